Source: an optimization exercise on an open RTL-to-GDS flow (aim: small area, a short achievable clock period and few clock cycles). Production flows keep margins and buffers that such runs may drop.
RTL that was checked went through simulation tests only; none was proved equivalent to the original.
Order is by start time. A run may have started before the one above it ended, and the first run may already hold edits.
Not every run is shown, and edits may drop behaviour that the tests do not exercise.
Function not checked in runs 2, 6, 8, 16, 17, 23 and 27 to 29: the RTL went through the layout flow alone.
No driver is modelled on the clock port, so clocking that relies on it looks cheaper here than on a real chip.
No activity file was given, so power comes from the tool's default toggle rates.

==> design.v <==
module fpp (
    input  wire         clk,
    input  wire         rst,           
    input  wire         in_valid,
    output wire         in_ready,
    input  wire [2:0]   in_kind,
    input  wire [7:0]   in_data,
    output wire [3:0]   status,
    output wire [6:0]   rxlen,
    output wire [191:0] sb             
);
    localparam STALL = 0;    
    localparam [2:0] K_START = 3'd0;
    localparam [2:0] K_BYTE  = 3'd1;
    localparam [2:0] K_END   = 3'd2;
    localparam [2:0] K_ERROR = 3'd3;
    localparam [2:0] K_PARSE = 3'd4;
    localparam [1:0] P_NF  = 2'd0;    
    localparam [1:0] P_INC = 2'd1;    
    localparam [1:0] P_CHK = 2'd2;    
    localparam [1:0] P_OK  = 2'd3;    
    reg [6:0]   wptr;
    reg [6:0]   rxlen_r;
    reg [3:0]   status_r;
    reg [191:0] sb_r;
    reg [191:0] cand;        
    reg         clr;         
    reg         ldp;         
    reg         pbv;         
    reg [7:0]   pbd;         
    reg [1:0]   pst;
    reg         prev42;
    reg [4:0]   j;
    reg [15:0]  acc;
    reg         hi_ok;
    assign in_ready = ~clr & ~ldp;
    wire acc_ok = in_valid & in_ready;
    wire a_start = acc_ok & (in_kind == K_START);
    wire a_byte  = acc_ok & (in_kind == K_BYTE);
    wire a_end   = acc_ok & (in_kind == K_END);
    wire a_error = acc_ok & (in_kind == K_ERROR);
    wire a_parse = acc_ok & (in_kind == K_PARSE);
    wire infr  = (pst == P_INC);
    wire shift = clr | (pbv & infr & (j >= 5'd4) & (j < 5'd28));
    wire [7:0] sbyte = clr ? 8'd0 : pbd;
    wire load  = (clr & (j == 5'd24)) | (STALL ? ldp : (a_parse & (pst == P_OK)));
    always @(posedge clk) begin
        if (shift)
            cand <= {cand[183:0], sbyte};
    end
    integer k;
    always @(posedge clk) begin
        if (load)
            for (k = 0; k < 12; k = k + 1)
                sb_r[16*k +: 16] <= cand[191 - 16*k -: 16];
    end
    always @(posedge clk) begin
        pbd <= in_data;
        if (rst) begin
            clr      <= 1'b1;
            ldp      <= 1'b0;
            j        <= 5'd0;
            wptr     <= 7'd0;
            rxlen_r  <= 7'd0;
            status_r <= 4'd0;
            pbv      <= 1'b0;
            pst      <= P_NF;
            prev42   <= 1'b0;
        end else if (clr) begin
            j <= j + 5'd1;
            if (j == 5'd24)
                clr <= 1'b0;
        end else begin
            ldp <= STALL && a_parse && (pst == P_OK);
            pbv <= a_byte & ~wptr[6];
            if (pbv) begin
                prev42 <= (pbd == 8'h42);
                case (pst)
                    P_NF: if (prev42 && pbd == 8'h4D) begin
                        pst <= P_INC;
                        j   <= 5'd2;
                        acc <= 16'h008F;     
                    end
                    P_INC: begin
                        if (j < 5'd30)
                            acc <= acc + {8'd0, pbd};
                        if (j == 5'd30)
                            hi_ok <= (acc[15:8] == pbd);
                        if (j == 5'd31)
                            pst <= (hi_ok && acc[7:0] == pbd) ? P_OK : P_CHK;
                        j <= j + 5'd1;
                    end
                    default: ;
                endcase
            end
            if (a_start) begin
                wptr   <= 7'd0;
                pst    <= P_NF;
                prev42 <= 1'b0;
            end
            if (a_byte && !wptr[6])
                wptr <= wptr + 7'd1;
            if (a_end) begin
                rxlen_r  <= wptr;
                status_r <= 4'd0;
            end
            if (a_error) begin
                rxlen_r  <= 7'd0;
                status_r <= 4'd8;
                pst      <= P_NF;
            end
            if (a_parse)
                case (pst)
                    P_NF:    status_r <= 4'd4;
                    P_INC:   status_r <= 4'd5;
                    P_CHK:   status_r <= 4'd3;
                    default: status_r <= 4'd0;
                endcase
        end
    end
    assign status = status_r;
    assign rxlen  = rxlen_r;
    assign sb     = sb_r;
endmodule
==> run.sh <==
#!/bin/bash
# synth_recipe.tcl (not shown) runs the flow's synth.tcl, then flattens the netlist and writes it again
# the make line also repeats each setting of config.mk as NAME=value (left out here)
make -C /OpenROAD-flow-scripts/flow DESIGN_CONFIG=/design/flow/config.mk WORK_HOME=/design/flow/orfs CLKGATE_MAP_FILE= SYNTH_SCRIPT=/design/flow/synth_recipe.tcl finish
==> config.mk <==
export PLATFORM = sky130hd
export DESIGN_NAME = fpp
export DESIGN_NICKNAME = fpp
export VERILOG_FILES = /design/flow/design.v
export SDC_FILE = /design/flow/constraint.sdc
export NUM_CORES = 4
export LEC_CHECK = 0
export CAP_MARGIN = 20
export CORE_MARGIN = 2
export CORE_UTILIZATION = 40
export SLEW_MARGIN = 20
==> constraint.sdc <==
create_clock -name core_clock -period 6.0 [get_ports {clk}]
set_input_delay 1.2000 -clock core_clock [delete_from_list [all_inputs] [get_ports {clk}]]
set_output_delay 1.2000 -clock core_clock [all_outputs]
set_load 0.01 [all_outputs]
==> flow_results.org, run 1 <==
** Yosys
- Of the synthesized area, sequential elements account for 0.882.
- In the synthesized netlist the dominant register cell turns out to be sky130_fd_sc_hd__edfxtp_1.
- Yosys reg bits :: 437
- Number of synthesized flops with an enable pin :: 401
- Of all cell types, the one taking the most synthesized area is sky130_fd_sc_hd__edfxtp_1.
- Post-synthesis net count :: 723
- Of the post-synthesis cell area, the dominant cell type holds 0.832.
- For this run, the number of Yosys warnings is 1.
- The cell area that synthesis handed to floorplanning was 0.0145 mm^2.
- Distinct cells, synth :: 55
- By area the synthesized netlist is led by sky130_fd_sc_hd__edfxtp_1 83%, sky130_fd_sc_hd__dfxtp_1 5.0%, sky130_fd_sc_hd__ha_1 1.4%, sky130_fd_sc_hd__nand2_1 0.78%, sky130_fd_sc_hd__a21oi_1 0.73%.
- Top cells by instance count after synthesis :: 401 x sky130_fd_sc_hd__edfxtp_1, 36 x sky130_fd_sc_hd__dfxtp_1, 30 x sky130_fd_sc_hd__nand2_1
- Synthesis produced a netlist whose cell count is 692.
- Proportion of register bits with asynchronous set or reset after synthesis :: 0
- After synthesis, the mean cell area works out to 20.9 um^2.
- Most frequent cell after synthesis :: sky130_fd_sc_hd__edfxtp_1

** Outcome
- The run finished with no timing, DRC or antenna violations.

** STA
- Aggregate negative setup slack :: 0 ns
- The worst path in the final design needs a cycle of 3.38 ns, including I/O delays and setup.
- Between clock sinks in the finished design, the worst skew comes to 0.0135 ns.
- Fmax :: 296 MHz
- In the finished design, the share of the clock period the worst path needs comes to 0.563.
- RSZ-0062 raised after global routing :: no
- Setup slack after layout :: 2.62 ns
- For the pin with the worst max-slew slack, the measured transition is 1.03 ns.
- The count of final max-slew check failures came to 0.
- Final setup violation count :: 0
- Relative max-transition margin :: 0.314
- The final number of hold-violating endpoints is 0.

** Clocking
- CTS Root Cell :: sky130_fd_sc_hd__clkbuf_16
- The clock tree synthesis step divided the H-tree into 2 levels.
- Gates resized during post-CTS repair numbered 0.
- The number of hold buffers added after CTS was 0.
- Clock-pin slew was measured on the worst setup and hold paths at 0.06 ns.
- Number of buffers created by CTS :: 44
- Setup repair bufs after CTS :: 0
- Worst-case clock buffer depth :: 3
- CTS tree :: built
- Clock sinks :: 437
- For the worst-skew pair, the clock arrives at the later sink with an insertion delay of 0.54 ns.

** Finish
- N_diodes :: 0
- Measured on the finished design, the core utilization comes to 0.527.
- Design Area, Final :: 0.0187 mm^2
- Number of nets in the final layout :: 983
- Fraction of final layout cells with drive strength greater than 1 :: 0.0790
- Area Overhead vs Synth :: 29.5%

** Route
- Average routed wire per standard cell :: 17.4 um
- Detailed Route WL :: 25,200 um
- Number of remaining DRC errors :: 0
- DR iter-0 viols :: 406
- DR vias/cell :: 4.78
- The routed layout has 6,916 vias.
- Post-DRT Antenna Nets :: 0
- The first detailed-routing pass took 4 iterations.

** Global route
- Vias in the first global route :: 6,784
- Maximum number of pins on one net before global-route repair :: 120
- After global routing the overflow that remains totals 0.
- Across every metal layer, demand over resource in global routing totals 0.131.
- The first global-routing pass estimated 38,800 um of wire.
- The number of antenna violations at the first check in global routing came to 0.

** Critical path
- WS Path Type :: in2reg
- The worst setup path is launched from an input pin.
- Crit path arrival time :: 3.56 ns
- Highest-delay cell along the critical path :: sky130_fd_sc_hd__a22o_4
- The largest single stage delay on the critical path is 0.67 ns.
- For the worst setup path, the data required time is 6.18 ns.
- Worst-path cell chain :: clkdlybuf4s50_1 > nor2_1 > and4_1 > a22o_4 > buf_4
- Worst Setup End Kind :: flip-flop
- Along the worst path, the maximum fanout reaches 46.

** Floorplanning
- I/O pin count :: 218
- The floorplan step defined a core boundary enclosing 0.0356 mm^2.
- Initial core utilization :: 0.407
- Row count :: 69
- Height of the chip :: 194 um
- The die covers 0.0377 mm^2.
- The die is 194 um wide.

** Placement
- Count of buffers from port buffering :: 217
- Detailed Place HPWL :: 15,800 um
- Routability cong. :: 0.736
- In this run the cell area measured after placement is 0.0173 mm^2.
- OpenSTA, run right after detailed placement, puts the worst setup slack at 2.03 ns.

** Flow run
- The tool flagged a number of max-cap violations equal to 0.

** Worst hold path
- Hold/Removal Path Class :: reg2reg
## path summary, 6_finish.rpt
kind / startpoint / to / slack, ns / depth (start not counted)
min reg2reg: cand[187] / sb_r[11] / 0.42 / 0
max: in_kind[0] / sb_r[110] / 2.62 / 5
max reg2reg: clr / sb_r[110] / 3.26 / 4
min: cand[187] / sb_r[11] / 0.42 / 0
## cells by family (layout without fill, tap and decap cells)
group,count (synthesis),after routing,share of synthesized area
compound gates,59,59,0.0289
xor+xnor,19,19,0.0115
fa+ha+maj,17,17,0.0152
buf+inv,20,315,0.00519
flops,437,437,0.882
mux,5,5,0.00354
simple gates,135,135,0.0541
## per-layer routing
layer  track usage  vias to the layer above  wire, um
met5             0                        -         0
met1         0.184                     3422     11400
met2         0.203                      218     11500
met4        0.0390                        0       528
met3        0.0325                       46      1690
li1              -                     3230         -
## per-stage QoR
step | std cells | hold WS (ns)
2_1_floorplan | 692 | 0.400
3_3_place_gp | 1367 | 0.402
3_5_place_dp | 1367 | 0.407
4_1_cts | 1448 | 0.422
5_1_grt | 1448 | 0.425
6_report | 1448 | 0.420
## registers in the layout (all words and copies together), names as in the netlist, 2 cells and up
name and count:
status_r 4, wptr 7, acc 16, pbd 8, cand 192, j 5
sb_r 192, pst 2, rxlen_r 7
## critical path: cells and delay by family
kind / cells / cell delay [ns]
buffers and inverters: 2 / 1.13
AND/OR/NAND/NOR: 2 / 0.51
AO/OA/AOI/OAI: 1 / 0.67
## layout make-up
cell class                 instances  area, um^2
fill                            2900       16800
multi-input combinational        235        1660
tap                              461         577
clock inverter                    26         256
sequential                       437       12800
inverter                           8        30.0
clock buffer                      55        1180
timing repair buffer             226        2280
## placed cells by master, fill, tap and decap left out, types with 5 or more instances in the layout
cell / instances
sky130_fd_sc_hd__a21o_1: 5
sky130_fd_sc_hd__a21oi_1: 21
sky130_fd_sc_hd__and2_1: 6
sky130_fd_sc_hd__and3_1: 7
sky130_fd_sc_hd__buf_4: 6
sky130_fd_sc_hd__bufinv_16: 5
sky130_fd_sc_hd__clkbuf_1: 9
sky130_fd_sc_hd__clkbuf_16: 46
sky130_fd_sc_hd__clkdlybuf4s50_1: 217
sky130_fd_sc_hd__clkinv_1: 13
sky130_fd_sc_hd__clkinv_2: 5
sky130_fd_sc_hd__dfxtp_1: 36
sky130_fd_sc_hd__edfxtp_1: 401
sky130_fd_sc_hd__ha_1: 16
sky130_fd_sc_hd__inv_1: 8
sky130_fd_sc_hd__nand2_1: 29
sky130_fd_sc_hd__nand2b_1: 6
sky130_fd_sc_hd__nand3b_1: 13
sky130_fd_sc_hd__nand4_1: 8
sky130_fd_sc_hd__nor2_1: 21
sky130_fd_sc_hd__nor2b_1: 12
sky130_fd_sc_hd__nor3_1: 6
sky130_fd_sc_hd__xnor2_1: 12
sky130_fd_sc_hd__xor2_1: 7
Testbench counts, summed over its fixed seeds: cycles 15,751.
Power of run 1 is not shown: the default activity estimate is doubtful for this run.
==> inputs of run 2 (changes only) <==
--- a/design.v
+++ b/design.v
@@ -10,5 +10,5 @@
     output wire [191:0] sb             
 );
-    localparam STALL = 0;    
+    localparam STALL = 1;    
     localparam [2:0] K_START = 3'd0;
     localparam [2:0] K_BYTE  = 3'd1;
@@ -20,6 +20,5 @@
     localparam [1:0] P_CHK = 2'd2;    
     localparam [1:0] P_OK  = 2'd3;    
-    reg [6:0]   wptr;
-    reg [6:0]   rxlen_r;
+    reg [6:0]   rxlen_r;     
     reg [3:0]   status_r;
     reg [191:0] sb_r;
@@ -32,5 +31,5 @@
     reg         prev42;
     reg [4:0]   j;
-    reg [15:0]  acc;
+    reg [12:0]  acc;         
     reg         hi_ok;
     assign in_ready = ~clr & ~ldp;
@@ -61,5 +60,4 @@
             ldp      <= 1'b0;
             j        <= 5'd0;
-            wptr     <= 7'd0;
             rxlen_r  <= 7'd0;
             status_r <= 4'd0;
@@ -73,5 +71,5 @@
         end else begin
             ldp <= STALL && a_parse && (pst == P_OK);
-            pbv <= a_byte & ~wptr[6];
+            pbv <= a_byte & ~rxlen_r[6];
             if (pbv) begin
                 prev42 <= (pbd == 8'h42);
@@ -80,11 +78,11 @@
                         pst <= P_INC;
                         j   <= 5'd2;
-                        acc <= 16'h008F;     
+                        acc <= 13'h008F;     
                     end
                     P_INC: begin
                         if (j < 5'd30)
-                            acc <= acc + {8'd0, pbd};
+                            acc <= acc + {5'd0, pbd};
                         if (j == 5'd30)
-                            hi_ok <= (acc[15:8] == pbd);
+                            hi_ok <= ({3'd0, acc[12:8]} == pbd);
                         if (j == 5'd31)
                             pst <= (hi_ok && acc[7:0] == pbd) ? P_OK : P_CHK;
@@ -95,14 +93,12 @@
             end
             if (a_start) begin
-                wptr   <= 7'd0;
+                rxlen_r <= 7'd0;
                 pst    <= P_NF;
                 prev42 <= 1'b0;
             end
-            if (a_byte && !wptr[6])
-                wptr <= wptr + 7'd1;
-            if (a_end) begin
-                rxlen_r  <= wptr;
+            if (a_byte && !rxlen_r[6])
+                rxlen_r <= rxlen_r + 7'd1;
+            if (a_end)
                 status_r <= 4'd0;
-            end
             if (a_error) begin
                 rxlen_r  <= 7'd0;
--- a/config.mk
+++ b/config.mk
@@ -9,3 +9,4 @@
 export CORE_MARGIN = 2
 export CORE_UTILIZATION = 40
+export SETUP_SLACK_MARGIN = 3.5
 export SLEW_MARGIN = 20
==> run 2 against run 1 <==
Critical path depth down 3. Final cell count down 3.0%. Count of clock-buffer cells in the layout down 1. Worst hold slack about the same. Non-clock buffer count down 1. Clock skew up 0.012 ns. First-iteration DRC count up 24%. Setup slack better by 0.89 ns. Still clean. Maximum frequency up 36%. Wire length down 2.6%. Register-to-register slack better by 0.27 ns. Final area down 3.1%.
==> flow_results.org, run 2 <==
** Outcome
- Result of the run :: timing/DRC/antenna clean

** Clocking
- Clock tree synthesis selected as its root buffer the cell sky130_fd_sc_hd__clkbuf_16.
- TritonCTS built the clock tree.
- After clock tree synthesis, the clock-pin slew on the worst setup and hold paths is 0.06 ns.
- The H-tree generated during clock tree synthesis spans 2 levels.
- Clock latency on the worst-skew pair :: 0.54 ns
- Number of buffers created by CTS :: 44
- Worst-case clock buffer depth :: 3
- Counting every sink on the clock net gives 428.

** STA
- Transition time at the pin with the least slew margin :: 1.21 ns
- Setup total negative slack on the finished layout was measured at 0 ns.
- RSZ-0062 raised after global routing :: yes
- Period utilization :: 0.414
- The count of final max-slew check failures was 0.
- Hold is met by 0.420 ns.
- Between clock sinks in the finished design, the worst skew comes to 0.0256 ns.
- Setup violations remaining at the end of the flow were counted as 0.
- Hold Vio Cnt, Final :: 0
- Final Critical Period :: 2.48 ns
- Relative max-transition margin :: 0.195
- Fmax :: 403 MHz

** Finish
- The library cell used most frequently in the layout, excluding fill and tap cells, is sky130_fd_sc_hd__edfxtp_1.
- Most frequent cells in the layout :: 398 x sky130_fd_sc_hd__edfxtp_1, 197 x sky130_fd_sc_hd__dlygate4sd2_1, 45 x sky130_fd_sc_hd__clkbuf_16, 22 x sky130_fd_sc_hd__dfxtp_1, 20 x sky130_fd_sc_hd__nand2_1
- Number of nets in the final layout :: 946
- Post-layout util :: 0.524
- Of the cells placed in the final design, the portion with a size suffix greater than 1 is 0.105.
- Fill cells in the final layout number 2,851.
- N_diodes :: 0
- Relative to the synthesized area, the layout overhead comes to 28.8%.
- The finished cells cover 0.0182 mm^2.
- The count of cells in the finished layout, fillers not included, comes to 1,405.
- Largest registers in the final layout :: cand x192, sb_r x192, acc x13

** Yosys
- For this run, asynchronously set or reset flops after synthesis account for 0.
- Summing every instance area after synthesis gives 0.0141 mm^2.
- Of the synthesized area, sequential elements account for 0.891.
- Of the post-synthesis cell area, the dominant cell type holds 0.848.
- For this run, the number of Yosys warnings is 1.
- In this run, synthesis produced a sequential element count of 428.
- sky130_fd_sc_hd__edfxtp_1 is the most common cell in the netlist.
- Syn Inst Count :: 656
- The average instance in the mapped netlist occupies 21.5 um^2.
- Distinct cells, synth :: 56
- The number of nets in the synthesized netlist is 687.
- Leading cell types by total area after synthesis :: sky130_fd_sc_hd__edfxtp_1 85%, sky130_fd_sc_hd__dfxtp_1 4.3%, sky130_fd_sc_hd__ha_1 1.4%, sky130_fd_sc_hd__a21oi_1 0.60%, sky130_fd_sc_hd__mux2i_1 0.57%
- For this run, the leading register cell type out of synthesis is sky130_fd_sc_hd__edfxtp_1.
- Top cells by instance count after synthesis :: 398 x sky130_fd_sc_hd__edfxtp_1, 30 x sky130_fd_sc_hd__dfxtp_1, 21 x sky130_fd_sc_hd__nand2_1
- Number of synthesized flops with an enable pin :: 398
- Cell type contributing the most total cell area after synthesis :: sky130_fd_sc_hd__edfxtp_1

** Route
- Average routed wire per standard cell :: 17.4 um
- The detail route stage leaves a number of antenna-violating nets equal to 0.
- The routed layout has 6,785 vias.
- In the routed design, unresolved DRC markers number 0.
- The first detailed-routing pass took 4 iterations.
- DR vias/cell :: 4.83
- The first routing iteration left 505 violations.
- Detailed Route WL :: 24,500 um

** Critical path
- Required time of the critical path :: 4.80 ns
- The worst setup path is launched from a flip-flop.
- The worst register-to-register path begins at pst[1].
- Register-to-register path setup slack :: 3.53 ns
- Critical Path Sink :: in_ready
- The critical path starts at clr.
- WS Path Type :: reg2out
- Reg-to-reg critical path endpoint :: cand[9]
- Crit path arrival time :: 1.28 ns
- STA classifies the critical path endpoint as a primary output.
- R2r worst-path depth :: 5
- CP max FO :: 18

** Global route
- Summed over all layers, the global routing overflow is 0.
- Vias in the first global route :: 6,481
- Entering global routing, the biggest net connects 193 pins.
- The number of antenna violations at the first check in global routing came to 0.
- Overall track demand over capacity in global routing :: 0.131
- First-pass GRT wire length :: 37,000 um

** Floorplanning
- The die is 192 um tall.
- I/O pin count :: 218
- From left edge to right edge, the die measures 192 um.
- In this run the standard cell core region covers 0.0346 mm^2.
- The floorplan step defined a die boundary enclosing 0.0368 mm^2.
- Initial core utilization :: 0.407
- After floorplanning, the core was divided into 68 placement rows.

** Placement
- At the end of routability-driven placement, the weighted congestion stood at 0.793.
- Count of buffers from port buffering :: 217
- Once placement completed, the tool counted placed cells totaling 1,318.
- In this run the cell area measured after placement is 0.0169 mm^2.
- Detailed placement finished with a half-perimeter wire length of 14,700 um.

** Power
- For this design the static power due to leakage is 0.00698 uW.
- Power density over the cells :: 322 mW/mm^2
- IR analysis of the VDD net gives a maximum drop of 0.197 mV.

** Worst hold path
- The min-delay analysis places its worst path in the category reg2reg.

** Flow run
- Maximum Capacitance Violations :: 0
run 2: changes by cell type after synthesis, sizes merged, moves of 6 or more:
cell	before	now
nand3b	13	3
nor2	21	11
dfxtp	36	30
nand2	30	21
xor2	7	1
run 2: how the worst min path moves through the flow:
stage	startpoint	endpoint	slack (ns)	cells after the start
finish	cand[184]	sb_r[8]	0.42	0
global route	cand[184]	sb_r[8]	0.43	0
CTS	cand[184]	sb_r[8]	0.42	0
detailed placement	cand[184]	sb_r[8]	0.41	0
global placement	cand[191]	sb_r[15]	0.40	0
floorplan	cand[186]	sb_r[10]	0.40	0
run 2: cell type report:
type	count	area, um^2	area share
Clock buffer	54	1160	0.0639
Clock inverter	27	221	0.0122
Inverter	11	41.3	0.00227
Multi-Input combinational cell	205	1560	0.0859
Sequential cell	428	12600	0.692
Tap cell	455	569	0.0314
Timing Repair Buffer	225	2040	0.112
run 2: per-layer routing:
metal | GRT usage | vias up | part of all wire
li1 | - | 3124 | -
met1 | 0.185 | 3353 | 0.44
met2 | 0.200 | 267 | 0.46
met3 | 0.0389 | 41 | 0.085
met4 | 0.0370 | 0 | 0.018
met5 | 0 | - | 0
run 2: what timing repair did:
action,CTS,global route
resized for setup,212,16
pin swaps,2,3
setup buffers,3,2
endpoints found under the setup margin,367,85
hold buffers,0,0
cloned,0,0
run 2: worst max-delay path, cell delays in order (launching register included):
cell and delay (ns):
sky130_fd_sc_hd__dfxtp_4 0.42, sky130_fd_sc_hd__nor2_2 0.16, sky130_fd_sc_hd__clkbuf_2 0.15
run 2: power by group:
group / leakage (uW) / internal, uW / total (uW) / switching, uW
Combinational: 0.00179 / 23.3 / 46.3 / 23.0
Sequential: 0.00452 / 3220 / 3220 / 9.09
Clock: 0.000676 / 1510 / 2580 / 1070
Total: 0.00698 / 4750 / 5850 / 1100
run 2: through the flow:
| step | setup slack, ns | power (uW) |
|---|---|---|
| 2_1_floorplan | 0.0601 | 3310 |
| 3_3_place_gp | 2.55 | 3330 |
| 3_5_place_dp | 2.49 | 3330 |
| 4_1_cts | 3.36 | 5930 |
| 5_1_grt | 3.44 | 6060 |
| 6_report | 3.52 | 5850 |
run 2: cells by family after synthesis:
logic type                 share of synthesized area
and+or+nand+nor                               0.0452
muxes                                        0.00648
adders and majority gates                     0.0156
DFF                                            0.891
buffers and inverters                        0.00666
xor gates and xnor gates                     0.00559
AOI/OAI and AO/OA                             0.0298
==> inputs of run 3 (changes only) <==
--- a/design.v
+++ b/design.v
@@ -10,5 +10,5 @@
     output wire [191:0] sb             
 );
-    localparam STALL = 1;    
+    localparam STALL = 0;    
     localparam [2:0] K_START = 3'd0;
     localparam [2:0] K_BYTE  = 3'd1;
==> run 3 against run 2 <==
Sequential share of layout area is 0.34 points lower. Sequential power is essentially flat. Synthesized cell count down 2.9%. Still clean. Count of clock-buffer cells in the layout is 2 higher. Highest routed layer unchanged. Global-route usage rose by 1.2 points. Clock power up 2%. Worst hold slack got worse by 0.00067 ns.
==> flow_results.org, run 3 <==
** STA
- In the finished design, the share of the clock period the worst path needs comes to 0.411.
- Final setup violation count :: 0
- Transition time at the pin with the least slew margin :: 0.938 ns
- Final Critical Period :: 2.47 ns
- RSZ-0062 raised after global routing :: yes
- The final number of hold-violating endpoints came to 0.
- The count of final max-slew check failures came to 0.
- Worst clock skew on the final layout :: 0.0177 ns
- Measured against its own limit, the worst slew margin works out to 0.375.
- Static timing analysis puts the maximum clock frequency at 405 MHz.
- Aggregate negative setup slack :: 0 ns
- Setup slack after layout :: 3.53 ns

** Clocking
- Clock latency on the worst-skew pair :: 0.55 ns
- TritonCTS built the clock tree.
- In this run the clock root is driven by a sky130_fd_sc_hd__clkbuf_16.
- After clock tree synthesis, the flow added hold-fix buffers numbering 0.
- CTS saw 427 sinks.
- TritonCTS created 44 clock buffers.
- After clock tree synthesis, the clock-pin slew on the worst setup and hold paths is 0.06 ns.
- CTS H-Tree Depth :: 2
- The clock passes through at most 3 buffers.

** Finish
- Registers take 0.0125 mm^2.
- For this run, the post-layout net count is 944.
- Once layout is complete, the utilization of the core stands at 0.530.
- In the layout the commonest cells are 398 x sky130_fd_sc_hd__edfxtp_1, 185 x sky130_fd_sc_hd__dlygate4sd2_1, 44 x sky130_fd_sc_hd__clkbuf_16, 24 x sky130_fd_sc_hd__dfxtp_1, 23 x sky130_fd_sc_hd__nor2_1.
- In the final layout, the share of cells above drive strength 1 is 0.117.
- N_diodes :: 0
- Summing all multi-input logic gate instances after layout gives 0.00144 mm^2.
- Leaving out fill and tap cells, the most frequent cell in the layout is sky130_fd_sc_hd__edfxtp_1.
- Largest registers in the final layout :: cand x192, sb_r x192, acc x13
- Area Overhead vs Synth :: 30.8%
- Filler instances :: 2,844

** Route
- The first detailed-routing pass took 4 iterations.
- Detailed Route WL :: 26,100 um
- Average routed wire per standard cell :: 18.6 um
- The detailed router finished its first iteration with 399 violations.
- DR vias/cell :: 4.74
- Vias after detailed routing :: 6,645
- Post-DRT Antenna Nets :: 0
- After detailed routing, the number of remaining DRC violations is 0.

** Yosys
- Of the total synthesized cell area, the portion taken by XOR and XNOR cells is 0.00881.
- Cell type contributing the most total cell area after synthesis :: sky130_fd_sc_hd__edfxtp_1
- After synthesis, the largest family of logic cells by area is simple AND/OR/NAND/NOR gates.
- Yosys reg bits :: 427
- The post-synthesis compound-gate area fraction came to 0.0303.
- Main synth FF type :: sky130_fd_sc_hd__edfxtp_1
- Leading cell types by total area after synthesis :: sky130_fd_sc_hd__edfxtp_1 86%, sky130_fd_sc_hd__dfxtp_1 4.2%, sky130_fd_sc_hd__ha_1 1.4%, sky130_fd_sc_hd__a21oi_1 0.65%, sky130_fd_sc_hd__nor2_1 0.62%
- The average instance in the mapped netlist occupies 21.9 um^2.
- Simple-Gate Fraction of Synth Area :: 0.0385
- Adder and majority gate portion of the synthesized area :: 0.0158
- After technology mapping, the gate count stands at 637.
- Area share of the largest cell type after synthesis :: 0.858
- Most frequent cell after synthesis :: sky130_fd_sc_hd__edfxtp_1
- Counting flops with a built-in enable in the synthesized netlist gives 398.
- Distinct cells, synth :: 53
- For this run, the number of Yosys warnings is 1.
- Post-synthesis net count :: 668
- The share of the Yosys chip area taken by registers is 0.900.
- Proportion of register bits with asynchronous set or reset after synthesis :: 0
- Summed instance area of the synthesized netlist :: 0.0139 mm^2
- Measured against the total synthesized area, the mux share comes to 0.00225.
- Top cells by instance count after synthesis :: 398 x sky130_fd_sc_hd__edfxtp_1, 29 x sky130_fd_sc_hd__dfxtp_1, 23 x sky130_fd_sc_hd__nor2_1

** Floorplanning
- Initial core utilization :: 0.405
- Die outline width :: 191 um
- The core region is 0.0344 mm^2.
- Die area :: 0.0363 mm^2
- The die is 191 um tall.
- In this run the count of I/O pins placed on the die edge is 218.
- Row count :: 68

** Global route
- Number of antenna violations at the first check in global routing :: 0
- Overall track demand over capacity in global routing :: 0.143
- The total overflow left after global routing is 0.
- Vias in the first global route :: 6,603
- First-pass GRT wire length :: 39,100 um
- Maximum number of pins on one net before global-route repair :: 67

** Critical path
- At the worst endpoint, the arrival time is 1.27 ns.
- In this run the critical register-to-register path is captured at cand[0].
- Startpoint class of the critical path :: flip-flop
- CP max FO :: 1
- The critical path is of the reg2out type.
- R2r worst-path depth :: 5
- Worst-path cell chain :: dlygate4sd2_1
- Required time of the critical path :: 4.80 ns
- The worst register-to-register path begins at pst[1].
- On the worst path, the slowest cell contributes a delay of 0.41 ns.
- Highest-delay cell along the critical path :: sky130_fd_sc_hd__edfxtp_1
- The number of buffers and inverters on the critical path is 1.
- Register-to-register path setup slack :: 3.56 ns
- The worst setup path is captured at a primary output.
- The kind of cell with the highest combined delay along the critical path is flip-flops.

** Power
- Cell-internal power :: 4750 uW
- Power spread over the standard cell area amounts to 323 mW/mm^2.
- Lkg Pwr :: 0.00701 uW
- Part of the power in the clock network :: 0.444
- Summed over all nets, the switching power comes to 1140 uW.
- Sequential Power Share :: 0.546
- Maximum vdd drop :: 0.186 mV
- Combinational share of power :: 0.010
- Pwr Total :: 5890 uW
- Of the total power, the share spent switching nets is 0.194.

** Outcome
- Result of the run :: timing/DRC/antenna clean

** Placement
- Dpl ws :: 2.10 ns
- Routability-driven placement finished with a final weighted congestion of 0.800.
- Detailed Place HPWL :: 15,000 um
- Count of buffers from port buffering :: 217

** Worst hold path
- Hold/Removal Path Class :: reg2reg
- In this run the most critical hold path is launched from cand[189].
- Along the worst hold path, the cell count comes to 0.
- For hold timing, the worst endpoint is sb_r[13].

** Flow run
- Maximum Capacitance Violations :: 0
==> run 3: how the worst max path moves through the flow <==
stage / startpoint / to / slack [ns] / cells after the start
floorplan: in_kind[0] / sb_r[0] / 2.52 / 3
global placement: in_valid / sb_r[10] / 2.15 / 5
detailed placement: in_valid / sb_r[10] / 2.10 / 5
CTS: clr / in_ready / 3.28 / 2
global route: pst[1] / cand[100] / 3.44 / 5
finish: sb_r[109] / sb[109] / 3.53 / 1
==> run 3: routing by layer <==
| metal | global-route usage | up-vias | routed length [um] |
|---|---|---|---|
| met4 | 0.0501 | 0 | 713 |
| met5 | 0 | - | 0 |
| met1 | 0.197 | 3285 | 11600 |
| li1 | - | 3090 | - |
| met3 | 0.0335 | 45 | 1730 |
| met2 | 0.225 | 225 | 12100 |
==> run 3: logic make-up after synthesis <==
group | after synthesis
compound gates | 60
buf+inv | 16
fa+ha+maj | 17
mux | 3
xor+xnor | 14
simple gates | 100
flops | 427
==> run 3: layout make-up <==
class,count,area share
Clock buffer,56,0.0635
Timing Repair Buffer,236,0.122
Clock inverter,25,0.0135
Tap cell,455,0.0313
Multi-Input combinational cell,198,0.0793
Sequential cell,427,0.689
Inverter,6,0.00165
==> run 3: per-stage QoR <==
step / std cells / hold WS (ns) / area, um^2
2_1_floorplan: 637 / 0.400 / 14000
3_3_place_gp: 1304 / 0.401 / 16700
3_5_place_dp: 1304 / 0.406 / 16700
4_1_cts: 1403 / 0.419 / 18200
5_1_grt: 1403 / 0.430 / 18200
6_report: 1403 / 0.419 / 18200
==> run 3: timing repair <==
item | in CTS | in global routing
setup endpoints to repair | 513 | 132
cloned | 8 | 0
pin swaps | 3 | 0
gates resized for setup | 240 | 17
setup buffers | 10 | 0
hold endpoints to repair | 0 | 0
==> run 3: power groups by stage <==
stage / clock network [uW] / registers (uW) / logic [uW]
detailed placement: 0 / 3280 / 56.9
global placement: 0 / 3280 / 54.9
finish: 2620 / 3220 / 57.5
floorplan: 0 / 3280 / 41.1
global route: 2800 / 3220 / 65.1
CTS: 2680 / 3220 / 56.3
Testbench counts for the RTL of run 3, summed over its fixed seeds: cycles 15,751.
==> inputs of run 4 (changes only) <==
==> flow/run.sh (new file) <==
#!/bin/bash
# The standard layout (standard.sh), with the port buffers made of buf_1
# cells instead of the slow delay cells buffer_ports picks by default.
set -euo pipefail
export BUFFER_PORTS_ARGS="-buffer_cell sky130_fd_sc_hd__buf_1"
bash standard.sh finish > flow_make.log 2>&1
==> standard.sh (new file) <==
#!/bin/bash
# synth_recipe.tcl (not shown) runs the flow's synth.tcl, then flattens the netlist and writes it again
# the make line also repeats each setting of config.mk as NAME=value (left out here)
make -C /OpenROAD-flow-scripts/flow DESIGN_CONFIG=/design/flow/config.mk WORK_HOME=/design/flow/orfs CLKGATE_MAP_FILE= SYNTH_SCRIPT=/design/flow/synth_recipe.tcl "${@:-finish}"
removed: run.sh
==> run 4 against run 3 <==
Clock skew fell by 0.0020 ns. Wire length fell by 6.1%. Largest power group unchanged. Clock power rose by 4%. Utilization fell by 3.4 points. Still clean. Highest routed layer unchanged.
==> flow_results.org, run 4 <==
** STA
- The final number of hold-violating endpoints came to 0.
- Transition time at the pin with the least slew margin :: 1.13 ns
- In this run the tightest slew margin relative to its limit is 0.248.
- Setup violations remaining at the end of the flow were counted as 0.
- Fmax :: 421 MHz
- Aggregate negative setup slack :: 0 ns
- Setup repair after global routing left no endpoint under its margin.
- Period utilization :: 0.396
- Worst-case hold slack :: 0.418 ns
- The smallest clock period supported by the final layout is computed as 2.37 ns.
- The count of final max-slew check failures was 0.
- Worst clock skew on the final layout :: 0.0157 ns

** Critical path
- The slowest stage of the critical path belongs to the cell sky130_fd_sc_hd__dfxtp_1.
- WS Path Type :: reg2out
- Combined buffer and inverter count along the critical path :: 1
- Startpoint class of the critical path :: flip-flop
- Worst Setup End Kind :: primary output
- Along the worst path, the maximum fanout reaches 8.
- Crit path arrival time :: 1.17 ns
- Maximum cell stage delay along the critical path :: 0.46 ns
- Top Family by Delay on Critical Path :: flip-flops
- Traced cell by cell, the critical path runs through buf_1.
- Required time of the critical path :: 4.80 ns

** Floorplanning
- For this configuration, the core starts out at a cell density of 0.405.
- I/O pin count :: 218
- Height of the chip :: 191 um
- The floorplan step defined a core boundary enclosing 0.0344 mm^2.
- The floorplan has 68 rows.
- The die covers 0.0363 mm^2.
- Die outline width :: 191 um

** Yosys
- Proportion of register bits with asynchronous set or reset after synthesis :: 0
- By instance count, the leading cell after synthesis is sky130_fd_sc_hd__edfxtp_1.
- The synthesized netlist contains 53 unique library cells.
- Synthesis produced 637 cells.
- Main synth FF type :: sky130_fd_sc_hd__edfxtp_1
- Counting every net in the synthesized netlist gives 668.
- Seq/Total Area, Yosys :: 0.900
- Top cells by instance count after synthesis :: 398 x sky130_fd_sc_hd__edfxtp_1, 29 x sky130_fd_sc_hd__dfxtp_1, 23 x sky130_fd_sc_hd__nor2_1
- The synthesized design contains 427 register bits.
- For this run, the number of Yosys warnings is 1.
- Number of synthesized flops with an enable pin :: 398
- Cell type contributing the most total cell area after synthesis :: sky130_fd_sc_hd__edfxtp_1
- Area share of the largest cell type after synthesis :: 0.858
- Synthesized area per cell :: 21.9 um^2
- The synthesized netlist occupies a cell area of 0.0139 mm^2.
- By area the synthesized netlist is led by sky130_fd_sc_hd__edfxtp_1 86%, sky130_fd_sc_hd__dfxtp_1 4.2%, sky130_fd_sc_hd__ha_1 1.4%, sky130_fd_sc_hd__a21oi_1 0.65%, sky130_fd_sc_hd__nor2_1 0.62%.

** Clocking
- The tree built by TritonCTS fans out to 427 sinks.
- CTS Root Cell :: sky130_fd_sc_hd__clkbuf_16
- The number of hold buffers added after CTS was 0.
- Worst-case clock buffer depth :: 3
- CTS H-Tree Depth :: 2
- CTS tree :: built
- Clock latency on the worst-skew pair :: 0.54 ns
- Clock-pin slew on the worst setup and hold paths :: 0.06 ns
- Number of buffers created by CTS :: 44

** Route
- DR vias/cell :: 4.69
- After detailed routing, the total wire length is 24,600 um.
- First-pass iteration count of the detailed router :: 4
- After detailed routing, the average wire length per cell comes to 17.6 um.
- Number of remaining DRC errors :: 0
- DR iter-0 viols :: 456
- Vias after detailed routing :: 6,551
- Once detail routing completed, the nets flagged for antenna violations numbered 0.

** Power
- Power density over the cells :: 352 mW/mm^2
- For this design the static power due to leakage is 0.00610 uW.
- IR analysis of the VDD net gives a maximum drop of 0.218 mV.

** Finish
- The library cell used most frequently in the layout, excluding fill and tap cells, is sky130_fd_sc_hd__edfxtp_1.
- In the final layout, the share of cells above drive strength 1 is 0.108.
- Relative to the synthesized area, the layout overhead comes to 22.4%.
- Number of nets in the final layout :: 938
- Most frequent cells in the layout :: 398 x sky130_fd_sc_hd__edfxtp_1, 217 x sky130_fd_sc_hd__buf_1, 46 x sky130_fd_sc_hd__clkbuf_16, 28 x sky130_fd_sc_hd__dfxtp_1, 23 x sky130_fd_sc_hd__nor2_1
- Largest registers in the final layout :: cand x192, sb_r x192, acc x13
- Final non-filler cell total :: 1,398
- The repair_antennas step left the layout with diodes totalling 0.
- Design Area, Final :: 0.0170 mm^2
- Post-layout util :: 0.496

** Placement
- Cell area reported after detailed placement :: 0.0154 mm^2
- The congestion estimate from routability-driven global placement came to 0.802.
- Count of buffers from port buffering :: 217
- Cell Count Post-Placement :: 1,304
- Detailed Place HPWL :: 14,400 um

** Global route
- The first global-routing pass estimated 36,800 um of wire.
- Maximum number of pins on one net before global-route repair :: 66
- Number of antenna violations at the first check in global routing :: 0
- Vias in the first global route :: 6,284
- Overall track demand over capacity in global routing :: 0.133
- Grt total ovfl :: 0

** Worst hold path
- The worst hold path belongs to the class reg2reg.

** Flow run
- Maximum Capacitance Violations :: 0

** Outcome
- The run finished with no timing, DRC or antenna violations.
## run 4: cell counts after synthesis
No cell type changed its count.
## run 4: cell type report
type	instances	area (um^2)
timing repair buffer	231	997
inverter	6	26.3
clock buffer	58	1220
sequential	427	12500
clock inverter	24	259
fill	2842	17300
multi-input combinational	197	1440
tap	455	569
## run 4: repair_timing
item / in CTS / in global routing
pin swaps: 3 / 0
setup buffers: 6 / 2
cloned: 4 / 0
resized for setup: 13 / 6
endpoints found under the setup margin: 330 / 228
## run 4: cells by family (layout without fill, tap and decap cells)
kind of cell             count (synthesis)  in the layout  synth area share
adder cells (fa/ha/maj)                 17             17            0.0158
XOR/XNOR                                14             14           0.00881
AO/OA/AOI/OAI                           60             62            0.0303
flip-flops                             427            427             0.900
multiplexers                             3              3           0.00225
buffers and inverters                   16            319           0.00440
AND/OR/NAND/NOR                        100            101            0.0385
## run 4: report_power, final
part           switching [uW]  total [uW]  internal, uW  leakage, uW
Clock                    1070        2720          1650     0.000720
Combinational            30.0        52.6          22.6     0.000864
Sequential               8.07        3220          3210      0.00452
## run 4: metrics by stage
stage | power (uW) | setup WS (ns)
after global placement | 3330 | 2.31
after global routing | 6200 | 3.52
final | 5990 | 3.63
after CTS | 6070 | 3.50
after detailed placement | 3330 | 2.25
after floorplan | 3320 | 2.52
## run 4: worst paths after layout
kind / start / to / slack (ns) / cells past startpoint
min reg2reg: cand[191] / sb_r[15] / 0.42 / 0
max reg2reg: pst[1] / cand[170] / 3.70 / 5
min: cand[191] / sb_r[15] / 0.42 / 0
max: rxlen_r[3] / rxlen[3] / 3.63 / 1
## run 4: per-layer routing
layer,routed length (um),track usage,vias to the layer above
met2,11300,0.206,225
met5,0,0,-
li1,-,-,3076
met1,10600,0.179,3193
met3,1880,0.0375,57
met4,728,0.0483,0
==> inputs of run 5 (changes only) <==
--- a/config.mk
+++ b/config.mk
@@ -8,5 +8,6 @@
 export CAP_MARGIN = 20
 export CORE_MARGIN = 2
-export CORE_UTILIZATION = 40
-export SETUP_SLACK_MARGIN = 3.5
+export CORE_UTILIZATION = 65
+export CTS_BUF_LIST = sky130_fd_sc_hd__clkbuf_8
+export SETUP_SLACK_MARGIN = 3.8
 export SLEW_MARGIN = 20
==> run 5 against run 4 <==
Still clean on timing, DRC and antenna. Via count up 3.5%. Global-route usage up 9.1 points. Sequential share of layout area up 0.61 points. Critical endpoint is now in_ready. Largest power group unchanged.
==> flow_results.org, run 5 <==
** Outcome
- Result of the run :: timing/DRC/antenna clean

** Floorplanning
- The die covers 0.0226 mm^2.
- From bottom edge to top edge, the die measures 150 um.
- Row count :: 53
- In this run the count of I/O pins placed on the die edge is 218.
- Initial core utilization :: 0.662
- The die is 150 um wide.
- Core Region :: 0.0210 mm^2

** Global route
- The via count of the first global-routing pass is 6,762.
- First-pass GRT wire length :: 37,600 um
- Maximum number of pins on one net before global-route repair :: 76
- Grt total ovfl :: 0
- The number of antenna violations at the first check in global routing was 0.
- For this run, the total global-route usage over all layers was measured as 0.224.

** Yosys
- Distinct cells, synth :: 53
- In the synthesized netlist, the cells that appear most often are 398 x sky130_fd_sc_hd__edfxtp_1, 29 x sky130_fd_sc_hd__dfxtp_1, 23 x sky130_fd_sc_hd__nor2_1.
- Syn Inst Count :: 637
- Area share of the largest cell type after synthesis :: 0.858
- The most common cell in the synthesized netlist is sky130_fd_sc_hd__edfxtp_1.
- In this run the mean area of a mapped cell was 21.9 um^2.
- For this run, asynchronously set or reset flops after synthesis account for 0.
- The synthesized design contains 398 enable-type register cells.
- Leading cell types by total area after synthesis :: sky130_fd_sc_hd__edfxtp_1 86%, sky130_fd_sc_hd__dfxtp_1 4.2%, sky130_fd_sc_hd__ha_1 1.4%, sky130_fd_sc_hd__a21oi_1 0.65%, sky130_fd_sc_hd__nor2_1 0.62%
- Seq/Total Area, Yosys :: 0.900
- For this run, the number of Yosys warnings is 1.
- The largest total area in the synthesized netlist belongs to sky130_fd_sc_hd__edfxtp_1.
- Synthesis inferred 427 register bits.
- In the synthesized netlist the dominant register cell turns out to be sky130_fd_sc_hd__edfxtp_1.
- The cell area that synthesis handed to floorplanning was 0.0139 mm^2.
- Post-synthesis net count :: 668

** STA
- In the final timing run, aggregate negative setup slack is 0 ns.
- Final setup violation count :: 0
- The final number of hold-violating endpoints came to 0.
- Setup repair after global routing could not meet its margin everywhere.
- The count of final max-slew check failures is 0.
- For the final database, setup skew stands at 0.0229 ns.
- Relative max-transition margin :: 0.595
- At the pin with the least slew margin, the transition time is 0.608 ns.
- Based on the critical path, the design can be clocked at up to 425 MHz.
- Final Critical Period :: 2.35 ns
- Of the available clock period, the critical path in the final layout requires 0.392.
- After layout, the worst setup slack is 3.65 ns.

** Placement
- Summed over all nets, the half-perimeter wirelength after detailed placement is 14,500 um.
- At the placement stage, the worst setup path has a slack of 2.40 ns.
- Count of buffers from port buffering :: 217
- At the end of routability-driven placement, the weighted congestion stood at 0.797.

** Finish
- The repair_antennas step left the layout with diodes totalling 0.
- Filler instances :: 1,056
- At the end of the flow, the number of nets in the layout was 966.
- Fraction of final layout cells with drive strength greater than 1 :: 0.333
- Largest registers in the final layout :: cand x192, sb_r x192, acc x13
- Relative to the synthesized area, the layout overhead comes to 21.7%.
- In the layout the commonest cells are 398 x sky130_fd_sc_hd__edfxtp_1, 136 x sky130_fd_sc_hd__clkbuf_2, 62 x sky130_fd_sc_hd__clkbuf_8, 42 x sky130_fd_sc_hd__buf_2, 28 x sky130_fd_sc_hd__inv_1.
- The library cell used most frequently in the layout, excluding fill and tap cells, is sky130_fd_sc_hd__edfxtp_1.

** Clocking
- Counting the buffers created by CTS gives 60.
- Clock sinks :: 427
- At the later pin of the worst-skew pair, clock insertion delay measures 0.59 ns.
- TritonCTS built the clock tree.
- The H-tree was split into 2 levels.
- Clock-pin slew was measured on the worst setup and hold paths at 0.06 ns.
- Clock tree synthesis selected as its root buffer the cell sky130_fd_sc_hd__clkbuf_8.
- Worst-case clock buffer depth :: 3
- Hold repair after CTS inserted 0 buffers.

** Power
- In this run the power density over the cells is 314 mW/mm^2.
- The analysis attributes to net switching a power of 1050 uW.
- The share of total power dissipated in sequential elements is 0.604.
- Part of the power in the clock network :: 0.385
- Combinational share of power :: 0.011
- Cell-internal power :: 4280 uW
- VDD sags by at most 0.289 mV.
- Net Sw Frac :: 0.197
- The analysis attributes to cell leakage a power of 0.00668 uW.

** Route
- The first TritonRoute pass finished after 5 iterations.
- The detailed router placed 6,778 vias in this run.
- After detailed routing, the number of remaining DRC violations is 0.
- DR vias/cell :: 5.38
- Post-DRT Antenna Nets :: 0
- After detailed routing, the average wire length per cell comes to 20.1 um.
- Wires add up to 25,300 um.
- DR iter-0 viols :: 461

** Critical path
- At the worst endpoint, the required time is 4.80 ns.
- Launching element of the worst setup path :: clr
- In this run the critical register-to-register path is launched from pbd[2].
- STA classifies the critical path endpoint as a primary output.
- At the worst endpoint, the arrival time is 1.15 ns.
- CP max FO :: 2
- Worst-path cell chain :: clkinvlp_4 > buf_6
- The largest single stage delay on the critical path is 0.36 ns.
- The setup path with the least slack is of type reg2out.
- Highest-delay cell along the critical path :: sky130_fd_sc_hd__dfxtp_4
- Startpoint class of the critical path :: flip-flop

** Worst hold path
- Worst min-delay path startpoint :: cand[184]
- The min-delay analysis places its worst path in the category reg2reg.

** Flow run
- Maximum Capacitance Violations :: 0
==> run 5: metal layers <==
metal,wire length [um],part of all wire,up-vias,global-route usage
li1,-,-,3141,-
met1,9850,0.39,3353,0.292
met2,13100,0.52,247,0.377
met3,1870,0.074,37,0.0533
met4,469,0.019,0,0.0750
met5,0,0,-,0
==> run 5: layout make-up <==
type	instances	area, um^2	share of cell area
flip-flops and latches	427	12600	0.742
well taps	275	344	0.0203
repair buffers	241	1380	0.0815
inverters	6	27.5	0.00162
clock buffers	62	853	0.0504
multi-input cells	199	1520	0.0896
clock inverters	50	254	0.0150
==> run 5: final timing paths <==
| path | endpoint | slack (ns) | cells past startpoint |
|---|---|---|---|
| hold / removal | sb_r[8] | 0.42 | 0 |
| hold reg to reg | sb_r[8] | 0.42 | 0 |
| setup / recovery | in_ready | 3.65 | 2 |
| setup reg to reg | acc[11] | 3.89 | 6 |
==> run 5: power groups by stage <==
stage               Sequential (uW)  Combinational, uW  Clock [uW]
global placement               3280               49.0           0
CTS                            3220               55.6        2080
global route                   3220               62.9        2220
floorplan                      3280               41.5           0
finish                         3220               57.3        2050
detailed placement             3280               52.0           0
==> run 5: what timing repair did <==
item	CTS	global route
endpoints found under the setup margin	618	395
setup buffers	17	2
resized for setup	105	148
pin swaps	5	4
cloned	6	0
==> run 5: metrics by stage <==
step                instances  hold slack [ns]   util  cell area (um^2)  total power (uW)
detailed placement       1123            0.405  0.720             15100              3330
floorplan                 637            0.400      -             14000              3320
CTS                      1258            0.417  0.796             16700              5350
global route             1260            0.445  0.806             16900              5490
global placement         1123            0.404  0.720             15100              3330
finish                   1260            0.421  0.806             16900              5330
==> run 5: cells by family (layout without fill, tap and decap cells) <==
family / after synthesis / count (layout) / share of synthesized area
DFF: 427 / 427 / 0.900
and+or+nand+nor: 100 / 103 / 0.0385
AOI/OAI and AO/OA: 60 / 62 / 0.0303
adders and majority gates: 17 / 17 / 0.0158
buffers and inverters: 16 / 359 / 0.00440
xor gates and xnor gates: 14 / 14 / 0.00881
muxes: 3 / 3 / 0.00225
==> run 5: worst max-delay path: cells and delay by family, from the launching register on <==
kind     cells  cell delay (ns)
buf+inv      2             0.21
flops        1             0.36
==> inputs of run 6 (changes only) <==
==> design.v (replaced) <==
module fpp (
    input  wire         clk,
    input  wire         rst,           
    input  wire         in_valid,
    output wire         in_ready,
    input  wire [2:0]   in_kind,
    input  wire [7:0]   in_data,
    output wire [3:0]   status,
    output wire [6:0]   rxlen,
    output wire [191:0] sb             
);
    localparam [1:0] P_NF  = 2'd0;    
    localparam [1:0] P_INC = 2'd1;    
    localparam [1:0] P_CHK = 2'd2;    
    localparam [1:0] P_OK  = 2'd3;    
    reg [6:0]   rxlen_r;     
    reg [3:0]   status_r;
    reg [191:0] sb_r;
    reg [191:0] cand;        
    reg         clr;         
    reg         clr_ld;      
    reg         pbv;         
    reg [7:0]   pbd;         
    reg [1:0]   pst;
    reg         pok;         
    reg         fld;         
    reg         prev42;
    reg [4:0]   j;           
    reg [12:0]  acc;         
    reg         hi_ok;
    assign in_ready = ~clr;
    wire go      = in_valid & ~clr;
    wire a_start = go & ~in_kind[2] & ~in_kind[1] & ~in_kind[0];
    wire a_byte  = go & ~in_kind[2] & ~in_kind[1] &  in_kind[0];
    wire a_end   = go & ~in_kind[2] &  in_kind[1] & ~in_kind[0];
    wire a_error = go & ~in_kind[2] &  in_kind[1] &  in_kind[0];
    wire a_parse = go &  in_kind[2];
    wire shift = clr | (pbv & fld);
    always @(posedge clk)
        if (shift)
            cand <= {cand[183:0], pbd & {8{~clr}}};
    wire load = clr_ld | (in_valid & in_kind[2] & pok);
    integer k;
    always @(posedge clk)
        if (load)
            for (k = 0; k < 12; k = k + 1)
                sb_r[16*k +: 16] <= cand[191 - 16*k -: 16];
    reg [1:0] pst_n;
    reg [4:0] j_n;
    always @* begin
        pst_n = pst;
        j_n   = j;
        if (pbv) begin
            if (pst == P_NF) begin
                if (prev42 && pbd == 8'h4D) begin
                    pst_n = P_INC;
                    j_n   = 5'd2;
                end
            end else if (pst == P_INC) begin
                j_n = j + 5'd1;
                if (j == 5'd31)
                    pst_n = (hi_ok && acc[7:0] == pbd) ? P_OK : P_CHK;
            end
        end
        if (a_start || a_error)
            pst_n = P_NF;
    end
    always @(posedge clk) begin
        pbd <= in_data;
        if (rst) begin
            clr      <= 1'b1;
            clr_ld   <= 1'b0;
            j        <= 5'd0;
            rxlen_r  <= 7'd0;
            status_r <= 4'd0;
            pbv      <= 1'b0;
            pst      <= P_NF;
            pok      <= 1'b0;
            fld      <= 1'b0;
            prev42   <= 1'b0;
        end else if (clr) begin
            j      <= j + 5'd1;
            clr_ld <= (j == 5'd23);
            if (clr_ld)
                clr <= 1'b0;
        end else begin
            pbv <= a_byte & ~rxlen_r[6];
            pst <= pst_n;
            j   <= j_n;
            pok <= (pst_n == P_OK);
            fld <= (pst_n == P_INC) && (j_n >= 5'd4) && (j_n < 5'd28);
            if (pbv) begin
                prev42 <= (pbd == 8'h42);
                if (pst == P_NF)
                    acc <= 13'h008F;     
                else if (j < 5'd30)
                    acc <= acc + {5'd0, pbd};
                if (j == 5'd30)
                    hi_ok <= ({3'd0, acc[12:8]} == pbd);
            end
            if (a_start) begin
                rxlen_r <= 7'd0;
                prev42  <= 1'b0;
            end
            if (a_byte && !rxlen_r[6])
                rxlen_r <= rxlen_r + 7'd1;
            if (a_end)
                status_r <= 4'd0;
            if (a_error) begin
                rxlen_r  <= 7'd0;
                status_r <= 4'd8;
            end
            if (a_parse)
                case (pst)
                    P_NF:    status_r <= 4'd4;
                    P_INC:   status_r <= 4'd5;
                    P_CHK:   status_r <= 4'd3;
                    default: status_r <= 4'd0;
                endcase
        end
    end
    assign status = status_r;
    assign rxlen  = rxlen_r;
    assign sb     = sb_r;
endmodule
==> run 6 against run 5 <==
Maximum frequency is 1.4% lower. Register-to-register slack worse by 0.03 ns. Worst hold slack gained 0.0074 ns. Final area grew 1.7%. Still clean. Utilization is 0.90 points higher. Synthesized area grew 1.5%. Clock power decreased by 2%. Clock skew rose by 0.0056 ns. Largest cell class unchanged. Final cell count rose by 2.3%.
==> flow_results.org, run 6 <==
** Outcome
- Result of the run :: timing/DRC/antenna clean

** STA
- The worst path needs 2.39 ns of the cycle, external delays included.
- The clock arrives with 0.0285 ns of skew.
- Summed over all failing endpoints, the final setup total negative slack is 0 ns.
- Transition time at the pin with the least slew margin :: 0.776 ns
- Timing would allow up to 419 MHz.
- Relative max-transition margin :: 0.482
- RSZ-0062 raised after global routing :: yes
- Setup violations remaining at the end of the flow were counted as 0.
- The final number of hold-violating endpoints was 0.
- Number of max-slew violations in the final report :: 0
- Dividing the final minimum period by the clock period gives 0.398.
- The worst path meets setup with 3.61 ns of slack.

** Power
- Net Sw Frac :: 0.197
- Of the total power, combinational logic draws 0.009.
- Pwr Total :: 5300 uW
- The analysis attributes to cell leakage a power of 0.00681 uW.
- Power spread over the standard cell area amounts to 307 mW/mm^2.
- Cell-internal power :: 4260 uW
- Of the total power, the clock network draws 0.380.
- The analysis attributes to net switching a power of 1040 uW.
- Across the VDD grid, the largest voltage drop is 0.255 mV.
- Sequential Power Share :: 0.611

** Finish
- Most common cell after layout, fill and taps aside :: sky130_fd_sc_hd__edfxtp_1
- Most frequent cells in the layout :: 398 x sky130_fd_sc_hd__edfxtp_1, 141 x sky130_fd_sc_hd__clkbuf_2, 62 x sky130_fd_sc_hd__clkbuf_8, 44 x sky130_fd_sc_hd__inv_1, 35 x sky130_fd_sc_hd__buf_2
- In the final layout, the multi-input gates occupy 0.00168 mm^2.
- Filler instances :: 1,086
- Seq. cell area :: 0.0126 mm^2
- Largest registers in the final layout :: cand x192, sb_r x192, acc x13
- Fraction of final layout cells with drive strength greater than 1 :: 0.353
- At the end of the flow the core is filled with cells to 0.815.
- N_diodes :: 0
- In the final design database the tool counted 994 nets.
- Compared with the post-synthesis result, the final layout area differs by 21.9%.

** Yosys
- Cell type contributing the most total cell area after synthesis :: sky130_fd_sc_hd__edfxtp_1
- Syn Inst Count :: 666
- Proportion of register bits with asynchronous set or reset after synthesis :: 0
- Among all flip-flop cells after synthesis, the most frequent one is sky130_fd_sc_hd__edfxtp_1.
- Sorting the synthesized cells by area gives the leading types as sky130_fd_sc_hd__edfxtp_1 85%, sky130_fd_sc_hd__dfxtp_1 4.5%, sky130_fd_sc_hd__ha_1 1.3%, sky130_fd_sc_hd__nor2_1 0.74%, sky130_fd_sc_hd__nor2b_1 0.66%.
- For this run, the number of Yosys warnings is 1.
- The synthesized netlist occupies a cell area of 0.0141 mm^2.
- Distinct cells, synth :: 58
- Number of synthesized flops with an enable pin :: 398
- Post-synthesis net count :: 696
- Each instance of the synthesized netlist takes up on average 21.2 um^2.
- Most frequent cell after synthesis :: sky130_fd_sc_hd__edfxtp_1
- The share of synthesized area in the top cell type comes to 0.845.
- Top cells by instance count after synthesis :: 398 x sky130_fd_sc_hd__edfxtp_1, 32 x sky130_fd_sc_hd__dfxtp_1, 28 x sky130_fd_sc_hd__nor2_1
- For this run, the register share of the synthesized area comes to 0.891.
- Synthesis inferred 430 register bits.

** Clocking
- For the worst-skew pair, the clock arrives at the later sink with an insertion delay of 0.59 ns.
- Clock-pin slew was measured on the worst setup and hold paths at 0.06 ns.
- No sink is reached through more buffers than the 3 on the longest clock path.
- CTS tree :: built
- Number of buffers created by CTS :: 61
- CTS saw 430 sinks.
- CTS H-Tree Depth :: 2
- The tree is rooted in a sky130_fd_sc_hd__clkbuf_8.

** Critical path
- At the worst endpoint, the arrival time is 1.19 ns.
- For this design, the slowest cell found on the critical path is sky130_fd_sc_hd__edfxtp_1.
- The kind of cell with the highest combined delay along the critical path is flip-flops.
- Data on the critical path is required at its endpoint by 4.80 ns.
- The setup path with the least slack is of type reg2out.
- Combined buffer and inverter count along the critical path :: 1
- Worst-path cell chain :: buf_1
- Startpoint class of the critical path :: flip-flop
- Of all nets on the critical path, the largest fanout is 1.
- Maximum cell stage delay along the critical path :: 0.45 ns
- The worst setup path is captured at a primary output.

** Route
- The detail route stage leaves a number of antenna-violating nets equal to 0.
- First-pass iteration count of the detailed router :: 5
- Vias after detailed routing :: 7,017
- DR vias/cell :: 5.44
- Average routed wire per standard cell :: 19.4 um
- Number of remaining DRC errors :: 0
- DR iter-0 viols :: 571
- Wires add up to 24,900 um.

** Global route
- The first global-routing pass estimated 36,600 um of wire.
- In the global route stage, overall resource usage came out at 0.213.
- Number of antenna violations at the first check in global routing :: 0
- Global routing finished with a remaining overflow of 0.
- Vias in the first global route :: 6,832
- Maximum number of pins on one net before global-route repair :: 97

** Floorplanning
- Initial core utilization :: 0.668
- In this run the core area contains 53 standard-cell rows.
- The die is 151 um tall.
- Die outline width :: 151 um
- Die area :: 0.0229 mm^2
- Core Region :: 0.0212 mm^2
- For this design the top-level I/O count stands at 218.

** Placement
- Buffers placed on the I/O ports in this run total 217.
- Routability cong. :: 0.872
- Once detailed placement completed, the half-perimeter wirelength came to 14,900 um.
- Timing analysis after detailed placement gives a worst setup slack of 2.97 ns.

** Flow run
- Maximum Capacitance Violations :: 0

** Worst hold path
- Hold/Removal Path Class :: reg2reg
[run 6: path summary, 6_finish.rpt]
| check | start | endpoint | slack, ns | cells past startpoint |
|---|---|---|---|---|
| hold / removal | cand[52] | sb_r[132] | 0.43 | 0 |
| setup reg to reg | acc[0] | acc[9] | 3.86 | 7 |
| hold reg to reg | cand[52] | sb_r[132] | 0.43 | 0 |
| setup / recovery | sb_r[182] | sb[182] | 3.61 | 1 |
[run 6: area by class of cell]
cell class	count	share of cell area
well taps	275	0.0200
clock buffers	62	0.0495
clock inverters	51	0.0139
multi-input cells	211	0.0972
flip-flops and latches	430	0.733
inverters	13	0.00305
repair buffers	247	0.0837
[run 6: power by group through the flow]
stage | Combinational (uW) | Sequential [uW] | Clock (uW)
global route | 55.1 | 3230 | 2190
finish | 49.9 | 3240 | 2010
CTS | 45.4 | 3240 | 2050
detailed placement | 38.9 | 3300 | 0
floorplan | 32.1 | 3300 | 0
global placement | 37.5 | 3300 | 0
[run 6: what timing repair did]
action | CTS | global route
hold buffers | 0 | 0
setup buffers | 20 | 5
pin swaps | 9 | 10
setup endpoints to repair | 612 | 499
cloned | 1 | 1
gates resized for setup | 115 | 173
[run 6: cell families (layout without fill, tap and decap cells)]
logic type | count (synthesis) | in the layout | share of synthesized area
flops | 430 | 430 | 0.891
simple gates | 113 | 114 | 0.0452
compound gates | 62 | 62 | 0.0300
buf+inv | 26 | 373 | 0.00690
fa+ha+maj | 16 | 16 | 0.0147
xor+xnor | 12 | 12 | 0.00743
mux | 7 | 7 | 0.00522
[run 6: per-stage QoR]
step,instances,hold slack [ns],cell area (um^2)
4_1_cts,1283,0.426,16900
3_5_place_dp,1149,0.410,15300
3_3_place_gp,1149,0.403,15300
5_1_grt,1289,0.439,17200
6_report,1289,0.428,17200
2_1_floorplan,666,0.400,14200
[run 6: per-layer routing]
layer | up-vias | GRT usage | routed length (um)
met5 | - | 0 | 0
met4 | 0 | 0.0667 | 571
met3 | 44 | 0.0542 | 1950
met2 | 292 | 0.345 | 12400
met1 | 3445 | 0.291 | 10000
li1 | 3236 | - | -
==> inputs of run 7 (changes only) <==
==> design.v: back to that of run 3 <==
--- a/config.mk
+++ b/config.mk
@@ -8,6 +8,7 @@
 export CAP_MARGIN = 20
 export CORE_MARGIN = 2
-export CORE_UTILIZATION = 65
+export CORE_UTILIZATION = 40
 export CTS_BUF_LIST = sky130_fd_sc_hd__clkbuf_8
-export SETUP_SLACK_MARGIN = 3.8
+export CTS_CLUSTER_SIZE = 30
+export SETUP_SLACK_MARGIN = 3.5
 export SLEW_MARGIN = 20
==> run 7 against run 6 <==
Count of clock-buffer cells in the layout is 9 higher. Via count is 4.7% lower. First-iteration DRC count is 29% lower. Setup slack better by 0.0069 ns. Synthesized cell count is 4.4% lower. Sequential power hardly changed. Final cell count is 12% higher. Power is 4.3% higher. Worst hold slack worse by 0.011 ns. Global-route usage is 7.9 points lower. Highest routed layer unchanged.
==> flow_results.org, run 7 <==
** Critical path
- WS Path Type :: reg2out
- In this run the worst path has a maximum fanout of 1.
- Required time of the critical path :: 4.80 ns
- STA classifies the critical path endpoint as a primary output.
- Maximum cell stage delay along the critical path :: 0.45 ns
- The cell family contributing the most delay on the critical path is flip-flops.
- STA puts the critical path data arrival time at 1.18 ns.
- The worst setup path is launched from a flip-flop.
- Worst-path cell chain :: buf_1
- Highest-delay cell along the critical path :: sky130_fd_sc_hd__edfxtp_1
- Combined buffer and inverter count along the critical path :: 1

** Global route
- In the global route stage, overall resource usage came out at 0.134.
- For this run the aggregate overflow at the end of global routing stands at 0.
- Maximum number of pins on one net before global-route repair :: 91
- First-pass GRT wire length :: 36,900 um
- Vias in the first global route :: 6,485
- The number of antenna violations at the first check in global routing is 0.

** Finish
- The repair_antennas step left the layout with diodes totalling 0.
- Of the cells placed in the final design, the portion with a size suffix greater than 1 is 0.125.
- Area Overhead vs Synth :: 20.8%
- In the final layout, the registers with the most flip-flops are cand x192, sb_r x192, acc x13.
- For this run, the post-layout net count is 964.
- Most common cell after layout, fill and taps aside :: sky130_fd_sc_hd__edfxtp_1
- The filler cells instantiated in the layout total 2,900.
- Most frequent cells in the layout :: 398 x sky130_fd_sc_hd__edfxtp_1, 217 x sky130_fd_sc_hd__buf_1, 71 x sky130_fd_sc_hd__clkbuf_8, 27 x sky130_fd_sc_hd__dfxtp_1, 25 x sky130_fd_sc_hd__inv_1
- Final non-filler cell total :: 1,442
- At the end of the flow the core is filled with cells to 0.489.

** Route
- DR iter-0 viols :: 403
- First-pass iteration count of the detailed router :: 5
- Average routed wire per standard cell :: 17.5 um
- In the routed design, unresolved DRC markers number 0.
- Once detail routing completed, the nets flagged for antenna violations numbered 0.
- Detailed routing inserted a total of 6,688 vias.
- After detailed routing, the total wire length is 25,200 um.
- DR vias/cell :: 4.64

** Yosys
- After synthesis the cells add up to 0.0139 mm^2.
- Proportion of register bits with asynchronous set or reset after synthesis :: 0
- Of the post-synthesis cell area, the dominant cell type holds 0.858.
- The synthesized design contains 398 enable-type register cells.
- Seq/Total Area, Yosys :: 0.900
- Main synth FF type :: sky130_fd_sc_hd__edfxtp_1
- Yosys reg bits :: 427
- Among all cell types in the netlist, the one instantiated most often is sky130_fd_sc_hd__edfxtp_1.
- Yosys warning count :: 1
- Cell type contributing the most total cell area after synthesis :: sky130_fd_sc_hd__edfxtp_1
- Counting distinct cell types in the post-synthesis netlist gives 53.
- Synthesized area per cell :: 21.9 um^2
- Syn Inst Count :: 637
- Top cells by instance count after synthesis :: 398 x sky130_fd_sc_hd__edfxtp_1, 29 x sky130_fd_sc_hd__dfxtp_1, 23 x sky130_fd_sc_hd__nor2_1
- By area the synthesized netlist is led by sky130_fd_sc_hd__edfxtp_1 86%, sky130_fd_sc_hd__dfxtp_1 4.2%, sky130_fd_sc_hd__ha_1 1.4%, sky130_fd_sc_hd__a21oi_1 0.65%, sky130_fd_sc_hd__nor2_1 0.62%.
- When the netlist entered floorplanning its net count stood at 668.

** STA
- Setup repair after global routing left no endpoint under its margin.
- For the final database, setup skew stands at 0.0202 ns.
- Transition time at the pin with the least slew margin :: 0.611 ns
- Worst-case hold slack :: 0.417 ns
- Hold Vio Cnt, Final :: 0
- Summed over all failing endpoints, the final setup total negative slack is 0 ns.
- Timing would allow up to 420 MHz.
- Final setup violation count :: 0
- The clock period could shrink to 2.38 ns.
- In the finished design, the share of the clock period the worst path needs comes to 0.397.
- Setup slack closes at 3.62 ns.
- Number of max-slew violations in the final report :: 0
- In this run the tightest slew margin relative to its limit is 0.589.

** Clocking
- CTS Root Cell :: sky130_fd_sc_hd__clkbuf_8
- Cts hold-fix bufs :: 0
- In this run, CTS created clock tree buffers numbering 70.
- Clock sinks :: 427
- Clock-pin slew on the worst setup and hold paths :: 0.06 ns
- CTS tree :: built
- The clock reaches the later pin of the worst-skew pair after 0.57 ns.
- CTS built an H-tree with a depth of 3.
- Worst-case clock buffer depth :: 3

** Power
- Lkg Pwr :: 0.00608 uW
- Across the VDD grid, the largest voltage drop is 0.181 mV.
- Dividing total power by cell area gives a power density of 329 mW/mm^2.

** Floorplanning
- Measured along the y axis, the die boundary spans 191 um.
- The die covers 0.0363 mm^2.
- Die outline width :: 191 um
- Row count :: 68
- The initial utilization of the core area, before any placement, comes to 0.405.
- The region available for standard cell placement spans 0.0344 mm^2.
- 218 I/O pins were placed.

** Placement
- Including well taps, the total number of placed cells is 1,304.
- Port buffering added 217 buffers.
- At the end of routability-driven placement, the weighted congestion stood at 0.802.
- The wire-length estimate of the detail-placed layout is 14,400 um.
- Dpl ws :: 2.25 ns

** Worst hold path
- In this run the worst hold path is classified as reg2reg.

** Flow run
- Maximum Capacitance Violations :: 0

** Outcome
- The run finished with no timing, DRC or antenna violations.
-- run 7: final timing paths --
check	startpoint	to	slack, ns	depth (start not counted)
max	sb_r[188]	sb[188]	3.62	1
min	cand[191]	sb_r[15]	0.42	0
max reg2reg	pst[1]	cand[93]	3.67	5
min reg2reg	cand[191]	sb_r[15]	0.42	0
-- run 7: timing repair --
item                                   CTS  global route
setup buffers                            5             1
endpoints found under the hold margin    0             0
setup endpoints to repair              330           218
pin swaps                                3             1
gates cloned                             3             2
resized for setup                       14             5
-- run 7: power breakdown --
part | internal, uW | switching (uW) | total (uW)
sequential | 3210 | 7.97 | 3220
clock | 1160 | 1100 | 2250
combinational | 23.3 | 30.5 | 53.8
-- run 7: stage by stage --
| step | total power, uW | instance area [um^2] |
|---|---|---|
| finish | 5530 | 16800 |
| global route | 5750 | 16800 |
| CTS | 5610 | 16700 |
| detailed placement | 3330 | 15400 |
| global placement | 3330 | 15400 |
| floorplan | 3320 | 14000 |
-- run 7: final cells by class --
class	count	area, um^2	share of cell area
well taps	455	569	0.0338
inverters	6	26.3	0.00156
flip-flops and latches	427	12500	0.745
repair buffers	230	981	0.0583
clock inverters	55	280	0.0167
clock buffers	71	977	0.0581
multi-input cells	198	1450	0.0862
-- run 7: per-layer routing --
layer,share of wire,vias to the layer above,global-route usage
li1,-,3132,-
met1,0.44,3279,0.180
met5,0,-,0
met4,0.015,0,0.0450
met2,0.47,235,0.206
met3,0.079,42,0.0438
-- run 7: worst register-to-register path: stages, from the launching register on --
cell                      delay (ns)
sky130_fd_sc_hd__dfxtp_1        0.33
sky130_fd_sc_hd__inv_1          0.11
sky130_fd_sc_hd__ha_2           0.40
sky130_fd_sc_hd__nand3_2        0.36
sky130_fd_sc_hd__nand2_8        0.32
sky130_fd_sc_hd__buf_8          0.43
-- run 7: logic make-up (layout without fill, tap and decap cells) --
logic type | after synthesis | count (layout) | share of synthesized area
AO/OA/AOI/OAI | 60 | 62 | 0.0303
XOR/XNOR | 14 | 14 | 0.00881
adder cells (fa/ha/maj) | 17 | 17 | 0.0158
buffers and inverters | 16 | 362 | 0.00440
flip-flops | 427 | 427 | 0.900
multiplexers | 3 | 3 | 0.00225
AND/OR/NAND/NOR | 100 | 102 | 0.0385
Testbench counts for the RTL of run 7, summed over its fixed seeds: cycles 15,751.
==> inputs of run 8 (changes only) <==
==> design.v (replaced) <==
module fpp (
    input  wire         clk,
    input  wire         rst,           
    input  wire         in_valid,
    output wire         in_ready,
    input  wire [2:0]   in_kind,
    input  wire [7:0]   in_data,
    output wire [3:0]   status,
    output wire [6:0]   rxlen,
    output wire [191:0] sb             
);
    localparam [2:0] K_START = 3'd0;
    localparam [2:0] K_BYTE  = 3'd1;
    localparam [2:0] K_END   = 3'd2;
    localparam [2:0] K_ERROR = 3'd3;
    localparam [2:0] K_PARSE = 3'd4;
    localparam [1:0] P_NF  = 2'd0;    
    localparam [1:0] P_INC = 2'd1;    
    localparam [1:0] P_CHK = 2'd2;    
    localparam [1:0] P_OK  = 2'd3;    
    reg [6:0]   rxlen_r;     
    reg [3:0]   status_r;
    reg [191:0] sb_r;
    reg [191:0] cand;        
    reg         clr;         
    reg         rdy;         
    reg [1:0]   pst;
    reg         prev42;      
    reg [4:0]   j;           
    reg [12:0]  acc;         
    reg         hi_ok;       
    assign in_ready = rdy;
    wire go      = in_valid & rdy;
    wire a_start = go & (in_kind == K_START);
    wire a_byte  = go & (in_kind == K_BYTE);
    wire a_end   = go & (in_kind == K_END);
    wire a_error = go & (in_kind == K_ERROR);
    wire a_parse = go & (in_kind == K_PARSE);
    wire keep  = a_byte & ~rxlen_r[6];
    wire infr  = (pst == P_INC);
    wire shift = clr | (keep & infr & (j >= 5'd4) & (j < 5'd28));
    always @(posedge clk)
        if (shift)
            cand <= {cand[183:0], in_data & {8{~clr}}};
    wire load = (clr & (j == 5'd24)) | (a_parse & (pst == P_OK));
    integer k;
    always @(posedge clk)
        if (load)
            for (k = 0; k < 12; k = k + 1)
                sb_r[16*k +: 16] <= cand[191 - 16*k -: 16];
    always @(posedge clk) begin
        if (rst) begin
            clr      <= 1'b1;
            rdy      <= 1'b0;
            j        <= 5'd0;
            rxlen_r  <= 7'd0;
            status_r <= 4'd0;
            pst      <= P_NF;
            prev42   <= 1'b0;
        end else if (clr) begin
            j <= j + 5'd1;
            if (j == 5'd24) begin
                clr <= 1'b0;
                rdy <= 1'b1;
            end
        end else begin
            if (keep) begin
                rxlen_r <= rxlen_r + 7'd1;
                prev42  <= (in_data == 8'h42);
                case (pst)
                    P_NF: if (prev42 && in_data == 8'h4D) begin
                        pst <= P_INC;
                        j   <= 5'd2;
                        acc <= 13'h008F;     
                    end
                    P_INC: begin
                        if (j < 5'd30)
                            acc <= acc + {5'd0, in_data};
                        if (j == 5'd30)
                            hi_ok <= ({3'd0, acc[12:8]} == in_data);
                        if (j == 5'd31)
                            pst <= (hi_ok && acc[7:0] == in_data) ? P_OK : P_CHK;
                        j <= j + 5'd1;
                    end
                    default: ;
                endcase
            end
            if (a_start) begin
                rxlen_r <= 7'd0;
                pst     <= P_NF;
                prev42  <= 1'b0;
            end
            if (a_end)
                status_r <= 4'd0;
            if (a_error) begin
                rxlen_r  <= 7'd0;
                status_r <= 4'd8;
                pst      <= P_NF;
            end
            if (a_parse)
                case (pst)
                    P_NF:    status_r <= 4'd4;
                    P_INC:   status_r <= 4'd5;
                    P_CHK:   status_r <= 4'd3;
                    default: status_r <= 4'd0;
                endcase
        end
    end
    assign status = status_r;
    assign rxlen  = rxlen_r;
    assign sb     = sb_r;
endmodule
==> flow/run.sh (replaced) <==
#!/bin/bash
# The standard layout (standard.sh) with two changes:
#  - the port buffers are buf_1 cells instead of the slow delay cells that
#    buffer_ports picks by default;
#  - the clock tree uses larger sink clusters of clkbuf_16 (fewer buffers).
set -euo pipefail
export BUFFER_PORTS_ARGS="-buffer_cell sky130_fd_sc_hd__buf_1"
export CTS_ARGS="-sink_clustering_enable -repair_clock_nets -buf_list sky130_fd_sc_hd__clkbuf_16 -sink_clustering_size 30 -sink_clustering_max_diameter 100 -sink_buffer_max_cap_derate 1.0"
bash standard.sh finish > flow_make.log 2>&1
--- a/config.mk
+++ b/config.mk
@@ -9,6 +9,4 @@
 export CORE_MARGIN = 2
 export CORE_UTILIZATION = 40
-export CTS_BUF_LIST = sky130_fd_sc_hd__clkbuf_8
-export CTS_CLUSTER_SIZE = 30
 export SETUP_SLACK_MARGIN = 3.5
 export SLEW_MARGIN = 20
==> run 8 against run 7 <==
Die area grew 0.33%. Setup slack got worse by 0.14 ns. Still clean. Count of clock-buffer cells in the layout decreased by 52. Critical endpoint is now cand[84]. Synthesized cell count is 1.6% higher. Clock power decreased by 36%. Power down 16%. Clock skew rose by 0.0010 ns. Flip-flop and latch count down 8. Non-clock buffer count is 19 higher. Wire length fell by 2.1%. Critical path depth is 7 higher.
==> flow_results.org, run 8 <==
** Critical path
- STA classifies the critical path endpoint as a flip-flop.
- Startpoint of the worst register-to-register path :: pst[1]
- Crit path arrival time :: 2.77 ns
- STA puts the critical path data required time at 6.24 ns.
- Launching element of the worst setup path :: in_kind[1]
- The critical path is of the in2reg type.
- CP max FO :: 6
- The worst setup path is launched from an input pin.

** Yosys
- Distinct cells, synth :: 59
- Leading cell types by total area after synthesis :: sky130_fd_sc_hd__edfxtp_1 86%, sky130_fd_sc_hd__dfxtp_1 3.0%, sky130_fd_sc_hd__ha_1 1.4%, sky130_fd_sc_hd__nand2_1 0.70%, sky130_fd_sc_hd__a21oi_1 0.64%
- Syn Inst Count :: 647
- Of the post-synthesis cell area, the dominant cell type holds 0.855.
- After synthesis, the share of flip-flops with an asynchronous set or reset is 0.
- Summed instance area of the synthesized netlist :: 0.0140 mm^2
- sky130_fd_sc_hd__edfxtp_1 is the most common cell in the netlist.
- Post-synthesis net count :: 678
- Counting flops and latches in the post-synthesis netlist gives 419.
- In the synthesized netlist the dominant register cell turns out to be sky130_fd_sc_hd__edfxtp_1.
- Top cells by instance count after synthesis :: 398 x sky130_fd_sc_hd__edfxtp_1, 26 x sky130_fd_sc_hd__nand2_1, 21 x sky130_fd_sc_hd__dfxtp_1
- Counting flops with a built-in enable in the synthesized netlist gives 398.
- Summed over all instances, the cell type with the most area after synthesis is sky130_fd_sc_hd__edfxtp_1.
- For this run, the number of Yosys warnings is 1.
- Seq/Total Area, Yosys :: 0.886
- The average instance in the mapped netlist occupies 21.6 um^2.

** Power
- In this run the power density over the cells is 279 mW/mm^2.
- Pwr Total :: 4630 uW
- Lkg Pwr :: 0.00590 uW
- Maximum vdd drop :: 0.172 mV

** Floorplanning
- After floorplanning, the core was divided into 68 placement rows.
- The die covers 0.0364 mm^2.
- For this configuration, the core starts out at a cell density of 0.405.
- From left edge to right edge, the die measures 191 um.
- Height of the chip :: 191 um
- Pin placement for this block handled 218 I/O pins.
- After floorplanning, the core was sized to cover 0.0345 mm^2.

** Route
- Post-DRT Antenna Nets :: 0
- Average routed wire per standard cell :: 18.0 um
- DR vias/cell :: 4.70
- Number of remaining DRC errors :: 0
- DR iter-0 viols :: 649
- For this block, the via count after detailed routing is 6,429.
- Summed over all layers, the routed wires come to 24,700 um.
- The first detailed-routing pass ran for 4 iterations.

** Finish
- In the final layout, flip-flops and latches occupy 0.0124 mm^2.
- In the final layout, the share of cells above drive strength 1 is 0.102.
- Compared with the post-synthesis result, the final layout area differs by 19.0%.
- 0 antenna diodes ended up in the layout.
- Summing all multi-input logic gate instances after layout gives 0.00167 mm^2.
- After the last flow step, the layout net total stands at 936.
- Most frequent cells in the layout :: 398 x sky130_fd_sc_hd__edfxtp_1, 212 x sky130_fd_sc_hd__buf_1, 26 x sky130_fd_sc_hd__nand2_1, 23 x sky130_fd_sc_hd__clkbuf_16, 20 x sky130_fd_sc_hd__dfxtp_1
- The filler cells instantiated in the layout total 2,937.
- The largest registers in the layout are cand x192, sb_r x192, acc x13.
- Most common cell after layout, fill and taps aside :: sky130_fd_sc_hd__edfxtp_1

** STA
- The worst pin sits at a relative slew slack of 0.580.
- The worst path meets setup with 3.48 ns of slack.
- The count of final max-slew check failures came to 0.
- Of the available clock period, the critical path in the final layout requires 0.421.
- Between clock sinks in the finished design, the worst skew comes to 0.0213 ns.
- Counting I/O delays and the setup requirement, the final critical path takes 2.52 ns.
- Hold Vio Cnt, Final :: 0
- Transition time at the pin with the least slew margin :: 0.630 ns
- Fmax :: 396 MHz
- Aggregate negative setup slack :: 0 ns
- Setup repair after global routing could not meet its margin everywhere.
- Final setup violation count :: 0

** Placement
- Detailed Place HPWL :: 14,700 um
- Count of buffers from port buffering :: 217
- Dpl ws :: 2.64 ns
- Routability cong. :: 0.851

** Worst hold path
- In this run the worst hold path is classified as reg2reg.
- Worst min-delay path startpoint :: cand[189]

** Global route
- The number of antenna violations at the first check in global routing was 0.
- The first global-routing pass estimated 35,700 um of wire.
- The total overflow left after global routing is 0.
- The via count of the first global-routing pass is 6,094.
- Overall track demand over capacity in global routing :: 0.128
- Entering global routing, the biggest net connects 102 pins.

** Clocking
- The clock drives 419 sinks.
- Clock latency on the worst-skew pair, taken at its later pin, is 0.52 ns.
- CTS Root Cell :: sky130_fd_sc_hd__clkbuf_16
- In this run, CTS created clock tree buffers numbering 18.
- CTS built an H-tree with a depth of 1.
- Cts hold-fix bufs :: 0
- After clock tree synthesis, the clock-pin slew on the worst setup and hold paths is 0.10 ns.
- CTS tree :: built
- No sink is reached through more buffers than the 3 on the longest clock path.

** Flow run
- Max-cap violations in this run came to 0.

** Outcome
- Result of the run :: timing/DRC/antenna clean
## run 8: cell types whose count changed in the layout (fill, tap and decap cells not counted), moves of 6 or more
| cell | before | now |
|---|---|---|
| sky130_fd_sc_hd__clkinvlp_4 | 6 | 0 |
| sky130_fd_sc_hd__buf_16 | 1 | 10 |
| sky130_fd_sc_hd__nor2_1 | 23 | 17 |
| sky130_fd_sc_hd__clkinv_2 | 7 | 0 |
| sky130_fd_sc_hd__dfxtp_1 | 27 | 20 |
| sky130_fd_sc_hd__ha_4 | 0 | 6 |
| sky130_fd_sc_hd__inv_1 | 25 | 17 |
| sky130_fd_sc_hd__clkbuf_8 | 71 | 0 |
| sky130_fd_sc_hd__clkbuf_16 | 1 | 23 |
| sky130_fd_sc_hd__clkinv_1 | 19 | 1 |
| sky130_fd_sc_hd__nand2_1 | 18 | 26 |
## run 8: cell type report
type | count | area share
inverters | 13 | 0.00294
well taps | 455 | 0.0343
repair buffers | 249 | 0.0860
clock inverters | 8 | 0.00354
multi-input cells | 204 | 0.100
clock buffers | 19 | 0.0286
flip-flops and latches | 419 | 0.744
## run 8: final timing paths
path	endpoint	slack, ns	depth (start not counted)
worst max-delay path	cand[84]	3.48	8
worst min-delay path	sb_r[13]	0.43	0
worst max register to register	cand[84]	3.64	8
worst min register to register	sb_r[13]	0.43	0
## run 8: cell families after synthesis
| logic type | count (synthesis) | share of synthesized area |
|---|---|---|
| flip-flops | 419 | 0.886 |
| AND/OR/NAND/NOR | 109 | 0.0458 |
| AO/OA/AOI/OAI | 62 | 0.0347 |
| buffers and inverters | 24 | 0.00770 |
| adder cells (fa/ha/maj) | 17 | 0.0158 |
| XOR/XNOR | 12 | 0.00752 |
| multiplexers | 4 | 0.00304 |
## run 8: per-stage QoR
step	instances	utilization	hold slack, ns	cell area, um^2
floorplan	647	-	0.400	14100
global route	1367	0.482	0.439	16600
finish	1367	0.482	0.430	16600
CTS	1358	0.477	0.430	16400
global placement	1313	0.451	0.402	15500
detailed placement	1313	0.451	0.406	15500
## run 8: repair_timing
| item | in CTS | in global routing |
|---|---|---|
| setup buffers | 10 | 5 |
| resized for setup | 21 | 13 |
| cloned | 8 | 4 |
| endpoints found under the setup margin | 400 | 183 |
| pin swaps | 3 | 2 |
## run 8: critical path: stages
cell and delay [ns]:
sky130_fd_sc_hd__buf_12 0.11, sky130_fd_sc_hd__nor4b_4 0.33, sky130_fd_sc_hd__nand3_4 0.14, sky130_fd_sc_hd__o41ai_4 0.37, sky130_fd_sc_hd__buf_6 0.16, sky130_fd_sc_hd__buf_6 0.11, sky130_fd_sc_hd__buf_12 0.17, sky130_fd_sc_hd__clkbuf_16 0.17
## run 8: metal layers
metal  up-vias  track usage  part of all wire
met5         -            0                 0
met3        20       0.0248             0.058
met4         0       0.0236             0.011
met2       164        0.197              0.46
li1       3042            -                 -
met1      3203        0.192              0.47
## run 8: power breakdown
group	total, uW	switching [uW]	internal, uW
registers	3150	2.60	3150
clock network	1430	837	592
logic	52.5	29.4	23.2
total	4630	869	3760
==> inputs of run 9 (changes only) <==
--- a/design.v
+++ b/design.v
@@ -10,4 +10,5 @@
     output wire [191:0] sb             
 );
+    localparam STALL = 0;    
     localparam [2:0] K_START = 3'd0;
     localparam [2:0] K_BYTE  = 3'd1;
@@ -25,35 +26,43 @@
     reg         clr;         
     reg         rdy;         
+    reg         ldp;         
+    reg         pbv;         
+    reg [7:0]   pbd;         
     reg [1:0]   pst;
-    reg         prev42;      
-    reg [4:0]   j;           
+    reg         prev42;
+    reg [4:0]   j;
     reg [12:0]  acc;         
-    reg         hi_ok;       
-    assign in_ready = rdy;
-    wire go      = in_valid & rdy;
-    wire a_start = go & (in_kind == K_START);
-    wire a_byte  = go & (in_kind == K_BYTE);
-    wire a_end   = go & (in_kind == K_END);
-    wire a_error = go & (in_kind == K_ERROR);
-    wire a_parse = go & (in_kind == K_PARSE);
-    wire keep  = a_byte & ~rxlen_r[6];
+    reg         hi_ok;
+    assign in_ready = rdy & ~ldp;
+    wire acc_ok = in_valid & rdy & ~ldp;
+    wire a_start = acc_ok & (in_kind == K_START);
+    wire a_byte  = acc_ok & (in_kind == K_BYTE);
+    wire a_end   = acc_ok & (in_kind == K_END);
+    wire a_error = acc_ok & (in_kind == K_ERROR);
+    wire a_parse = acc_ok & (in_kind == K_PARSE);
     wire infr  = (pst == P_INC);
-    wire shift = clr | (keep & infr & (j >= 5'd4) & (j < 5'd28));
-    always @(posedge clk)
+    wire shift = clr | (pbv & infr & (j >= 5'd4) & (j < 5'd28));
+    wire [7:0] sbyte = clr ? 8'd0 : pbd;
+    wire load  = (clr & (j == 5'd24)) | (STALL ? ldp : (a_parse & (pst == P_OK)));
+    always @(posedge clk) begin
         if (shift)
-            cand <= {cand[183:0], in_data & {8{~clr}}};
-    wire load = (clr & (j == 5'd24)) | (a_parse & (pst == P_OK));
+            cand <= {cand[183:0], sbyte};
+    end
     integer k;
-    always @(posedge clk)
+    always @(posedge clk) begin
         if (load)
             for (k = 0; k < 12; k = k + 1)
                 sb_r[16*k +: 16] <= cand[191 - 16*k -: 16];
+    end
     always @(posedge clk) begin
+        pbd <= in_data;
         if (rst) begin
             clr      <= 1'b1;
             rdy      <= 1'b0;
+            ldp      <= 1'b0;
             j        <= 5'd0;
             rxlen_r  <= 7'd0;
             status_r <= 4'd0;
+            pbv      <= 1'b0;
             pst      <= P_NF;
             prev42   <= 1'b0;
@@ -65,9 +74,10 @@
             end
         end else begin
-            if (keep) begin
-                rxlen_r <= rxlen_r + 7'd1;
-                prev42  <= (in_data == 8'h42);
+            ldp <= STALL && a_parse && (pst == P_OK);
+            pbv <= a_byte & ~rxlen_r[6];
+            if (pbv) begin
+                prev42 <= (pbd == 8'h42);
                 case (pst)
-                    P_NF: if (prev42 && in_data == 8'h4D) begin
+                    P_NF: if (prev42 && pbd == 8'h4D) begin
                         pst <= P_INC;
                         j   <= 5'd2;
@@ -76,9 +86,9 @@
                     P_INC: begin
                         if (j < 5'd30)
-                            acc <= acc + {5'd0, in_data};
+                            acc <= acc + {5'd0, pbd};
                         if (j == 5'd30)
-                            hi_ok <= ({3'd0, acc[12:8]} == in_data);
+                            hi_ok <= ({3'd0, acc[12:8]} == pbd);
                         if (j == 5'd31)
-                            pst <= (hi_ok && acc[7:0] == in_data) ? P_OK : P_CHK;
+                            pst <= (hi_ok && acc[7:0] == pbd) ? P_OK : P_CHK;
                         j <= j + 5'd1;
                     end
@@ -88,7 +98,9 @@
             if (a_start) begin
                 rxlen_r <= 7'd0;
-                pst     <= P_NF;
-                prev42  <= 1'b0;
+                pst    <= P_NF;
+                prev42 <= 1'b0;
             end
+            if (a_byte && !rxlen_r[6])
+                rxlen_r <= rxlen_r + 7'd1;
             if (a_end)
                 status_r <= 4'd0;
--- a/config.mk
+++ b/config.mk
@@ -9,4 +9,4 @@
 export CORE_MARGIN = 2
 export CORE_UTILIZATION = 40
-export SETUP_SLACK_MARGIN = 3.5
+export SETUP_SLACK_MARGIN = 3.8
 export SLEW_MARGIN = 20
==> run 9 against run 8 <==
Sequential share of layout area is 1.1 points higher. Global-route usage fell by 0.88 points. Flip-flop and latch count increased by 9. Count of clock-buffer cells in the layout is the same. Utilization grew 0.080 points. Critical path type is now reg2out. Largest cell class unchanged. Largest power group unchanged.
==> flow_results.org, run 9 <==
** Outcome
- The run finished with no timing, DRC or antenna violations.

** Flow run
- Across the run, the number of max-cap violations was 0.

** Route
- The highest metal layer carrying signal wires in the routed design is met4.
- Detailed routing placed a total of 11,000 um of wire on met2.
- After detailed routing, the met3 layer carries 1410 um of wire.
- After detailed routing, the wire length on met1 is 10,600 um.
- Summed over all layers, the routed wires come to 23,300 um.
- After detailed routing, the average wire length per cell comes to 17.2 um.
- The detailed router finished its first iteration with 501 violations.
- Number of remaining DRC errors :: 0
- The detail route stage leaves a number of antenna-violating nets equal to 0.
- The routed layout has 6,437 vias.
- The pre-antenna-repair detailed-routing pass consisted of 5 iterations.
- After detailed routing, the number of vias per cell comes to 4.75.

** Critical path
- Together, buffers and inverters on the worst path number 1.
- R2r worst-path depth :: 5
- Tracing the worst setup path back leads to its startpoint at sb_r[85].
- Setup slack on the worst reg-to-reg path comes out at 3.90 ns.
- Worst Setup End Kind :: primary output
- Worst-path cell chain :: clkbuf_2
- Top Family by Delay on Critical Path :: flip-flops
- The worst setup path is of the reg2out kind.
- In this run the worst setup path terminates at sb[85].
- STA classifies the critical path startpoint as a flip-flop.
- The worst register-to-register path ends at cand[180].
- The worst register-to-register path begins at pst[1].
- In this run the number of cells on the critical path is 1.
- STA puts the critical path data required time at 4.80 ns.
- For this run, the slowest stage of the critical path takes 0.44 ns.
- Crit path arrival time :: 1.10 ns
- Highest-delay cell along the critical path :: sky130_fd_sc_hd__edfxtp_1
- CP max FO :: 1

** Global route
- After global routing the overflow that remains totals 0.
- For this run, the total global-route usage over all layers was measured as 0.119.
- The number of antenna violations at the first check in global routing is 0.
- The first global-routing pass estimated 34,100 um of wire.
- Entering global routing, the biggest net connects 84 pins.
- The via count of the first global-routing pass was 6,085.

** Finish
- In the final layout, the multi-input gates occupy 0.00146 mm^2.
- Fraction of final layout cells with drive strength greater than 1 :: 0.305
- Largest registers in the final layout :: cand x192, sb_r x192, acc x13
- Most common cell after layout, fill and taps aside :: sky130_fd_sc_hd__edfxtp_1
- Fill cells in the final layout number 2,887.
- Design Area, Final :: 0.0166 mm^2
- Area Overhead vs Synth :: 19.4%
- Seq. cell area :: 0.0126 mm^2
- Final non-filler cell total :: 1,356
- N_diodes :: 0
- Most frequent cells in the layout :: 398 x sky130_fd_sc_hd__edfxtp_1, 117 x sky130_fd_sc_hd__clkbuf_2, 50 x sky130_fd_sc_hd__buf_2, 34 x sky130_fd_sc_hd__buf_1
- The net count of the finished layout is 930.

** Floorplanning
- Die area :: 0.0364 mm^2
- 218 I/O pins were placed.
- Core Region :: 0.0345 mm^2
- Initial core utilization :: 0.405
- Row count :: 68
- Height of the chip :: 191 um
- In this run the horizontal extent of the chip is 191 um.

** Yosys
- Simple-Gate Fraction of Synth Area :: 0.0388
- sky130_fd_sc_hd__edfxtp_1 takes more of the synthesized area than any other cell.
- Top cells by instance count after synthesis :: 398 x sky130_fd_sc_hd__edfxtp_1, 30 x sky130_fd_sc_hd__dfxtp_1, 25 x sky130_fd_sc_hd__nor2_1
- The post-synthesis compound-gate area fraction was 0.0302.
- Of the total synthesized cell area, the portion taken by XOR and XNOR cells is 0.00942.
- Yosys reg bits :: 428
- The share of synthesized area in the top cell type comes to 0.857.
- Among all flip-flop cells after synthesis, the most frequent one is sky130_fd_sc_hd__edfxtp_1.
- Synthesis handed over a netlist of 641 instances.
- Main combinational cell family by area after synthesis :: simple AND/OR/NAND/NOR gates
- Post-synthesis net count :: 672
- Yosys attributes the largest share of cell area to sky130_fd_sc_hd__edfxtp_1 86%, sky130_fd_sc_hd__dfxtp_1 4.3%, sky130_fd_sc_hd__ha_1 1.4%, sky130_fd_sc_hd__nor2_1 0.67%, sky130_fd_sc_hd__a21oi_1 0.65%.
- Most frequent cell after synthesis :: sky130_fd_sc_hd__edfxtp_1
- Share of cell area taken by muxes after synthesis :: 0.00144
- Proportion of register bits with asynchronous set or reset after synthesis :: 0
- Distinct cells, synth :: 49
- For this run, the number of Yosys warnings is 1.
- The synthesized design contains 398 enable-type register cells.
- Of the total synthesized cell area, the portion taken by full adders, half adders and majority gates is 0.0158.
- Summing every instance area after synthesis gives 0.0139 mm^2.
- For this run, the register share of the synthesized area comes to 0.900.
- The average instance in the mapped netlist occupies 21.8 um^2.

** Clocking
- CTS H-Tree Depth :: 1
- Worst-case clock buffer depth :: 3
- In this run, CTS created clock tree buffers numbering 18.
- CTS tree :: built
- Clock sinks :: 428
- At the later pin of the worst-skew pair, clock insertion delay measures 0.52 ns.
- Clock tree synthesis selected as its root buffer the cell sky130_fd_sc_hd__clkbuf_16.
- Clock-pin slew on the worst setup and hold paths :: 0.10 ns

** Worst hold path
- Hold/Removal Path Class :: reg2reg
- The worst hold path was traced through 0 stages.
- Worst min-delay path startpoint :: cand[184]

** STA
- Setup repair after global routing could not meet its margin everywhere.
- Worst clock skew on the final layout :: 0.0162 ns
- Final setup violation count :: 0
- Period utilization :: 0.383
- The final number of hold-violating endpoints is 0.
- Fmax :: 435 MHz
- At the pin with the least slew margin, the transition time is 0.662 ns.
- After layout, the minimum clock period comes to 2.30 ns.
- Final hold analysis gives a worst-case slack of 0.429 ns.
- Aggregate negative setup slack :: 0 ns
- In this run the tightest slew margin relative to its limit is 0.559.
- Number of max-slew violations in the final report :: 0

** Placement
- In this run the cell area measured after placement is 0.0154 mm^2.
- Once placement completed, the tool counted placed cells totaling 1,313.
- Detailed placement finished with a half-perimeter wire length of 14,300 um.
- Port buffering added 217 buffers.
- At the end of routability-driven placement, the weighted congestion stood at 0.806.

** Power
- Maximum vdd drop :: 0.152 mV
- Pwr Total :: 4670 uW
- Power density over the cells :: 280 mW/mm^2
- Lkg Pwr :: 0.00628 uW
run 9: cell types whose count changed after synthesis, sizes merged, moves of 5 or more:
cell / change
a211oi: +5
dfxtp: +9
nand2: -10
nor2: +8
run 9: timing repair:
action,4_1_cts,5_1_grt
gates resized for setup,104,141
setup buffers,10,6
setup endpoints to repair,601,465
pin swaps,1,6
hold buffers,0,0
cloned,1,4
run 9: routing by layer:
layer,track usage,up-vias
met3,0.0228,23
met5,0,-
met1,0.171,3208
met2,0.190,182
met4,0.0268,0
li1,-,3024
run 9: power by group:
part           switching [uW]  leakage, uW  internal [uW]
Combinational            22.9      0.00150           18.5
Clock                     826     0.000249            582
Sequential               7.43      0.00453           3210
run 9: worst min path at each step:
stage / to / slack [ns]
floorplan: sb_r[10] / 0.40
global placement: sb_r[12] / 0.40
detailed placement: sb_r[8] / 0.41
CTS: sb_r[8] / 0.43
global route: sb_r[8] / 0.44
finish: sb_r[8] / 0.43
run 9: logic make-up after synthesis:
logic type / Yosys count
flops: 428
simple gates: 100
compound gates: 63
fa+ha+maj: 17
buf+inv: 16
xor+xnor: 15
mux: 2
run 9: area by class of cell:
type	instances	share of cell area
sequential	428	0.755
timing repair buffer	244	0.0903
multi-input combinational	197	0.0877
tap	455	0.0342
clock buffer	19	0.0286
inverter	10	0.00248
clock inverter	3	0.00150
run 9: metrics by stage:
step | util | setup slack (ns)
after floorplan | - | 0.142
after global placement | 0.448 | 3.11
after detailed placement | 0.448 | 3.03
after CTS | 0.472 | 3.67
after global routing | 0.483 | 3.64
final | 0.483 | 3.70
Testbench counts for the RTL of run 9, summed over its fixed seeds: cycles 15,751.
==> inputs of run 10 (changes only) <==
--- a/config.mk
+++ b/config.mk
@@ -9,4 +9,4 @@
 export CORE_MARGIN = 2
 export CORE_UTILIZATION = 40
-export SETUP_SLACK_MARGIN = 3.8
+export SETUP_SLACK_MARGIN = 3.5
 export SLEW_MARGIN = 20
==> run 10 against run 9 <==
Synthesized area stayed put. Wire length is 3.7% lower. Synthesized cell count stayed put. Worst hold slack better by 0.00066 ns. Largest cell class unchanged.
==> flow_results.org, run 10 <==
** Outcome
- Result of the run :: timing/DRC/antenna clean

** Route
- Average routed wire per standard cell :: 16.8 um
- Number of remaining DRC errors :: 0
- After detailed routing, the number of vias per cell comes to 4.65.
- The first detailed-routing pass took 4 iterations.
- Post-DRT Antenna Nets :: 0
- DR iter-0 viols :: 462
- The final route contains 6,221 vias.
- Wires add up to 22,500 um.

** Critical path
- The critical path crosses 5 cells after its start point.
- Tracing the worst setup path back leads to its startpoint at pst[1].
- Worst-path cell chain :: inv_2 > ha_4 > nand2_4 > o31ai_4 > buf_16
- Maximum cell stage delay along the critical path :: 0.56 ns
- The worst setup path is captured at a flip-flop.
- STA classifies the critical path startpoint as a flip-flop.
- The startpoint identified for the worst register-to-register timing path is pst[1].
- Combined buffer and inverter count along the critical path :: 2
- Following the worst setup path forward leads to its endpoint at cand[191].
- Reg-to-reg critical path endpoint :: cand[191]
- Highest-delay cell along the critical path :: sky130_fd_sc_hd__buf_16
- STA puts the critical path data arrival time at 2.48 ns.
- WS Path Type :: reg2reg
- Required time of the critical path :: 6.14 ns
- Grouping stages by cell kind, the critical path spends the most delay in buffers and inverters.
- R2r worst-path depth :: 5
- In this run the register-to-register setup slack is 3.66 ns.
- CP max FO :: 192

** Floorplanning
- Row count :: 68
- I/O pin count :: 218
- The initial utilization of the core area, before any placement, comes to 0.405.
- The floorplan step set the die height to 191 um.
- The die is 191 um wide.
- The total area inside the core boundary comes to 0.0345 mm^2.
- Die area :: 0.0364 mm^2

** Global route
- Met1 track utilization from global routing :: 0.172
- Grt total ovfl :: 0
- For this run, global-route usage on met3 was measured as 0.0228.
- Met2 Use GR :: 0.189
- Number of antenna violations at the first check in global routing :: 0
- Overall track demand over capacity in global routing :: 0.118
- The via count of the first global-routing pass was 5,935.
- Maximum number of pins on one net before global-route repair :: 193
- In this run the most used layer during global routing was met2.
- First-pass GRT wire length :: 34,000 um

** STA
- The worst path in the final design needs a cycle of 2.34 ns, including I/O delays and setup.
- RSZ-0062 raised after global routing :: no
- Setup slack after layout :: 3.66 ns
- Relative max-transition margin :: 0.232
- Hold Vio Cnt, Final :: 0
- Dividing the final minimum period by the clock period gives 0.391.
- Transition time at the pin with the least slew margin :: 1.15 ns
- Derived from the worst setup path, the maximum achievable clock frequency is 427 MHz.
- Setup violations remaining at the end of the flow were counted as 0.
- The count of final max-slew check failures is 0.
- Summed over all failing endpoints, the final setup total negative slack is 0 ns.
- For the final database, setup skew stands at 0.0180 ns.

** Clocking
- TritonCTS built the clock tree.
- Clock sinks :: 428
- CTS built an H-tree with a depth of 1.
- The longest clock path from root to sink contains 3 buffers.
- CTS Root Cell :: sky130_fd_sc_hd__clkbuf_16
- Clock latency on the worst-skew pair :: 0.52 ns
- Clock-pin slew on the worst setup and hold paths :: 0.12 ns
- Number of buffers created by CTS :: 18
- Cts hold-fix bufs :: 0

** Yosys
- Distinct cells, synth :: 49
- In the post-synthesis netlist, the biggest area contributors are sky130_fd_sc_hd__edfxtp_1 86%, sky130_fd_sc_hd__dfxtp_1 4.3%, sky130_fd_sc_hd__ha_1 1.4%, sky130_fd_sc_hd__nor2_1 0.67%, sky130_fd_sc_hd__a21oi_1 0.65%.
- Syn Inst Count :: 641
- Cell type contributing the most total cell area after synthesis :: sky130_fd_sc_hd__edfxtp_1
- The cell area that synthesis handed to floorplanning was 0.0139 mm^2.
- The share of the Yosys chip area taken by registers is 0.900.
- The most used flip-flop cell after synthesis is sky130_fd_sc_hd__edfxtp_1.
- Sorting the synthesized cells by how often they occur yields 398 x sky130_fd_sc_hd__edfxtp_1, 30 x sky130_fd_sc_hd__dfxtp_1, 25 x sky130_fd_sc_hd__nor2_1.
- sky130_fd_sc_hd__edfxtp_1 is the most common cell in the netlist.
- Synthesized area per cell :: 21.8 um^2
- Area share of the largest cell type after synthesis :: 0.857
- The number of nets handed over by synthesis was 672.
- Yosys mapped a number of flops with a built-in enable equal to 398.
- After synthesis, the share of flip-flops with an asynchronous set or reset is 0.
- Counting flops and latches in the post-synthesis netlist gives 428.
- For this run, the number of Yosys warnings is 1.

** Placement
- Detailed Place HPWL :: 14,200 um
- Dpl ws :: 3.18 ns
- Count of buffers from port buffering :: 217
- The congestion estimate from routability-driven global placement came to 0.803.

** Finish
- Number of nets in the final layout :: 908
- Summing all flip-flop and latch instances after layout gives 0.0126 mm^2.
- Filler instances :: 2,964
- The repair_antennas step left the layout with diodes totalling 0.
- In the final layout, the multi-input gates occupy 0.00140 mm^2.
- Most common cell after layout, fill and taps aside :: sky130_fd_sc_hd__edfxtp_1
- Most frequent cells in the layout :: 398 x sky130_fd_sc_hd__edfxtp_1, 217 x sky130_fd_sc_hd__buf_1, 27 x sky130_fd_sc_hd__dfxtp_1, 24 x sky130_fd_sc_hd__nor2_1, 19 x sky130_fd_sc_hd__clkbuf_16
- Area Overhead vs Synth :: 14.7%
- Fraction of final layout cells with drive strength greater than 1 :: 0.0520
- Largest registers in the final layout :: cand x192, sb_r x192, acc x13

** Power
- IR analysis of the VDD net gives a maximum drop of 0.218 mV.
- Lkg Pwr :: 0.00559 uW
- Power density over the cells :: 293 mW/mm^2

** Flow run
- Max-cap violations in this run came to 0.

** Worst hold path
- The path class of the tightest hold or removal check is reg2reg.
-- run 10: cell counts after synthesis --
Identical to the previous run, type by type.
-- run 10: what timing repair did --
item	in CTS	in global routing
setup endpoints to repair	13	267
pin swaps	1	0
resized for setup	1	3
setup buffers	1	0
hold endpoints to repair	0	0
cloned	0	0
-- run 10: stage by stage --
stage	hold slack [ns]	utilization	instances	power, uW	cell area (um^2)
6_report	0.429	0.464	1339	4690	16000
5_1_grt	0.444	0.464	1339	4860	16000
4_1_cts	0.432	0.464	1339	4750	16000
3_5_place_dp	0.406	0.448	1311	3320	15400
3_3_place_gp	0.401	0.448	1311	3320	15400
2_1_floorplan	0.400	-	641	3310	14000
-- run 10: kinds of logic after synthesis --
family                     share of synthesized area
DFF                                            0.900
and+or+nand+nor                               0.0388
AOI/OAI and AO/OA                             0.0302
adders and majority gates                     0.0158
buffers and inverters                        0.00431
xor gates and xnor gates                     0.00942
muxes                                        0.00144
-- run 10: layer usage --
layer  wire length [um]  vias up  share of wire
li1                   -     2956              -
met1              10400     3069           0.46
met2              10500      173           0.47
met3               1290       23          0.057
met4                261        0          0.012
met5                  0        -              0
-- run 10: worst min path at each step --
stage,start,to,slack (ns),cells past startpoint
2_1_floorplan,cand[186],sb_r[10],0.40,0
3_3_place_gp,cand[191],sb_r[15],0.40,0
3_5_place_dp,cand[191],sb_r[15],0.41,0
4_1_cts,cand[191],sb_r[15],0.43,0
5_1_grt,cand[187],sb_r[11],0.44,0
6_report,cand[187],sb_r[11],0.43,0
-- run 10: area by class of cell --
cell class,count,share of cell area
tap,455,0.0356
multi-input combinational,197,0.0877
sequential,428,0.785
timing repair buffer,222,0.0569
inverter,10,0.00235
clock buffer,19,0.0297
clock inverter,8,0.00297
-- run 10: power by group --
group	switching (uW)	internal, uW
combinational	22.4	17.7
clock	843	589
sequential	6.86	3210
==> inputs of run 11 (changes only) <==
--- a/config.mk
+++ b/config.mk
@@ -8,5 +8,5 @@
 export CAP_MARGIN = 20
 export CORE_MARGIN = 2
-export CORE_UTILIZATION = 40
-export SETUP_SLACK_MARGIN = 3.5
+export CORE_UTILIZATION = 55
+export SETUP_SLACK_MARGIN = 3.6
 export SLEW_MARGIN = 20
==> run 11 against run 10 <==
Final cell count fell by 9.0%. Wire length up 0.36%. Global-route usage rose by 4.7 points. Worst hold slack better by 0.0015 ns. Non-clock buffer count stayed put. Final area shrank 0.74%. Critical endpoint is now rxlen[0].
==> flow_results.org, run 11 <==
** Critical path
- Worst-path cell chain :: buf_1
- The slowest stage of the critical path belongs to the cell sky130_fd_sc_hd__dfxtp_1.
- At the worst endpoint, the required time is 4.80 ns.
- Broken down by cell family, the worst path's largest delay share belongs to flip-flops.
- Startpoint class of the critical path :: flip-flop
- WS Path Type :: reg2out
- STA classifies the critical path endpoint as a primary output.
- On the worst path, the slowest cell contributes a delay of 0.42 ns.
- Combined buffer and inverter count along the critical path :: 1
- Data arrives at the worst endpoint at 1.12 ns.
- CP max FO :: 4

** Yosys
- Top cells by instance count after synthesis :: 398 x sky130_fd_sc_hd__edfxtp_1, 30 x sky130_fd_sc_hd__dfxtp_1, 25 x sky130_fd_sc_hd__nor2_1
- Of the synthesized area, sequential elements account for 0.900.
- Yosys reg bits :: 428
- Of all flip-flops after synthesis, the portion carrying an async set or reset was 0.
- Number of synthesized flops with an enable pin :: 398
- The synthesized design spends more area on one cell type than any other, namely sky130_fd_sc_hd__edfxtp_1.
- For this run, the leading register cell type out of synthesis is sky130_fd_sc_hd__edfxtp_1.
- Each instance of the synthesized netlist takes up on average 21.8 um^2.
- Counting every net in the synthesized netlist gives 672.
- Distinct cells, synth :: 49
- For this run, the number of Yosys warnings is 1.
- The cell count after synthesis came out at 641.
- By instance count, the leading cell after synthesis is sky130_fd_sc_hd__edfxtp_1.
- The synthesized netlist occupies a cell area of 0.0139 mm^2.
- By area the synthesized netlist is led by sky130_fd_sc_hd__edfxtp_1 86%, sky130_fd_sc_hd__dfxtp_1 4.3%, sky130_fd_sc_hd__ha_1 1.4%, sky130_fd_sc_hd__nor2_1 0.67%, sky130_fd_sc_hd__a21oi_1 0.65%.
- Area share of the largest cell type after synthesis :: 0.857

** STA
- Aggregate negative setup slack :: 0 ns
- The final number of hold-violating endpoints is 0.
- Setup violations remaining at the end of the flow were counted as 0.
- On the final layout, the worst hold slack is 0.431 ns.
- Headroom to the max-slew limit came out at 0.337.
- Final Critical Period :: 2.32 ns
- Setup repair after global routing left no endpoint under its margin.
- Transition time at the pin with the least slew margin :: 0.995 ns
- The count of final max-slew check failures came to 0.
- Period utilization :: 0.387
- On the final layout, the worst clock skew is 0.0240 ns.
- Fmax :: 431 MHz

** Worst hold path
- Hold/Removal Path Class :: reg2reg

** Outcome
- Result of the run :: timing/DRC/antenna clean

** Finish
- Compared with the post-synthesis result, the final layout area differs by 13.9%.
- Leaving out fill and tap cells, the most frequent cells in the layout are 398 x sky130_fd_sc_hd__edfxtp_1, 216 x sky130_fd_sc_hd__buf_1, 27 x sky130_fd_sc_hd__dfxtp_1, 24 x sky130_fd_sc_hd__nor2_1, 20 x sky130_fd_sc_hd__inv_1.
- Largest registers in the final layout :: cand x192, sb_r x192, acc x13
- Leaving out fill and tap cells, the most frequent cell in the layout is sky130_fd_sc_hd__edfxtp_1.
- In the final design database the tool counted 908 nets.
- Post-layout util :: 0.634
- Design Area, Final :: 0.0159 mm^2
- The number of antenna diodes in the final layout is 0.
- In the final layout, the share of cells above drive strength 1 is 0.0529.

** Power
- Net Sw Frac :: 0.183
- Summed over all nets, the switching power comes to 855 uW.
- The share of total power dissipated in the clock network is 0.303.
- Internal power comes to 3820 uW.
- Sequential Power Share :: 0.688
- VDD sags by at most 0.193 mV.
- Of the total power, combinational logic draws 0.008.
- Power density over the cells :: 294 mW/mm^2
- Lkg Pwr :: 0.00563 uW

** Placement
- Detailed placement ended at an HPWL of 14,200 um.
- At the end of routability-driven placement, the weighted congestion stood at 0.880.
- Cell area reported after detailed placement :: 0.0153 mm^2
- In this run the tool buffered the top-level ports with 217 buffer cells.

** Global route
- For met3 alone, demand over resource in global routing was 0.0234.
- Across every metal layer, demand over resource in global routing totals 0.165.
- GR peak layer :: met2
- The via count of the first global-routing pass came to 6,199.
- For met1 alone, demand over resource in global routing was 0.229.
- The first global-routing pass estimated 34,300 um of wire.
- Met2 Use GR :: 0.286
- Maximum number of pins on one net before global-route repair :: 193
- Grt total ovfl :: 0
- The number of antenna violations at the first check in global routing is 0.

** Floorplanning
- Die outline width :: 163 um
- 218 I/O pins were placed.
- Height of the chip :: 163 um
- In this run the core area contains 58 standard-cell rows.
- Die area :: 0.0266 mm^2
- Core Region :: 0.0250 mm^2
- Initial core utilization :: 0.557

** Flow run
- Maximum Capacitance Violations :: 0

** Route
- Detailed Route WL :: 22,500 um
- Average routed wire per standard cell :: 18.5 um
- Number of remaining DRC errors :: 0
- The first routing iteration left 574 violations.
- The detail route stage leaves a number of antenna-violating nets equal to 0.
- First-pass iteration count of the detailed router :: 4
- Dividing the detail-routed via count by the number of cells gives 5.17.
- Vias after detailed routing :: 6,308

** Clocking
- At the later pin of the worst-skew pair, clock insertion delay measures 0.51 ns.
- Clock-pin slew on the worst setup and hold paths :: 0.11 ns
- Clock tree synthesis found a total of 428 sinks.
- In this run the number of H-tree levels came out at 1.
- For this design, the CTS-stage hold fixing added 0 buffers.
- Number of buffers created by CTS :: 18
- The tree is rooted in a sky130_fd_sc_hd__clkbuf_16.
- Counting along the longest clock path gives a buffer depth of 3.
- CTS tree :: built
run 11: stage by stage:
step | power [uW] | worst slack (ns) | instances
finish | 4670 | 3.68 | 1219
floorplan | 3310 | 0.142 | 641
detailed placement | 3320 | 2.94 | 1184
CTS | 4720 | 3.65 | 1219
global route | 4830 | 3.61 | 1219
global placement | 3320 | 3.05 | 1184
run 11: layout make-up:
type	instances	area, um^2
flip-flops and latches	428	12600
fillers	1833	9160
multi-input cells	197	1410
repair buffers	222	913
clock buffers	19	475
well taps	330	413
clock inverters	13	75.1
inverters	10	37.5
run 11: layer usage:
metal	share of wire	routed length, um	up-vias
li1	-	-	2969
met1	0.41	9210	3147
met2	0.52	11700	169
met3	0.059	1330	23
met4	0.012	271	0
met5	0	0	-
run 11: logic make-up (layout without fill, tap and decap cells):
logic type	count (synthesis)	after routing	synth area share
buffers and inverters	16	264	0.00431
adder cells (fa/ha/maj)	17	17	0.0158
flip-flops	428	428	0.900
AO/OA/AOI/OAI	63	63	0.0302
AND/OR/NAND/NOR	100	100	0.0388
XOR/XNOR	15	15	0.00942
multiplexers	2	2	0.00144
run 11: path summary, 6_finish.rpt:
kind | endpoint | slack [ns] | cells after the start | startpoint
max | rxlen[0] | 3.68 | 1 | rxlen_r[0]
min | sb_r[15] | 0.43 | 0 | cand[191]
max reg2reg | cand[39] | 3.77 | 5 | pst[1]
min reg2reg | sb_r[15] | 0.43 | 0 | cand[191]
run 11: what timing repair did:
| action | in CTS | in global routing |
|---|---|---|
| cloned | 1 | 0 |
| gates resized for setup | 2 | 4 |
| setup buffers | 2 | 0 |
| pin swaps | 1 | 0 |
| setup endpoints to repair | 205 | 142 |
run 11: power groups by stage:
| stage | combinational (uW) | clock, uW | sequential, uW |
|---|---|---|---|
| 3_3_place_gp | 36.8 | 0 | 3280 |
| 5_1_grt | 44.4 | 1570 | 3220 |
| 2_1_floorplan | 28.3 | 0 | 3280 |
| 4_1_cts | 39.1 | 1460 | 3220 |
| 3_5_place_dp | 38.8 | 0 | 3290 |
| 6_report | 39.6 | 1420 | 3220 |
==> inputs of run 12 (changes only) <==
==> design.v (replaced) <==
module fpp (
    input  wire         clk,
    input  wire         rst,           
    input  wire         in_valid,
    output wire         in_ready,
    input  wire [2:0]   in_kind,
    input  wire [7:0]   in_data,
    output wire [3:0]   status,
    output wire [6:0]   rxlen,
    output wire [191:0] sb             
);
    localparam [2:0] K_START = 3'd0;
    localparam [2:0] K_BYTE  = 3'd1;
    localparam [2:0] K_END   = 3'd2;
    localparam [2:0] K_ERROR = 3'd3;
    localparam [1:0] P_NF  = 2'd0;    
    localparam [1:0] P_INC = 2'd1;    
    localparam [1:0] P_CHK = 2'd2;    
    localparam [1:0] P_OK  = 2'd3;    
    reg [6:0]   rxlen_r;     
    reg [3:0]   status_r;
    reg [191:0] sb_r;
    reg [191:0] cand;        
    reg         clr;         
    reg         clr_ld;      
    reg         rdy;         
    reg         pbv;         
    reg [7:0]   pbd;         
    reg [1:0]   pst;
    reg         pok;         
    reg         prev42;      
    reg [4:0]   j;           
    reg [12:0]  acc;         
    reg         hi_ok;       
    assign in_ready = rdy;
    wire go      = in_valid & rdy;
    wire a_start = go & (in_kind == K_START);
    wire a_byte  = go & (in_kind == K_BYTE);
    wire a_end   = go & (in_kind == K_END);
    wire a_error = go & (in_kind == K_ERROR);
    wire a_parse = go & in_kind[2];
    wire infr  = (pst == P_INC);
    wire shift = clr | (pbv & infr & (j >= 5'd4) & (j < 5'd28));
    always @(posedge clk)
        if (shift)
            cand <= {cand[183:0], pbd & {8{~clr}}};
    wire load = clr_ld | (in_valid & in_kind[2] & pok);
    integer k;
    always @(posedge clk)
        if (load)
            for (k = 0; k < 12; k = k + 1)
                sb_r[16*k +: 16] <= cand[191 - 16*k -: 16];
    reg [1:0] pst_n;
    always @* begin
        pst_n = pst;
        if (pbv) begin
            if (pst == P_NF && prev42 && pbd == 8'h4D)
                pst_n = P_INC;
            if (pst == P_INC && j == 5'd31)
                pst_n = (hi_ok && acc[7:0] == pbd) ? P_OK : P_CHK;
        end
        if (a_start || a_error)
            pst_n = P_NF;
    end
    always @(posedge clk) begin
        pbd <= in_data;
        if (rst) begin
            clr      <= 1'b1;
            clr_ld   <= 1'b0;
            rdy      <= 1'b0;
            j        <= 5'd0;
            rxlen_r  <= 7'd0;
            status_r <= 4'd0;
            pbv      <= 1'b0;
            pst      <= P_NF;
            pok      <= 1'b0;
            prev42   <= 1'b0;
        end else if (clr) begin
            j      <= j + 5'd1;
            clr_ld <= (j == 5'd23);
            if (clr_ld) begin
                clr <= 1'b0;
                rdy <= 1'b1;
            end
        end else begin
            pbv <= a_byte & ~rxlen_r[6];
            pst <= pst_n;
            pok <= (pst_n == P_OK);
            if (pbv) begin
                prev42 <= (pbd == 8'h42);
                if (pst == P_NF) begin
                    j   <= 5'd2;
                    acc <= 13'h008F;     
                end else begin
                    j <= j + 5'd1;
                    if (j < 5'd30)
                        acc <= acc + {5'd0, pbd};
                    if (j == 5'd30)
                        hi_ok <= ({3'd0, acc[12:8]} == pbd);
                end
            end
            if (a_start) begin
                rxlen_r <= 7'd0;
                prev42  <= 1'b0;
            end
            if (a_byte && !rxlen_r[6])
                rxlen_r <= rxlen_r + 7'd1;
            if (a_end)
                status_r <= 4'd0;
            if (a_error) begin
                rxlen_r  <= 7'd0;
                status_r <= 4'd8;
            end
            if (a_parse)
                case (pst)
                    P_NF:    status_r <= 4'd4;
                    P_INC:   status_r <= 4'd5;
                    P_CHK:   status_r <= 4'd3;
                    default: status_r <= 4'd0;
                endcase
        end
    end
    assign status = status_r;
    assign rxlen  = rxlen_r;
    assign sb     = sb_r;
endmodule
==> run 12 against run 11 <==
Still clean. Final cell count increased by 0.66%. Non-clock buffer count unchanged. Synthesized area increased by 0.88%. Wire length increased by 3.4%. Register-to-register slack got worse by 0.04 ns. First-iteration DRC count increased by 13%. Critical path type unchanged. Largest cell class unchanged.
==> flow_results.org, run 12 <==
** STA
- RSZ-0062 raised after global routing :: no
- Dividing the final minimum period by the clock period gives 0.389.
- Final Critical Period :: 2.33 ns
- Aggregate negative setup slack :: 0 ns
- For the pin with the worst max-slew slack, the measured transition is 0.897 ns.
- Final setup violation count :: 0
- The final number of hold-violating endpoints is 0.
- Relative max-transition margin :: 0.402
- Timing would allow up to 429 MHz.
- Number of max-slew violations in the final report :: 0
- Worst clock skew on the final layout :: 0.0243 ns

** Power
- Cell-internal power :: 3830 uW
- Of the total power, the share spent switching nets is 0.183.
- The analysis attributes to net switching a power of 859 uW.
- Power density over the cells :: 294 mW/mm^2
- VDD sags by at most 0.223 mV.
- The analysis attributes to cell leakage a power of 0.00566 uW.
- Combinational share of power :: 0.008
- Of the total power, the clock network draws 0.303.
- Sequential Power Share :: 0.689

** Finish
- Fraction of final layout cells with drive strength greater than 1 :: 0.0535
- Number of nets in the final layout :: 915
- Largest registers in the final layout :: cand x192, sb_r x192, acc x13
- The top cell types in the final layout, fill and taps aside, are 398 x sky130_fd_sc_hd__edfxtp_1, 217 x sky130_fd_sc_hd__buf_1, 31 x sky130_fd_sc_hd__dfxtp_1, 28 x sky130_fd_sc_hd__nor2_1, 23 x sky130_fd_sc_hd__inv_1.
- Post-layout util :: 0.634
- The finished cells cover 0.0160 mm^2.
- Most common cell after layout, fill and taps aside :: sky130_fd_sc_hd__edfxtp_1
- Area Overhead vs Synth :: 13.6%
- N_diodes :: 0

** Floorplanning
- 218 I/O pins were placed.
- In this run the vertical extent of the chip is 164 um.
- Row count :: 58
- The core region is 0.0252 mm^2.
- The initial utilization of the core area, before any placement, comes to 0.559.
- Die area :: 0.0269 mm^2
- From left edge to right edge, the die measures 164 um.

** Critical path
- Maximum cell stage delay along the critical path :: 0.43 ns
- Crit path arrival time :: 1.13 ns
- CP max FO :: 5
- Required time of the critical path :: 4.80 ns
- STA classifies the critical path startpoint as a flip-flop.
- The critical path goes through buf_1.
- In this design, the largest share of critical-path delay is due to flip-flops.
- Worst Setup End Kind :: primary output
- The number of buffers and inverters on the critical path is 1.
- Among all stages on the critical path, the largest delay is contributed by sky130_fd_sc_hd__dfxtp_1.
- By startpoint and endpoint, the worst setup path is classified as reg2out.

** Global route
- For this run, the total global-route usage over all layers was measured as 0.167.
- Number of antenna violations at the first check in global routing :: 0
- Maximum number of pins on one net before global-route repair :: 154
- After global routing the overflow that remains totals 0.
- The first global-routing pass estimated 34,700 um of wire.
- Vias in the first global route :: 6,306

** Yosys
- The most used flip-flop cell after synthesis is sky130_fd_sc_hd__edfxtp_1.
- Summed instance area of the synthesized netlist :: 0.0141 mm^2
- Post-synthesis net count :: 682
- Seq/Total Area, Yosys :: 0.895
- Top cells by instance count after synthesis :: 398 x sky130_fd_sc_hd__edfxtp_1, 32 x sky130_fd_sc_hd__dfxtp_1, 30 x sky130_fd_sc_hd__nor2_1
- Area share of the largest cell type after synthesis :: 0.849
- Yosys mapped the design onto 53 distinct sky130hd cell types.
- Sorting the synthesized cells by area gives the leading types as sky130_fd_sc_hd__edfxtp_1 85%, sky130_fd_sc_hd__dfxtp_1 4.6%, sky130_fd_sc_hd__ha_1 1.3%, sky130_fd_sc_hd__nor2_1 0.80%, sky130_fd_sc_hd__xnor2_1 0.75%.
- Number of synthesized flops with an enable pin :: 398
- Syn Inst Count :: 652
- Among all cell types in the netlist, the one instantiated most often is sky130_fd_sc_hd__edfxtp_1.
- For this run, the number of Yosys warnings is 1.
- Dividing the synthesized area by the synthesized cell count gives 21.6 um^2.
- Of all flip-flops after synthesis, the portion carrying an async set or reset was 0.
- The synthesized design spends more area on one cell type than any other, namely sky130_fd_sc_hd__edfxtp_1.
- After synthesis the netlist holds a flip-flop and latch count of 430.

** Route
- In this run the remaining antenna-violating nets after routing total 0.
- The detailed router finished its first iteration with 646 violations.
- Vias after detailed routing :: 6,504
- After detailed routing, the number of remaining DRC violations is 0.
- After detailed routing, the average wire length per cell comes to 19.0 um.
- First-pass iteration count of the detailed router :: 5
- Summed over all layers, the routed wires come to 23,300 um.
- DR vias/cell :: 5.30

** Placement
- Count of buffers from port buffering :: 217
- Detailed Place HPWL :: 14,600 um
- Cell area reported after detailed placement :: 0.0154 mm^2
- At the end of routability-driven placement, the weighted congestion stood at 0.832.

** Clocking
- Clock-pin slew on the worst setup and hold paths :: 0.10 ns
- CTS tree :: built
- Setup repair bufs after CTS :: 0
- Worst-case clock buffer depth :: 3
- Cts hold-fix bufs :: 0
- Counting the buffers created by CTS gives 18.
- CTS Root Cell :: sky130_fd_sc_hd__clkbuf_16
- At the later pin of the worst-skew pair, clock insertion delay measures 0.52 ns.
- The clock net in this run drives a total of 430 sinks.
- In this run the number of H-tree levels came out at 1.

** Worst hold path
- In this run the worst hold path is classified as reg2reg.

** Flow run
- The tool flagged a number of max-cap violations equal to 0.

** Outcome
- The run finished with no timing, DRC or antenna violations.
-- run 12: cell count changes after synthesis, moves of 3 or more --
| cell | change |
|---|---|
| sky130_fd_sc_hd__nor2_1 | +5 |
| sky130_fd_sc_hd__nand3_1 | -3 |
| sky130_fd_sc_hd__inv_1 | +4 |
| sky130_fd_sc_hd__a21o_1 | -3 |
| sky130_fd_sc_hd__o211ai_1 | -5 |
| sky130_fd_sc_hd__nand2_1 | +3 |
| sky130_fd_sc_hd__o31ai_1 | -3 |
| sky130_fd_sc_hd__nand3b_1 | -3 |
| sky130_fd_sc_hd__nand4_1 | +6 |
-- run 12: cells by family (layout without fill, tap and decap cells) --
kind of cell	Yosys count	in the layout	share of synthesized area
xor gates and xnor gates	19	19	0.0118
muxes	1	1	0.000711
buffers and inverters	24	267	0.00703
DFF	430	430	0.895
and+or+nand+nor	105	107	0.0403
AOI/OAI and AO/OA	57	57	0.0304
adders and majority gates	16	16	0.0148
-- run 12: cell type report --
class | count | area (um^2)
flip-flops and latches | 430 | 12600
well taps | 330 | 413
multi-input cells | 200 | 1480
repair buffers | 222 | 893
fillers | 1802 | 9210
clock inverters | 13 | 68.8
inverters | 13 | 48.8
clock buffers | 19 | 475
-- run 12: power groups by stage --
stage	Combinational (uW)	Clock [uW]	Sequential, uW
floorplan	27.0	0	3300
global placement	34.1	0	3300
detailed placement	35.7	0	3300
CTS	36.1	1460	3230
global route	41.8	1560	3230
finish	37.1	1420	3230
-- run 12: worst paths after layout --
path,cells after the start,slack (ns),endpoint,startpoint
hold / removal,0,0.43,sb_r[15],cand[191]
setup / recovery,1,3.67,rxlen[2],rxlen_r[2]
hold reg to reg,0,0.43,sb_r[15],cand[191]
setup reg to reg,6,3.73,acc[8],pbd[2]
-- run 12: metrics by stage --
step	cells	hold slack, ns	setup slack [ns]	total power, uW
after floorplan	652	0.400	3.54	3320
after global placement	1192	0.407	2.72	3330
after detailed placement	1192	0.405	2.61	3340
after CTS	1226	0.429	3.60	4730
after global routing	1227	0.450	3.61	4830
final	1227	0.427	3.67	4690
-- run 12: timing repair --
item | in CTS | in global routing
pin swaps | 1 | 0
gates cloned | 2 | 1
resized for setup | 1 | 6
setup endpoints to repair | 62 | 222
-- run 12: metal layers --
layer	vias up	track usage	routed length (um)	share of wire
li1	3002	-	-	-
met2	187	0.294	12100	0.52
met1	3290	0.227	9730	0.42
met5	-	0	0	0
met4	0	0.0343	337	0.014
met3	25	0.0212	1170	0.050
Testbench counts for the RTL of run 12, summed over its fixed seeds: cycles 15,751.
==> inputs of run 13 (changes only) <==
--- a/config.mk
+++ b/config.mk
@@ -9,4 +9,4 @@
 export CORE_MARGIN = 2
 export CORE_UTILIZATION = 55
-export SETUP_SLACK_MARGIN = 3.6
+export SETUP_SLACK_MARGIN = 3.75
 export SLEW_MARGIN = 20
==> run 13 against run 12 <==
Utilization is 1.8 points higher. Global-route usage is 0.56 points higher. Largest power group unchanged. Clock power hardly changed. Worst hold slack worse by 0.0020 ns. Still clean on timing, DRC and antenna. Critical path depth stayed put. Sequential power hardly changed. Flip-flop and latch count stayed put. Sequential share of layout area is 2.1 points lower. Setup slack better by 0.0095 ns. Power is 0.10% higher.
==> flow_results.org, run 13 <==
** Outcome
- Result of the run :: timing/DRC/antenna clean

** Clocking
- Clock sinks :: 430
- CTS H-Tree Depth :: 1
- The later pin in the worst-skew pair is clocked with a latency of 0.52 ns.
- Buffers inserted during clock tree synthesis total 18.
- Clock-pin slew on the worst setup and hold paths :: 0.11 ns
- Hold repair after CTS inserted 0 buffers.
- TritonCTS built the clock tree.
- Worst-case clock buffer depth :: 3
- CTS Root Cell :: sky130_fd_sc_hd__clkbuf_16

** Yosys
- Yosys instantiated no cell more often than sky130_fd_sc_hd__edfxtp_1.
- After synthesis, the largest family of logic cells by area is simple AND/OR/NAND/NOR gates.
- Top cells by instance count after synthesis :: 398 x sky130_fd_sc_hd__edfxtp_1, 32 x sky130_fd_sc_hd__dfxtp_1, 30 x sky130_fd_sc_hd__nor2_1
- Simple-Gate Fraction of Synth Area :: 0.0403
- Synthesized-area fraction occupied by ao, oa, aoi and oai cells :: 0.0304
- Number of synthesized flops with an enable pin :: 398
- Of the total synthesized cell area, the portion taken by XOR and XNOR cells is 0.0118.
- Leading cell types by total area after synthesis :: sky130_fd_sc_hd__edfxtp_1 85%, sky130_fd_sc_hd__dfxtp_1 4.6%, sky130_fd_sc_hd__ha_1 1.3%, sky130_fd_sc_hd__nor2_1 0.80%, sky130_fd_sc_hd__xnor2_1 0.75%
- The synthesized design contains 430 register bits.
- Synthesized area per cell :: 21.6 um^2
- Seq/Total Area, Yosys :: 0.895
- Measured against the total synthesized area, the mux share comes to 0.000711.
- Adder and majority gate portion of the synthesized area :: 0.0148
- Summed over all instances, the cell type with the most area after synthesis is sky130_fd_sc_hd__edfxtp_1.
- For this run, the number of Yosys warnings is 1.
- Proportion of register bits with asynchronous set or reset after synthesis :: 0
- Area share of the largest cell type after synthesis :: 0.849
- When the netlist entered floorplanning its net count stood at 682.
- Main synth FF type :: sky130_fd_sc_hd__edfxtp_1
- Distinct cells, synth :: 53
- The synthesized netlist occupies a cell area of 0.0141 mm^2.
- Counting every instance in the synthesized netlist gives 652.

** Route
- DR vias/cell :: 5.21
- First-pass iteration count of the detailed router :: 6
- After detailed routing, the number of remaining DRC violations is 0.
- Vias after detailed routing :: 6,447
- Detailed Route WL :: 23,800 um
- Post-DRT Antenna Nets :: 0
- In this run, the number of DRC markers left after iteration 0 of detailed routing was 621.
- Average routed wire per standard cell :: 19.2 um

** Placement
- At the end of routability-driven placement, the weighted congestion stood at 0.794.
- Input and output buffers added on the ports amount to 217.
- Detailed Place HPWL :: 14,500 um
- Dpl ws :: 2.88 ns

** Power
- Net Sw Frac :: 0.184
- For this design the ratio of total power to cell area is 286 mW/mm^2.
- Switching pwr :: 864 uW
- Total power for the finished layout comes to 4690 uW.
- For this design the static power due to leakage is 0.00631 uW.
- Part of the power in the clock network :: 0.303
- Combinational share of power :: 0.008
- The share of total power dissipated in sequential elements is 0.688.
- Cell internal power was estimated by the tool at 3830 uW.
- Maximum vdd drop :: 0.215 mV

** Finish
- Most frequent cells in the layout :: 398 x sky130_fd_sc_hd__edfxtp_1, 128 x sky130_fd_sc_hd__clkbuf_2, 59 x sky130_fd_sc_hd__buf_2, 28 x sky130_fd_sc_hd__nor2_1
- The largest registers in the layout are cand x192, sb_r x192, acc x13.
- The number of antenna diodes in the final layout is 0.
- Relative to the synthesized area, the layout overhead comes to 16.8%.
- In the final layout, the share of cells above drive strength 1 is 0.294.
- In the final design database the tool counted 925 nets.
- The library cell used most frequently in the layout, excluding fill and tap cells, is sky130_fd_sc_hd__edfxtp_1.
- Post-layout util :: 0.653

** Critical path
- CP max FO :: 1
- Maximum cell stage delay along the critical path :: 0.45 ns
- The startpoint identified for the worst register-to-register timing path is acc[1].
- The worst setup path is launched from a flip-flop.
- Top Family by Delay on Critical Path :: flip-flops
- Register-to-register path setup slack :: 3.78 ns
- Reg-to-reg critical path endpoint :: acc[7]
- Highest-delay cell along the critical path :: sky130_fd_sc_hd__edfxtp_1
- The worst setup path is captured at a primary output.
- The critical path goes through clkbuf_2.
- The critical path is of the reg2out type.
- Required time of the critical path :: 4.80 ns
- For the worst flop-to-flop path, the logic depth is 6.
- The number of buffers and inverters on the critical path is 1.
- Crit path arrival time :: 1.12 ns

** Global route
- First-pass GRT wire length :: 35,500 um
- Overall track demand over capacity in global routing :: 0.173
- Entering global routing, the biggest net connects 73 pins.
- Vias in the first global route :: 6,301
- Grt total ovfl :: 0
- The number of antenna violations at the first check in global routing was 0.

** STA
- Setup slack after layout :: 3.68 ns
- The worst pin sits at a relative slew slack of 0.380.
- Number of max-slew violations in the final report :: 0
- Of the available clock period, the critical path in the final layout requires 0.387.
- The final number of hold-violating endpoints was 0.
- Setup repair after global routing could not meet its margin everywhere.
- Worst-case hold slack :: 0.425 ns
- For the finished layout, the period the worst path requires is 2.32 ns.
- After routing, the total negative slack on setup checks comes to 0 ns.
- For this run, the top clock speed supported by timing is 431 MHz.
- Worst clock skew on the final layout :: 0.0303 ns
- For the pin with the worst max-slew slack, the measured transition is 0.930 ns.
- Setup violations remaining at the end of the flow were counted as 0.

** Floorplanning
- The floorplan has 58 rows.
- For this configuration, the core starts out at a cell density of 0.559.
- I/O pin count :: 218
- In this run the vertical extent of the chip is 164 um.
- Measured along the x axis, the die boundary spans 164 um.
- The core region is 0.0252 mm^2.
- The floorplan step defined a die boundary enclosing 0.0269 mm^2.

** Flow run
- The tool flagged a number of max-cap violations equal to 0.

** Worst hold path
- Worst hold path cell count :: 0
- Worst min-delay path startpoint :: cand[17]
- The path class of the tightest hold or removal check is reg2reg.
- The worst hold path terminates at cand[25].
## run 13: cell counts after synthesis
No cell type changed its count.
## run 13: worst max path at each step
stage / start / end / slack [ns] / cells past startpoint
floorplan: in_kind[0] / rxlen_r[4] / 3.55 / 6
global route: sb_r[183] / sb[183] / 3.64 / 1
CTS: sb_r[183] / sb[183] / 3.66 / 1
finish: sb_r[181] / sb[181] / 3.68 / 1
detailed placement: in_kind[2] / sb_r[19] / 2.88 / 4
global placement: in_kind[2] / sb_r[11] / 2.97 / 4
## run 13: layer usage
metal	track usage	up-vias	wire, um	part of all wire
li1	-	3030	-	-
met1	0.231	3207	9900	0.42
met2	0.299	179	12100	0.51
met3	0.0273	31	1330	0.056
met4	0.0486	0	473	0.020
met5	0	-	0	0
## run 13: cell type report
cell class,count,area (um^2)
Clock inverter,13,65.1
Tap cell,330,413
Fill cell,1767,8750
Clock buffer,19,475
Timing Repair Buffer,231,1300
Sequential cell,430,12600
Multi-Input combinational cell,201,1530
Inverter,13,48.8
## run 13: kinds of logic after synthesis
logic type | after synthesis
AOI/OAI and AO/OA | 57
adders and majority gates | 16
DFF | 430
muxes | 1
and+or+nand+nor | 105
xor gates and xnor gates | 19
buffers and inverters | 24
## run 13: timing repair
item | in CTS | in global routing
pin swaps | 1 | 2
hold endpoints to repair | 0 | 0
setup buffers | 6 | 3
endpoints found under the setup margin | 450 | 326
gates cloned | 4 | 1
resized for setup | 79 | 147
## run 13: power groups by stage
stage	Combinational (uW)	Sequential [uW]	Clock, uW
6_report	39.0	3230	1420
5_1_grt	43.9	3230	1560
4_1_cts	37.3	3230	1470
3_5_place_dp	36.3	3300	0
3_3_place_gp	34.8	3300	0
2_1_floorplan	27.8	3300	0
## run 13: per-stage QoR
step	std cells	area, um^2
final	1237	16400
after global placement	1191	15400
after detailed placement	1191	15400
after CTS	1233	16200
after floorplan	652	14200
after global routing	1237	16400
==> inputs of run 14 (changes only) <==
--- a/config.mk
+++ b/config.mk
@@ -8,5 +8,6 @@
 export CAP_MARGIN = 20
 export CORE_MARGIN = 2
-export CORE_UTILIZATION = 55
-export SETUP_SLACK_MARGIN = 3.75
+export CORE_UTILIZATION = 70
+export PLACE_DENSITY = 0.75
+export SETUP_SLACK_MARGIN = 3.6
 export SLEW_MARGIN = 20
==> run 14 against run 13 <==
Still clean on timing, DRC and antenna. Count of clock-buffer cells in the layout did not move. Register-to-register slack is essentially flat. Maximum frequency down 0.72%. First-iteration DRC count shrank 20%. Sequential share of layout area grew 2.6 points. Non-clock buffer count shrank 10. Synthesized cell count did not move. Utilization rose by 16 points. Clock skew decreased by 0.0098 ns. Final cell count decreased by 6.1%. Critical path depth unchanged. Highest routed layer unchanged.
==> flow_results.org, run 14 <==
** Outcome
- Result of the run :: timing/DRC/antenna clean

** Global route
- Maximum number of pins on one net before global-route repair :: 114
- The via count of the first global-routing pass came to 6,420.
- In the global route stage, overall resource usage came out at 0.230.
- Number of antenna violations at the first check in global routing :: 0
- For this run the aggregate overflow at the end of global routing stands at 0.
- First-pass GRT wire length :: 37,300 um

** Yosys
- The most common cell in the synthesized netlist is sky130_fd_sc_hd__edfxtp_1.
- Distinct cells, synth :: 53
- The synthesized design spends more area on one cell type than any other, namely sky130_fd_sc_hd__edfxtp_1.
- Synthesized area per cell :: 21.6 um^2
- The synthesized design contains 430 register bits.
- Syn Inst Count :: 652
- Leading cell types by total area after synthesis :: sky130_fd_sc_hd__edfxtp_1 85%, sky130_fd_sc_hd__dfxtp_1 4.6%, sky130_fd_sc_hd__ha_1 1.3%, sky130_fd_sc_hd__nor2_1 0.80%, sky130_fd_sc_hd__xnor2_1 0.75%
- After synthesis, the most frequently instantiated cells are 398 x sky130_fd_sc_hd__edfxtp_1, 32 x sky130_fd_sc_hd__dfxtp_1, 30 x sky130_fd_sc_hd__nor2_1.
- Proportion of register bits with asynchronous set or reset after synthesis :: 0
- The number of nets in the synthesized netlist is 682.
- For this run, the register share of the synthesized area comes to 0.895.
- Main synth FF type :: sky130_fd_sc_hd__edfxtp_1
- The cell area that synthesis handed to floorplanning was 0.0141 mm^2.
- Number of synthesized flops with an enable pin :: 398
- For this run, the number of Yosys warnings is 1.
- Area share of the largest cell type after synthesis :: 0.849

** Critical path
- By startpoint and endpoint, the worst setup path is classified as reg2out.
- STA puts the critical path data arrival time at 1.14 ns.
- On the critical path, the stage with the largest delay is an instance of sky130_fd_sc_hd__edfxtp_1.
- STA classifies the critical path startpoint as a flip-flop.
- Maximum cell stage delay along the critical path :: 0.36 ns
- CP max FO :: 1
- Worst-path cell chain :: buf_1
- Required time of the critical path :: 4.80 ns
- Combined buffer and inverter count along the critical path :: 1
- STA classifies the critical path endpoint as a primary output.
- On the critical path the largest part of the delay comes from flip-flops.

** Finish
- From synthesis to final layout, the design area changed by 12.8%.
- Fraction of final layout cells with drive strength greater than 1 :: 0.0524
- Largest registers in the final layout :: cand x192, sb_r x192, acc x13
- At the end of the flow, the number of nets in the layout was 915.
- Most common cell after layout, fill and taps aside :: sky130_fd_sc_hd__edfxtp_1
- Leaving out fill and tap cells, the most frequent cells in the layout are 398 x sky130_fd_sc_hd__edfxtp_1, 217 x sky130_fd_sc_hd__buf_1, 31 x sky130_fd_sc_hd__dfxtp_1, 28 x sky130_fd_sc_hd__nor2_1, 24 x sky130_fd_sc_hd__inv_1.
- The repair_antennas step left the layout with diodes totalling 0.

** STA
- Setup repair after global routing could not meet its margin everywhere.
- On the final layout, the worst clock skew is 0.0205 ns.
- Transition time at the pin with the least slew margin :: 0.880 ns
- Number of max-slew violations in the final report :: 0
- Of the available clock period, the critical path in the final layout requires 0.390.
- The final number of hold-violating endpoints was 0.
- In this run the tightest slew margin relative to its limit is 0.414.
- Setup violations remaining at the end of the flow were counted as 0.
- Setup total negative slack on the finished layout was measured at 0 ns.
- For this run, the top clock speed supported by timing is 428 MHz.
- Final Critical Period :: 2.34 ns

** Worst hold path
- The path class of the tightest hold or removal check is reg2reg.

** Placement
- The count of buffers added on input and output ports is 217.
- The wire-length estimate of the detail-placed layout is 15,200 um.
- Routability-driven placement finished with a final weighted congestion of 0.852.

** Route
- Summing over every cut layer, the via total after detailed routing is 6,527.
- The first detailed-routing pass ran for 5 iterations.
- Number of remaining DRC errors :: 0
- Dividing the detail-routed via count by the number of cells gives 5.62.
- Post-DRT Antenna Nets :: 0
- Average routed wire per standard cell :: 21.0 um
- DR iter-0 viols :: 494
- The routed design has 24,400 um of wire.

** Floorplanning
- Core Region :: 0.0196 mm^2
- Die area :: 0.0213 mm^2
- In this run the count of I/O pins placed on the die edge is 218.
- Height of the chip :: 146 um
- Row count :: 51
- Initial core utilization :: 0.718
- Die outline width :: 146 um

** Clocking
- The clock passes through at most 3 buffers.
- Number of buffers created by CTS :: 18
- Clock latency on the worst-skew pair :: 0.52 ns
- The clock net in this run drives a total of 430 sinks.
- CTS H-Tree Depth :: 1
- Clock-pin slew on the worst setup and hold paths :: 0.11 ns
- Cts hold-fix bufs :: 0
- CTS Root Cell :: sky130_fd_sc_hd__clkbuf_16
- TritonCTS built the clock tree.
- Setup repair bufs after CTS :: 0

** Power
- The completed layout was analyzed and its total power is 4680 uW.
- In this run the static leakage power is 0.00564 uW.
- Maximum vdd drop :: 0.234 mV
- Power density over the cells :: 295 mW/mm^2

** Flow run
- Across the run, the number of max-cap violations was 0.
run 14: path summary, 6_finish.rpt:
check | startpoint | endpoint | slack [ns] | cells after the start
max | sb_r[132] | sb[132] | 3.66 | 1
min | cand[187] | sb_r[11] | 0.43 | 0
max reg2reg | pbd[1] | acc[7] | 3.78 | 6
min reg2reg | cand[187] | sb_r[11] | 0.43 | 0
run 14: repair_timing:
action | in CTS | in global routing
pin swaps | 1 | 1
setup endpoints to repair | 196 | 160
cloned | 2 | 1
gates resized for setup | 2 | 7
run 14: per-layer routing:
metal / share of wire / GRT usage / vias to the layer above
met3: 0.066 / 0.0511 / 40
li1: - / - / 3002
met2: 0.52 / 0.398 / 235
met5: 0 / 0 / -
met4: 0.026 / 0.0760 / 0
met1: 0.38 / 0.296 / 3250
run 14: cell families (layout without fill, tap and decap cells):
group           count (synthesis)  count (layout)  synth area share
compound gates                 57              59            0.0304
xor+xnor                       19              19            0.0118
fa+ha+maj                      16              16            0.0148
buf+inv                        24             266           0.00703
flops                         430             430             0.895
mux                             1               1          0.000711
simple gates                  105             106            0.0403
run 14: through the flow:
| stage | setup WS [ns] | util | instance area (um^2) | std cells | hold WS, ns |
|---|---|---|---|---|---|
| 2_1_floorplan | 3.54 | - | 14100 | 652 | 0.400 |
| 3_3_place_gp | 2.78 | 0.780 | 15300 | 1127 | 0.402 |
| 3_5_place_dp | 2.72 | 0.780 | 15300 | 1127 | 0.405 |
| 4_1_cts | 3.64 | 0.809 | 15800 | 1161 | 0.432 |
| 5_1_grt | 3.60 | 0.810 | 15900 | 1162 | 0.434 |
| 6_report | 3.66 | 0.810 | 15900 | 1162 | 0.431 |
run 14: cell type report:
cell class | instances | area, um^2
timing repair buffer | 221 | 876
clock inverter | 13 | 65.1
multi-input combinational | 201 | 1490
tap | 265 | 332
fill | 945 | 3710
sequential | 430 | 12600
inverter | 13 | 48.8
clock buffer | 19 | 475
run 14: report_power, final:
| group | total (uW) | switching [uW] | internal (uW) |
|---|---|---|---|
| logic | 37.8 | 22.1 | 15.6 |
| registers | 3230 | 7.66 | 3220 |
| clock network | 1410 | 817 | 591 |
==> inputs of run 15 (changes only) <==
==> flow/run.sh (replaced) <==
#!/bin/bash
# The standard layout (standard.sh) with three changes:
#  - the port buffers are buf_1 cells instead of the slow delay cells that
#    buffer_ports picks by default;
#  - the clock tree uses larger sink clusters of clkbuf_16 (fewer buffers);
#  - after CTS, the clock port drives the tree's second level directly and
#    the root buffer is removed (clk_root.tcl), one buffer fewer on every
#    register's clock path.
# Each step writes its full output to a log file of its own here.
set -euo pipefail
export BUFFER_PORTS_ARGS="-buffer_cell sky130_fd_sc_hd__buf_1"
export CTS_ARGS="-sink_clustering_enable -repair_clock_nets -buf_list sky130_fd_sc_hd__clkbuf_16 -sink_clustering_size 30 -sink_clustering_max_diameter 100 -sink_buffer_max_cap_derate 1.0"
bash standard.sh cts > make_to_cts.log 2>&1
R=orfs/results/${FLOW_PLATFORM}/fpp/base
ODB_IN=$R/4_1_cts.odb ODB_OUT=$R/4_1_cts.odb openroad -no_init -exit flow/clk_root.tcl > clk_root.log 2>&1
cp $R/4_1_cts.odb $R/4_cts.odb
bash standard.sh finish > make_finish.log 2>&1
==> flow/clk_root.tcl (new file) <==
read_db $::env(ODB_IN)
set block [ord::get_db_block]
set clknet [[$block findBTerm clk] getNet]
set roots {}
foreach it [$clknet getITerms] { lappend roots $it }
if {[llength $roots] != 1} { puts "clock port drives [llength $roots] pins; nothing done"; write_db $::env(ODB_OUT); exit }
set root [[lindex $roots 0] getInst]
set rootnet ""
foreach it [$root getITerms] { if {[$it isOutputSignal]} { set rootnet [$it getNet] } }
set loads {}
set ok 1
foreach it [$rootnet getITerms] {
  if {![$it isInputSignal]} continue
  lappend loads $it
  if {![string match "sky130_fd_sc_hd__clkbuf*" [[[$it getInst] getMaster] getName]]} { set ok 0 }
}
if {!$ok || [llength $loads] > 4 || [llength $loads] == 0} { puts "root drives [llength $loads] pins (all buffers: $ok); nothing done"; write_db $::env(ODB_OUT); exit }
foreach it $loads { $it disconnect; $it connect $clknet }
puts "removed root [$root getName]: [llength $loads] buffers now driven by the clock port"
odb::dbInst_destroy $root
odb::dbNet_destroy $rootnet
write_db $::env(ODB_OUT)
--- a/config.mk
+++ b/config.mk
@@ -8,6 +8,5 @@
 export CAP_MARGIN = 20
 export CORE_MARGIN = 2
-export CORE_UTILIZATION = 70
-export PLACE_DENSITY = 0.75
-export SETUP_SLACK_MARGIN = 3.6
+export CORE_UTILIZATION = 55
+export SETUP_SLACK_MARGIN = 3.75
 export SLEW_MARGIN = 20
==> run 15 against run 14 <==
Critical endpoint is now rxlen_r[5]. Via count shrank 1.1%. Synthesized cell count unchanged. Synthesized area did not move. First-iteration DRC count increased by 30%. Non-clock buffer count is 10 higher. Register-to-register slack better by 0.10 ns. Largest cell class unchanged. Maximum frequency grew 4.7%. Final cell count grew 6.4%. Still clean. Count of clock-buffer cells in the layout is 1 lower. Sequential power barely moved. Largest power group unchanged. Setup slack gained 0.10 ns. Clock skew rose by 0.014 ns.
==> flow_results.org, run 15 <==
** Outcome
- The flow ran to the end and the layout has no timing, DRC or antenna violations.

** Floorplanning
- I/O pin count :: 218
- After floorplanning, the core was sized to cover 0.0252 mm^2.
- Height of the chip :: 164 um
- Die area :: 0.0269 mm^2
- For this configuration, the core starts out at a cell density of 0.559.
- Die outline width :: 164 um
- Row count :: 58

** Worst hold path
- Hold/Removal Path Class :: reg2reg
- The startpoint identified for the worst hold timing path is cand[17].

** STA
- Final Critical Period :: 2.23 ns
- Aggregate negative setup slack :: 0 ns
- Setup violations remaining at the end of the flow were counted as 0.
- Once routing completed, OpenROAD measured the worst setup slack at 3.77 ns.
- Headroom to the max-slew limit came out at 0.609.
- At the pin with the least slew margin, the transition time is 0.587 ns.
- The final number of hold-violating endpoints is 0.
- The clock arrives with 0.0347 ns of skew.
- Fmax :: 447 MHz
- Setup repair after global routing could not meet its margin everywhere.
- In the finished design, the share of the clock period the worst path needs comes to 0.372.
- Number of max-slew violations in the final report :: 0

** Clocking
- Hold repair after CTS inserted 0 buffers.
- CTS H-Tree Depth :: 1
- Number of buffers created by CTS :: 18
- Clock-pin slew on the worst setup and hold paths :: 0.11 ns
- The clock passes through at most 3 buffers.
- The tree built by TritonCTS fans out to 430 sinks.
- Clock latency on the worst-skew pair :: 0.40 ns
- The tree is rooted in a sky130_fd_sc_hd__clkbuf_16.
- TritonCTS built the clock tree.

** Yosys
- sky130_fd_sc_hd__edfxtp_1 is the most common cell in the netlist.
- Ranked by total cell area, the synthesized netlist is headed by sky130_fd_sc_hd__edfxtp_1 85%, sky130_fd_sc_hd__dfxtp_1 4.6%, sky130_fd_sc_hd__ha_1 1.3%, sky130_fd_sc_hd__nor2_1 0.80%, sky130_fd_sc_hd__xnor2_1 0.75%.
- Each instance of the synthesized netlist takes up on average 21.6 um^2.
- Cell type contributing the most total cell area after synthesis :: sky130_fd_sc_hd__edfxtp_1
- Measured against the total synthesized area, the mux share comes to 0.000711.
- By area, the combinational part of the netlist is dominated by simple AND/OR/NAND/NOR gates.
- For this run, the number of Yosys warnings is 1.
- Synthesis produced a netlist whose cell count is 652.
- Summed instance area of the synthesized netlist :: 0.0141 mm^2
- Adder and majority gate portion of the synthesized area :: 0.0148
- For this run, the register share of the synthesized area comes to 0.895.
- Yosys reg bits :: 430
- Top cells by instance count after synthesis :: 398 x sky130_fd_sc_hd__edfxtp_1, 32 x sky130_fd_sc_hd__dfxtp_1, 30 x sky130_fd_sc_hd__nor2_1
- The number of nets handed over by synthesis was 682.
- Yosys mapped the design onto 53 distinct sky130hd cell types.
- Proportion of register bits with asynchronous set or reset after synthesis :: 0
- Area share of the largest cell type after synthesis :: 0.849
- Of the total synthesized cell area, the portion taken by XOR and XNOR cells is 0.0118.
- Synthesized-area fraction occupied by ao, oa, aoi and oai cells :: 0.0304
- Of the total synthesized cell area, the portion taken by AND, OR, NAND and NOR gates is 0.0403.
- Main synth FF type :: sky130_fd_sc_hd__edfxtp_1
- Number of synthesized flops with an enable pin :: 398

** Route
- Vias after detailed routing :: 6,452
- Detailed Route WL :: 23,800 um
- DR iter-0 viols :: 644
- In the routed design, unresolved DRC markers number 0.
- The pre-antenna-repair detailed-routing pass consisted of 6 iterations.
- Average routed wire per standard cell :: 19.2 um
- DR vias/cell :: 5.22
- Post-DRT Antenna Nets :: 0

** Global route
- The first global-routing pass estimated 35,500 um of wire.
- Overall track demand over capacity in global routing :: 0.172
- The via count of the first global-routing pass was 6,279.
- Entering global routing, the biggest net connects 73 pins.
- Number of antenna violations at the first check in global routing :: 0
- Grt total ovfl :: 0

** Finish
- The repair_antennas step left the layout with diodes totalling 0.
- Most common cell after layout, fill and taps aside :: sky130_fd_sc_hd__edfxtp_1
- Post-layout util :: 0.645
- Filler instances :: 1,808
- Of the cells placed in the final design, the portion with a size suffix greater than 1 is 0.157.
- The net count of the finished layout is 924.
- Area Overhead vs Synth :: 15.4%
- Largest registers in the final layout :: cand x192, sb_r x192, acc x13
- In the layout the commonest cells are 398 x sky130_fd_sc_hd__edfxtp_1, 147 x sky130_fd_sc_hd__buf_1, 65 x sky130_fd_sc_hd__buf_2, 28 x sky130_fd_sc_hd__nor2_1, 24 x sky130_fd_sc_hd__inv_1.

** Critical path
- Worst Setup End Kind :: flip-flop
- Startpoint of the worst register-to-register path :: j[2]
- The setup path with the least slack is of type in2reg.
- CP max FO :: 4
- Data on the critical path is required at its endpoint by 6.29 ns.
- STA classifies the critical path startpoint as an input pin.
- Crit path arrival time :: 2.52 ns
- Tracing the worst setup path back leads to its startpoint at in_kind[0].

** Power
- The share of total power dissipated in sequential elements is 0.694.
- Lkg Pwr :: 0.00593 uW
- VDD sags by at most 0.215 mV.
- Power density over the cells :: 287 mW/mm^2
- Part of the power in the clock network :: 0.297
- The analysis attributes to net switching a power of 852 uW.
- Cell-internal power :: 3800 uW
- Net Sw Frac :: 0.183
- Combinational share of power :: 0.009

** Placement
- Detailed Place HPWL :: 14,500 um
- Input and output buffers added on the ports amount to 217.
- The congestion estimate from routability-driven global placement came to 0.794.
- Dpl ws :: 2.88 ns

** Flow run
- Maximum Capacitance Violations :: 0
## run 15: cell types whose count changed in the layout (fill, tap and decap cells not counted), moves of 2 or more
cell / before / now
sky130_fd_sc_hd__a211oi_2: 1 / 3
sky130_fd_sc_hd__buf_4: 1 / 10
sky130_fd_sc_hd__dfxtp_2: 1 / 8
sky130_fd_sc_hd__buf_2: 0 / 65
sky130_fd_sc_hd__buf_16: 1 / 3
sky130_fd_sc_hd__a211oi_1: 7 / 5
sky130_fd_sc_hd__dfxtp_1: 31 / 23
sky130_fd_sc_hd__buf_1: 217 / 147
## run 15: worst paths after layout
path | to | slack (ns) | cells after the start
worst max-delay path | rxlen_r[5] | 3.77 | 7
worst min-delay path | cand[25] | 0.43 | 0
worst max register to register | cand[131] | 3.88 | 3
worst min register to register | cand[25] | 0.43 | 0
## run 15: area by class of cell
type | count | area [um^2] | share of cell area
sequential | 430 | 12600 | 0.776
multi-input combinational | 201 | 1530 | 0.0941
timing repair buffer | 231 | 1130 | 0.0696
clock buffer | 18 | 450 | 0.0277
tap | 330 | 413 | 0.0254
clock inverter | 13 | 65.1 | 0.00401
inverter | 13 | 48.8 | 0.00300
## run 15: timing repair
item | in CTS | in global routing
pin swaps | 1 | 5
setup endpoints to repair | 450 | 236
gates cloned | 4 | 1
setup buffers | 6 | 3
gates resized for setup | 79 | 28
## run 15: logic make-up (layout without fill, tap and decap cells)
logic type                 count (synthesis)  after routing
DFF                                      430            430
and+or+nand+nor                          105            106
AOI/OAI and AO/OA                         57             59
buffers and inverters                     24            275
xor gates and xnor gates                  19             19
adders and majority gates                 16             16
muxes                                      1              1
## run 15: stage by stage
| step | std cells | hold slack [ns] | instance area, um^2 | total power (uW) |
|---|---|---|---|---|
| after floorplan | 652 | 0.400 | 14200 | 3320 |
| after global placement | 1191 | 0.408 | 15400 | 3330 |
| after detailed placement | 1191 | 0.407 | 15400 | 3340 |
| after CTS | 1233 | 0.428 | 16200 | 4740 |
| after global routing | 1236 | 0.444 | 16200 | 4790 |
| final | 1236 | 0.427 | 16200 | 4660 |
## run 15: worst max-delay path: stages
cell	delay (ns)
sky130_fd_sc_hd__buf_8	0.10
sky130_fd_sc_hd__xor2_1	0.14
sky130_fd_sc_hd__or3_4	0.37
sky130_fd_sc_hd__buf_12	0.15
sky130_fd_sc_hd__a2111oi_4	0.34
sky130_fd_sc_hd__xnor2_1	0.15
sky130_fd_sc_hd__nor2_1	0.07
## run 15: power groups by stage
stage               Clock, uW  Combinational, uW  Sequential (uW)
detailed placement          0               36.3             3300
CTS                      1470               37.3             3230
global route             1510               47.2             3230
floorplan                   0               27.8             3300
finish                   1380               42.1             3230
global placement            0               34.8             3300
## run 15: per-layer routing
layer / vias up / wire [um] / GRT usage
met1: 3219 / 9790 / 0.231
met2: 171 / 12100 / 0.300
met5: - / 0 / 0
met3: 34 / 1400 / 0.0263
met4: 0 / 537 / 0.0439
li1: 3028 / - / -
==> inputs of run 16 (changes only) <==
--- a/design.v
+++ b/design.v
@@ -23,5 +23,5 @@
     reg [191:0] cand;        
     reg         clr;         
-    reg         clr_ld;      
+    reg         ldp;         
     reg         rdy;         
     reg         pbv;         
@@ -45,5 +45,5 @@
         if (shift)
             cand <= {cand[183:0], pbd & {8{~clr}}};
-    wire load = clr_ld | (in_valid & in_kind[2] & pok);
+    wire load = ldp;
     integer k;
     always @(posedge clk)
@@ -67,5 +67,5 @@
         if (rst) begin
             clr      <= 1'b1;
-            clr_ld   <= 1'b0;
+            ldp      <= 1'b0;
             rdy      <= 1'b0;
             j        <= 5'd0;
@@ -77,11 +77,13 @@
             prev42   <= 1'b0;
         end else if (clr) begin
-            j      <= j + 5'd1;
-            clr_ld <= (j == 5'd23);
-            if (clr_ld) begin
+            j   <= j + 5'd1;
+            ldp <= (j == 5'd23);
+            if (ldp) begin
                 clr <= 1'b0;
                 rdy <= 1'b1;
             end
         end else begin
+            ldp <= a_parse & pok;
+            rdy <= ~(a_parse & pok);
             pbv <= a_byte & ~rxlen_r[6];
             pst <= pst_n;
==> run 16 against run 15 <==
Critical endpoint is now acc[10]. Final area decreased by 1.6%. Via count decreased by 0.71%. Sequential power about the same. Still clean on timing, DRC and antenna.
==> flow_results.org, run 16 <==
** Floorplanning
- For this configuration, the core starts out at a cell density of 0.558.
- I/O pin count :: 218
- Measured along the x axis, the die boundary spans 163 um.
- Row count :: 58
- Height of the chip :: 163 um
- The floorplan step defined a die boundary enclosing 0.0267 mm^2.
- Core Region :: 0.0250 mm^2

** Yosys
- Main synth FF type :: sky130_fd_sc_hd__edfxtp_1
- The synthesized netlist occupies a cell area of 0.0140 mm^2.
- Post-synthesis net count :: 685
- Most frequent cell after synthesis :: sky130_fd_sc_hd__edfxtp_1
- Number of synthesized flops with an enable pin :: 398
- Yosys reg bits :: 430
- Of the synthesized area, sequential elements account for 0.901.
- Leading cell types by total area after synthesis :: sky130_fd_sc_hd__edfxtp_1 85%, sky130_fd_sc_hd__dfxtp_1 4.6%, sky130_fd_sc_hd__ha_1 1.3%, sky130_fd_sc_hd__nor2_1 1.1%, sky130_fd_sc_hd__a21oi_1 0.79%
- Synthesized area per cell :: 21.3 um^2
- Yosys warning count :: 1
- Cell type contributing the most total cell area after synthesis :: sky130_fd_sc_hd__edfxtp_1
- Distinct cells, synth :: 48
- In the synthesized netlist, the cells that appear most often are 398 x sky130_fd_sc_hd__edfxtp_1, 40 x sky130_fd_sc_hd__nor2_1, 32 x sky130_fd_sc_hd__dfxtp_1.
- Syn Inst Count :: 655
- Of the post-synthesis cell area, the dominant cell type holds 0.855.
- In the synthesized netlist the async set-or-reset flop fraction comes to 0.

** Finish
- In the final design database the tool counted 925 nets.
- Most common cell after layout, fill and taps aside :: sky130_fd_sc_hd__edfxtp_1
- N_diodes :: 0
- Fill cells in the final layout number 1,824.
- Combined area of the multi-input logic cells :: 0.00136 mm^2
- In the final layout, the registers with the most flip-flops are cand x192, sb_r x192, acc x13.
- Fraction of final layout cells with drive strength greater than 1 :: 0.134
- Most frequent cells in the layout :: 398 x sky130_fd_sc_hd__edfxtp_1, 151 x sky130_fd_sc_hd__buf_1, 66 x sky130_fd_sc_hd__buf_2, 39 x sky130_fd_sc_hd__nor2_1, 22 x sky130_fd_sc_hd__dfxtp_1
- In the final layout, flip-flops and latches occupy 0.0126 mm^2.
- Post-layout util :: 0.638
- The finished cells cover 0.0160 mm^2.
- From synthesis to final layout, the design area changed by 14.3%.

** STA
- Period utilization :: 0.372
- Number of max-slew violations in the final report :: 0
- On the final layout, the worst clock skew is 0.0359 ns.
- The tightest hold path in the finished design has a slack of 0.431 ns.
- Relative max-transition margin :: 0.301
- The worst path needs 2.23 ns of the cycle, external delays included.
- Aggregate negative setup slack :: 0 ns
- For this run, the top clock speed supported by timing is 448 MHz.
- At the pin with the least slew margin, the transition time is 1.05 ns.
- Setup repair after global routing could not meet its margin everywhere.
- Setup violations remaining at the end of the flow were counted as 0.
- The final number of hold-violating endpoints came to 0.

** Route
- For this block, the initial DRC count from the detailed router was 640.
- First-pass iteration count of the detailed router :: 5
- DR vias/cell :: 5.21
- The count of nets left with antenna violations once routing finished came out at 0.
- Wires add up to 22,700 um.
- After detailed routing, the average wire length per cell comes to 18.4 um.
- Number of remaining DRC errors :: 0
- The routed layout has 6,406 vias.

** Global route
- The number of antenna violations at the first check in global routing is 0.
- Global routing finished with a remaining overflow of 0.
- For this run, the total global-route usage over all layers was measured as 0.167.
- The via count of the first global-routing pass was 6,202.
- Maximum number of pins on one net before global-route repair :: 193
- The first global-routing pass estimated 34,400 um of wire.

** Placement
- Count of buffers from port buffering :: 217
- Once placement finished, the instance area stood at 0.0153 mm^2.
- Routability-driven placement finished with a final weighted congestion of 0.817.
- Detailed Place HPWL :: 14,400 um

** Critical path
- WS Path Type :: reg2reg
- Of all nets on the critical path, the largest fanout is 5.
- Worst Setup End Kind :: flip-flop
- Required time of the critical path :: 6.15 ns
- R2r worst-path depth :: 8
- STA puts the critical path data arrival time at 2.38 ns.
- Startpoint class of the critical path :: flip-flop

** Power
- Power density over the cells :: 290 mW/mm^2
- Maximum vdd drop :: 0.232 mV
- The design draws 4630 uW.
- Lkg Pwr :: 0.00585 uW

** Worst hold path
- The worst hold path belongs to the class reg2reg.
- Worst hold path cell count :: 0

** Flow run
- The tool flagged a number of max-cap violations equal to 0.

** Outcome
- Result of the run :: timing/DRC/antenna clean

** Clocking
- Counting along the longest clock path gives a buffer depth of 3.
- Clock sinks :: 430
- CTS tree :: built
- The number of clock buffers added by TritonCTS is 18.
- CTS H-Tree Depth :: 1
- Buffers inserted to repair hold after CTS numbered 0.
- CTS placed an instance of sky130_fd_sc_hd__clkbuf_16 at the clock tree root.
- Clock latency on the worst-skew pair :: 0.40 ns
- After clock tree synthesis, the clock-pin slew on the worst setup and hold paths is 0.12 ns.
run 16: cell types whose count changed in the layout (fill, tap and decap cells not counted), sizes merged, moves of 5 or more:
cell   previous run  this run
inv              26        19
xnor2            12         6
nor2             30        40
nand2            20        15
run 16: report_power, final:
part	switching (uW)	leakage, uW	internal (uW)
clock	810	0.000258	557
sequential	7.50	0.00458	3220
combinational	20.2	0.00102	16.5
total	837	0.00585	3790
run 16: cell type report:
| class | count | area share |
|---|---|---|
| Clock buffer | 18 | 0.0282 |
| Multi-Input combinational cell | 204 | 0.0854 |
| Tap cell | 330 | 0.0258 |
| Sequential cell | 430 | 0.790 |
| Clock inverter | 6 | 0.00243 |
| Inverter | 13 | 0.00305 |
| Timing Repair Buffer | 229 | 0.0654 |
run 16: logic make-up (layout without fill, tap and decap cells):
kind of cell | after synthesis | count (layout) | share of synthesized area
DFF | 430 | 430 | 0.901
and+or+nand+nor | 114 | 114 | 0.0417
buffers and inverters | 21 | 266 | 0.00573
muxes | 5 | 5 | 0.00367
AOI/OAI and AO/OA | 57 | 57 | 0.0259
xor gates and xnor gates | 12 | 12 | 0.00752
adders and majority gates | 16 | 16 | 0.0149
run 16: stage by stage:
step | std cells | worst slack (ns)
floorplan | 655 | 3.58
global placement | 1197 | 3.17
detailed placement | 1197 | 3.10
CTS | 1230 | 3.66
global route | 1230 | 3.68
finish | 1230 | 3.77
run 16: worst max-delay path: stages, from the launching register on:
cell,delay (ns)
sky130_fd_sc_hd__dfxtp_4,0.39
sky130_fd_sc_hd__ha_2,0.19
sky130_fd_sc_hd__inv_1,0.05
sky130_fd_sc_hd__fa_2,0.34
sky130_fd_sc_hd__nand2b_1,0.18
sky130_fd_sc_hd__a21o_1,0.21
sky130_fd_sc_hd__a21oi_4,0.19
sky130_fd_sc_hd__nand3_1,0.10
sky130_fd_sc_hd__mux2_1,0.32
run 16: timing repair:
action / in CTS / in global routing
pin swaps: 1 / 1
resized for setup: 81 / 9
endpoints found under the hold margin: 0 / 0
endpoints found under the setup margin: 179 / 26
setup buffers: 8 / 1
run 16: routing by layer:
metal / routed length [um] / share of wire / GRT usage / up-vias
met5: 0 / 0 / 0 / -
met4: 482 / 0.021 / 0.0398 / 0
met3: 1310 / 0.058 / 0.0249 / 28
met2: 11400 / 0.50 / 0.280 / 171
met1: 9460 / 0.42 / 0.234 / 3194
li1: - / - / - / 3013
run 16: final timing paths:
kind | start | to | slack, ns
max | pbd[0] | acc[10] | 3.77
min | cand[189] | sb_r[13] | 0.43
max reg2reg | pbd[0] | acc[10] | 3.77
min reg2reg | cand[189] | sb_r[13] | 0.43
==> inputs of run 17 (changes only) <==
--- a/flow/run.sh
+++ b/flow/run.sh
@@ -10,5 +10,5 @@
 set -euo pipefail
 export BUFFER_PORTS_ARGS="-buffer_cell sky130_fd_sc_hd__buf_1"
-export CTS_ARGS="-sink_clustering_enable -repair_clock_nets -buf_list sky130_fd_sc_hd__clkbuf_16 -sink_clustering_size 30 -sink_clustering_max_diameter 100 -sink_buffer_max_cap_derate 1.0"
+export CTS_ARGS="-sink_clustering_enable -repair_clock_nets -buf_list sky130_fd_sc_hd__clkbuf_16 -sink_clustering_size 25 -sink_clustering_max_diameter 100 -sink_buffer_max_cap_derate 1.0"
 bash standard.sh cts > make_to_cts.log 2>&1
 R=orfs/results/${FLOW_PLATFORM}/fpp/base
==> run 17 against run 16 <==
Power is 2.1% higher. Worst hold slack worse by 0.0071 ns. Critical path depth stayed put. Count of clock-buffer cells in the layout rose by 2. Clock skew shrank 0.0080 ns. Critical path type unchanged. Non-clock buffer count shrank 1. Still clean. Die area is the same. Maximum frequency down 2.0%. Global-route usage increased by 0.12 points.
==> flow_results.org, run 17 <==
** Placement
- Cell Count Post-Placement :: 1,197
- In this run the tool buffered the top-level ports with 217 buffer cells.
- Once detailed placement completed, the half-perimeter wirelength came to 14,400 um.
- Routability cong. :: 0.817
- Cell area reported after detailed placement :: 0.0153 mm^2

** Floorplanning
- Die outline width :: 163 um
- In this run the core area contains 58 standard-cell rows.
- The core region is 0.0250 mm^2.
- The die covers 0.0267 mm^2.
- For this design the top-level I/O count stands at 218.
- Height of the chip :: 163 um
- Initial core utilization :: 0.558

** Yosys
- For this run, the number of Yosys warnings is 1.
- Proportion of register bits with asynchronous set or reset after synthesis :: 0
- Cell type contributing the most total cell area after synthesis :: sky130_fd_sc_hd__edfxtp_1
- Of the synthesized area, sequential elements account for 0.901.
- Most frequent cell after synthesis :: sky130_fd_sc_hd__edfxtp_1
- Leading cell types by total area after synthesis :: sky130_fd_sc_hd__edfxtp_1 85%, sky130_fd_sc_hd__dfxtp_1 4.6%, sky130_fd_sc_hd__ha_1 1.3%, sky130_fd_sc_hd__nor2_1 1.1%, sky130_fd_sc_hd__a21oi_1 0.79%
- Synthesized area per cell :: 21.3 um^2
- The number of nets in the synthesized netlist is 685.
- Counting flops and latches in the post-synthesis netlist gives 430.
- Top cells by instance count after synthesis :: 398 x sky130_fd_sc_hd__edfxtp_1, 40 x sky130_fd_sc_hd__nor2_1, 32 x sky130_fd_sc_hd__dfxtp_1
- After synthesis the cells add up to 0.0140 mm^2.
- Of the post-synthesis cell area, the dominant cell type holds 0.855.
- Among all flip-flop cells after synthesis, the most frequent one is sky130_fd_sc_hd__edfxtp_1.
- Counting distinct cell types in the post-synthesis netlist gives 48.
- Syn Inst Count :: 655
- The synthesized design contains 398 enable-type register cells.

** Global route
- The number of antenna violations at the first check in global routing was 0.
- The first global-routing pass estimated 34,700 um of wire.
- In the global route stage, overall resource usage came out at 0.168.
- Grt total ovfl :: 0
- Vias in the first global route :: 6,228
- Maximum number of pins on one net before global-route repair :: 193

** Clocking
- Clock latency on the worst-skew pair, taken at its later pin, is 0.40 ns.
- CTS tree :: built
- After clock tree synthesis, the clock-pin slew on the worst setup and hold paths is 0.10 ns.
- Clock sinks :: 430
- The clock passes through at most 3 buffers.
- Cts hold-fix bufs :: 0
- CTS built an H-tree with a depth of 1.
- The cell sitting at the root of the clock tree is a sky130_fd_sc_hd__clkbuf_16.
- Clock tree synthesis inserted a total of 21 buffers.

** STA
- Adding up every negative setup slack in the final design gives 0 ns.
- At the pin with the least slew margin, the transition time is 1.02 ns.
- Setup violations remaining at the end of the flow were counted as 0.
- The final number of hold-violating endpoints was 0.
- Worst clock skew on the final layout :: 0.0279 ns
- Final Critical Period :: 2.28 ns
- Relative max-transition margin :: 0.323
- Fmax :: 439 MHz
- Number of max-slew violations in the final report :: 0
- In the finished design, the share of the clock period the worst path needs comes to 0.379.
- Setup repair after global routing could not meet its margin everywhere.

** Power
- Power density over the cells :: 295 mW/mm^2
- Power comes to 4730 uW.
- Summed over all cells, the static leakage comes to 0.00592 uW.
- Across the VDD grid, the largest voltage drop is 0.239 mV.

** Finish
- From synthesis to final layout, the design area changed by 14.8%.
- Design Area, Final :: 0.0160 mm^2
- The sequential cells in the finished layout cover a total of 0.0126 mm^2.
- The largest registers in the layout are cand x192, sb_r x192, acc x13.
- The final layout contains 927 nets.
- Filler instances :: 1,818
- Most frequent cells in the layout :: 398 x sky130_fd_sc_hd__edfxtp_1, 156 x sky130_fd_sc_hd__buf_1, 61 x sky130_fd_sc_hd__buf_2, 39 x sky130_fd_sc_hd__nor2_1, 26 x sky130_fd_sc_hd__inv_1
- Leaving out fill and tap cells, the most frequent cell in the layout is sky130_fd_sc_hd__edfxtp_1.
- After the flow finishes, the layout carries non-filler instances totaling 1,241.
- The number of antenna diodes in the final layout is 0.
- Of the cells placed in the final design, the portion with a size suffix greater than 1 is 0.126.
- Combined area of the multi-input logic cells :: 0.00136 mm^2

** Route
- After detailed routing, the number of remaining DRC violations is 0.
- The routed layout has 6,404 vias.
- Average routed wire per standard cell :: 18.4 um
- Post-DRT Antenna Nets :: 0
- After detailed routing, the total wire length is 22,800 um.
- For this block, the initial DRC count from the detailed router was 603.
- Dividing the detail-routed via count by the number of cells gives 5.16.
- First-pass iteration count of the detailed router :: 6

** Critical path
- STA classifies the critical path endpoint as a flip-flop.
- The worst setup path is launched from a flip-flop.
- Of all nets on the critical path, the largest fanout is 5.
- Required time of the critical path :: 6.14 ns
- WS Path Type :: reg2reg
- STA puts the critical path data arrival time at 2.42 ns.

** Worst hold path
- The path class of the tightest hold or removal check is reg2reg.

** Flow run
- Maximum Capacitance Violations :: 0

** Outcome
- Result of the run :: timing/DRC/antenna clean
## run 17: cell types whose count changed in the layout (fill, tap and decap cells not counted), sizes merged
| cell | before | now |
|---|---|---|
| buf | 229 | 228 |
| inv | 19 | 29 |
| clkbuf | 18 | 20 |
## run 17: per-stage QoR
| step | setup slack (ns) | utilization | hold slack (ns) |
|---|---|---|---|
| after global placement | 3.17 | 0.609 | 0.410 |
| after CTS | 3.66 | 0.641 | 0.427 |
| after detailed placement | 3.10 | 0.609 | 0.405 |
| final | 3.72 | 0.641 | 0.424 |
| after floorplan | 3.58 | - | 0.400 |
| after global routing | 3.63 | 0.641 | 0.439 |
## run 17: final timing paths
| check | startpoint | to | slack [ns] | cells past startpoint |
|---|---|---|---|---|
| max reg2reg | pbd[0] | acc[10] | 3.72 | 8 |
| max | pbd[0] | acc[10] | 3.72 | 8 |
| min | cand[1] | sb_r[177] | 0.42 | 0 |
| min reg2reg | cand[1] | sb_r[177] | 0.42 | 0 |
## run 17: area by class of cell
class                      count  share of cell area
clock buffer                  20              0.0312
multi-input combinational    204              0.0846
clock inverter                16             0.00476
inverter                      13             0.00304
tap                          330              0.0257
sequential                   430               0.786
timing repair buffer         228              0.0643
## run 17: layer usage
metal  share of wire  track usage  vias up
met5               0            0        -
met4           0.021       0.0406        0
met3           0.066       0.0254       33
met2            0.50        0.283      178
met1            0.42        0.235     3167
li1                -            -     3026
## run 17: cell families (layout without fill, tap and decap cells)
group	count (synthesis)	after routing	synth area share
DFF	430	430	0.901
and+or+nand+nor	114	114	0.0417
AOI/OAI and AO/OA	57	57	0.0259
buffers and inverters	21	277	0.00573
adders and majority gates	16	16	0.0149
xor gates and xnor gates	12	12	0.00752
muxes	5	5	0.00367
## run 17: timing repair
item,4_1_cts,5_1_grt
resized for setup,76,7
endpoints found under the setup margin,169,125
pin swaps,1,0
setup buffers,8,0
## run 17: critical path, cell delays in order, from the launching register on
cell,delay (ns)
sky130_fd_sc_hd__dfxtp_4,0.39
sky130_fd_sc_hd__ha_2,0.19
sky130_fd_sc_hd__inv_1,0.05
sky130_fd_sc_hd__fa_1,0.39
sky130_fd_sc_hd__nand2b_1,0.19
sky130_fd_sc_hd__a21o_1,0.21
sky130_fd_sc_hd__a21oi_4,0.18
sky130_fd_sc_hd__nand3_1,0.11
sky130_fd_sc_hd__mux2_1,0.32
## run 17: report_power, final
| part | leakage, uW | switching (uW) | internal, uW |
|---|---|---|---|
| sequential | 0.00458 | 7.62 | 3220 |
| combinational | 0.00100 | 20.1 | 16.0 |
| clock | 0.000336 | 842 | 622 |
==> inputs of run 18 (changes only) <==
--- a/design.v
+++ b/design.v
@@ -23,5 +23,5 @@
     reg [191:0] cand;        
     reg         clr;         
-    reg         ldp;         
+    reg         clr_ld;      
     reg         rdy;         
     reg         pbv;         
@@ -45,5 +45,5 @@
         if (shift)
             cand <= {cand[183:0], pbd & {8{~clr}}};
-    wire load = ldp;
+    wire load = clr_ld | (in_valid & in_kind[2] & pok);
     integer k;
     always @(posedge clk)
@@ -67,5 +67,5 @@
         if (rst) begin
             clr      <= 1'b1;
-            ldp      <= 1'b0;
+            clr_ld   <= 1'b0;
             rdy      <= 1'b0;
             j        <= 5'd0;
@@ -77,13 +77,11 @@
             prev42   <= 1'b0;
         end else if (clr) begin
-            j   <= j + 5'd1;
-            ldp <= (j == 5'd23);
-            if (ldp) begin
+            j      <= j + 5'd1;
+            clr_ld <= (j == 5'd23);
+            if (clr_ld) begin
                 clr <= 1'b0;
                 rdy <= 1'b1;
             end
         end else begin
-            ldp <= a_parse & pok;
-            rdy <= ~(a_parse & pok);
             pbv <= a_byte & ~rxlen_r[6];
             pst <= pst_n;
==> run 18 against run 17 <==
Still clean. Critical path depth is 1 lower. Clock power hardly changed. Non-clock buffer count is 5 higher. Synthesized cell count is 0.46% lower. Final cell count is 0.48% lower. Die area is 0.62% higher.
==> flow_results.org, run 18 <==
** Critical path
- Worst-path cell chain :: buf_8 > xor2_1 > or3_4 > buf_12 > a2111oi_4 > xnor2_1 > nor2_1
- Startpoint class of the critical path :: input pin
- The worst setup path is captured at a flip-flop.
- Crit path arrival time :: 2.52 ns
- CP max FO :: 4
- Combined buffer and inverter count along the critical path :: 2
- Highest-delay cell along the critical path :: sky130_fd_sc_hd__or3_4
- STA puts the critical path data required time at 6.28 ns.
- WS Path Type :: in2reg
- Maximum cell stage delay along the critical path :: 0.37 ns
- Top Family by Delay on Critical Path :: simple AND/OR/NAND/NOR gates

** Placement
- After detailed placement, the total cell area comes to 0.0154 mm^2.
- Detailed placement ended at an HPWL of 14,500 um.
- The congestion estimate from routability-driven global placement came to 0.794.
- Count of buffers from port buffering :: 217

** Flow run
- Maximum Capacitance Violations :: 0

** Yosys
- Xor-xnor portion of the synthesized cell area :: 0.0118
- Of the synthesized area, sequential elements account for 0.895.
- Synthesized area per cell :: 21.6 um^2
- After synthesis, the share of cell area in mux cells is 0.000711.
- Counting distinct cell types in the post-synthesis netlist gives 53.
- Of the total synthesized cell area, the portion taken by AND, OR, NAND and NOR gates is 0.0403.
- Syn Inst Count :: 652
- For this run, the number of Yosys warnings is 1.
- The biggest area contributor in the post-synthesis netlist is sky130_fd_sc_hd__edfxtp_1.
- Area share of the largest cell type after synthesis :: 0.849
- Main combinational cell family by area after synthesis :: simple AND/OR/NAND/NOR gates
- For this run, the leading register cell type out of synthesis is sky130_fd_sc_hd__edfxtp_1.
- Of all flip-flops after synthesis, the portion carrying an async set or reset was 0.
- The cell area that synthesis handed to floorplanning was 0.0141 mm^2.
- Post-synthesis net count :: 682
- Yosys reg bits :: 430
- By area the synthesized netlist is led by sky130_fd_sc_hd__edfxtp_1 85%, sky130_fd_sc_hd__dfxtp_1 4.6%, sky130_fd_sc_hd__ha_1 1.3%, sky130_fd_sc_hd__nor2_1 0.80%, sky130_fd_sc_hd__xnor2_1 0.75%.
- The post-synthesis compound-gate area fraction was 0.0304.
- Top cells by instance count after synthesis :: 398 x sky130_fd_sc_hd__edfxtp_1, 32 x sky130_fd_sc_hd__dfxtp_1, 30 x sky130_fd_sc_hd__nor2_1
- Yosys mapped a number of flops with a built-in enable equal to 398.
- Of the total synthesized cell area, the portion taken by full adders, half adders and majority gates is 0.0148.
- sky130_fd_sc_hd__edfxtp_1 is the most common cell in the netlist.

** Clocking
- Number of buffers created by CTS :: 21
- TritonCTS built the clock tree.
- CTS built an H-tree with a depth of 1.
- Worst-case clock buffer depth :: 3
- Clock sinks :: 430
- Clock-pin slew on the worst setup and hold paths :: 0.10 ns
- Clock tree synthesis selected as its root buffer the cell sky130_fd_sc_hd__clkbuf_16.
- Clock latency on the worst-skew pair :: 0.40 ns

** STA
- The final number of hold-violating endpoints is 0.
- Fmax :: 447 MHz
- RSZ-0062 raised after global routing :: yes
- Number of max-slew violations in the final report :: 0
- Final Critical Period :: 2.24 ns
- Setup total negative slack on the finished layout was measured at 0 ns.
- At the pin with the least slew margin, the transition time is 0.562 ns.
- Period utilization :: 0.373
- Relative max-transition margin :: 0.625
- Setup violations remaining at the end of the flow were counted as 0.
- The clock arrives with 0.0275 ns of skew.

** Floorplanning
- The die is 164 um tall.
- Die area :: 0.0269 mm^2
- The initial utilization of the core area, before any placement, comes to 0.559.
- I/O pin count :: 218
- The floorplan has 58 rows.
- Die outline width :: 164 um
- Core Region :: 0.0252 mm^2

** Global route
- Maximum number of pins on one net before global-route repair :: 73
- The first global-routing pass estimated 35,800 um of wire.
- The number of antenna violations at the first check in global routing is 0.
- The via count of the first global-routing pass is 6,302.
- Grt total ovfl :: 0
- Overall track demand over capacity in global routing :: 0.174

** Route
- Post-DRT Antenna Nets :: 0
- Routed met1 length :: 10,100 um
- DR vias/cell :: 5.23
- First-pass iteration count of the detailed router :: 4
- Average routed wire per standard cell :: 19.6 um
- In the routed design, unresolved DRC markers number 0.
- DR top layer :: met4
- Detailed Route WL :: 24,200 um
- Total met2 wirelength after detailed routing :: 12,000 um
- After the first detailed-routing iteration, the DRC count stood at 534.
- Vias after detailed routing :: 6,460
- Wire segments on met3 add up to 1360 um in the final route.

** Finish
- From synthesis to final layout, the design area changed by 16.0%.
- After routing the design area is 0.0163 mm^2.
- Leaving out fill and tap cells, the most frequent cell in the layout is sky130_fd_sc_hd__edfxtp_1.
- Most frequent cells in the layout :: 398 x sky130_fd_sc_hd__edfxtp_1, 149 x sky130_fd_sc_hd__buf_1, 64 x sky130_fd_sc_hd__buf_2, 28 x sky130_fd_sc_hd__nor2_1, 23 x sky130_fd_sc_hd__dfxtp_1
- Number of nets in the final layout :: 929
- In the final layout, the share of cells above drive strength 1 is 0.160.
- The repair_antennas step left the layout with diodes totalling 0.
- Filler instances :: 1,803
- The largest registers in the layout are cand x192, sb_r x192, acc x13.

** Outcome
- Result of the run :: timing/DRC/antenna clean

** Power
- For this design the static power due to leakage is 0.00594 uW.
- For this design the ratio of total power to cell area is 290 mW/mm^2.
- The worst-case IR drop observed on VDD is 0.292 mV.

** Worst hold path
- The tightest min-delay check is of the reg2reg type.
-- run 18: changes by cell type after synthesis, sizes merged, moves of 4 or more --
| cell | before | now |
|---|---|---|
| nor2 | 40 | 30 |
| nand2 | 15 | 19 |
| xnor2 | 6 | 12 |
| a211oi | 4 | 8 |
| a2111oi | 0 | 4 |
| a31oi | 4 | 0 |
| nand3 | 9 | 5 |
-- run 18: layer usage --
metal / global-route usage / up-vias
met3: 0.0268 / 35
met5: 0 / -
li1: - / 3033
met4: 0.0550 / 0
met1: 0.239 / 3227
met2: 0.291 / 165
-- run 18: timing repair --
item / CTS / global route
setup endpoints to repair: 469 / 236
gates resized for setup: 76 / 28
cloned: 4 / 3
pin swaps: 1 / 5
hold buffers: 0 / 0
setup buffers: 6 / 3
-- run 18: worst paths after layout --
check / start / end / slack (ns) / cells past startpoint
worst max register to register: pbd[0] / acc[12] / 3.86 / 8
worst min register to register: cand[188] / sb_r[12] / 0.43 / 0
worst max-delay path: in_kind[0] / rxlen_r[5] / 3.76 / 7
worst min-delay path: cand[188] / sb_r[12] / 0.43 / 0
-- run 18: layout make-up --
cell class | instances | area, um^2 | share of cell area
multi-input cells | 201 | 1530 | 0.0936
clock buffers | 20 | 500 | 0.0307
repair buffers | 233 | 1170 | 0.0718
well taps | 330 | 413 | 0.0253
flip-flops and latches | 430 | 12600 | 0.772
inverters | 13 | 48.8 | 0.00299
clock inverters | 8 | 51.3 | 0.00314
-- run 18: logic make-up after synthesis --
family | count (synthesis)
AO/OA/AOI/OAI | 57
XOR/XNOR | 19
adder cells (fa/ha/maj) | 16
buffers and inverters | 24
flip-flops | 430
multiplexers | 1
AND/OR/NAND/NOR | 105
-- run 18: metrics by stage --
| step | instances | power [uW] | util | hold slack [ns] | setup WS, ns |
|---|---|---|---|---|---|
| after global placement | 1191 | 3330 | 0.610 | 0.408 | 2.97 |
| after floorplan | 652 | 3320 | - | 0.400 | 3.55 |
| after CTS | 1230 | 4810 | 0.643 | 0.429 | 3.65 |
| after global routing | 1235 | 4880 | 0.648 | 0.423 | 3.74 |
| final | 1235 | 4730 | 0.648 | 0.428 | 3.76 |
| after detailed placement | 1191 | 3340 | 0.610 | 0.407 | 2.88 |
-- run 18: power breakdown --
| group | leakage [uW] | switching, uW | internal, uW |
|---|---|---|---|
| combinational | 0.00111 | 23.7 | 18.6 |
| sequential | 0.00454 | 7.83 | 3220 |
| clock | 0.000293 | 842 | 618 |
| total | 0.00594 | 873 | 3860 |
Testbench counts for the RTL of run 18, summed over its fixed seeds: cycles 15,751.
==> inputs of run 19 (changes only) <==
--- a/config.mk
+++ b/config.mk
@@ -9,4 +9,4 @@
 export CORE_MARGIN = 2
 export CORE_UTILIZATION = 55
-export SETUP_SLACK_MARGIN = 3.75
+export SETUP_SLACK_MARGIN = 3.85
 export SLEW_MARGIN = 20
==> run 19 against run 18 <==
Still clean. Clock power about the same. Synthesized area unchanged. Final cell count up 1.1%. Die area unchanged. Synthesized cell count is the same. Via count is 2.7% higher. Wire length grew 5.4%. Worst hold slack improved by 0.0044 ns. Setup slack lost 0.057 ns. Critical path depth did not move. Utilization increased by 1.2 points. Count of clock-buffer cells in the layout unchanged. Largest cell class unchanged. Highest routed layer unchanged.
==> flow_results.org, run 19 <==
** Yosys
- Leading cell types by total area after synthesis :: sky130_fd_sc_hd__edfxtp_1 85%, sky130_fd_sc_hd__dfxtp_1 4.6%, sky130_fd_sc_hd__ha_1 1.3%, sky130_fd_sc_hd__nor2_1 0.80%, sky130_fd_sc_hd__xnor2_1 0.75%
- Among all cell types in the netlist, the one instantiated most often is sky130_fd_sc_hd__edfxtp_1.
- Counting flops with a built-in enable in the synthesized netlist gives 398.
- Distinct cells, synth :: 53
- Top cells by instance count after synthesis :: 398 x sky130_fd_sc_hd__edfxtp_1, 32 x sky130_fd_sc_hd__dfxtp_1, 30 x sky130_fd_sc_hd__nor2_1
- After synthesis, the share of flip-flops with an asynchronous set or reset is 0.
- After synthesis the netlist holds a flip-flop and latch count of 430.
- Yosys warning count :: 1
- Synthesis handed over a netlist of 652 instances.
- Of the post-synthesis cell area, the dominant cell type holds 0.849.
- Synthesized area per cell :: 21.6 um^2
- Of the synthesized area, sequential elements account for 0.895.
- Among all flip-flop cells after synthesis, the most frequent one is sky130_fd_sc_hd__edfxtp_1.
- After synthesis the cells add up to 0.0141 mm^2.
- Post-synthesis net count :: 682
- sky130_fd_sc_hd__edfxtp_1 takes more of the synthesized area than any other cell.

** Power
- Sequential Power Share :: 0.680
- Of the total power, the clock network draws 0.311.
- Maximum vdd drop :: 0.231 mV
- In this run the power spent charging and discharging nets is 884 uW.
- In this run the power density over the cells is 286 mW/mm^2.
- Combinational share of power :: 0.010
- Cell-internal power :: 3870 uW
- For this design the static power due to leakage is 0.00628 uW.
- Net Sw Frac :: 0.186

** Route
- Summed over all layers, the routed wires come to 25,600 um.
- Across all layers, the routed design uses 6,635 vias.
- Number of remaining DRC errors :: 0
- The first routing iteration left 640 violations.
- Before antenna repair, the detailed router went through 4 iterations.
- Using the TritonRoute via totals, the vias-per-cell ratio works out to 5.31.
- After detailed routing, the average wire length per cell comes to 20.5 um.
- Post-DRT Antenna Nets :: 0

** Critical path
- The worst setup path is captured at a flip-flop.
- Register-to-register path setup slack :: 3.97 ns
- Startpoint of the worst register-to-register path :: pbd[0]
- The number of cells on the worst reg-to-reg path is 8.
- STA classifies the critical path startpoint as an input pin.
- The critical path starts at in_kind[0].
- Along the worst path, the maximum fanout reaches 6.
- The critical path is of the in2reg type.
- For the worst setup path, the data required time is 6.29 ns.
- Reg-to-reg critical path endpoint :: acc[10]
- Crit path arrival time :: 2.59 ns

** Global route
- Vias in the first global route :: 6,439
- Grt total ovfl :: 0
- Maximum number of pins on one net before global-route repair :: 64
- The number of antenna violations at the first check in global routing was 0.
- The first global-routing pass estimated 37,300 um of wire.
- For this run, the total global-route usage over all layers was measured as 0.183.

** Floorplanning
- From bottom edge to top edge, the die measures 164 um.
- Row count :: 58
- Die area :: 0.0269 mm^2
- For this design the top-level I/O count stands at 218.
- Core Region :: 0.0252 mm^2
- Initial core utilization :: 0.559
- The die is 164 um wide.

** STA
- For the pin with the worst max-slew slack, the measured transition is 0.977 ns.
- Relative max-transition margin :: 0.348
- Worst clock skew on the final layout :: 0.0247 ns
- In the finished design, the share of the clock period the worst path needs comes to 0.382.
- Final setup violation count :: 0
- Fmax :: 436 MHz
- For the finished layout, the period the worst path requires is 2.29 ns.
- The count of final max-slew check failures is 0.
- Setup repair after global routing could not meet its margin everywhere.
- Aggregate negative setup slack :: 0 ns
- Hold Vio Cnt, Final :: 0

** Worst hold path
- Worst min-delay path startpoint :: cand[187]
- Hold-critical path endpoint :: sb_r[11]
- Worst hold path cell count :: 0
- The path class of the tightest hold or removal check is reg2reg.

** Finish
- The filler cells instantiated in the layout total 1,762.
- N_diodes :: 0
- After the last flow step, the layout net total stands at 935.
- Area Overhead vs Synth :: 18.1%
- In the final layout, the share of cells above drive strength 1 is 0.277.
- Largest registers in the final layout :: cand x192, sb_r x192, acc x13
- In the layout the commonest cells are 398 x sky130_fd_sc_hd__edfxtp_1, 101 x sky130_fd_sc_hd__clkbuf_2, 58 x sky130_fd_sc_hd__buf_1, 43 x sky130_fd_sc_hd__buf_2, 28 x sky130_fd_sc_hd__nor2_1.
- Final non-filler cell total :: 1,249
- The library cell used most frequently in the layout, excluding fill and tap cells, is sky130_fd_sc_hd__edfxtp_1.

** Flow run
- The tool flagged a number of max-cap violations equal to 0.

** Placement
- Summed over all nets, the half-perimeter wirelength after detailed placement is 15,400 um.
- Port buffering added 217 buffers.
- Cell Count Post-Placement :: 1,193
- The congestion estimate from routability-driven global placement came to 0.791.

** Clocking
- The tree built by TritonCTS fans out to 430 sinks.
- CTS H-Tree Depth :: 1
- Clock-pin slew on the worst setup and hold paths :: 0.10 ns
- Worst-case clock buffer depth :: 3
- Number of buffers created by CTS :: 21
- Clock latency on the worst-skew pair :: 0.41 ns
- The cell sitting at the root of the clock tree is a sky130_fd_sc_hd__clkbuf_16.
- TritonCTS built the clock tree.

** Outcome
- The run finished with no timing, DRC or antenna violations.
-- run 19: cell counts after synthesis --
Identical to the previous run, type by type.
-- run 19: worst max path at each step --
stage | slack [ns] | end
after floorplan | 3.55 | rxlen_r[4]
after global placement | 2.77 | sb_r[134]
after detailed placement | 2.67 | sb_r[156]
after CTS | 3.65 | sb[183]
after global routing | 3.68 | rxlen_r[3]
final | 3.71 | rxlen_r[5]
-- run 19: logic make-up (layout without fill, tap and decap cells) --
kind of cell / count (synthesis) / in the layout / share of synthesized area
flops: 430 / 430 / 0.895
simple gates: 105 / 109 / 0.0403
compound gates: 57 / 59 / 0.0304
buf+inv: 24 / 285 / 0.00703
xor+xnor: 19 / 19 / 0.0118
fa+ha+maj: 16 / 16 / 0.0148
mux: 1 / 1 / 0.000711
-- run 19: power by group through the flow --
stage,Clock (uW),Combinational (uW),Sequential [uW]
after floorplan,0,29.1,3300
after global placement,0,34.7,3300
after detailed placement,0,36.7,3300
after CTS,1550,39.5,3230
after global routing,1620,49.7,3230
final,1480,45.3,3230
-- run 19: repair_timing --
| action | 4_1_cts | 5_1_grt |
|---|---|---|
| gates resized for setup | 102 | 131 |
| hold buffers | 0 | 0 |
| gates cloned | 4 | 2 |
| setup buffers | 9 | 5 |
| pin swaps | 4 | 7 |
| setup endpoints to repair | 523 | 472 |
-- run 19: cell type report --
cell class                 instances  area (um^2)  share of cell area
tap                              330          413              0.0248
inverter                          13         48.8             0.00294
sequential                       430        12600               0.759
clock inverter                    16         81.3             0.00489
clock buffer                      20          500              0.0301
timing repair buffer             236         1330              0.0799
multi-input combinational        204         1630              0.0980
-- run 19: metrics by stage --
| stage | power, uW | setup slack, ns | util | hold WS [ns] | instance area (um^2) |
|---|---|---|---|---|---|
| 2_1_floorplan | 3320 | 3.55 | - | 0.400 | 14200 |
| 6_report | 4750 | 3.71 | 0.660 | 0.432 | 16600 |
| 5_1_grt | 4900 | 3.68 | 0.660 | 0.445 | 16600 |
| 4_1_cts | 4820 | 3.65 | 0.649 | 0.437 | 16300 |
| 3_3_place_gp | 3330 | 2.77 | 0.610 | 0.402 | 15400 |
| 3_5_place_dp | 3340 | 2.67 | 0.610 | 0.410 | 15400 |
-- run 19: critical path, cell delays in order --
cell and delay [ns]:
sky130_fd_sc_hd__buf_8 0.10, sky130_fd_sc_hd__xor2_1 0.15, sky130_fd_sc_hd__or3_4 0.44, sky130_fd_sc_hd__buf_4 0.18, sky130_fd_sc_hd__a2111oi_4 0.30, sky130_fd_sc_hd__xnor2_1 0.16
sky130_fd_sc_hd__nor2_1 0.05
-- run 19: routing by layer --
layer,track usage,routed length (um),vias to the layer above
met5,0,0,-
met4,0.0371,429,0
met3,0.0225,1270,31
met2,0.311,13000,179
met1,0.260,10900,3378
li1,-,-,3047
==> inputs of run 20 (changes only) <==
--- a/config.mk
+++ b/config.mk
@@ -9,4 +9,4 @@
 export CORE_MARGIN = 2
 export CORE_UTILIZATION = 55
-export SETUP_SLACK_MARGIN = 3.85
+export SETUP_SLACK_MARGIN = 3.65
 export SLEW_MARGIN = 20
==> run 20 against run 19 <==
Clock power is essentially flat. Global-route usage shrank 1.2 points. Clock skew grew 0.0072 ns. Sequential share of layout area grew 2.4 points. Synthesized area is the same. Worst hold slack lost 0.0031 ns. Synthesized cell count is the same. First-iteration DRC count shrank 12%.
==> flow_results.org, run 20 <==
** Critical path
- Worst Setup End Kind :: flip-flop
- In this run the worst path has a maximum fanout of 11.
- Required time of the critical path :: 6.33 ns
- Crit path top cell by count :: sky130_fd_sc_hd__xor2_1
- The setup check on the worst reg-to-reg path leaves a slack of 3.75 ns.
- On the critical path, the stage with the largest delay is an instance of sky130_fd_sc_hd__or3_4.
- Crit path arrival time :: 2.62 ns
- In this design, the stage delay of the slowest critical-path cell is 0.47 ns.
- Startpoint class of the critical path :: input pin
- WS Path Type :: in2reg
- For the worst flop-to-flop path, the logic depth is 6.
- Traced cell by cell, the critical path runs through clkbuf_2 > xor2_1 > or3_4 > a2111oi_4 > xor2_1 > nor2b_1.

** Yosys
- The biggest area contributor in the post-synthesis netlist is sky130_fd_sc_hd__edfxtp_1.
- Of the synthesized area, sequential elements account for 0.895.
- The number of different library cells used by synthesis comes to 53.
- Syn Inst Count :: 652
- Summed instance area of the synthesized netlist :: 0.0141 mm^2
- The synthesized design contains 398 enable-type register cells.
- Yosys warning count :: 1
- Top cells by instance count after synthesis :: 398 x sky130_fd_sc_hd__edfxtp_1, 32 x sky130_fd_sc_hd__dfxtp_1, 30 x sky130_fd_sc_hd__nor2_1
- Proportion of register bits with asynchronous set or reset after synthesis :: 0
- Most frequent cell after synthesis :: sky130_fd_sc_hd__edfxtp_1
- In this run, synthesis produced a sequential element count of 430.
- Post-synthesis net count :: 682
- Leading cell types by total area after synthesis :: sky130_fd_sc_hd__edfxtp_1 85%, sky130_fd_sc_hd__dfxtp_1 4.6%, sky130_fd_sc_hd__ha_1 1.3%, sky130_fd_sc_hd__nor2_1 0.80%, sky130_fd_sc_hd__xnor2_1 0.75%
- For this run, the leading register cell type out of synthesis is sky130_fd_sc_hd__edfxtp_1.
- The share of synthesized area in the top cell type comes to 0.849.
- Synthesized area per cell :: 21.6 um^2

** Route
- The first detailed-routing pass ran for 5 iterations.
- Post-DRT Antenna Nets :: 0
- Detailed Route WL :: 24,000 um
- The first routing iteration left 564 violations.
- Number of remaining DRC errors :: 0
- Dividing the detail-routed wire length by the instance count gives 19.4 um.
- After detailed routing, the number of vias per cell comes to 5.27.
- Vias after detailed routing :: 6,503

** STA
- Aggregate negative setup slack :: 0 ns
- Transition time at the pin with the least slew margin :: 0.933 ns
- Setup violations remaining at the end of the flow were counted as 0.
- Setup repair after global routing left no endpoint under its margin.
- Fmax :: 437 MHz
- The final number of hold-violating endpoints came to 0.
- Worst clock skew on the final layout :: 0.0319 ns
- Once routing completed, OpenROAD measured the worst setup slack at 3.71 ns.
- The count of final max-slew check failures was 0.
- Period utilization :: 0.381
- Final Critical Period :: 2.29 ns
- Relative max-transition margin :: 0.378

** Global route
- Met3 track demand over resource :: 0.0247
- The via count of the first global-routing pass was 6,273.
- The number of antenna violations at the first check in global routing is 0.
- Maximum number of pins on one net before global-route repair :: 125
- Met1 track utilization from global routing :: 0.235
- First-pass GRT wire length :: 35,500 um
- For this run, the total global-route usage over all layers was measured as 0.171.
- After global routing the overflow that remains totals 0.
- GR peak layer :: met2
- Met2 Use GR :: 0.296

** Clocking
- CTS H-Tree Depth :: 1
- CTS tree :: built
- Counting along the longest clock path gives a buffer depth of 3.
- Clock tree synthesis selected as its root buffer the cell sky130_fd_sc_hd__clkbuf_16.
- Number of buffers created by CTS :: 21
- Clock latency on the worst-skew pair :: 0.40 ns
- Clock-pin slew on the worst setup and hold paths :: 0.10 ns
- Clock sinks :: 430
- Cts hold-fix bufs :: 0

** Finish
- The largest registers in the layout are cand x192, sb_r x192, acc x13.
- The area growth from synthesis to layout is 14.3%.
- Number of nets in the final layout :: 919
- Fraction of final layout cells with drive strength greater than 1 :: 0.0620
- The number of antenna diodes in the final layout is 0.
- Leaving out fill and tap cells, the most frequent cell in the layout is sky130_fd_sc_hd__edfxtp_1.
- Fill cells in the final layout number 1,789.
- The top cell types in the final layout, fill and taps aside, are 398 x sky130_fd_sc_hd__edfxtp_1, 216 x sky130_fd_sc_hd__buf_1, 29 x sky130_fd_sc_hd__dfxtp_1, 28 x sky130_fd_sc_hd__nor2_1, 27 x sky130_fd_sc_hd__inv_1.

** Floorplanning
- The die is 164 um tall.
- The initial utilization of the core area, before any placement, comes to 0.559.
- From left edge to right edge, the die measures 164 um.
- Row count :: 58
- The die covers 0.0269 mm^2.
- The total area inside the core boundary comes to 0.0252 mm^2.
- I/O pin count :: 218

** Power
- In this run the static leakage power is 0.00571 uW.
- Power spread over the standard cell area amounts to 294 mW/mm^2.
- The worst-case IR drop observed on VDD is 0.225 mV.

** Placement
- The count of buffers added on input and output ports is 217.
- Detailed Place HPWL :: 14,800 um
- Dpl ws :: 2.67 ns
- The congestion estimate from routability-driven global placement came to 0.772.

** Worst hold path
- Worst hold path cell count :: 0
- Hold/Removal Path Class :: reg2reg

** Outcome
- Result of the run :: timing/DRC/antenna clean

** Flow run
- Maximum Capacitance Violations :: 0
run 20: layout make-up:
| class | instances | area (um^2) | area share |
|---|---|---|---|
| well taps | 330 | 413 | 0.0257 |
| inverters | 13 | 48.8 | 0.00303 |
| multi-input cells | 201 | 1510 | 0.0936 |
| clock buffers | 20 | 500 | 0.0311 |
| clock inverters | 16 | 76.3 | 0.00475 |
| repair buffers | 223 | 943 | 0.0587 |
| flip-flops and latches | 430 | 12600 | 0.783 |
run 20: cells by family after synthesis:
group / synth area share
and+or+nand+nor: 0.0403
buffers and inverters: 0.00703
adders and majority gates: 0.0148
AOI/OAI and AO/OA: 0.0304
DFF: 0.895
xor gates and xnor gates: 0.0118
muxes: 0.000711
run 20: what timing repair did:
| item | in CTS | in global routing |
|---|---|---|
| resized for setup | 7 | 12 |
| setup buffers | 0 | 1 |
| gates cloned | 2 | 2 |
| endpoints found under the setup margin | 229 | 245 |
| pin swaps | 2 | 2 |
run 20: power by group:
part	internal, uW	switching, uW	leakage, uW	total [uW]
Combinational	16.0	21.9	0.000838	37.9
Clock	622	837	0.000336	1460
Sequential	3220	8.32	0.00454	3230
run 20: routing by layer:
metal	part of all wire	up-vias	wire, um
li1	-	3010	-
met4	0.015	0	365
met1	0.42	3265	9960
met3	0.056	34	1330
met2	0.51	194	12300
met5	0	-	0
run 20: final timing paths:
| path | endpoint | start |
|---|---|---|
| hold reg to reg | sb_r[15] | cand[191] |
| setup reg to reg | acc[10] | pbd[2] |
| hold / removal | sb_r[15] | cand[191] |
| setup / recovery | rxlen_r[3] | in_kind[0] |
run 20: metrics by stage:
step | hold WS, ns | util | total power, uW | std cells | instance area, um^2
floorplan | 0.400 | - | 3320 | 652 | 14200
global placement | 0.406 | 0.610 | 3330 | 1192 | 15400
detailed placement | 0.407 | 0.610 | 3340 | 1192 | 15400
CTS | 0.429 | 0.635 | 4820 | 1231 | 16000
global route | 0.442 | 0.639 | 4880 | 1233 | 16100
finish | 0.429 | 0.639 | 4730 | 1233 | 16100
run 20: worst max-delay path, delay by kind of cell:
family	cells	cell delay (ns)
xor gates and xnor gates	2	0.33
buffers and inverters	1	0.13
AOI/OAI and AO/OA	1	0.34
and+or+nand+nor	2	0.61
==> inputs of run 21 (changes only) <==
--- a/config.mk
+++ b/config.mk
@@ -6,7 +6,8 @@
 export NUM_CORES = 4
 export LEC_CHECK = 0
+export ABC_CLOCK_PERIOD_IN_PS = 2200
 export CAP_MARGIN = 20
 export CORE_MARGIN = 2
 export CORE_UTILIZATION = 55
-export SETUP_SLACK_MARGIN = 3.65
+export SETUP_SLACK_MARGIN = 3.75
 export SLEW_MARGIN = 20
==> run 21 against run 20 <==
Final area rose by 1.5%. Global-route usage is 0.30 points higher. Critical path depth rose by 1. Power about the same. Sequential share of layout area is 1.1 points lower. Via count shrank 0.66%. First-iteration DRC count decreased by 5.3%. Synthesized area is the same. Non-clock buffer count increased by 10. Largest power group unchanged. Utilization rose by 0.93 points.
==> flow_results.org, run 21 <==
** Outcome
- Result of the run :: timing/DRC/antenna clean

** Finish
- Of the cells placed in the final design, the portion with a size suffix greater than 1 is 0.160.
- 0 antenna diodes ended up in the layout.
- In the final layout, the registers with the most flip-flops are cand x192, sb_r x192, acc x13.
- Summing all non-filler instances in the final layout gives an area of 0.0163 mm^2.
- After the last flow step, the layout net total stands at 929.
- Area Overhead vs Synth :: 16.0%
- Most frequent cells in the layout :: 398 x sky130_fd_sc_hd__edfxtp_1, 149 x sky130_fd_sc_hd__buf_1, 64 x sky130_fd_sc_hd__buf_2, 28 x sky130_fd_sc_hd__nor2_1, 23 x sky130_fd_sc_hd__dfxtp_1
- The library cell used most frequently in the layout, excluding fill and tap cells, is sky130_fd_sc_hd__edfxtp_1.

** Global route
- In the global route stage, met2 resource usage came out at 0.291.
- For met1 alone, demand over resource in global routing was 0.239.
- Met3 track demand over resource :: 0.0268
- Number of antenna violations at the first check in global routing :: 0
- The via count of the first global-routing pass was 6,302.
- GR peak layer :: met2
- Entering global routing, the biggest net connects 73 pins.
- First-pass GRT wire length :: 35,800 um
- The total overflow left after global routing is 0.
- Across every metal layer, demand over resource in global routing totals 0.174.

** Yosys
- sky130_fd_sc_hd__edfxtp_1 takes more of the synthesized area than any other cell.
- For this run, the number of Yosys warnings is 1.
- Most frequent cell after synthesis :: sky130_fd_sc_hd__edfxtp_1
- Distinct cells, synth :: 53
- The share of the Yosys chip area taken by registers is 0.895.
- After technology mapping, the gate count stands at 652.
- Synthesized area per cell :: 21.6 um^2
- Number of synthesized flops with an enable pin :: 398
- Post-synthesis net count :: 682
- The share of synthesized area in the top cell type comes to 0.849.
- Proportion of register bits with asynchronous set or reset after synthesis :: 0
- After synthesis, the most frequently instantiated cells are 398 x sky130_fd_sc_hd__edfxtp_1, 32 x sky130_fd_sc_hd__dfxtp_1, 30 x sky130_fd_sc_hd__nor2_1.
- After synthesis the netlist holds a flip-flop and latch count of 430.
- Among all flip-flop cells after synthesis, the most frequent one is sky130_fd_sc_hd__edfxtp_1.
- Ranked by total cell area, the synthesized netlist is headed by sky130_fd_sc_hd__edfxtp_1 85%, sky130_fd_sc_hd__dfxtp_1 4.6%, sky130_fd_sc_hd__ha_1 1.3%, sky130_fd_sc_hd__nor2_1 0.80%, sky130_fd_sc_hd__xnor2_1 0.75%.
- The cell area that synthesis handed to floorplanning was 0.0141 mm^2.

** STA
- The count of final max-slew check failures came to 0.
- Period utilization :: 0.373
- Fmax :: 447 MHz
- Relative max-transition margin :: 0.625
- Setup total negative slack on the finished layout was measured at 0 ns.
- For the finished layout, the period the worst path requires is 2.24 ns.
- Transition time at the pin with the least slew margin :: 0.562 ns
- The final number of hold-violating endpoints came to 0.
- Worst clock skew on the final layout :: 0.0275 ns
- Final setup violation count :: 0
- RSZ-0062 raised after global routing :: yes

** Clocking
- Counting every sink on the clock net gives 430.
- In this run the clock root is driven by a sky130_fd_sc_hd__clkbuf_16.
- CTS built an H-tree with a depth of 1.
- CTS tree :: built
- Clock-pin slew on the worst setup and hold paths :: 0.10 ns
- Clock latency on the worst-skew pair :: 0.40 ns
- For this design, the CTS-stage hold fixing added 0 buffers.
- Number of buffers created by CTS :: 21
- In this run the deepest clock path goes through 3 buffers.

** Route
- The pre-antenna-repair detailed-routing pass consisted of 4 iterations.
- Vias after detailed routing :: 6,460
- Average routed wire per standard cell :: 19.6 um
- In this run the remaining antenna-violating nets after routing total 0.
- The routed design has 24,200 um of wire.
- Using the TritonRoute via totals, the vias-per-cell ratio works out to 5.23.
- DR iter-0 viols :: 534
- For this run, design rule violations remaining after detail routing come to 0.

** Power
- Power density over the cells :: 290 mW/mm^2
- For this design the static power due to leakage is 0.00594 uW.
- Across the VDD grid, the largest voltage drop is 0.292 mV.
- After layout, the design draws a total of 4730 uW.

** Critical path
- Reg-to-reg critical path endpoint :: acc[12]
- Worst Setup End Kind :: flip-flop
- The worst register-to-register path has a depth of 8.
- STA classifies the critical path startpoint as an input pin.
- Required time of the critical path :: 6.28 ns
- Register-to-register path setup slack :: 3.86 ns
- CP max FO :: 4
- Startpoint of the worst register-to-register path :: pbd[0]
- Crit path arrival time :: 2.52 ns
- WS Path Type :: in2reg

** Floorplanning
- The floorplan step defined a core boundary enclosing 0.0252 mm^2.
- Die area :: 0.0269 mm^2
- The initialized floorplan defines 58 standard-cell rows.
- Height of the chip :: 164 um
- Initial core utilization :: 0.559
- Measured along the x axis, the die boundary spans 164 um.
- I/O pin count :: 218

** Placement
- Routability cong. :: 0.794
- Once placement finished, the instance area stood at 0.0154 mm^2.
- Count of buffers from port buffering :: 217
- Detailed placement finished with a half-perimeter wire length of 14,500 um.

** Worst hold path
- The worst hold path was traced through 0 stages.
- Hold/Removal Path Class :: reg2reg
- Worst min-delay path startpoint :: cand[188]
- The path with the worst hold slack has its endpoint at sb_r[12].

** Flow run
- Maximum Capacitance Violations :: 0
## run 21: cells by family after synthesis
| group | Yosys count | share of synthesized area |
|---|---|---|
| xor gates and xnor gates | 19 | 0.0118 |
| adders and majority gates | 16 | 0.0148 |
| buffers and inverters | 24 | 0.00703 |
| AOI/OAI and AO/OA | 57 | 0.0304 |
| and+or+nand+nor | 105 | 0.0403 |
| DFF | 430 | 0.895 |
| muxes | 1 | 0.000711 |
## run 21: repair_timing
item	4_1_cts	5_1_grt
pin swaps	1	5
resized for setup	76	28
endpoints found under the setup margin	469	236
cloned	4	3
hold endpoints to repair	0	0
setup buffers	6	3
## run 21: worst max-delay path by stage
stage | startpoint | endpoint | cells past startpoint
floorplan | in_kind[0] | rxlen_r[4] | 6
global placement | in_kind[2] | sb_r[11] | 4
detailed placement | in_kind[2] | sb_r[19] | 4
CTS | sb_r[181] | sb[181] | 1
global route | in_kind[0] | rxlen_r[5] | 7
finish | in_kind[0] | rxlen_r[5] | 7
## run 21: critical path, stage by stage
cell and delay, ns:
sky130_fd_sc_hd__buf_8 0.10, sky130_fd_sc_hd__xor2_1 0.14, sky130_fd_sc_hd__or3_4 0.37, sky130_fd_sc_hd__buf_12 0.15, sky130_fd_sc_hd__a2111oi_4 0.34, sky130_fd_sc_hd__xnor2_1 0.15, sky130_fd_sc_hd__nor2_1 0.07
## run 21: per-stage QoR
step	std cells	hold WS, ns	utilization	setup slack, ns
after floorplan	652	0.400	-	3.55
after global placement	1191	0.408	0.610	2.97
after detailed placement	1191	0.407	0.610	2.88
after CTS	1230	0.429	0.643	3.65
after global routing	1235	0.423	0.648	3.74
final	1235	0.428	0.648	3.76
## run 21: area by class of cell
type / instances / area, um^2
flip-flops and latches: 430 / 12600
repair buffers: 233 / 1170
clock buffers: 20 / 500
fillers: 1803 / 8860
well taps: 330 / 413
inverters: 13 / 48.8
multi-input cells: 201 / 1530
clock inverters: 8 / 51.3
## run 21: power breakdown
group | internal, uW | leakage, uW | switching [uW]
clock network | 618 | 0.000293 | 842
registers | 3220 | 0.00454 | 7.83
logic | 18.6 | 0.00111 | 23.7
## run 21: routing by layer
layer,part of all wire,vias to the layer above
li1,-,3033
met5,0,-
met3,0.056,35
met2,0.50,165
met1,0.42,3227
met4,0.032,0
==> inputs of run 22 (changes only) <==
--- a/config.mk
+++ b/config.mk
@@ -6,8 +6,7 @@
 export NUM_CORES = 4
 export LEC_CHECK = 0
-export ABC_CLOCK_PERIOD_IN_PS = 2200
 export CAP_MARGIN = 20
 export CORE_MARGIN = 2
-export CORE_UTILIZATION = 55
+export CORE_UTILIZATION = 65
 export SETUP_SLACK_MARGIN = 3.75
 export SLEW_MARGIN = 20
==> run 22 against run 21 <==
Synthesized cell count unchanged. Critical path type unchanged. Count of clock-buffer cells in the layout stayed put. Critical endpoint is now rxlen_r[3]. Non-clock buffer count fell by 5. Still clean.
==> flow_results.org, run 22 <==
** Outcome
- Result of the run :: timing/DRC/antenna clean

** Route
- DR vias/cell :: 5.58
- Number of remaining DRC errors :: 0
- Dividing the detail-routed wire length by the instance count gives 20.0 um.
- For this run, the detailed router's first-pass iteration total came to 5.
- Detailed Route WL :: 23,500 um
- Vias after detailed routing :: 6,551
- DR iter-0 viols :: 424
- Post-DRT Antenna Nets :: 0

** Clocking
- Counting the buffers created by CTS gives 21.
- Clock latency on the worst-skew pair :: 0.39 ns
- Clock-pin slew on the worst setup and hold paths :: 0.10 ns
- Clock sinks :: 430
- Hold repair after CTS inserted 0 buffers.
- The longest clock path from root to sink contains 3 buffers.
- CTS H-Tree Depth :: 1
- TritonCTS built the clock tree.
- Clock tree synthesis selected as its root buffer the cell sky130_fd_sc_hd__clkbuf_16.

** Finish
- Fraction of final layout cells with drive strength greater than 1 :: 0.139
- Area Overhead vs Synth :: 14.8%
- Most frequent cells in the layout :: 398 x sky130_fd_sc_hd__edfxtp_1, 164 x sky130_fd_sc_hd__buf_1, 44 x sky130_fd_sc_hd__buf_2, 28 x sky130_fd_sc_hd__nor2_1, 22 x sky130_fd_sc_hd__dfxtp_1
- Number of nets in the final layout :: 924
- After routing the design area is 0.0161 mm^2.
- Leaving out fill and tap cells, the most frequent cell in the layout is sky130_fd_sc_hd__edfxtp_1.
- Summing all multi-input logic gate instances after layout gives 0.00154 mm^2.
- Across the whole layout, storage elements account for 0.0126 mm^2.
- Filler instances :: 1,174
- Largest registers in the final layout :: cand x192, sb_r x192, acc x13
- The repair_antennas step left the layout with diodes totalling 0.
- Final non-filler cell total :: 1,175

** STA
- Final setup violation count :: 0
- Transition time at the pin with the least slew margin :: 0.932 ns
- Relative max-transition margin :: 0.379
- Fmax :: 448 MHz
- The count of final max-slew check failures came to 0.
- Worst clock skew on the final layout :: 0.0182 ns
- Setup total negative slack on the finished layout was measured at 0 ns.
- Hold Vio Cnt, Final :: 0
- RSZ-0062 raised after global routing :: yes
- In the finished design, the share of the clock period the worst path needs comes to 0.372.
- Final Critical Period :: 2.23 ns

** Global route
- The via count of the first global-routing pass was 6,308.
- Grt total ovfl :: 0
- GR peak layer :: met2
- Met3 track demand over resource :: 0.0259
- For this run, global-route usage on met2 was measured as 0.352.
- Met1 track utilization from global routing :: 0.270
- First-pass GRT wire length :: 35,000 um
- In the global route stage, overall resource usage came out at 0.202.
- The number of antenna violations at the first check in global routing came to 0.
- Maximum number of pins on one net before global-route repair :: 193

** Yosys
- Sorting the synthesized cells by area gives the leading types as sky130_fd_sc_hd__edfxtp_1 85%, sky130_fd_sc_hd__dfxtp_1 4.6%, sky130_fd_sc_hd__ha_1 1.3%, sky130_fd_sc_hd__nor2_1 0.80%, sky130_fd_sc_hd__xnor2_1 0.75%.
- Yosys reg bits :: 430
- In the synthesized netlist the async set-or-reset flop fraction comes to 0.
- Top cells by instance count after synthesis :: 398 x sky130_fd_sc_hd__edfxtp_1, 32 x sky130_fd_sc_hd__dfxtp_1, 30 x sky130_fd_sc_hd__nor2_1
- Number of synthesized flops with an enable pin :: 398
- Among all cell types in the netlist, the one instantiated most often is sky130_fd_sc_hd__edfxtp_1.
- Summed instance area of the synthesized netlist :: 0.0141 mm^2
- Main synth FF type :: sky130_fd_sc_hd__edfxtp_1
- Seq/Total Area, Yosys :: 0.895
- Synthesized area per cell :: 21.6 um^2
- The number of nets in the synthesized netlist is 682.
- Syn Inst Count :: 652
- Yosys warning count :: 1
- The biggest area contributor in the post-synthesis netlist is sky130_fd_sc_hd__edfxtp_1.
- Area share of the largest cell type after synthesis :: 0.849
- The netlist uses 53 different library cells.

** Critical path
- Of all nets on the critical path, the largest fanout is 6.
- Launching element of the worst setup path :: in_kind[1]
- The worst setup path is captured at a flip-flop.
- WS Path Type :: in2reg
- In this run the critical register-to-register path is launched from pbd[0].
- Startpoint class of the critical path :: input pin
- Required time of the critical path :: 6.33 ns
- For the worst setup path, the data arrival time is 2.57 ns.

** Flow run
- Across the run, the number of max-cap violations was 0.

** Power
- Lkg Pwr :: 0.00585 uW
- In this run the power density over the cells is 291 mW/mm^2.
- VDD sags by at most 0.360 mV.

** Floorplanning
- Die area :: 0.0228 mm^2
- Die outline width :: 151 um
- Core Region :: 0.0212 mm^2
- After floorplanning, the core was divided into 53 placement rows.
- Initial core utilization :: 0.665
- The die is 151 um tall.
- 218 I/O pins were placed.

** Worst hold path
- In this run the most critical hold path is launched from cand[191].
- The min-delay analysis places its worst path in the category reg2reg.

** Placement
- Including well taps, the total number of placed cells is 1,138.
- Detailed Place HPWL :: 14,800 um
- Count of buffers from port buffering :: 217
- At the end of routability-driven placement, the weighted congestion stood at 0.823.
- Cell area reported after detailed placement :: 0.0153 mm^2
==> run 22: power breakdown <==
part           total, uW  switching [uW]  internal [uW]  leakage (uW)
clock network       1430             814            615      0.000294
registers           3230            7.80           3220       0.00454
logic               42.3            23.7           18.6       0.00101
total               4700             845           3850       0.00585
==> run 22: final timing paths <==
kind           endpoint  slack, ns  cells after the start
max          rxlen_r[3]       3.77                      6
min            sb_r[15]       0.42                      0
max reg2reg     acc[10]       3.88                      8
min reg2reg    sb_r[15]       0.42                      0
==> run 22: kinds of logic after synthesis <==
group           after synthesis  share of synthesized area
compound gates               57                     0.0304
xor+xnor                     19                     0.0118
fa+ha+maj                    16                     0.0148
buf+inv                      24                    0.00703
flops                       430                      0.895
mux                           1                   0.000711
simple gates                105                     0.0403
==> run 22: layout make-up <==
cell class | count | share of cell area
timing repair buffer | 228 | 0.0652
multi-input combinational | 201 | 0.0955
sequential | 430 | 0.781
inverter | 13 | 0.00302
clock inverter | 8 | 0.00287
clock buffer | 20 | 0.0310
tap | 275 | 0.0213
==> run 22: critical path, cell delays in order <==
cell	delay [ns]
sky130_fd_sc_hd__buf_8	0.10
sky130_fd_sc_hd__xor2_2	0.17
sky130_fd_sc_hd__or3_4	0.41
sky130_fd_sc_hd__a2111oi_4	0.37
sky130_fd_sc_hd__xor2_1	0.16
sky130_fd_sc_hd__nor2b_1	0.14
==> run 22: stage by stage <==
stage	setup slack, ns	power (uW)	utilization	hold slack [ns]
after floorplan	3.55	3320	-	0.400
after global placement	2.75	3330	0.723	0.408
after detailed placement	2.66	3340	0.723	0.405
after CTS	3.66	4770	0.759	0.424
after global routing	3.72	4830	0.763	0.434
final	3.77	4700	0.763	0.424
==> run 22: what timing repair did <==
action | 4_1_cts | 5_1_grt
setup buffers | 6 | 0
pin swaps | 1 | 5
cloned | 2 | 1
resized for setup | 73 | 29
endpoints found under the hold margin | 0 | 0
setup endpoints to repair | 233 | 188
==> run 22: per-layer routing <==
layer	share of wire	routed length [um]
met5	0	0
met4	0.029	680
met3	0.056	1310
met2	0.53	12500
met1	0.38	9030
==> inputs of run 23 (changes only) <==
--- a/design.v
+++ b/design.v
@@ -63,4 +63,9 @@
             pst_n = P_NF;
     end
+    always @(posedge clk)
+        if (pst == P_NF)
+            acc <= 13'h008F;             
+        else
+            acc <= acc + {5'd0, pbd & {8{pbv & (j < 5'd30)}}};
     always @(posedge clk) begin
         pbd <= in_data;
@@ -90,10 +95,7 @@
                 prev42 <= (pbd == 8'h42);
                 if (pst == P_NF) begin
-                    j   <= 5'd2;
-                    acc <= 13'h008F;     
+                    j <= 5'd2;
                 end else begin
                     j <= j + 5'd1;
-                    if (j < 5'd30)
-                        acc <= acc + {5'd0, pbd};
                     if (j == 5'd30)
                         hi_ok <= ({3'd0, acc[12:8]} == pbd);
==> run 23 against run 22 <==
Critical path depth rose by 3. Largest cell class unchanged. Via count rose by 3.8%. Global-route usage rose by 1.6 points.
==> flow_results.org, run 23 <==
** Outcome
- Result of the run :: timing/DRC/antenna clean

** Placement
- After detailed placement, the design holds a cell count of 1,157.
- Detailed Place HPWL :: 15,200 um
- Routability cong. :: 0.832
- Buffers placed on the I/O ports in this run total 217.
- Before CTS, the worst setup slack after placement is 2.69 ns.

** STA
- For the pin with the worst max-slew slack, the measured transition is 0.716 ns.
- Dividing the final minimum period by the clock period gives 0.390.
- For the final routed database, the setup TNS stands at 0 ns.
- Hold Vio Cnt, Final :: 0
- Number of max-slew violations in the final report :: 0
- Fmax :: 427 MHz
- Hold timing on the final database bottoms out at a slack of 0.429 ns.
- Worst clock skew on the final layout :: 0.0222 ns
- Final setup violation count :: 0
- RSZ-0062 raised after global routing :: yes
- The worst pin sits at a relative slew slack of 0.522.
- Counting I/O delays and the setup requirement, the final critical path takes 2.34 ns.
- Setup slack on the critical path of the routed design comes to 3.66 ns.

** Critical path
- STA classifies the critical path startpoint as a flip-flop.
- In this run the worst setup path begins at j[4].
- Data on the critical path arrives at its endpoint at 2.61 ns.
- Required time of the critical path :: 6.27 ns
- Startpoint of the worst register-to-register path :: j[4]
- Worst Setup End Kind :: flip-flop
- CP max FO :: 4
- Measured in cells, the most critical reg-to-reg path has a length of 9.
- WS Path Type :: reg2reg

** Finish
- Once layout is complete, the cells apart from fillers number 1,214.
- The final layout contains 955 nets.
- Largest registers in the final layout :: cand x192, sb_r x192, acc x13
- Area Overhead vs Synth :: 16.1%
- Filler instances :: 1,197
- Fraction of final layout cells with drive strength greater than 1 :: 0.152
- Most frequent cells in the layout :: 385 x sky130_fd_sc_hd__edfxtp_1, 170 x sky130_fd_sc_hd__buf_1, 44 x sky130_fd_sc_hd__buf_2, 30 x sky130_fd_sc_hd__dfxtp_1, 27 x sky130_fd_sc_hd__nor2_1
- N_diodes :: 0
- Leaving out fill and tap cells, the most frequent cell in the layout is sky130_fd_sc_hd__edfxtp_1.

** Worst hold path
- Worst hold path cell count :: 0
- Worst min-delay path startpoint :: cand[191]
- Hold/Removal Path Class :: reg2reg

** Clocking
- CTS tree :: built
- Clock-pin slew on the worst setup and hold paths :: 0.10 ns
- Buffers inserted during clock tree synthesis total 21.
- Worst-case clock buffer depth :: 3
- CTS H-Tree Depth :: 1
- CTS Root Cell :: sky130_fd_sc_hd__clkbuf_16
- Cts hold-fix bufs :: 0
- Clock latency on the worst-skew pair :: 0.40 ns
- Clock sinks :: 430

** Floorplanning
- For this configuration, the core starts out at a cell density of 0.664.
- The die is 151 um wide.
- Die area :: 0.0227 mm^2
- Row count :: 53
- The total area inside the core boundary comes to 0.0211 mm^2.
- Height of the chip :: 151 um
- I/O pin count :: 218

** Yosys
- By instance count, the leading cell after synthesis is sky130_fd_sc_hd__edfxtp_1.
- Yosys mapped a number of flops with a built-in enable equal to 385.
- Synthesized area per cell :: 20.9 um^2
- The share of the Yosys chip area taken by registers is 0.890.
- Post-synthesis net count :: 701
- Proportion of register bits with asynchronous set or reset after synthesis :: 0
- Of all cell types, the one taking the most synthesized area is sky130_fd_sc_hd__edfxtp_1.
- In this run, distinct cell masters in the synthesized netlist total 51.
- Sorting the synthesized cells by how often they occur yields 385 x sky130_fd_sc_hd__edfxtp_1, 45 x sky130_fd_sc_hd__dfxtp_1, 29 x sky130_fd_sc_hd__nor2_1.
- Syn Inst Count :: 671
- Yosys reg bits :: 430
- For this run, the number of Yosys warnings is 1.
- By area the synthesized netlist is led by sky130_fd_sc_hd__edfxtp_1 83%, sky130_fd_sc_hd__dfxtp_1 6.4%, sky130_fd_sc_hd__ha_1 1.3%, sky130_fd_sc_hd__a21oi_1 0.82%, sky130_fd_sc_hd__nor2_1 0.78%.
- For this run, the leading register cell type out of synthesis is sky130_fd_sc_hd__edfxtp_1.
- Summed instance area of the synthesized netlist :: 0.0140 mm^2
- Of the post-synthesis cell area, the dominant cell type holds 0.826.

** Route
- DR vias/cell :: 5.60
- Post-DRT Antenna Nets :: 0
- DR iter-0 viols :: 460
- Average routed wire per standard cell :: 21.4 um
- For this run, design rule violations remaining after detail routing come to 0.
- Detailed Route WL :: 26,000 um
- Vias after detailed routing :: 6,797
- First-pass iteration count of the detailed router :: 5

** Global route
- Overall track demand over capacity in global routing :: 0.218
- The first global-routing pass estimated 37,100 um of wire.
- The number of antenna violations at the first check in global routing was 0.
- The via count of the first global-routing pass was 6,381.
- Entering global routing, the biggest net connects 141 pins.
- Grt total ovfl :: 0

** Flow run
- Across the run, the number of max-cap violations was 0.
==> run 23: cell count changes in the layout (fill, tap and decap cells not counted), moves of 4 or more <==
cell	delta
sky130_fd_sc_hd__edfxtp_1	-13
sky130_fd_sc_hd__and3_1	+12
sky130_fd_sc_hd__buf_4	+8
sky130_fd_sc_hd__dfxtp_1	+8
sky130_fd_sc_hd__buf_1	+6
sky130_fd_sc_hd__a21oi_2	+4
sky130_fd_sc_hd__buf_6	-4
sky130_fd_sc_hd__ha_1	-4
sky130_fd_sc_hd__xor2_1	+4
==> run 23: what timing repair did <==
item	CTS	global route
gates resized for setup	79	25
setup endpoints to repair	413	295
pin swaps	15	11
cloned	3	2
setup buffers	12	4
==> run 23: critical path: stages (launching register included) <==
cell	delay, ns
sky130_fd_sc_hd__dfxtp_4	0.36
sky130_fd_sc_hd__nand4_1	0.19
sky130_fd_sc_hd__and3_1	0.26
sky130_fd_sc_hd__ha_2	0.18
sky130_fd_sc_hd__fa_2	0.37
sky130_fd_sc_hd__a211oi_4	0.29
sky130_fd_sc_hd__o211ai_1	0.19
sky130_fd_sc_hd__nand4_1	0.16
sky130_fd_sc_hd__xor2_1	0.15
sky130_fd_sc_hd__nor2_1	0.05
==> run 23: metrics by stage <==
step | util | instance area, um^2
6_report | 0.771 | 16300
5_1_grt | 0.771 | 16300
4_1_cts | 0.764 | 16100
3_5_place_dp | 0.722 | 15200
3_3_place_gp | 0.722 | 15200
2_1_floorplan | - | 14100
==> run 23: area by class of cell <==
cell class	instances	area [um^2]	area share
Sequential cell	430	12500	0.768
Multi-Input combinational cell	227	1710	0.105
Timing Repair Buffer	238	1100	0.0676
Clock buffer	20	500	0.0308
Tap cell	275	344	0.0212
Clock inverter	16	81.3	0.00500
Inverter	8	30.0	0.00185
==> run 23: final timing paths <==
| check | endpoint | slack (ns) |
|---|---|---|
| hold / removal | sb_r[15] | 0.43 |
| setup / recovery | acc[12] | 3.66 |
| hold reg to reg | sb_r[15] | 0.43 |
| setup reg to reg | acc[12] | 3.66 |
==> run 23: logic make-up after synthesis <==
kind of cell / count (synthesis) / share of synthesized area
flops: 430 / 0.890
simple gates: 122 / 0.0472
compound gates: 64 / 0.0296
xor+xnor: 19 / 0.0119
buf+inv: 18 / 0.00491
fa+ha+maj: 16 / 0.0148
mux: 2 / 0.00161
==> run 23: per-layer routing <==
layer / share of wire / track usage
met1: 0.40 / 0.308
met2: 0.52 / 0.370
met3: 0.060 / 0.0274
met4: 0.020 / 0.0565
met5: 0 / 0
Power of run 23 is not shown: the default activity estimate is doubtful for this run.
==> inputs of run 24 (changes only) <==
--- a/design.v
+++ b/design.v
@@ -63,9 +63,4 @@
             pst_n = P_NF;
     end
-    always @(posedge clk)
-        if (pst == P_NF)
-            acc <= 13'h008F;             
-        else
-            acc <= acc + {5'd0, pbd & {8{pbv & (j < 5'd30)}}};
     always @(posedge clk) begin
         pbd <= in_data;
@@ -95,7 +90,10 @@
                 prev42 <= (pbd == 8'h42);
                 if (pst == P_NF) begin
-                    j <= 5'd2;
+                    j   <= 5'd2;
+                    acc <= 13'h008F;     
                 end else begin
                     j <= j + 5'd1;
+                    if (j < 5'd30)
+                        acc <= acc + {5'd0, pbd};
                     if (j == 5'd30)
                         hi_ok <= ({3'd0, acc[12:8]} == pbd);
--- a/flow/run.sh
+++ b/flow/run.sh
@@ -1,10 +1,12 @@
 #!/bin/bash
-# The standard layout (standard.sh) with three changes:
+# The standard layout (standard.sh) with these changes:
 #  - the port buffers are buf_1 cells instead of the slow delay cells that
 #    buffer_ports picks by default;
 #  - the clock tree uses larger sink clusters of clkbuf_16 (fewer buffers);
 #  - after CTS, the clock port drives the tree's second level directly and
-#    the root buffer is removed (clk_root.tcl), one buffer fewer on every
-#    register's clock path.
+#    the root buffer is removed (clk_root.tcl), and each second-level
+#    buffer is split in two, each half near its loads (clk_split.tcl): the
+#    port drives 4 buffers, and every register still has the same number
+#    of buffers on its clock path.
 # Each step writes its full output to a log file of its own here.
 set -euo pipefail
@@ -14,4 +16,5 @@
 R=orfs/results/${FLOW_PLATFORM}/fpp/base
 ODB_IN=$R/4_1_cts.odb ODB_OUT=$R/4_1_cts.odb openroad -no_init -exit flow/clk_root.tcl > clk_root.log 2>&1
+ODB_IN=$R/4_1_cts.odb ODB_OUT=$R/4_1_cts.odb openroad -no_init -exit flow/clk_split.tcl > clk_split.log 2>&1
 cp $R/4_1_cts.odb $R/4_cts.odb
 bash standard.sh finish > make_finish.log 2>&1
==> flow/clk_split.tcl (new file) <==
read_db $::env(ODB_IN)
set block [ord::get_db_block]
set clknet [[$block findBTerm clk] getNet]
set mids {}
foreach it [$clknet getITerms] { lappend mids [$it getInst] }
if {[llength $mids] > 2} { puts "port drives [llength $mids] pins; nothing done"; write_db $::env(ODB_OUT); exit }
proc centroid {its} {
  set sx 0; set sy 0
  foreach it $its { set b [[$it getInst] getBBox]; set sx [expr {$sx + ([$b xMin] + [$b xMax]) / 2}]; set sy [expr {$sy + ([$b yMin] + [$b yMax]) / 2}] }
  return [list [expr {$sx / [llength $its]}] [expr {$sy / [llength $its]}]]
}
set n 0
foreach mid $mids {
  set out ""
  foreach it [$mid getITerms] { if {[$it isOutputSignal]} { set out [$it getNet] } }
  set loads {}
  foreach it [$out getITerms] { if {[$it isInputSignal]} { lappend loads $it } }
  if {[llength $loads] < 4} continue
  set xs {}; set ys {}
  foreach it $loads { set b [[$it getInst] getBBox]; lappend xs [$b xMin]; lappend ys [$b yMin] }
  set dx [expr {[tcl::mathfunc::max {*}$xs] - [tcl::mathfunc::min {*}$xs]}]
  set dy [expr {[tcl::mathfunc::max {*}$ys] - [tcl::mathfunc::min {*}$ys]}]
  set key [expr {$dx >= $dy ? "xMin" : "yMin"}]
  set sorted [lsort -command [list apply {{key a b} { expr {[[[$a getInst] getBBox] $key] - [[[$b getInst] getBBox] $key]} }} $key] $loads]
  set h [expr {[llength $sorted] / 2}]
  set keep [lrange $sorted 0 [expr {$h - 1}]]
  set move [lrange $sorted $h end]
  set master [$mid getMaster]
  set nb [odb::dbInst_create $block $master "clkbuf_split_${n}_clk"]
  set nn [odb::dbNet_create $block "clknet_split_${n}_clk"]
  $nn setSigType CLOCK
  foreach it [$nb getITerms] {
    if {[$it isOutputSignal]} { $it connect $nn } elseif {[$it isInputSignal]} { $it connect $clknet }
  }
  foreach it $move { $it disconnect; $it connect $nn }
  lassign [centroid $move] x y
  $nb setLocation [expr {$x - [$master getWidth] / 2}] [expr {$y - [$master getHeight] / 2}]
  $nb setPlacementStatus PLACED
  lassign [centroid $keep] x y
  $mid setLocation [expr {$x - [$master getWidth] / 2}] [expr {$y - [$master getHeight] / 2}]
  puts "split [$mid getName]: [llength $keep] loads kept, [llength $move] moved to [$nb getName]"
  incr n
}
detailed_placement
check_placement
write_db $::env(ODB_OUT)
--- a/config.mk
+++ b/config.mk
@@ -8,5 +8,5 @@
 export CAP_MARGIN = 20
 export CORE_MARGIN = 2
-export CORE_UTILIZATION = 65
+export CORE_UTILIZATION = 55
 export SETUP_SLACK_MARGIN = 3.75
 export SLEW_MARGIN = 20
==> run 24 against run 23 <==
Still clean. Synthesized cell count fell by 2.8%. Maximum frequency rose by 1.9%. Synthesized area up 0.48%. Setup slack improved by 0.044 ns. First-iteration DRC count grew 14%. Clock skew increased by 0.030 ns. Final area up 0.73%. Wire length down 6.2%. Via count down 4.5%. Flip-flop and latch count stayed put. Die area increased by 18%. Global-route usage is 4.1 points lower. Highest routed layer unchanged.
==> flow_results.org, run 24 <==
** Worst hold path
- Worst hold path cell count :: 0
- The worst hold path belongs to the class reg2reg.
- Worst min-delay path startpoint :: cand[6]

** Route
- In this run the remaining antenna-violating nets after routing total 0.
- First-pass iteration count of the detailed router :: 4
- Number of remaining DRC errors :: 0
- Average routed wire per standard cell :: 19.7 um
- DR iter-0 viols :: 523
- The routed layout has 6,491 vias.
- The final layout contains routed wiring with a total length of 24,400 um.
- DR vias/cell :: 5.25

** STA
- For the final routed database, the setup TNS stands at 0 ns.
- Setup slack after layout :: 3.70 ns
- Setup violations remaining at the end of the flow were counted as 0.
- Setup repair after global routing could not meet its margin everywhere.
- The final number of hold-violating endpoints came to 0.
- Final Critical Period :: 2.30 ns
- Worst clock skew on the final layout :: 0.0521 ns
- Fmax :: 435 MHz
- The count of final max-slew check failures came to 0.
- Transition time at the pin with the least slew margin :: 0.561 ns
- In this run the tightest slew margin relative to its limit is 0.626.
- Of the available clock period, the critical path in the final layout requires 0.383.

** Clocking
- Clock latency on the worst-skew pair, taken at its later pin, is 0.34 ns.
- Worst-case clock buffer depth :: 3
- CTS Root Cell :: sky130_fd_sc_hd__clkbuf_16
- TritonCTS built the clock tree.
- Number of buffers created by CTS :: 21
- Hold repair after CTS inserted 0 buffers.
- In this run the number of H-tree levels came out at 1.
- Clock-pin slew was measured on the worst setup and hold paths at 0.10 ns.
- Clock sinks :: 430

** Yosys
- Synthesis produced a netlist with a net count of 682.
- In the synthesized netlist, the number of instances is 652.
- By count the netlist is led by 398 x sky130_fd_sc_hd__edfxtp_1, 32 x sky130_fd_sc_hd__dfxtp_1, 30 x sky130_fd_sc_hd__nor2_1.
- Sorting the synthesized cells by area gives the leading types as sky130_fd_sc_hd__edfxtp_1 85%, sky130_fd_sc_hd__dfxtp_1 4.6%, sky130_fd_sc_hd__ha_1 1.3%, sky130_fd_sc_hd__nor2_1 0.80%, sky130_fd_sc_hd__xnor2_1 0.75%.
- Distinct cells, synth :: 53
- Most frequent cell after synthesis :: sky130_fd_sc_hd__edfxtp_1
- Seq/Total Area, Yosys :: 0.895
- Cell type contributing the most total cell area after synthesis :: sky130_fd_sc_hd__edfxtp_1
- A synthesized cell averages 21.6 um^2.
- Summed instance area of the synthesized netlist :: 0.0141 mm^2
- The synthesized design contains 398 enable-type register cells.
- Main synth FF type :: sky130_fd_sc_hd__edfxtp_1
- The synthesized design contains 430 register bits.
- For this run, the number of Yosys warnings is 1.
- Area share of the largest cell type after synthesis :: 0.849
- Counting flops with an async set or reset pin after synthesis yields a share of 0.

** Global route
- The number of antenna violations at the first check in global routing is 0.
- Maximum number of pins on one net before global-route repair :: 73
- Across every metal layer, demand over resource in global routing totals 0.177.
- First-pass GRT wire length :: 35,900 um
- The via count of the first global-routing pass is 6,301.
- Grt total ovfl :: 0

** Floorplanning
- The floorplan has 58 rows.
- The core region is 0.0252 mm^2.
- Die area :: 0.0269 mm^2
- Die outline width :: 164 um
- The die is 164 um tall.
- Initial core utilization :: 0.559
- I/O pin count :: 218

** Power
- Lkg Pwr :: 0.00597 uW
- VDD sags by at most 0.293 mV.
- The completed layout was analyzed and its total power is 4790 uW.
- Power density over the cells :: 293 mW/mm^2

** Finish
- Most common cell after layout, fill and taps aside :: sky130_fd_sc_hd__edfxtp_1
- For this run, the share of the core covered by cells in the final layout is 0.651.
- In the final layout, the multi-input gates occupy 0.00154 mm^2.
- Of the cells placed in the final design, the portion with a size suffix greater than 1 is 0.162.
- N_diodes :: 0
- Number of nets in the final layout :: 931
- Largest registers in the final layout :: cand x192, sb_r x192, acc x13
- Counting the fill cells in the layout gives 1,793.
- Seq. cell area :: 0.0126 mm^2
- The library cells used most frequently in the layout, excluding fill and tap cells, are 398 x sky130_fd_sc_hd__edfxtp_1, 149 x sky130_fd_sc_hd__buf_1, 64 x sky130_fd_sc_hd__buf_2, 28 x sky130_fd_sc_hd__nor2_1, 24 x sky130_fd_sc_hd__clkbuf_16.
- Relative to the synthesized area, the layout overhead comes to 16.4%.

** Placement
- Count of buffers from port buffering :: 217
- Before CTS, the worst setup slack after placement is 2.88 ns.
- The congestion estimate from routability-driven global placement came to 0.794.
- Detailed placement ended at an HPWL of 14,500 um.

** Critical path
- Startpoint of the worst register-to-register path :: j[2]
- Along the worst path, the maximum fanout reaches 4.
- For this run, the slowest stage of the critical path takes 0.37 ns.
- WS Path Type :: in2reg
- The number of cells on the worst reg-to-reg path is 3.
- The worst setup path is launched from an input pin.
- Walking the worst path, the cells encountered are buf_8 > xor2_1 > or3_4 > buf_12 > a2111oi_4 > xnor2_1 > nor2_1.
- Among all stages on the critical path, the largest delay is contributed by sky130_fd_sc_hd__or3_4.
- Launching element of the worst setup path :: in_kind[0]
- Crit path arrival time :: 2.53 ns
- Required time of the critical path :: 6.23 ns
- Worst Setup End Kind :: flip-flop

** Flow run
- Maximum Capacitance Violations :: 0

** Outcome
- The run finished with no timing, DRC or antenna violations.
[run 24: logic make-up after synthesis]
| logic type | after synthesis | synth area share |
|---|---|---|
| flip-flops | 430 | 0.895 |
| AND/OR/NAND/NOR | 105 | 0.0403 |
| AO/OA/AOI/OAI | 57 | 0.0304 |
| buffers and inverters | 24 | 0.00703 |
| XOR/XNOR | 19 | 0.0118 |
| adder cells (fa/ha/maj) | 16 | 0.0148 |
| multiplexers | 1 | 0.000711 |
[run 24: cell type report]
cell class	instances	share of cell area
clock buffer	20	0.0306
sequential	430	0.770
multi-input combinational	201	0.0940
clock inverter	8	0.00313
timing repair buffer	233	0.0715
inverter	13	0.00298
buffer	2	0.00306
tap	330	0.0252
[run 24: through the flow]
stage	instance area, um^2	hold WS, ns	cells
final	16400	0.403	1237
after detailed placement	15400	0.407	1191
after global placement	15400	0.408	1191
after floorplan	14200	0.400	652
after global routing	16400	0.395	1237
after CTS	16200	0.429	1230
[run 24: power by group]
group / internal, uW / switching [uW]
registers: 3220 / 8.04
logic: 18.6 / 23.7
clock network: 681 / 839
[run 24: repair_timing]
action                                  CTS  global route
gates cloned                              4             3
setup buffers                             6             3
endpoints found under the setup margin  469           238
pin swaps                                 1             6
gates resized for setup                  76            29
[run 24: final timing paths]
path                                    to  slack, ns
worst max-delay path            rxlen_r[5]       3.70
worst min-delay path             sb_r[182]       0.40
worst max register to register   cand[150]       3.83
worst min register to register   sb_r[182]       0.40
[run 24: layer usage]
metal	global-route usage	wire, um	up-vias
li1	-	-	3032
met2	0.294	12200	180
met4	0.0482	610	0
met5	0	0	-
met3	0.0396	1470	36
met1	0.238	10100	3243
[run 24: critical path, delay by kind of cell]
kind                      cells  cell delay (ns)
AOI/OAI and AO/OA             1             0.34
xor gates and xnor gates      2             0.29
buffers and inverters         2             0.25
and+or+nand+nor               2             0.44
Testbench counts for the RTL of run 24, summed over its fixed seeds: cycles 15,751.
==> inputs of run 25 (changes only) <==
--- a/design.v
+++ b/design.v
@@ -84,5 +84,6 @@
             end
         end else begin
-            pbv <= a_byte & ~rxlen_r[6];
+            pbv <= a_byte & ~rxlen_r[6] & ~(pbv & (rxlen_r == 7'd63));
+            rxlen_r <= rxlen_r + {6'd0, pbv};
             pst <= pst_n;
             pok <= (pst_n == P_OK);
@@ -104,6 +105,4 @@
                 prev42  <= 1'b0;
             end
-            if (a_byte && !rxlen_r[6])
-                rxlen_r <= rxlen_r + 7'd1;
             if (a_end)
                 status_r <= 4'd0;
==> run 25 against run 24 <==
Sequential power about the same. Flip-flop and latch count unchanged. Non-clock buffer count rose by 1. Still clean. Sequential share of layout area up 0.93 points. Largest cell class unchanged.
==> flow_results.org, run 25 <==
** Finish
- Leaving out fill and tap cells, the most frequent cells in the layout are 398 x sky130_fd_sc_hd__edfxtp_1, 158 x sky130_fd_sc_hd__buf_1, 58 x sky130_fd_sc_hd__buf_2, 38 x sky130_fd_sc_hd__nor2_1, 22 x sky130_fd_sc_hd__clkbuf_16.
- From synthesis to final layout, the design area changed by 15.9%.
- N_diodes :: 0
- The library cell used most frequently in the layout, excluding fill and tap cells, is sky130_fd_sc_hd__edfxtp_1.
- Largest registers in the final layout :: cand x192, sb_r x192, acc x13
- In the final design database the tool counted 926 nets.
- Excluding fillers, the count of instances in the completed layout stands at 1,231.
- Fraction of final layout cells with drive strength greater than 1 :: 0.151

** Critical path
- WS Path Type :: reg2reg
- STA classifies the critical path endpoint as a flip-flop.
- The worst register-to-register path ends at acc[6].
- Startpoint of the worst register-to-register path :: pbd[0]
- The number of cells on the worst reg-to-reg path is 7.
- The most critical setup path has its startpoint at pbd[0].
- Register-to-register path setup slack :: 3.82 ns
- Startpoint class of the critical path :: flip-flop
- Of all nets on the critical path, the largest fanout is 5.
- Data on the critical path is required at its endpoint by 6.06 ns.
- In this run the worst setup path terminates at acc[6].
- Data on the critical path arrives at its endpoint at 2.25 ns.

** Route
- DR iter-0 viols :: 521
- After detailed routing, the number of remaining DRC violations is 0.
- The detail route stage leaves a number of antenna-violating nets equal to 0.
- The routed design has 24,000 um of wire.
- The first detailed-routing pass ran for 4 iterations.
- After detailed routing, the average wire length per cell comes to 19.5 um.
- The routed layout has 6,461 vias.
- Dividing the detail-routed via count by the number of cells gives 5.25.

** STA
- Based on the critical path, the design can be clocked at up to 458 MHz.
- Measured against its own limit, the worst slew margin works out to 0.502.
- The count of final max-slew check failures is 0.
- Aggregate negative setup slack :: 0 ns
- For the pin with the worst max-slew slack, the measured transition is 0.747 ns.
- Clock skew on the completed layout was measured at 0.0310 ns.
- Final Critical Period :: 2.18 ns
- The final number of hold-violating endpoints is 0.
- Of the available clock period, the critical path in the final layout requires 0.364.
- Setup violations remaining at the end of the flow were counted as 0.
- Setup repair after global routing left no endpoint under its margin.

** Clocking
- In this run the deepest clock path goes through 3 buffers.
- The clock drives 430 sinks.
- CTS Root Cell :: sky130_fd_sc_hd__clkbuf_16
- TritonCTS built the clock tree.
- After clock tree synthesis, the clock-pin slew on the worst setup and hold paths is 0.10 ns.
- CTS H-Tree Depth :: 1
- Number of buffers created by CTS :: 21
- Clock latency on the worst-skew pair :: 0.33 ns

** Floorplanning
- Die area :: 0.0267 mm^2
- Initial core utilization :: 0.558
- Core Region :: 0.0250 mm^2
- Die outline width :: 163 um
- The initialized floorplan defines 58 standard-cell rows.
- I/O pin count :: 218
- Height of the chip :: 163 um

** Yosys
- The average instance in the mapped netlist occupies 21.8 um^2.
- Simple-Gate Fraction of Synth Area :: 0.0390
- Leading cell types by total area after synthesis :: sky130_fd_sc_hd__edfxtp_1 86%, sky130_fd_sc_hd__dfxtp_1 4.6%, sky130_fd_sc_hd__ha_1 1.4%, sky130_fd_sc_hd__nor2_1 1.0%, sky130_fd_sc_hd__xnor2_1 0.75%
- For this run, the leading register cell type out of synthesis is sky130_fd_sc_hd__edfxtp_1.
- Top cells by instance count after synthesis :: 398 x sky130_fd_sc_hd__edfxtp_1, 39 x sky130_fd_sc_hd__nor2_1, 32 x sky130_fd_sc_hd__dfxtp_1
- Most frequent cell after synthesis :: sky130_fd_sc_hd__edfxtp_1
- Counting every net in the synthesized netlist gives 673.
- For this run, the number of Yosys warnings is 1.
- After synthesis, the largest family of logic cells by area is simple AND/OR/NAND/NOR gates.
- Synthesized-area fraction occupied by ao, oa, aoi and oai cells :: 0.0252
- Xor-xnor portion of the synthesized cell area :: 0.0113
- Summed instance area of the synthesized netlist :: 0.0140 mm^2
- For this run, the register share of the synthesized area comes to 0.901.
- Of the total synthesized cell area, the portion taken by full adders, half adders and majority gates is 0.0158.
- Proportion of register bits with asynchronous set or reset after synthesis :: 0
- Yosys reg bits :: 430
- Counting every instance in the synthesized netlist gives 642.
- After synthesis, the netlist uses 46 different library cells.
- Counting flops with a built-in enable in the synthesized netlist gives 398.
- Share of cell area taken by muxes after synthesis :: 0.00233
- Area share of the largest cell type after synthesis :: 0.856
- Cell type contributing the most total cell area after synthesis :: sky130_fd_sc_hd__edfxtp_1

** Power
- Lkg Pwr :: 0.00595 uW
- Switching pwr :: 862 uW
- Part of the power in the clock network :: 0.316
- Of the total power, the share spent switching nets is 0.180.
- Dividing total power by cell area gives a power density of 295 mW/mm^2.
- The share of total power dissipated in combinational logic is 0.008.
- The share of total power dissipated in sequential elements is 0.676.
- Cell-internal power :: 3920 uW
- Across the VDD grid, the largest voltage drop is 0.314 mV.

** Global route
- The number of antenna violations at the first check in global routing came to 0.
- First-pass GRT wire length :: 36,100 um
- Maximum number of pins on one net before global-route repair :: 59
- The via count of the first global-routing pass is 6,383.
- The total overflow left after global routing is 0.
- Overall track demand over capacity in global routing :: 0.178

** Placement
- Input and output buffers added on the ports amount to 217.
- Routability-driven placement finished with a final weighted congestion of 0.793.
- Detailed Place HPWL :: 14,800 um
- Counting tap cells, the placed design contains a total of 1,186 instances.

** Outcome
- Result of the run :: timing/DRC/antenna clean

** Worst hold path
- The worst hold path passes through 0 cells.
- Hold/Removal Path Class :: reg2reg

** Flow run
- Max-cap violations in this run came to 0.
-- run 25: cell types whose count changed after synthesis, sizes merged, moves of 3 or more --
cell     change
nand2        -9
nor2         +9
a2111oi      -4
a211oi       -4
buf          -4
nor2b        +4
o21ai        -4
or3          -4
a21o         +3
a21oi        -3
a22oi        +3
inv          -3
-- run 25: cell families (layout without fill, tap and decap cells) --
family	after synthesis	after routing
buf+inv	19	274
fa+ha+maj	17	17
flops	430	430
mux	3	3
compound gates	50	51
simple gates	105	108
xor+xnor	18	18
-- run 25: routing by layer --
layer | part of all wire | routed length, um | global-route usage | vias up
met2 | 0.51 | 12200 | 0.302 | 173
met4 | 0.023 | 553 | 0.0511 | 0
met5 | 0 | 0 | 0 | -
met3 | 0.054 | 1310 | 0.0317 | 37
met1 | 0.41 | 9930 | 0.238 | 3248
li1 | - | - | - | 3003
-- run 25: timing repair --
| action | CTS | global route |
|---|---|---|
| hold endpoints to repair | 0 | 0 |
| hold buffers | 0 | 0 |
| gates resized for setup | 76 | 16 |
| pin swaps | 2 | 8 |
| setup endpoints to repair | 398 | 285 |
| cloned | 3 | 1 |
| setup buffers | 4 | 7 |
-- run 25: critical path, stage by stage (launching register included) --
cell	delay, ns
sky130_fd_sc_hd__dfxtp_4	0.38
sky130_fd_sc_hd__ha_1	0.23
sky130_fd_sc_hd__fa_2	0.36
sky130_fd_sc_hd__a21o_1	0.21
sky130_fd_sc_hd__a221oi_4	0.33
sky130_fd_sc_hd__buf_4	0.17
sky130_fd_sc_hd__xor2_1	0.17
sky130_fd_sc_hd__nor2_1	0.06
-- run 25: power by group through the flow --
stage / Clock [uW] / Combinational [uW] / Sequential (uW)
3_3_place_gp: 0 / 32.8 / 3300
6_report: 1510 / 39.0 / 3230
2_1_floorplan: 0 / 25.9 / 3300
4_1_cts: 1540 / 36.9 / 3230
5_1_grt: 1660 / 43.7 / 3230
3_5_place_dp: 0 / 34.2 / 3300
-- run 25: how the worst min path moves through the flow --
stage	slack, ns	from	endpoint
floorplan	0.40	cand[186]	sb_r[10]
finish	0.43	cand[191]	sb_r[15]
global placement	0.40	cand[190]	sb_r[14]
global route	0.44	cand[184]	sb_r[8]
detailed placement	0.41	cand[184]	sb_r[8]
CTS	0.43	cand[184]	sb_r[8]
-- run 25: metrics by stage --
step	total power [uW]	util	setup WS (ns)	hold slack, ns	area, um^2
after CTS	4810	0.641	3.65	0.431	16000
after floorplan	3320	-	3.55	0.400	14100
final	4780	0.647	3.82	0.427	16200
after global placement	3330	0.610	2.78	0.404	15300
after detailed placement	3330	0.610	2.68	0.409	15300
after global routing	4930	0.647	3.75	0.439	16200
-- run 25: final cells by class --
class | instances | area, um^2
sequential | 430 | 12600
fill | 1794 | 8840
multi-input combinational | 197 | 1460
timing repair buffer | 234 | 1070
clock buffer | 20 | 500
tap | 330 | 413
clock inverter | 8 | 51.3
buffer | 2 | 50.0
inverter | 10 | 37.5
Testbench counts for the RTL of run 25, summed over its fixed seeds: cycles 15,751.
==> inputs of run 26 (changes only) <==
--- a/config.mk
+++ b/config.mk
@@ -9,4 +9,4 @@
 export CORE_MARGIN = 2
 export CORE_UTILIZATION = 55
-export SETUP_SLACK_MARGIN = 3.75
+export SETUP_SLACK_MARGIN = 3.85
 export SLEW_MARGIN = 20
==> run 26 against run 25 <==
Worst hold slack improved by 0.0034 ns. Register-to-register slack improved by 0.05 ns. Setup slack improved by 0.045 ns. Critical path depth unchanged. First-iteration DRC count increased by 30%. Clock power about the same. Still clean. Sequential power about the same. Largest power group unchanged. Synthesized area unchanged. Critical endpoint unchanged. Flip-flop and latch count unchanged. Utilization increased by 1.2 points.
==> flow_results.org, run 26 <==
** STA
- Dividing the final minimum period by the clock period gives 0.356.
- For the pin with the worst max-slew slack, the measured transition is 0.899 ns.
- Measured against its own limit, the worst slew margin works out to 0.400.
- Aggregate negative setup slack :: 0 ns
- Worst clock skew on the final layout :: 0.0425 ns
- Static timing analysis puts the maximum clock frequency at 468 MHz.
- Hold Vio Cnt, Final :: 0
- Final setup violation count :: 0
- For the finished layout, the period the worst path requires is 2.14 ns.
- RSZ-0062 raised after global routing :: yes
- Worst-case hold slack :: 0.431 ns
- Number of max-slew violations in the final report :: 0

** Worst hold path
- The worst hold path begins at cand[188].
- Worst hold path cell count :: 0
- Hold/Removal Path Class :: reg2reg
- Hold-critical path endpoint :: sb_r[12]

** Floorplanning
- Core Region :: 0.0250 mm^2
- Initial core utilization :: 0.558
- The initialized floorplan defines 58 standard-cell rows.
- The die is 163 um wide.
- The die is 163 um tall.
- Die area :: 0.0267 mm^2
- 218 I/O pins were placed.

** Finish
- Across the whole layout, storage elements account for 0.0126 mm^2.
- Once layout is complete, the utilization of the core stands at 0.659.
- N_diodes :: 0
- Fraction of final layout cells with drive strength greater than 1 :: 0.190
- Number of nets in the final layout :: 941
- Area Overhead vs Synth :: 18.1%
- Most frequent cells in the layout :: 398 x sky130_fd_sc_hd__edfxtp_1, 148 x sky130_fd_sc_hd__buf_1, 56 x sky130_fd_sc_hd__buf_2, 37 x sky130_fd_sc_hd__nor2_1, 24 x sky130_fd_sc_hd__buf_4
- The largest registers in the layout are cand x192, sb_r x192, acc x13.
- The layout has 1,747 filler cells.
- The library cell used most frequently in the layout, excluding fill and tap cells, is sky130_fd_sc_hd__edfxtp_1.
- Combined area of the multi-input logic cells :: 0.00153 mm^2
- Design Area, Final :: 0.0165 mm^2

** Critical path
- Along the worst path, the maximum fanout reaches 4.
- Counting cells, the worst reg-to-reg path comes to 7.
- The worst register-to-register path ends at acc[6].
- Startpoint class of the critical path :: flip-flop
- Startpoint of the worst register-to-register path :: acc[0]
- STA puts the critical path data required time at 6.09 ns.
- Worst Setup End Kind :: flip-flop
- The worst setup path is of the reg2reg kind.
- Register-to-register path setup slack :: 3.86 ns
- Crit path arrival time :: 2.23 ns

** Route
- Average routed wire per standard cell :: 19.8 um
- After the first detailed-routing iteration, the DRC count stood at 679.
- Vias after detailed routing :: 6,625
- DR vias/cell :: 5.32
- The final layout contains routed wiring with a total length of 24,600 um.
- In the routed design, unresolved DRC markers number 0.
- Post-DRT Antenna Nets :: 0
- First-pass iteration count of the detailed router :: 4

** Yosys
- Synthesis produced a netlist with a net count of 673.
- Synthesized area per cell :: 21.8 um^2
- After synthesis, the share of flip-flops with an asynchronous set or reset is 0.
- Yosys reg bits :: 430
- The share of synthesized area in the top cell type comes to 0.856.
- Cell type contributing the most total cell area after synthesis :: sky130_fd_sc_hd__edfxtp_1
- Yosys warning count :: 1
- Seq/Total Area, Yosys :: 0.901
- Yosys mapped a number of flops with a built-in enable equal to 398.
- Syn Inst Count :: 642
- Synthesis instantiated 46 different standard cells from the library.
- Top cells by instance count after synthesis :: 398 x sky130_fd_sc_hd__edfxtp_1, 39 x sky130_fd_sc_hd__nor2_1, 32 x sky130_fd_sc_hd__dfxtp_1
- In the post-synthesis netlist, the biggest area contributors are sky130_fd_sc_hd__edfxtp_1 86%, sky130_fd_sc_hd__dfxtp_1 4.6%, sky130_fd_sc_hd__ha_1 1.4%, sky130_fd_sc_hd__nor2_1 1.0%, sky130_fd_sc_hd__xnor2_1 0.75%.
- The synthesized netlist occupies a cell area of 0.0140 mm^2.
- In the post-synthesis netlist, the cell with the most instances is sky130_fd_sc_hd__edfxtp_1.
- Main synth FF type :: sky130_fd_sc_hd__edfxtp_1

** Power
- Of the total power, the share spent switching nets is 0.177.
- Part of the power in the clock network :: 0.313
- Lkg Pwr :: 0.00609 uW
- Cell internal power was estimated by the tool at 3920 uW.
- Of the total power, combinational logic draws 0.009.
- The analysis attributes to net switching a power of 842 uW.
- Of the total power, registers draw 0.679.
- Power spread over the standard cell area amounts to 288 mW/mm^2.
- Maximum vdd drop :: 0.229 mV

** Clocking
- Number of buffers created by CTS :: 21
- TritonCTS built the clock tree.
- The clock drives 430 sinks.
- CTS H-Tree Depth :: 1
- CTS Root Cell :: sky130_fd_sc_hd__clkbuf_16
- Clock latency on the worst-skew pair :: 0.34 ns
- Clock-pin slew on the worst setup and hold paths :: 0.10 ns
- Worst-case clock buffer depth :: 3

** Global route
- Maximum number of pins on one net before global-route repair :: 59
- The number of antenna violations at the first check in global routing was 0.
- Across every metal layer, demand over resource in global routing totals 0.181.
- First-pass GRT wire length :: 36,300 um
- Grt total ovfl :: 0
- The via count of the first global-routing pass came to 6,409.

** Placement
- Routability cong. :: 0.820
- After detailed placement, the total cell area comes to 0.0153 mm^2.
- The count of buffers added on input and output ports is 217.
- Detailed Place HPWL :: 14,800 um

** Outcome
- Result of the run :: timing/DRC/antenna clean

** Flow run
- Max-cap violations in this run came to 0.
run 26: cell counts after synthesis:
No cell type changed its count.
run 26: metal layers:
layer | wire [um] | global-route usage | up-vias
li1 | - | - | 3041
met3 | 1290 | 0.0284 | 42
met1 | 9720 | 0.235 | 3340
met5 | 0 | 0 | -
met4 | 739 | 0.0788 | 0
met2 | 12900 | 0.306 | 202
run 26: cells by family (layout without fill, tap and decap cells):
family	after synthesis	in the layout	synth area share
buffers and inverters	19	286	0.00511
and+or+nand+nor	105	109	0.0390
AOI/OAI and AO/OA	50	53	0.0252
DFF	430	430	0.901
xor gates and xnor gates	18	18	0.0113
muxes	3	3	0.00233
adders and majority gates	17	17	0.0158
run 26: power by group through the flow:
| stage | clock network, uW | logic [uW] | registers (uW) |
|---|---|---|---|
| floorplan | 0 | 27.7 | 3300 |
| global placement | 0 | 33.2 | 3300 |
| detailed placement | 0 | 34.9 | 3300 |
| CTS | 1520 | 39.3 | 3230 |
| global route | 1630 | 45.9 | 3230 |
| finish | 1490 | 42.3 | 3230 |
run 26: how the worst max path moves through the flow:
stage	endpoint	cells past startpoint	from	slack, ns
after global placement	sb_r[21]	4	in_kind[2]	2.76
after global routing	acc[6]	7	acc[0]	3.82
after detailed placement	sb_r[37]	4	in_kind[2]	2.67
final	acc[6]	7	acc[0]	3.86
after CTS	sb[173]	1	sb_r[173]	3.68
after floorplan	sb_r[0]	2	in_kind[2]	3.55
run 26: timing repair:
item | 4_1_cts | 5_1_grt
pin swaps | 5 | 3
setup buffers | 9 | 16
hold endpoints to repair | 0 | 0
hold buffers | 0 | 0
gates resized for setup | 113 | 15
cloned | 6 | 2
endpoints found under the setup margin | 598 | 306
run 26: layout make-up:
type | count | area share
tap | 330 | 0.0250
timing repair buffer | 246 | 0.0783
sequential | 430 | 0.765
clock inverter | 8 | 0.00281
clock buffer | 20 | 0.0303
multi-input combinational | 200 | 0.0928
buffer | 2 | 0.00303
inverter | 10 | 0.00228
run 26: critical path: stages, from the launching register on:
cell                       delay (ns)
sky130_fd_sc_hd__edfxtp_1        0.40
sky130_fd_sc_hd__ha_2            0.20
sky130_fd_sc_hd__fa_2            0.35
sky130_fd_sc_hd__a21o_1          0.21
sky130_fd_sc_hd__a221oi_4        0.36
sky130_fd_sc_hd__buf_4           0.18
sky130_fd_sc_hd__xor2_1          0.14
sky130_fd_sc_hd__nor2_1          0.05
run 26: through the flow:
stage          worst slack, ns  power, uW  instances
2_1_floorplan             3.55       3320        642
3_3_place_gp              2.76       3330       1183
3_5_place_dp              2.67       3330       1183
4_1_cts                   3.68       4790       1227
5_1_grt                   3.82       4910       1246
6_report                  3.86       4760       1246
==> inputs of run 27 (changes only) <==
--- a/design.v
+++ b/design.v
@@ -31,5 +31,7 @@
     reg         prev42;      
     reg [4:0]   j;           
-    reg [12:0]  acc;         
+    reg [7:0]   acc_lo;      
+    reg         acc_cy;      
+    reg [4:0]   acc_hi;      
     reg         hi_ok;       
     assign in_ready = rdy;
@@ -58,5 +60,5 @@
                 pst_n = P_INC;
             if (pst == P_INC && j == 5'd31)
-                pst_n = (hi_ok && acc[7:0] == pbd) ? P_OK : P_CHK;
+                pst_n = (hi_ok && acc_lo == pbd) ? P_OK : P_CHK;
         end
         if (a_start || a_error)
@@ -88,15 +90,18 @@
             pst <= pst_n;
             pok <= (pst_n == P_OK);
+            acc_hi <= acc_hi + {4'd0, acc_cy};
+            acc_cy <= 1'b0;
             if (pbv) begin
                 prev42 <= (pbd == 8'h42);
                 if (pst == P_NF) begin
-                    j   <= 5'd2;
-                    acc <= 13'h008F;     
+                    j      <= 5'd2;
+                    acc_lo <= 8'h8F;     
+                    acc_hi <= 5'd0;
                 end else begin
                     j <= j + 5'd1;
                     if (j < 5'd30)
-                        acc <= acc + {5'd0, pbd};
+                        {acc_cy, acc_lo} <= {1'b0, acc_lo} + {1'b0, pbd};
                     if (j == 5'd30)
-                        hi_ok <= ({3'd0, acc[12:8]} == pbd);
+                        hi_ok <= ({3'd0, acc_hi + {4'd0, acc_cy}} == pbd);
                 end
             end
--- a/config.mk
+++ b/config.mk
@@ -9,4 +9,4 @@
 export CORE_MARGIN = 2
 export CORE_UTILIZATION = 55
-export SETUP_SLACK_MARGIN = 3.85
+export SETUP_SLACK_MARGIN = 3.75
 export SLEW_MARGIN = 20
==> run 27 against run 26 <==
Flip-flop and latch count rose by 1. Final area shrank 1.3%. Non-clock buffer count shrank 11. Final cell count decreased by 1.0%. Sequential share of layout area up 1.1 points.
==> flow_results.org, run 27 <==
** Outcome
- Result of the run :: timing/DRC/antenna clean

** Global route
- The first global-routing pass estimated 35,700 um of wire.
- Summed over all layers, the global routing overflow is 0.
- Met2 Use GR :: 0.296
- Vias in the first global route :: 6,360
- In the global route stage, met1 resource usage came out at 0.244.
- Met3 track demand over resource :: 0.0256
- Across every metal layer, demand over resource in global routing totals 0.175.
- The number of antenna violations at the first check in global routing came to 0.
- Maximum number of pins on one net before global-route repair :: 105
- After global routing, the most crowded layer is met2.

** Finish
- Counting the fill cells in the layout gives 1,808.
- Most common cell after layout, fill and taps aside :: sky130_fd_sc_hd__edfxtp_1
- Most frequent cells in the layout :: 399 x sky130_fd_sc_hd__edfxtp_1, 150 x sky130_fd_sc_hd__buf_1, 66 x sky130_fd_sc_hd__buf_2, 28 x sky130_fd_sc_hd__nor2_1, 25 x sky130_fd_sc_hd__clkbuf_16
- The number of antenna diodes in the final layout is 0.
- The area growth from synthesis to layout is 16.2%.
- Once layout is complete, the utilization of the core stands at 0.649.
- The largest registers in the layout are cand x192, sb_r x192.
- Of the cells placed in the final design, the portion with a size suffix greater than 1 is 0.157.
- For this run, the post-layout net count is 930.

** Yosys
- Seq/Total Area, Yosys :: 0.901
- Of the total synthesized cell area, the portion taken by XOR and XNOR cells is 0.00938.
- In this run, distinct cell masters in the synthesized netlist total 51.
- Most frequent cell after synthesis :: sky130_fd_sc_hd__edfxtp_1
- In the synthesized netlist the dominant register cell turns out to be sky130_fd_sc_hd__edfxtp_1.
- Yosys reg bits :: 431
- Averaged over all synthesized cells, the footprint is 21.7 um^2.
- Simple-Gate Fraction of Synth Area :: 0.0389
- The post-synthesis compound-gate area fraction came to 0.0255.
- Summed over all instances, the cell type with the most area after synthesis is sky130_fd_sc_hd__edfxtp_1.
- Syn Inst Count :: 645
- Summing every instance area after synthesis gives 0.0140 mm^2.
- Proportion of register bits with asynchronous set or reset after synthesis :: 0
- The synthesized design contains 399 enable-type register cells.
- Main combinational cell family by area after synthesis :: simple AND/OR/NAND/NOR gates
- In the post-synthesis netlist, the biggest area contributors are sky130_fd_sc_hd__edfxtp_1 86%, sky130_fd_sc_hd__dfxtp_1 4.6%, sky130_fd_sc_hd__ha_1 1.6%, sky130_fd_sc_hd__nor2_1 0.78%, sky130_fd_sc_hd__xnor2_1 0.56%.
- Post-synthesis net count :: 678
- Yosys warning count :: 1
- Of the post-synthesis cell area, the dominant cell type holds 0.855.
- The portion of synthesized area spent on multiplexers is 0.00143.
- Top cells by instance count after synthesis :: 399 x sky130_fd_sc_hd__edfxtp_1, 32 x sky130_fd_sc_hd__dfxtp_1, 29 x sky130_fd_sc_hd__nor2_1
- Of the total synthesized cell area, the portion taken by full adders, half adders and majority gates is 0.0175.

** STA
- Aggregate negative setup slack :: 0 ns
- For the final database, setup skew stands at 0.0422 ns.
- The smallest clock period supported by the final layout is computed as 2.18 ns.
- Period utilization :: 0.364
- Hold Vio Cnt, Final :: 0
- Final setup violation count :: 0
- For the pin with the worst max-slew slack, the measured transition is 0.640 ns.
- The count of final max-slew check failures was 0.
- Worst-case hold slack :: 0.426 ns
- Relative max-transition margin :: 0.567
- For this run, the top clock speed supported by timing is 458 MHz.
- RSZ-0062 raised after global routing :: no

** Floorplanning
- The die covers 0.0268 mm^2.
- Height of the chip :: 164 um
- I/O pin count :: 218
- Core Region :: 0.0251 mm^2
- Row count :: 58
- Initial core utilization :: 0.558
- Die outline width :: 164 um

** Placement
- In this run the tool buffered the top-level ports with 217 buffer cells.
- Routability cong. :: 0.800
- After legalization and detailed placement, the total HPWL measured 14,600 um.

** Critical path
- WS Path Type :: in2reg
- The worst register-to-register path ends at pok.
- Register-to-register path setup slack :: 3.91 ns
- Required time of the critical path :: 6.00 ns
- Crit path arrival time :: 2.18 ns
- Startpoint class of the critical path :: input pin
- In this run the critical register-to-register path is launched from pbd[4].
- Worst Setup End Kind :: flip-flop
- Of all nets on the critical path, the largest fanout is 48.
- R2r worst-path depth :: 5

** Worst hold path
- Worst hold path cell count :: 0
- Worst min-delay path startpoint :: cand[185]
- Hold-critical path endpoint :: sb_r[9]
- The tightest min-delay check is of the reg2reg type.

** Clocking
- Clock latency on the worst-skew pair :: 0.33 ns
- CTS built an H-tree with a depth of 1.
- Clock tree synthesis selected as its root buffer the cell sky130_fd_sc_hd__clkbuf_16.
- After clock tree synthesis, the flow added hold-fix buffers numbering 0.
- CTS tree :: built
- Worst-case clock buffer depth :: 3
- Clock-pin slew on the worst setup and hold paths :: 0.09 ns
- In this run, CTS created clock tree buffers numbering 21.
- Clock tree synthesis found a total of 431 sinks.

** Route
- The final layout contains routed wiring with a total length of 24,200 um.
- Number of remaining DRC errors :: 0
- Vias after detailed routing :: 6,467
- Dividing the detail-routed via count by the number of cells gives 5.24.
- The first detailed-routing pass ran for 5 iterations.
- Post-DRT Antenna Nets :: 0
- DR iter-0 viols :: 713
- Dividing the detail-routed wire length by the instance count gives 19.6 um.

** Flow run
- Maximum Capacitance Violations :: 0
==> run 27: changes by cell type after synthesis, sizes merged, moves of 3 or more <==
cell	delta
a21o	-5
a21oi	-5
a22oi	-4
and2	+4
nand2	+6
nand3	+3
nor2	-10
nor2b	-5
o211ai	+6
o21ai	+9
or2	-3
or3	+4
xnor2	-3
==> run 27: what timing repair did <==
| item | CTS | global route |
|---|---|---|
| endpoints found under the setup margin | 583 | 315 |
| cloned | 3 | 3 |
| setup buffers | 7 | 5 |
| pin swaps | 1 | 2 |
| resized for setup | 80 | 7 |
==> run 27: critical path: stages <==
cell                        delay (ns)
sky130_fd_sc_hd__buf_1            0.28
sky130_fd_sc_hd__a31o_4           0.35
sky130_fd_sc_hd__clkbuf_16        0.34
==> run 27: logic make-up (layout without fill, tap and decap cells) <==
family                   count (synthesis)  in the layout
flip-flops                             431            431
AND/OR/NAND/NOR                        105            105
AO/OA/AOI/OAI                           52             54
buffers and inverters                   21            277
adder cells (fa/ha/maj)                 19             19
XOR/XNOR                                15             15
multiplexers                             2              2
==> run 27: cell type report <==
cell class / count / area, um^2 / area share
sequential: 431 / 12600 / 0.777
tap: 330 / 413 / 0.0254
clock buffer: 20 / 500 / 0.0307
inverter: 12 / 46.3 / 0.00284
timing repair buffer: 235 / 1160 / 0.0711
buffer: 2 / 50.0 / 0.00307
multi-input combinational: 195 / 1400 / 0.0857
clock inverter: 8 / 73.8 / 0.00453
==> run 27: how the worst max path moves through the flow <==
stage / from / endpoint / slack (ns) / cells past startpoint
after CTS: sb_r[83] / sb[83] / 3.66 / 1
after detailed placement: clr / cand[182] / 3.02 / 2
final: in_kind[2] / sb_r[173] / 3.82 / 3
after floorplan: in_kind[2] / sb_r[0] / 2.75 / 2
after global routing: pbd[4] / pok / 3.78 / 5
after global placement: in_kind[2] / sb_r[22] / 3.16 / 3
==> run 27: layer usage <==
| layer | routed length (um) | vias to the layer above |
|---|---|---|
| met4 | 358 | 0 |
| met3 | 1420 | 23 |
| met5 | 0 | - |
| met2 | 12300 | 183 |
| li1 | - | 3013 |
| met1 | 10100 | 3248 |
==> run 27: stage by stage <==
stage	setup WS, ns	area [um^2]	cells
2_1_floorplan	2.75	14100	645
3_3_place_gp	3.16	15300	1185
3_5_place_dp	3.02	15300	1185
4_1_cts	3.66	16100	1224
5_1_grt	3.78	16300	1233
6_report	3.82	16300	1233
Power of run 27 is not shown: the default activity estimate is doubtful for this run.
==> inputs of run 28 (changes only) <==
--- a/design.v
+++ b/design.v
@@ -23,5 +23,5 @@
     reg [191:0] cand;        
     reg         clr;         
-    reg         clr_ld;      
+    reg         ldp;         
     reg         rdy;         
     reg         pbv;         
@@ -47,5 +47,5 @@
         if (shift)
             cand <= {cand[183:0], pbd & {8{~clr}}};
-    wire load = clr_ld | (in_valid & in_kind[2] & pok);
+    wire load = ldp;
     integer k;
     always @(posedge clk)
@@ -69,5 +69,5 @@
         if (rst) begin
             clr      <= 1'b1;
-            clr_ld   <= 1'b0;
+            ldp      <= 1'b0;
             rdy      <= 1'b0;
             j        <= 5'd0;
@@ -79,11 +79,13 @@
             prev42   <= 1'b0;
         end else if (clr) begin
-            j      <= j + 5'd1;
-            clr_ld <= (j == 5'd23);
-            if (clr_ld) begin
+            j   <= j + 5'd1;
+            ldp <= (j == 5'd23);
+            if (ldp) begin
                 clr <= 1'b0;
                 rdy <= 1'b1;
             end
         end else begin
+            ldp <= a_parse & pok;
+            rdy <= ~(a_parse & pok);
             pbv <= a_byte & ~rxlen_r[6] & ~(pbv & (rxlen_r == 7'd63));
             rxlen_r <= rxlen_r + {6'd0, pbv};
==> run 28 against run 27 <==
Wire length is 4.8% lower. Final area is 1.3% lower. Critical path depth is 1 higher. Non-clock buffer count is 7 lower. Synthesized area is 0.13% lower. Count of clock-buffer cells in the layout stayed put. Critical path type unchanged.
==> flow_results.org, run 28 <==
** Worst hold path
- The min-delay analysis places its worst path in the category reg2reg.

** Floorplanning
- After floorplanning, the core was divided into 58 placement rows.
- The initial utilization of the core area, before any placement, comes to 0.557.
- For this design the top-level I/O count stands at 218.
- The die covers 0.0267 mm^2.
- Die outline width :: 163 um
- Core Region :: 0.0251 mm^2
- The floorplan step set the die height to 163 um.

** Clocking
- Clock-pin slew on the worst setup and hold paths :: 0.09 ns
- Clock sinks :: 431
- Clock latency on the worst-skew pair :: 0.33 ns
- Counting along the longest clock path gives a buffer depth of 3.
- Counting the buffers created by CTS gives 21.
- CTS Root Cell :: sky130_fd_sc_hd__clkbuf_16
- CTS tree :: built
- CTS built an H-tree with a depth of 1.
- After clock tree synthesis, the flow added hold-fix buffers numbering 0.

** Yosys
- Syn Inst Count :: 633
- Yosys warning count :: 1
- Top cells by instance count after synthesis :: 399 x sky130_fd_sc_hd__edfxtp_1, 32 x sky130_fd_sc_hd__dfxtp_1, 26 x sky130_fd_sc_hd__nor2_1
- The synthesized design contains 431 register bits.
- Most frequent cell after synthesis :: sky130_fd_sc_hd__edfxtp_1
- Area share of the largest cell type after synthesis :: 0.856
- sky130_fd_sc_hd__edfxtp_1 takes more of the synthesized area than any other cell.
- The cell area that synthesis handed to floorplanning was 0.0140 mm^2.
- Proportion of register bits with asynchronous set or reset after synthesis :: 0
- Number of synthesized flops with an enable pin :: 399
- Synthesized area per cell :: 22.1 um^2
- Among all flip-flop cells after synthesis, the most frequent one is sky130_fd_sc_hd__edfxtp_1.
- After synthesis, the netlist uses 52 different library cells.
- Post-synthesis net count :: 666
- Seq/Total Area, Yosys :: 0.902
- Leading cell types by total area after synthesis :: sky130_fd_sc_hd__edfxtp_1 86%, sky130_fd_sc_hd__dfxtp_1 4.6%, sky130_fd_sc_hd__ha_1 1.6%, sky130_fd_sc_hd__xnor2_1 0.75%, sky130_fd_sc_hd__nor2_1 0.70%

** Global route
- Vias in the first global route :: 6,257
- Maximum number of pins on one net before global-route repair :: 131
- Overall track demand over capacity in global routing :: 0.170
- After global routing the overflow that remains totals 0.
- The number of antenna violations at the first check in global routing is 0.
- First-pass GRT wire length :: 34,700 um

** STA
- Transition time at the pin with the least slew margin :: 0.929 ns
- Summed over all failing endpoints, the final setup total negative slack is 0 ns.
- For the final database, setup skew stands at 0.0268 ns.
- Period utilization :: 0.363
- Relative max-transition margin :: 0.381
- For this run, the top clock speed supported by timing is 459 MHz.
- Number of max-slew violations in the final report :: 0
- Final Critical Period :: 2.18 ns
- Setup violations remaining at the end of the flow were counted as 0.
- Setup repair after global routing could not meet its margin everywhere.
- Hold Vio Cnt, Final :: 0

** Critical path
- Crit path arrival time :: 2.20 ns
- STA classifies the critical path startpoint as an input pin.
- STA classifies the critical path endpoint as a flip-flop.
- Traced cell by cell, the critical path runs through buf_1 > buf_4 > nor2_2 > o211a_2.
- The critical path in this run is classified as in2reg.
- Required time of the critical path :: 6.02 ns
- The largest single stage delay on the critical path is 0.41 ns.
- Highest-delay cell along the critical path :: sky130_fd_sc_hd__o211a_2
- CP max FO :: 23

** Finish
- The repair_antennas step left the layout with diodes totalling 0.
- Number of nets in the final layout :: 912
- In the final layout, the registers with the most flip-flops are cand x192, sb_r x192.
- Fraction of final layout cells with drive strength greater than 1 :: 0.150
- Area Overhead vs Synth :: 14.9%
- Most frequent cells in the layout :: 399 x sky130_fd_sc_hd__edfxtp_1, 151 x sky130_fd_sc_hd__buf_1, 66 x sky130_fd_sc_hd__buf_2, 25 x sky130_fd_sc_hd__nor2_1, 23 x sky130_fd_sc_hd__inv_1
- The library cell used most frequently in the layout, excluding fill and tap cells, is sky130_fd_sc_hd__edfxtp_1.

** Placement
- Detailed Place HPWL :: 14,400 um
- Input and output buffers added on the ports amount to 217.
- At the end of routability-driven placement, the weighted congestion stood at 0.779.

** Flow run
- Maximum Capacitance Violations :: 0

** Route
- Post-DRT Antenna Nets :: 0
- After the first detailed-routing iteration, the DRC count stood at 478.
- Using the TritonRoute via totals, the vias-per-cell ratio works out to 5.18.
- Summed over all layers, the routed wires come to 23,000 um.
- Number of remaining DRC errors :: 0
- Vias after detailed routing :: 6,341
- The first detailed-routing pass ran for 4 iterations.
- After detailed routing, the average wire length per cell comes to 18.8 um.

** Outcome
- The flow ran to the end and the layout has no timing, DRC or antenna violations.
==> run 28: changes by cell type after synthesis, moves of 3 or more <==
cell	before	now
sky130_fd_sc_hd__o21ai_1	0	3
sky130_fd_sc_hd__nand2_1	16	12
sky130_fd_sc_hd__clkbuf_1	7	3
sky130_fd_sc_hd__a22oi_1	0	4
sky130_fd_sc_hd__xnor2_1	9	12
sky130_fd_sc_hd__o21ai_0	12	4
sky130_fd_sc_hd__and2_1	5	0
sky130_fd_sc_hd__nor2_1	29	26
sky130_fd_sc_hd__o211ai_1	6	2
sky130_fd_sc_hd__buf_2	0	5
==> run 28: timing repair <==
item,in CTS,in global routing
setup endpoints to repair,291,8
resized for setup,78,2
cloned,2,0
setup buffers,7,0
==> run 28: per-layer routing <==
metal / up-vias / wire, um / global-route usage
met5: - / 0 / 0
met1: 3130 / 9380 / 0.229
met4: 0 / 773 / 0.0602
met3: 46 / 1530 / 0.0340
li1: 2970 / - / -
met2: 195 / 11300 / 0.280
==> run 28: cell type report <==
cell class,instances,area [um^2]
Clock buffer,20,500
Buffer,2,50.0
Inverter,9,33.8
Timing Repair Buffer,228,1000
Fill cell,1796,9030
Sequential cell,431,12600
Tap cell,330,413
Multi-Input combinational cell,187,1350
Clock inverter,17,85.1
==> run 28: critical path: cells and delay by family <==
family | cells | cell delay, ns
compound gates | 1 | 0.41
simple gates | 1 | 0.31
buf+inv | 2 | 0.27
==> run 28: final timing paths <==
kind | startpoint | to | slack, ns | cells after the start
max | rst | acc_lo[4] | 3.82 | 4
min | cand[191] | sb_r[15] | 0.43 | 0
max reg2reg | clr | cand[12] | 3.88 | 2
min reg2reg | cand[191] | sb_r[15] | 0.43 | 0
==> run 28: through the flow <==
step	cells	worst slack, ns	cell area [um^2]	utilization	hold slack (ns)
floorplan	633	3.67	14000	-	0.400
global placement	1176	3.26	15300	0.608	0.401
detailed placement	1176	3.11	15300	0.608	0.406
CTS	1223	3.67	16100	0.639	0.428
global route	1224	3.74	16100	0.640	0.436
finish	1224	3.82	16100	0.640	0.426
==> run 28: cells by family (layout without fill, tap and decap cells) <==
family / after synthesis / after routing / share of synthesized area
DFF: 431 / 431 / 0.902
xor gates and xnor gates: 16 / 16 / 0.0100
AOI/OAI and AO/OA: 49 / 51 / 0.0251
muxes: 1 / 1 / 0.000715
and+or+nand+nor: 100 / 100 / 0.0394
adders and majority gates: 19 / 19 / 0.0175
buffers and inverters: 17 / 276 / 0.00501
Power of run 28 is not shown: the default activity estimate is doubtful for this run.
==> inputs of run 29 (changes only) <==
--- a/design.v
+++ b/design.v
@@ -27,4 +27,5 @@
     reg         pbv;         
     reg [7:0]   pbd;         
+    reg         shv;         
     reg [1:0]   pst;
     reg         pok;         
@@ -42,6 +43,6 @@
     wire a_error = go & (in_kind == K_ERROR);
     wire a_parse = go & in_kind[2];
-    wire infr  = (pst == P_INC);
-    wire shift = clr | (pbv & infr & (j >= 5'd4) & (j < 5'd28));
+    wire keep    = a_byte & ~rxlen_r[6] & ~(pbv & (rxlen_r == 7'd63));
+    wire shift = clr | shv;
     always @(posedge clk)
         if (shift)
@@ -54,7 +55,10 @@
                 sb_r[16*k +: 16] <= cand[191 - 16*k -: 16];
     reg [1:0] pst_n;
+    reg [4:0] j_n;
     always @* begin
         pst_n = pst;
+        j_n   = j;
         if (pbv) begin
+            j_n = (pst == P_NF) ? 5'd2 : j + 5'd1;
             if (pst == P_NF && prev42 && pbd == 8'h4D)
                 pst_n = P_INC;
@@ -64,4 +68,22 @@
         if (a_start || a_error)
             pst_n = P_NF;
+    end
+    always @(posedge clk) begin
+        acc_hi <= acc_hi + {4'd0, acc_cy};
+        acc_cy <= 1'b0;
+        if (pbv) begin
+            prev42 <= (pbd == 8'h42);
+            if (pst == P_NF) begin
+                acc_lo <= 8'h8F;         
+                acc_hi <= 5'd0;
+            end else begin
+                if (j < 5'd30)
+                    {acc_cy, acc_lo} <= {1'b0, acc_lo} + {1'b0, pbd};
+                if (j == 5'd30)
+                    hi_ok <= ({3'd0, acc_hi + {4'd0, acc_cy}} == pbd);
+            end
+        end
+        if (a_start)
+            prev42 <= 1'b0;
     end
     always @(posedge clk) begin
@@ -75,7 +97,7 @@
             status_r <= 4'd0;
             pbv      <= 1'b0;
+            shv      <= 1'b0;
             pst      <= P_NF;
             pok      <= 1'b0;
-            prev42   <= 1'b0;
         end else if (clr) begin
             j   <= j + 5'd1;
@@ -88,28 +110,12 @@
             ldp <= a_parse & pok;
             rdy <= ~(a_parse & pok);
-            pbv <= a_byte & ~rxlen_r[6] & ~(pbv & (rxlen_r == 7'd63));
+            pbv <= keep;
             rxlen_r <= rxlen_r + {6'd0, pbv};
             pst <= pst_n;
             pok <= (pst_n == P_OK);
-            acc_hi <= acc_hi + {4'd0, acc_cy};
-            acc_cy <= 1'b0;
-            if (pbv) begin
-                prev42 <= (pbd == 8'h42);
-                if (pst == P_NF) begin
-                    j      <= 5'd2;
-                    acc_lo <= 8'h8F;     
-                    acc_hi <= 5'd0;
-                end else begin
-                    j <= j + 5'd1;
-                    if (j < 5'd30)
-                        {acc_cy, acc_lo} <= {1'b0, acc_lo} + {1'b0, pbd};
-                    if (j == 5'd30)
-                        hi_ok <= ({3'd0, acc_hi + {4'd0, acc_cy}} == pbd);
-                end
-            end
-            if (a_start) begin
+            j   <= j_n;
+            shv <= keep & (pst_n == P_INC) & (j_n >= 5'd4) & (j_n < 5'd28);
+            if (a_start)
                 rxlen_r <= 7'd0;
-                prev42  <= 1'b0;
-            end
             if (a_end)
                 status_r <= 4'd0;
==> run 29 against run 28 <==
Setup slack got worse by 0.011 ns. Utilization barely moved. Wire length rose by 0.40%. Maximum frequency fell by 0.51%. First-iteration DRC count fell by 0.84%. Sequential share of layout area fell by 0.28 points. Register-to-register slack barely moved. Flip-flop and latch count rose by 1. Synthesized cell count rose by 2.5%. Die area barely moved. Global-route usage fell by 0.13 points. Worst hold slack got worse by 0.00066 ns. Largest cell class unchanged.
==> flow_results.org, run 29 <==
** Finish
- Number of nets in the final layout :: 924
- Fraction of final layout cells with drive strength greater than 1 :: 0.139
- Most common cell after layout, fill and taps aside :: sky130_fd_sc_hd__edfxtp_1
- The number of antenna diodes in the final layout is 0.
- Largest registers in the final layout :: cand x192, sb_r x192
- Filler instances :: 1,816
- Area Overhead vs Synth :: 14.8%
- Most frequent cells in the layout :: 393 x sky130_fd_sc_hd__edfxtp_1, 146 x sky130_fd_sc_hd__buf_1, 70 x sky130_fd_sc_hd__buf_2, 30 x sky130_fd_sc_hd__nor2_1, 28 x sky130_fd_sc_hd__dfxtp_1

** STA
- At the pin with the least slew margin, the transition time is 1.08 ns.
- Period utilization :: 0.365
- Across the routed clock network, the largest skew measured is 0.0360 ns.
- In this run the tightest slew margin relative to its limit is 0.277.
- The final number of hold-violating endpoints was 0.
- The worst path in the final design needs a cycle of 2.19 ns, including I/O delays and setup.
- For this run, the top clock speed supported by timing is 457 MHz.
- Setup repair after global routing could not meet its margin everywhere.
- Aggregate negative setup slack :: 0 ns
- Final setup violation count :: 0
- The count of final max-slew check failures was 0.
- Worst-case hold slack :: 0.425 ns

** Outcome
- Result of the run :: timing/DRC/antenna clean

** Yosys
- By instance count, the leading cell after synthesis is sky130_fd_sc_hd__edfxtp_1.
- For this run, the number of Yosys warnings is 1.
- Top cells by instance count after synthesis :: 393 x sky130_fd_sc_hd__edfxtp_1, 39 x sky130_fd_sc_hd__dfxtp_1, 30 x sky130_fd_sc_hd__nor2_1
- Synthesis instantiated 51 different standard cells from the library.
- Of all flip-flops after synthesis, the portion carrying an async set or reset was 0.
- In the synthesized netlist, the number of instances is 649.
- Post-synthesis net count :: 682
- Ranked by total cell area, the synthesized netlist is headed by sky130_fd_sc_hd__edfxtp_1 84%, sky130_fd_sc_hd__dfxtp_1 5.6%, sky130_fd_sc_hd__ha_1 1.6%, sky130_fd_sc_hd__nor2_1 0.80%, sky130_fd_sc_hd__nor2b_1 0.58%.
- The mapped netlist covers 0.0140 mm^2.
- Area share of the largest cell type after synthesis :: 0.843
- Yosys mapped a number of flops with a built-in enable equal to 393.
- Seq/Total Area, Yosys :: 0.899
- The average instance in the mapped netlist occupies 21.6 um^2.
- The synthesized design contains 432 register bits.
- The most used flip-flop cell after synthesis is sky130_fd_sc_hd__edfxtp_1.
- The largest total area in the synthesized netlist belongs to sky130_fd_sc_hd__edfxtp_1.

** Worst hold path
- The tightest min-delay check is of the reg2reg type.
- In this run the most critical hold path is launched from cand[185].

** Global route
- Entering global routing, the biggest net connects 117 pins.
- The via count of the first global-routing pass was 6,252.
- The first global-routing pass estimated 34,300 um of wire.
- Global routing finished with a remaining overflow of 0.
- The number of antenna violations at the first check in global routing was 0.
- Overall track demand over capacity in global routing :: 0.168

** Critical path
- STA classifies the critical path startpoint as an input pin.
- In this run the critical register-to-register path is captured at sb_r[129].
- Launching element of the worst setup path :: in_kind[0]
- Counting cells, the worst reg-to-reg path comes to 1.
- The critical path ends at pst[0].
- Required time of the critical path :: 6.15 ns
- CP max FO :: 5
- For flop-to-flop paths, the worst setup slack is 3.88 ns.
- Crit path arrival time :: 2.34 ns
- Worst Setup End Kind :: flip-flop
- WS Path Type :: in2reg
- Startpoint of the worst register-to-register path :: ldp

** Route
- Summed over all layers, the routed wires come to 23,100 um.
- Post-DRT Antenna Nets :: 0
- Vias after detailed routing :: 6,383
- DR iter-0 viols :: 474
- After detailed routing, the number of remaining DRC violations is 0.
- Average routed wire per standard cell :: 18.7 um
- For this run, the detailed router's first-pass iteration total came to 4.
- Dividing the detail-routed via count by the number of cells gives 5.16.

** Placement
- Routability-driven placement finished with a final weighted congestion of 0.823.
- The HPWL after detailed placement is 14,700 um.
- Buffers placed on the I/O ports in this run total 217.

** Floorplanning
- Initial core utilization :: 0.558
- Height of the chip :: 164 um
- In this run the horizontal extent of the chip is 164 um.
- The die covers 0.0268 mm^2.
- Core Region :: 0.0251 mm^2
- After floorplanning, the core was divided into 58 placement rows.
- I/O pin count :: 218

** Clocking
- Worst-case clock buffer depth :: 3
- Clock-pin slew on the worst setup and hold paths :: 0.09 ns
- CTS tree :: built
- Number of buffers created by CTS :: 21
- CTS built an H-tree with a depth of 1.
- At the later pin of the worst-skew pair, clock insertion delay measures 0.34 ns.
- CTS Root Cell :: sky130_fd_sc_hd__clkbuf_16
- The clock drives 432 sinks.

** Power
- Power density over the cells :: 299 mW/mm^2
- Maximum vdd drop :: 0.232 mV
- The analysis attributes to cell leakage a power of 0.00601 uW.

** Flow run
- Across the run, the number of max-cap violations was 0.
==> run 29: cell types whose count changed after synthesis, moves of 3 or more <==
cell	delta
sky130_fd_sc_hd__edfxtp_1	-6
sky130_fd_sc_hd__xor2_1	+4
sky130_fd_sc_hd__dfxtp_1	+7
sky130_fd_sc_hd__nor3_1	-3
sky130_fd_sc_hd__o21ai_0	+4
sky130_fd_sc_hd__nor2_1	+4
sky130_fd_sc_hd__buf_2	-4
sky130_fd_sc_hd__xnor2_1	-3
sky130_fd_sc_hd__nand2b_1	+3
sky130_fd_sc_hd__and2_1	+3
==> run 29: area by class of cell <==
cell class,instances,area (um^2),area share
inverters,12,45.0,0.00280
flip-flops and latches,432,12600,0.784
clock inverters,17,85.1,0.00529
well taps,330,413,0.0257
repair buffers,226,1030,0.0640
clock buffers,20,500,0.0311
plain buffers,2,50.0,0.00311
multi-input cells,197,1350,0.0841
==> run 29: per-stage QoR <==
| step | util | setup slack [ns] | instance area (um^2) | power, uW | std cells |
|---|---|---|---|---|---|
| 2_1_floorplan | - | 3.54 | 14000 | 3340 | 649 |
| 3_3_place_gp | 0.607 | 3.47 | 15200 | 3350 | 1189 |
| 3_5_place_dp | 0.607 | 3.40 | 15200 | 3350 | 1189 |
| 4_1_cts | 0.639 | 3.64 | 16000 | 4840 | 1235 |
| 5_1_grt | 0.640 | 3.69 | 16100 | 4960 | 1236 |
| 6_report | 0.640 | 3.81 | 16100 | 4810 | 1236 |
==> run 29: worst min path at each step <==
| stage | to | slack (ns) | depth (start not counted) |
|---|---|---|---|
| final | sb_r[9] | 0.43 | 0 |
| after global routing | sb_r[9] | 0.44 | 0 |
| after CTS | sb_r[9] | 0.43 | 0 |
| after detailed placement | sb_r[11] | 0.41 | 0 |
| after global placement | sb_r[9] | 0.41 | 0 |
| after floorplan | sb_r[10] | 0.40 | 0 |
==> run 29: timing repair <==
action / CTS / global route
setup buffers: 6 / 0
pin swaps: 1 / 1
gates cloned: 2 / 0
resized for setup: 81 / 6
hold buffers: 0 / 0
endpoints found under the setup margin: 331 / 83
==> run 29: report_power, final <==
part           leakage, uW  internal, uW  total (uW)  switching, uW
sequential         0.00458          3230        3240           8.21
clock             0.000365           688        1530            840
combinational      0.00107          17.8        39.5           21.7
==> run 29: critical path, stage by stage <==
cell                      delay [ns]
sky130_fd_sc_hd__buf_1          0.12
sky130_fd_sc_hd__xor2_1         0.18
sky130_fd_sc_hd__or3_4          0.41
sky130_fd_sc_hd__nor2b_1        0.18
sky130_fd_sc_hd__a22oi_1        0.18
sky130_fd_sc_hd__nor2_1         0.07
==> run 29: logic make-up after synthesis <==
family,Yosys count,synth area share
muxes,2,0.00143
xor gates and xnor gates,17,0.0106
and+or+nand+nor,110,0.0425
AOI/OAI and AO/OA,48,0.0231
DFF,432,0.899
adders and majority gates,19,0.0175
buffers and inverters,21,0.00625
==> run 29: metal layers <==
layer,global-route usage,wire length [um],share of wire,vias up
met2,0.284,11600,0.50,166
met3,0.0376,1270,0.055,37
met4,0.0451,520,0.023,0
met1,0.225,9680,0.42,3192
li1,-,-,-,2988
met5,0,0,0,-
==> inputs of run 30 (changes only) <==
--- a/design.v
+++ b/design.v
@@ -27,5 +27,4 @@
     reg         pbv;         
     reg [7:0]   pbd;         
-    reg         shv;         
     reg [1:0]   pst;
     reg         pok;         
@@ -43,6 +42,6 @@
     wire a_error = go & (in_kind == K_ERROR);
     wire a_parse = go & in_kind[2];
-    wire keep    = a_byte & ~rxlen_r[6] & ~(pbv & (rxlen_r == 7'd63));
-    wire shift = clr | shv;
+    wire infr  = (pst == P_INC);
+    wire shift = clr | (pbv & infr & (j >= 5'd4) & (j < 5'd28));
     always @(posedge clk)
         if (shift)
@@ -55,10 +54,7 @@
                 sb_r[16*k +: 16] <= cand[191 - 16*k -: 16];
     reg [1:0] pst_n;
-    reg [4:0] j_n;
     always @* begin
         pst_n = pst;
-        j_n   = j;
         if (pbv) begin
-            j_n = (pst == P_NF) ? 5'd2 : j + 5'd1;
             if (pst == P_NF && prev42 && pbd == 8'h4D)
                 pst_n = P_INC;
@@ -97,5 +93,4 @@
             status_r <= 4'd0;
             pbv      <= 1'b0;
-            shv      <= 1'b0;
             pst      <= P_NF;
             pok      <= 1'b0;
@@ -110,10 +105,10 @@
             ldp <= a_parse & pok;
             rdy <= ~(a_parse & pok);
-            pbv <= keep;
+            pbv <= a_byte & ~rxlen_r[6] & ~(pbv & (rxlen_r == 7'd63));
             rxlen_r <= rxlen_r + {6'd0, pbv};
             pst <= pst_n;
             pok <= (pst_n == P_OK);
-            j   <= j_n;
-            shv <= keep & (pst_n == P_INC) & (j_n >= 5'd4) & (j_n < 5'd28);
+            if (pbv)
+                j <= (pst == P_NF) ? 5'd2 : j + 5'd1;
             if (a_start)
                 rxlen_r <= 7'd0;
==> run 30 against run 29 <==
Non-clock buffer count is 1 lower. Count of clock-buffer cells in the layout stayed put. Clock power hardly changed. Still clean on timing, DRC and antenna. Flip-flop and latch count is 1 lower. Maximum frequency is 2.0% higher. Synthesized cell count is 3.2% lower. Synthesized area is 0.49% lower. Die area is 0.48% lower. Largest cell class unchanged. Largest power group unchanged. Worst hold slack worse by 0.0072 ns.
==> flow_results.org, run 30 <==
** Outcome
- Result of the run :: timing/DRC/antenna clean

** STA
- RSZ-0062 raised after global routing :: no
- Setup violations remaining at the end of the flow were counted as 0.
- Of the available clock period, the critical path in the final layout requires 0.358.
- Relative max-transition margin :: 0.401
- Transition time at the pin with the least slew margin :: 0.898 ns
- Hold Vio Cnt, Final :: 0
- For the final database, setup skew stands at 0.0259 ns.
- Worst-case hold slack :: 0.418 ns
- The worst path in the final design needs a cycle of 2.15 ns, including I/O delays and setup.
- Timing would allow up to 466 MHz.
- Number of max-slew violations in the final report :: 0
- For the final routed database, the setup TNS stands at 0 ns.

** Clocking
- The tree is rooted in a sky130_fd_sc_hd__clkbuf_16.
- TritonCTS created 21 clock buffers.
- CTS tree :: built
- No sink is reached through more buffers than the 3 on the longest clock path.
- Clock latency on the worst-skew pair :: 0.33 ns
- Clock-pin slew on the worst setup and hold paths :: 0.10 ns
- Clock sinks :: 431
- CTS built an H-tree with a depth of 1.

** Finish
- The largest registers in the layout are cand x192, sb_r x192.
- N_diodes :: 0
- Filler instances :: 1,780
- In the layout the commonest cells are 393 x sky130_fd_sc_hd__edfxtp_1, 162 x sky130_fd_sc_hd__buf_1, 55 x sky130_fd_sc_hd__buf_2, 25 x sky130_fd_sc_hd__dfxtp_1, 24 x sky130_fd_sc_hd__nor2_1.
- Number of nets in the final layout :: 904
- The area growth from synthesis to layout is 14.8%.
- Final non-filler cell total :: 1,216
- Leaving out fill and tap cells, the most frequent cell in the layout is sky130_fd_sc_hd__edfxtp_1.
- Fraction of final layout cells with drive strength greater than 1 :: 0.133

** Yosys
- Yosys warning count :: 1
- Synthesis produced 628 cells.
- Proportion of register bits with asynchronous set or reset after synthesis :: 0
- Seq/Total Area, Yosys :: 0.902
- In this run, distinct cell masters in the synthesized netlist total 58.
- After synthesis the cells add up to 0.0139 mm^2.
- Among all flip-flop cells after synthesis, the most frequent one is sky130_fd_sc_hd__edfxtp_1.
- Cell type contributing the most total cell area after synthesis :: sky130_fd_sc_hd__edfxtp_1
- Top cells by instance count after synthesis :: 393 x sky130_fd_sc_hd__edfxtp_1, 38 x sky130_fd_sc_hd__dfxtp_1, 24 x sky130_fd_sc_hd__nor2_1
- Leading cell types by total area after synthesis :: sky130_fd_sc_hd__edfxtp_1 85%, sky130_fd_sc_hd__dfxtp_1 5.5%, sky130_fd_sc_hd__ha_1 1.6%, sky130_fd_sc_hd__xnor2_1 0.75%, sky130_fd_sc_hd__nor2_1 0.65%
- Number of synthesized flops with an enable pin :: 393
- Each instance of the synthesized netlist takes up on average 22.2 um^2.
- The number of nets in the synthesized netlist is 661.
- Most frequent cell after synthesis :: sky130_fd_sc_hd__edfxtp_1
- Of the post-synthesis cell area, the dominant cell type holds 0.847.
- Yosys reg bits :: 431

** Critical path
- Startpoint of the worst register-to-register path :: j[2]
- The worst setup path is launched from a flip-flop.
- The setup check on the worst reg-to-reg path leaves a slack of 3.85 ns.
- The critical path is of the reg2reg type.
- The worst register-to-register path has a depth of 3.
- STA puts the critical path data required time at 5.96 ns.
- The worst setup path is captured at a flip-flop.
- Reg-to-reg critical path endpoint :: cand[189]
- Crit path arrival time :: 2.11 ns
- In this run the worst path has a maximum fanout of 120.

** Power
- Pwr Total :: 4810 uW
- Power density over the cells :: 301 mW/mm^2
- Maximum vdd drop :: 0.175 mV
- In this run the static leakage power is 0.00590 uW.

** Global route
- Vias in the first global route :: 6,024
- Maximum number of pins on one net before global-route repair :: 162
- The number of antenna violations at the first check in global routing came to 0.
- Grt total ovfl :: 0
- Overall track demand over capacity in global routing :: 0.167
- First-pass GRT wire length :: 33,700 um

** Route
- Detailed Route WL :: 22,900 um
- Vias after detailed routing :: 6,310
- In the routed design, unresolved DRC markers number 0.
- After detailed routing, the number of vias per cell comes to 5.19.
- Post-DRT Antenna Nets :: 0
- Average routed wire per standard cell :: 18.8 um
- The first detailed-routing pass ran for 4 iterations.
- In this run, the number of DRC markers left after iteration 0 of detailed routing was 522.

** Floorplanning
- The floorplan has 58 rows.
- I/O pin count :: 218
- For this configuration, the core starts out at a cell density of 0.557.
- After floorplanning, the core was sized to cover 0.0250 mm^2.
- In this run the horizontal extent of the chip is 163 um.
- Die area :: 0.0266 mm^2
- Height of the chip :: 163 um

** Worst hold path
- Worst min-delay path startpoint :: cand[187]
- In this run the worst hold path is classified as reg2reg.
- For hold timing, the worst endpoint is sb_r[11].
- The worst hold path passes through 0 cells.

** Placement
- Cell Count Post-Placement :: 1,169
- Detailed Place HPWL :: 14,500 um
- At the end of routability-driven placement, the weighted congestion stood at 0.802.
- The count of buffers added on input and output ports is 217.

** Flow run
- The tool flagged a number of max-cap violations equal to 0.
==> run 30: power breakdown <==
group	total (uW)	leakage, uW	internal, uW	switching (uW)
sequential	3240	0.00458	3230	11.0
combinational	43.6	0.000959	19.9	23.7
clock	1530	0.000365	688	840
total	4810	0.00590	3940	875
==> run 30: cell families (layout without fill, tap and decap cells) <==
group | Yosys count | in the layout | share of synthesized area
AND/OR/NAND/NOR | 95 | 95 | 0.0381
AO/OA/AOI/OAI | 50 | 52 | 0.0275
buffers and inverters | 16 | 272 | 0.00449
adder cells (fa/ha/maj) | 19 | 19 | 0.0176
multiplexers | 1 | 1 | 0.000718
flip-flops | 431 | 431 | 0.902
XOR/XNOR | 16 | 16 | 0.0101
==> run 30: final cells by class <==
class                   count  area [um^2]  area share
flip-flops and latches    431        12600       0.787
repair buffers            225          976      0.0610
plain buffers               2         50.0     0.00313
inverters                   8         30.0     0.00188
clock buffers              20          500      0.0313
multi-input cells         183         1360      0.0847
well taps                 330          413      0.0258
clock inverters            17         85.1     0.00532
==> run 30: metal layers <==
layer | track usage | up-vias | share of wire
met5 | 0 | - | 0
met4 | 0.0438 | 0 | 0.020
met2 | 0.277 | 196 | 0.49
li1 | - | 2947 | -
met1 | 0.229 | 3135 | 0.43
met3 | 0.0330 | 32 | 0.060
==> run 30: metrics by stage <==
step,setup slack (ns),util,instance area [um^2]
after floorplan,3.65,-,14000
after global placement,3.25,0.607,15200
after detailed placement,3.12,0.607,15200
after CTS,3.64,0.637,16000
after global routing,3.75,0.639,16000
final,3.85,0.639,16000
==> run 30: worst max-delay path by stage <==
stage | startpoint | to | slack (ns) | cells after the start
detailed placement | clr | cand[183] | 3.12 | 2
global route | j[2] | cand[31] | 3.75 | 3
floorplan | pbv | cand[0] | 3.65 | 2
finish | j[2] | cand[189] | 3.85 | 3
global placement | clr | cand[8] | 3.25 | 2
CTS | sb_r[186] | sb[186] | 3.64 | 1
==> run 30: critical path, stage by stage, from the launching register on <==
cell and delay (ns):
sky130_fd_sc_hd__dfxtp_1 0.47, sky130_fd_sc_hd__or3_1 0.29, sky130_fd_sc_hd__a41o_4 0.45, sky130_fd_sc_hd__buf_16 0.44
==> run 30: what timing repair did <==
| action | in CTS | in global routing |
|---|---|---|
| gates resized for setup | 66 | 0 |
| setup endpoints to repair | 327 | 120 |
| setup buffers | 6 | 0 |
| pin swaps | 0 | 0 |
| hold buffers | 0 | 0 |
| cloned | 1 | 1 |
Testbench counts for the RTL of run 30, summed over its fixed seeds: cycles 15,968.
==> inputs of run 31 (changes only) <==
--- a/design.v
+++ b/design.v
@@ -23,5 +23,5 @@
     reg [191:0] cand;        
     reg         clr;         
-    reg         ldp;         
+    reg         clr_ld;      
     reg         rdy;         
     reg         pbv;         
@@ -47,5 +47,5 @@
         if (shift)
             cand <= {cand[183:0], pbd & {8{~clr}}};
-    wire load = ldp;
+    wire load = clr_ld | (in_valid & in_kind[2] & pok);
     integer k;
     always @(posedge clk)
@@ -87,5 +87,5 @@
         if (rst) begin
             clr      <= 1'b1;
-            ldp      <= 1'b0;
+            clr_ld   <= 1'b0;
             rdy      <= 1'b0;
             j        <= 5'd0;
@@ -96,13 +96,11 @@
             pok      <= 1'b0;
         end else if (clr) begin
-            j   <= j + 5'd1;
-            ldp <= (j == 5'd23);
-            if (ldp) begin
+            j      <= j + 5'd1;
+            clr_ld <= (j == 5'd23);
+            if (clr_ld) begin
                 clr <= 1'b0;
                 rdy <= 1'b1;
             end
         end else begin
-            ldp <= a_parse & pok;
-            rdy <= ~(a_parse & pok);
             pbv <= a_byte & ~rxlen_r[6] & ~(pbv & (rxlen_r == 7'd63));
             rxlen_r <= rxlen_r + {6'd0, pbv};
==> run 31 against run 30 <==
Synthesized area unchanged. Die area unchanged. Final area up 0.46%. Count of clock-buffer cells in the layout unchanged. Utilization up 0.29 points. Worst hold slack better by 0.0082 ns. Power about the same. Global-route usage up 0.46 points. Wire length up 2.7%. Synthesized cell count up 1.4%. Critical path depth up 1. Final cell count up 0.90%. Critical endpoint is now sb_r[1]. Largest power group unchanged. Highest routed layer unchanged.
==> flow_results.org, run 31 <==
** Power
- Maximum vdd drop :: 0.274 mV
- Of the total power, registers draw 0.673.
- In this run the power spent charging and discharging nets is 874 uW.
- Combinational share of power :: 0.009
- Net Sw Frac :: 0.182
- Part of the power in the clock network :: 0.318
- Lkg Pwr :: 0.00590 uW
- Power density over the cells :: 299 mW/mm^2
- Cell-internal power :: 3940 uW

** Flow run
- Maximum Capacitance Violations :: 0

** STA
- Dividing the final minimum period by the clock period gives 0.365.
- Setup violations remaining at the end of the flow were counted as 0.
- At the pin with the least slew margin, the transition time is 0.873 ns.
- Worst-case hold slack :: 0.426 ns
- Final Critical Period :: 2.19 ns
- Setup slack after layout :: 3.81 ns
- Summed over all failing endpoints, the final setup total negative slack is 0 ns.
- The clock arrives with 0.0237 ns of skew.
- The count of final max-slew check failures is 0.
- Fmax :: 456 MHz
- Measured against its own limit, the worst slew margin works out to 0.418.
- Hold Vio Cnt, Final :: 0
- Setup repair after global routing left no endpoint under its margin.

** Finish
- Fraction of final layout cells with drive strength greater than 1 :: 0.130
- The net count of the finished layout is 915.
- The filler cells instantiated in the layout total 1,784.
- The largest registers in the layout are cand x192, sb_r x192.
- The number of antenna diodes in the final layout is 0.
- Design Area, Final :: 0.0161 mm^2
- Most common cell after layout, fill and taps aside :: sky130_fd_sc_hd__edfxtp_1
- Area Overhead vs Synth :: 15.3%
- In the layout the commonest cells are 393 x sky130_fd_sc_hd__edfxtp_1, 160 x sky130_fd_sc_hd__buf_1, 56 x sky130_fd_sc_hd__buf_2, 29 x sky130_fd_sc_hd__dfxtp_1, 25 x sky130_fd_sc_hd__inv_1.
- Final non-filler cell total :: 1,227

** Critical path
- STA classifies the critical path endpoint as a flip-flop.
- Crit path arrival time :: 2.21 ns
- STA classifies the critical path startpoint as an input pin.
- Register-to-register path setup slack :: 3.85 ns
- STA puts the critical path data required time at 6.02 ns.
- Reg-to-reg critical path endpoint :: pok
- The number of cells on the worst reg-to-reg path is 7.
- CP max FO :: 47
- Tracing the worst setup path back leads to its startpoint at in_kind[2].
- Startpoint of the worst register-to-register path :: j[0]
- The critical path is of the in2reg type.

** Route
- The count of nets left with antenna violations once routing finished came out at 0.
- Vias after detailed routing :: 6,413
- DR iter-0 viols :: 648
- Number of remaining DRC errors :: 0
- Summed over all layers, the routed wires come to 23,500 um.
- After detailed routing, the average wire length per cell comes to 19.1 um.
- After detailed routing, the number of vias per cell comes to 5.23.
- First-pass iteration count of the detailed router :: 5

** Placement
- Routability-driven placement finished with a final weighted congestion of 0.838.
- During placement, the flow inserted port buffers numbering 217.
- Summing all placed instances gives a cell area of 0.0152 mm^2.
- Cell Count Post-Placement :: 1,179
- Detailed placement finished with a half-perimeter wire length of 14,600 um.
- Dpl ws :: 2.66 ns

** Yosys
- For this run, the number of Yosys warnings is 1.
- Of the post-synthesis cell area, the dominant cell type holds 0.847.
- Main synth FF type :: sky130_fd_sc_hd__edfxtp_1
- Most frequent cell after synthesis :: sky130_fd_sc_hd__edfxtp_1
- In this run, synthesis produced a sequential element count of 431.
- Top cells by instance count after synthesis :: 393 x sky130_fd_sc_hd__edfxtp_1, 38 x sky130_fd_sc_hd__dfxtp_1, 21 x sky130_fd_sc_hd__nor2_1
- Number of synthesized flops with an enable pin :: 393
- Synthesis instantiated 51 different standard cells from the library.
- Seq/Total Area, Yosys :: 0.902
- After technology mapping, the gate count stands at 637.
- Leading cell types by total area after synthesis :: sky130_fd_sc_hd__edfxtp_1 85%, sky130_fd_sc_hd__dfxtp_1 5.5%, sky130_fd_sc_hd__ha_1 1.6%, sky130_fd_sc_hd__xnor2_1 0.75%, sky130_fd_sc_hd__a21oi_1 0.65%
- The average instance in the mapped netlist occupies 21.9 um^2.
- Counting flops with an async set or reset pin after synthesis yields a share of 0.
- Synthesis produced a netlist with a net count of 670.
- Cell type contributing the most total cell area after synthesis :: sky130_fd_sc_hd__edfxtp_1
- Summed instance area of the synthesized netlist :: 0.0139 mm^2

** Clocking
- Clock sinks :: 431
- After clock tree synthesis, the clock-pin slew on the worst setup and hold paths is 0.09 ns.
- TritonCTS built the clock tree.
- The clock reaches the later pin of the worst-skew pair after 0.33 ns.
- CTS H-Tree Depth :: 1
- The root buffer cell chosen for the clock tree is sky130_fd_sc_hd__clkbuf_16.
- Number of buffers created by CTS :: 21
- In this run the deepest clock path goes through 3 buffers.

** Global route
- Vias in the first global route :: 6,086
- Number of antenna violations at the first check in global routing :: 0
- The first global-routing pass estimated 34,700 um of wire.
- Grt total ovfl :: 0
- Entering global routing, the biggest net connects 73 pins.
- In the global route stage, overall resource usage came out at 0.171.

** Worst hold path
- Worst hold path cell count :: 0
- The path with the worst hold slack has its endpoint at sb_r[13].
- Hold/Removal Path Class :: reg2reg
- The startpoint identified for the worst hold timing path is cand[189].

** Floorplanning
- Row generation in the floorplan step produced 58 rows.
- In this run the horizontal extent of the chip is 163 um.
- The total area inside the core boundary comes to 0.0250 mm^2.
- The floorplan step set the die height to 163 um.
- During I/O placement, the number of pins put on the boundary was 218.
- Die area :: 0.0266 mm^2
- Initial core utilization :: 0.557

** Outcome
- The run finished with no timing, DRC or antenna violations.
-- run 31: kinds of logic (layout without fill, tap and decap cells) --
| group | count (synthesis) | count (layout) | synth area share |
|---|---|---|---|
| flip-flops | 431 | 431 | 0.902 |
| multiplexers | 1 | 1 | 0.000718 |
| adder cells (fa/ha/maj) | 19 | 19 | 0.0176 |
| XOR/XNOR | 16 | 16 | 0.0101 |
| AO/OA/AOI/OAI | 51 | 53 | 0.0251 |
| buffers and inverters | 21 | 276 | 0.00575 |
| AND/OR/NAND/NOR | 98 | 101 | 0.0392 |
-- run 31: final cells by class --
class | count | area, um^2 | share of cell area
plain buffers | 2 | 50.0 | 0.00311
flip-flops and latches | 431 | 12600 | 0.783
repair buffers | 226 | 995 | 0.0619
inverters | 11 | 41.3 | 0.00257
multi-input cells | 190 | 1410 | 0.0877
clock buffers | 20 | 500 | 0.0311
clock inverters | 17 | 85.1 | 0.00529
well taps | 330 | 413 | 0.0257
-- run 31: layer usage --
metal	part of all wire	wire length, um	GRT usage	up-vias
met5	0	0	0	-
met4	0.015	359	0.0382	0
met3	0.057	1330	0.0338	27
met2	0.50	11700	0.281	174
met1	0.43	10100	0.242	3238
li1	-	-	-	2974
-- run 31: how the worst max path moves through the flow --
stage | end | cells after the start
floorplan | sb_r[0] | 3
global placement | sb_r[9] | 4
detailed placement | sb_r[1] | 4
CTS | sb[97] | 1
global route | status_r[3] | 5
finish | sb_r[1] | 4
-- run 31: power groups by stage --
stage / registers, uW / clock network (uW) / logic, uW
floorplan: 3300 / 0 / 32.7
CTS: 3240 / 1560 / 42.1
detailed placement: 3310 / 0 / 41.4
finish: 3240 / 1530 / 43.4
global route: 3240 / 1680 / 48.4
global placement: 3310 / 0 / 39.4
-- run 31: stage by stage --
step | total power (uW) | util
after floorplan | 3340 | -
after global placement | 3350 | 0.607
after detailed placement | 3350 | 0.607
after CTS | 4840 | 0.639
after global routing | 4970 | 0.642
final | 4810 | 0.642
-- run 31: critical path, cell delays in order --
cell and delay (ns):
sky130_fd_sc_hd__clkbuf_2 0.19, sky130_fd_sc_hd__nand3_4 0.25, sky130_fd_sc_hd__nand2_8 0.25, sky130_fd_sc_hd__buf_12 0.26
-- run 31: what timing repair did --
action / in CTS / in global routing
setup endpoints to repair: 361 / 251
gates resized for setup: 74 / 5
pin swaps: 2 / 1
hold buffers: 0 / 0
setup buffers: 4 / 0
gates cloned: 3 / 2
Testbench counts for the RTL of run 31, summed over its fixed seeds: cycles 15,751.
==> inputs of run 32 (changes only) <==
--- a/design.v
+++ b/design.v
@@ -23,5 +23,5 @@
     reg [191:0] cand;        
     reg         clr;         
-    reg         clr_ld;      
+    reg         ldp;         
     reg         rdy;         
     reg         pbv;         
@@ -47,5 +47,5 @@
         if (shift)
             cand <= {cand[183:0], pbd & {8{~clr}}};
-    wire load = clr_ld | (in_valid & in_kind[2] & pok);
+    wire load = ldp;
     integer k;
     always @(posedge clk)
@@ -87,5 +87,5 @@
         if (rst) begin
             clr      <= 1'b1;
-            clr_ld   <= 1'b0;
+            ldp      <= 1'b0;
             rdy      <= 1'b0;
             j        <= 5'd0;
@@ -96,11 +96,13 @@
             pok      <= 1'b0;
         end else if (clr) begin
-            j      <= j + 5'd1;
-            clr_ld <= (j == 5'd23);
-            if (clr_ld) begin
+            j   <= j + 5'd1;
+            ldp <= (j == 5'd23);
+            if (ldp) begin
                 clr <= 1'b0;
                 rdy <= 1'b1;
             end
         end else begin
+            ldp <= a_parse & pok;
+            rdy <= ~(a_parse & pok);
             pbv <= a_byte & ~rxlen_r[6] & ~(pbv & (rxlen_r == 7'd63));
             rxlen_r <= rxlen_r + {6'd0, pbv};
--- a/config.mk
+++ b/config.mk
@@ -8,5 +8,5 @@
 export CAP_MARGIN = 20
 export CORE_MARGIN = 2
-export CORE_UTILIZATION = 55
+export CORE_UTILIZATION = 65
 export SETUP_SLACK_MARGIN = 3.75
 export SLEW_MARGIN = 20
==> run 32 against run 31 <==
Still clean on timing, DRC and antenna. Maximum frequency up 2.3%. Power down 0.83%. Setup slack better by 0.050 ns. Non-clock buffer count down 5. Largest cell class unchanged.
==> flow_results.org, run 32 <==
** Critical path
- Maximum cell stage delay along the critical path :: 0.46 ns
- Crit path arrival time :: 0.94 ns
- STA classifies the critical path startpoint as a flip-flop.
- Worst-path cell chain :: buf_1
- Along the worst path, the maximum fanout reaches 1.
- Measured in cells, the most critical reg-to-reg path has a length of 3.
- Required time of the critical path :: 4.80 ns
- For this design, the slowest cell found on the critical path is sky130_fd_sc_hd__edfxtp_1.
- Top Family by Delay on Critical Path :: flip-flops
- The critical path is of the reg2out type.
- The number of buffers and inverters on the critical path is 1.
- CP Depth :: 1
- STA classifies the critical path endpoint as a primary output.

** Floorplanning
- Row count :: 53
- For this configuration, the core starts out at a cell density of 0.663.
- Die area :: 0.0226 mm^2
- I/O pin count :: 218
- Core Region :: 0.0210 mm^2
- Die outline width :: 150 um
- Measured along the y axis, the die boundary spans 150 um.

** STA
- For the pin with the worst max-slew slack, the measured transition is 1.02 ns.
- Based on the critical path, the design can be clocked at up to 467 MHz.
- Worst clock skew on the final layout :: 0.0227 ns
- Of the available clock period, the critical path in the final layout requires 0.357.
- Summed over all failing endpoints, the final setup total negative slack is 0 ns.
- Final Critical Period :: 2.14 ns
- Setup violations remaining at the end of the flow were counted as 0.
- Hold Vio Cnt, Final :: 0
- Setup repair after global routing left no endpoint under its margin.
- Relative max-transition margin :: 0.317
- Number of max-slew violations in the final report :: 0

** Clocking
- CTS tree :: built
- Clock sinks :: 431
- In this run the clock root is driven by a sky130_fd_sc_hd__clkbuf_16.
- Clock latency on the worst-skew pair :: 0.33 ns
- Clock-pin slew was measured on the worst setup and hold paths at 0.09 ns.
- In this run the deepest clock path goes through 3 buffers.
- For this design, the CTS-stage hold fixing added 0 buffers.
- Number of buffers created by CTS :: 21
- CTS built an H-tree with a depth of 1.

** Yosys
- Seq/Total Area, Yosys :: 0.902
- After synthesis, the share of flip-flops with an asynchronous set or reset is 0.
- Main synth FF type :: sky130_fd_sc_hd__edfxtp_1
- Cell type contributing the most total cell area after synthesis :: sky130_fd_sc_hd__edfxtp_1
- Sorting the synthesized cells by area gives the leading types as sky130_fd_sc_hd__edfxtp_1 85%, sky130_fd_sc_hd__dfxtp_1 5.5%, sky130_fd_sc_hd__ha_1 1.6%, sky130_fd_sc_hd__xnor2_1 0.75%, sky130_fd_sc_hd__nor2_1 0.65%.
- Area share of the largest cell type after synthesis :: 0.847
- After synthesis the cells add up to 0.0139 mm^2.
- In the synthesized netlist, the number of instances is 628.
- Yosys warning count :: 1
- The synthesized design contains 393 enable-type register cells.
- The number of nets handed over by synthesis was 661.
- Synthesized area per cell :: 22.2 um^2
- Counting flops and latches in the post-synthesis netlist gives 431.
- Top cells by instance count after synthesis :: 393 x sky130_fd_sc_hd__edfxtp_1, 38 x sky130_fd_sc_hd__dfxtp_1, 24 x sky130_fd_sc_hd__nor2_1
- sky130_fd_sc_hd__edfxtp_1 is the most common cell in the netlist.
- Counting distinct cell types in the post-synthesis netlist gives 58.

** Finish
- The number of antenna diodes in the final layout is 0.
- Area Overhead vs Synth :: 13.8%
- The library cells used most frequently in the layout, excluding fill and tap cells, are 393 x sky130_fd_sc_hd__edfxtp_1, 179 x sky130_fd_sc_hd__buf_1, 38 x sky130_fd_sc_hd__buf_2, 25 x sky130_fd_sc_hd__dfxtp_1, 24 x sky130_fd_sc_hd__nor2_1.
- In the final layout, the share of cells above drive strength 1 is 0.109.
- The net count of the finished layout is 900.
- Filler instances :: 1,247
- The largest registers in the layout are cand x192, sb_r x192.
- Most common cell after layout, fill and taps aside :: sky130_fd_sc_hd__edfxtp_1

** Power
- Lkg Pwr :: 0.00581 uW
- For this design the ratio of total power to cell area is 301 mW/mm^2.
- The design draws 4770 uW.
- IR analysis of the VDD net gives a maximum drop of 0.261 mV.

** Route
- After detailed routing, the average wire length per cell comes to 19.4 um.
- Before antenna repair, the detailed router went through 4 iterations.
- Detailed Route WL :: 22,400 um
- DR iter-0 viols :: 407
- For this run, design rule violations remaining after detail routing come to 0.
- Across all layers, the routed design uses 6,312 vias.
- Post-DRT Antenna Nets :: 0
- Using the TritonRoute via totals, the vias-per-cell ratio works out to 5.46.

** Worst hold path
- The worst hold path passes through 0 cells.
- The path class of the tightest hold or removal check is reg2reg.

** Global route
- The via count of the first global-routing pass was 5,989.
- The first global-routing pass estimated 33,000 um of wire.
- Number of antenna violations at the first check in global routing :: 0
- Maximum number of pins on one net before global-route repair :: 194
- Across every metal layer, demand over resource in global routing totals 0.194.
- Summed over all layers, the global routing overflow is 0.

** Flow run
- Maximum Capacitance Violations :: 0

** Placement
- Count of buffers from port buffering :: 217
- Detailed placement ended at an HPWL of 14,400 um.
- The congestion estimate from routability-driven global placement came to 0.776.

** Outcome
- The run finished with no timing, DRC or antenna violations.
==> run 32: timing repair <==
item	CTS	global route
pin swaps	0	0
resized for setup	52	0
endpoints found under the setup margin	280	119
setup buffers	1	0
cloned	1	1
==> run 32: metrics by stage <==
step | instances | cell area (um^2) | util | setup WS [ns] | hold WS (ns)
floorplan | 628 | 14000 | - | 3.65 | 0.400
global placement | 1115 | 15100 | 0.720 | 2.97 | 0.401
detailed placement | 1115 | 15100 | 0.720 | 2.81 | 0.407
CTS | 1154 | 15800 | 0.753 | 3.65 | 0.429
global route | 1156 | 15900 | 0.754 | 3.76 | 0.448
finish | 1156 | 15900 | 0.754 | 3.86 | 0.426
==> run 32: cells by family after synthesis <==
kind of cell	after synthesis	share of synthesized area
flops	431	0.902
compound gates	50	0.0275
xor+xnor	16	0.0101
mux	1	0.000718
simple gates	95	0.0381
buf+inv	16	0.00449
fa+ha+maj	19	0.0176
==> run 32: where the power goes <==
group          internal, uW  total, uW  switching, uW  leakage, uW
logic                  19.9       44.2           24.2     0.000874
registers              3230       3240           11.6      0.00458
clock network           684       1490            804     0.000361
==> run 32: routing by layer <==
metal / vias up / part of all wire / global-route usage
met5: - / 0 / 0
met4: 0 / 0.018 / 0.0509
met3: 30 / 0.067 / 0.0285
met2: 223 / 0.52 / 0.334
met1: 3132 / 0.40 / 0.265
li1: 2927 / - / -
==> run 32: worst paths after layout <==
kind	from	endpoint	slack (ns)
max	sb_r[10]	sb[10]	3.86
min	cand[185]	sb_r[9]	0.43
max reg2reg	j[2]	cand[16]	3.86
min reg2reg	cand[185]	sb_r[9]	0.43
==> run 32: layout make-up <==
type	count	area, um^2	area share
sequential	431	12600	0.794
tap	275	344	0.0217
clock inverter	16	76.3	0.00481
multi-input combinational	183	1360	0.0854
clock buffer	20	500	0.0316
inverter	8	30.0	0.00189
timing repair buffer	221	916	0.0577
buffer	2	50.0	0.00316
==> run 32: worst register-to-register path: cells and delay by family, from the launching register on <==
family / cells / cell delay, ns
buffers and inverters: 1 / 0.50
AOI/OAI and AO/OA: 1 / 0.47
DFF: 1 / 0.47
and+or+nand+nor: 1 / 0.31
Testbench counts for the RTL of run 32, summed over its fixed seeds: cycles 15,968.
==> inputs of run 33 (changes only) <==
--- a/flow/run.sh
+++ b/flow/run.sh
@@ -12,5 +12,5 @@
 set -euo pipefail
 export BUFFER_PORTS_ARGS="-buffer_cell sky130_fd_sc_hd__buf_1"
-export CTS_ARGS="-sink_clustering_enable -repair_clock_nets -buf_list sky130_fd_sc_hd__clkbuf_16 -sink_clustering_size 25 -sink_clustering_max_diameter 100 -sink_buffer_max_cap_derate 1.0"
+export CTS_ARGS="-sink_clustering_enable -repair_clock_nets -buf_list sky130_fd_sc_hd__clkbuf_16 -sink_clustering_size 15 -sink_clustering_max_diameter 100 -sink_buffer_max_cap_derate 1.0"
 bash standard.sh cts > make_to_cts.log 2>&1
 R=orfs/results/${FLOW_PLATFORM}/fpp/base
--- a/config.mk
+++ b/config.mk
@@ -8,5 +8,5 @@
 export CAP_MARGIN = 20
 export CORE_MARGIN = 2
-export CORE_UTILIZATION = 65
+export CORE_UTILIZATION = 55
 export SETUP_SLACK_MARGIN = 3.75
 export SLEW_MARGIN = 20
==> run 33 against run 32 <==
Still clean. Flip-flop and latch count is the same. Synthesized area unchanged. Non-clock buffer count is 3 lower. Final area is 2.4% higher. First-iteration DRC count grew 24%. Clock power rose by about 30%. Worst hold slack worse by 0.010 ns. Via count grew 0.24%. Sequential power about the same. Power grew 9.4%. Largest power group unchanged. Highest routed layer unchanged.
==> flow_results.org, run 33 <==
** Outcome
- The flow ran to the end and the layout has no timing, DRC or antenna violations.

** Critical path
- Top Family by Delay on Critical Path :: flip-flops
- Crit path arrival time :: 0.94 ns
- Register-to-register path setup slack :: 3.91 ns
- Reg-to-reg critical path endpoint :: acc_lo[6]
- The number of buffers and inverters on the critical path is 1.
- CP max FO :: 1
- The worst setup path is captured at a primary output.
- The startpoint identified for the worst register-to-register timing path is pbd[0].
- Required time of the critical path :: 4.80 ns
- Traced cell by cell, the critical path runs through buf_1.
- On the worst path, the slowest cell contributes a delay of 0.44 ns.
- The worst setup path is launched from a flip-flop.
- R2r worst-path depth :: 6
- WS Path Type :: reg2out
- For this design, the slowest cell found on the critical path is sky130_fd_sc_hd__edfxtp_1.

** Power
- Internal power comes to 4290 uW.
- In this run the power spent charging and discharging nets is 926 uW.
- Power spread over the standard cell area amounts to 321 mW/mm^2.
- Combinational share of power :: 0.008
- Of the total power, the clock network draws 0.370.
- The analysis attributes to cell leakage a power of 0.00596 uW.
- Sequential Power Share :: 0.621
- VDD sags by at most 0.196 mV.
- Of the total power, the share spent switching nets is 0.177.

** Clocking
- Clock-pin slew on the worst setup and hold paths :: 0.07 ns
- The cell sitting at the root of the clock tree is a sky130_fd_sc_hd__clkbuf_16.
- Setup repair bufs after CTS :: 0
- TritonCTS built the clock tree.
- For this design, the sink count on the clock tree is 431.
- Number of buffers created by CTS :: 34
- The number of hold buffers added after CTS was 0.
- CTS H-Tree Depth :: 2
- Worst-case clock buffer depth :: 3
- Clock latency on the worst-skew pair :: 0.34 ns

** Finish
- N_diodes :: 0
- Filler instances :: 1,752
- Design Area, Final :: 0.0162 mm^2
- Fraction of final layout cells with drive strength greater than 1 :: 0.123
- Most frequent cells in the layout :: 393 x sky130_fd_sc_hd__edfxtp_1, 178 x sky130_fd_sc_hd__buf_1, 39 x sky130_fd_sc_hd__buf_2, 36 x sky130_fd_sc_hd__clkbuf_16, 25 x sky130_fd_sc_hd__dfxtp_1
- Area Overhead vs Synth :: 16.5%
- Largest registers in the final layout :: cand x192, sb_r x192
- Leaving out fill and tap cells, the most frequent cell in the layout is sky130_fd_sc_hd__edfxtp_1.
- Number of nets in the final layout :: 910

** STA
- Setup repair after global routing left no endpoint under its margin.
- Clock skew on the completed layout was measured at 0.0185 ns.
- Dividing the final minimum period by the clock period gives 0.357.
- The final number of hold-violating endpoints was 0.
- Relative max-transition margin :: 0.391
- Static timing analysis puts the maximum clock frequency at 467 MHz.
- Aggregate negative setup slack :: 0 ns
- For the pin with the worst max-slew slack, the measured transition is 0.913 ns.
- Number of max-slew violations in the final report :: 0
- Final Critical Period :: 2.14 ns
- Setup violations remaining at the end of the flow were counted as 0.

** Yosys
- Yosys warning count :: 1
- The commonest cells after synthesis are 393 x sky130_fd_sc_hd__edfxtp_1, 38 x sky130_fd_sc_hd__dfxtp_1, 24 x sky130_fd_sc_hd__nor2_1.
- Each instance of the synthesized netlist takes up on average 22.2 um^2.
- In the synthesized netlist the async set-or-reset flop fraction comes to 0.
- For this run, the register share of the synthesized area comes to 0.902.
- Number of synthesized flops with an enable pin :: 393
- Most frequent cell after synthesis :: sky130_fd_sc_hd__edfxtp_1
- Summed instance area of the synthesized netlist :: 0.0139 mm^2
- Synthesis instantiated 58 different standard cells from the library.
- Main synth FF type :: sky130_fd_sc_hd__edfxtp_1
- Sorting the synthesized cells by area gives the leading types as sky130_fd_sc_hd__edfxtp_1 85%, sky130_fd_sc_hd__dfxtp_1 5.5%, sky130_fd_sc_hd__ha_1 1.6%, sky130_fd_sc_hd__xnor2_1 0.75%, sky130_fd_sc_hd__nor2_1 0.65%.
- Synthesis inferred 431 register bits.
- After technology mapping, the gate count stands at 628.
- The share of synthesized area in the top cell type comes to 0.847.
- The synthesized design spends more area on one cell type than any other, namely sky130_fd_sc_hd__edfxtp_1.
- Synthesis produced a netlist with a net count of 661.

** Route
- Post-DRT Antenna Nets :: 0
- Detailed routing inserted a total of 6,327 vias.
- Detailed Route WL :: 23,200 um
- After detailed routing, the average wire length per cell comes to 19.1 um.
- DR iter-0 viols :: 504
- The first detailed-routing pass took 4 iterations.
- After detailed routing, the number of remaining DRC violations is 0.
- In the routed layout, each cell is associated on average with a via count of 5.19.

** Flow run
- Maximum Capacitance Violations :: 0

** Global route
- In the global route stage, overall resource usage came out at 0.168.
- For this run, global-route usage on met1 was measured as 0.231.
- Number of antenna violations at the first check in global routing :: 0
- Maximum number of pins on one net before global-route repair :: 162
- The first global-routing pass estimated 34,200 um of wire.
- Met3 track demand over resource :: 0.0325
- Summed over all layers, the global routing overflow is 0.
- Vias in the first global route :: 6,128
- The layer flagged by global routing as most heavily used is met2.
- For this run, global-route usage on met2 was measured as 0.277.

** Floorplanning
- 218 I/O pins were placed.
- The floorplan step set the die height to 163 um.
- Initial core utilization :: 0.557
- In this run the standard cell core region covers 0.0250 mm^2.
- Die area :: 0.0266 mm^2
- Row count :: 58
- The die is 163 um wide.

** Worst hold path
- Hold-critical path endpoint :: sb_r[15]
- The worst hold path begins at cand[191].
- Counting instances, the worst hold path has a depth of 0.
- The min-delay analysis places its worst path in the category reg2reg.

** Placement
- Detailed Place HPWL :: 14,500 um
- Routability cong. :: 0.802
- Count of buffers from port buffering :: 217
- Once placement finished, the instance area stood at 0.0152 mm^2.
run 33: cell counts after synthesis:
No cell type changed its count.
run 33: how the worst max path moves through the flow:
| stage | from | to | slack, ns | depth (start not counted) |
|---|---|---|---|---|
| 2_1_floorplan | pbv | cand[0] | 3.65 | 2 |
| 3_3_place_gp | clr | cand[8] | 3.25 | 2 |
| 3_5_place_dp | clr | cand[183] | 3.12 | 2 |
| 4_1_cts | sb_r[186] | sb[186] | 3.67 | 1 |
| 5_1_grt | pbd[0] | acc_lo[6] | 3.79 | 6 |
| 6_report | sb_r[181] | sb[181] | 3.86 | 1 |
run 33: cell type report:
type,instances,area [um^2],share of cell area
clock buffers,35,876,0.0539
flip-flops and latches,431,12600,0.775
clock inverters,11,46.3,0.00285
well taps,330,413,0.0254
repair buffers,220,936,0.0576
multi-input cells,183,1360,0.0834
inverters,8,30.0,0.00185
run 33: stage by stage:
stage                     cells  setup WS, ns   util  total power [uW]  hold WS [ns]
after global placement     1169          3.25  0.607              3350         0.401
after CTS                  1217          3.67  0.648              5330         0.418
after global routing       1218          3.79  0.649              5370         0.433
final                      1218          3.86  0.649              5220         0.416
after detailed placement   1169          3.12  0.607              3350         0.405
after floorplan             628          3.65      -              3340         0.400
run 33: cells by family after synthesis:
family / after synthesis / share of synthesized area
muxes: 1 / 0.000718
AOI/OAI and AO/OA: 50 / 0.0275
adders and majority gates: 19 / 0.0176
buffers and inverters: 16 / 0.00449
and+or+nand+nor: 95 / 0.0381
DFF: 431 / 0.902
xor gates and xnor gates: 16 / 0.0101
run 33: repair_timing:
| item | CTS | global route |
|---|---|---|
| gates resized for setup | 49 | 0 |
| setup endpoints to repair | 260 | 120 |
| cloned | 1 | 2 |
run 33: routing by layer:
metal	part of all wire	up-vias
li1	-	2952
met1	0.43	3133
met2	0.49	207
met3	0.059	35
met4	0.021	0
met5	0	-
run 33: power groups by stage:
stage | Combinational (uW) | Clock, uW | Sequential [uW]
6_report | 43.6 | 1930 | 3240
5_1_grt | 47.9 | 2090 | 3240
4_1_cts | 43.0 | 2040 | 3240
3_5_place_dp | 42.2 | 0 | 3310
3_3_place_gp | 40.4 | 0 | 3310
2_1_floorplan | 32.4 | 0 | 3300
==> inputs of run 34 (changes only) <==
--- a/flow/run.sh
+++ b/flow/run.sh
@@ -12,5 +12,5 @@
 set -euo pipefail
 export BUFFER_PORTS_ARGS="-buffer_cell sky130_fd_sc_hd__buf_1"
-export CTS_ARGS="-sink_clustering_enable -repair_clock_nets -buf_list sky130_fd_sc_hd__clkbuf_16 -sink_clustering_size 15 -sink_clustering_max_diameter 100 -sink_buffer_max_cap_derate 1.0"
+export CTS_ARGS="-sink_clustering_enable -repair_clock_nets -buf_list sky130_fd_sc_hd__clkbuf_16 -sink_clustering_size 20 -sink_clustering_max_diameter 100 -sink_buffer_max_cap_derate 1.0"
 bash standard.sh cts > make_to_cts.log 2>&1
 R=orfs/results/${FLOW_PLATFORM}/fpp/base
--- a/config.mk
+++ b/config.mk
@@ -8,5 +8,5 @@
 export CAP_MARGIN = 20
 export CORE_MARGIN = 2
-export CORE_UTILIZATION = 55
+export CORE_UTILIZATION = 65
 export SETUP_SLACK_MARGIN = 3.75
 export SLEW_MARGIN = 20
==> run 34 against run 33 <==
Sequential power barely moved. Synthesized area did not move. Final cell count fell by 4.2%. Final area fell by 1.5%. Register-to-register slack got worse by 0.03 ns. Sequential share of layout area rose by 1.2 points. Via count rose by 0.63%. First-iteration DRC count fell by 19%. Synthesized cell count did not move. Non-clock buffer count rose by 6.
==> flow_results.org, run 34 <==
** Outcome
- Result of the run :: timing/DRC/antenna clean

** Critical path
- The signal on the critical path passes through buf_1.
- WS Path Type :: reg2out
- At the worst endpoint, the arrival time is 0.95 ns.
- Top Family by Delay on Critical Path :: flip-flops
- The number of buffers and inverters on the critical path is 1.
- STA puts the critical path data required time at 4.80 ns.
- STA classifies the critical path startpoint as a flip-flop.
- CP max FO :: 1
- The slowest stage of the critical path is the sky130_fd_sc_hd__edfxtp_1 cell.
- Maximum cell stage delay along the critical path :: 0.46 ns
- The worst setup path is captured at a primary output.

** Yosys
- Yosys mapped a number of flops with a built-in enable equal to 393.
- Syn Inst Count :: 628
- Of the total synthesized cell area, the portion taken by full adders, half adders and majority gates is 0.0176.
- Main synth FF type :: sky130_fd_sc_hd__edfxtp_1
- Yosys warning count :: 1
- The portion of synthesized area spent on multiplexers is 0.000718.
- Ranked by total cell area, the synthesized netlist is headed by sky130_fd_sc_hd__edfxtp_1 85%, sky130_fd_sc_hd__dfxtp_1 5.5%, sky130_fd_sc_hd__ha_1 1.6%, sky130_fd_sc_hd__xnor2_1 0.75%, sky130_fd_sc_hd__nor2_1 0.65%.
- Cell type contributing the most total cell area after synthesis :: sky130_fd_sc_hd__edfxtp_1
- Summed instance area of the synthesized netlist :: 0.0139 mm^2
- Proportion of register bits with asynchronous set or reset after synthesis :: 0
- In this run, synthesis produced a sequential element count of 431.
- Synthesized-area fraction occupied by ao, oa, aoi and oai cells :: 0.0275
- Top cells by instance count after synthesis :: 393 x sky130_fd_sc_hd__edfxtp_1, 38 x sky130_fd_sc_hd__dfxtp_1, 24 x sky130_fd_sc_hd__nor2_1
- In the post-synthesis netlist, the cell with the most instances is sky130_fd_sc_hd__edfxtp_1.
- Main combinational cell family by area after synthesis :: simple AND/OR/NAND/NOR gates
- The number of nets in the synthesized netlist is 661.
- Area share of the largest cell type after synthesis :: 0.847
- For this run, the register share of the synthesized area comes to 0.902.
- Synthesized area per cell :: 22.2 um^2
- Xor-xnor portion of the synthesized cell area :: 0.0101
- Of the total synthesized cell area, the portion taken by AND, OR, NAND and NOR gates is 0.0381.
- Counting distinct cell types in the post-synthesis netlist gives 58.

** Finish
- After filler insertion, the fill cell instance count of the layout stands at 1,227.
- Area Overhead vs Synth :: 14.9%
- Summing all non-filler instances in the final layout gives an area of 0.0160 mm^2.
- In the final layout, flip-flops and latches occupy 0.0126 mm^2.
- N_diodes :: 0
- The largest registers in the layout are cand x192, sb_r x192.
- The library cell used most frequently in the layout, excluding fill and tap cells, is sky130_fd_sc_hd__edfxtp_1.
- Most frequent cells in the layout :: 393 x sky130_fd_sc_hd__edfxtp_1, 168 x sky130_fd_sc_hd__buf_1, 49 x sky130_fd_sc_hd__buf_2, 26 x sky130_fd_sc_hd__inv_1, 26 x sky130_fd_sc_hd__clkbuf_16
- Combined area of the multi-input logic cells :: 0.00136 mm^2
- In the final design database the tool counted 907 nets.
- Fraction of final layout cells with drive strength greater than 1 :: 0.128
- Post-layout util :: 0.761

** Clocking
- TritonCTS built the clock tree.
- Worst-case clock buffer depth :: 3
- After clock tree synthesis, the flow added hold-fix buffers numbering 0.
- CTS built an H-tree with a depth of 1.
- Clock-pin slew on the worst setup and hold paths :: 0.08 ns
- Clock latency on the worst-skew pair :: 0.33 ns
- Clock sinks :: 431
- Clock tree synthesis inserted a total of 25 buffers.
- CTS Root Cell :: sky130_fd_sc_hd__clkbuf_16

** Worst hold path
- Hold/Removal Path Class :: reg2reg

** Route
- Vias after detailed routing :: 6,367
- The first detailed-routing pass ran for 4 iterations.
- DR iter-0 viols :: 407
- Detailed Route WL :: 22,700 um
- Number of remaining DRC errors :: 0
- DR vias/cell :: 5.46
- Average routed wire per standard cell :: 19.4 um
- In this run the remaining antenna-violating nets after routing total 0.

** Power
- Of the total power, registers draw 0.660.
- Of the total power, the clock network draws 0.331.
- Switching pwr :: 865 uW
- Maximum vdd drop :: 0.255 mV
- Of the total power, the share spent switching nets is 0.176.
- In this run the static leakage power is 0.00593 uW.
- For this design the ratio of total power to cell area is 307 mW/mm^2.
- Of the total power, combinational logic draws 0.009.
- The internal portion of the total power is 4040 uW.

** Flow run
- Across the run, the number of max-cap violations was 0.

** STA
- Transition time at the pin with the least slew margin :: 1.09 ns
- Number of max-slew violations in the final report :: 0
- Measured against its own limit, the worst slew margin works out to 0.270.
- Worst-case hold slack :: 0.422 ns
- For the final database, setup skew stands at 0.0199 ns.
- Derived from the worst setup path, the maximum achievable clock frequency is 465 MHz.
- The final number of hold-violating endpoints is 0.
- Period utilization :: 0.358
- The smallest clock period supported by the final layout is computed as 2.15 ns.
- Setup violations remaining at the end of the flow were counted as 0.
- Summed over all failing endpoints, the final setup total negative slack is 0 ns.
- Setup slack after layout :: 3.85 ns
- Setup repair after global routing left no endpoint under its margin.

** Floorplanning
- The total area inside the core boundary comes to 0.0210 mm^2.
- I/O pin count :: 218
- Die outline width :: 150 um
- Row count :: 53
- For this configuration, the core starts out at a cell density of 0.663.
- Height of the chip :: 150 um
- Die area :: 0.0226 mm^2

** Placement
- Routability-driven placement finished with a final weighted congestion of 0.776.
- Count of buffers from port buffering :: 217
- Detailed Place HPWL :: 14,400 um
- OpenSTA, run right after detailed placement, puts the worst setup slack at 2.81 ns.
- Cell area reported after detailed placement :: 0.0151 mm^2

** Global route
- The first global-routing pass estimated 33,300 um of wire.
- Grt total ovfl :: 0
- In the global route stage, overall resource usage came out at 0.195.
- Entering global routing, the biggest net connects 194 pins.
- The via count of the first global-routing pass was 6,031.
- The number of antenna violations at the first check in global routing came to 0.
run 34: cell counts after synthesis:
No cell type changed its count.
run 34: timing repair:
item | 4_1_cts | 5_1_grt
setup buffers | 4 | 0
resized for setup | 63 | 0
cloned | 1 | 1
setup endpoints to repair | 307 | 119
run 34: cells by family after synthesis:
group,after synthesis
flip-flops,431
AND/OR/NAND/NOR,95
multiplexers,1
buffers and inverters,16
XOR/XNOR,16
AO/OA/AOI/OAI,50
adder cells (fa/ha/maj),19
run 34: area by class of cell:
| cell class | count | area share |
|---|---|---|
| well taps | 275 | 0.0215 |
| clock buffers | 24 | 0.0375 |
| inverters | 8 | 0.00188 |
| clock inverters | 20 | 0.00516 |
| plain buffers | 2 | 0.00313 |
| flip-flops and latches | 431 | 0.787 |
| multi-input cells | 183 | 0.0847 |
| repair buffers | 224 | 0.0595 |
run 34: path summary, 6_finish.rpt:
path	from	endpoint	slack, ns	cells after the start
setup / recovery	sb_r[10]	sb[10]	3.85	1
hold / removal	cand[185]	sb_r[9]	0.42	0
setup reg to reg	pbd[0]	acc_lo[6]	3.88	6
hold reg to reg	cand[185]	sb_r[9]	0.42	0
run 34: metal layers:
metal | vias to the layer above | GRT usage | routed length (um)
li1 | 2952 | - | -
met1 | 3185 | 0.272 | 9310
met2 | 200 | 0.336 | 11700
met3 | 30 | 0.0276 | 1270
met4 | 0 | 0.0462 | 329
met5 | - | 0 | 0
run 34: through the flow:
| stage | std cells | total power [uW] |
|---|---|---|
| after detailed placement | 1115 | 3350 |
| after CTS | 1165 | 4920 |
| after global routing | 1167 | 5050 |
| after global placement | 1115 | 3350 |
| final | 1167 | 4910 |
| after floorplan | 628 | 3340 |
run 34: power by group through the flow:
stage / combinational (uW) / sequential (uW) / clock (uW)
2_1_floorplan: 32.4 / 3300 / 0
3_3_place_gp: 39.7 / 3310 / 0
3_5_place_dp: 42.6 / 3310 / 0
4_1_cts: 43.3 / 3240 / 1640
5_1_grt: 48.7 / 3240 / 1760
6_report: 44.0 / 3240 / 1630
run 34: worst register-to-register path, delay by kind of cell (launching register included):
family,cells,cell delay [ns]
adder cells (fa/ha/maj),2,0.68
flip-flops,1,0.39
AND/OR/NAND/NOR,1,0.34
AO/OA/AOI/OAI,3,0.54
==> inputs of run 35 (changes only) <==
--- a/config.mk
+++ b/config.mk
@@ -8,5 +8,5 @@
 export CAP_MARGIN = 20
 export CORE_MARGIN = 2
-export CORE_UTILIZATION = 65
+export CORE_UTILIZATION = 55
 export SETUP_SLACK_MARGIN = 3.75
 export SLEW_MARGIN = 20
==> run 35 against run 34 <==
Wire length up 1.1%. Sequential share of layout area down 0.55 points. Worst hold slack better by 0.0024 ns. Via count down 0.68%. Final area up 0.68%. Final cell count up 4.8%. Synthesized cell count unchanged. Critical path type unchanged. Largest cell class unchanged.
==> flow_results.org, run 35 <==
** Route
- Detailed Route WL :: 22,900 um
- First-pass iteration count of the detailed router :: 4
- Total met2 wirelength after detailed routing :: 11,300 um
- DR top layer :: met4
- Vias after detailed routing :: 6,324
- Average routed wire per standard cell :: 18.7 um
- The detailed router put a total of 9740 um of wire on met1.
- Post-DRT Antenna Nets :: 0
- Using the TritonRoute via totals, the vias-per-cell ratio works out to 5.17.
- Summed over all nets, wire length on met3 after detailed routing comes to 1370 um.
- Number of remaining DRC errors :: 0
- DR iter-0 viols :: 527

** Worst hold path
- For hold timing, the worst endpoint is sb_r[15].
- Hold/Removal Path Class :: reg2reg
- Worst min-delay path startpoint :: cand[191]
- Worst hold path cell count :: 0

** Finish
- Fraction of final layout cells with drive strength greater than 1 :: 0.140
- In the final layout, the multi-input gates occupy 0.00134 mm^2.
- The library cells used most frequently in the layout, excluding fill and tap cells, are 393 x sky130_fd_sc_hd__edfxtp_1, 158 x sky130_fd_sc_hd__buf_1, 59 x sky130_fd_sc_hd__buf_2, 27 x sky130_fd_sc_hd__clkbuf_16, 26 x sky130_fd_sc_hd__inv_1.
- The number of antenna diodes in the final layout is 0.
- Leaving out fill and tap cells, the most frequent cell in the layout is sky130_fd_sc_hd__edfxtp_1.
- Number of nets in the final layout :: 908
- The largest registers in the layout are cand x192, sb_r x192.
- Relative to the synthesized area, the layout overhead comes to 15.6%.
- The layout has 1,752 filler cells.
- Registers take 0.0126 mm^2.

** Yosys
- When the netlist entered floorplanning its net count stood at 661.
- By count the netlist is led by 393 x sky130_fd_sc_hd__edfxtp_1, 38 x sky130_fd_sc_hd__dfxtp_1, 24 x sky130_fd_sc_hd__nor2_1.
- Most frequent cell after synthesis :: sky130_fd_sc_hd__edfxtp_1
- Proportion of register bits with asynchronous set or reset after synthesis :: 0
- Leading cell types by total area after synthesis :: sky130_fd_sc_hd__edfxtp_1 85%, sky130_fd_sc_hd__dfxtp_1 5.5%, sky130_fd_sc_hd__ha_1 1.6%, sky130_fd_sc_hd__xnor2_1 0.75%, sky130_fd_sc_hd__nor2_1 0.65%
- Main synth FF type :: sky130_fd_sc_hd__edfxtp_1
- Yosys warning count :: 1
- The cell count after synthesis came out at 628.
- Yosys reg bits :: 431
- Number of synthesized flops with an enable pin :: 393
- Distinct cells, synth :: 58
- Synthesized area per cell :: 22.2 um^2
- Summed over all instances, the cell type with the most area after synthesis is sky130_fd_sc_hd__edfxtp_1.
- The cell area that synthesis handed to floorplanning was 0.0139 mm^2.
- The share of synthesized area in the top cell type comes to 0.847.
- Seq/Total Area, Yosys :: 0.902

** Clocking
- For this design, the sink count on the clock tree is 431.
- Clock latency on the worst-skew pair :: 0.33 ns
- Clock tree synthesis inserted a total of 25 buffers.
- CTS tree :: built
- Worst-case clock buffer depth :: 3
- Cts hold-fix bufs :: 0
- The root buffer cell chosen for the clock tree is sky130_fd_sc_hd__clkbuf_16.
- After clock tree synthesis, the clock-pin slew on the worst setup and hold paths is 0.08 ns.
- CTS built an H-tree with a depth of 1.

** Critical path
- The worst setup path is of the reg2out kind.
- Startpoint of the worst register-to-register path :: j[2]
- For the worst flop-to-flop path, the logic depth is 3.
- Highest-delay cell along the critical path :: sky130_fd_sc_hd__edfxtp_1
- Walking the worst path, the cells encountered are buf_1.
- At the worst endpoint, the required time is 4.80 ns.
- In this run the worst path has a maximum fanout of 1.
- Data arrives at the worst endpoint at 0.92 ns.
- Together, buffers and inverters on the worst path number 1.
- Reg-to-reg critical path endpoint :: cand[29]
- Top Family by Delay on Critical Path :: flip-flops
- For flop-to-flop paths, the worst setup slack is 3.92 ns.
- Maximum cell stage delay along the critical path :: 0.44 ns
- Worst Setup End Kind :: primary output
- Startpoint class of the critical path :: flip-flop

** Global route
- The via count of the first global-routing pass came to 6,128.
- The first global-routing pass estimated 34,100 um of wire.
- Number of antenna violations at the first check in global routing :: 0
- Overall track demand over capacity in global routing :: 0.169
- Grt total ovfl :: 0
- Maximum number of pins on one net before global-route repair :: 162

** STA
- Measured against its own limit, the worst slew margin works out to 0.382.
- RSZ-0062 raised after global routing :: no
- In the finished design, the share of the clock period the worst path needs comes to 0.353.
- Final Critical Period :: 2.12 ns
- The count of final max-slew check failures is 0.
- Worst-case hold slack :: 0.425 ns
- The final number of hold-violating endpoints came to 0.
- Between clock sinks in the finished design, the worst skew comes to 0.0231 ns.
- Aggregate negative setup slack :: 0 ns
- Final setup violation count :: 0
- Transition time at the pin with the least slew margin :: 0.927 ns
- Fmax :: 472 MHz

** Outcome
- The run finished with no timing, DRC or antenna violations.

** Power
- Power density over the cells :: 306 mW/mm^2
- For this design the static power due to leakage is 0.00598 uW.
- Maximum vdd drop :: 0.184 mV

** Floorplanning
- The initial utilization of the core area, before any placement, comes to 0.557.
- The floorplan step set the die height to 163 um.
- The core region is 0.0250 mm^2.
- In this run the core area contains 58 standard-cell rows.
- I/O pin count :: 218
- The die covers 0.0266 mm^2.
- The die is 163 um wide.

** Flow run
- Across the run, the number of max-cap violations was 0.

** Placement
- Detailed Place HPWL :: 14,500 um
- At the end of routability-driven placement, the weighted congestion stood at 0.802.
- Count of buffers from port buffering :: 217
## run 35: final cells by class
class | instances | area share
buffer | 2 | 0.00311
clock buffer | 24 | 0.0373
clock inverter | 20 | 0.00513
inverter | 8 | 0.00186
multi-input combinational | 182 | 0.0834
sequential | 431 | 0.781
tap | 330 | 0.0256
timing repair buffer | 226 | 0.0624
## run 35: cell families (layout without fill, tap and decap cells)
family	after synthesis	after routing	synth area share
adder cells (fa/ha/maj)	19	19	0.0176
AO/OA/AOI/OAI	50	51	0.0275
buffers and inverters	16	280	0.00449
flip-flops	431	431	0.902
AND/OR/NAND/NOR	95	95	0.0381
XOR/XNOR	16	16	0.0101
multiplexers	1	1	0.000718
## run 35: worst max path at each step
| stage | slack, ns | cells after the start | to | from |
|---|---|---|---|---|
| floorplan | 3.65 | 2 | cand[0] | pbv |
| global placement | 3.25 | 2 | cand[8] | clr |
| detailed placement | 3.12 | 2 | cand[183] | clr |
| CTS | 3.64 | 1 | sb[186] | sb_r[186] |
| global route | 3.79 | 6 | acc_lo[6] | pbd[0] |
| finish | 3.88 | 1 | sb[109] | sb_r[109] |
## run 35: metrics by stage
stage	worst slack, ns	total power [uW]	instances	util	instance area [um^2]
final	3.88	4930	1223	0.644	16100
after global routing	3.79	5100	1223	0.644	16100
after CTS	3.64	4970	1221	0.642	16100
after detailed placement	3.12	3350	1169	0.607	15200
after global placement	3.25	3350	1169	0.607	15200
after floorplan	3.65	3340	628	-	14000
## run 35: power by group
part / switching, uW / internal, uW / leakage (uW)
logic: 23.3 / 19.9 / 0.000977
registers: 11.0 / 3230 / 0.00458
clock network: 855 / 797 / 0.000428
## run 35: worst reg2reg max path: stages (launching register included)
cell,delay [ns]
sky130_fd_sc_hd__dfxtp_1,0.47
sky130_fd_sc_hd__or3_1,0.24
sky130_fd_sc_hd__a41o_4,0.58
sky130_fd_sc_hd__clkbuf_16,0.47
## run 35: metal layers
layer  vias to the layer above  track usage
met4                         0       0.0442
li1                       2952            -
met5                         -            0
met2                       179        0.279
met3                        36       0.0361
met1                      3157        0.231
## run 35: timing repair
action / 4_1_cts / 5_1_grt
setup buffers: 6 / 0
pin swaps: 0 / 0
setup endpoints to repair: 345 / 120
resized for setup: 70 / 0
gates cloned: 1 / 1
==> inputs of run 36 (changes only) <==
--- a/design.v
+++ b/design.v
@@ -23,5 +23,5 @@
     reg [191:0] cand;        
     reg         clr;         
-    reg         ldp;         
+    reg         clr_ld;      
     reg         rdy;         
     reg         pbv;         
@@ -47,5 +47,5 @@
         if (shift)
             cand <= {cand[183:0], pbd & {8{~clr}}};
-    wire load = ldp;
+    wire load = clr_ld | (in_valid & in_kind[2] & pok);
     integer k;
     always @(posedge clk)
@@ -87,5 +87,5 @@
         if (rst) begin
             clr      <= 1'b1;
-            ldp      <= 1'b0;
+            clr_ld   <= 1'b0;
             rdy      <= 1'b0;
             j        <= 5'd0;
@@ -96,13 +96,11 @@
             pok      <= 1'b0;
         end else if (clr) begin
-            j   <= j + 5'd1;
-            ldp <= (j == 5'd23);
-            if (ldp) begin
+            j      <= j + 5'd1;
+            clr_ld <= (j == 5'd23);
+            if (clr_ld) begin
                 clr <= 1'b0;
                 rdy <= 1'b1;
             end
         end else begin
-            ldp <= a_parse & pok;
-            rdy <= ~(a_parse & pok);
             pbv <= a_byte & ~rxlen_r[6] & ~(pbv & (rxlen_r == 7'd63));
             rxlen_r <= rxlen_r + {6'd0, pbv};
==> run 36 against run 35 <==
Utilization up 0.27 points. Clock skew is 0.0061 ns lower. Final area grew 0.42%. Still clean. Final cell count up 0.98%. Global-route usage rose by 0.40 points. Largest power group unchanged. Clock power about the same. Count of clock-buffer cells in the layout did not move. Non-clock buffer count is the same. Synthesized cell count rose by 1.4%. Register-to-register slack worse by 0.06 ns. First-iteration DRC count grew 36%. Highest routed layer unchanged. Via count rose by 1.7%.
==> flow_results.org, run 36 <==
** STA
- Relative max-transition margin :: 0.414
- Setup slack after layout :: 3.81 ns
- For this run, the top clock speed supported by timing is 457 MHz.
- Final setup violation count :: 0
- Aggregate negative setup slack :: 0 ns
- The final number of hold-violating endpoints is 0.
- Worst clock skew on the final layout :: 0.0171 ns
- For the pin with the worst max-slew slack, the measured transition is 0.879 ns.
- In the finished design, the share of the clock period the worst path needs comes to 0.365.
- Setup repair after global routing left no endpoint under its margin.
- The worst path needs 2.19 ns of the cycle, external delays included.
- The count of final max-slew check failures is 0.
- Worst-case hold slack :: 0.420 ns

** Floorplanning
- Core Region :: 0.0250 mm^2
- The initial utilization of the core area, before any placement, comes to 0.557.
- Height of the chip :: 163 um
- Row count :: 58
- The die covers 0.0266 mm^2.
- 218 I/O pins were placed.
- Die outline width :: 163 um

** Global route
- Vias in the first global route :: 6,115
- The first global-routing pass estimated 34,800 um of wire.
- Number of antenna violations at the first check in global routing :: 0
- For this run the aggregate overflow at the end of global routing stands at 0.
- In the global route stage, overall resource usage came out at 0.173.
- Entering global routing, the biggest net connects 73 pins.

** Route
- Detailed Route WL :: 23,500 um
- After detailed routing, the average wire length per cell comes to 19.0 um.
- Number of remaining DRC errors :: 0
- For this block, the initial DRC count from the detailed router was 717.
- DR vias/cell :: 5.21
- The first TritonRoute pass finished after 5 iterations.
- Post-DRT Antenna Nets :: 0
- Summing over every cut layer, the via total after detailed routing is 6,434.

** Yosys
- Synthesized area per cell :: 21.9 um^2
- Top cells by instance count after synthesis :: 393 x sky130_fd_sc_hd__edfxtp_1, 38 x sky130_fd_sc_hd__dfxtp_1, 21 x sky130_fd_sc_hd__nor2_1
- Of all flip-flops after synthesis, the portion carrying an async set or reset was 0.
- For this run, the number of Yosys warnings is 1.
- In the post-synthesis netlist, the cell with the most instances is sky130_fd_sc_hd__edfxtp_1.
- Main synth FF type :: sky130_fd_sc_hd__edfxtp_1
- Area share of the largest cell type after synthesis :: 0.847
- Seq/Total Area, Yosys :: 0.902
- In the synthesized netlist, the number of instances is 637.
- Yosys reg bits :: 431
- Summed over all instances, the cell type with the most area after synthesis is sky130_fd_sc_hd__edfxtp_1.
- The number of nets in the synthesized netlist is 670.
- Distinct cells, synth :: 51
- Yosys mapped a number of flops with a built-in enable equal to 393.
- Summed instance area of the synthesized netlist :: 0.0139 mm^2
- After synthesis, the cell types taking the most area are sky130_fd_sc_hd__edfxtp_1 85%, sky130_fd_sc_hd__dfxtp_1 5.5%, sky130_fd_sc_hd__ha_1 1.6%, sky130_fd_sc_hd__xnor2_1 0.75%, sky130_fd_sc_hd__a21oi_1 0.65%.

** Clocking
- Number of buffers created by CTS :: 25
- The cell sitting at the root of the clock tree is a sky130_fd_sc_hd__clkbuf_16.
- In this run the number of H-tree levels came out at 1.
- Worst-case clock buffer depth :: 3
- At the later pin of the worst-skew pair, clock insertion delay measures 0.33 ns.
- Clock-pin slew on the worst setup and hold paths :: 0.07 ns
- Clock sinks :: 431
- TritonCTS built the clock tree.

** Worst hold path
- Hold-critical path endpoint :: sb_r[12]
- The tightest min-delay check is of the reg2reg type.
- Worst hold path cell count :: 0
- The startpoint identified for the worst hold timing path is cand[188].

** Critical path
- Worst Setup End Kind :: flip-flop
- CP max FO :: 44
- STA classifies the critical path startpoint as an input pin.
- The setup path with the least slack is of type in2reg.
- R2r worst-path depth :: 7
- At the worst endpoint, the arrival time is 2.20 ns.
- At the worst endpoint, the required time is 6.01 ns.
- In this run the critical register-to-register path is launched from j[0].
- Reg-to-reg critical path endpoint :: pok
- Register-to-register path setup slack :: 3.86 ns

** Placement
- Count of buffers from port buffering :: 217
- Cell Count Post-Placement :: 1,179
- Routability cong. :: 0.838
- Timing analysis after detailed placement gives a worst setup slack of 2.66 ns.
- Detailed Place HPWL :: 14,600 um

** Flow run
- Maximum Capacitance Violations :: 0

** Power
- Lkg Pwr :: 0.00598 uW
- Power spread over the standard cell area amounts to 305 mW/mm^2.
- Pwr Total :: 4940 uW
- VDD sags by at most 0.170 mV.

** Finish
- The net count of the finished layout is 919.
- Most common cell after layout, fill and taps aside :: sky130_fd_sc_hd__edfxtp_1
- Compared with the post-synthesis result, the final layout area differs by 16.1%.
- Largest registers in the final layout :: cand x192, sb_r x192
- In the final layout, the share of cells above drive strength 1 is 0.137.
- The finished layout holds 1,235 standard cells, fillers aside.
- Most frequent cells in the layout :: 393 x sky130_fd_sc_hd__edfxtp_1, 157 x sky130_fd_sc_hd__buf_1, 59 x sky130_fd_sc_hd__buf_2, 29 x sky130_fd_sc_hd__inv_1, 29 x sky130_fd_sc_hd__dfxtp_1
- N_diodes :: 0

** Outcome
- The run finished with no timing, DRC or antenna violations.
-- run 36: cell count changes in the layout (fill, tap and decap cells not counted), sizes merged, moves of 3 or more --
cell / previous run / this run
nand2: 13 / 19
nand3: 7 / 11
o211ai: 1 / 4
nor2: 24 / 21
nor4: 1 / 4
a21oi: 13 / 18
inv: 28 / 31
-- run 36: metal layers --
| metal | GRT usage | vias up | wire, um |
|---|---|---|---|
| met5 | 0 | - | 0 |
| met1 | 0.239 | 3218 | 9660 |
| li1 | - | 2989 | - |
| met3 | 0.0338 | 29 | 1690 |
| met4 | 0.0386 | 0 | 378 |
| met2 | 0.289 | 198 | 11800 |
-- run 36: how the worst max path moves through the flow --
stage | start | end | slack [ns] | cells past startpoint
4_1_cts | sb_r[97] | sb[97] | 3.65 | 1
5_1_grt | in_kind[2] | sb_r[16] | 3.74 | 4
3_5_place_dp | in_kind[2] | sb_r[1] | 2.66 | 4
2_1_floorplan | in_kind[2] | sb_r[0] | 3.43 | 3
6_report | in_kind[2] | sb_r[4] | 3.81 | 4
3_3_place_gp | in_kind[2] | sb_r[9] | 2.77 | 4
-- run 36: power breakdown --
part | switching (uW) | total (uW) | internal [uW] | leakage [uW]
clock network | 852 | 1650 | 800 | 0.000432
logic | 24.2 | 43.5 | 19.2 | 0.00100
registers | 11.0 | 3240 | 3230 | 0.00454
total | 888 | 4940 | 4050 | 0.00598
-- run 36: through the flow --
step	util	cell area, um^2
global route	0.646	16200
CTS	0.643	16100
floorplan	-	14000
finish	0.646	16200
global placement	0.607	15200
detailed placement	0.607	15200
-- run 36: layout make-up --
cell class	instances	area [um^2]
clock buffers	24	601
clock inverters	21	91.3
plain buffers	2	50.0
multi-input cells	190	1410
well taps	330	413
fillers	1787	8860
repair buffers	226	998
inverters	11	41.3
flip-flops and latches	431	12600
-- run 36: kinds of logic after synthesis --
logic type                 Yosys count  synth area share
DFF                                431             0.902
and+or+nand+nor                     98            0.0392
AOI/OAI and AO/OA                   51            0.0251
buffers and inverters               21           0.00575
adders and majority gates           19            0.0176
xor gates and xnor gates            16            0.0101
muxes                                1          0.000718
-- run 36: worst max-delay path, cell delays in order --
cell                       delay, ns
sky130_fd_sc_hd__clkbuf_2       0.19
sky130_fd_sc_hd__nand3_4        0.25
sky130_fd_sc_hd__nand2_8        0.25
sky130_fd_sc_hd__buf_12         0.26
-- run 36: what timing repair did --
action | in CTS | in global routing
endpoints found under the setup margin | 380 | 263
hold buffers | 0 | 0
gates resized for setup | 76 | 6
cloned | 3 | 2
pin swaps | 1 | 2
setup buffers | 4 | 0
Testbench counts for the RTL of run 36, summed over its fixed seeds: cycles 15,751.
==> inputs of run 37 (changes only) <==
--- a/design.v
+++ b/design.v
@@ -23,5 +23,5 @@
     reg [191:0] cand;        
     reg         clr;         
-    reg         clr_ld;      
+    reg         ldp;         
     reg         rdy;         
     reg         pbv;         
@@ -47,5 +47,5 @@
         if (shift)
             cand <= {cand[183:0], pbd & {8{~clr}}};
-    wire load = clr_ld | (in_valid & in_kind[2] & pok);
+    wire load = ldp;
     integer k;
     always @(posedge clk)
@@ -87,5 +87,5 @@
         if (rst) begin
             clr      <= 1'b1;
-            clr_ld   <= 1'b0;
+            ldp      <= 1'b0;
             rdy      <= 1'b0;
             j        <= 5'd0;
@@ -96,11 +96,13 @@
             pok      <= 1'b0;
         end else if (clr) begin
-            j      <= j + 5'd1;
-            clr_ld <= (j == 5'd23);
-            if (clr_ld) begin
+            j   <= j + 5'd1;
+            ldp <= (j == 5'd23);
+            if (ldp) begin
                 clr <= 1'b0;
                 rdy <= 1'b1;
             end
         end else begin
+            ldp <= a_parse & pok;
+            rdy <= ~(a_parse & pok);
             pbv <= a_byte & ~rxlen_r[6] & ~(pbv & (rxlen_r == 7'd63));
             rxlen_r <= rxlen_r + {6'd0, pbv};
--- a/config.mk
+++ b/config.mk
@@ -9,4 +9,4 @@
 export CORE_MARGIN = 2
 export CORE_UTILIZATION = 55
-export SETUP_SLACK_MARGIN = 3.75
+export SETUP_SLACK_MARGIN = 3.65
 export SLEW_MARGIN = 20
==> run 37 against run 36 <==
Still clean. Synthesized cell count down 1.4%. Critical path depth up 2. Utilization down 0.79 points. Sequential share of layout area up 0.94 points. Power down 0.25%. Count of clock-buffer cells in the layout unchanged. Critical path type is now reg2reg. Highest routed layer unchanged.
==> flow_results.org, run 37 <==
** Critical path
- Maximum cell stage delay along the critical path :: 0.42 ns
- Startpoint of the worst register-to-register path :: pbd[0]
- Along the worst path, the maximum fanout reaches 5.
- The endpoint identified for the worst register-to-register timing path is acc_lo[6].
- R2r worst-path depth :: 6
- Highest-delay cell along the critical path :: sky130_fd_sc_hd__fa_1
- Launching element of the worst setup path :: pbd[0]
- The worst setup path is of the reg2reg kind.
- Worst Setup End Kind :: flip-flop
- Following the worst setup path forward leads to its endpoint at acc_lo[6].
- Register-to-register path setup slack :: 3.81 ns
- For the worst setup path, the data required time is 6.13 ns.
- Crit path arrival time :: 2.32 ns
- Worst-path cell chain :: ha_1 > fa_1 > a21oi_2 > o21ai_1 > or3_1 > a221oi_2
- Startpoint class of the critical path :: flip-flop

** Finish
- Compared with the post-synthesis result, the final layout area differs by 14.7%.
- The layout has 1,793 filler cells.
- Most frequent cells in the layout :: 393 x sky130_fd_sc_hd__edfxtp_1, 217 x sky130_fd_sc_hd__buf_1, 34 x sky130_fd_sc_hd__dfxtp_1, 26 x sky130_fd_sc_hd__inv_1, 26 x sky130_fd_sc_hd__clkbuf_16
- Summing all multi-input logic gate instances after layout gives 0.00134 mm^2.
- Once layout is complete, the utilization of the core stands at 0.638.
- Final non-filler cell total :: 1,218
- The number of antenna diodes in the final layout is 0.
- Leaving out fill and tap cells, the most frequent cell in the layout is sky130_fd_sc_hd__edfxtp_1.
- Number of nets in the final layout :: 903
- In the final layout, the share of cells above drive strength 1 is 0.0586.
- Largest registers in the final layout :: cand x192, sb_r x192
- Summing all flip-flop and latch instances after layout gives 0.0126 mm^2.

** Yosys
- After synthesis, the largest family of logic cells by area is simple AND/OR/NAND/NOR gates.
- The portion of synthesized area spent on multiplexers is 0.000718.
- Summed instance area of the synthesized netlist :: 0.0139 mm^2
- After technology mapping, the gate count stands at 628.
- Synthesis inferred 431 register bits.
- Seq/Total Area, Yosys :: 0.902
- Top cells by instance count after synthesis :: 393 x sky130_fd_sc_hd__edfxtp_1, 38 x sky130_fd_sc_hd__dfxtp_1, 24 x sky130_fd_sc_hd__nor2_1
- Synthesized-area fraction occupied by ao, oa, aoi and oai cells :: 0.0275
- sky130_fd_sc_hd__edfxtp_1 is the most common cell in the netlist.
- Summed over all instances, the cell type with the most area after synthesis is sky130_fd_sc_hd__edfxtp_1.
- Area share of the largest cell type after synthesis :: 0.847
- In the synthesized netlist the async set-or-reset flop fraction comes to 0.
- Distinct cells, synth :: 58
- Leading cell types by total area after synthesis :: sky130_fd_sc_hd__edfxtp_1 85%, sky130_fd_sc_hd__dfxtp_1 5.5%, sky130_fd_sc_hd__ha_1 1.6%, sky130_fd_sc_hd__xnor2_1 0.75%, sky130_fd_sc_hd__nor2_1 0.65%
- Averaged over all synthesized cells, the footprint is 22.2 um^2.
- When the netlist entered floorplanning its net count stood at 661.
- The synthesized design contains 393 enable-type register cells.
- The most used flip-flop cell after synthesis is sky130_fd_sc_hd__edfxtp_1.
- Of the total synthesized cell area, the portion taken by full adders, half adders and majority gates is 0.0176.
- Yosys warning count :: 1
- Xor-xnor portion of the synthesized cell area :: 0.0101
- Of the total synthesized cell area, the portion taken by AND, OR, NAND and NOR gates is 0.0381.

** Route
- After detailed routing, the number of remaining DRC violations is 0.
- The final route contains 6,319 vias.
- First-pass iteration count of the detailed router :: 5
- After detailed routing, the average wire length per cell comes to 19.0 um.
- DR vias/cell :: 5.19
- The final layout contains routed wiring with a total length of 23,100 um.
- In this run the remaining antenna-violating nets after routing total 0.
- DR iter-0 viols :: 566

** Power
- Power spread over the standard cell area amounts to 308 mW/mm^2.
- The design draws 4920 uW.
- The worst-case IR drop observed on VDD is 0.226 mV.
- Lkg Pwr :: 0.00578 uW

** Floorplanning
- The die is 163 um wide.
- Initial core utilization :: 0.557
- In this run the standard cell core region covers 0.0250 mm^2.
- Row count :: 58
- In this run the vertical extent of the chip is 163 um.
- I/O pin count :: 218
- The floorplan step defined a die boundary enclosing 0.0266 mm^2.

** Global route
- The total overflow left after global routing is 0.
- Vias in the first global route :: 6,136
- First-pass GRT wire length :: 34,300 um
- The number of antenna violations at the first check in global routing came to 0.
- Entering global routing, the biggest net connects 82 pins.
- In the global route stage, overall resource usage came out at 0.169.

** Outcome
- Result of the run :: timing/DRC/antenna clean

** Clocking
- After clock tree synthesis, the clock-pin slew on the worst setup and hold paths is 0.08 ns.
- Counting along the longest clock path gives a buffer depth of 3.
- Number of buffers created by CTS :: 25
- TritonCTS built the clock tree.
- CTS Root Cell :: sky130_fd_sc_hd__clkbuf_16
- The later pin in the worst-skew pair is clocked with a latency of 0.33 ns.
- CTS built an H-tree with a depth of 1.
- Clock sinks :: 431

** STA
- Setup repair after global routing left no endpoint under its margin.
- Final hold analysis gives a worst-case slack of 0.427 ns.
- Summed over all failing endpoints, the final setup total negative slack is 0 ns.
- Setup violations remaining at the end of the flow were counted as 0.
- At the pin with the least slew margin, the transition time is 1.01 ns.
- Worst clock skew on the final layout :: 0.0171 ns
- Relative max-transition margin :: 0.325
- Final Critical Period :: 2.19 ns
- Derived from the worst setup path, the maximum achievable clock frequency is 457 MHz.
- Period utilization :: 0.365
- Hold Vio Cnt, Final :: 0
- Number of max-slew violations in the final report :: 0

** Worst hold path
- The worst hold path belongs to the class reg2reg.
- Worst min-delay path startpoint :: cand[191]

** Placement
- Cell Count Post-Placement :: 1,170
- Count of buffers from port buffering :: 217
- Detailed Place HPWL :: 14,700 um
- Routability cong. :: 0.779

** Flow run
- The tool flagged a number of max-cap violations equal to 0.
run 37: cell count changes in the layout (fill, tap and decap cells not counted), moves of 5 or more:
| cell | before | now |
|---|---|---|
| sky130_fd_sc_hd__dfxtp_2 | 8 | 2 |
| sky130_fd_sc_hd__buf_1 | 157 | 217 |
| sky130_fd_sc_hd__buf_2 | 59 | 0 |
| sky130_fd_sc_hd__a21oi_1 | 17 | 12 |
| sky130_fd_sc_hd__dfxtp_1 | 29 | 34 |
run 37: cells by family after synthesis:
kind of cell,count (synthesis)
XOR/XNOR,16
AND/OR/NAND/NOR,95
adder cells (fa/ha/maj),19
flip-flops,431
multiplexers,1
buffers and inverters,16
AO/OA/AOI/OAI,50
run 37: critical path: cells and delay by family, from the launching register on:
family / cells / cell delay, ns
AOI/OAI and AO/OA: 3 / 0.59
adders and majority gates: 2 / 0.67
DFF: 1 / 0.37
and+or+nand+nor: 1 / 0.37
run 37: through the flow:
stage / cell area (um^2) / setup slack (ns)
2_1_floorplan: 14000 / 3.65
3_3_place_gp: 15200 / 3.33
3_5_place_dp: 15200 / 3.22
4_1_cts: 15900 / 3.65
5_1_grt: 16000 / 3.66
6_report: 16000 / 3.81
run 37: power breakdown:
group	leakage [uW]	switching [uW]	total, uW	internal, uW
logic	0.000774	23.7	43.6	19.9
clock network	0.000428	844	1640	797
registers	0.00457	11.6	3240	3230
run 37: metal layers:
layer / wire, um / GRT usage
met1: 9390 / 0.229
met2: 11800 / 0.285
met3: 1410 / 0.0315
met4: 503 / 0.0434
met5: 0 / 0
run 37: final cells by class:
| cell class | count | area share |
|---|---|---|
| multi-input combinational | 182 | 0.0841 |
| clock buffer | 24 | 0.0376 |
| tap | 330 | 0.0258 |
| buffer | 2 | 0.00313 |
| inverter | 8 | 0.00188 |
| timing repair buffer | 221 | 0.0557 |
| clock inverter | 20 | 0.00517 |
| sequential | 431 | 0.787 |
run 37: worst min-delay path by stage:
stage / end / cells past startpoint / slack, ns
after floorplan: sb_r[10] / 0 / 0.40
after global placement: sb_r[11] / 0 / 0.41
after detailed placement: sb_r[12] / 0 / 0.41
after CTS: sb_r[12] / 0 / 0.43
after global routing: sb_r[179] / 0 / 0.44
final: sb_r[15] / 0 / 0.43
run 37: timing repair:
action                                  CTS  global route
pin swaps                                 0             0
setup buffers                             0             0
gates cloned                              1             1
hold endpoints to repair                  0             0
endpoints found under the setup margin  150            75
hold buffers                              0             0
resized for setup                         2             0
Testbench counts for the RTL of run 37, summed over its fixed seeds: cycles 15,968.
==> inputs of run 38 (changes only) <==
--- a/config.mk
+++ b/config.mk
@@ -9,4 +9,4 @@
 export CORE_MARGIN = 2
 export CORE_UTILIZATION = 55
-export SETUP_SLACK_MARGIN = 3.65
+export SETUP_SLACK_MARGIN = 3.85
 export SLEW_MARGIN = 20
==> run 38 against run 37 <==
Clock power about the same. Still clean on timing, DRC and antenna. Non-clock buffer count is 9 higher. Global-route usage up 0.54 points. Critical path depth is 5 lower. Critical endpoint is now sb[109]. Sequential power is essentially flat. Count of clock-buffer cells in the layout did not move. Final cell count increased by 0.82%. Power grew 0.23%. Synthesized area did not move.
==> flow_results.org, run 38 <==
** Global route
- First-pass GRT wire length :: 35,100 um
- Entering global routing, the biggest net connects 162 pins.
- Overall track demand over capacity in global routing :: 0.174
- For this run the aggregate overflow at the end of global routing stands at 0.
- Vias in the first global route :: 6,230
- The number of antenna violations at the first check in global routing came to 0.

** Critical path
- STA puts the critical path data required time at 4.80 ns.
- Along the worst path, the maximum fanout reaches 1.
- Startpoint of the worst register-to-register path :: pbd[0]
- In this design, the stage delay of the slowest critical-path cell is 0.43 ns.
- Together, buffers and inverters on the worst path number 1.
- Worst Setup End Kind :: primary output
- The endpoint identified for the worst register-to-register timing path is acc_lo[6].
- Startpoint class of the critical path :: flip-flop
- R2r worst-path depth :: 6
- Crit path arrival time :: 0.91 ns
- Highest-delay cell along the critical path :: sky130_fd_sc_hd__edfxtp_1
- Top Family by Delay on Critical Path :: flip-flops
- WS Path Type :: reg2out
- Register-to-register path setup slack :: 3.96 ns
- Worst-path cell chain :: buf_1

** Route
- Met3 Routed Length :: 1530 um
- Vias after detailed routing :: 6,369
- In the routed design, unresolved DRC markers number 0.
- In this run the top signal layer used is met4.
- The detail route stage leaves a number of antenna-violating nets equal to 0.
- In this run, the number of DRC markers left after iteration 0 of detailed routing was 500.
- The first detailed-routing pass took 4 iterations.
- Detailed Route WL :: 23,400 um
- Average routed wire per standard cell :: 19.0 um
- After detailed routing, the number of vias per cell comes to 5.19.
- Routed met1 length :: 9870 um
- Wire segments on met2 add up to 11,500 um in the final route.

** Yosys
- Yosys warning count :: 1
- Area share of the largest cell type after synthesis :: 0.847
- Synthesis instantiated 58 different standard cells from the library.
- For this run, the register share of the synthesized area comes to 0.902.
- Cell type contributing the most total cell area after synthesis :: sky130_fd_sc_hd__edfxtp_1
- Post-synthesis net count :: 661
- In the synthesized netlist, the number of instances is 628.
- Main synth FF type :: sky130_fd_sc_hd__edfxtp_1
- The synthesized design contains 393 enable-type register cells.
- After synthesis, the cell types taking the most area are sky130_fd_sc_hd__edfxtp_1 85%, sky130_fd_sc_hd__dfxtp_1 5.5%, sky130_fd_sc_hd__ha_1 1.6%, sky130_fd_sc_hd__xnor2_1 0.75%, sky130_fd_sc_hd__nor2_1 0.65%.
- Summed instance area of the synthesized netlist :: 0.0139 mm^2
- In the synthesized netlist the async set-or-reset flop fraction comes to 0.
- Synthesized area per cell :: 22.2 um^2
- By instance count, the leading cell after synthesis is sky130_fd_sc_hd__edfxtp_1.
- Yosys reg bits :: 431
- By count the netlist is led by 393 x sky130_fd_sc_hd__edfxtp_1, 38 x sky130_fd_sc_hd__dfxtp_1, 24 x sky130_fd_sc_hd__nor2_1.

** Finish
- Combined area of the multi-input logic cells :: 0.00136 mm^2
- Fraction of final layout cells with drive strength greater than 1 :: 0.154
- In the layout the commonest cells are 393 x sky130_fd_sc_hd__edfxtp_1, 155 x sky130_fd_sc_hd__buf_1, 50 x sky130_fd_sc_hd__buf_2, 26 x sky130_fd_sc_hd__inv_1, 26 x sky130_fd_sc_hd__clkbuf_16.
- The repair_antennas step left the layout with diodes totalling 0.
- Most common cell after layout, fill and taps aside :: sky130_fd_sc_hd__edfxtp_1
- The largest registers in the layout are cand x192, sb_r x192.
- Filler instances :: 1,744
- Area Overhead vs Synth :: 16.6%
- Final non-filler cell total :: 1,228
- Registers take 0.0126 mm^2.
- After the last flow step, the layout net total stands at 913.

** Power
- The share of total power dissipated in sequential elements is 0.656.
- Net Sw Frac :: 0.180
- The share of total power dissipated in combinational logic is 0.009.
- Power density over the cells :: 304 mW/mm^2
- Lkg Pwr :: 0.00604 uW
- Switching pwr :: 890 uW
- The internal portion of the total power is 4040 uW.
- The design draws 4930 uW.
- Maximum vdd drop :: 0.184 mV
- The share of total power dissipated in the clock network is 0.335.

** STA
- The count of final max-slew check failures is 0.
- Transition time at the pin with the least slew margin :: 0.910 ns
- The final number of hold-violating endpoints was 0.
- Final setup violation count :: 0
- The clock period could shrink to 2.11 ns.
- Setup repair after global routing could not meet its margin everywhere.
- On the final layout, the worst clock skew is 0.0198 ns.
- Derived from the worst setup path, the maximum achievable clock frequency is 473 MHz.
- The worst path meets setup with 3.89 ns of slack.
- The worst pin sits at a relative slew slack of 0.393.
- Period utilization :: 0.352
- The tightest hold path in the finished design has a slack of 0.425 ns.
- For the final routed database, the setup TNS stands at 0 ns.

** Placement
- The count of buffers added on input and output ports is 217.
- Detailed Place HPWL :: 14,500 um
- Dpl ws :: 3.12 ns
- Routability cong. :: 0.802
- Cell Count Post-Placement :: 1,169

** Clocking
- TritonCTS built the clock tree.
- Worst-case clock buffer depth :: 3
- Buffers inserted during clock tree synthesis total 25.
- CTS saw 431 sinks.
- Clock-pin slew on the worst setup and hold paths :: 0.08 ns
- CTS built an H-tree with a depth of 1.
- Clock latency on the worst-skew pair :: 0.33 ns
- CTS Root Cell :: sky130_fd_sc_hd__clkbuf_16

** Flow run
- Max-cap violations in this run came to 0.

** Floorplanning
- Row generation in the floorplan step produced 58 rows.
- Core Region :: 0.0250 mm^2
- I/O pin count :: 218
- The floorplan step set the die width to 163 um.
- The die is 163 um tall.
- The floorplan step defined a die boundary enclosing 0.0266 mm^2.
- Initial core utilization :: 0.557

** Worst hold path
- The path class of the tightest hold or removal check is reg2reg.
- Along the worst hold path, the cell count comes to 0.
- Hold-critical path endpoint :: sb_r[15]
- In this run the most critical hold path is launched from cand[191].

** Outcome
- The run finished with no timing, DRC or antenna violations.
==> run 38: changes by cell type in the layout (fill, tap and decap cells not counted), sizes merged <==
cell  delta
buf      +9
a41o     +1
==> run 38: repair_timing <==
action	CTS	global route
setup buffers	8	2
pin swaps	1	1
gates cloned	3	0
hold buffers	0	0
setup endpoints to repair	396	61
hold endpoints to repair	0	0
gates resized for setup	89	1
==> run 38: power groups by stage <==
stage / clock, uW / sequential, uW / combinational [uW]
finish: 1650 / 3240 / 43.6
global route: 1810 / 3240 / 48.2
CTS: 1690 / 3240 / 43.4
detailed placement: 0 / 3310 / 42.2
global placement: 0 / 3310 / 40.4
floorplan: 0 / 3300 / 32.4
==> run 38: how the worst max path moves through the flow <==
stage,end,startpoint,slack (ns),cells after the start
2_1_floorplan,cand[0],pbv,3.65,2
3_3_place_gp,cand[8],clr,3.25,2
3_5_place_dp,cand[183],clr,3.12,2
4_1_cts,sb[186],sb_r[186],3.64,1
5_1_grt,acc_lo[6],pbd[0],3.84,6
6_report,sb[109],sb_r[109],3.89,1
==> run 38: cell families (layout without fill, tap and decap cells) <==
family / Yosys count / count (layout) / share of synthesized area
xor+xnor: 16 / 16 / 0.0101
fa+ha+maj: 19 / 19 / 0.0176
flops: 431 / 431 / 0.902
compound gates: 50 / 52 / 0.0275
simple gates: 95 / 95 / 0.0381
buf+inv: 16 / 284 / 0.00449
mux: 1 / 1 / 0.000718
==> run 38: per-layer routing <==
metal / global-route usage / up-vias
met1: 0.241 / 3167
met4: 0.0447 / 0
li1: - / 2969
met5: 0 / -
met2: 0.287 / 196
met3: 0.0363 / 37
==> run 38: layout make-up <==
class	instances	share of cell area
Timing Repair Buffer	230	0.0691
Inverter	8	0.00185
Clock buffer	24	0.0370
Multi-Input combinational cell	183	0.0836
Sequential cell	431	0.775
Buffer	2	0.00308
Clock inverter	20	0.00508
Tap cell	330	0.0254
==> run 38: metrics by stage <==
stage / util / instance area (um^2)
after floorplan: - / 14000
after global placement: 0.607 / 15200
after detailed placement: 0.607 / 15200
after CTS: 0.647 / 16200
final: 0.649 / 16200
after global routing: 0.649 / 16200

afterwards: timing with drivers on the ports:
Ports are ideal in the flow. The routed layouts listed here were re-timed in OpenROAD. Step 1 (the two cells are an assumption about what drives the block):
set clk [get_ports {clk}]
set_driving_cell -lib_cell sky130_fd_sc_hd__clkbuf_16 $clk
set_driving_cell -lib_cell sky130_fd_sc_hd__buf_2 [delete_from_list [all_inputs] $clk]
Step 2 moves the port delays by t, midway between the first and last clock arrival at a register: inputs arrive t later, outputs are due t later. That takes back most of the time a late clock gives input paths. a / b / c = ideal ports / drivers / drivers and shift; a / b = the first two.
| run | t, ns | slack for setup (ns) | worst hold slack (ns) | worst setup path at the end | cell pins on the clock port's net |
|---|---|---|---|---|---|
| run 1 | 0.575 | 2.623 / 2.634 / 2.069 | 0.420 / 0.420 / 0.420 | input to register | 1 |
| run 2 | 0.571 | 3.517 / 3.473 / 3.015 | 0.420 / 0.420 / 0.420 | input to register | 1 |
| run 3 | 0.581 | 3.531 / 3.488 / 3.009 | 0.419 / 0.419 / 0.419 | input to register | 1 |
| run 4 | 0.577 | 3.626 / 3.583 / 3.113 | 0.418 / 0.418 / 0.418 | input to register | 1 |
| run 5 | 0.621 | 3.646 / 3.605 / 3.243 | 0.421 / 0.421 / 0.421 | input to register | 1 |
| run 6 | 0.617 | 3.612 / 3.569 / 3.228 | 0.428 / 0.428 / 0.428 | input to register | 1 |
| run 7 | 0.604 | 3.618 / 3.578 / 3.105 | 0.417 / 0.417 / 0.417 | input to register | 1 |
| run 8 | 0.556 | 3.476 / 3.465 / 2.908 | 0.430 / 0.430 / 0.430 | input to register | 1 |
| run 9 | 0.556 | 3.701 / 3.656 / 3.367 | 0.429 / 0.429 / 0.429 | input to register | 1 |
| run 10 | 0.556 | 3.656 / 3.627 / 3.246 | 0.429 / 0.429 / 0.429 | input to register | 1 |
| run 11 | 0.550 | 3.680 / 3.633 / 3.164 | 0.431 / 0.431 / 0.431 | input to register | 1 |
| run 12 | 0.557 | 3.668 / 3.621 / 3.186 | 0.427 / 0.427 / 0.427 | input to register | 1 |
| run 13 | 0.557 | 3.678 / 3.630 / 3.261 | 0.425 / 0.425 / 0.425 | input to register | 1 |
| run 14 | 0.553 | 3.661 / 3.616 / 3.147 | 0.431 / 0.431 / 0.431 | input to register | 1 |
| run 15 | 0.445 | 3.765 / 3.741 / 3.341 | 0.427 / 0.427 / 0.427 | input to register | 2 |
| run 16 | 0.444 | 3.768 / 3.759 / 3.489 | 0.431 / 0.431 / 0.431 | input to register | 2 |
| run 17 | 0.440 | 3.723 / 3.723 / 3.485 | 0.424 / 0.424 / 0.424 | input to register | 2 |
| run 18 | 0.445 | 3.764 / 3.758 / 3.341 | 0.428 / 0.428 / 0.428 | input to register | 2 |
| run 19 | 0.457 | 3.707 / 3.716 / 3.259 | 0.432 / 0.432 / 0.432 | input to register | 2 |
| run 20 | 0.445 | 3.713 / 3.745 / 3.303 | 0.429 / 0.429 / 0.429 | input to register | 2 |
| run 21 | 0.445 | 3.764 / 3.758 / 3.341 | 0.428 / 0.428 / 0.428 | input to register | 2 |
| run 22 | 0.448 | 3.765 / 3.775 / 3.334 | 0.424 / 0.424 / 0.424 | input to register | 2 |
| run 23 | 0.455 | 3.658 / 3.658 / 3.381 | 0.429 / 0.429 / 0.429 | input to register | 2 |
| run 24 | 0.418 | 3.702 / 3.762 / 3.343 | 0.403 / 0.403 / 0.403 | input to register | 4 |
| run 25 | 0.419 | 3.816 / 3.780 / 3.483 | 0.427 / 0.427 / 0.427 | input to register | 4 |
| run 26 | 0.416 | 3.862 / 3.800 / 3.582 | 0.431 / 0.431 / 0.431 | input to register | 4 |
| run 27 | 0.412 | 3.818 / 3.785 / 3.484 | 0.426 / 0.426 / 0.426 | input to register | 4 |
| run 28 | 0.418 | 3.821 / 3.803 / 3.481 | 0.426 / 0.426 / 0.426 | input to register | 4 |
| run 29 | 0.417 | 3.810 / 3.763 / 3.469 | 0.425 / 0.425 / 0.425 | input to register | 4 |
| run 30 | 0.415 | 3.852 / 3.778 / 3.669 | 0.418 / 0.418 / 0.418 | input to register | 4 |
| run 31 | 0.418 | 3.808 / 3.786 / 3.464 | 0.426 / 0.426 / 0.426 | input to register | 4 |
| run 32 | 0.402 | 3.858 / 3.767 / 3.665 | 0.426 / 0.426 / 0.426 | input to register | 4 |
| run 33 | 0.427 | 3.860 / 3.768 / 3.675 | 0.416 / 0.416 / 0.416 | input to register | 4 |
| run 34 | 0.406 | 3.851 / 3.759 / 3.659 | 0.422 / 0.422 / 0.422 | input to register | 4 |
| run 35 | 0.418 | 3.884 / 3.787 / 3.650 | 0.425 / 0.425 / 0.425 | input to register | 4 |
| run 36 | 0.422 | 3.813 / 3.786 / 3.458 | 0.420 / 0.420 / 0.420 | input to register | 4 |
| run 37 | 0.411 | 3.810 / 3.784 / 3.623 | 0.427 / 0.427 / 0.427 | input to register | 4 |
| run 38 | 0.418 | 3.886 / 3.789 / 3.663 | 0.425 / 0.425 / 0.425 | input to register | 4 |
After both steps setup and hold are still met in every run listed. For run 8, which loses most, drivers alone change the setup slack by -0.011 ns; drivers and shift together by -0.568 ns.
